Source: an optimization exercise on an open RTL-to-GDS flow (aim: small area, a short achievable clock period and few clock cycles). Production flows keep margins and buffers that such runs may drop.
RTL that was checked went through simulation tests only; none was proved equivalent to the original.
The runs stand in the order in which they began. Some may have run side by side, so a run need not build on the results above it, and the first need not be the original design.
Some runs may be left out. An edit can pass the tests and still lose a function that they never use.
For runs 2, 3, 5, 6, 12, 15, 20, 25, 31 and 32, only the layout was checked, not whether the RTL still works.
Power figures rest on the tool's default switching activity, not on a simulated workload.

===== flow/design.v =====
module codec_core (
    input             clk,
    input             rst,
    input             cmd_valid,
    output            cmd_ready,
    input      [7:0]  cmd_opc,
    input      [4:0]  cmd_width,
    input      [15:0] cmd_len,
    input      [15:0] cmd_count,
    input             in_valid,
    output            in_ready,
    input      [15:0] in_data,
    output            out_valid,
    input             out_ready,
    output     [15:0] out_data,
    output            done,
    output            err,
    output     [3:0]  err_code,
    output     [15:0] err_info
);
    localparam [7:0] OP_RLE_ENC   = 8'h01;
    localparam [7:0] OP_RLE_DEC   = 8'h02;
    localparam [7:0] OP_Q_DOWN    = 8'h11;
    localparam [7:0] OP_Q_UP      = 8'h12;
    localparam [7:0] OP_BP_PACK   = 8'h21;
    localparam [7:0] OP_BP_UNPACK = 8'h22;
    localparam QW = 10;
    localparam [3:0] E_MALFORMED  = 4'd1;
    localparam [3:0] E_WIDTH      = 4'd2;
    localparam [3:0] E_CODE_RANGE = 4'd9;
    reg        busy;
    reg [7:0]  op;
    reg [4:0]  w;
    reg        skip;       
    reg [15:0] in_left;    
    reg [15:0] in_idx;     
    reg [15:0] cnt_left;   
    reg        ov;
    reg [15:0] od;
    reg        done_r;
    reg        err_r;
    reg [3:0]  ecode_r;
    reg [15:0] einfo_r;
    reg [31:0] acc;
    reg [5:0]  nbits;
    reg [7:0]  rv;         
    reg [7:0]  rc;         
    reg        have_run;
    reg        pend;       
    reg [7:0]  pend_d;
    reg        dec_phase;  
    reg [7:0]  dec_cnt;    
    wire out_free = !ov || out_ready;
    wire in_fire  = in_valid && in_ready;
    wire [15:0] wmask = (w >= 5'd16) ? 16'hFFFF : ((16'd1 << w) - 16'd1);
    wire [15:0] q_down = {6'd0, in_data[15] ^ 1'b1, in_data[14:16-QW]};
    wire [15:0] q_up   = {in_data[QW-1] ^ 1'b1, in_data[QW-2:0], {(16-QW){1'b0}}};
    wire        q_bad  = in_data[15:QW] != 0;
    wire [15:0] pk_code  = in_data & wmask;
    wire [31:0] pk_acc   = acc | ({16'd0, pk_code} << nbits);
    wire [5:0]  pk_nbits = nbits + {1'b0, w};
    wire        pk_bad   = (in_data & ~wmask) != 0;
    wire [31:0] up_acc   = acc | ({16'd0, in_data} << nbits);
    reg        in_rdy;
    reg        emit;
    reg [15:0] emit_d;
    reg        finish;
    always @* begin
        in_rdy = 1'b0;
        emit   = 1'b0;
        emit_d = 16'd0;
        finish = 1'b0;
        if (busy) begin
            if (skip) begin
                in_rdy = in_left != 0;
                finish = in_left == 0 && !ov;
            end else begin
                case (op)
                    OP_Q_DOWN: begin
                        in_rdy = in_left != 0 && out_free;
                        emit   = in_fire;
                        emit_d = q_down;
                        finish = in_left == 0 && !ov;
                    end
                    OP_Q_UP: begin
                        in_rdy = in_left != 0 && out_free;
                        emit   = in_fire;
                        emit_d = q_up;
                        finish = in_left == 0 && !ov;
                    end
                    OP_BP_PACK: begin
                        if (in_left != 0) begin
                            in_rdy = out_free;
                            emit   = in_fire && pk_nbits >= 6'd16;
                            emit_d = pk_acc[15:0];
                        end else if (nbits != 0) begin
                            emit   = out_free;
                            emit_d = acc[15:0];
                        end
                        finish = in_left == 0 && nbits == 0 && !ov;
                    end
                    OP_BP_UNPACK: begin
                        if (cnt_left != 0) begin
                            if (nbits >= {1'b0, w}) begin
                                emit   = out_free;
                                emit_d = acc[15:0] & wmask;
                            end else begin
                                in_rdy = in_left != 0;
                            end
                        end else begin
                            in_rdy = in_left != 0;
                        end
                        finish = cnt_left == 0 && in_left == 0 && !ov;
                    end
                    OP_RLE_ENC: begin
                        if (pend) begin
                            emit   = out_free;
                            emit_d = {8'd0, pend_d};
                        end else if (in_left != 0) begin
                            in_rdy = out_free;
                            emit   = in_fire && have_run &&
                                     (in_data[7:0] != rv || rc == 8'd255);
                            emit_d = {8'd0, rc};
                        end else if (have_run) begin
                            emit   = out_free;
                            emit_d = {8'd0, rc};
                        end
                        finish = in_left == 0 && !have_run && !pend && !ov;
                    end
                    OP_RLE_DEC: begin
                        if (dec_cnt != 0) begin
                            emit   = out_free;
                            emit_d = {8'd0, rv};
                        end else begin
                            in_rdy = in_left != 0;
                        end
                        finish = in_left == 0 && dec_cnt == 0 && !ov;
                    end
                    default: begin
                        in_rdy = in_left != 0;
                        finish = in_left == 0 && !ov;
                    end
                endcase
            end
        end
    end
    wire cmd_fire = cmd_valid && cmd_ready;
    always @(posedge clk) begin
        if (rst) begin
            busy      <= 1'b0;
            op        <= 8'd0;
            w         <= 5'd0;
            skip      <= 1'b0;
            in_left   <= 16'd0;
            in_idx    <= 16'd0;
            cnt_left  <= 16'd0;
            ov        <= 1'b0;
            od        <= 16'd0;
            done_r    <= 1'b0;
            err_r     <= 1'b0;
            ecode_r   <= 4'd0;
            einfo_r   <= 16'd0;
            acc       <= 32'd0;
            nbits     <= 6'd0;
            rv        <= 8'd0;
            rc        <= 8'd0;
            have_run  <= 1'b0;
            pend      <= 1'b0;
            pend_d    <= 8'd0;
            dec_phase <= 1'b0;
            dec_cnt   <= 8'd0;
        end else begin
            done_r <= 1'b0;
            if (emit) begin
                ov <= 1'b1;
                od <= emit_d;
            end else if (out_ready) begin
                ov <= 1'b0;
            end
            if (cmd_fire) begin
                busy      <= 1'b1;
                op        <= cmd_opc;
                w         <= cmd_width;
                in_left   <= cmd_len;
                in_idx    <= 16'd0;
                cnt_left  <= cmd_count;
                acc       <= 32'd0;
                nbits     <= 6'd0;
                rv        <= 8'd0;
                rc        <= 8'd0;
                have_run  <= 1'b0;
                pend      <= 1'b0;
                dec_phase <= 1'b0;
                dec_cnt   <= 8'd0;
                skip      <= 1'b0;
                err_r     <= 1'b0;
                ecode_r   <= 4'd0;
                einfo_r   <= 16'd0;
                if ((cmd_opc == OP_BP_PACK || cmd_opc == OP_BP_UNPACK) &&
                    (cmd_width == 5'd0 || cmd_width > 5'd16)) begin
                    skip    <= 1'b1;
                    err_r   <= 1'b1;
                    ecode_r <= E_WIDTH;
                    einfo_r <= {11'd0, cmd_width};
                end else if (cmd_opc == OP_RLE_DEC && cmd_len[0]) begin
                    skip    <= 1'b1;
                    err_r   <= 1'b1;
                    ecode_r <= E_MALFORMED;
                    einfo_r <= cmd_len;
                end
            end
            if (busy) begin
                if (finish) begin
                    busy   <= 1'b0;
                    done_r <= 1'b1;
                end
                if (in_fire) begin
                    in_left <= in_left - 16'd1;
                    in_idx  <= in_idx + 16'd1;
                end
                if (!skip) begin
                    case (op)
                        OP_Q_UP: begin
                            if (in_fire && q_bad && !err_r) begin
                                err_r   <= 1'b1;
                                ecode_r <= E_CODE_RANGE;
                                einfo_r <= in_idx;
                            end
                        end
                        OP_BP_PACK: begin
                            if (in_fire) begin
                                if (pk_bad && !err_r) begin
                                    err_r   <= 1'b1;
                                    ecode_r <= E_CODE_RANGE;
                                    einfo_r <= in_idx;
                                end
                                if (pk_nbits >= 6'd16) begin
                                    acc   <= pk_acc >> 16;
                                    nbits <= pk_nbits - 6'd16;
                                end else begin
                                    acc   <= pk_acc;
                                    nbits <= pk_nbits;
                                end
                            end else if (in_left == 0 && nbits != 0 && out_free) begin
                                acc   <= 32'd0;
                                nbits <= 6'd0;
                            end
                        end
                        OP_BP_UNPACK: begin
                            if (cnt_left != 0) begin
                                if (nbits >= {1'b0, w}) begin
                                    if (out_free) begin
                                        acc      <= acc >> w;
                                        nbits    <= nbits - {1'b0, w};
                                        cnt_left <= cnt_left - 16'd1;
                                    end
                                end else if (in_left != 0) begin
                                    if (in_fire) begin
                                        acc   <= up_acc;
                                        nbits <= nbits + 6'd16;
                                    end
                                end else begin
                                    nbits <= nbits + 6'd16;
                                end
                            end
                        end
                        OP_RLE_ENC: begin
                            if (pend) begin
                                if (out_free)
                                    pend <= 1'b0;
                            end else if (in_fire) begin
                                if (!have_run) begin
                                    have_run <= 1'b1;
                                    rv       <= in_data[7:0];
                                    rc       <= 8'd1;
                                end else if (in_data[7:0] == rv && rc != 8'd255) begin
                                    rc <= rc + 8'd1;
                                end else begin
                                    pend   <= 1'b1;
                                    pend_d <= rv;
                                    rv     <= in_data[7:0];
                                    rc     <= 8'd1;
                                end
                            end else if (in_left == 0 && have_run && out_free) begin
                                pend     <= 1'b1;
                                pend_d   <= rv;
                                have_run <= 1'b0;
                            end
                        end
                        OP_RLE_DEC: begin
                            if (dec_cnt != 0) begin
                                if (out_free)
                                    dec_cnt <= dec_cnt - 8'd1;
                            end else if (in_fire) begin
                                if (!dec_phase) begin
                                    rc        <= in_data[7:0];
                                    dec_phase <= 1'b1;
                                end else begin
                                    rv        <= in_data[7:0];
                                    dec_cnt   <= rc;
                                    dec_phase <= 1'b0;
                                end
                            end
                        end
                        default: ;
                    endcase
                end
            end
        end
    end
    assign cmd_ready = !busy;
    assign in_ready  = in_rdy;
    assign out_valid = ov;
    assign out_data  = od;
    assign done      = done_r;
    assign err       = err_r;
    assign err_code  = ecode_r;
    assign err_info  = einfo_r;
endmodule

===== flow/run.sh =====
#!/bin/bash
# synth_recipe.tcl (not shown) runs the flow's synth.tcl, then flattens the netlist and writes it again
# the make line also repeats each setting of config.mk as NAME=value (left out here)
make -C /OpenROAD-flow-scripts/flow DESIGN_CONFIG=/design/flow/config.mk WORK_HOME=/design/flow/orfs CLKGATE_MAP_FILE= SYNTH_SCRIPT=/design/flow/synth_recipe.tcl finish

===== flow/config.mk =====
export PLATFORM = sky130hd
export DESIGN_NAME = codec_core
export DESIGN_NICKNAME = codec_core
export VERILOG_FILES = /design/flow/design.v
export SDC_FILE = /design/flow/constraint.sdc
export NUM_CORES = 4
export LEC_CHECK = 0
export CAP_MARGIN = 20
export CORE_MARGIN = 2
export CORE_UTILIZATION = 40
export SLEW_MARGIN = 20

===== flow/constraint.sdc =====
create_clock -name core_clock -period 5.0 [get_ports {clk}]
set_input_delay 1.0000 -clock core_clock [delete_from_list [all_inputs] [get_ports {clk}]]
set_output_delay 1.0000 -clock core_clock [all_outputs]
set_load 0.01 [all_outputs]

==> results of run 1 <==
## critical path, cell delays in order (launching register included)
cell and delay [ns]:
dfxtp_2 0.33, inv_2 0.31, ha_1 0.28, inv_1 0.06, fa_1 0.41, nand3_1 0.11
a31o_2 0.16, nand2_1 0.13, a21oi_1 0.22, nor2_1 0.15, nor3_1 0.32, clkdlybuf4s50_1 0.62
## worst max-delay path by stage
stage | slack [ns] | to | cells past startpoint | from
3_5_place_dp | 0.71 | acc[4]$_SDFF_PP0_ | 12 | w[0]$_SDFFE_PP0P_
5_1_grt | 0.21 | in_ready | 10 | w[3]$_SDFFE_PP0P_
3_3_place_gp | 0.71 | acc[3]$_SDFF_PP0_ | 11 | w[0]$_SDFFE_PP0P_
6_report | 0.37 | in_ready | 11 | nbits[0]$_SDFFE_PP0P_
4_1_cts | 0.46 | in_ready | 11 | nbits[0]$_SDFFE_PP0P_
2_1_floorplan | 0.59 | od[12]$_SDFFE_PP0P_ | 18 | w[2]$_SDFFE_PP0P_
## where the power goes
group	internal, mW	leakage [nW]	switching [mW]
sequential	1.43	1.42	0.0429
clock	0.753	0.288	0.716
combinational	0.370	4.60	0.808
total	2.55	6.31	1.57
## final cells by class
type                    instances  area [µm²]  area share (%)
inverters                      40         150           0.779
clock inverters                14         175           0.908
repair buffers                225        1960            10.2
multi-input cells            1870       12400            64.2
well taps                     539         674            3.50
flip-flops and latches        175        3510            18.2
diodes                          1        2.50          0.0130
clock buffers                  17         425            2.21
## cells in the final DEF (no fill, tap or decap), types with 18 or more instances in the layout
master	synthesis	layout
a211oi_1	41	40
a21oi_1	191	191
a221oi_1	33	33
a22oi_1	23	23
a31oi_1	43	43
and3_1	25	25
buf_4	8	119
clkdlybuf4s50_1	0	105
dfxtp_1	175	168
inv_1	35	35
mux2_2	22	22
mux2i_1	65	65
mux4_2	49	49
nand2_1	264	263
nand2b_1	25	25
nand3_1	65	65
nor2_1	246	245
nor2b_1	27	25
nor3_1	83	83
nor4_1	21	21
o211ai_1	30	30
o21ai_0	139	138
o22ai_1	35	35
o31ai_1	23	23
or3_1	20	20
xnor2_1	18	18
## sequential cells by signal (all words and copies together), names as in the netlist, 16 cells and up
| register | flops |
|---|---|
| einfo_r | 16 |
| acc | 32 |
| od | 16 |
| cnt_left | 16 |
| in_idx | 16 |
| in_left | 16 |
## cells by family (layout without fill, tap and decap cells)
group | after synthesis | in the layout
AND/OR/NAND/NOR | 867 | 867
AO/OA/AOI/OAI | 814 | 814
buffers and inverters | 260 | 296
flip-flops | 175 | 175
multiplexers | 137 | 137
XOR/XNOR | 33 | 33
adder cells (fa/ha/maj) | 19 | 19
other | 0 | 1
## per-layer routing
metal | vias to the layer above | GRT usage (%) | wire length (µm)
li1 | 8860 | - | -
met1 | 9973 | 53.9 | 36000
met2 | 1571 | 62.9 | 40000
met3 | 359 | 10.2 | 10800
met4 | 2 | 25.1 | 6540
met5 | - | 0 | 60
==> results.txt, run 1 <==
Area growth, synth to finish=13.9%; status=complete, no violations; worst reg2reg setup slack=around 0.56 ns; Mapped Cells=around 2300; Max VDD drop=about 250 µV; Placer Congestion=1.03; RR Endpoint=acc[4]$_SDFF_PP0_; Post-Layout Cell Count=roughly 2900; Port Buf Inserts=106; Hold Buf Count CTS=0; critical path class=reg -> out; Worst setup EP type=output pin; PostCTS Resize Cnt=0; Min-Delay Path Depth=2; Synth top area share=approximately a fifth; complex-gate fraction of the synthesized area=about a third; synthesized area per cell=about 7.3 µm²; Adder-Cell Fraction of Synth Area=roughly 1.5%; CP Launch Type=register; Hold WS=roughly 0.48 ns; Worst Min Path Start=cnt_left[7]$_SDFF_PP0_; asr flop ratio synth=0%; Yosys reg bits=about 180; most common cell in the netlist=nand2_1; antenna-violating nets left=0; Reg2Reg Depth=12; skew final=between 0.02 and 0.03 ns; Worst-Margin Slew=~1.1 ns; pin count of the biggest net entering global routing=74; Inserted Clock Buffers=17; width of the die=210 µm; Total GRT Usage=roughly two fifths; mux cell area share after synthesis=between 10% and 20%; Synth cell types=slightly above 100; Post-synth top cells=nand2_1, nor2_1, a21oi_1; Leak=6.31 nW; final instance area=around 19000 µm²; vias in the first global route=19400; gr ovfl total=0; Iter 0 DRT Violations=about 3100; fin. max-slew vios=0; sequential area share after synthesis=20.7%; Clk pin slew, worst setup/hold paths=0.09 ns; nets=around 2400; Tcrit/Tclk final=around 93%; core box area=~42000 µm²; Setup Buffers After CTS=0; simple logic cell fraction of the synthesized area=between 20% and 30%; overall power=about 4.1 mW; # DRC=0; CP arrival=approximately 3.6 ns; global-route wire length before repair=~130000 µm; post-synthesis cell area=approximately 17000 µm²; unrepaired setup endpoints after global routing=false; Synth area leader=dfxtp_1; Initial Utilization=roughly two fifths; Synth Flop Type=dfxtp_1; CTS Sinks=175; number of flops mapped to enable cells by yosys=0; Req. time, crit path=~4 ns; total number of vias=~21000; XOR/XNOR share of the synthesized area=1.71%; total placed cells including tap cells=2849; reg-to-reg critical path startpoint=w[0]$_SDFFE_PP0P_; Tmin final=between 4 and 5 ns; Clock Path Buffers=2; total routed wirelength=93400 µm; Cell Area, Placed=approximately 19000 µm²; Die Span Y=around 210 µm; Synth area leaders=dfxtp_1, mux4_2, nand2_1; Top Ports=roughly 110; WL per Instance=around 32 µm; share of cells above drive strength 1=12.0%; Syn. warnings=1; Layout Utilization=46.1%; fill count=around 4300; fmax=between 200 and 250 MHz; PD cells=~210 nW/µm²; antenna violations before repair=2; Final HPWL DP=between 60000 and 70000 µm; Max-cap violations=0; Rows=75; DP Worst Slack=0.706 ns; H-tree Lvls=4; setup ws final=0.366 ns; DR pass1 iterations=8; slew margin rel.=between 20% and 30%; setup TNS=0 ns; worst-path fanout max=11; via/cell ratio=7.21; dominant combinational cell family by area after synthesis=compound AO/OA/AOI/OAI gates; worst-skew pair later-pin latency=around 0.50 ns; CTS root buf=clkbuf_16; Final setup viols=0; HP Class=reg -> reg; Net Count, Synth=about 2400; final hold vios=0; hold endpoint=cnt_left[7]$_SDFF_PP0_; Die Area=roughly 44000 µm²; TritonCTS clock tree=built
Testbench counts, summed over its fixed seeds: cycles 66,569.
==> inputs of run 2 (changes only) <==
==> flow/design.v (replaced) <==
module codec_core (
    input             clk,
    input             rst,
    input             cmd_valid,
    output            cmd_ready,
    input      [7:0]  cmd_opc,
    input      [4:0]  cmd_width,
    input      [15:0] cmd_len,
    input      [15:0] cmd_count,
    input             in_valid,
    output            in_ready,
    input      [15:0] in_data,
    output            out_valid,
    input             out_ready,
    output     [15:0] out_data,
    output            done,
    output            err,
    output     [3:0]  err_code,
    output     [15:0] err_info
);
    reg        busy;       
    reg        fin;        
    reg        fresh;      
    reg        skip;       
    reg [1:0]  fam;        
    reg        dir;        
    reg [4:0]  w;          
    reg [3:0]  p;          
    reg [15:0] in_left;    
    reg [15:0] cnt;        
    reg [15:0] idx;        
    reg [15:0] W0;         
    reg        ld;         
    reg        tl;         
    reg        err_r;
    reg        c_w;        
    reg        c_r;        
    reg        ov;
    reg [15:0] od;
    reg        done_r;
    wire is_rle = ~fam[1] & ~fam[0];
    wire is_q   = fam[0];
    wire is_bp  = fam[1];
    wire enc = is_rle & ~dir;
    wire dec = is_rle &  dir;
    wire qd  = is_q   & ~dir;
    wire qu  = is_q   &  dir;
    wire pk  = is_bp  & ~dir;
    wire up  = is_bp  &  dir;
    wire work = busy & ~fin;
    wire room = ~ov | out_ready;
    wire inz  = in_left == 16'd0;
    wire in1  = in_left == 16'd1;
    wire cntz = cnt == 16'd0;
    wire cnt1 = cnt == 16'd1;
    wire [15:0] mask;
    wire [15:0] gep;
    genvar j;
    generate
        for (j = 0; j < 16; j = j + 1) begin : g_th
            assign mask[j] = w > j;
            assign gep[j]  = p <= j;
        end
    endgenerate
    wire [4:0] sum   = {1'b0, p} + w;
    wire       crs = sum[4];
    wire       need  = sum[4] & (|sum[3:0]);
    wire        right = up | qd;
    wire [3:0]  amt   = right ? p : (4'd0 - p);
    wire [15:0] m2    = up ? {16{~inz}} : qd ? 16'hFFFF : (mask & {16{~tl}});
    wire [15:0] selw  = {16{up}} & gep;
    wire [15:0] flip  = {qd, 5'd0, qu, 9'd0};
    wire [15:0] X     = (selw & W0) | (~selw & ((in_data & m2) ^ flip));
    wire [15:0] r1    = amt[0] ? {X[0],     X[15:1]}  : X;
    wire [15:0] r2    = amt[1] ? {r1[1:0],  r1[15:2]} : r1;
    wire [15:0] r4    = amt[2] ? {r2[3:0],  r2[15:4]} : r2;
    wire [15:0] R     = amt[3] ? {r4[7:0],  r4[15:8]} : r4;
    wire [15:0] bp_out = right ? (R & mask) : ((gep & R) | (~gep & W0));
    wire [15:0] carry  = R & ~gep;
    wire bad = |(in_data & ~mask);
    wire [15:0] ib   = fresh ? {11'd0, w & {5{skip & is_bp}}} : idx;
    wire        run  = |ib[7:0];
    wire        same = (in_data[7:0] == W0[15:8]) & ~(&ib[7:0]);
    wire        err_eff = ~fresh & err_r;
    reg        in_rdy, emit, finish;
    reg [1:0]  esel;       
    wire       take = in_rdy & in_valid;
    always @* begin
        in_rdy = 1'b0;
        emit   = 1'b0;
        finish = 1'b0;
        esel   = 2'd0;
        if (work) begin
            if (skip) begin
                in_rdy = ~inz;
                finish = inz | (in_valid & in1);
            end else if (is_q) begin
                in_rdy = ~inz & room;
                emit   = take;
                finish = inz | (take & in1);
            end else if (pk) begin
                if (tl) begin
                    emit   = room;
                    finish = room;
                end else if (~inz) begin
                    in_rdy = room;
                    emit   = take & (crs | in1);
                    finish = take & in1 & ~need;
                end else
                    finish = 1'b1;
            end else if (up) begin
                if (cntz) begin
                    in_rdy = ~inz;
                    finish = inz | (in_valid & in1);
                end else if (~ld) begin
                    in_rdy = ~inz;
                end else begin
                    in_rdy = room & crs & ~inz;
                    emit   = room & (~crs | inz | in_valid);
                    finish = emit & cnt1 & (inz | (crs & in1));
                end
            end else if (dec) begin
                if (ld) begin
                    if (cntz) begin
                        in_rdy = ~inz;
                        finish = take & in1;
                    end else begin
                        in_rdy = room & ~inz;
                        emit   = take;
                        esel   = 2'd1;
                        finish = take & in1 & cnt1;
                    end
                end else if (~cntz) begin
                    emit   = room;
                    esel   = 2'd2;
                    in_rdy = room & cnt1 & ~inz;
                    finish = room & cnt1 & inz;
                end else begin
                    in_rdy = ~inz;
                    finish = inz;
                end
            end else begin  
                if (tl) begin
                    emit = room;
                    esel = 2'd3;
                end else if (ld) begin
                    emit   = room;
                    esel   = 2'd2;
                    in_rdy = room & ~inz;
                    finish = room & inz & ~run;
                end else if (~inz) begin
                    in_rdy = room;
                    emit   = take & run & ~same;
                    esel   = 2'd3;
                end else if (run) begin
                    emit = room;
                    esel = 2'd3;
                end else
                    finish = 1'b1;
            end
        end
    end
    reg [15:0] emit_d;
    always @* begin
        case (esel)
            2'd0: emit_d = bp_out;
            2'd1: emit_d = {8'd0, in_data[7:0]};
            2'd2: emit_d = {8'd0, W0[7:0]};
            default: emit_d = {8'd0, ib[7:0]};
        endcase
    end
    wire cmd_fire = cmd_valid & ~busy;
    wire e_brk  = enc & ~tl & take & run & ~same;
    wire e_tail = enc & ~tl & ~ld & inz & run & room;
    wire inc = take & ~(skip & is_bp) & ~(~skip & (qu | pk) & (err_eff | bad));
    always @(posedge clk) begin
        if (rst) begin
            busy   <= 1'b0;
            fin    <= 1'b0;
            ov     <= 1'b0;
            done_r <= 1'b0;
        end else begin
            done_r <= fin & room;
            if (fin & room)
                fin <= 1'b0;
            if (emit)
                ov <= 1'b1;
            else if (out_ready)
                ov <= 1'b0;
            if (work & finish) begin
                busy <= 1'b0;
                fin  <= 1'b1;
            end
            if (cmd_fire)
                busy <= 1'b1;
        end
        if (emit)
            od <= emit_d;
        if (cmd_fire) begin
            fam     <= cmd_opc[5:4];
            dir     <= cmd_opc[1];
            w       <= cmd_opc[4] ? 5'd10 : cmd_width;
            p       <= cmd_opc[4] ? 4'd6 : 4'd0;
            in_left <= cmd_len;
            cnt     <= cmd_count & {16{cmd_opc[5]}};
            W0      <= 16'd0;
            ld      <= 1'b0;
            tl      <= 1'b0;
            fresh   <= 1'b1;
            skip    <= (cmd_opc[5] & (cmd_width == 5'd0 || cmd_width > 5'd16)) |
                       (~cmd_opc[5] & ~cmd_opc[4] & cmd_opc[1] & cmd_len[0]);
        end else if (work) begin
            fresh <= 1'b0;
            if (fresh) begin
                err_r <= skip | (take & (qu | pk) & bad);
                c_w   <= skip & is_bp;
                c_r   <= ~skip;
            end else if (take & ~skip & (qu | pk) & bad)
                err_r <= 1'b1;
            if (e_brk)
                idx <= 16'd1;
            else if (e_tail)
                idx <= 16'd0;
            else
                idx <= ib + {15'd0, inc};
            if (take)
                in_left <= in_left - 16'd1;
            if (~skip) begin
                if (pk) begin
                    if (tl) begin
                        if (room) tl <= 1'b0;
                    end else if (take) begin
                        p  <= sum[3:0];
                        W0 <= crs ? carry : bp_out;
                        if (in1 & need) tl <= 1'b1;
                    end
                end else if (up) begin
                    if (~cntz) begin
                        if (~ld) begin
                            if (inz | in_valid) begin
                                W0 <= in_data & {16{~inz}};
                                ld <= 1'b1;
                            end
                        end else if (emit) begin
                            cnt <= cnt - 16'd1;
                            p   <= sum[3:0];
                            if (crs) W0 <= in_data & {16{~inz}};
                        end
                    end
                end else if (dec) begin
                    if (take & ~ld) begin
                        cnt <= {8'd0, in_data[7:0]};
                        ld  <= 1'b1;
                    end else if (emit)
                        cnt <= cnt - 16'd1;
                    if (ld & take)
                        ld <= 1'b0;
                    if (ld & emit)
                        W0[7:0] <= in_data[7:0];
                end else if (enc) begin
                    if (take)
                        W0[15:8] <= in_data[7:0];
                    if (e_brk | e_tail)
                        W0[7:0] <= W0[15:8];
                    if (tl) begin
                        if (room) tl <= 1'b0;
                    end else if (ld) begin
                        if (e_brk) tl <= 1'b1;
                        else if (room) ld <= 1'b0;
                    end else if (e_brk | e_tail)
                        ld <= 1'b1;
                end
            end
        end
    end
    assign cmd_ready = ~busy;
    assign in_ready  = in_rdy;
    assign out_valid = ov;
    assign out_data  = od;
    assign done      = done_r;
    assign err       = err_r;
    assign err_code  = {~c_w & c_r, 1'b0, c_w, ~c_w};
    assign err_info  = idx;
endmodule
==> results.txt, run 2 <==
status=complete, no violations; Synth top area share=25.4%; nets=roughly 1400; Inserted Clock Buffers=9; Net Count, Synth=1294; Yosys reg bits=103; crit-path max cell delay=between 0.6 and 0.7 ns; Clk pin slew, worst setup/hold paths=0.08 ns; Worst-Margin Slew=between 1 and 1.5 ns; Setup Buffers After CTS=0; number of flops mapped to enable cells by yosys=80; Die Area=approximately 25000 µm²; Reg2Reg Depth=12; cell family with the largest share of critical-path delay=simple AND/OR/NAND/NOR gates; Synth cell types=93; CP arrival=roughly 4.7 ns; antenna-violating nets left=0; global-route wire length before repair=around 57000 µm; Syn. warnings=1; CTS root buf=clkbuf_16; core box area=23300 µm²; HP Class=reg -> reg; Synth area leaders=edfxtp_1, nand2_1, dfxtp_1; Iter 0 DRT Violations=1441; Leak=~3.9 nW; reg-to-reg critical path startpoint=in_left[0]$_DFFE_PP_; gr ovfl total=0; pin count of the biggest net entering global routing=between 40 and 50; slew margin rel.=between 10% and 20%; total number of vias=10300; Layout Utilization=between 40% and 50%; Req. time, crit path=between 5 and 6 ns; critical path class=reg -> reg; share of cells above drive strength 1=approximately 9%; width of the die=between 150 and 200 µm; via/cell ratio=6.43; Buf/Inv on CP=1; setup ws final=around 0.43 ns; Tcrit/Tclk final=91.4%; Worst setup EP type=register; WL per Instance=~23 µm; skew final=0.0100 ns; vias in the first global route=approximately 9500; DP Worst Slack=a little over 0.6 ns; diode count=0; Placer Congestion=1.03; DR pass1 iterations=8; Total GRT Usage=30.0%; post-synthesis cell area=about 9500 µm²; antenna violations before repair=1; most used cell along the critical path=nor2_1; Post-Layout Cell Count=between 1500 and 2000; total placed cells including tap cells=1586; hold endpoint=done_r$_SDFF_PP0_; PostCTS Resize Cnt=0; sequential area share after synthesis=a little under a third; overall power=between 3 and 4 mW; Port Buf Inserts=100; worst reg2reg setup slack=roughly 0.43 ns; RR Endpoint=od[10]$_DFFE_PN_; # DRC=0; Tmin final=between 4 and 5 ns; Top Ports=107; cell breakdown of the critical path=inv_1 -> ha_1 -> or3b_2 -> or3b_1 -> nor3_2 -> o21ai_0 -> o21a_1 -> mux4_2 -> nor2_1 -> a21oi_1 -> a32oi_1 -> nor2_1; commonest non-fill, non-tap cell in the layout=nand2_1; Initial Utilization=40.6%; Die Span Y=about 160 µm; Final HPWL DP=roughly 28000 µm; asr flop ratio synth=0%; leading cell types in the layout, fill and taps excluded=nand2_1, nor2_1, clkdlybuf4s50_1, o21ai_0, a21oi_1; Worst Min Path Start=fin$_SDFFE_PP0P_; Final setup viols=0; final hold vios=0; worst-skew pair later-pin latency=between 0.3 and 0.4 ns; unrepaired setup endpoints after global routing=false; synthesized area per cell=between 7 and 8 µm²; Max-cap violations=0; TritonCTS clock tree=built; crit path max-delay cell type=nor3_2; PD cells=between 200 and 300 nW/µm²; Post-synth top cells=nand2_1, nor2_1, o21ai_0; Max VDD drop=around 180 µV; setup TNS=0 ns; most common cell in the netlist=nand2_1; Mapped Cells=between 1000 and 1500; fmax=around 220 MHz; Rows=56; Min-Delay Path Depth=1; Clock Path Buffers=2; fin. max-slew vios=0; CP Launch Type=register; CTS Sinks=103; Synth area leader=edfxtp_1; Hold Buf Count CTS=0; total routed wirelength=around 37000 µm; H-tree Lvls=3; worst-path fanout max=9; Area growth, synth to finish=18.2%; Synth Flop Type=edfxtp_1
-- run 2: changes by cell type in the layout (fill, tap and decap cells not counted), moves of 32 or more --
| cell | change |
|---|---|
| a21oi_1 | -107 |
| dfxtp_1 | -145 |
| o21ai_0 | -49 |
| mux2i_1 | -53 |
| o22ai_1 | -32 |
| nor2_1 | -123 |
| buf_4 | -60 |
| edfxtp_1 | +80 |
| mux4_2 | -46 |
| nor3_1 | -51 |
| nand2_1 | -133 |
-- run 2: area by class of cell --
class,count,area [µm²]
clock buffers,9,225
clock inverters,7,67.6
fillers,2328,12100
inverters,26,97.6
multi-input cells,979,6090
flip-flops and latches,103,2860
well taps,319,399
repair buffers,159,1440
-- run 2: power breakdown --
part | leakage [nW] | total [mW] | switching [mW] | internal, mW
clock | 0.145 | 0.718 | 0.367 | 0.351
sequential | 0.956 | 1.12 | 0.0903 | 1.03
combinational | 2.75 | 1.31 | 0.830 | 0.478
-- run 2: worst max path at each step --
stage                               startpoint  slack, ns  cells past startpoint                     to
after floorplan           in_left[0]$_DFFE_PP_       0.85                     14     p[0]$_SDFFCE_PP0P_
after global placement              in_data[7]       0.65                     18  idx[12]$_SDFFCE_PP0P_
after detailed placement  in_left[0]$_DFFE_PP_       0.62                     12       od[10]$_DFFE_PN_
after CTS                   p[0]$_SDFFCE_PP0P_       0.49                     11               in_ready
after global routing        p[0]$_SDFFCE_PP0P_       0.23                     11               in_ready
final                     in_left[0]$_DFFE_PP_       0.43                     12       od[10]$_DFFE_PN_
-- run 2: metrics by stage --
step / instance area [µm²] / hold slack (ns)
final: 11200 / 0.493
after global routing: 11200 / 0.512
after CTS: 11200 / 0.490
after detailed placement: 10900 / 0.478
after global placement: 10900 / 0.475
after floorplan: 9460 / 0.450
-- run 2: per-layer routing --
metal  wire length [µm]  global-route usage [%]
met5                 15                       0
met4               1540                    10.7
met3               4080                    6.49
met2              15900                    45.1
met1              15800                    42.3
-- run 2: logic make-up (layout without fill, tap and decap cells) --
family	count (synthesis)	in the layout	synth area share (%)
xor+xnor	56	56	5.18
compound gates	411	411	29.4
other cells	1	1	0.0396
flops	103	103	30.3
simple gates	473	473	24.2
fa+ha+maj	16	16	2.17
mux	22	22	2.92
buf+inv	131	201	5.75
-- run 2: worst reg2reg max path: stages, from the launching register on --
cell	delay (ns)
edfxtp_1	0.45
inv_1	0.11
ha_1	0.18
or3b_2	0.53
or3b_1	0.48
nor3_2	0.61
o21ai_0	0.34
o21a_1	0.31
mux4_2	0.51
nor2_1	0.10
a21oi_1	0.10
a32oi_1	0.48
nor2_1	0.09
==> inputs of run 3 (changes only) <==
--- a/flow/config.mk
+++ b/flow/config.mk
@@ -9,3 +9,4 @@
 export CORE_MARGIN = 2
 export CORE_UTILIZATION = 40
+export SETUP_SLACK_MARGIN = 2.4
 export SLEW_MARGIN = 20
==> results.txt, run 3 <==
status=complete, no violations; global-route wire length before repair=approximately 63000 µm; width of the die=between 150 and 200 µm; nets=1498; final instance area=approximately 14000 µm²; Top Ports=107; Layout Utilization=~60%; Syn. warnings=1; Die Span Y=around 160 µm; Post-synth top cells=nand2_1, nor2_1, o21ai_0; reg-to-reg critical path startpoint=in_left[1]$_DFFE_PP_; Net Count, Synth=1294; Crit. path cell count=19; Reg2Reg Depth=19; crit-path max cell delay=about 0.44 ns; Clock Path Buffers=2; critical path class=reg -> reg; unrepaired setup endpoints after global routing=true; Synth area leader=edfxtp_1; most common cell in the netlist=nand2_1; # DRC=0; fin. max-slew vios=0; worst-skew pair later-pin latency=0.37 ns; post-synthesis cell area=between 9000 and 10000 µm²; CTS root buf=clkbuf_16; share of cells above drive strength 1=between 30 and 40%; crit path max-delay cell type=edfxtp_1; Rows=between 50 and 60; Placer Congestion=~1; Initial Utilization=roughly two fifths; cell family with the largest share of critical-path delay=buffers and inverters; CP arrival=4.08 ns; CTS Sinks=slightly above 100; CP Launch Type=register; Tcrit/Tclk final=between 70% and 80%; Worst setup EP type=register; sequential area share after synthesis=between 30 and 40%; Max-cap violations=0; gr ovfl total=0; synthesized area per cell=approximately 7.8 µm²; Yosys reg bits=a little over 100; worst-path fanout max=7; pin count of the biggest net entering global routing=47; setup ws final=roughly 1.2 ns; skew final=0.0134 ns; total routed wirelength=between 40000 and 50000 µm; Final HPWL DP=27700 µm; DR pass1 iterations=8; Critical Path Sink=W0[9]$_SDFFE_PP0P_; Synth area leaders=edfxtp_1, nand2_1, dfxtp_1; Die Area=approximately 25000 µm²; P_int=roughly 2.2 mW; Synth cell types=93; switching power=between 1.5 and 2 mW; Synth top area share=25.4%; TritonCTS clock tree=built; HP Class=reg -> reg; overall power=3.73 mW; asr flop ratio synth=0%; diode count=0; WL per Instance=~25 µm; Crit. Startpoint=in_left[1]$_DFFE_PP_; leading cell types in the layout, fill and taps excluded=buf_4, nand2_1, nor2_1, clkdlybuf4s50_1, edfxtp_1; Worst-Margin Slew=0.788 ns; number of flops mapped to enable cells by yosys=80; core box area=around 23000 µm²; Hold Buf Count CTS=0; Post-Layout Cell Count=1741; H-tree Lvls=3; Tmin final=roughly 3.8 ns; Inserted Clock Buffers=9; Area growth, synth to finish=47.3%; Logic pwr share=between 40% and 50%; antenna violations before repair=1; Synth Flop Type=edfxtp_1; total placed cells including tap cells=between 1500 and 2000; clock network power share=around a fifth; Req. time, crit path=5.31 ns; Port Buf Inserts=100; total number of vias=~11000; Iter 0 DRT Violations=1678; antenna-violating nets left=0; Clk pin slew, worst setup/hold paths=around 0.090 ns; commonest non-fill, non-tap cell in the layout=buf_4; Seq pwr share=30.0%; Max VDD drop=142 µV; RR Endpoint=W0[9]$_SDFFE_PP0P_; Hold WS=between 0.4 and 0.5 ns; Cell Area, Placed=approximately 11000 µm²; cell breakdown of the critical path=inv_2 -> ha_4 -> or3b_4 -> or3b_4 -> buf_8 -> nor2_4 -> buf_6 -> buf_4 -> a211oi_1 -> a211o_1 -> nand3_2 -> a21boi_4 -> buf_4 -> buf_6 -> a31o_4 -> buf_12 -> buf_4 -> buf_4 -> a21oi_2; PD cells=roughly 270 nW/µm²; most used cell along the critical path=buf_4; Leak=~5.0 nW; Buf/Inv on CP=9; vias in the first global route=10500; via/cell ratio=6.48; fmax=266 MHz; worst reg2reg setup slack=roughly 1.2 ns; slew margin rel.=a little under half; Final setup viols=0; switch share=42.2%; Mapped Cells=1213; final hold vios=0; DP Worst Slack=0.613 ns; setup TNS=0 ns; Total GRT Usage=33.6%
==> run 3: cell counts after synthesis <==
No cell type changed its count.
==> run 3: layer usage <==
metal | GRT usage [%] | wire, µm | up-vias
li1 | - | - | 4988
met1 | 44.6 | 17000 | 5267
met2 | 49.9 | 18500 | 836
met3 | 9.14 | 5230 | 193
met4 | 17.2 | 2470 | 0
met5 | 0 | 0 | -
==> run 3: power groups by stage <==
stage                     combinational, mW  sequential (mW)  clock [mW]
after floorplan                       0.878             1.10           0
after global placement                 1.30             1.14           0
after detailed placement               1.30             1.14           0
after CTS                              1.62             1.11       0.771
after global routing                   1.92             1.13       0.803
final                                  1.84             1.12       0.770
==> run 3: how the worst min path moves through the flow <==
stage,from,cells past startpoint,end,slack (ns)
2_1_floorplan,fin$_SDFFE_PP0P_,2,fin$_SDFFE_PP0P_,0.45
3_3_place_gp,fin$_SDFFE_PP0P_,2,fin$_SDFFE_PP0P_,0.48
3_5_place_dp,fin$_SDFFE_PP0P_,2,fin$_SDFFE_PP0P_,0.48
4_1_cts,fin$_SDFFE_PP0P_,2,fin$_SDFFE_PP0P_,0.50
5_1_grt,fin$_SDFFE_PP0P_,1,done_r$_SDFF_PP0_,0.52
6_report,fin$_SDFFE_PP0P_,1,done_r$_SDFF_PP0_,0.50
==> run 3: layout make-up <==
type / count / area [µm²]
clock inverters: 7 / 90.1
fillers: 2032 / 9390
flip-flops and latches: 103 / 2860
inverters: 26 / 97.6
repair buffers: 298 / 2850
clock buffers: 9 / 225
well taps: 319 / 399
multi-input cells: 979 / 7420
==> run 3: cells by family (layout without fill, tap and decap cells) <==
group	count (synthesis)	count (layout)	synth area share [%]
AO/OA/AOI/OAI	411	411	29.4
XOR/XNOR	56	56	5.18
other	1	1	0.0396
flip-flops	103	103	30.3
multiplexers	22	22	2.92
AND/OR/NAND/NOR	473	473	24.2
buffers and inverters	131	340	5.75
adder cells (fa/ha/maj)	16	16	2.17
==> run 3: worst register-to-register path: cells and delay by family, from the launching register on <==
family | cells | cell delay, ns
adders and majority gates | 1 | 0.13
AOI/OAI and AO/OA | 5 | 0.80
buffers and inverters | 9 | 1.20
and+or+nand+nor | 4 | 1.13
DFF | 1 | 0.44
==> run 3: repair_timing <==
| item | in CTS | in global routing |
|---|---|---|
| setup buffers | 108 | 21 |
| gates resized for setup | 210 | 113 |
| gates cloned | 4 | 1 |
| pin swaps | 74 | 45 |
| setup endpoints to repair | 124 | 115 |
==> inputs of run 4 (changes only) <==
==> flow/design.v (replaced) <==
module codec_core (
    input             clk,
    input             rst,
    input             cmd_valid,
    output            cmd_ready,
    input      [7:0]  cmd_opc,
    input      [4:0]  cmd_width,
    input      [15:0] cmd_len,
    input      [15:0] cmd_count,
    input             in_valid,
    output            in_ready,
    input      [15:0] in_data,
    output            out_valid,
    input             out_ready,
    output     [15:0] out_data,
    output            done,
    output            err,
    output     [3:0]  err_code,
    output     [15:0] err_info
);
    reg        busy;       
    reg        fin;        
    reg        fresh;      
    reg        skip;       
    reg [1:0]  fam;        
    reg        dir;        
    reg [4:0]  w;          
    reg [3:0]  p;          
    reg [3:0]  amt;        
    reg [15:0] in_left;    
    reg [15:0] cnt;        
    reg [15:0] idx;        
    reg [15:0] W0;         
    reg        ld;         
    reg        tl;         
    reg        rn;         
    reg        inz, in1;   
    reg        cntz, cnt1; 
    reg        crs, need;  
    reg        err_r;
    reg        c_w;        
    reg        c_r;        
    reg        ov;
    reg [15:0] od;
    reg        done_r;
    wire is_rle = ~fam[1] & ~fam[0];
    wire is_q   = fam[0];
    wire is_bp  = fam[1];
    wire enc = is_rle & ~dir;
    wire dec = is_rle &  dir;
    wire qd  = is_q   & ~dir;
    wire qu  = is_q   &  dir;
    wire pk  = is_bp  & ~dir;
    wire up  = is_bp  &  dir;
    wire work = busy & ~fin;
    wire room = ~ov | out_ready;
    wire [15:0] mask;      
    wire [15:0] gep;       
    genvar j;
    generate
        for (j = 0; j < 16; j = j + 1) begin : g_th
            assign mask[j] = w > j;
            assign gep[j]  = p <= j;
        end
    endgenerate
    wire [4:0]  sum   = {1'b0, p} + w;
    wire [4:0]  sum2  = {1'b0, sum[3:0]} + w;
    wire        left  = pk | qu;
    wire [15:0] m2    = up ? {16{~inz}} : left ? (mask & {16{~tl}}) : 16'hFFFF;
    wire [15:0] selw  = up ? gep : {16{enc | (dec & ~ld)}};
    wire [15:0] flip  = {qd, 5'd0, qu, 9'd0};
    wire [15:0] X     = (selw & W0) | (~selw & ((in_data & m2) ^ flip));
    wire [15:0] r1    = amt[0] ? {X[0],     X[15:1]}  : X;
    wire [15:0] r2    = amt[1] ? {r1[1:0],  r1[15:2]} : r1;
    wire [15:0] r4    = amt[2] ? {r2[3:0],  r2[15:4]} : r2;
    wire [15:0] R     = amt[3] ? {r4[7:0],  r4[15:8]} : r4;
    wire [15:0] bp_out = left ? ((gep & R) | (~gep & W0)) : (R & mask);
    wire bad  = |(in_data & ~mask);
    wire same = (in_data[7:0] == W0[7:0]) & ~cntz;
    wire [15:0] in_left_m1 = in_left - 16'd1;
    wire [15:0] cnt_m1     = cnt - 16'd1;
    wire [15:0] idx_p1     = idx + 16'd1;
    wire        in_left2   = in_left == 16'd2;
    wire        cnt2       = cnt == 16'd2;
    wire wq = work & ~skip;
    wire rdy_a = work & ~inz & (skip | (up & (cntz | ~ld)) | (dec & cntz));
    wire rdy_b = wq & ~inz & (is_q | (pk & ~tl) | (up & ld & ~cntz & crs) |
                              (dec & ~cntz & (ld | cnt1)) | (enc & ~tl));
    wire in_rdy = rdy_a | (rdy_b & room);
    wire take   = in_valid & in_rdy;
    wire em_r  = wq & ((pk & tl) | (up & ld & ~cntz & (~crs | inz)) | (dec & ~ld & ~cntz) |
                       (enc & (tl | ld)) | (enc & ~tl & ~ld & inz & rn));
    wire em_rv = wq & up & ld & ~cntz & crs & ~inz;
    wire em_t  = wq & (is_q | (pk & ~tl & (crs | in1)) | (dec & ld & ~cntz));
    wire em_tb = wq & enc & ~tl & ~ld & rn;
    wire emit  = (room & (em_r | (em_rv & in_valid))) | (take & (em_t | (em_tb & ~same)));
    wire f_1  = (work & skip & inz) | (wq & ((is_q & inz) | (pk & ~tl & inz) | (up & cntz & inz) |
                                             (dec & ~ld & cntz & inz) | (enc & ~tl & ~ld & inz & ~rn)));
    wire f_v  = (work & skip & in1) | (wq & up & cntz & in1);
    wire f_t  = wq & ((is_q & in1) | (pk & ~tl & in1 & ~need) | (dec & ld & in1 & (cntz | cnt1)));
    wire f_r  = wq & ((pk & tl) | (up & ld & ~cntz & cnt1 & inz) | (dec & ~ld & ~cntz & cnt1 & inz) |
                      (enc & ld & ~tl & inz & ~rn));
    wire f_rv = wq & up & ld & ~cntz & cnt1 & crs & in1;
    wire finish = f_1 | (in_valid & f_v) | (take & f_t) | (room & (f_r | (f_rv & in_valid)));
    wire ecnt     = enc & (tl | ~ld);
    wire cmd_fire = cmd_valid & ~busy;
    wire wk       = wq;
    wire e_brk   = take & ~same & wk & enc & ~tl & rn;
    wire e_tail  = room & wk & enc & ~tl & ~ld & inz & rn;
    wire e_start = take & wk & enc & ~rn;
    wire e_ext   = take & same & wk & enc & rn;
    wire d_load  = take & wk & dec & ~ld;
    wire c_dec   = (emit & wk & (up | dec)) | e_ext;
    wire step    = (take & wk & pk & ~tl) | (emit & wk & up & ld & ~cntz);
    wire inc     = take & (skip ? dec : ~((qu | pk) & ((~fresh & err_r) | bad)));
    always @(posedge clk) begin
        if (rst) begin
            busy   <= 1'b0;
            fin    <= 1'b0;
            ov     <= 1'b0;
            done_r <= 1'b0;
        end else begin
            done_r <= fin & room;
            ov     <= emit | (ov & ~out_ready);
            if (cmd_fire)
                busy <= 1'b1;
            else if (work & finish)
                busy <= 1'b0;
            if (work & finish)
                fin <= 1'b1;
            else if (room)
                fin <= 1'b0;
        end
        if (emit)
            od <= ecnt ? {8'd0, ~cnt[7:0]} : bp_out;
        if (cmd_fire) begin
            fam   <= cmd_opc[5:4];
            dir   <= cmd_opc[1];
            w     <= cmd_opc[4] ? 5'd10 : cmd_opc[5] ? cmd_width : 5'd8;
            skip  <= (cmd_opc[5] & (cmd_width == 5'd0 || cmd_width > 5'd16)) |
                     (~cmd_opc[5] & ~cmd_opc[4] & cmd_opc[1] & cmd_len[0]);
            fresh <= 1'b1;
        end else if (work)
            fresh <= 1'b0;
        if (cmd_fire) begin
            in_left <= cmd_len;
            inz     <= cmd_len == 16'd0;
            in1     <= cmd_len == 16'd1;
        end else if (take) begin
            in_left <= in_left_m1;
            inz     <= in1;
            in1     <= in_left2;
        end
        if (cmd_fire) begin
            p    <= cmd_opc[4] ? 4'd6 : (~cmd_opc[5] & ~cmd_opc[1]) ? 4'd8 : 4'd0;
            amt  <= cmd_opc[4] ? (cmd_opc[1] ? 4'd10 : 4'd6) : (~cmd_opc[5] & ~cmd_opc[1]) ? 4'd8 : 4'd0;
            crs  <= cmd_width[4];
            need <= cmd_width[4] & (|cmd_width[3:0]);
        end else if (step) begin
            p    <= sum[3:0];
            amt  <= dir ? sum[3:0] : 4'd0 - sum[3:0];
            crs  <= sum2[4];
            need <= sum2[4] & (|sum2[3:0]);
        end
        if (cmd_fire) begin
            cnt  <= cmd_count & {16{cmd_opc[5]}};
            cntz <= ~cmd_opc[5] | (cmd_count == 16'd0);
            cnt1 <= cmd_opc[5] & (cmd_count == 16'd1);
        end else if (d_load) begin
            cnt  <= {8'd0, in_data[7:0]};
            cntz <= in_data[7:0] == 8'd0;
            cnt1 <= in_data[7:0] == 8'd1;
        end else if (e_start | e_brk) begin
            cnt  <= 16'h00FE;
            cntz <= 1'b0;
            cnt1 <= 1'b0;
        end else if (c_dec) begin
            cnt  <= cnt_m1;
            cntz <= cnt1;
            cnt1 <= cnt2;
        end
        if (cmd_fire)
            W0 <= 16'd0;
        else if (wk) begin
            if (pk) begin
                if (~tl & take)
                    W0 <= crs ? (R & ~gep) : bp_out;
            end else if (e_brk | e_tail)
                W0 <= {W0[7:0], in_data[7:0]};
            else if ((up & ~cntz & (ld ? (emit & crs) : (inz | in_valid))) |
                     (is_rle & take))
                W0 <= in_data & {16{~inz}};
        end
        if (cmd_fire) begin
            ld <= 1'b0;
            tl <= 1'b0;
            rn <= 1'b0;
        end else if (wk) begin
            if (pk) begin
                if (tl) begin
                    if (room) tl <= 1'b0;
                end else if (take & in1 & need)
                    tl <= 1'b1;
            end else if (up) begin
                if (~cntz & ~ld & (inz | in_valid))
                    ld <= 1'b1;
            end else if (dec) begin
                if (take)
                    ld <= ~ld;
            end else if (enc) begin
                if (e_start)
                    rn <= 1'b1;
                else if (e_tail)
                    rn <= 1'b0;
                if (tl) begin
                    if (room) tl <= 1'b0;
                end else if (ld) begin
                    if (e_brk) tl <= 1'b1;
                    else if (room) ld <= 1'b0;
                end else if (e_brk | e_tail)
                    ld <= 1'b1;
            end
        end
        if (work) begin
            if (fresh) begin
                err_r <= skip | (take & (qu | pk) & bad);
                c_w   <= skip & is_bp;
                c_r   <= ~skip;
                idx   <= inc ? 16'd1 : {11'd0, w & {5{skip & is_bp}}};
            end else begin
                if (take & ~skip & (qu | pk) & bad)
                    err_r <= 1'b1;
                if (inc)
                    idx <= idx_p1;
            end
        end
    end
    assign cmd_ready = ~busy;
    assign in_ready  = in_rdy;
    assign out_valid = ov;
    assign out_data  = od;
    assign done      = done_r;
    assign err       = err_r;
    assign err_code  = {~c_w & c_r, 1'b0, c_w, ~c_w};
    assign err_info  = idx;
endmodule
--- a/flow/config.mk
+++ b/flow/config.mk
@@ -6,7 +6,7 @@
 export NUM_CORES = 4
 export LEC_CHECK = 0
+export ABC_AREA = 1
 export CAP_MARGIN = 20
 export CORE_MARGIN = 2
 export CORE_UTILIZATION = 40
-export SETUP_SLACK_MARGIN = 2.4
 export SLEW_MARGIN = 20
==> results.txt, run 4 <==
Tmin final=about 3.9 ns; H-tree Lvls=4; Synth cell types=54; final hold vios=0; Hold WS=between 0.4 and 0.5 ns; antenna-violating nets left=0; Area growth, synth to finish=19.3%; total routed wirelength=~33000 µm; CTS root buf=clkbuf_16; global-route wire length before repair=51200 µm; Port Buf Inserts=100; post-synthesis cell area=9280 µm²; Req. time, crit path=5.11 ns; diode count=0; Yosys reg bits=approximately 110; Die Span Y=156 µm; Post-synth top cells=nand2_1, nand3_1, inv_1; crit-path max cell delay=about 0.63 ns; cell breakdown of the critical path=clkdlybuf4s50_1 -> inv_1 -> nand2_1 -> nand3_1 -> nand3b_1 -> nor2_1 -> nor2_1 -> nand4_1 -> nand2_1 -> nor2_2 -> inv_1 -> nor2_1 -> o21ai_1 -> buf_4; synthesized area per cell=around 6.7 µm²; skew final=between 0.01 and 0.015 ns; Buf/Inv on CP=4; Tcrit/Tclk final=77.5%; Iter 0 DRT Violations=about 1300; Final HPWL DP=24600 µm; share of cells above drive strength 1=roughly 6%; nets=about 1500; fill count=~2400; Net Count, Synth=around 1500; core box area=around 23000 µm²; total number of vias=9959; number of flops mapped to enable cells by yosys=89; Worst-Margin Slew=~1.1 ns; Hold Buf Count CTS=0; CTS Sinks=about 110; Worst setup EP type=register; CP Launch Type=input port; Mapped Cells=approximately 1400; Leak=around 4.7 nW; Clk pin slew, worst setup/hold paths=roughly 0.060 ns; Inserted Clock Buffers=17; via/cell ratio=approximately 5.6; fin. max-slew vios=0; Setup Buffers After CTS=0; Clock Path Buffers=2; Total GRT Usage=approximately 27%; cell family with the largest share of critical-path delay=simple AND/OR/NAND/NOR gates; most used cell along the critical path=nor2_1; DR pass1 iterations=6; crit path max-delay cell type=nand4_1; # DRC=0; setup TNS=0 ns; sequential area share after synthesis=between 30% and 40%; Top Ports=roughly 110; vias in the first global route=9215; PD cells=317 nW/µm²; Placer Congestion=just under 1; commonest non-fill, non-tap cell in the layout=nand2_1; Synth top area share=roughly 29%; TritonCTS clock tree=built; fmax=roughly 260 MHz; Die Area=24400 µm²; asr flop ratio synth=0%; Synth area leader=edfxtp_1; antenna violations before repair=0; pin count of the biggest net entering global routing=44; Final setup viols=0; worst-skew pair later-pin latency=~0.43 ns; critical path class=in -> reg; Syn. warnings=1; status=complete, no violations; gr ovfl total=0; Synth area leaders=edfxtp_1, nand2_1, nand3_1; Max-cap violations=0; PostCTS Resize Cnt=0; slew margin rel.=between 20 and 30%; width of the die=about 160 µm; Initial Utilization=between 40% and 50%; CP arrival=just under 4 ns; unrepaired setup endpoints after global routing=false; Rows=55; most common cell in the netlist=nand2_1; WL per Instance=around 19 µm; worst-path fanout max=18; Max VDD drop=between 200 and 250 µV; leading cell types in the layout, fill and taps excluded=nand2_1, nand3_1, inv_1, nor2_1, clkdlybuf4s50_1; HP Class=reg -> reg; Synth Flop Type=edfxtp_1
## run 4: cell types whose count changed in the layout (fill, tap and decap cells not counted), sizes merged, moves of 16 or more
cell,change
a21oi,-18
a31oi,-29
buf,-185
inv,+123
nand2,+238
nand2b,-17
nand3,+203
nor2b,-20
nor3,-16
o21a,-16
xor2,-24
## run 4: path summary, 6_finish.rpt
kind                            depth (start not counted)  slack [ns]             start             endpoint
worst max-delay path                                   14        1.13        in_data[4]     cnt[6]$_DFFE_PP_
worst min-delay path                                    2        0.48  fin$_SDFFE_PP0P_    done_r$_SDFF_PP0_
worst max register to register                         18        1.27     dir$_DFFE_PP_  W0[15]$_SDFFE_PP0P_
worst min register to register                          2        0.48  fin$_SDFFE_PP0P_    done_r$_SDFF_PP0_
## run 4: area by class of cell
class                      count  area [µm²]  area share, %
clock inverter                13         135           1.22
timing repair buffer         114        1110           9.99
clock buffer                  19         433           3.91
multi-input combinational   1074        5340           48.2
sequential                   113        3150           28.5
inverter                     147         554           5.01
tap                          285         357           3.22
## run 4: routing by layer
metal / part of all wire, % / GRT usage [%] / vias to the layer above
li1: - / - / 4885
met1: 45 / 37.7 / 4574
met2: 45 / 43.7 / 436
met3: 7.5 / 4.29 / 64
met4: 2.7 / 9.17 / 0
met5: 0 / 0 / -
## run 4: power by group
group / switching, mW / internal (mW) / leakage, nW
logic: 0.668 / 0.353 / 3.42
registers: 0.121 / 1.14 / 1.05
clock network: 0.495 / 0.734 / 0.279
total: 1.28 / 2.23 / 4.75
## run 4: stage by stage
step | std cells | instance area (µm²) | util, % | worst slack [ns] | total power [mW]
finish | 1765 | 11100 | 48.8 | 1.13 | 3.51
global route | 1765 | 11100 | 48.8 | 0.963 | 3.68
CTS | 1765 | 11100 | 48.8 | 1.23 | 3.50
detailed placement | 1733 | 10500 | 46.3 | 0.796 | 2.28
global placement | 1733 | 10500 | 46.3 | 0.783 | 2.27
floorplan | 1387 | 9280 | - | 1.34 | 1.92
## run 4: cell families after synthesis
group	count (synthesis)	share of synthesized area [%]
buffers and inverters	200	8.57
DFF	113	34.0
adders and majority gates	16	2.32
and+or+nand+nor	814	38.9
other	1	0.0404
xor gates and xnor gates	28	2.64
AOI/OAI and AO/OA	215	13.5
## run 4: tightest hold or removal path, cell delays in order, from the launching register on
cell,delay (ns)
dfxtp_1,0.31
nand2_1,0.08
nor2_1,0.05
Testbench counts for the RTL of run 4, summed over its fixed seeds: cycles 54,166.
==> inputs of run 5 (changes only) <==
--- a/flow/design.v
+++ b/flow/design.v
@@ -21,5 +21,4 @@
     reg        busy;       
     reg        fin;        
-    reg        fresh;      
     reg        skip;       
     reg [1:0]  fam;        
@@ -30,5 +29,4 @@
     reg [15:0] in_left;    
     reg [15:0] cnt;        
-    reg [15:0] idx;        
     reg [15:0] W0;         
     reg        ld;         
@@ -43,5 +41,4 @@
     reg        ov;
     reg [15:0] od;
-    reg        done_r;
     wire is_rle = ~fam[1] & ~fam[0];
     wire is_q   = fam[0];
@@ -68,5 +65,5 @@
     wire        left  = pk | qu;
     wire [15:0] m2    = up ? {16{~inz}} : left ? (mask & {16{~tl}}) : 16'hFFFF;
-    wire [15:0] selw  = up ? gep : {16{enc | (dec & ~ld)}};
+    wire [15:0] selw  = up ? (gep & {16{ld}}) : {16{enc | (dec & ~ld)}};
     wire [15:0] flip  = {qd, 5'd0, qu, 9'd0};
     wire [15:0] X     = (selw & W0) | (~selw & ((in_data & m2) ^ flip));
@@ -80,16 +77,15 @@
     wire [15:0] in_left_m1 = in_left - 16'd1;
     wire [15:0] cnt_m1     = cnt - 16'd1;
-    wire [15:0] idx_p1     = idx + 16'd1;
     wire        in_left2   = in_left == 16'd2;
     wire        cnt2       = cnt == 16'd2;
     wire wq = work & ~skip;
-    wire rdy_a = work & ~inz & (skip | (up & (cntz | ~ld)) | (dec & cntz));
-    wire rdy_b = wq & ~inz & (is_q | (pk & ~tl) | (up & ld & ~cntz & crs) |
+    wire rdy_a = work & ~inz & (skip | (up & cntz) | (dec & cntz));
+    wire rdy_b = wq & ~inz & (is_q | (pk & ~tl) | (up & ~cntz & (~ld | crs)) |
                               (dec & ~cntz & (ld | cnt1)) | (enc & ~tl));
     wire in_rdy = rdy_a | (rdy_b & room);
     wire take   = in_valid & in_rdy;
-    wire em_r  = wq & ((pk & tl) | (up & ld & ~cntz & (~crs | inz)) | (dec & ~ld & ~cntz) |
+    wire em_r  = wq & ((pk & tl) | (up & ~cntz & ((ld & ~crs) | inz)) | (dec & ~ld & ~cntz) |
                        (enc & (tl | ld)) | (enc & ~tl & ~ld & inz & rn));
-    wire em_rv = wq & up & ld & ~cntz & crs & ~inz;
+    wire em_rv = wq & up & ~cntz & (~ld | crs) & ~inz;
     wire em_t  = wq & (is_q | (pk & ~tl & (crs | in1)) | (dec & ld & ~cntz));
     wire em_tb = wq & enc & ~tl & ~ld & rn;
@@ -99,11 +95,14 @@
     wire f_v  = (work & skip & in1) | (wq & up & cntz & in1);
     wire f_t  = wq & ((is_q & in1) | (pk & ~tl & in1 & ~need) | (dec & ld & in1 & (cntz | cnt1)));
-    wire f_r  = wq & ((pk & tl) | (up & ld & ~cntz & cnt1 & inz) | (dec & ~ld & ~cntz & cnt1 & inz) |
+    wire f_r  = wq & ((pk & tl) | (up & ~cntz & cnt1 & inz) | (dec & ~ld & ~cntz & cnt1 & inz) |
                       (enc & ld & ~tl & inz & ~rn));
-    wire f_rv = wq & up & ld & ~cntz & cnt1 & crs & in1;
+    wire f_rv = wq & up & ~cntz & cnt1 & (~ld | crs) & in1;
     wire finish = f_1 | (in_valid & f_v) | (take & f_t) | (room & (f_r | (f_rv & in_valid)));
     wire ecnt     = enc & (tl | ~ld);
-    wire cmd_fire = cmd_valid & ~busy;
+    wire cmd_rdy  = ~busy & (~fin | room);
+    wire cmd_fire = cmd_valid & cmd_rdy;
     wire wk       = wq;
+    wire wbad     = cmd_width == 5'd0 || cmd_width > 5'd16;
+    wire skip_c   = (cmd_opc[5] & wbad) | (~cmd_opc[5] & ~cmd_opc[4] & cmd_opc[1] & cmd_len[0]);
     wire e_brk   = take & ~same & wk & enc & ~tl & rn;
     wire e_tail  = room & wk & enc & ~tl & ~ld & inz & rn;
@@ -111,7 +110,6 @@
     wire e_ext   = take & same & wk & enc & rn;
     wire d_load  = take & wk & dec & ~ld;
-    wire c_dec   = (emit & wk & (up | dec)) | e_ext;
-    wire step    = (take & wk & pk & ~tl) | (emit & wk & up & ld & ~cntz);
-    wire inc     = take & (skip ? dec : ~((qu | pk) & ((~fresh & err_r) | bad)));
+    wire c_dec   = (emit & wk & (up | dec)) | e_ext | (take & ~bad & wk & (qu | pk) & ~err_r);
+    wire step    = (take & wk & pk & ~tl) | (emit & wk & up & ~cntz);
     always @(posedge clk) begin
         if (rst) begin
@@ -119,7 +117,5 @@
             fin    <= 1'b0;
             ov     <= 1'b0;
-            done_r <= 1'b0;
         end else begin
-            done_r <= fin & room;
             ov     <= emit | (ov & ~out_ready);
             if (cmd_fire)
@@ -138,9 +134,10 @@
             dir   <= cmd_opc[1];
             w     <= cmd_opc[4] ? 5'd10 : cmd_opc[5] ? cmd_width : 5'd8;
-            skip  <= (cmd_opc[5] & (cmd_width == 5'd0 || cmd_width > 5'd16)) |
-                     (~cmd_opc[5] & ~cmd_opc[4] & cmd_opc[1] & cmd_len[0]);
-            fresh <= 1'b1;
-        end else if (work)
-            fresh <= 1'b0;
+            skip  <= skip_c;
+            err_r <= skip_c;
+            c_w   <= cmd_opc[5] & wbad;
+            c_r   <= cmd_opc[5] | cmd_opc[4];
+        end else if (take & ~skip & (qu | pk) & bad)
+            err_r <= 1'b1;
         if (cmd_fire) begin
             in_left <= cmd_len;
@@ -164,5 +161,6 @@
         end
         if (cmd_fire) begin
-            cnt  <= cmd_count & {16{cmd_opc[5]}};
+            cnt  <= cmd_opc[5] ? (wbad ? ~{11'd0, cmd_width} : cmd_opc[1] ? cmd_count : 16'hFFFF) :
+                    cmd_opc[4] ? 16'hFFFF : (cmd_opc[1] & cmd_len[0]) ? ~cmd_len : 16'd0;
             cntz <= ~cmd_opc[5] | (cmd_count == 16'd0);
             cnt1 <= cmd_opc[5] & (cmd_count == 16'd1);
@@ -188,5 +186,5 @@
             end else if (e_brk | e_tail)
                 W0 <= {W0[7:0], in_data[7:0]};
-            else if ((up & ~cntz & (ld ? (emit & crs) : (inz | in_valid))) |
+            else if ((up & ~cntz & emit & (crs | ~ld)) |
                      (is_rle & take))
                 W0 <= in_data & {16{~inz}};
@@ -203,6 +201,6 @@
                     tl <= 1'b1;
             end else if (up) begin
-                if (~cntz & ~ld & (inz | in_valid))
-                    ld <= 1'b1;
+                if (~cntz & ~ld & emit)
+                    ld <= ~crs;
             end else if (dec) begin
                 if (take)
@@ -222,25 +220,12 @@
             end
         end
-        if (work) begin
-            if (fresh) begin
-                err_r <= skip | (take & (qu | pk) & bad);
-                c_w   <= skip & is_bp;
-                c_r   <= ~skip;
-                idx   <= inc ? 16'd1 : {11'd0, w & {5{skip & is_bp}}};
-            end else begin
-                if (take & ~skip & (qu | pk) & bad)
-                    err_r <= 1'b1;
-                if (inc)
-                    idx <= idx_p1;
-            end
-        end
     end
-    assign cmd_ready = ~busy;
+    assign cmd_ready = cmd_rdy;
     assign in_ready  = in_rdy;
     assign out_valid = ov;
     assign out_data  = od;
-    assign done      = done_r;
+    assign done      = fin & room;
     assign err       = err_r;
     assign err_code  = {~c_w & c_r, 1'b0, c_w, ~c_w};
-    assign err_info  = idx;
+    assign err_info  = ~cnt;
 endmodule
==> results.txt, run 5 <==
Reg2Reg Depth=13; vias in the first global route=approximately 9100; status=complete, no violations; setup ws final=about 1.4 ns; fin. max-slew vios=0; WL per Instance=between 15 and 20 µm; critical path class=reg -> out; Initial Utilization=40.7%; sequential area share after synthesis=between 20% and 30%; unrepaired setup endpoints after global routing=false; H-tree Lvls=3; Rows=54; Worst-Margin Slew=1.04 ns; Die Area=23400 µm²; Leak=about 4.7 nW; Mapped Cells=about 1400; Post-synth top cells=nand2_1, nand3_1, inv_1; width of the die=153 µm; diode count=0; antenna violations before repair=0; Req. time, crit path=4.00 ns; DR pass1 iterations=5; nets=about 1500; commonest non-fill, non-tap cell in the layout=nand2_1; Synth Flop Type=edfxtp_1; synthesized area per cell=between 6 and 7 µm²; Setup Buffers After CTS=0; simple logic cell fraction of the synthesized area=40.2%; Total GRT Usage=28.5%; Synth area leaders=edfxtp_1, nand2_1, nand3_1; XOR/XNOR share of the synthesized area=between 2 and 2.5%; Hold Buf Count CTS=0; Synth cell types=55; area occupied by multi-input gates=approximately 5300 µm²; Placer Congestion=0.965; antenna-violating nets left=0; fmax=around 280 MHz; Max-cap violations=0; skew final=0.00919 ns; Synth area leader=edfxtp_1; complex-gate fraction of the synthesized area=between 10 and 15%; leading cell types in the layout, fill and taps excluded=nand2_1, nand3_1, inv_1, nor2_1, o21ai_0; Final HPWL DP=approximately 26000 µm; mux cell area share after synthesis=0%; slew margin rel.=between 30 and 40%; most common cell in the netlist=nand2_1; Top Ports=approximately 110; fill count=roughly 2300; HP Class=reg -> reg; core box area=about 22000 µm²; Iter 0 DRT Violations=974; Critical Path Sink=in_ready; Synth top area share=about 25%; Adder-Cell Fraction of Synth Area=2.06%; Clk pin slew, worst setup/hold paths=~0.08 ns; worst-skew pair later-pin latency=between 0.3 and 0.4 ns; gr ovfl total=0; CTS root buf=clkbuf_16; crit path max-delay cell type=edfxtp_1; Clock Path Buffers=2; cell breakdown of the critical path=nand2_4 -> nor2_1 -> nand2_1 -> nand3_1 -> nand3_2 -> nand2_4 -> clkdlybuf4s50_1; worst-path fanout max=12; Net Count, Synth=~1500; Final setup viols=0; Port Buf Inserts=100; CTS Sinks=between 90 and 100; share of cells above drive strength 1=6.44%; total routed wirelength=~34000 µm; Layout Utilization=between 40% and 50%; RR Endpoint=cnt1$_DFFE_PP_; setup TNS=0 ns; FF+latch area=around 2600 µm²; Crit. Startpoint=dir$_DFFE_PP_; number of flops mapped to enable cells by yosys=73; Area growth, synth to finish=16.2%; Tcrit/Tclk final=72.4%; Yosys reg bits=95; crit-path max cell delay=0.84 ns; worst reg2reg setup slack=around 1.5 ns; global-route wire length before repair=approximately 52000 µm; total number of vias=between 9000 and 10000; Tmin final=about 3.6 ns; Inserted Clock Buffers=9; post-synthesis cell area=8870 µm²; PostCTS Resize Cnt=0; Worst setup EP type=output pin; dominant combinational cell family by area after synthesis=simple AND/OR/NAND/NOR gates; DP Worst Slack=1.22 ns; Syn. warnings=1; reg-to-reg critical path startpoint=dir$_DFFE_PP_; final hold vios=0; # DRC=0; pin count of the biggest net entering global routing=48; Max VDD drop=171 µV; CP Launch Type=register; via/cell ratio=about 5.6; Die Span Y=around 150 µm; most used cell along the critical path=nand2_4; asr flop ratio synth=0%; CP arrival=2.62 ns; PD cells=between 200 and 300 nW/µm²; TritonCTS clock tree=built
## run 5: changes by cell type after synthesis, moves of 8 or more
cell,before,now
nor2_2,6,14
xnor2_1,14,6
nand3_1,249,208
edfxtp_1,89,73
inv_1,139,170
o221ai_1,12,4
nor2_1,128,138
clkbuf_1,31,20
## run 5: logic make-up (layout without fill, tap and decap cells)
| kind of cell | count (synthesis) | count (layout) |
|---|---|---|
| and+or+nand+nor | 793 | 793 |
| other | 1 | 1 |
| DFF | 95 | 95 |
| AOI/OAI and AO/OA | 224 | 224 |
| xor gates and xnor gates | 23 | 23 |
| adders and majority gates | 14 | 14 |
| buffers and inverters | 237 | 310 |
## run 5: cell type report
type                    instances  area share (%)
inverters                     187            6.81
multi-input cells            1055            51.0
repair buffers                107            10.2
well taps                     280            3.40
clock buffers                   9            2.18
flip-flops and latches         95            25.5
clock inverters                 7           0.862
## run 5: how the worst min path moves through the flow
stage / from / end / slack, ns / cells after the start
after detailed placement: busy$_SDFFE_PP0P_ / busy$_SDFFE_PP0P_ / 0.49 / 2
after floorplan: busy$_SDFFE_PP0P_ / busy$_SDFFE_PP0P_ / 0.45 / 2
final: busy$_SDFFE_PP0P_ / busy$_SDFFE_PP0P_ / 0.50 / 2
after global routing: busy$_SDFFE_PP0P_ / busy$_SDFFE_PP0P_ / 0.53 / 2
after CTS: busy$_SDFFE_PP0P_ / busy$_SDFFE_PP0P_ / 0.50 / 2
after global placement: busy$_SDFFE_PP0P_ / busy$_SDFFE_PP0P_ / 0.48 / 2
## run 5: metal layers
metal	track usage, %	vias to the layer above	part of all wire [%]
li1	-	4744	-
met1	38.8	4497	43
met2	45.4	436	46
met3	3.43	69	6.8
met4	12.9	0	4.3
met5	0	-	0
## run 5: metrics by stage
stage          total power, mW  hold WS [ns]  cells  area, µm²
2_1_floorplan             1.72         0.454   1387       8870
3_3_place_gp              2.09         0.478   1724       9990
3_5_place_dp              2.09         0.488   1724       9990
4_1_cts                   2.86         0.500   1740      10300
5_1_grt                   3.03         0.525   1740      10300
6_report                  2.87         0.498   1740      10300
## run 5: report_power, final
group / total (mW) / switching [mW] / internal, mW
Combinational: 1.03 / 0.684 / 0.351
Clock: 0.778 / 0.377 / 0.401
Sequential: 1.06 / 0.109 / 0.951
## run 5: worst max-delay path: cells and delay by family (launching register included)
family	cells	cell delay (ns)
flip-flops	1	0.84
buffers and inverters	1	0.54
AND/OR/NAND/NOR	6	0.86
==> inputs of run 6 (changes only) <==
==> flow/flow/run.sh (new file) <==
#!/bin/bash
# Standard synthesis, then the standard ORFS layout steps with two changes:
# port buffers are buf_2 (not the platform's default delay buffer) and the
# resizer may swap cells across footprints.
set -euo pipefail
bash standard.sh synth > synth.log 2>&1
bash standard.sh "BUFFER_PORTS_ARGS=-buffer_cell sky130_fd_sc_hd__buf_2" \
    MATCH_CELL_FOOTPRINT=0 finish > layout.log 2>&1
==> flow/standard.sh (new file) <==
#!/bin/bash
# synth_recipe.tcl (not shown) runs the flow's synth.tcl, then flattens the netlist and writes it again
# the make line also repeats each setting of config.mk as NAME=value (left out here)
make -C /OpenROAD-flow-scripts/flow DESIGN_CONFIG=/design/flow/config.mk WORK_HOME=/design/flow/orfs CLKGATE_MAP_FILE= SYNTH_SCRIPT=/design/flow/synth_recipe.tcl "${@:-finish}"
removed: flow/run.sh
==> results.txt, run 6 <==
critical path class=reg -> reg; width of the die=roughly 150 µm; status=complete, no violations; total routed wirelength=between 30000 and 40000 µm; CTS root buf=clkbuf_16; Worst-Margin Slew=around 1.0 ns; commonest non-fill, non-tap cell in the layout=nand2_1; H-tree Lvls=3; cell breakdown of the critical path=inv_2 -> nand2_2 -> nand2_2 -> inv_1 -> nor2_1 -> a31oi_1 -> nand3_1; most common cell in the netlist=nand2_1; Initial Utilization=around two fifths; fin. max-slew vios=0; Synth cell types=55; Mapped Cells=between 1000 and 1500; post-synthesis cell area=between 8000 and 9000 µm²; Setup Buffers After CTS=0; CP Launch Type=register; antenna-violating nets left=0; Synth top area share=24.7%; diode count=0; Leak=about 4.7 nW; PostCTS Resize Cnt=0; Inserted Clock Buffers=9; # DRC=0; Synth area leaders=edfxtp_1, nand2_1, nand3_1; Req. time, crit path=a little under 5 ns; Syn. warnings=1; number of flops mapped to enable cells by yosys=73; Hold Buf Count CTS=0; global-route wire length before repair=a little over 50000 µm; Clock Path Buffers=2; Synth area leader=edfxtp_1; fill count=approximately 2400; Tmin final=3.63 ns; CTS Sinks=95; slew margin rel.=30.1%; Placer Congestion=0.968; CP arrival=around 3.5 ns; Max-cap violations=0; PD cells=~280 nW/µm²; crit path max-delay cell type=edfxtp_1; overall power=approximately 2.8 mW; final hold vios=0; via/cell ratio=~5.7; Yosys reg bits=between 90 and 100; Max VDD drop=174 µV; TritonCTS clock tree=built; nets=between 1500 and 2000; vias in the first global route=approximately 9000; synthesized area per cell=~6.4 µm²; DR pass1 iterations=8; Synth Flop Type=edfxtp_1; pin count of the biggest net entering global routing=56; Worst setup EP type=register; reg-to-reg critical path startpoint=dir$_DFFE_PP_; fmax=275 MHz; crit-path max cell delay=0.77 ns; worst-skew pair later-pin latency=between 0.3 and 0.4 ns; Iter 0 DRT Violations=1113; Final setup viols=0; Total GRT Usage=approximately 28%; Worst Min Path Start=busy$_SDFFE_PP0P_; sequential area share after synthesis=roughly 30%; Top Ports=about 110; Area growth, synth to finish=10.3%; core box area=about 22000 µm²; Die Span Y=153 µm; unrepaired setup endpoints after global routing=false; WL per Instance=19.3 µm; skew final=0.0125 ns; leading cell types in the layout, fill and taps excluded=nand2_1, nand3_1, inv_1, nor2_1, o21ai_0; final instance area=between 9000 and 10000 µm²; share of cells above drive strength 1=13.2%; antenna violations before repair=0; Tcrit/Tclk final=72.6%; Cell Area, Placed=~9500 µm²; Final HPWL DP=roughly 26000 µm; setup TNS=0 ns; Crit. Startpoint=dir$_DFFE_PP_; worst-path fanout max=43; total number of vias=around 10000; Port Buf Inserts=100; Net Count, Synth=roughly 1500; HP Class=reg -> reg; Hold WS=0.493 ns; Layout Utilization=~45%; Die Area=about 23000 µm²; Clk pin slew, worst setup/hold paths=roughly 0.07 ns; most used cell along the critical path=nand2_2; gr ovfl total=0; Post-synth top cells=nand2_1, nand3_1, inv_1; Rows=54; asr flop ratio synth=0%
==> run 6: changes by cell type in the layout (fill, tap and decap cells not counted), moves of 2 or more <==
cell	previous run	this run
buf_2	0	100
buf_4	7	5
clkdlybuf4s50_1	100	0
clkinv_4	0	2
==> run 6: area by class of cell <==
class,instances,area (µm²),area share [%]
clock inverters,7,86.3,0.882
clock buffers,9,225,2.30
flip-flops and latches,95,2630,26.9
multi-input cells,1055,5260,53.7
inverters,187,702,7.17
repair buffers,105,538,5.50
well taps,280,350,3.58
==> run 6: through the flow <==
| stage | setup slack [ns] | cells |
|---|---|---|
| global route | 1.16 | 1738 |
| finish | 1.37 | 1738 |
| CTS | 1.44 | 1738 |
| detailed placement | 1.21 | 1722 |
| global placement | 1.30 | 1722 |
| floorplan | 1.94 | 1387 |
==> run 6: kinds of logic after synthesis <==
kind of cell | share of synthesized area, %
and+or+nand+nor | 40.2
xor gates and xnor gates | 2.27
DFF | 29.7
other | 0.0423
adders and majority gates | 2.06
buffers and inverters | 11.2
AOI/OAI and AO/OA | 14.6
==> run 6: final timing paths <==
check	depth (start not counted)	slack, ns	endpoint
worst min register to register	2	0.49	busy$_SDFFE_PP0P_
worst max register to register	7	1.37	cnt[11]$_DFFE_PP_
worst max-delay path	7	1.37	cnt[11]$_DFFE_PP_
worst min-delay path	2	0.49	busy$_SDFFE_PP0P_
==> run 6: power breakdown <==
part | switching, mW | internal, mW | total (mW)
combinational | 0.680 | 0.304 | 0.984
clock | 0.375 | 0.361 | 0.736
sequential | 0.109 | 0.952 | 1.06
==> run 6: critical path: cells and delay by family, from the launching register on <==
family | cells | cell delay [ns]
AOI/OAI and AO/OA | 1 | 0.17
buffers and inverters | 2 | 0.66
DFF | 1 | 0.77
and+or+nand+nor | 4 | 1.49
==> run 6: routing by layer <==
metal / vias to the layer above / wire length [µm] / track usage [%] / part of all wire (%)
li1: 4744 / - / - / -
met1: 4552 / 14700 / 39.3 / 44
met2: 450 / 14900 / 44.2 / 45
met3: 78 / 2350 / 3.77 / 7.0
met4: 0 / 1510 / 12.0 / 4.5
met5: - / 0 / 0 / 0
==> inputs of run 7 (changes only) <==
==> flow/design.v (replaced) <==
module codec_core (
    input             clk,
    input             rst,
    input             cmd_valid,
    output            cmd_ready,
    input      [7:0]  cmd_opc,
    input      [4:0]  cmd_width,
    input      [15:0] cmd_len,
    input      [15:0] cmd_count,
    input             in_valid,
    output            in_ready,
    input      [15:0] in_data,
    output            out_valid,
    input             out_ready,
    output     [15:0] out_data,
    output            done,
    output            err,
    output     [3:0]  err_code,
    output     [15:0] err_info
);
    reg        busy;       
    reg        fin;        
    reg        skip;       
    reg        enc, dec, qd, qu, pk, up;   
    reg [4:0]  w;          
    reg [3:0]  p;          
    reg [3:0]  amt;        
    reg [15:0] in_left;    
    reg [15:0] cnt;        
    reg [15:0] W0;         
    reg        ld;         
    reg        tl;         
    reg        rn;         
    reg        inz, in1;   
    reg        cntz, cnt1; 
    reg        crs, need;  
    reg        mA, mB;     
    reg        err_r;
    reg        c_w;        
    reg        c_r;        
    reg        ov;
    reg [15:0] od;
    wire is_q   = qd | qu;
    wire is_rle = enc | dec;
    wire left   = pk | qu;
    wire work = busy & ~fin;
    wire room = ~ov | out_ready;
    wire [15:0] mask;      
    wire [15:0] gep;       
    genvar j;
    generate
        for (j = 0; j < 16; j = j + 1) begin : g_th
            assign mask[j] = w > j;
            assign gep[j]  = p <= j;
        end
    endgenerate
    wire [4:0]  sum   = {1'b0, p} + w;
    wire [4:0]  sum2  = {1'b0, sum[3:0]} + w;
    wire [15:0] m2    = up ? {16{~inz}} : left ? (mask & {16{~tl}}) : 16'hFFFF;
    wire [15:0] selw  = up ? (gep & {16{ld}}) : {16{enc | (dec & ~ld)}};
    wire [15:0] flip  = {qd, 5'd0, qu, 9'd0};
    wire [15:0] X     = (selw & W0) | (~selw & ((in_data & m2) ^ flip));
    wire [15:0] r1    = amt[0] ? {X[0],     X[15:1]}  : X;
    wire [15:0] r2    = amt[1] ? {r1[1:0],  r1[15:2]} : r1;
    wire [15:0] r4    = amt[2] ? {r2[3:0],  r2[15:4]} : r2;
    wire [15:0] R     = amt[3] ? {r4[7:0],  r4[15:8]} : r4;
    wire [15:0] bp_out = left ? ((gep & R) | (~gep & W0)) : (R & mask);
    wire bad  = |(in_data & ~mask);
    wire same = (in_data[7:0] == W0[7:0]) & ~cntz;
    wire [15:0] in_left_m1 = in_left - 16'd1;
    wire [15:0] cnt_m1     = cnt - 16'd1;
    wire        in_left2   = in_left == 16'd2;
    wire        cnt2       = cnt == 16'd2;
    wire in_rdy = mA | (mB & room);
    wire take   = in_valid & in_rdy;
    wire em_r  = work & ((pk & tl) | (up & ~cntz & ((ld & ~crs) | inz)) | (dec & ~ld & ~cntz) |
                         (enc & (tl | ld)) | (enc & ~tl & ~ld & inz & rn));
    wire em_rv = work & up & ~cntz & (~ld | crs) & ~inz;
    wire em_t  = work & (is_q | (pk & ~tl & (crs | in1)) | (dec & ld & ~cntz));
    wire em_tb = work & enc & ~tl & ~ld & rn;
    wire emit  = (room & (em_r | (em_rv & in_valid))) | (take & (em_t | (em_tb & ~same)));
    wire f_1  = work & ((skip & inz) | (is_q & inz) | (pk & ~tl & inz) | (up & cntz & inz) |
                        (dec & ~ld & cntz & inz) | (enc & ~tl & ~ld & inz & ~rn));
    wire f_v  = work & ((skip & in1) | (up & cntz & in1));
    wire f_t  = work & ((is_q & in1) | (pk & ~tl & in1 & ~need) | (dec & ld & in1 & (cntz | cnt1)));
    wire f_r  = work & ((pk & tl) | (up & ~cntz & cnt1 & inz) | (dec & ~ld & ~cntz & cnt1 & inz) |
                        (enc & ld & ~tl & inz & ~rn));
    wire f_rv = work & up & ~cntz & cnt1 & (~ld | crs) & in1;
    wire finish = f_1 | (in_valid & f_v) | (take & f_t) | (room & (f_r | (f_rv & in_valid)));
    wire ecnt     = enc & (tl | ~ld);
    wire cmd_rdy  = ~busy & (~fin | room);
    wire cmd_fire = cmd_valid & cmd_rdy;
    wire c_bp     = cmd_opc[5];
    wire c_q      = cmd_opc[4];
    wire c_dir    = cmd_opc[1];
    wire wbad     = cmd_width == 5'd0 || cmd_width > 5'd16;
    wire skip_c   = (c_bp & wbad) | (~c_bp & ~c_q & c_dir & cmd_len[0]);
    wire c_enc    = ~skip_c & ~c_bp & ~c_q & ~c_dir;
    wire c_dec    = ~skip_c & ~c_bp & ~c_q &  c_dir;
    wire c_qd     = ~skip_c & c_q & ~c_dir;
    wire c_qu     = ~skip_c & c_q &  c_dir;
    wire c_pk     = ~skip_c & c_bp & ~c_dir;
    wire c_up     = ~skip_c & c_bp &  c_dir;
    wire c_inz    = cmd_len == 16'd0;
    wire c_cntz   = ~c_up | (cmd_count == 16'd0);
    wire c_cnt1   = c_up & (cmd_count == 16'd1);
    wire e_brk   = take & ~same & enc & ~tl & rn;
    wire e_tail  = room & work & enc & ~tl & ~ld & inz & rn;
    wire e_start = take & enc & ~rn;
    wire e_ext   = take & same & enc & rn;
    wire d_load  = take & dec & ~ld;
    wire c_dec1  = (emit & (up | dec)) | e_ext | (take & ~bad & (qu | pk) & ~err_r);
    wire step    = (take & pk & ~tl) | (emit & up & ~cntz);
    reg inz_n, in1_n, cntz_n, cnt1_n, crs_n, ld_n, tl_n, rn_n;
    always @* begin
        inz_n  = inz;
        in1_n  = in1;
        cntz_n = cntz;
        cnt1_n = cnt1;
        crs_n  = crs;
        ld_n   = ld;
        tl_n   = tl;
        rn_n   = rn;
        if (cmd_fire) begin
            inz_n  = c_inz;
            in1_n  = cmd_len == 16'd1;
            cntz_n = c_cntz;
            cnt1_n = c_cnt1;
            crs_n  = cmd_width[4];
            ld_n   = 1'b0;
            tl_n   = 1'b0;
            rn_n   = 1'b0;
        end else begin
            if (take) begin
                inz_n = in1;
                in1_n = in_left2;
            end
            if (d_load) begin
                cntz_n = in_data[7:0] == 8'd0;
                cnt1_n = in_data[7:0] == 8'd1;
            end else if (e_start | e_brk) begin
                cntz_n = 1'b0;
                cnt1_n = 1'b0;
            end else if (c_dec1) begin
                cntz_n = cnt1;
                cnt1_n = cnt2;
            end
            if (step)
                crs_n = sum2[4];
            if (pk) begin
                if (tl) begin
                    if (room) tl_n = 1'b0;
                end else if (take & in1 & need)
                    tl_n = 1'b1;
            end
            if (up & ~cntz & ~ld & emit)
                ld_n = ~crs;
            if (dec & take)
                ld_n = ~ld;
            if (enc) begin
                if (e_start)
                    rn_n = 1'b1;
                else if (e_tail)
                    rn_n = 1'b0;
                if (tl) begin
                    if (room) tl_n = 1'b0;
                end else if (ld) begin
                    if (e_brk) tl_n = 1'b1;
                    else if (room) ld_n = 1'b0;
                end else if (e_brk | e_tail)
                    ld_n = 1'b1;
            end
        end
    end
    wire busy_n = cmd_fire | (busy & ~(work & finish));
    wire fin_n  = (work & finish) | (fin & ~room);
    wire enc_n  = cmd_fire ? c_enc : enc;
    wire dec_n  = cmd_fire ? c_dec : dec;
    wire q_n    = cmd_fire ? (c_qd | c_qu) : is_q;
    wire pk_n   = cmd_fire ? c_pk : pk;
    wire up_n   = cmd_fire ? c_up : up;
    wire skip_n = cmd_fire ? skip_c : skip;
    wire act_n  = busy_n & ~fin_n & ~inz_n;
    wire mA_n   = act_n & (skip_n | ((up_n | dec_n) & cntz_n));
    wire mB_n   = act_n & (q_n | (pk_n & ~tl_n) | (up_n & ~cntz_n & (~ld_n | crs_n)) |
                           (dec_n & ~cntz_n & (ld_n | cnt1_n)) | (enc_n & ~tl_n));
    always @(posedge clk) begin
        if (rst) begin
            busy <= 1'b0;
            fin  <= 1'b0;
            ov   <= 1'b0;
            mA   <= 1'b0;
            mB   <= 1'b0;
        end else begin
            busy <= busy_n;
            fin  <= fin_n;
            ov   <= emit | (ov & ~out_ready);
            mA   <= mA_n;
            mB   <= mB_n;
        end
        inz  <= inz_n;
        in1  <= in1_n;
        cntz <= cntz_n;
        cnt1 <= cnt1_n;
        crs  <= crs_n;
        ld   <= ld_n;
        tl   <= tl_n;
        rn   <= rn_n;
        if (emit)
            od <= ecnt ? {8'd0, ~cnt[7:0]} : bp_out;
        if (cmd_fire) begin
            enc   <= c_enc;
            dec   <= c_dec;
            qd    <= c_qd;
            qu    <= c_qu;
            pk    <= c_pk;
            up    <= c_up;
            w     <= c_q ? 5'd10 : c_bp ? cmd_width : 5'd8;
            skip  <= skip_c;
            err_r <= skip_c;
            c_w   <= c_bp & wbad;
            c_r   <= c_bp | c_q;
        end else if (take & (qu | pk) & bad)
            err_r <= 1'b1;
        if (cmd_fire)
            in_left <= cmd_len;
        else if (take)
            in_left <= in_left_m1;
        if (cmd_fire) begin
            p    <= c_q ? 4'd6 : (~c_bp & ~c_dir) ? 4'd8 : 4'd0;
            amt  <= c_q ? (c_dir ? 4'd10 : 4'd6) : (~c_bp & ~c_dir) ? 4'd8 : 4'd0;
            need <= cmd_width[4] & (|cmd_width[3:0]);
        end else if (step) begin
            p    <= sum[3:0];
            amt  <= up ? sum[3:0] : 4'd0 - sum[3:0];
            need <= sum2[4] & (|sum2[3:0]);
        end
        if (cmd_fire)
            cnt <= c_bp ? (wbad ? ~{11'd0, cmd_width} : c_dir ? cmd_count : 16'hFFFF) :
                   c_q ? 16'hFFFF : (c_dir & cmd_len[0]) ? ~cmd_len : 16'd0;
        else if (d_load)
            cnt <= {8'd0, in_data[7:0]};
        else if (e_start | e_brk)
            cnt <= 16'h00FE;
        else if (c_dec1)
            cnt <= cnt_m1;
        if (cmd_fire)
            W0 <= 16'd0;
        else if (take & pk & ~tl)
            W0 <= crs ? (R & ~gep) : bp_out;
        else if (e_brk | e_tail)
            W0 <= {W0[7:0], in_data[7:0]};
        else if ((up & ~cntz & emit & (crs | ~ld)) | (is_rle & take))
            W0 <= in_data & {16{~inz}};
    end
    assign cmd_ready = cmd_rdy;
    assign in_ready  = in_rdy;
    assign out_valid = ov;
    assign out_data  = od;
    assign done      = fin & room;
    assign err       = err_r;
    assign err_code  = {~c_w & c_r, 1'b0, c_w, ~c_w};
    assign err_info  = ~cnt;
endmodule
==> flow/run.sh (new file) <==
#!/bin/bash
# synth_recipe.tcl (not shown) runs the flow's synth.tcl, then flattens the netlist and writes it again
# the make line also repeats each setting of config.mk as NAME=value (left out here)
make -C /OpenROAD-flow-scripts/flow DESIGN_CONFIG=/design/flow/config.mk WORK_HOME=/design/flow/orfs CLKGATE_MAP_FILE= SYNTH_SCRIPT=/design/flow/synth_recipe.tcl finish
--- a/flow/config.mk
+++ b/flow/config.mk
@@ -10,3 +10,4 @@
 export CORE_MARGIN = 2
 export CORE_UTILIZATION = 40
+export SETUP_SLACK_MARGIN = 2.5
 export SLEW_MARGIN = 20
removed: flow/flow/run.sh
removed: flow/standard.sh
==> results.txt, run 7 <==
Synth top area share=about a quarter; vias in the first global route=~9500; Yosys reg bits=100; # DRC=0; Logic pwr share=between 40% and 50%; critical path class=reg -> reg; WL per Instance=between 20 and 25 µm; Worst Min Path Start=skip$_DFF_P_; Total GRT Usage=roughly 31%; Net Count, Synth=1356; worst-skew pair later-pin latency=0.39 ns; CTS root buf=clkbuf_16; via/cell ratio=around 6.0; switch share=43.4%; Synth area leaders=edfxtp_1, nand3_1, nand2_1; pin count of the biggest net entering global routing=74; Crit. Startpoint=p[0]$_SDFFCE_PP0P_; reg-to-reg critical path startpoint=p[0]$_SDFFCE_PP0P_; commonest non-fill, non-tap cell in the layout=nand2_1; Synth area leader=edfxtp_1; share of cells above drive strength 1=approximately 30%; fmax=349 MHz; CP Launch Type=register; status=complete, no violations; Mapped Cells=between 1000 and 1500; Seq pwr share=between 30% and 40%; overall power=between 3 and 4 mW; global-route wire length before repair=around 53000 µm; TritonCTS clock tree=built; gr ovfl total=0; most common cell in the netlist=nand2_1; Initial Utilization=40.4%; Final setup viols=0; Die Area=22200 µm²; Synth Flop Type=edfxtp_1; Worst-Margin Slew=0.962 ns; Max VDD drop=around 160 µV; worst-path fanout max=11; unrepaired setup endpoints after global routing=true; Placer Congestion=around 1.0; Syn. warnings=1; H-tree Lvls=3; Inserted Clock Buffers=9; asr flop ratio synth=0%; Die Span Y=roughly 150 µm; total number of vias=approximately 10000; Post-synth top cells=nand2_1, nand3_1, inv_1; Synth cell types=54; clock network power share=roughly a fifth; CP arrival=3.00 ns; FF+latch area=between 2000 and 3000 µm²; leading cell types in the layout, fill and taps excluded=nand2_1, nand3_1, inv_1, buf_4, nor2_1; P_int=between 2 and 2.5 mW; Iter 0 DRT Violations=about 1200; sequential area share after synthesis=between 30% and 40%; Final HPWL DP=roughly 24000 µm; Clock Path Buffers=2; HP Class=reg -> reg; Port Buf Inserts=100; setup TNS=0 ns; core box area=approximately 21000 µm²; nets=between 1500 and 2000; Max-cap violations=0; DP Worst Slack=slightly below 1 ns; Tmin final=between 2 and 3 ns; Top Ports=107; Tcrit/Tclk final=a little under three fifths; total routed wirelength=36400 µm; CTS Sinks=100; Req. time, crit path=~5.1 ns; number of flops mapped to enable cells by yosys=67; Clk pin slew, worst setup/hold paths=about 0.080 ns; Rows=53; cell breakdown of the critical path=buf_12 -> buf_4 -> buf_4 -> a21oi_4 -> nand2_2 -> o21ai_2 -> mux2i_2 -> nand2_1 -> nand3_1 -> nand3_1 -> nand3_1 -> nand2_2 -> nand2_1 -> nand2_1 -> nand2_1 -> o21ai_1; most used cell along the critical path=nand2_1; Worst setup EP type=register; skew final=~0.020 ns; DR pass1 iterations=6; width of the die=149 µm; antenna violations before repair=0; fill count=roughly 1900; PD cells=about 290 nW/µm²; slew margin rel.=between 30 and 40%; Area growth, synth to finish=48.9%; post-synthesis cell area=between 8000 and 9000 µm²; diode count=0; crit-path max cell delay=around 0.44 ns; fin. max-slew vios=0; setup ws final=around 2.1 ns; final hold vios=0; synthesized area per cell=6.59 µm²; Leak=5.40 nW; antenna-violating nets left=0; switching power=about 1.6 mW; crit path max-delay cell type=edfxtp_1; area occupied by multi-input gates=~6200 µm²
run 7: cell count changes in the layout (fill, tap and decap cells not counted), sizes merged, moves of 16 or more:
cell	change
inv	-30
clkdlybuf4s50	+66
nor2	-27
o21ai	+19
nand3	-16
nand2	-133
a21oi	+22
buf	+41
run 7: final cells by class:
type	count	share of cell area (%)
Inverter	163	5.62
Timing Repair Buffer	234	17.8
Sequential cell	100	21.5
Clock buffer	9	1.80
Tap cell	275	2.75
Multi-Input combinational cell	970	49.8
Clock inverter	7	0.750
run 7: through the flow:
stage                     hold WS (ns)  std cells  cell area (µm²)  util (%)
after detailed placement         0.475       1612             9720      46.7
after global routing             0.519       1758            12500      60.1
after global placement           0.475       1612             9720      46.7
final                            0.490       1758            12500      60.1
after CTS                        0.495       1695            11200      53.6
after floorplan                  0.458       1276             8560         -
run 7: worst max-delay path, delay by kind of cell (launching register included):
family / cells / cell delay [ns]
AOI/OAI and AO/OA: 3 / 0.41
buffers and inverters: 3 / 0.47
DFF: 1 / 0.44
muxes: 1 / 0.27
and+or+nand+nor: 9 / 1.03
run 7: power by group through the flow:
stage	logic (mW)	clock network [mW]	registers, mW
4_1_cts	1.36	0.784	1.13
6_report	1.71	0.779	1.14
5_1_grt	1.82	0.816	1.16
3_5_place_dp	1.17	0	1.16
3_3_place_gp	1.16	0	1.16
2_1_floorplan	0.830	0	1.10
run 7: cells by family (layout without fill, tap and decap cells):
| logic type | Yosys count | after routing | share of synthesized area, % |
|---|---|---|---|
| xor gates and xnor gates | 28 | 28 | 2.92 |
| AOI/OAI and AO/OA | 285 | 285 | 19.4 |
| adders and majority gates | 14 | 14 | 2.17 |
| other | 1 | 1 | 0.0446 |
| and+or+nand+nor | 635 | 640 | 33.5 |
| DFF | 100 | 100 | 31.8 |
| muxes | 2 | 2 | 0.238 |
| buffers and inverters | 211 | 413 | 9.90 |
run 7: worst paths after layout:
check                         end  slack, ns  cells after the start
setup / recovery  od[5]$_DFFE_PP_       2.14                     16
hold / removal       skip$_DFF_P_       0.49                      1
setup reg to reg  od[5]$_DFFE_PP_       2.14                     16
hold reg to reg      skip$_DFF_P_       0.49                      1
run 7: routing by layer:
| layer | track usage, % | vias up | wire length (µm) |
|---|---|---|---|
| met1 | 39.8 | 4862 | 14300 |
| met2 | 49.4 | 643 | 16700 |
| met4 | 16.0 | 0 | 2040 |
| met3 | 4.92 | 169 | 3410 |
| met5 | 0 | - | 0 |
| li1 | - | 4798 | - |
run 7: what timing repair did:
action	4_1_cts	5_1_grt
hold endpoints to repair	0	0
setup buffers	62	61
hold buffers	0	0
gates cloned	5	2
setup endpoints to repair	168	81
pin swaps	45	53
gates resized for setup	232	222
Testbench counts for the RTL of run 7, summed over its fixed seeds: cycles 53,953.
==> inputs of run 8 (changes only) <==
==> flow/flow/run.sh (new file) <==
#!/bin/bash
# Standard synthesis, then the standard ORFS layout steps with two changes:
# port buffers are buf_2 (not the platform's default delay buffer) and the
# resizer may swap cells across footprints.
set -euo pipefail
bash standard.sh synth > synth.log 2>&1
bash standard.sh "BUFFER_PORTS_ARGS=-buffer_cell sky130_fd_sc_hd__buf_2" \
    MATCH_CELL_FOOTPRINT=0 finish > layout.log 2>&1
==> flow/standard.sh (new file) <==
#!/bin/bash
# synth_recipe.tcl (not shown) runs the flow's synth.tcl, then flattens the netlist and writes it again
# the make line also repeats each setting of config.mk as NAME=value (left out here)
make -C /OpenROAD-flow-scripts/flow DESIGN_CONFIG=/design/flow/config.mk WORK_HOME=/design/flow/orfs CLKGATE_MAP_FILE= SYNTH_SCRIPT=/design/flow/synth_recipe.tcl "${@:-finish}"
removed: flow/run.sh
==> results.txt, run 8 <==
final instance area=~12000 µm²; H-tree Lvls=3; Cell Area, Placed=between 9000 and 10000 µm²; Synth top area share=a little under a quarter; cell breakdown of the critical path=buf_12 -> buf_4 -> buf_6 -> nor2_4 -> buf_6 -> nor2_4 -> o21ai_2 -> inv_2 -> nand4_1 -> o211ai_1 -> o211ai_1 -> nand3_1 -> nand3_2 -> nand3_2 -> nand2_2 -> nor2_1; Hold Buf Count CTS=0; Total GRT Usage=a little under a third; asr flop ratio synth=0%; Seq pwr share=30.3%; nets=approximately 1600; Max-cap violations=0; share of cells above drive strength 1=37.3%; sequential area share after synthesis=31.8%; switching power=between 1.5 and 2 mW; Post-synth top cells=nand2_1, nand3_1, inv_1; Net Count, Synth=roughly 1400; unrepaired setup endpoints after global routing=true; PD cells=306 nW/µm²; status=complete, no violations; CP Launch Type=register; crit-path max cell delay=between 0.4 and 0.5 ns; pin count of the biggest net entering global routing=74; Iter 0 DRT Violations=1378; setup ws final=between 1.5 and 2 ns; post-synthesis cell area=around 8400 µm²; crit path max-delay cell type=edfxtp_1; fmax=between 300 and 400 MHz; Syn. warnings=1; Synth Flop Type=edfxtp_1; fin. max-slew vios=0; Clk pin slew, worst setup/hold paths=around 0.080 ns; via/cell ratio=6.04; Final HPWL DP=24100 µm; core box area=approximately 21000 µm²; WL per Instance=approximately 21 µm; overall power=around 3.7 mW; TritonCTS clock tree=built; CTS root buf=clkbuf_16; Placer Congestion=approximately 0.97; gr ovfl total=0; clock network power share=about a fifth; synthesized area per cell=roughly 6.6 µm²; total number of vias=approximately 11000; Synth area leader=edfxtp_1; antenna violations before repair=1; width of the die=about 150 µm; Port Buf Inserts=100; Hold WS=between 0.5 and 0.6 ns; slew margin rel.=between 30% and 40%; Tmin final=3.03 ns; number of flops mapped to enable cells by yosys=67; Rows=53; Logic pwr share=between 40% and 50%; # DRC=0; Yosys reg bits=100; DR pass1 iterations=9; skew final=just under 0.007 ns; Mapped Cells=between 1000 and 1500; worst-path fanout max=3; Worst setup EP type=register; Worst-Margin Slew=between 0.9 and 1 ns; Leak=between 5 and 6 nW; critical path class=reg -> reg; Initial Utilization=about two fifths; leading cell types in the layout, fill and taps excluded=nand2_1, inv_1, buf_4, nand3_1, nor2_1; final hold vios=0; Inserted Clock Buffers=9; diode count=0; setup TNS=0 ns; Synth area leaders=edfxtp_1, nand3_1, nand2_1; Area growth, synth to finish=44.5%; HP Class=reg -> reg; Die Area=around 22000 µm²; Synth cell types=54; Post-Layout Cell Count=approximately 1800; antenna-violating nets left=0; Tcrit/Tclk final=around three fifths; P_int=roughly 2.1 mW; Top Ports=107; total routed wirelength=between 30000 and 40000 µm; switch share=44.0%; CP arrival=~3.2 ns; Req. time, crit path=approximately 5.1 ns; Die Span Y=149 µm; total placed cells including tap cells=between 1500 and 2000; vias in the first global route=approximately 9500; CTS Sinks=100; commonest non-fill, non-tap cell in the layout=nand2_1; DP Worst Slack=roughly 1.4 ns; Final setup viols=0; Clock Path Buffers=2; worst-skew pair later-pin latency=0.37 ns; Layout Utilization=58.3%; Max VDD drop=165 µV; fill count=1922; most common cell in the netlist=nand2_1; global-route wire length before repair=~54000 µm
[run 8: path summary, 6_finish.rpt]
check	startpoint	end	slack, ns	depth (start not counted)
worst min register to register	skip$_DFF_P_	skip$_DFF_P_	0.56	1
worst min-delay path	skip$_DFF_P_	skip$_DFF_P_	0.56	1
worst max-delay path	p[0]$_SDFFCE_PP0P_	od[9]$_SDFFCE_PP0P_	1.97	16
worst max register to register	p[0]$_SDFFCE_PP0P_	od[9]$_SDFFCE_PP0P_	1.97	16
[run 8: area by class of cell]
| type | count | area [µm²] | share of cell area [%] |
|---|---|---|---|
| multi-input cells | 970 | 6390 | 52.6 |
| flip-flops and latches | 100 | 2680 | 22.1 |
| repair buffers | 230 | 1720 | 14.2 |
| inverters | 163 | 692 | 5.70 |
| well taps | 275 | 344 | 2.83 |
| clock buffers | 9 | 225 | 1.85 |
| clock inverters | 7 | 75.1 | 0.618 |
| repair inverters | 2 | 15.0 | 0.124 |
[run 8: repair_timing]
action                                  4_1_cts  5_1_grt
gates resized for setup                     203      187
cloned                                        8        0
endpoints found under the setup margin      125       83
pin swaps                                    52       71
endpoints found under the hold margin         0        0
setup buffers                                79       41
[run 8: critical path, delay by kind of cell, from the launching register on]
kind	cells	cell delay (ns)
AO/OA/AOI/OAI	3	0.49
buffers and inverters	5	0.60
flip-flops	1	0.44
AND/OR/NAND/NOR	8	1.24
[run 8: cell families after synthesis]
group	after synthesis	share of synthesized area (%)
adders and majority gates	14	2.17
DFF	100	31.8
muxes	2	0.238
AOI/OAI and AO/OA	285	19.4
buffers and inverters	211	9.90
xor gates and xnor gates	28	2.92
other	1	0.0446
and+or+nand+nor	635	33.5
[run 8: metal layers]
metal / share of wire [%] / track usage, % / vias up
li1: - / - / 4788
met1: 39 / 40.8 / 4884
met2: 44 / 49.1 / 716
met3: 11 / 6.70 / 212
met4: 6.3 / 17.6 / 2
met5: 0.035 / 0 / -
[run 8: power groups by stage]
stage / logic [mW] / clock network, mW / registers [mW]
6_report: 1.85 / 0.742 / 1.13
5_1_grt: 1.96 / 0.773 / 1.14
4_1_cts: 1.49 / 0.750 / 1.14
3_5_place_dp: 1.12 / 0 / 1.16
3_3_place_gp: 1.12 / 0 / 1.16
2_1_floorplan: 0.830 / 0 / 1.10
==> inputs of run 9 (changes only) <==
==> flow/design.v: back to that of run 4 <==
==> flow/run.sh (new file) <==
#!/bin/bash
# synth_recipe.tcl (not shown) runs the flow's synth.tcl, then flattens the netlist and writes it again
# the make line also repeats each setting of config.mk as NAME=value (left out here)
make -C /OpenROAD-flow-scripts/flow DESIGN_CONFIG=/design/flow/config.mk WORK_HOME=/design/flow/orfs CLKGATE_MAP_FILE= SYNTH_SCRIPT=/design/flow/synth_recipe.tcl finish
--- a/flow/config.mk
+++ b/flow/config.mk
@@ -10,4 +10,4 @@
 export CORE_MARGIN = 2
 export CORE_UTILIZATION = 40
-export SETUP_SLACK_MARGIN = 2.5
+export SETUP_SLACK_MARGIN = 2.3
 export SLEW_MARGIN = 20
removed: flow/flow/run.sh
removed: flow/standard.sh
==> results.txt, run 9 <==
status=complete, no violations; clock network power share=34.0%; Top Ports=~110; Tmin final=roughly 2.8 ns; Buf/Inv on CP=3; H-tree Lvls=4; cell family with the largest share of critical-path delay=simple AND/OR/NAND/NOR gates; Worst-Margin Slew=approximately 0.75 ns; Initial Utilization=between 40% and 50%; reg-to-reg critical path startpoint=dir$_DFFE_PP_; via/cell ratio=around 5.8; Die Area=approximately 24000 µm²; DP Worst Slack=0.841 ns; share of cells above drive strength 1=between 10% and 20%; hold endpoint=done_r$_SDFF_PP0_; CTS Sinks=between 100 and 150; synthesized area per cell=roughly 6.7 µm²; Post-synth top cells=nand2_1, nand3_1, inv_1; critical path class=reg -> out; switching power=about 1.4 mW; setup TNS=0 ns; Synth area leaders=edfxtp_1, nand2_1, nand3_1; Req. time, crit path=about 4 ns; unrepaired setup endpoints after global routing=true; fin. max-slew vios=0; Inserted Clock Buffers=17; number of flops mapped to enable cells by yosys=89; P_int=2.37 mW; PD cells=305 nW/µm²; Post-Layout Cell Count=1827; crit path max-delay cell type=edfxtp_1; fmax=357 MHz; Hold Buf Count CTS=0; vias in the first global route=~9900; Logic pwr share=32.6%; Port Buf Inserts=100; Synth Flop Type=edfxtp_1; most common cell in the netlist=nand2_1; switch share=36.7%; pin count of the biggest net entering global routing=44; Area growth, synth to finish=32.0%; Max-cap violations=0; antenna violations before repair=0; Synth area leader=edfxtp_1; final hold vios=0; asr flop ratio synth=0%; nets=~1600; # DRC=0; CP arrival=1.80 ns; Synth cell types=between 50 and 60; worst reg2reg setup slack=between 2 and 2.5 ns; Syn. warnings=1; Min-Delay Path Depth=2; Yosys reg bits=113; Net Count, Synth=1469; gr ovfl total=0; setup ws final=roughly 2.2 ns; antenna-violating nets left=0; diode count=0; Placer Congestion=approximately 1.0; Clk pin slew, worst setup/hold paths=roughly 0.060 ns; Worst setup EP type=output pin; Synth top area share=between 20 and 30%; post-synthesis cell area=between 9000 and 10000 µm²; Reg2Reg Depth=21; Seq pwr share=between 30% and 40%; Total GRT Usage=between 20% and 30%; WL per Instance=about 19 µm; Mapped Cells=1387; total number of vias=approximately 11000; cell breakdown of the critical path=buf_4 -> nand2_8 -> clkinv_16 -> nand2_8 -> nor2_4 -> nor2_1 -> nand2_1 -> nand3_2 -> nand2_4 -> buf_6; DR pass1 iterations=6; sequential area share after synthesis=approximately a third; width of the die=156 µm; CP Launch Type=register; CTS root buf=clkbuf_16; Clock Path Buffers=2; Iter 0 DRT Violations=1062; worst-skew pair later-pin latency=roughly 0.43 ns; Final HPWL DP=24700 µm; core box area=approximately 23000 µm²; TritonCTS clock tree=built; Die Span Y=156 µm; Tcrit/Tclk final=between 50% and 60%; total placed cells including tap cells=~1700; leading cell types in the layout, fill and taps excluded=nand2_1, nand3_1, inv_1, nor2_1, edfxtp_1; commonest non-fill, non-tap cell in the layout=nand2_1; Layout Utilization=about 54%; Rows=55; HP Class=reg -> reg; Leak=just over 5 nW; crit-path max cell delay=approximately 0.45 ns; global-route wire length before repair=between 50000 and 60000 µm; slew margin rel.=roughly 50%; worst-path fanout max=6; RR Endpoint=W0[10]$_SDFFE_PP0P_; Worst Min Path Start=fin$_SDFFE_PP0P_; total routed wirelength=around 35000 µm; Final setup viols=0; Max VDD drop=approximately 220 µV; skew final=0.0111 ns; fill count=about 2200; most used cell along the critical path=nand2_8
==> run 9: how the worst max path moves through the flow <==
stage / from / endpoint / slack, ns / depth (start not counted)
2_1_floorplan: w[0]$_SDFFCE_PP0P_ / need$_DFFE_PP_ / 2.32 / 10
3_3_place_gp: in_data[6] / cnt[3]$_DFFE_PP_ / 0.89 / 13
3_5_place_dp: in_data[5] / cnt[3]$_DFFE_PP_ / 0.84 / 14
4_1_cts: w[2]$_SDFFCE_PP0P_ / need$_DFFE_PP_ / 2.20 / 10
5_1_grt: dir$_DFFE_PP_ / in_ready / 2.11 / 10
6_report: dir$_DFFE_PP_ / in_ready / 2.20 / 10
==> run 9: cell type report <==
cell class / instances / area, µm² / area share [%]
flip-flops and latches: 113 / 3160 / 25.8
clock buffers: 18 / 429 / 3.50
inverters: 147 / 594 / 4.85
clock inverters: 14 / 161 / 1.32
well taps: 285 / 357 / 2.91
multi-input cells: 1078 / 5890 / 48.1
repair buffers: 172 / 1660 / 13.5
==> run 9: logic make-up after synthesis <==
family / Yosys count / share of synthesized area, %
flops: 113 / 34.0
compound gates: 215 / 13.5
buf+inv: 200 / 8.57
xor+xnor: 28 / 2.64
fa+ha+maj: 16 / 2.32
other cells: 1 / 0.0404
simple gates: 814 / 38.9
==> run 9: repair_timing <==
| action | in CTS | in global routing |
|---|---|---|
| pin swaps | 18 | 20 |
| gates cloned | 3 | 1 |
| setup buffers | 43 | 19 |
| gates resized for setup | 90 | 99 |
| endpoints found under the setup margin | 118 | 85 |
==> run 9: worst min-delay path, cell delays in order, from the launching register on <==
cell	delay, ns
dfxtp_1	0.31
nand2_1	0.09
nor2_1	0.05
==> run 9: per-layer routing <==
| metal | part of all wire, % | vias up | GRT usage (%) |
|---|---|---|---|
| li1 | - | 5003 | - |
| met1 | 42 | 4830 | 38.3 |
| met2 | 45 | 559 | 46.0 |
| met3 | 8.9 | 125 | 5.01 |
| met4 | 4.1 | 0 | 12.5 |
| met5 | 0 | - | 0 |
==> run 9: power groups by stage <==
stage | combinational, mW | sequential [mW] | clock, mW
2_1_floorplan | 0.701 | 1.22 | 0
3_3_place_gp | 0.987 | 1.28 | 0
3_5_place_dp | 1.00 | 1.28 | 0
4_1_cts | 1.11 | 1.24 | 1.27
5_1_grt | 1.33 | 1.26 | 1.32
6_report | 1.22 | 1.25 | 1.27
==> run 9: stage by stage <==
stage                     power (mW)  instance area (µm²)  hold WS [ns]
after floorplan                 1.92                 9310         0.446
after global placement          2.27                10500         0.480
after detailed placement        2.28                10500         0.478
after CTS                       3.63                11700         0.488
after global routing            3.91                12200         0.525
final                           3.73                12200         0.495
Testbench counts for the RTL of run 9, summed over its fixed seeds: cycles 54,166.
==> inputs of run 10 (changes only) <==
==> flow/design.v: back to that of run 7 <==
--- a/flow/config.mk
+++ b/flow/config.mk
@@ -10,4 +10,5 @@
 export CORE_MARGIN = 2
 export CORE_UTILIZATION = 40
-export SETUP_SLACK_MARGIN = 2.3
+export SETUP_SLACK_MARGIN = 2.4
 export SLEW_MARGIN = 20
+export TNS_END_PERCENT = 5
==> results.txt, run 10 <==
top layer used by detailed routing=met4; XOR/XNOR share of the synthesized area=about 2.9%; Mapped Cells=1276; Top Ports=between 100 and 150; CTS root buf=clkbuf_16; Iter 0 DRT Violations=approximately 1100; Leak=between 4 and 5 nW; complex-gate fraction of the synthesized area=19.4%; WL per Instance=a little under 20 µm; synthesized area per cell=6.59 µm²; setup TNS=0 ns; Crit. path cell count=18; width of the die=149 µm; Final setup viols=0; Yosys reg bits=100; Synth Flop Type=edfxtp_1; vias in the first global route=9066; overall power=3.26 mW; Crit. Startpoint=p[0]$_SDFFCE_PP0P_; most common cell in the netlist=nand2_1; leading cell types in the layout, fill and taps excluded=nand2_1, nand3_1, inv_1, nor2_1, o21ai_0; Die Area=~22000 µm²; antenna violations before repair=0; Net Count, Synth=1356; cell family with the largest share of critical-path delay=adder cells; Buf/Inv on CP=5; core box area=between 20000 and 25000 µm²; crit-path max cell delay=about 0.43 ns; gr ovfl total=0; Max-cap violations=0; skew final=0.0151 ns; global-route wire length before repair=slightly below 50000 µm; diode count=0; RR Endpoint=mB$_SDFF_PP0_; asr flop ratio synth=0%; TritonCTS clock tree=built; Req. time, crit path=about 5.3 ns; PD cells=about 300 nW/µm²; Worst-Margin Slew=0.738 ns; Hold Buf Count CTS=0; Synth cell types=54; Synth top area share=a little under a quarter; Synth area leaders=edfxtp_1, nand3_1, nand2_1; commonest non-fill, non-tap cell in the layout=nand2_1; Tmin final=2.83 ns; CP Launch Type=register; Clk pin slew, worst setup/hold paths=0.08 ns; fmax=353 MHz; HP Class=reg -> reg; mux cell area share after synthesis=less than 1%; WL met2=14700 µm; Placer Congestion=roughly 1; number of flops mapped to enable cells by yosys=67; critical path class=reg -> reg; Layout Utilization=52.3%; Initial Utilization=just over 40%; Inserted Clock Buffers=9; reg-to-reg critical path startpoint=p[0]$_SDFFCE_PP0P_; Total GRT Usage=between 20% and 30%; worst reg2reg setup slack=about 2.2 ns; via/cell ratio=between 5 and 6; total routed wirelength=approximately 33000 µm; post-synthesis cell area=around 8400 µm²; cell breakdown of the critical path=buf_12 -> ha_4 -> fa_2 -> xnor2_4 -> inv_2 -> ha_4 -> inv_1 -> o21bai_2 -> a21oi_2 -> xor2_1 -> inv_1 -> nand2_1 -> o211ai_1 -> nand3_1 -> nand2_1 -> nand4_1 -> nand2_1 -> inv_1; M1 WL=approximately 13000 µm; status=complete, no violations; worst-skew pair later-pin latency=approximately 0.38 ns; unrepaired setup endpoints after global routing=true; hold endpoint=fin$_SDFF_PP0_; total number of vias=slightly below 10000; Area growth, synth to finish=29.6%; share of cells above drive strength 1=between 10% and 20%; worst-path fanout max=3; Synth area leader=edfxtp_1; DR pass1 iterations=6; nets=about 1500; Final HPWL DP=about 24000 µm; Clock Path Buffers=2; Min-Delay Path Depth=2; # DRC=0; Reg2Reg Depth=18; slew margin rel.=approximately 51%; Adder-Cell Fraction of Synth Area=2.17%; Tcrit/Tclk final=56.6%; Worst setup EP type=register; CP arrival=3.10 ns; H-tree Lvls=3; Syn. warnings=1; sequential area share after synthesis=between 30% and 40%; pin count of the biggest net entering global routing=between 70 and 80; CTS Sinks=100; fill count=~2100; Rows=53; Port Buf Inserts=100; met3 routed WL=roughly 3000 µm; antenna-violating nets left=0; dominant combinational cell family by area after synthesis=simple AND/OR/NAND/NOR gates; crit path max-delay cell type=edfxtp_1; simple logic cell fraction of the synthesized area=approximately 34%; final hold vios=0; fin. max-slew vios=0; Die Span Y=approximately 150 µm; Max VDD drop=175 µV; Post-synth top cells=nand2_1, nand3_1, inv_1; Worst Min Path Start=fin$_SDFF_PP0_
[run 10: cell types whose count changed in the layout (fill, tap and decap cells not counted), sizes merged, moves of 5 or more]
cell and change:
a21oi +14, clkbuf -9, dfxtp +9, edfxtp -22, inv +12, nand2 -129
nand3 -53, nor2 -7, o211ai +12, o21ai +30, o221ai -9, o22ai +13
o31ai +5, or2 +7
[run 10: cell families after synthesis]
family                     after synthesis
xor gates and xnor gates                28
other                                    1
AOI/OAI and AO/OA                      285
buffers and inverters                  211
DFF                                    100
muxes                                    2
adders and majority gates               14
and+or+nand+nor                        635
[run 10: cell type report]
cell class | instances | area [µm²] | share of cell area (%)
Clock buffer | 9 | 225 | 2.07
Clock inverter | 7 | 75.1 | 0.689
Inverter | 163 | 643 | 5.90
Multi-Input combinational cell | 966 | 5380 | 49.4
Sequential cell | 100 | 2680 | 24.6
Tap cell | 275 | 344 | 3.16
Timing Repair Buffer | 165 | 1530 | 14.0
Timing Repair inverter | 2 | 12.5 | 0.115
[run 10: worst register-to-register path: cells and delay by family (launching register included)]
| kind | cells | cell delay [ns] |
|---|---|---|
| compound gates | 3 | 0.35 |
| xor+xnor | 2 | 0.32 |
| fa+ha+maj | 3 | 0.80 |
| buf+inv | 5 | 0.38 |
| flops | 1 | 0.43 |
| simple gates | 5 | 0.43 |
[run 10: routing by layer]
metal	track usage [%]	vias up
li1	-	4643
met2	46.1	500
met4	14.1	0
met1	38.6	4472
met3	4.92	129
met5	0	-
[run 10: what timing repair did]
item	CTS	global route
cloned	4	0
gates resized for setup	129	49
endpoints found under the hold margin	0	0
pin swaps	19	10
setup buffers	31	21
setup endpoints to repair	162	85
[run 10: worst max path at each step]
stage	end	slack, ns
detailed placement	W0[0]$_SDFFE_PP0P_	0.92
global route	mB$_SDFF_PP0_	2.02
global placement	W0[6]$_SDFFE_PP0P_	1.00
CTS	mB$_SDFF_PP0_	2.17
floorplan	mB$_SDFF_PP0_	2.32
finish	mB$_SDFF_PP0_	2.17
[run 10: per-stage QoR]
stage	hold WS (ns)	instance area (µm²)	cells	setup slack, ns
floorplan	0.458	8470	1276	2.32
global placement	0.473	9680	1615	1.00
detailed placement	0.481	9680	1615	0.917
CTS	0.500	10600	1666	2.17
global route	0.524	10900	1687	2.02
finish	0.501	10900	1687	2.17
[run 10: report_power, final]
part / total, mW / internal, mW / switching [mW] / leakage, nW
clock network: 0.732 / 0.355 / 0.377 / 0.144
logic: 1.39 / 0.529 / 0.862 / 3.59
registers: 1.14 / 1.02 / 0.122 / 0.910
total: 3.26 / 1.90 / 1.36 / 4.64
Testbench counts for the RTL of run 10, summed over its fixed seeds: cycles 53,953.
==> inputs of run 11 (changes only) <==
--- a/flow/config.mk
+++ b/flow/config.mk
@@ -10,5 +10,5 @@
 export CORE_MARGIN = 2
 export CORE_UTILIZATION = 40
-export SETUP_SLACK_MARGIN = 2.4
+export SETUP_SLACK_MARGIN = 2.6
 export SLEW_MARGIN = 20
 export TNS_END_PERCENT = 5
==> results.txt, run 11 <==
final hold vios=0; Syn. warnings=1; # DRC=0; CTS root buf=clkbuf_16; CP arrival=between 3 and 4 ns; XOR/XNOR share of the synthesized area=under 10%; Crit. path cell count=18; Inserted Clock Buffers=9; CP Launch Type=input port; vias in the first global route=between 9000 and 10000; Final setup viols=0; simple logic cell fraction of the synthesized area=roughly a third; PD cells=between 200 and 300 nW/µm²; Synth area leader=edfxtp_1; Synth area leaders=edfxtp_1, nand3_1, nand2_1; status=complete, no violations; complex-gate fraction of the synthesized area=approximately a fifth; fmax=between 300 and 400 MHz; Buf/Inv on CP=6; antenna violations before repair=0; worst-skew pair later-pin latency=approximately 0.37 ns; Clock Path Buffers=2; Worst-Margin Slew=~1.0 ns; dominant combinational cell family by area after synthesis=simple AND/OR/NAND/NOR gates; sequential area share after synthesis=a little under a third; Top Ports=about 110; mux cell area share after synthesis=less than 1%; Iter 0 DRT Violations=990; Mapped Cells=1276; Area growth, synth to finish=32.5%; Yosys reg bits=100; Port Buf Inserts=100; unrepaired setup endpoints after global routing=true; Rows=53; Tmin final=2.89 ns; CTS Sinks=100; Worst setup EP type=register; leading cell types in the layout, fill and taps excluded=nand2_1, nand3_1, inv_1, nor2_1, o21ai_0; overall power=approximately 3.3 mW; antenna-violating nets left=0; worst-path fanout max=7; post-synthesis cell area=around 8400 µm²; Max-cap violations=0; critical path class=in -> reg; Synth cell types=54; total routed wirelength=~34000 µm; HP Class=reg -> reg; Placer Congestion=roughly 0.98; synthesized area per cell=between 6 and 7 µm²; crit path max-delay cell type=bufbuf_16; width of the die=about 150 µm; Adder-Cell Fraction of Synth Area=~2.2%; crit-path max cell delay=roughly 0.3 ns; most common cell in the netlist=nand2_1; nets=around 1500; worst reg2reg setup slack=2.12 ns; pin count of the biggest net entering global routing=74; Synth top area share=about a quarter; Total GRT Usage=30.7%; Leak=4.75 nW; TritonCTS clock tree=built; commonest non-fill, non-tap cell in the layout=nand2_1; fin. max-slew vios=0; Final HPWL DP=around 25000 µm; cell breakdown of the critical path=clkdlybuf4s15_1 -> buf_6 -> inv_2 -> nand2_1 -> nand2_1 -> nor2_1 -> nand3_2 -> nor2_2 -> nor3_2 -> nand2_1 -> buf_6 -> nand2_4 -> buf_4 -> nor4_4 -> nand2_4 -> bufbuf_16 -> o21a_1 -> a21oi_1; Post-synth top cells=nand2_1, nand3_1, inv_1; cell family with the largest share of critical-path delay=simple AND/OR/NAND/NOR gates; Max VDD drop=~180 µV; Hold Buf Count CTS=0; slew margin rel.=between 30 and 40%; Reg2Reg Depth=18; Min-Delay Path Depth=1; diode count=0; share of cells above drive strength 1=between 15 and 20%; Tcrit/Tclk final=57.7%; via/cell ratio=5.83; Die Span Y=149 µm; Net Count, Synth=approximately 1400; global-route wire length before repair=roughly 52000 µm; Die Area=22200 µm²; Layout Utilization=53.5%; Initial Utilization=between 40% and 50%; Req. time, crit path=5.30 ns; asr flop ratio synth=0%; setup TNS=0 ns; gr ovfl total=0; Clk pin slew, worst setup/hold paths=around 0.090 ns; most used cell along the critical path=nand2_1; skew final=0.0125 ns; number of flops mapped to enable cells by yosys=67; core box area=20800 µm²; Synth Flop Type=edfxtp_1; DR pass1 iterations=6; total number of vias=~9900; WL per Instance=between 20 and 25 µm; H-tree Lvls=3
-- run 11: cell counts after synthesis --
No cell type changed its count.
-- run 11: cells by family after synthesis --
kind of cell,count (synthesis)
mux,2
compound gates,285
other cells,1
buf+inv,211
flops,100
simple gates,635
xor+xnor,28
fa+ha+maj,14
-- run 11: where the power goes --
part           leakage, nW  total [mW]  internal [mW]  switching [mW]
combinational         3.69        1.42          0.538           0.885
sequential           0.911        1.14           1.02           0.128
clock                0.152       0.760          0.363           0.397
total                 4.75        3.33           1.92            1.41
-- run 11: path summary, 6_finish.rpt --
path | from | endpoint
max | in_data[1] | W0[15]$_SDFFE_PP0P_
min | skip$_DFF_P_ | skip$_DFF_P_
max reg2reg | p[0]$_SDFFCE_PP0P_ | mB$_SDFF_PP0_
min reg2reg | skip$_DFF_P_ | skip$_DFF_P_
-- run 11: layout make-up --
cell class | instances | area [µm²]
Fill cell | 2088 | 9690
Multi-Input combinational cell | 967 | 5520
Sequential cell | 100 | 2690
Timing Repair Buffer | 171 | 1620
Inverter | 163 | 651
Tap cell | 275 | 344
Clock buffer | 9 | 225
Clock inverter | 7 | 91.3
-- run 11: worst reg2reg max path, cell delays in order (launching register included) --
cell and delay [ns]:
edfxtp_1 0.43, buf_12 0.16, ha_4 0.16, fa_2 0.43, xnor2_4 0.16, inv_2 0.06
ha_4 0.27, inv_1 0.04, o21bai_2 0.15, a21oi_2 0.08, xor2_1 0.16, inv_1 0.07
nand2_1 0.05, o211ai_1 0.12, nand3_1 0.11, nand2_1 0.08, nand4_1 0.11, nand2_1 0.11
inv_1 0.04
-- run 11: what timing repair did --
action	CTS	global route
cloned	4	0
setup buffers	39	20
setup endpoints to repair	180	162
pin swaps	26	14
resized for setup	151	65
-- run 11: routing by layer --
layer,GRT usage (%),wire (µm)
met5,0,0
met4,13.5,1730
met3,5.29,2940
met2,49.5,15400
met1,40.6,14000
-- run 11: per-stage QoR --
stage,setup slack [ns],area (µm²),std cells,hold slack (ns)
after floorplan,2.32,8470,1276,0.458
after global placement,0.994,9660,1613,0.472
after detailed placement,0.940,9660,1613,0.480
after CTS,2.15,10700,1672,0.501
after global routing,1.87,11100,1692,0.537
final,2.11,11100,1692,0.498
==> inputs of run 12 (changes only) <==
--- a/flow/design.v
+++ b/flow/design.v
@@ -34,5 +34,5 @@
     reg        inz, in1;   
     reg        cntz, cnt1; 
-    reg        crs, need;  
+    reg [4:0]  ps;         
     reg        mA, mB;     
     reg        err_r;
@@ -55,6 +55,7 @@
         end
     endgenerate
-    wire [4:0]  sum   = {1'b0, p} + w;
-    wire [4:0]  sum2  = {1'b0, sum[3:0]} + w;
+    wire [4:0]  sum2  = {1'b0, ps[3:0]} + w;    
+    wire        crs   = ps[4];                  
+    wire        need  = ps[4] & (|ps[3:0]);     
     wire [15:0] m2    = up ? {16{~inz}} : left ? (mask & {16{~tl}}) : 16'hFFFF;
     wire [15:0] selw  = up ? (gep & {16{ld}}) : {16{enc | (dec & ~ld)}};
@@ -203,5 +204,4 @@
         cntz <= cntz_n;
         cnt1 <= cnt1_n;
-        crs  <= crs_n;
         ld   <= ld_n;
         tl   <= tl_n;
@@ -230,9 +230,9 @@
             p    <= c_q ? 4'd6 : (~c_bp & ~c_dir) ? 4'd8 : 4'd0;
             amt  <= c_q ? (c_dir ? 4'd10 : 4'd6) : (~c_bp & ~c_dir) ? 4'd8 : 4'd0;
-            need <= cmd_width[4] & (|cmd_width[3:0]);
+            ps   <= cmd_width;
         end else if (step) begin
-            p    <= sum[3:0];
-            amt  <= up ? sum[3:0] : 4'd0 - sum[3:0];
-            need <= sum2[4] & (|sum2[3:0]);
+            p    <= ps[3:0];
+            amt  <= up ? ps[3:0] : 4'd0 - ps[3:0];
+            ps   <= sum2;
         end
         if (cmd_fire)
==> flow/flow/run.sh (new file) <==
#!/bin/bash
# Standard synthesis, then the standard ORFS layout steps, with buf_2 port
# buffers in place of the platform's default delay-cell buffers.
set -euo pipefail
bash standard.sh synth > synth.log 2>&1
bash standard.sh "BUFFER_PORTS_ARGS=-buffer_cell sky130_fd_sc_hd__buf_2" finish > layout.log 2>&1
==> flow/standard.sh (new file) <==
#!/bin/bash
# synth_recipe.tcl (not shown) runs the flow's synth.tcl, then flattens the netlist and writes it again
# the make line also repeats each setting of config.mk as NAME=value (left out here)
make -C /OpenROAD-flow-scripts/flow DESIGN_CONFIG=/design/flow/config.mk WORK_HOME=/design/flow/orfs CLKGATE_MAP_FILE= SYNTH_SCRIPT=/design/flow/synth_recipe.tcl "${@:-finish}"
--- a/flow/config.mk
+++ b/flow/config.mk
@@ -10,5 +10,5 @@
 export CORE_MARGIN = 2
 export CORE_UTILIZATION = 40
-export SETUP_SLACK_MARGIN = 2.6
+export SETUP_SLACK_MARGIN = 2.4
 export SLEW_MARGIN = 20
 export TNS_END_PERCENT = 5
removed: flow/run.sh
==> results.txt, run 12 <==
CTS Sinks=approximately 100; post-synthesis cell area=8480 µm²; width of the die=150 µm; Net Count, Synth=about 1400; setup TNS=0 ns; via/cell ratio=slightly below 6; Port Buf Inserts=100; global-route wire length before repair=between 50000 and 60000 µm; Synth cell types=between 50 and 60; Total GRT Usage=between 30% and 40%; Synth area leaders=edfxtp_1, nand2_1, nand3_1; most used cell along the critical path=buf_6; Req. time, crit path=around 4.0 ns; fin. max-slew vios=0; fmax=~370 MHz; Initial Utilization=between 40% and 50%; final hold vios=0; vias in the first global route=around 9000; HP Class=reg -> reg; # DRC=0; antenna-violating nets left=0; Clk pin slew, worst setup/hold paths=around 0.09 ns; slew margin rel.=between 30% and 40%; Worst setup EP type=output pin; worst-path fanout max=3; Tmin final=between 2 and 3 ns; Final HPWL DP=between 20000 and 30000 µm; share of cells above drive strength 1=around 29%; Mapped Cells=roughly 1300; number of flops mapped to enable cells by yosys=71; WL per Instance=approximately 21 µm; Rows=53; CTS root buf=clkbuf_16; Tcrit/Tclk final=between 50% and 60%; Area growth, synth to finish=30.6%; Synth area leader=edfxtp_1; nets=roughly 1500; PD cells=about 290 nW/µm²; CP Launch Type=input port; worst-skew pair later-pin latency=0.38 ns; asr flop ratio synth=0%; setup ws final=around 2.3 ns; core box area=20900 µm²; cell family with the largest share of critical-path delay=buffers and inverters; total routed wirelength=36000 µm; status=complete, no violations; Max VDD drop=157 µV; H-tree Lvls=3; antenna violations before repair=2; Yosys reg bits=103; pin count of the biggest net entering global routing=66; Buf/Inv on CP=4; Final setup viols=0; Placer Congestion=1.00; Hold Buf Count CTS=0; Die Span Y=about 150 µm; total number of vias=about 10000; crit path max-delay cell type=nor2_4; cell breakdown of the critical path=buf_6 -> nor2_4 -> buf_6 -> nand2_4 -> nand2_2 -> inv_2 -> buf_6; sequential area share after synthesis=around a third; Synth Flop Type=edfxtp_1; Worst-Margin Slew=1.00 ns; DR pass1 iterations=6; fill count=roughly 2200; TritonCTS clock tree=built; critical path class=in -> out; Synth top area share=25.1%; Inserted Clock Buffers=9; Max-cap violations=0; unrepaired setup endpoints after global routing=true; crit-path max cell delay=0.17 ns; skew final=between 0.015 and 0.02 ns; synthesized area per cell=6.65 µm²; Leak=~5 nW; Die Area=22400 µm²; commonest non-fill, non-tap cell in the layout=nand2_1; leading cell types in the layout, fill and taps excluded=nand2_1, inv_1, nand3_1, nor2_1, o21ai_0; Top Ports=~110; Clock Path Buffers=2; Syn. warnings=1; Post-synth top cells=nand2_1, nand3_1, inv_1; most common cell in the netlist=nand2_1; Iter 0 DRT Violations=1008; CP arrival=between 1.5 and 2 ns; gr ovfl total=0; DP Worst Slack=1.19 ns
==> run 12: changes by cell type after synthesis, sizes merged, moves of 6 or more <==
cell / before / now
nand2: 242 / 257
nor2: 129 / 138
o22ai: 17 / 7
xor2: 18 / 12
o221ai: 3 / 11
a21oi: 80 / 74
a31oi: 9 / 15
nand3: 198 / 184
nor3: 21 / 12
o21ai: 135 / 152
==> run 12: kinds of logic after synthesis <==
family	count (synthesis)	synth area share, %
DFF	103	32.7
xor gates and xnor gates	19	1.96
adders and majority gates	10	1.56
AOI/OAI and AO/OA	302	20.9
buffers and inverters	209	9.63
other	1	0.0442
and+or+nand+nor	631	33.2
==> run 12: worst min-delay path, cell delays in order, from the launching register on <==
cell,delay (ns)
dfxtp_1,0.32
o21ai_1,0.13
a21oi_1,0.04
==> run 12: metrics by stage <==
| stage | instances | instance area (µm²) | util (%) | power (mW) | hold slack, ns |
|---|---|---|---|---|---|
| floorplan | 1275 | 8500 | - | 1.81 | 0.493 |
| global placement | 1613 | 9210 | 44.1 | 2.15 | 0.522 |
| detailed placement | 1613 | 9210 | 44.1 | 2.15 | 0.518 |
| CTS | 1670 | 10100 | 48.5 | 2.98 | 0.514 |
| global route | 1702 | 11100 | 53.0 | 3.33 | 0.553 |
| finish | 1703 | 11100 | 53.0 | 3.18 | 0.536 |
==> run 12: path summary, 6_finish.rpt <==
check             cells past startpoint  slack [ns]                start                   to
setup reg to reg                     13        2.33       p[3]$_DFFE_PP_      od[1]$_DFFE_PP_
setup / recovery                      7        2.31            out_ready            cmd_ready
hold / removal                        2        0.54  W0[11]$_SDFFE_PP0P_  W0[11]$_SDFFE_PP0P_
hold reg to reg                       2        0.54  W0[11]$_SDFFE_PP0P_  W0[11]$_SDFFE_PP0P_
==> run 12: timing repair <==
item                                    4_1_cts  5_1_grt
pin swaps                                    14       54
endpoints found under the setup margin       81       82
setup buffers                                38       29
gates cloned                                  3        3
resized for setup                            91      176
==> run 12: area by class of cell <==
| type | instances | area, µm² | share of cell area (%) |
|---|---|---|---|
| clock buffers | 11 | 253 | 2.28 |
| repair inverters | 1 | 5.00 | 0.0452 |
| clock inverters | 5 | 46.3 | 0.418 |
| diodes | 1 | 2.50 | 0.0226 |
| inverters | 163 | 644 | 5.82 |
| flip-flops and latches | 103 | 2780 | 25.1 |
| well taps | 275 | 344 | 3.11 |
| repair buffers | 179 | 1300 | 11.7 |
| multi-input cells | 965 | 5700 | 51.5 |
==> run 12: where the power goes <==
group	internal (mW)	leakage, nW	total (mW)	switching (mW)
registers	1.04	0.940	1.17	0.128
logic	0.449	3.80	1.26	0.813
clock network	0.377	0.149	0.751	0.375
==> run 12: metal layers <==
layer  vias up  GRT usage [%]  part of all wire, %
met5         -              0                    0
met4         0           12.0                  3.9
met3        88           4.82                  8.8
met2       499           47.9                   45
met1      4698           43.5                   42
li1       4689              -                    -
==> inputs of run 13 (changes only) <==
--- a/flow/design.v
+++ b/flow/design.v
@@ -34,5 +34,5 @@
     reg        inz, in1;   
     reg        cntz, cnt1; 
-    reg [4:0]  ps;         
+    reg        crs, need;  
     reg        mA, mB;     
     reg        err_r;
@@ -55,7 +55,6 @@
         end
     endgenerate
-    wire [4:0]  sum2  = {1'b0, ps[3:0]} + w;    
-    wire        crs   = ps[4];                  
-    wire        need  = ps[4] & (|ps[3:0]);     
+    wire [4:0]  sum   = {1'b0, p} + w;
+    wire [4:0]  sum2  = {1'b0, sum[3:0]} + w;
     wire [15:0] m2    = up ? {16{~inz}} : left ? (mask & {16{~tl}}) : 16'hFFFF;
     wire [15:0] selw  = up ? (gep & {16{ld}}) : {16{enc | (dec & ~ld)}};
@@ -204,4 +203,5 @@
         cntz <= cntz_n;
         cnt1 <= cnt1_n;
+        crs  <= crs_n;
         ld   <= ld_n;
         tl   <= tl_n;
@@ -230,9 +230,9 @@
             p    <= c_q ? 4'd6 : (~c_bp & ~c_dir) ? 4'd8 : 4'd0;
             amt  <= c_q ? (c_dir ? 4'd10 : 4'd6) : (~c_bp & ~c_dir) ? 4'd8 : 4'd0;
-            ps   <= cmd_width;
+            need <= cmd_width[4] & (|cmd_width[3:0]);
         end else if (step) begin
-            p    <= ps[3:0];
-            amt  <= up ? ps[3:0] : 4'd0 - ps[3:0];
-            ps   <= sum2;
+            p    <= sum[3:0];
+            amt  <= up ? sum[3:0] : 4'd0 - sum[3:0];
+            need <= sum2[4] & (|sum2[3:0]);
         end
         if (cmd_fire)
--- a/flow/config.mk
+++ b/flow/config.mk
@@ -10,4 +10,5 @@
 export CORE_MARGIN = 2
 export CORE_UTILIZATION = 40
+export PLACE_DENSITY = 0.75
 export SETUP_SLACK_MARGIN = 2.4
 export SLEW_MARGIN = 20
==> results.txt, run 13 <==
via/cell ratio=about 5.9; PD cells=about 320 nW/µm²; Worst setup EP type=register; Synth area leaders=edfxtp_1, nand3_1, nand2_1; Placer Congestion=0.973; Rows=53; share of cells above drive strength 1=between 20% and 30%; # DRC=0; Final HPWL DP=around 24000 µm; final hold vios=0; diode count=0; antenna violations before repair=1; leading cell types in the layout, fill and taps excluded=nand2_1, nand3_1, inv_1, nor2_1, o21ai_0; number of flops mapped to enable cells by yosys=67; fmax=about 340 MHz; setup ws final=around 2.1 ns; Hold Buf Count CTS=0; critical path class=reg -> reg; DP Worst Slack=between 1 and 1.5 ns; H-tree Lvls=3; core box area=about 21000 µm²; HP Class=reg -> reg; unrepaired setup endpoints after global routing=true; Yosys reg bits=100; nets=around 1500; Synth top area share=23.9%; worst-path fanout max=2; Port Buf Inserts=100; Worst-Margin Slew=approximately 1 ns; Die Area=22200 µm²; Die Span Y=149 µm; Max-cap violations=0; Iter 0 DRT Violations=1190; Mapped Cells=1276; final instance area=roughly 10000 µm²; WL per Instance=around 19 µm; area occupied by multi-input gates=around 5400 µm²; status=complete, no violations; total routed wirelength=about 33000 µm; vias in the first global route=8782; commonest non-fill, non-tap cell in the layout=nand2_1; Inserted Clock Buffers=9; DR pass1 iterations=8; CP arrival=between 3 and 4 ns; Tcrit/Tclk final=a little under 60%; FF+latch area=between 2000 and 3000 µm²; gr ovfl total=0; Final setup viols=0; skew final=approximately 0.014 ns; Tmin final=roughly 2.9 ns; total number of vias=between 9000 and 10000; width of the die=between 100 and 150 µm; slew margin rel.=between 30% and 40%; synthesized area per cell=6.59 µm²; overall power=~3.3 mW; Post-synth top cells=nand2_1, nand3_1, inv_1; Synth cell types=54; CTS root buf=clkbuf_16; Clk pin slew, worst setup/hold paths=around 0.08 ns; antenna-violating nets left=0; pin count of the biggest net entering global routing=36; CP Launch Type=register; fin. max-slew vios=0; TritonCTS clock tree=built; worst-skew pair later-pin latency=0.37 ns; Synth area leader=edfxtp_1; fill count=approximately 2100; Synth Flop Type=edfxtp_1; Net Count, Synth=roughly 1400; CTS Sinks=100; Initial Utilization=40.4%; Total GRT Usage=~28%; Top Ports=roughly 110; setup TNS=0 ns; post-synthesis cell area=between 8000 and 9000 µm²; Max VDD drop=between 150 and 200 µV; Clock Path Buffers=2; global-route wire length before repair=around 48000 µm; Layout Utilization=between 50% and 60%; Syn. warnings=1; Req. time, crit path=5.26 ns; Area growth, synth to finish=23.9%; most common cell in the netlist=nand2_1; Leak=~4.6 nW; Cell Area, Placed=9160 µm²; sequential area share after synthesis=31.8%; asr flop ratio synth=0%
==> run 13: layout make-up <==
type	count	share of cell area, %
Inverter	163	6.11
Timing Repair inverter	1	0.0721
Timing Repair Buffer	158	9.56
Tap cell	275	3.30
Clock buffer	9	2.16
Clock inverter	7	0.829
Multi-Input combinational cell	968	52.2
Sequential cell	100	25.7
==> run 13: cell families (layout without fill, tap and decap cells) <==
kind of cell,count (synthesis),after routing,synth area share [%]
buffers and inverters,211,338,9.90
multiplexers,2,2,0.238
XOR/XNOR,28,28,2.92
flip-flops,100,100,31.8
AND/OR/NAND/NOR,635,638,33.5
adder cells (fa/ha/maj),14,14,2.17
AO/OA/AOI/OAI,285,285,19.4
other,1,1,0.0446
==> run 13: report_power, final <==
part	switching (mW)	internal, mW	total, mW	leakage, nW
combinational	0.889	0.503	1.39	3.54
clock	0.360	0.398	0.758	0.148
sequential	0.132	1.02	1.15	0.910
total	1.38	1.92	3.30	4.60
==> run 13: worst max-delay path: stages (launching register included) <==
cell	delay, ns
edfxtp_1	0.44
buf_12	0.15
ha_4	0.16
fa_2	0.40
xnor2_4	0.17
inv_2	0.07
ha_4	0.27
inv_2	0.03
o21bai_1	0.16
a21oi_1	0.10
xor2_1	0.17
inv_1	0.07
nand2_1	0.05
o211ai_1	0.15
nand3_1	0.13
nand2_1	0.09
nand4_1	0.10
nand2_1	0.08
inv_1	0.04
==> run 13: path summary, 6_finish.rpt <==
| path | startpoint | to | slack [ns] | cells after the start |
|---|---|---|---|---|
| worst max-delay path | p[0]$_SDFFCE_PP0P_ | mB$_SDFF_PP0_ | 2.06 | 18 |
| worst min-delay path | skip$_DFF_P_ | skip$_DFF_P_ | 0.49 | 1 |
| worst max register to register | p[0]$_SDFFCE_PP0P_ | mB$_SDFF_PP0_ | 2.06 | 18 |
| worst min register to register | skip$_DFF_P_ | skip$_DFF_P_ | 0.49 | 1 |
==> run 13: metrics by stage <==
step / std cells / hold slack (ns)
after floorplan: 1276 / 0.458
after global placement: 1612 / 0.473
after detailed placement: 1612 / 0.474
after CTS: 1648 / 0.491
after global routing: 1681 / 0.503
final: 1681 / 0.489
==> run 13: timing repair <==
action / CTS / global route
endpoints found under the setup margin: 94 / 84
pin swaps: 11 / 29
resized for setup: 53 / 72
cloned: 4 / 1
setup buffers: 16 / 32
==> run 13: per-layer routing <==
layer / wire (µm) / part of all wire (%) / track usage, % / vias up
li1: - / - / - / 4628
met3: 3250 / 10 / 5.08 / 137
met5: 16 / 0.049 / 0 / -
met1: 12700 / 39 / 36.5 / 4552
met4: 1830 / 5.6 / 13.1 / 2
met2: 14700 / 45 / 44.9 / 634
Testbench counts for the RTL of run 13, summed over its fixed seeds: cycles 53,953.
==> inputs of run 14 (changes only) <==
--- a/flow/config.mk
+++ b/flow/config.mk
@@ -10,6 +10,5 @@
 export CORE_MARGIN = 2
 export CORE_UTILIZATION = 40
-export PLACE_DENSITY = 0.75
-export SETUP_SLACK_MARGIN = 2.4
+export SETUP_SLACK_MARGIN = 2.2
 export SLEW_MARGIN = 20
 export TNS_END_PERCENT = 5
==> results.txt, run 14 <==
pin count of the biggest net entering global routing=53; skew final=approximately 0.013 ns; Die Area=roughly 22000 µm²; cell breakdown of the critical path=inv_1 -> nand3_1 -> nor2_1 -> nand2_1 -> nand4_1 -> a21oi_4 -> nand2_8 -> nand2_2 -> or2_0 -> nand2_2 -> bufbuf_16 -> o21ai_0 -> a21oi_1; global-route wire length before repair=between 50000 and 60000 µm; asr flop ratio synth=0%; RR Endpoint=W0[4]$_SDFFE_PP0P_; Placer Congestion=between 0.9 and 1; overall power=3.19 mW; Yosys reg bits=100; Min-Delay Path Depth=1; H-tree Lvls=3; complex-gate fraction of the synthesized area=between 10% and 20%; HP Class=reg -> reg; Clock Path Buffers=2; Synth cell types=54; worst reg2reg setup slack=2.06 ns; WL per Instance=20.3 µm; antenna violations before repair=1; DR pass1 iterations=5; unrepaired setup endpoints after global routing=true; XOR/XNOR share of the synthesized area=under 10%; cell family with the largest share of critical-path delay=simple AND/OR/NAND/NOR gates; Post-synth top cells=nand2_1, nand3_1, inv_1; antenna-violating nets left=0; nets=between 1000 and 1500; commonest non-fill, non-tap cell in the layout=nand2_1; Max VDD drop=197 µV; post-synthesis cell area=around 8400 µm²; crit-path max cell delay=about 0.54 ns; Req. time, crit path=between 5 and 6 ns; Synth area leader=edfxtp_1; Tcrit/Tclk final=58.7%; fmax=around 340 MHz; Mapped Cells=approximately 1300; Synth area leaders=edfxtp_1, nand3_1, nand2_1; Net Count, Synth=roughly 1400; hold endpoint=skip$_DFF_P_; total routed wirelength=33900 µm; Port Buf Inserts=100; Worst setup EP type=register; number of flops mapped to enable cells by yosys=between 60 and 70; Buf/Inv on CP=2; simple logic cell fraction of the synthesized area=33.5%; most common cell in the netlist=nand2_1; Synth top area share=about a quarter; CP arrival=between 3 and 4 ns; dominant combinational cell family by area after synthesis=simple AND/OR/NAND/NOR gates; Clk pin slew, worst setup/hold paths=around 0.080 ns; leading cell types in the layout, fill and taps excluded=nand2_1, nand3_1, inv_1, nor2_1, o21ai_0; Reg2Reg Depth=13; Rows=53; Initial Utilization=40.4%; Leak=about 4.5 nW; final hold vios=0; PD cells=about 310 nW/µm²; fin. max-slew vios=0; TritonCTS clock tree=built; Adder-Cell Fraction of Synth Area=roughly 2.2%; status=complete, no violations; Max-cap violations=0; critical path class=reg -> reg; Final HPWL DP=between 20000 and 25000 µm; slew margin rel.=about a third; share of cells above drive strength 1=between 10% and 20%; synthesized area per cell=around 6.6 µm²; crit path max-delay cell type=dfxtp_2; gr ovfl total=0; worst-skew pair later-pin latency=around 0.38 ns; Worst-Margin Slew=about 1 ns; worst-path fanout max=16; most used cell along the critical path=nand2_2; setup TNS=0 ns; Die Span Y=~150 µm; vias in the first global route=roughly 9000; reg-to-reg critical path startpoint=tl$_DFF_P_; width of the die=approximately 150 µm; total number of vias=about 9700; Final setup viols=0; Synth Flop Type=edfxtp_1; Total GRT Usage=30.0%; Iter 0 DRT Violations=1109; Inserted Clock Buffers=9; mux cell area share after synthesis=less than 1%; Syn. warnings=1; core box area=20800 µm²; Layout Utilization=slightly below 50%; Area growth, synth to finish=21.1%; via/cell ratio=5.80; CTS Sinks=100; Worst Min Path Start=skip$_DFF_P_; Top Ports=roughly 110; # DRC=0; CTS root buf=clkbuf_16; Tmin final=roughly 2.9 ns; CP Launch Type=register; sequential area share after synthesis=31.8%
run 14: cell types whose count changed in the layout (fill, tap and decap cells not counted), sizes merged:
cell / before / now
buf: 157 / 150
bufbuf: 1 / 2
bufinv: 1 / 0
clkinv: 7 / 6
clkinvlp: 4 / 5
diode: 0 / 1
inv: 159 / 160
nand2: 245 / 244
run 14: cell families after synthesis:
family | Yosys count
XOR/XNOR | 28
adder cells (fa/ha/maj) | 14
buffers and inverters | 211
other | 1
AND/OR/NAND/NOR | 635
AO/OA/AOI/OAI | 285
multiplexers | 2
flip-flops | 100
run 14: power breakdown:
part | leakage, nW | total, mW | internal, mW | switching (mW)
logic | 3.46 | 1.29 | 0.450 | 0.837
registers | 0.910 | 1.14 | 1.02 | 0.125
clock network | 0.151 | 0.761 | 0.362 | 0.398
run 14: final cells by class:
| type | instances | area (µm²) |
|---|---|---|
| sequential | 100 | 2680 |
| timing repair inverter | 1 | 5.00 |
| clock inverter | 7 | 86.3 |
| tap | 275 | 344 |
| multi-input combinational | 967 | 5240 |
| fill | 2222 | 10600 |
| inverter | 163 | 637 |
| clock buffer | 9 | 225 |
| antenna | 1 | 2.50 |
| timing repair buffer | 152 | 970 |
run 14: repair_timing:
action | in CTS | in global routing
hold buffers | 0 | 0
gates cloned | 3 | 2
pin swaps | 13 | 9
setup buffers | 20 | 21
resized for setup | 54 | 44
endpoints found under the setup margin | 73 | 81
run 14: how the worst max path moves through the flow:
stage / from / to / cells after the start / slack (ns)
2_1_floorplan: out_ready / in1$_DFFE_PP_ / 11 / 2.14
3_3_place_gp: out_ready / W0[8]$_SDFFE_PP0P_ / 16 / 1.27
3_5_place_dp: out_ready / W0[8]$_SDFFE_PP0P_ / 16 / 1.19
4_1_cts: p[0]$_SDFFCE_PP0P_ / mB$_SDFF_PP0_ / 16 / 2.12
5_1_grt: p[0]$_SDFFCE_PP0P_ / mB$_SDFF_PP0_ / 16 / 1.94
6_report: tl$_DFF_P_ / W0[4]$_SDFFE_PP0P_ / 13 / 2.06
run 14: per-stage QoR:
step	hold WS [ns]	setup WS (ns)	instance area, µm²	cells
5_1_grt	0.527	1.94	10200	1674
3_3_place_gp	0.476	1.27	9120	1612
4_1_cts	0.506	2.12	9870	1651
3_5_place_dp	0.486	1.19	9120	1612
6_report	0.506	2.06	10200	1675
2_1_floorplan	0.458	2.14	8420	1276
run 14: routing by layer:
layer | GRT usage (%) | share of wire (%) | up-vias
li1 | - | - | 4617
met1 | 40.5 | 42 | 4473
met2 | 47.4 | 45 | 518
met3 | 4.10 | 8.2 | 101
met4 | 14.5 | 5.0 | 0
met5 | 0 | 0 | -
==> inputs of run 15 (changes only) <==
--- a/flow/design.v
+++ b/flow/design.v
@@ -24,5 +24,5 @@
     reg        enc, dec, qd, qu, pk, up;   
     reg [4:0]  w;          
-    reg [3:0]  p;          
+    reg [15:0] gep;        
     reg [3:0]  amt;        
     reg [15:0] in_left;    
@@ -34,5 +34,5 @@
     reg        inz, in1;   
     reg        cntz, cnt1; 
-    reg        crs, need;  
+    reg [4:0]  ps;         
     reg        mA, mB;     
     reg        err_r;
@@ -47,14 +47,15 @@
     wire room = ~ov | out_ready;
     wire [15:0] mask;      
-    wire [15:0] gep;       
+    wire [15:0] gep_n;     
     genvar j;
     generate
         for (j = 0; j < 16; j = j + 1) begin : g_th
             assign mask[j] = w > j;
-            assign gep[j]  = p <= j;
+            assign gep_n[j] = ps[3:0] <= j;
         end
     endgenerate
-    wire [4:0]  sum   = {1'b0, p} + w;
-    wire [4:0]  sum2  = {1'b0, sum[3:0]} + w;
+    wire [4:0]  sum2  = {1'b0, ps[3:0]} + w;    
+    wire        crs   = ps[4];                  
+    wire        need  = ps[4] & (|ps[3:0]);     
     wire [15:0] m2    = up ? {16{~inz}} : left ? (mask & {16{~tl}}) : 16'hFFFF;
     wire [15:0] selw  = up ? (gep & {16{ld}}) : {16{enc | (dec & ~ld)}};
@@ -203,5 +204,4 @@
         cntz <= cntz_n;
         cnt1 <= cnt1_n;
-        crs  <= crs_n;
         ld   <= ld_n;
         tl   <= tl_n;
@@ -228,11 +228,11 @@
             in_left <= in_left_m1;
         if (cmd_fire) begin
-            p    <= c_q ? 4'd6 : (~c_bp & ~c_dir) ? 4'd8 : 4'd0;
+            gep  <= c_q ? 16'hFFC0 : (~c_bp & ~c_dir) ? 16'hFF00 : 16'hFFFF;
             amt  <= c_q ? (c_dir ? 4'd10 : 4'd6) : (~c_bp & ~c_dir) ? 4'd8 : 4'd0;
-            need <= cmd_width[4] & (|cmd_width[3:0]);
+            ps   <= cmd_width;
         end else if (step) begin
-            p    <= sum[3:0];
-            amt  <= up ? sum[3:0] : 4'd0 - sum[3:0];
-            need <= sum2[4] & (|sum2[3:0]);
+            gep  <= gep_n;
+            amt  <= up ? ps[3:0] : 4'd0 - ps[3:0];
+            ps   <= sum2;
         end
         if (cmd_fire)
--- a/flow/config.mk
+++ b/flow/config.mk
@@ -10,5 +10,5 @@
 export CORE_MARGIN = 2
 export CORE_UTILIZATION = 40
-export SETUP_SLACK_MARGIN = 2.2
+export SETUP_SLACK_MARGIN = 2.4
 export SLEW_MARGIN = 20
 export TNS_END_PERCENT = 5
==> results.txt, run 15 <==
asr flop ratio synth=0%; pin count of the biggest net entering global routing=45; Iter 0 DRT Violations=1026; antenna-violating nets left=0; Clock Path Buffers=2; total number of vias=9868; CTS Sinks=roughly 120; cell family with the largest share of critical-path delay=buffers and inverters; WL per Instance=about 20 µm; Die Area=between 20000 and 25000 µm²; Synth area leaders=edfxtp_1, nand2_1, nand3_1; total routed wirelength=roughly 35000 µm; fin. max-slew vios=0; crit path max-delay cell type=buf_2; Buf/Inv on CP=5; fill count=2248; Min-Delay Path Depth=2; hold endpoint=fin$_SDFF_PP0_; via/cell ratio=5.68; Hold Buf Count CTS=0; sequential area share after synthesis=between 30% and 40%; global-route wire length before repair=about 52000 µm; area occupied by multi-input gates=approximately 5700 µm²; skew final=between 0.02 and 0.025 ns; Final HPWL DP=between 20000 and 30000 µm; nets=roughly 1500; Placer Congestion=roughly 0.99; antenna violations before repair=0; Die Span Y=around 150 µm; Worst-Margin Slew=between 0.8 and 0.9 ns; # DRC=0; cell breakdown of the critical path=buf_2 -> inv_2 -> nand2_4 -> inv_4 -> nand2_2 -> nand2_1 -> inv_2 -> buf_2; share of cells above drive strength 1=28.4%; RR Endpoint=mB$_SDFF_PP0_; CP Launch Type=input port; reg-to-reg critical path startpoint=tl$_DFF_P_; Port Buf Inserts=100; Inserted Clock Buffers=17; Post-synth top cells=nand2_1, nand3_1, inv_1; core box area=around 22000 µm²; crit-path max cell delay=approximately 0.13 ns; worst reg2reg setup slack=2.39 ns; status=complete, no violations; DR pass1 iterations=5; gr ovfl total=0; width of the die=between 150 and 200 µm; overall power=4.13 mW; Worst setup EP type=output pin; Area growth, synth to finish=28.0%; Synth top area share=~28%; CP arrival=about 1.6 ns; fmax=roughly 380 MHz; Synth Flop Type=edfxtp_1; CTS root buf=clkbuf_16; Worst Min Path Start=fin$_SDFF_PP0_; leading cell types in the layout, fill and taps excluded=nand2_1, inv_1, nor2_1, o21ai_0; FF+latch area=around 3100 µm²; Max-cap violations=0; Synth cell types=55; number of flops mapped to enable cells by yosys=83; worst-skew pair later-pin latency=0.44 ns; Crit. path cell count=8; H-tree Lvls=4; unrepaired setup endpoints after global routing=true; slew margin rel.=about two fifths; Leak=5.04 nW; TritonCTS clock tree=built; commonest non-fill, non-tap cell in the layout=nand2_1; post-synthesis cell area=8950 µm²; Syn. warnings=1; Synth area leader=edfxtp_1; most common cell in the netlist=nand2_1; Tcrit/Tclk final=about 53%; vias in the first global route=approximately 9000; Rows=54; Req. time, crit path=4.00 ns; Top Ports=roughly 110; critical path class=in -> out; Initial Utilization=about two fifths; Mapped Cells=~1300; Tmin final=2.64 ns; synthesized area per cell=around 7 µm²; Final setup viols=0; Yosys reg bits=around 120; Max VDD drop=205 µV; Clk pin slew, worst setup/hold paths=~0.060 ns; HP Class=reg -> reg; setup TNS=0 ns; diode count=0; Net Count, Synth=~1400; worst-path fanout max=4; Total GRT Usage=between 20% and 30%; PD cells=between 300 and 400 nW/µm²; Reg2Reg Depth=17; final hold vios=0
run 15: what timing repair did:
| action | in CTS | in global routing |
|---|---|---|
| cloned | 2 | 2 |
| setup buffers | 16 | 31 |
| pin swaps | 8 | 48 |
| gates resized for setup | 54 | 153 |
| setup endpoints to repair | 97 | 93 |
run 15: logic make-up after synthesis:
logic type / count (synthesis) / share of synthesized area [%]
simple gates: 658 / 32.7
buf+inv: 205 / 9.31
fa+ha+maj: 12 / 1.76
flops: 115 / 35.0
compound gates: 301 / 19.1
other cells: 1 / 0.0419
xor+xnor: 22 / 2.15
run 15: per-stage QoR:
| step | setup slack [ns] | instance area (µm²) | hold slack [ns] | util (%) | cells |
|---|---|---|---|---|---|
| global placement | 1.49 | 9680 | 0.502 | 44.2 | 1653 |
| global route | 2.28 | 11500 | 0.517 | 52.3 | 1736 |
| detailed placement | 1.47 | 9680 | 0.514 | 44.2 | 1653 |
| finish | 2.36 | 11500 | 0.505 | 52.3 | 1736 |
| floorplan | 2.38 | 9030 | 0.480 | - | 1314 |
| CTS | 2.35 | 10700 | 0.522 | 48.7 | 1703 |
run 15: how the worst max path moves through the flow:
stage / to / slack, ns / start
after floorplan: mA$_SDFF_PP0_ / 2.38 / cmd_width[3]
after global placement: W0[5]$_SDFFE_PP0P_ / 1.49 / out_ready
after detailed placement: W0[7]$_SDFFE_PP0P_ / 1.47 / out_ready
after CTS: mB$_SDFF_PP0_ / 2.35 / out_ready
after global routing: od[3]$_DFFE_PP_ / 2.28 / w[3]$_SDFFCE_PP1P_
final: cmd_ready / 2.36 / out_ready
run 15: area by class of cell:
class	count	area share [%]
Clock buffer	18	3.75
Tap cell	280	3.06
Clock inverter	14	1.75
Timing Repair Buffer	158	9.22
Sequential cell	115	27.5
Multi-Input combinational cell	996	49.4
Inverter	155	5.35
run 15: tightest hold or removal path: cells and delay by family (launching register included):
kind               cells  cell delay (ns)
AOI/OAI and AO/OA      1             0.06
DFF                    1             0.32
and+or+nand+nor        1             0.09
run 15: per-layer routing:
metal	vias to the layer above	track usage (%)	wire, µm
met4	0	9.57	1130
met3	81	6.76	3170
met5	-	0	0
li1	4741	-	-
met1	4560	40.6	15500
met2	486	43.3	15200
run 15: where the power goes:
part           internal (mW)  switching (mW)
logic                  0.486           0.942
clock network          0.840           0.496
registers               1.20           0.169
total                   2.52            1.61
==> inputs of run 16 (changes only) <==
--- a/flow/design.v
+++ b/flow/design.v
@@ -24,5 +24,5 @@
     reg        enc, dec, qd, qu, pk, up;   
     reg [4:0]  w;          
-    reg [15:0] gep;        
+    reg [3:0]  p;          
     reg [3:0]  amt;        
     reg [15:0] in_left;    
@@ -34,5 +34,5 @@
     reg        inz, in1;   
     reg        cntz, cnt1; 
-    reg [4:0]  ps;         
+    reg        crs, need;  
     reg        mA, mB;     
     reg        err_r;
@@ -47,15 +47,14 @@
     wire room = ~ov | out_ready;
     wire [15:0] mask;      
-    wire [15:0] gep_n;     
+    wire [15:0] gep;       
     genvar j;
     generate
         for (j = 0; j < 16; j = j + 1) begin : g_th
             assign mask[j] = w > j;
-            assign gep_n[j] = ps[3:0] <= j;
+            assign gep[j]  = p <= j;
         end
     endgenerate
-    wire [4:0]  sum2  = {1'b0, ps[3:0]} + w;    
-    wire        crs   = ps[4];                  
-    wire        need  = ps[4] & (|ps[3:0]);     
+    wire [4:0]  sum   = {1'b0, p} + w;
+    wire [4:0]  sum2  = {1'b0, sum[3:0]} + w;
     wire [15:0] m2    = up ? {16{~inz}} : left ? (mask & {16{~tl}}) : 16'hFFFF;
     wire [15:0] selw  = up ? (gep & {16{ld}}) : {16{enc | (dec & ~ld)}};
@@ -204,4 +203,5 @@
         cntz <= cntz_n;
         cnt1 <= cnt1_n;
+        crs  <= crs_n;
         ld   <= ld_n;
         tl   <= tl_n;
@@ -228,11 +228,11 @@
             in_left <= in_left_m1;
         if (cmd_fire) begin
-            gep  <= c_q ? 16'hFFC0 : (~c_bp & ~c_dir) ? 16'hFF00 : 16'hFFFF;
+            p    <= c_q ? 4'd6 : (~c_bp & ~c_dir) ? 4'd8 : 4'd0;
             amt  <= c_q ? (c_dir ? 4'd10 : 4'd6) : (~c_bp & ~c_dir) ? 4'd8 : 4'd0;
-            ps   <= cmd_width;
+            need <= cmd_width[4] & (|cmd_width[3:0]);
         end else if (step) begin
-            gep  <= gep_n;
-            amt  <= up ? ps[3:0] : 4'd0 - ps[3:0];
-            ps   <= sum2;
+            p    <= sum[3:0];
+            amt  <= up ? sum[3:0] : 4'd0 - sum[3:0];
+            need <= sum2[4] & (|sum2[3:0]);
         end
         if (cmd_fire)
==> results.txt, run 16 <==
status=complete, no violations; slew margin rel.=44.6%; Die Span Y=~150 µm; Worst setup EP type=register; Synth top area share=between 20% and 30%; setup TNS=0 ns; Port Buf Inserts=100; global-route wire length before repair=approximately 50000 µm; Leak=4.67 nW; Buf/Inv on CP=2; Synth area leader=edfxtp_1; Tmin final=2.81 ns; reg-to-reg critical path startpoint=w[0]$_SDFFCE_PP0P_; TritonCTS clock tree=built; Post-synth top cells=nand2_1, nand3_1, inv_1; CP Launch Type=register; worst-skew pair later-pin latency=around 0.38 ns; antenna-violating nets left=0; area occupied by multi-input gates=about 5400 µm²; fin. max-slew vios=0; Mapped Cells=1276; Final setup viols=0; Req. time, crit path=~5.3 ns; Clock Path Buffers=2; Total GRT Usage=a little under a third; # DRC=0; CTS Sinks=100; number of flops mapped to enable cells by yosys=67; Rows=53; via/cell ratio=5.79; DP Worst Slack=roughly 1.3 ns; vias in the first global route=around 9000; HP Class=reg -> reg; Layout Utilization=50.7%; most common cell in the netlist=nand2_1; Worst-Margin Slew=0.828 ns; Initial Utilization=40.4%; final instance area=approximately 11000 µm²; antenna violations before repair=0; Clk pin slew, worst setup/hold paths=0.09 ns; Die Area=about 22000 µm²; Cell Area, Placed=9170 µm²; final hold vios=0; WL per Instance=around 20 µm; total routed wirelength=about 33000 µm; Reg2Reg Depth=15; commonest non-fill, non-tap cell in the layout=nand2_1; Synth Flop Type=edfxtp_1; Max VDD drop=184 µV; Worst Min Path Start=skip$_DFF_P_; core box area=20800 µm²; DR pass1 iterations=6; post-synthesis cell area=approximately 8400 µm²; Yosys reg bits=100; width of the die=between 100 and 150 µm; hold endpoint=skip$_DFF_P_; share of cells above drive strength 1=22.1%; PD cells=309 nW/µm²; nets=roughly 1500; FF+latch area=2680 µm²; crit path max-delay cell type=fa_2; sequential area share after synthesis=about a third; Net Count, Synth=approximately 1400; RR Endpoint=mB$_SDFF_PP0_; most used cell along the critical path=nand2_1; setup ws final=approximately 2.2 ns; diode count=0; fmax=about 360 MHz; Inserted Clock Buffers=9; total number of vias=slightly below 10000; asr flop ratio synth=0%; worst-path fanout max=2; Syn. warnings=1; CP arrival=roughly 3.1 ns; H-tree Lvls=3; synthesized area per cell=about 6.6 µm²; Top Ports=about 110; unrepaired setup endpoints after global routing=true; CTS root buf=clkbuf_16; Area growth, synth to finish=25.5%; Synth cell types=54; Iter 0 DRT Violations=around 1100; Synth area leaders=edfxtp_1, nand3_1, nand2_1; skew final=0.0138 ns; Final HPWL DP=~24000 µm; Max-cap violations=0; gr ovfl total=0; leading cell types in the layout, fill and taps excluded=nand2_1, nand3_1, inv_1, o21ai_0, nor2_1; worst reg2reg setup slack=~2.2 ns; Tcrit/Tclk final=56.1%; pin count of the biggest net entering global routing=57; Placer Congestion=0.983; critical path class=reg -> reg; Min-Delay Path Depth=1; cell breakdown of the critical path=ha_4 -> fa_2 -> ha_4 -> a21oi_4 -> o21bai_4 -> a21oi_4 -> xor2_2 -> inv_1 -> nand2_1 -> o211ai_1 -> nand3_1 -> nand2_1 -> nand4_1 -> nand2_1 -> inv_1; crit-path max cell delay=~0.57 ns; fill count=2143; cell family with the largest share of critical-path delay=adder cells
-- run 16: area by class of cell --
cell class | count | share of cell area [%]
Clock buffer | 9 | 2.13
Clock inverter | 7 | 0.865
Inverter | 163 | 6.20
Multi-Input combinational cell | 967 | 51.1
Sequential cell | 100 | 25.4
Tap cell | 275 | 3.26
Timing Repair Buffer | 168 | 10.9
Timing Repair inverter | 1 | 0.0711
-- run 16: cells by family after synthesis --
family                     synth area share (%)
and+or+nand+nor                            33.5
AOI/OAI and AO/OA                          19.4
buffers and inverters                      9.90
DFF                                        31.8
xor gates and xnor gates                   2.92
adders and majority gates                  2.17
muxes                                     0.238
other                                    0.0446
-- run 16: worst max-delay path by stage --
stage                                  start       endpoint  slack, ns  depth (start not counted)
after floorplan           w[0]$_SDFFCE_PP0P_  mB$_SDFF_PP0_       2.32                         17
after global placement             out_ready  mB$_SDFF_PP0_       1.30                         16
after detailed placement           out_ready  mB$_SDFF_PP0_       1.27                         16
after CTS                 w[0]$_SDFFCE_PP0P_  mB$_SDFF_PP0_       2.18                         15
after global routing      w[0]$_SDFFCE_PP0P_  mB$_SDFF_PP0_       2.05                         17
final                     w[0]$_SDFFCE_PP0P_  mB$_SDFF_PP0_       2.19                         15
-- run 16: metrics by stage --
step	instances	hold slack [ns]	power [mW]
after floorplan	1276	0.458	1.91
after global placement	1613	0.492	2.27
after detailed placement	1613	0.499	2.27
after CTS	1673	0.521	3.18
after global routing	1690	0.550	3.44
final	1690	0.515	3.26
-- run 16: where the power goes --
part	switching [mW]	internal [mW]
registers	0.123	1.02
logic	0.865	0.485
clock network	0.408	0.363
total	1.40	1.86
-- run 16: timing repair --
| item | CTS | global route |
|---|---|---|
| hold buffers | 0 | 0 |
| pin swaps | 26 | 13 |
| endpoints found under the hold margin | 0 | 0 |
| setup endpoints to repair | 139 | 79 |
| cloned | 4 | 0 |
| setup buffers | 40 | 17 |
| resized for setup | 103 | 47 |
-- run 16: layer usage --
layer / wire (µm) / vias up / global-route usage [%] / share of wire, %
li1: - / 4642 / - / -
met1: 13700 / 4537 / 40.2 / 41
met2: 15100 / 509 / 47.2 / 46
met3: 2480 / 102 / 4.25 / 7.5
met4: 1810 / 0 / 15.3 / 5.5
met5: 0 / - / 0 / 0
-- run 16: worst register-to-register path, delay by kind of cell (launching register included) --
| family | cells | cell delay [ns] |
|---|---|---|
| adders and majority gates | 3 | 1.00 |
| AOI/OAI and AO/OA | 4 | 0.58 |
| DFF | 1 | 0.49 |
| and+or+nand+nor | 5 | 0.38 |
| xor gates and xnor gates | 1 | 0.19 |
| buffers and inverters | 2 | 0.11 |
Testbench counts for the RTL of run 16, summed over its fixed seeds: cycles 53,953.
==> inputs of run 17 (changes only) <==
--- a/flow/design.v
+++ b/flow/design.v
@@ -110,5 +110,5 @@
     wire e_ext   = take & same & enc & rn;
     wire d_load  = take & dec & ~ld;
-    wire c_dec1  = (emit & (up | dec)) | e_ext | (take & ~bad & (qu | pk) & ~err_r);
+    wire c_dec1  = (emit & (up | dec)) | e_ext | (take & (qu | pk) & ~err_r) | (take & skip & ~c_w);
     wire step    = (take & pk & ~tl) | (emit & up & ~cntz);
     reg inz_n, in1_n, cntz_n, cnt1_n, crs_n, ld_n, tl_n, rn_n;
@@ -237,6 +237,5 @@
         end
         if (cmd_fire)
-            cnt <= c_bp ? (wbad ? ~{11'd0, cmd_width} : c_dir ? cmd_count : 16'hFFFF) :
-                   c_q ? 16'hFFFF : (c_dir & cmd_len[0]) ? ~cmd_len : 16'd0;
+            cnt <= ({16{c_up}} & cmd_count) | {{11{skip_c}}, {5{skip_c}} & ~(cmd_width & {5{c_bp}})};
         else if (d_load)
             cnt <= {8'd0, in_data[7:0]};
--- a/flow/config.mk
+++ b/flow/config.mk
@@ -10,4 +10,5 @@
 export CORE_MARGIN = 2
 export CORE_UTILIZATION = 40
+export CTS_BUF_LIST = sky130_fd_sc_hd__clkbuf_8
 export SETUP_SLACK_MARGIN = 2.4
 export SLEW_MARGIN = 20
==> results.txt, run 17 <==
final instance area=roughly 10000 µm²; status=complete, no violations; Area growth, synth to finish=21.7%; Synth area leaders=edfxtp_1, nand2_1, nand3_1; via/cell ratio=roughly 5.7; leading cell types in the layout, fill and taps excluded=nand2_1, inv_1, nand3_1, nor2_1, buf_2; fmax=approximately 360 MHz; Yosys reg bits=100; Inserted Clock Buffers=9; Final HPWL DP=around 24000 µm; Max VDD drop=approximately 130 µV; pin count of the biggest net entering global routing=61; Port Buf Inserts=100; Clock Path Buffers=2; worst-skew pair later-pin latency=0.42 ns; post-synthesis cell area=approximately 8300 µm²; Tcrit/Tclk final=between 50% and 60%; WL per Instance=roughly 20 µm; Net Count, Synth=1359; asr flop ratio synth=0%; diode count=0; Final setup viols=0; Mapped Cells=around 1300; commonest non-fill, non-tap cell in the layout=nand2_1; global-route wire length before repair=around 50000 µm; DR pass1 iterations=5; synthesized area per cell=approximately 6.5 µm²; worst reg2reg setup slack=2.20 ns; final hold vios=0; number of flops mapped to enable cells by yosys=67; Worst setup EP type=register; antenna-violating nets left=0; CTS Sinks=100; Leak=approximately 4.6 nW; Layout Utilization=roughly 50%; Max-cap violations=0; most used cell along the critical path=nand2_1; H-tree Lvls=3; PD cells=304 nW/µm²; antenna violations before repair=0; Die Area=about 22000 µm²; total routed wirelength=around 33000 µm; width of the die=between 100 and 150 µm; HP Class=reg -> reg; most common cell in the netlist=nand2_1; fill count=2184; cell breakdown of the critical path=ha_4 -> fa_2 -> fa_2 -> nand2_2 -> nand2_1 -> a21oi_2 -> xor2_2 -> a21oi_1 -> nand3b_1 -> nand3_2 -> nand2_1 -> nand4_1 -> nand2_1 -> inv_1; Die Span Y=approximately 150 µm; Post-synth top cells=nand2_1, nand3_1, inv_1; Top Ports=~110; crit path max-delay cell type=edfxtp_1; Tmin final=2.80 ns; Syn. warnings=1; Clk pin slew, worst setup/hold paths=around 0.12 ns; vias in the first global route=just under 9000; Placer Congestion=a little under 1; CTS root buf=clkbuf_8; # DRC=0; fin. max-slew vios=0; crit-path max cell delay=~0.50 ns; Total GRT Usage=just under 30%; gr ovfl total=0; unrepaired setup endpoints after global routing=true; Synth Flop Type=edfxtp_1; Rows=between 50 and 60; TritonCTS clock tree=built; Synth top area share=between 20% and 30%; sequential area share after synthesis=32.1%; worst-path fanout max=2; critical path class=reg -> reg; Worst-Margin Slew=between 0.8 and 0.9 ns; cell family with the largest share of critical-path delay=adder cells; Buf/Inv on CP=1; core box area=roughly 20000 µm²; total number of vias=between 9000 and 10000; nets=1478; share of cells above drive strength 1=between 20% and 30%; Req. time, crit path=around 5.4 ns; Initial Utilization=between 40% and 50%; setup TNS=0 ns; skew final=roughly 0.016 ns; Synth cell types=55; Synth area leader=edfxtp_1; slew margin rel.=a little over two fifths; CP arrival=between 3 and 4 ns; Iter 0 DRT Violations=877; Cell Area, Placed=9070 µm²; CP Launch Type=register
-- run 17: cell types whose count changed after synthesis, sizes merged, moves of 6 or more --
cell / previous run / this run
xnor2: 10 / 4
xor2: 18 / 26
nand4: 13 / 23
nand3: 198 / 164
nand2: 242 / 297
o211ai: 17 / 10
a31oi: 9 / 16
o22ai: 17 / 4
nor2: 129 / 120
inv: 159 / 170
o21ai: 135 / 122
-- run 17: layer usage --
layer	global-route usage [%]	wire length [µm]
met4	11.6	1350
met5	0	0
met2	47.4	15000
met3	3.83	2260
met1	39.6	14000
-- run 17: stage by stage --
step	hold WS (ns)	total power, mW	cells	worst slack [ns]
finish	0.533	3.08	1672	2.20
global route	0.565	3.26	1672	2.05
CTS	0.533	2.97	1658	2.21
detailed placement	0.514	2.28	1613	1.26
global placement	0.498	2.27	1613	1.27
floorplan	0.460	1.90	1278	2.20
-- run 17: power by group --
group	internal [mW]	switching [mW]	total, mW
combinational	0.454	0.859	1.31
clock	0.250	0.370	0.620
sequential	1.02	0.127	1.15
total	1.72	1.36	3.08
-- run 17: final cells by class --
type / count / area [µm²] / area share [%]
inverters: 175 / 681 / 6.72
flip-flops and latches: 100 / 2680 / 26.5
clock inverters: 7 / 103 / 1.01
clock buffers: 9 / 124 / 1.22
repair buffers: 150 / 906 / 8.95
multi-input cells: 961 / 5300 / 52.3
well taps: 270 / 338 / 3.34
-- run 17: final timing paths --
path	startpoint	to	cells past startpoint
setup / recovery	w[0]$_SDFFCE_PP0P_	mB$_SDFF_PP0_	14
hold / removal	fin$_SDFF_PP0_	fin$_SDFF_PP0_	2
setup reg to reg	w[0]$_SDFFCE_PP0P_	mB$_SDFF_PP0_	14
hold reg to reg	fin$_SDFF_PP0_	fin$_SDFF_PP0_	2
-- run 17: what timing repair did --
| action | 4_1_cts | 5_1_grt |
|---|---|---|
| setup buffers | 28 | 14 |
| pin swaps | 11 | 22 |
| gates cloned | 1 | 0 |
| endpoints found under the setup margin | 91 | 73 |
| hold buffers | 0 | 0 |
| resized for setup | 64 | 66 |
-- run 17: tightest hold or removal path, cell delays in order, from the launching register on --
cell     delay, ns
dfxtp_1       0.33
nand2_1       0.10
a21oi_1       0.07
-- run 17: cells by family (layout without fill, tap and decap cells) --
group                      Yosys count  in the layout  synth area share (%)
and+or+nand+nor                    653            654                  34.5
AOI/OAI and AO/OA                  261            261                  17.6
buffers and inverters              218            341                  10.2
DFF                                100            100                  32.1
xor gates and xnor gates            30             30                  3.16
adders and majority gates           15             15                  2.44
other                                1              1                0.0451
Testbench counts for the RTL of run 17, summed over its fixed seeds: cycles 53,953.
==> inputs of run 18 (changes only) <==
--- a/flow/config.mk
+++ b/flow/config.mk
@@ -10,6 +10,5 @@
 export CORE_MARGIN = 2
 export CORE_UTILIZATION = 40
-export CTS_BUF_LIST = sky130_fd_sc_hd__clkbuf_8
-export SETUP_SLACK_MARGIN = 2.4
+export SETUP_SLACK_MARGIN = 2.5
 export SLEW_MARGIN = 20
 export TNS_END_PERCENT = 5
==> results.txt, run 18 <==
status=complete, no violations; total routed wirelength=between 30000 and 40000 µm; CP Launch Type=register; Post-synth top cells=nand2_1, nand3_1, inv_1; CTS root buf=clkbuf_16; Max-cap violations=0; most used cell along the critical path=nand2_1; sequential area share after synthesis=~32%; Hold WS=0.528 ns; nets=approximately 1500; setup TNS=0 ns; met3 routed WL=2390 µm; global-route wire length before repair=between 50000 and 60000 µm; M1 WL=~14000 µm; PD cells=between 300 and 400 nW/µm²; Final setup viols=0; fill count=approximately 2100; CP arrival=~3.1 ns; share of cells above drive strength 1=23.9%; cell breakdown of the critical path=ha_4 -> fa_2 -> fa_2 -> nand2_2 -> nand2_1 -> a21oi_2 -> xor2_2 -> a21oi_1 -> nand3b_1 -> nand3_2 -> nand2_1 -> nand4_1 -> nand2_1 -> inv_1; # DRC=0; Final HPWL DP=24400 µm; Tmin final=2.80 ns; most common cell in the netlist=nand2_1; skew final=~0.015 ns; crit path max-delay cell type=edfxtp_1; crit-path max cell delay=roughly 0.48 ns; slew margin rel.=37.0%; final hold vios=0; diode count=0; worst-path fanout max=2; Total GRT Usage=29.9%; H-tree Lvls=3; width of the die=148 µm; Placer Congestion=0.983; final instance area=10600 µm²; Leak=about 4.8 nW; fmax=about 360 MHz; Port Buf Inserts=100; antenna violations before repair=0; Worst-Margin Slew=roughly 0.94 ns; gr ovfl total=0; TritonCTS clock tree=built; Synth Flop Type=edfxtp_1; commonest non-fill, non-tap cell in the layout=nand2_1; WL met2=~15000 µm; total number of vias=roughly 9600; Mapped Cells=1278; Clk pin slew, worst setup/hold paths=approximately 0.08 ns; DR pass1 iterations=6; vias in the first global route=between 8000 and 9000; WL per Instance=19.7 µm; overall power=between 3 and 4 mW; Inserted Clock Buffers=9; HP Class=reg -> reg; Tcrit/Tclk final=around 56%; Clock Path Buffers=2; post-synthesis cell area=8320 µm²; Die Span Y=between 100 and 150 µm; pin count of the biggest net entering global routing=a little over 60; asr flop ratio synth=0%; Area growth, synth to finish=26.9%; number of flops mapped to enable cells by yosys=between 60 and 70; Iter 0 DRT Violations=between 700 and 800; Cell Area, Placed=between 9000 and 10000 µm²; core box area=20300 µm²; antenna-violating nets left=0; Syn. warnings=1; Synth top area share=about a quarter; Req. time, crit path=~5.3 ns; DP Worst Slack=1.26 ns; Rows=52; Yosys reg bits=100; Synth cell types=55; Max VDD drop=between 150 and 200 µV; via/cell ratio=around 5.7; worst-skew pair later-pin latency=about 0.37 ns; Worst setup EP type=register; Die Area=about 22000 µm²; Synth area leaders=edfxtp_1, nand2_1, nand3_1; Synth area leader=edfxtp_1; Initial Utilization=roughly two fifths; top layer used by detailed routing=met4; Net Count, Synth=roughly 1400; CTS Sinks=100; unrepaired setup endpoints after global routing=true; critical path class=reg -> reg; leading cell types in the layout, fill and taps excluded=nand2_1, inv_1, nand3_1, nor2_1, buf_2; synthesized area per cell=around 6.5 µm²; setup ws final=roughly 2.2 ns; Top Ports=107; Hold Buf Count CTS=0; fin. max-slew vios=0
[run 18: critical path, delay by kind of cell, from the launching register on]
kind | cells | cell delay (ns)
xor+xnor | 1 | 0.23
compound gates | 2 | 0.24
simple gates | 7 | 0.70
flops | 1 | 0.48
buf+inv | 1 | 0.05
fa+ha+maj | 3 | 1.05
[run 18: path summary, 6_finish.rpt]
| check | cells after the start | end | startpoint | slack (ns) |
|---|---|---|---|---|
| worst max-delay path | 14 | mB$_SDFF_PP0_ | w[0]$_SDFFCE_PP0P_ | 2.20 |
| worst min-delay path | 2 | skip$_DFF_P_ | skip$_DFF_P_ | 0.53 |
| worst max register to register | 14 | mB$_SDFF_PP0_ | w[0]$_SDFFCE_PP0P_ | 2.20 |
| worst min register to register | 2 | skip$_DFF_P_ | skip$_DFF_P_ | 0.53 |
[run 18: cell type report]
class	count	area, µm²	share of cell area, %
inverters	175	693	6.57
clock buffers	9	225	2.13
repair inverters	1	6.26	0.0593
well taps	270	338	3.20
multi-input cells	961	5390	51.1
flip-flops and latches	100	2680	25.4
repair buffers	167	1120	10.6
clock inverters	7	103	0.972
[run 18: layer usage]
layer,vias up,GRT usage (%)
li1,4598,-
met1,4499,40.3
met2,426,47.5
met3,97,4.02
met4,0,14.1
met5,-,0
[run 18: metrics by stage]
step,cells,utilization [%]
floorplan,1278,-
global placement,1613,44.7
global route,1690,52.0
detailed placement,1613,44.7
CTS,1672,49.7
finish,1690,52.0
[run 18: repair_timing]
action / in CTS / in global routing
setup buffers: 39 / 18
endpoints found under the setup margin: 118 / 100
pin swaps: 17 / 25
cloned: 4 / 0
gates resized for setup: 88 / 93
[run 18: logic make-up after synthesis]
kind of cell	Yosys count	synth area share, %
AO/OA/AOI/OAI	261	17.6
flip-flops	100	32.1
other	1	0.0451
XOR/XNOR	30	3.16
buffers and inverters	218	10.2
adder cells (fa/ha/maj)	15	2.44
AND/OR/NAND/NOR	653	34.5
[run 18: power by group]
part           total, mW  switching, mW  internal, mW
combinational       1.36          0.880         0.480
clock              0.801          0.393         0.408
sequential          1.15          0.127          1.02
total               3.31           1.40          1.91
==> inputs of run 19 (changes only) <==
--- a/flow/config.mk
+++ b/flow/config.mk
@@ -10,5 +10,7 @@
 export CORE_MARGIN = 2
 export CORE_UTILIZATION = 40
-export SETUP_SLACK_MARGIN = 2.5
+export CTS_BUF_LIST = sky130_fd_sc_hd__clkbuf_8
+export CTS_CLUSTER_SIZE = 10
+export SETUP_SLACK_MARGIN = 2.4
 export SLEW_MARGIN = 20
 export TNS_END_PERCENT = 5
==> results.txt, run 19 <==
Top Ports=between 100 and 150; CP Launch Type=register; unrepaired setup endpoints after global routing=true; DP Worst Slack=between 1 and 1.5 ns; gr ovfl total=0; cell breakdown of the critical path=ha_4 -> fa_2 -> fa_2 -> nand2_2 -> nand2_1 -> a21oi_2 -> xor2_2 -> a21oi_1 -> nand3b_1 -> nand3_2 -> nand2_1 -> nand4_1 -> nand2_1 -> inv_1; vias in the first global route=between 8000 and 9000; sequential area share after synthesis=32.1%; worst-skew pair later-pin latency=~0.42 ns; global-route wire length before repair=~49000 µm; leading cell types in the layout, fill and taps excluded=nand2_1, inv_1, nand3_1, nor2_1, buf_2; critical path class=reg -> reg; most used cell along the critical path=nand2_1; final hold vios=0; Synth area leaders=edfxtp_1, nand2_1, nand3_1; switching power=1.36 mW; PD cells=304 nW/µm²; Seq pwr share=between 30% and 40%; Net Count, Synth=~1400; Synth Flop Type=edfxtp_1; area occupied by multi-input gates=5300 µm²; width of the die=between 100 and 150 µm; P_int=1.72 mW; Tcrit/Tclk final=56.0%; fin. max-slew vios=0; antenna-violating nets left=0; total number of vias=9484; Worst-Margin Slew=~0.85 ns; number of flops mapped to enable cells by yosys=67; H-tree Lvls=3; antenna violations before repair=0; Logic pwr share=between 40% and 50%; asr flop ratio synth=0%; HP Class=reg -> reg; post-synthesis cell area=~8300 µm²; Die Span Y=148 µm; Leak=4.64 nW; diode count=0; worst reg2reg setup slack=2.20 ns; Iter 0 DRT Violations=around 880; Inserted Clock Buffers=9; Synth cell types=55; Final setup viols=0; nets=about 1500; Req. time, crit path=~5.4 ns; pin count of the biggest net entering global routing=~60; Hold Buf Count CTS=0; TritonCTS clock tree=built; Yosys reg bits=100; WL per Instance=a little under 20 µm; Tmin final=2.80 ns; FF+latch area=2680 µm²; worst-path fanout max=2; switch share=between 40 and 50%; CTS root buf=clkbuf_8; crit path max-delay cell type=edfxtp_1; Clock Path Buffers=2; fill count=between 2000 and 2500; CP arrival=roughly 3.2 ns; via/cell ratio=about 5.7; synthesized area per cell=between 6 and 7 µm²; Final HPWL DP=between 20000 and 25000 µm; Mapped Cells=1278; Post-synth top cells=nand2_1, nand3_1, inv_1; status=complete, no violations; Placer Congestion=about 0.98; Worst setup EP type=register; Synth area leader=edfxtp_1; # DRC=0; DR pass1 iterations=5; overall power=roughly 3.1 mW; core box area=approximately 20000 µm²; Syn. warnings=1; commonest non-fill, non-tap cell in the layout=nand2_1; slew margin rel.=a little over two fifths; total placed cells including tap cells=around 1600; Port Buf Inserts=100; crit-path max cell delay=0.50 ns; Max VDD drop=approximately 130 µV; share of cells above drive strength 1=a little over a fifth; setup ws final=around 2.2 ns; Post-Layout Cell Count=between 1500 and 2000; clock network power share=about a fifth; skew final=approximately 0.016 ns; Rows=52; Initial Utilization=about two fifths; CTS Sinks=100; Max-cap violations=0; Clk pin slew, worst setup/hold paths=between 0.1 and 0.15 ns; total routed wirelength=32600 µm; Die Area=between 20000 and 25000 µm²; setup TNS=0 ns; Total GRT Usage=29.2%; Synth top area share=about a quarter; Area growth, synth to finish=21.7%; most common cell in the netlist=nand2_1; fmax=around 360 MHz
-- run 19: changes by cell type in the layout (fill, tap and decap cells not counted), sizes merged --
| cell | change |
|---|---|
| bufbuf | -1 |
| inv | -1 |
| clkinvlp | -2 |
| clkbuf | -1 |
| buf | -15 |
| clkinv | +2 |
-- run 19: power groups by stage --
| stage | combinational [mW] | clock, mW | sequential, mW |
|---|---|---|---|
| 2_1_floorplan | 0.801 | 0 | 1.10 |
| 3_3_place_gp | 1.10 | 0 | 1.17 |
| 3_5_place_dp | 1.11 | 0 | 1.17 |
| 4_1_cts | 1.20 | 0.628 | 1.14 |
| 5_1_grt | 1.45 | 0.653 | 1.16 |
| 6_report | 1.31 | 0.620 | 1.15 |
-- run 19: worst paths after layout --
kind	from	to	cells past startpoint
worst min register to register	fin$_SDFF_PP0_	fin$_SDFF_PP0_	2
worst max register to register	w[0]$_SDFFCE_PP0P_	mB$_SDFF_PP0_	14
worst max-delay path	w[0]$_SDFFCE_PP0P_	mB$_SDFF_PP0_	14
worst min-delay path	fin$_SDFF_PP0_	fin$_SDFF_PP0_	2
-- run 19: per-layer routing --
| layer | GRT usage, % | routed length (µm) | vias to the layer above | part of all wire [%] |
|---|---|---|---|---|
| met3 | 3.83 | 2260 | 84 | 6.9 |
| met5 | 0 | 0 | - | 0 |
| met2 | 47.4 | 15000 | 419 | 46 |
| met1 | 39.6 | 14000 | 4423 | 43 |
| met4 | 11.6 | 1350 | 0 | 4.1 |
| li1 | - | - | 4558 | - |
-- run 19: kinds of logic after synthesis --
logic type / count (synthesis) / synth area share [%]
and+or+nand+nor: 653 / 34.5
adders and majority gates: 15 / 2.44
AOI/OAI and AO/OA: 261 / 17.6
DFF: 100 / 32.1
other: 1 / 0.0451
xor gates and xnor gates: 30 / 3.16
buffers and inverters: 218 / 10.2
-- run 19: what timing repair did --
| item | CTS | global route |
|---|---|---|
| setup buffers | 28 | 14 |
| resized for setup | 64 | 66 |
| pin swaps | 11 | 22 |
| setup endpoints to repair | 91 | 73 |
| gates cloned | 1 | 0 |
-- run 19: layout make-up --
type / count / share of cell area, %
Clock inverter: 7 / 1.01
Clock buffer: 9 / 1.22
Inverter: 175 / 6.72
Timing Repair Buffer: 150 / 8.95
Tap cell: 270 / 3.34
Sequential cell: 100 / 26.5
Multi-Input combinational cell: 961 / 52.3
-- run 19: through the flow --
stage / hold WS, ns / cell area (µm²) / util [%]
4_1_cts: 0.533 / 9780 / 48.2
3_3_place_gp: 0.498 / 9070 / 44.7
5_1_grt: 0.565 / 10100 / 49.9
3_5_place_dp: 0.514 / 9070 / 44.7
6_report: 0.533 / 10100 / 49.9
2_1_floorplan: 0.460 / 8370 / -
-- run 19: worst max-delay path: cells and delay by family, from the launching register on --
family	cells	cell delay (ns)
adder cells (fa/ha/maj)	3	1.06
AND/OR/NAND/NOR	7	0.69
flip-flops	1	0.50
AO/OA/AOI/OAI	2	0.23
buffers and inverters	1	0.05
XOR/XNOR	1	0.23
==> inputs of run 20 (changes only) <==
--- a/flow/design.v
+++ b/flow/design.v
@@ -245,5 +245,5 @@
             cnt <= cnt_m1;
         if (cmd_fire)
-            W0 <= 16'd0;
+            W0[5:0] <= 6'd0;         
         else if (take & pk & ~tl)
             W0 <= crs ? (R & ~gep) : bp_out;
--- a/flow/config.mk
+++ b/flow/config.mk
@@ -10,6 +10,4 @@
 export CORE_MARGIN = 2
 export CORE_UTILIZATION = 40
-export CTS_BUF_LIST = sky130_fd_sc_hd__clkbuf_8
-export CTS_CLUSTER_SIZE = 10
 export SETUP_SLACK_MARGIN = 2.4
 export SLEW_MARGIN = 20
==> results.txt, run 20 <==
width of the die=around 150 µm; Crit. Startpoint=dec$_DFF_P_; global-route wire length before repair=50200 µm; worst reg2reg setup slack=roughly 2.2 ns; Final HPWL DP=around 25000 µm; PD cells=roughly 310 nW/µm²; Post-synth top cells=nand2_1, nand3_1, inv_1; HP Class=reg -> reg; Initial Utilization=~40%; H-tree Lvls=3; diode count=0; Leak=roughly 4.7 nW; Iter 0 DRT Violations=899; Top Ports=about 110; core box area=approximately 20000 µm²; # DRC=0; CTS Sinks=100; antenna-violating nets left=0; Die Span Y=around 150 µm; sequential area share after synthesis=33.5%; Tmin final=around 2.8 ns; reg-to-reg critical path startpoint=dec$_DFF_P_; fmax=363 MHz; Synth cell types=55; RR Endpoint=od[5]$_DFFE_PP_; Net Count, Synth=1315; Worst Min Path Start=skip$_DFF_P_; DR pass1 iterations=6; unrepaired setup endpoints after global routing=true; via/cell ratio=~5.7; Synth area leaders=edfxtp_1, nand2_1, nand3_1; Req. time, crit path=5.09 ns; Area growth, synth to finish=26.0%; Tcrit/Tclk final=between 50% and 60%; Placer Congestion=0.988; crit-path max cell delay=0.38 ns; status=complete, no violations; final hold vios=0; Worst setup EP type=register; share of cells above drive strength 1=a little under a quarter; Inserted Clock Buffers=9; Max-cap violations=0; Clock Path Buffers=2; slew margin rel.=between 50 and 60%; synthesized area per cell=6.71 µm²; Min-Delay Path Depth=2; most common cell in the netlist=nand2_1; Yosys reg bits=100; Die Area=between 20000 and 25000 µm²; Reg2Reg Depth=14; hold endpoint=skip$_DFF_P_; number of flops mapped to enable cells by yosys=77; total number of vias=9498; Total GRT Usage=29.9%; fin. max-slew vios=0; skew final=between 0.02 and 0.025 ns; critical path class=reg -> reg; crit path max-delay cell type=dfxtp_1; Final setup viols=0; antenna violations before repair=0; cell breakdown of the critical path=inv_1 -> nor2_2 -> o21ai_2 -> nand2_1 -> inv_1 -> or2_2 -> nand3_1 -> nand3_1 -> nand3_1 -> nand3_1 -> nand2_1 -> nand2_1 -> nand3_1 -> o21ai_0; CTS root buf=clkbuf_16; TritonCTS clock tree=built; commonest non-fill, non-tap cell in the layout=nand2_1; worst-path fanout max=5; gr ovfl total=0; total routed wirelength=around 33000 µm; Hold WS=0.534 ns; leading cell types in the layout, fill and taps excluded=nand2_1, nand3_1, inv_1, buf_2; Synth Flop Type=edfxtp_1; Synth area leader=edfxtp_1; CP arrival=2.85 ns; Mapped Cells=approximately 1200; Worst-Margin Slew=roughly 0.74 ns; pin count of the biggest net entering global routing=between 50 and 60; WL per Instance=between 20 and 25 µm; Clk pin slew, worst setup/hold paths=around 0.080 ns; Hold Buf Count CTS=0; Synth top area share=27.9%; CP Launch Type=register; nets=roughly 1500; worst-skew pair later-pin latency=0.37 ns; post-synthesis cell area=between 8000 and 9000 µm²; Syn. warnings=1; Rows=52; most used cell along the critical path=nand3_1; Port Buf Inserts=100; vias in the first global route=8927; setup TNS=0 ns; asr flop ratio synth=0%; Max VDD drop=about 190 µV
## run 20: power breakdown
group / internal (mW) / total [mW] / switching, mW
clock: 0.402 / 0.745 / 0.343
sequential: 1.03 / 1.15 / 0.122
combinational: 0.485 / 1.37 / 0.883
total: 1.91 / 3.26 / 1.35
## run 20: worst max-delay path, delay by kind of cell (launching register included)
kind                   cells  cell delay (ns)
buffers and inverters      2             0.16
AND/OR/NAND/NOR           10             1.58
flip-flops                 1             0.38
AO/OA/AOI/OAI              2             0.37
## run 20: stage by stage
stage          area (µm²)  cells  power, mW  setup slack, ns  util [%]
2_1_floorplan        8370   1234       1.90             2.37         -
3_3_place_gp         9060   1570       2.30             1.22      44.7
3_5_place_dp         9060   1570       2.30             1.12      44.7
4_1_cts             10100   1640       3.20             2.15      49.7
5_1_grt             10400   1657       3.44             2.05      51.4
6_report            10400   1657       3.26             2.24      51.4
## run 20: how the worst max path moves through the flow
stage	slack, ns	endpoint
2_1_floorplan	2.37	mB$_SDFF_PP0_
3_3_place_gp	1.22	W0[9]$_DFFE_PP_
3_5_place_dp	1.12	W0[9]$_DFFE_PP_
4_1_cts	2.15	mB$_SDFF_PP0_
5_1_grt	2.05	od[7]$_DFFE_PP_
6_report	2.24	od[5]$_DFFE_PP_
## run 20: cell families (layout without fill, tap and decap cells)
kind of cell	Yosys count	in the layout	synth area share (%)
and+or+nand+nor	643	644	34.0
AOI/OAI and AO/OA	240	241	17.0
buffers and inverters	204	355	9.75
DFF	100	100	33.5
xor gates and xnor gates	31	31	3.28
adders and majority gates	15	15	2.45
other	1	1	0.0453
## run 20: routing by layer
metal	share of wire (%)	track usage, %	vias up	wire length, µm
met5	0	0	-	0
met3	7.2	4.41	86	2400
met2	45	48.8	463	15100
met4	5.1	14.3	0	1710
li1	-	-	4518	-
met1	42	39.2	4431	14100
## run 20: repair_timing
item	CTS	global route
setup buffers	52	15
cloned	2	2
setup endpoints to repair	93	90
gates resized for setup	90	54
pin swaps	24	19
## run 20: layout make-up
cell class / count / area [µm²]
clock inverter: 6 / 61.3
inverter: 163 / 649
timing repair inverter: 2 / 10.0
tap: 270 / 338
clock buffer: 10 / 239
fill: 2118 / 9870
multi-input combinational: 932 / 5200
timing repair buffer: 174 / 1150
sequential: 100 / 2780
==> inputs of run 21 (changes only) <==
--- a/flow/design.v
+++ b/flow/design.v
@@ -245,5 +245,5 @@
             cnt <= cnt_m1;
         if (cmd_fire)
-            W0[5:0] <= 6'd0;         
+            W0 <= 16'd0;
         else if (take & pk & ~tl)
             W0 <= crs ? (R & ~gep) : bp_out;
--- a/flow/config.mk
+++ b/flow/config.mk
@@ -10,4 +10,5 @@
 export CORE_MARGIN = 2
 export CORE_UTILIZATION = 40
+export CTS_BUF_LIST = sky130_fd_sc_hd__clkbuf_8 sky130_fd_sc_hd__clkbuf_16
 export SETUP_SLACK_MARGIN = 2.4
 export SLEW_MARGIN = 20
==> results.txt, run 21 <==
Die Area=about 22000 µm²; skew final=between 0.015 and 0.02 ns; HP Class=reg -> reg; Adder-Cell Fraction of Synth Area=2.44%; Logic pwr share=approximately 41%; Hold Buf Count CTS=0; Reg2Reg Depth=14; worst reg2reg setup slack=2.22 ns; XOR/XNOR share of the synthesized area=3.16%; crit-path max cell delay=between 0.15 and 0.2 ns; CP Launch Type=input port; antenna-violating nets left=0; P_int=approximately 1.9 mW; Net Count, Synth=approximately 1400; Clk pin slew, worst setup/hold paths=around 0.080 ns; Synth area leaders=edfxtp_1, nand2_1, nand3_1; vias in the first global route=between 8000 and 9000; TritonCTS clock tree=built; worst-skew pair later-pin latency=approximately 0.38 ns; cell family with the largest share of critical-path delay=buffers and inverters; width of the die=148 µm; global-route wire length before repair=approximately 50000 µm; fmax=354 MHz; number of flops mapped to enable cells by yosys=67; synthesized area per cell=between 6 and 7 µm²; H-tree Lvls=3; Clock Path Buffers=2; Req. time, crit path=approximately 4.0 ns; antenna violations before repair=0; total routed wirelength=33100 µm; gr ovfl total=0; # DRC=0; Max-cap violations=0; Initial Utilization=around 41%; share of cells above drive strength 1=between 20% and 30%; pin count of the biggest net entering global routing=61; switching power=~1.4 mW; Port Buf Inserts=100; most common cell in the netlist=nand2_1; Synth area leader=edfxtp_1; critical path class=in -> out; setup TNS=0 ns; Mapped Cells=1278; mux cell area share after synthesis=0%; Iter 0 DRT Violations=788; WL per Instance=19.8 µm; Tcrit/Tclk final=a little under three fifths; Worst setup EP type=output pin; Inserted Clock Buffers=9; most used cell along the critical path=buf_2; Post-synth top cells=nand2_1, nand3_1, inv_1; fin. max-slew vios=0; RR Endpoint=mB$_SDFF_PP0_; Final HPWL DP=24400 µm; cell breakdown of the critical path=buf_2 -> nor2_4 -> inv_4 -> a21oi_4 -> buf_4 -> inv_1 -> buf_2; DR pass1 iterations=6; CP arrival=~1.8 ns; sequential area share after synthesis=32.1%; status=complete, no violations; Die Span Y=around 150 µm; Synth top area share=24.2%; via/cell ratio=around 5.7; simple logic cell fraction of the synthesized area=34.5%; slew margin rel.=around 37%; Synth Flop Type=edfxtp_1; CTS root buf=clkbuf_16; Area growth, synth to finish=24.0%; unrepaired setup endpoints after global routing=true; complex-gate fraction of the synthesized area=around 18%; CTS Sinks=100; Final setup viols=0; Rows=52; Crit. Startpoint=out_ready; Top Ports=roughly 110; Critical Path Sink=in_ready; Max VDD drop=176 µV; Buf/Inv on CP=5; core box area=around 20000 µm²; Crit. path cell count=7; Syn. warnings=1; asr flop ratio synth=0%; clock network power share=24.5%; diode count=0; dominant combinational cell family by area after synthesis=simple AND/OR/NAND/NOR gates; nets=roughly 1500; total number of vias=about 9500; Seq pwr share=a little over a third; commonest non-fill, non-tap cell in the layout=nand2_1; Synth cell types=55; final hold vios=0; Tmin final=2.83 ns; crit path max-delay cell type=a21oi_4; leading cell types in the layout, fill and taps excluded=nand2_1, inv_1, nand3_1, nor2_1, buf_2; reg-to-reg critical path startpoint=w[0]$_SDFFCE_PP0P_; overall power=around 3.3 mW; post-synthesis cell area=~8300 µm²; Total GRT Usage=around 30%; Yosys reg bits=100; worst-path fanout max=5; Worst-Margin Slew=around 0.93 ns; switch share=42.4%; PD cells=between 300 and 400 nW/µm²; Placer Congestion=around 0.98; Leak=4.68 nW
## run 21: cell count changes in the layout (fill, tap and decap cells not counted), moves of 5 or more
cell | previous run | this run
a21oi_1 | 38 | 68
buf_4 | 69 | 46
nand3_1 | 165 | 144
dfxtp_1 | 18 | 30
edfxtp_1 | 77 | 67
nand2_1 | 264 | 272
nor2_1 | 94 | 100
xnor2_1 | 9 | 3
xor2_1 | 18 | 24
inv_1 | 141 | 146
nand2_2 | 14 | 19
nand3_2 | 12 | 17
or2_1 | 1 | 6
## run 21: cell families after synthesis
group / after synthesis
xor gates and xnor gates: 30
DFF: 100
adders and majority gates: 15
AOI/OAI and AO/OA: 261
and+or+nand+nor: 653
buffers and inverters: 218
other: 1
## run 21: what timing repair did
action                                  4_1_cts  5_1_grt
resized for setup                            71       76
cloned                                        3        0
pin swaps                                    15       21
endpoints found under the setup margin      109       73
setup buffers                                32       11
endpoints found under the hold margin         0        0
## run 21: area by class of cell
type / instances / area, µm²
clock inverters: 7 / 103
repair inverters: 1 / 6.26
flip-flops and latches: 100 / 2680
clock buffers: 9 / 225
fillers: 2167 / 9980
multi-input cells: 961 / 5320
repair buffers: 152 / 957
inverters: 175 / 689
well taps: 270 / 338
## run 21: worst min-delay path by stage
stage                        start              to  slack (ns)  cells after the start
finish                skip$_DFF_P_    skip$_DFF_P_        0.53                      2
global route          skip$_DFF_P_    skip$_DFF_P_        0.56                      2
CTS                 fin$_SDFF_PP0_  fin$_SDFF_PP0_        0.53                      2
detailed placement  fin$_SDFF_PP0_  fin$_SDFF_PP0_        0.51                      2
global placement    fin$_SDFF_PP0_  fin$_SDFF_PP0_        0.50                      2
floorplan             skip$_DFF_P_    skip$_DFF_P_        0.46                      2
## run 21: through the flow
stage	cells	hold WS, ns	area [µm²]	util [%]	setup slack, ns
after detailed placement	1613	0.514	9070	44.7	1.26
after floorplan	1278	0.460	8370	-	2.20
after global routing	1675	0.559	10300	50.8	2.06
after global placement	1613	0.498	9070	44.7	1.27
final	1675	0.525	10300	50.8	2.17
after CTS	1664	0.527	9950	49.0	2.22
## run 21: power by group through the flow
stage	clock network, mW	logic [mW]	registers [mW]
after floorplan	0	0.801	1.10
after global placement	0	1.10	1.17
after detailed placement	0	1.11	1.17
after CTS	0.809	1.21	1.14
after global routing	0.836	1.46	1.16
final	0.801	1.33	1.15
## run 21: routing by layer
metal / global-route usage, % / share of wire [%] / routed length [µm] / vias to the layer above
li1: - / - / - / 4568
met1: 39.9 / 42 / 14000 / 4427
met2: 47.7 / 45 / 14900 / 447
met3: 4.17 / 7.9 / 2600 / 101
met4: 12.7 / 4.9 / 1620 / 0
met5: 0 / 0 / 0 / -
## run 21: worst register-to-register path: stages, from the launching register on
cell	delay [ns]
edfxtp_1	0.48
ha_4	0.22
fa_2	0.46
fa_2	0.38
nand2_2	0.08
nand2_1	0.06
a21oi_2	0.18
xor2_2	0.22
a21oi_1	0.05
nand3b_1	0.24
nand3_2	0.12
nand2_1	0.06
nand4_1	0.08
nand2_1	0.06
inv_1	0.05
Testbench counts for the RTL of run 21, summed over its fixed seeds: cycles 53,953.
==> inputs of run 22 (changes only) <==
--- a/flow/config.mk
+++ b/flow/config.mk
@@ -10,5 +10,4 @@
 export CORE_MARGIN = 2
 export CORE_UTILIZATION = 40
-export CTS_BUF_LIST = sky130_fd_sc_hd__clkbuf_8 sky130_fd_sc_hd__clkbuf_16
 export SETUP_SLACK_MARGIN = 2.4
 export SLEW_MARGIN = 20
==> results.txt, run 22 <==
status=complete, no violations; HP Class=reg -> reg; pin count of the biggest net entering global routing=61; fin. max-slew vios=0; Max-cap violations=0; Total GRT Usage=29.6%; Tcrit/Tclk final=approximately 57%; global-route wire length before repair=49900 µm; worst-path fanout max=5; total placed cells including tap cells=around 1600; Synth area leaders=edfxtp_1, nand2_1, nand3_1; critical path class=in -> out; Hold WS=approximately 0.53 ns; total number of vias=roughly 9500; post-synthesis cell area=~8300 µm²; Initial Utilization=between 40% and 50%; Synth area leader=edfxtp_1; number of flops mapped to enable cells by yosys=67; Syn. warnings=1; PD cells=317 nW/µm²; Yosys reg bits=100; most common cell in the netlist=nand2_1; Mapped Cells=roughly 1300; asr flop ratio synth=0%; unrepaired setup endpoints after global routing=true; # DRC=0; Tmin final=~2.8 ns; gr ovfl total=0; Area growth, synth to finish=24.0%; Max VDD drop=roughly 180 µV; sequential area share after synthesis=32.1%; switching power=between 1 and 1.5 mW; CTS Sinks=100; via/cell ratio=5.70; leading cell types in the layout, fill and taps excluded=nand2_1, inv_1, nand3_1, nor2_1, buf_2; Die Area=approximately 22000 µm²; Iter 0 DRT Violations=between 700 and 800; Port Buf Inserts=100; CP arrival=~1.8 ns; skew final=approximately 0.016 ns; WL per Instance=approximately 20 µm; worst-skew pair later-pin latency=between 0.3 and 0.4 ns; Die Span Y=roughly 150 µm; Logic pwr share=a little over 40%; share of cells above drive strength 1=around 22%; Seq pwr share=around a third; Req. time, crit path=around 4.0 ns; core box area=20300 µm²; vias in the first global route=a little under 9000; Rows=52; setup TNS=0 ns; Worst-Margin Slew=around 0.93 ns; Leak=about 4.7 nW; H-tree Lvls=3; Top Ports=107; Placer Congestion=between 0.9 and 1; Inserted Clock Buffers=9; antenna-violating nets left=0; DR pass1 iterations=6; diode count=0; Synth top area share=~24%; Net Count, Synth=around 1400; Clk pin slew, worst setup/hold paths=0.08 ns; Post-Layout Cell Count=about 1700; slew margin rel.=a little under two fifths; total routed wirelength=approximately 33000 µm; Post-synth top cells=nand2_1, nand3_1, inv_1; nets=approximately 1500; CP Launch Type=input port; width of the die=between 100 and 150 µm; Clock Path Buffers=2; commonest non-fill, non-tap cell in the layout=nand2_1; P_int=between 1.5 and 2 mW; Synth Flop Type=edfxtp_1; Layout Utilization=50.8%; Final setup viols=0; Worst setup EP type=output pin; Final HPWL DP=between 20000 and 25000 µm; clock network power share=between 20 and 25%; antenna violations before repair=0; Hold Buf Count CTS=0; TritonCTS clock tree=built; final hold vios=0; switch share=42.4%; Synth cell types=55; synthesized area per cell=between 6 and 7 µm²; fmax=between 300 and 400 MHz; CTS root buf=clkbuf_16
==> run 22: cell counts in the layout (fill, tap and decap cells not counted) <==
No cell type changed its count.
==> run 22: cell families after synthesis <==
| family | count (synthesis) | synth area share, % |
|---|---|---|
| flops | 100 | 32.1 |
| other cells | 1 | 0.0451 |
| buf+inv | 218 | 10.2 |
| fa+ha+maj | 15 | 2.44 |
| compound gates | 261 | 17.6 |
| simple gates | 653 | 34.5 |
| xor+xnor | 30 | 3.16 |
==> run 22: metal layers <==
layer / track usage (%) / vias up / part of all wire [%]
li1: - / 4568 / -
met1: 39.9 / 4427 / 42
met2: 47.7 / 447 / 45
met3: 4.17 / 101 / 7.9
met4: 12.7 / 0 / 4.9
met5: 0 / - / 0
==> run 22: what timing repair did <==
action                     4_1_cts  5_1_grt
pin swaps                       15       21
gates cloned                     3        0
setup buffers                   32       11
gates resized for setup         71       76
setup endpoints to repair      109       73
==> run 22: power groups by stage <==
stage / clock network (mW) / registers (mW) / logic [mW]
6_report: 0.801 / 1.15 / 1.33
5_1_grt: 0.836 / 1.16 / 1.46
4_1_cts: 0.809 / 1.14 / 1.21
3_5_place_dp: 0 / 1.17 / 1.11
3_3_place_gp: 0 / 1.17 / 1.10
2_1_floorplan: 0 / 1.10 / 0.801
==> run 22: per-stage QoR <==
step	area, µm²	power [mW]	setup WS, ns
detailed placement	9070	2.28	1.26
CTS	9950	3.16	2.22
finish	10300	3.27	2.17
global placement	9070	2.27	1.27
global route	10300	3.46	2.06
floorplan	8370	1.90	2.20
==> run 22: critical path, cell delays in order <==
cell,delay [ns]
buf_2,0.11
nor2_4,0.15
inv_4,0.08
a21oi_4,0.19
buf_4,0.14
inv_1,0.03
buf_2,0.13
==> run 22: final cells by class <==
cell class / instances / area [µm²]
flip-flops and latches: 100 / 2680
clock inverters: 7 / 103
repair buffers: 152 / 957
well taps: 270 / 338
repair inverters: 1 / 6.26
inverters: 175 / 689
fillers: 2167 / 9980
clock buffers: 9 / 225
multi-input cells: 961 / 5320
==> run 22: worst paths after layout <==
kind	start	to	slack, ns	cells past startpoint
min	skip$_DFF_P_	skip$_DFF_P_	0.53	2
max	out_ready	in_ready	2.17	7
min reg2reg	skip$_DFF_P_	skip$_DFF_P_	0.53	2
max reg2reg	w[0]$_SDFFCE_PP0P_	mB$_SDFF_PP0_	2.22	14
==> inputs of run 23 (changes only) <==
--- a/flow/config.mk
+++ b/flow/config.mk
@@ -10,4 +10,6 @@
 export CORE_MARGIN = 2
 export CORE_UTILIZATION = 40
+export CTS_BUF_LIST = sky130_fd_sc_hd__clkbuf_8
+export CTS_CLUSTER_DIAMETER = 25
 export SETUP_SLACK_MARGIN = 2.4
 export SLEW_MARGIN = 20
==> results.txt, run 23 <==
status=complete, no violations; asr flop ratio synth=0%; post-synthesis cell area=around 8300 µm²; worst-path fanout max=2; Placer Congestion=between 0.9 and 1; CP Launch Type=register; setup ws final=between 2 and 2.5 ns; RR Endpoint=mB$_SDFF_PP0_; nets=between 1000 and 1500; Tcrit/Tclk final=~56%; Mapped Cells=1278; Die Area=22000 µm²; gr ovfl total=0; Synth Flop Type=edfxtp_1; final hold vios=0; Tmin final=about 2.8 ns; Hold Buf Count CTS=0; Req. time, crit path=between 5 and 6 ns; Net Count, Synth=between 1000 and 1500; fmax=357 MHz; pin count of the biggest net entering global routing=between 60 and 70; share of cells above drive strength 1=between 20% and 30%; Max-cap violations=0; Total GRT Usage=roughly 29%; Synth area leader=edfxtp_1; diode count=0; width of the die=about 150 µm; vias in the first global route=8761; Die Span Y=148 µm; Reg2Reg Depth=14; Yosys reg bits=100; worst reg2reg setup slack=~2.2 ns; Initial Utilization=approximately two fifths; fin. max-slew vios=0; hold endpoint=fin$_SDFF_PP0_; setup TNS=0 ns; Clk pin slew, worst setup/hold paths=around 0.12 ns; # DRC=0; unrepaired setup endpoints after global routing=true; Worst Min Path Start=fin$_SDFF_PP0_; slew margin rel.=between 40 and 50%; fill count=between 2000 and 2500; Synth cell types=between 50 and 60; Iter 0 DRT Violations=a little under 900; DP Worst Slack=approximately 1.3 ns; commonest non-fill, non-tap cell in the layout=nand2_1; skew final=0.0158 ns; Post-synth top cells=nand2_1, nand3_1, inv_1; WL per Instance=19.5 µm; Worst-Margin Slew=roughly 0.85 ns; Rows=52; most common cell in the netlist=nand2_1; HP Class=reg -> reg; via/cell ratio=5.67; area occupied by multi-input gates=about 5300 µm²; antenna-violating nets left=0; Leak=4.64 nW; leading cell types in the layout, fill and taps excluded=nand2_1, inv_1, nand3_1, nor2_1, buf_2; number of flops mapped to enable cells by yosys=67; DR pass1 iterations=5; TritonCTS clock tree=built; Port Buf Inserts=100; Top Ports=107; synthesized area per cell=~6.5 µm²; reg-to-reg critical path startpoint=w[0]$_SDFFCE_PP0P_; Area growth, synth to finish=21.7%; Max VDD drop=130 µV; Inserted Clock Buffers=9; FF+latch area=2680 µm²; Synth area leaders=edfxtp_1, nand2_1, nand3_1; CTS root buf=clkbuf_8; Syn. warnings=1; CP arrival=3.17 ns; sequential area share after synthesis=32.1%; Clock Path Buffers=2; antenna violations before repair=0; Final setup viols=0; Final HPWL DP=around 24000 µm; Min-Delay Path Depth=2; Synth top area share=24.2%; H-tree Lvls=3; worst-skew pair later-pin latency=around 0.42 ns; core box area=20300 µm²; PD cells=304 nW/µm²; total routed wirelength=around 33000 µm; critical path class=reg -> reg; CTS Sinks=100; total number of vias=~9500; Worst setup EP type=register; global-route wire length before repair=about 49000 µm
==> run 23: cell counts after synthesis <==
No cell type changed its count.
==> run 23: where the power goes <==
part           internal [mW]  switching, mW
clock network          0.250          0.370
logic                  0.454          0.859
registers               1.02          0.127
==> run 23: worst max-delay path by stage <==
stage | from | end | slack (ns) | cells past startpoint
CTS | w[0]$_SDFFCE_PP0P_ | mB$_SDFF_PP0_ | 2.21 | 16
floorplan | in_data[1] | W0[6]$_SDFFE_PP0P_ | 2.20 | 21
detailed placement | in_data[5] | W0[0]$_SDFFE_PP0P_ | 1.26 | 18
finish | w[0]$_SDFFCE_PP0P_ | mB$_SDFF_PP0_ | 2.20 | 14
global route | w[0]$_SDFFCE_PP0P_ | mB$_SDFF_PP0_ | 2.05 | 14
global placement | in_data[5] | W0[0]$_SDFFE_PP0P_ | 1.27 | 18
==> run 23: cells by family (layout without fill, tap and decap cells) <==
logic type | after synthesis | count (layout) | share of synthesized area (%)
and+or+nand+nor | 653 | 654 | 34.5
AOI/OAI and AO/OA | 261 | 261 | 17.6
buffers and inverters | 218 | 341 | 10.2
DFF | 100 | 100 | 32.1
xor gates and xnor gates | 30 | 30 | 3.16
adders and majority gates | 15 | 15 | 2.44
other | 1 | 1 | 0.0451
==> run 23: critical path, cell delays in order, from the launching register on <==
cell	delay (ns)
edfxtp_1	0.50
ha_4	0.22
fa_2	0.46
fa_2	0.38
nand2_2	0.08
nand2_1	0.06
a21oi_2	0.18
xor2_2	0.23
a21oi_1	0.05
nand3b_1	0.24
nand3_2	0.12
nand2_1	0.06
nand4_1	0.07
nand2_1	0.06
inv_1	0.05
==> run 23: cell type report <==
cell class              instances  share of cell area [%]
clock buffers                   9                    1.22
clock inverters                 7                    1.01
inverters                     175                    6.72
multi-input cells             961                    52.3
flip-flops and latches        100                    26.5
well taps                     270                    3.34
repair buffers                150                    8.95
==> run 23: what timing repair did <==
action / 4_1_cts / 5_1_grt
pin swaps: 11 / 22
setup buffers: 28 / 14
cloned: 1 / 0
gates resized for setup: 64 / 66
endpoints found under the setup margin: 91 / 73
==> run 23: metal layers <==
layer	vias up	track usage, %	part of all wire [%]
met5	-	0	0
met4	0	11.6	4.1
met3	84	3.83	6.9
met2	419	47.4	46
met1	4423	39.6	43
li1	4558	-	-
==> run 23: metrics by stage <==
stage	hold WS [ns]	area, µm²	util [%]	total power [mW]	std cells
2_1_floorplan	0.460	8370	-	1.90	1278
3_3_place_gp	0.498	9070	44.7	2.27	1613
3_5_place_dp	0.514	9070	44.7	2.28	1613
4_1_cts	0.533	9780	48.2	2.97	1658
5_1_grt	0.565	10100	49.9	3.26	1672
6_report	0.533	10100	49.9	3.08	1672
==> inputs of run 24 (changes only) <==
--- a/flow/config.mk
+++ b/flow/config.mk
@@ -10,7 +10,5 @@
 export CORE_MARGIN = 2
 export CORE_UTILIZATION = 40
-export CTS_BUF_LIST = sky130_fd_sc_hd__clkbuf_8
-export CTS_CLUSTER_DIAMETER = 25
 export SETUP_SLACK_MARGIN = 2.4
 export SLEW_MARGIN = 20
-export TNS_END_PERCENT = 5
+export TNS_END_PERCENT = 15
==> results.txt, run 24 <==
final instance area=between 10000 and 15000 µm²; unrepaired setup endpoints after global routing=true; Iter 0 DRT Violations=911; met2 Use GR=approximately 49%; Die Span Y=approximately 150 µm; Clock Path Buffers=2; Worst setup EP type=register; slew margin rel.=between 30 and 40%; DR pass1 iterations=6; total placed cells including tap cells=1613; Synth cell types=55; total routed wirelength=about 34000 µm; Rows=52; setup TNS=0 ns; Total GRT Usage=a little under a third; share of cells above drive strength 1=25.7%; Top Ports=107; H-tree Lvls=3; diode count=0; cell family with the largest share of critical-path delay=adder cells; fmax=~370 MHz; Req. time, crit path=between 5 and 6 ns; Hold WS=between 0.5 and 0.6 ns; HP Class=reg -> reg; Worst-Margin Slew=around 0.9 ns; Max VDD drop=about 180 µV; antenna violations before repair=0; TritonCTS clock tree=built; number of flops mapped to enable cells by yosys=67; Port Buf Inserts=100; XOR/XNOR share of the synthesized area=between 3 and 4%; Layout Utilization=~53%; worst-skew pair later-pin latency=~0.38 ns; mux cell area share after synthesis=0%; Cell Area, Placed=roughly 9100 µm²; nets=~1500; Hold Buf Count CTS=0; Synth top area share=24.2%; status=complete, no violations; critical path class=reg -> reg; CP Launch Type=register; Area growth, synth to finish=28.8%; fin. max-slew vios=0; Leak=4.84 nW; Tmin final=2.73 ns; complex-gate fraction of the synthesized area=around 18%; synthesized area per cell=between 6 and 7 µm²; Synth Flop Type=edfxtp_1; asr flop ratio synth=0%; Max-cap violations=0; CTS Sinks=100; core box area=20300 µm²; Synth area leaders=edfxtp_1, nand2_1, nand3_1; leading cell types in the layout, fill and taps excluded=nand2_1, inv_1, nand3_1, nor2_1, buf_2; dominant combinational cell family by area after synthesis=simple AND/OR/NAND/NOR gates; pin count of the biggest net entering global routing=40; Inserted Clock Buffers=9; Adder-Cell Fraction of Synth Area=approximately 2.4%; Final setup viols=0; # DRC=0; simple logic cell fraction of the synthesized area=34.5%; sequential area share after synthesis=about a third; cell breakdown of the critical path=ha_2 -> fa_2 -> xnor2_2 -> inv_2 -> ha_4 -> nand2_2 -> nand2_2 -> a21oi_4 -> xor2_2 -> a21oi_1 -> nand3b_1 -> nand3_2 -> nand2_1 -> nand4_1 -> nand2_1 -> inv_1; PD cells=about 310 nW/µm²; crit-path max cell delay=approximately 0.46 ns; commonest non-fill, non-tap cell in the layout=nand2_1; antenna-violating nets left=0; WL per Instance=19.9 µm; Post-Layout Cell Count=between 1500 and 2000; Synth area leader=edfxtp_1; Tcrit/Tclk final=54.7%; Placer Congestion=roughly 0.98; met1 Track Usage GR=approximately 40%; busiest grt layer=met2; most common cell in the netlist=nand2_1; Mapped Cells=1278; Buf/Inv on CP=2; vias in the first global route=just under 9000; via/cell ratio=roughly 5.8; final hold vios=0; Final HPWL DP=between 20000 and 25000 µm; Initial Utilization=between 40% and 50%; width of the die=about 150 µm; post-synthesis cell area=8320 µm²; skew final=0.0146 ns; CP arrival=3.06 ns; Post-synth top cells=nand2_1, nand3_1, inv_1; Net Count, Synth=about 1400; Die Area=approximately 22000 µm²; Yosys reg bits=100; crit path max-delay cell type=edfxtp_1; M3 GR Usage=4.45%; Syn. warnings=1; worst-path fanout max=2; Clk pin slew, worst setup/hold paths=~0.09 ns; global-route wire length before repair=~50000 µm; gr ovfl total=0; total number of vias=~9700; CTS root buf=clkbuf_16
-- run 24: cell counts after synthesis --
Identical to the previous run, type by type.
-- run 24: tightest hold or removal path: stages (launching register included) --
cell and delay, ns:
dfxtp_1 0.35, nand2_1 0.07, nand2_1 0.06
-- run 24: path summary, 6_finish.rpt --
path,start,end,slack [ns],cells after the start
max,w[0]$_SDFFCE_PP0P_,mB$_SDFF_PP0_,2.27,16
min,skip$_DFF_P_,skip$_DFF_P_,0.53,2
max reg2reg,w[0]$_SDFFCE_PP0P_,mB$_SDFF_PP0_,2.27,16
min reg2reg,skip$_DFF_P_,skip$_DFF_P_,0.53,2
-- run 24: report_power, final --
part | total [mW] | internal, mW | leakage [nW] | switching (mW)
Sequential | 1.15 | 1.02 | 0.914 | 0.127
Combinational | 1.42 | 0.510 | 3.77 | 0.910
Clock | 0.802 | 0.408 | 0.160 | 0.394
Total | 3.37 | 1.94 | 4.84 | 1.43
-- run 24: per-stage QoR --
stage,total power [mW],setup WS (ns)
floorplan,1.90,2.20
global placement,2.27,1.27
detailed placement,2.28,1.26
CTS,3.19,2.22
global route,3.55,2.11
finish,3.37,2.27
-- run 24: cell families after synthesis --
| kind of cell | Yosys count |
|---|---|
| xor+xnor | 30 |
| simple gates | 653 |
| buf+inv | 218 |
| other cells | 1 |
| flops | 100 |
| compound gates | 261 |
| fa+ha+maj | 15 |
-- run 24: repair_timing --
item                       in CTS  in global routing
cloned                          4                  0
setup buffers                  39                 17
resized for setup              87                129
pin swaps                      17                 20
hold endpoints to repair        0                  0
setup endpoints to repair     109                 71
-- run 24: layout make-up --
cell class / count / area, µm²
Timing Repair inverter: 1 / 8.76
Fill cell: 2116 / 9580
Inverter: 175 / 704
Timing Repair Buffer: 166 / 1160
Clock inverter: 7 / 103
Multi-Input combinational cell: 961 / 5500
Tap cell: 270 / 338
Sequential cell: 100 / 2680
Clock buffer: 9 / 225
-- run 24: routing by layer --
layer	vias up	share of wire, %
li1	4603	-
met1	4557	43
met2	464	46
met3	91	7.5
met4	0	4.0
met5	-	0
==> inputs of run 25 (changes only) <==
--- a/flow/design.v
+++ b/flow/design.v
@@ -48,4 +48,5 @@
     wire [15:0] mask;      
     wire [15:0] gep;       
+    wire [15:0] lts;       
     genvar j;
     generate
@@ -53,9 +54,12 @@
             assign mask[j] = w > j;
             assign gep[j]  = p <= j;
+            assign lts[j]  = sum[3:0] > j;
         end
     endgenerate
     wire [4:0]  sum   = {1'b0, p} + w;
     wire [4:0]  sum2  = {1'b0, sum[3:0]} + w;
-    wire [15:0] m2    = up ? {16{~inz}} : left ? (mask & {16{~tl}}) : 16'hFFFF;
+    wire [15:0] m2    = up ? {16{~inz}} : {16{~tl}};
+    wire [15:0] k_in  = crs ? gep : (gep & lts);
+    wire [15:0] k_out = crs ? (lts & ~gep) : 16'd0;
     wire [15:0] selw  = up ? (gep & {16{ld}}) : {16{enc | (dec & ~ld)}};
     wire [15:0] flip  = {qd, 5'd0, qu, 9'd0};
@@ -65,5 +69,5 @@
     wire [15:0] r4    = amt[2] ? {r2[3:0],  r2[15:4]} : r2;
     wire [15:0] R     = amt[3] ? {r4[7:0],  r4[15:8]} : r4;
-    wire [15:0] bp_out = left ? ((gep & R) | (~gep & W0)) : (R & mask);
+    wire [15:0] bp_out = left ? ((k_in & R) | (~gep & W0)) : (R & mask);
     wire bad  = |(in_data & ~mask);
     wire same = (in_data[7:0] == W0[7:0]) & ~cntz;
@@ -127,5 +131,5 @@
             cntz_n = c_cntz;
             cnt1_n = c_cnt1;
-            crs_n  = cmd_width[4];
+            crs_n  = cmd_width[4] | ~c_bp;    
             ld_n   = 1'b0;
             tl_n   = 1'b0;
@@ -247,9 +251,9 @@
             W0 <= 16'd0;
         else if (take & pk & ~tl)
-            W0 <= crs ? (R & ~gep) : bp_out;
-        else if (e_brk | e_tail)
-            W0 <= {W0[7:0], in_data[7:0]};
-        else if ((up & ~cntz & emit & (crs | ~ld)) | (is_rle & take))
-            W0 <= in_data & {16{~inz}};
+            W0 <= crs ? (R & k_out) : bp_out;
+        else if (e_tail | (up & ~cntz & emit & (crs | ~ld)) | (is_rle & take)) begin
+            W0[7:0]  <= in_data[7:0] & {8{~inz}};
+            W0[15:8] <= (e_brk | e_tail) ? W0[7:0] : (in_data[15:8] & {8{~inz}});
+        end
     end
     assign cmd_ready = cmd_rdy;
--- a/flow/config.mk
+++ b/flow/config.mk
@@ -12,3 +12,3 @@
 export SETUP_SLACK_MARGIN = 2.4
 export SLEW_MARGIN = 20
-export TNS_END_PERCENT = 15
+export TNS_END_PERCENT = 5
==> results.txt, run 25 <==
status=complete, no violations; simple logic cell fraction of the synthesized area=approximately a third; H-tree Lvls=3; Initial Utilization=roughly 41%; final instance area=roughly 11000 µm²; Leak=about 4.7 nW; Inserted Clock Buffers=9; cell breakdown of the critical path=buf_4 -> clkinvlp_4 -> a21oi_4 -> o21ai_2 -> o21ai_2 -> nand3_1 -> o21ai_1 -> nand2_1 -> nand3_1 -> nand3_1 -> nand3_2 -> o2111ai_1 -> nand2_1 -> nand3_1 -> o21ai_0; Cell Area, Placed=~9100 µm²; Worst-Margin Slew=about 0.87 ns; worst-skew pair later-pin latency=~0.37 ns; XOR/XNOR share of the synthesized area=approximately 2.5%; CTS Sinks=100; final hold vios=0; via/cell ratio=about 5.9; number of flops mapped to enable cells by yosys=67; Min-Delay Path Depth=2; width of the die=between 100 and 150 µm; DP Worst Slack=between 1 and 1.5 ns; Yosys reg bits=100; Net Count, Synth=about 1300; Layout Utilization=between 50% and 60%; worst reg2reg setup slack=2.15 ns; nets=about 1500; setup TNS=0 ns; Reg2Reg Depth=15; critical path class=reg -> reg; skew final=0.0141 ns; Final setup viols=0; diode count=0; RR Endpoint=od[0]$_DFFE_PP_; Rows=52; Tcrit/Tclk final=57.0%; Die Span Y=~150 µm; unrepaired setup endpoints after global routing=true; Final HPWL DP=between 20000 and 30000 µm; Adder-Cell Fraction of Synth Area=between 2 and 2.5%; Tmin final=2.85 ns; slew margin rel.=about 42%; Placer Congestion=0.999; Iter 0 DRT Violations=between 1000 and 1500; post-synthesis cell area=8320 µm²; complex-gate fraction of the synthesized area=~19%; hold endpoint=skip$_DFF_P_; sequential area share after synthesis=roughly a third; core box area=roughly 20000 µm²; Clock Path Buffers=2; Total GRT Usage=a little under a third; gr ovfl total=0; fin. max-slew vios=0; Req. time, crit path=slightly above 5 ns; Area growth, synth to finish=26.6%; Port Buf Inserts=100; Die Area=~22000 µm²; TritonCTS clock tree=built; Synth area leaders=edfxtp_1, nand2_1, nand3_1; Synth cell types=57; vias in the first global route=9205; crit path max-delay cell type=edfxtp_1; Synth area leader=edfxtp_1; # DRC=0; Post-synth top cells=nand2_1, nand3_1, inv_1; total placed cells including tap cells=1598; overall power=about 3.4 mW; total routed wirelength=between 30000 and 40000 µm; CTS root buf=clkbuf_16; antenna-violating nets left=0; Worst Min Path Start=skip$_DFF_P_; global-route wire length before repair=approximately 53000 µm; Post-Layout Cell Count=1684; WL per Instance=around 21 µm; asr flop ratio synth=0%; worst-path fanout max=5; Synth Flop Type=edfxtp_1; CP Launch Type=register; Hold WS=between 0.5 and 0.6 ns; Synth top area share=24.2%; leading cell types in the layout, fill and taps excluded=nand2_1, nand3_1, inv_1, buf_2, nor2_1; share of cells above drive strength 1=23.6%; dominant combinational cell family by area after synthesis=simple AND/OR/NAND/NOR gates; Worst setup EP type=register; total number of vias=a little under 10000; mux cell area share after synthesis=0%; PD cells=approximately 320 nW/µm²; setup ws final=about 2.1 ns; HP Class=reg -> reg; pin count of the biggest net entering global routing=37; crit-path max cell delay=0.40 ns; fmax=~350 MHz; Top Ports=about 110; CP arrival=between 3 and 4 ns; Syn. warnings=1; Mapped Cells=between 1000 and 1500; most used cell along the critical path=nand3_1; most common cell in the netlist=nand2_1; synthesized area per cell=between 6 and 7 µm²; Max-cap violations=0; DR pass1 iterations=7; Clk pin slew, worst setup/hold paths=around 0.08 ns; commonest non-fill, non-tap cell in the layout=nand2_1; Max VDD drop=approximately 170 µV; reg-to-reg critical path startpoint=p[1]$_DFFE_PP_; antenna violations before repair=1
## run 25: cell types whose count changed after synthesis, moves of 5 or more
| cell | change |
|---|---|
| o21ai_1 | +5 |
| nand3_1 | +10 |
| o211ai_1 | +11 |
| a31oi_1 | -10 |
| nand2_1 | -12 |
| o21ai_0 | -14 |
| o22ai_1 | +5 |
| clkbuf_1 | -7 |
| xor2_1 | -10 |
| nor2_1 | -9 |
## run 25: per-layer routing
metal  track usage (%)  wire length, µm  up-vias
met3              4.75             2810      134
met2              48.8            15400      555
met4              18.4             2210        0
li1                  -                -     4607
met1              42.0            14700     4573
met5                 0                0        -
## run 25: cell type report
type	instances	area [µm²]
inverter	176	697
sequential	100	2680
tap	270	338
timing repair inverter	1	5.00
clock buffer	9	225
multi-input combinational	943	5340
clock inverter	7	91.3
timing repair buffer	178	1160
fill	2072	9770
## run 25: report_power, final
group | switching [mW] | total [mW] | internal [mW]
sequential | 0.130 | 1.14 | 1.02
clock | 0.417 | 0.780 | 0.364
combinational | 0.944 | 1.45 | 0.507
## run 25: what timing repair did
action / CTS / global route
endpoints found under the setup margin: 122 / 83
cloned: 3 / 0
hold buffers: 0 / 0
setup buffers: 47 / 20
pin swaps: 22 / 26
resized for setup: 79 / 58
## run 25: kinds of logic after synthesis
logic type | count (synthesis)
compound gates | 269
xor+xnor | 24
fa+ha+maj | 16
buf+inv | 216
flops | 100
other cells | 1
simple gates | 631
## run 25: worst max path at each step
| stage | startpoint | end | slack, ns | depth (start not counted) |
|---|---|---|---|---|
| after detailed placement | in_data[0] | W0[12]$_SDFFE_PP0P_ | 1.22 | 17 |
| after global placement | out_ready | mB$_SDFF_PP0_ | 1.25 | 17 |
| after global routing | p[1]$_DFFE_PP_ | od[7]$_DFFE_PP_ | 2.03 | 18 |
| final | p[1]$_DFFE_PP_ | od[0]$_DFFE_PP_ | 2.15 | 15 |
| after floorplan | out_ready | in1$_DFFE_PP_ | 2.30 | 8 |
| after CTS | w[0]$_SDFFCE_PP0P_ | mB$_SDFF_PP0_ | 2.15 | 16 |
## run 25: critical path, delay by kind of cell, from the launching register on
| family | cells | cell delay [ns] |
|---|---|---|
| AOI/OAI and AO/OA | 6 | 1.00 |
| DFF | 1 | 0.40 |
| and+or+nand+nor | 7 | 0.88 |
| buffers and inverters | 2 | 0.37 |
==> inputs of run 26 (changes only) <==
--- a/flow/design.v
+++ b/flow/design.v
@@ -48,5 +48,4 @@
     wire [15:0] mask;      
     wire [15:0] gep;       
-    wire [15:0] lts;       
     genvar j;
     generate
@@ -54,12 +53,9 @@
             assign mask[j] = w > j;
             assign gep[j]  = p <= j;
-            assign lts[j]  = sum[3:0] > j;
         end
     endgenerate
     wire [4:0]  sum   = {1'b0, p} + w;
     wire [4:0]  sum2  = {1'b0, sum[3:0]} + w;
-    wire [15:0] m2    = up ? {16{~inz}} : {16{~tl}};
-    wire [15:0] k_in  = crs ? gep : (gep & lts);
-    wire [15:0] k_out = crs ? (lts & ~gep) : 16'd0;
+    wire [15:0] m2    = up ? {16{~inz}} : left ? (mask & {16{~tl}}) : 16'hFFFF;
     wire [15:0] selw  = up ? (gep & {16{ld}}) : {16{enc | (dec & ~ld)}};
     wire [15:0] flip  = {qd, 5'd0, qu, 9'd0};
@@ -69,5 +65,5 @@
     wire [15:0] r4    = amt[2] ? {r2[3:0],  r2[15:4]} : r2;
     wire [15:0] R     = amt[3] ? {r4[7:0],  r4[15:8]} : r4;
-    wire [15:0] bp_out = left ? ((k_in & R) | (~gep & W0)) : (R & mask);
+    wire [15:0] bp_out = left ? ((gep & R) | (~gep & W0)) : (R & mask);
     wire bad  = |(in_data & ~mask);
     wire same = (in_data[7:0] == W0[7:0]) & ~cntz;
@@ -131,5 +127,5 @@
             cntz_n = c_cntz;
             cnt1_n = c_cnt1;
-            crs_n  = cmd_width[4] | ~c_bp;    
+            crs_n  = cmd_width[4];
             ld_n   = 1'b0;
             tl_n   = 1'b0;
@@ -251,9 +247,9 @@
             W0 <= 16'd0;
         else if (take & pk & ~tl)
-            W0 <= crs ? (R & k_out) : bp_out;
-        else if (e_tail | (up & ~cntz & emit & (crs | ~ld)) | (is_rle & take)) begin
-            W0[7:0]  <= in_data[7:0] & {8{~inz}};
-            W0[15:8] <= (e_brk | e_tail) ? W0[7:0] : (in_data[15:8] & {8{~inz}});
-        end
+            W0 <= crs ? (R & ~gep) : bp_out;
+        else if (e_brk | e_tail)
+            W0 <= {W0[7:0], in_data[7:0]};
+        else if ((up & ~cntz & emit & (crs | ~ld)) | (is_rle & take))
+            W0 <= in_data & {16{~inz}};
     end
     assign cmd_ready = cmd_rdy;
--- a/flow/config.mk
+++ b/flow/config.mk
@@ -12,3 +12,3 @@
 export SETUP_SLACK_MARGIN = 2.4
 export SLEW_MARGIN = 20
-export TNS_END_PERCENT = 5
+export TNS_END_PERCENT = 1
==> results.txt, run 26 <==
width of the die=about 150 µm; Max VDD drop=203 µV; post-synthesis cell area=roughly 8300 µm²; worst reg2reg setup slack=2.24 ns; slew margin rel.=a little over half; most common cell in the netlist=nand2_1; Final HPWL DP=24400 µm; Port Buf Inserts=100; Leak=around 4.6 nW; Syn. warnings=1; Synth Flop Type=edfxtp_1; Cell Area, Placed=9060 µm²; Die Span Y=148 µm; Inserted Clock Buffers=9; Top Ports=~110; commonest non-fill, non-tap cell in the layout=nand2_1; Iter 0 DRT Violations=830; Worst setup EP type=register; skew final=0.0126 ns; PD cells=312 nW/µm²; antenna-violating nets left=0; H-tree Lvls=3; crit path max-delay cell type=or2_1; setup ws final=2.17 ns; Yosys reg bits=100; Synth top area share=around a quarter; Req. time, crit path=between 5 and 6 ns; status=complete, no violations; Synth area leader=edfxtp_1; TritonCTS clock tree=built; asr flop ratio synth=0%; Reg2Reg Depth=15; DR pass1 iterations=7; core box area=roughly 20000 µm²; hold endpoint=skip$_DFF_P_; total routed wirelength=32500 µm; gr ovfl total=0; Mapped Cells=around 1300; Tmin final=around 2.8 ns; share of cells above drive strength 1=approximately 20%; critical path class=in -> reg; DP Worst Slack=roughly 1.2 ns; Rows=52; final instance area=a little over 10000 µm²; setup TNS=0 ns; Clk pin slew, worst setup/hold paths=0.09 ns; Buf/Inv on CP=4; via/cell ratio=about 5.7; Synth cell types=55; Worst-Margin Slew=roughly 0.71 ns; worst-skew pair later-pin latency=0.37 ns; Total GRT Usage=between 20% and 30%; Area growth, synth to finish=22.0%; diode count=0; number of flops mapped to enable cells by yosys=67; fin. max-slew vios=0; Worst Min Path Start=skip$_DFF_P_; vias in the first global route=8735; Min-Delay Path Depth=2; Net Count, Synth=around 1400; WL per Instance=19.5 µm; Post-synth top cells=nand2_1, nand3_1, inv_1; CP arrival=3.08 ns; CTS Sinks=100; fmax=roughly 350 MHz; reg-to-reg critical path startpoint=p[3]$_DFFE_PP_; Initial Utilization=between 40% and 50%; Placer Congestion=0.974; RR Endpoint=od[4]$_DFFE_PP_; Die Area=22000 µm²; unrepaired setup endpoints after global routing=true; total number of vias=9470; Synth area leaders=edfxtp_1, nand2_1, nand3_1; Hold Buf Count CTS=0; cell breakdown of the critical path=buf_2 -> inv_1 -> nand2_1 -> o21ai_0 -> nor2_1 -> nand3_2 -> nand2_1 -> nand2_1 -> nand2_4 -> nand2_8 -> nand2_4 -> or2_1 -> nand2_4 -> inv_8 -> a21oi_1 -> nand2_1 -> inv_1 -> a21oi_1; Hold WS=about 0.52 ns; antenna violations before repair=0; Clock Path Buffers=2; sequential area share after synthesis=between 30% and 40%; pin count of the biggest net entering global routing=61; Tcrit/Tclk final=a little under three fifths; synthesized area per cell=6.51 µm²; final hold vios=0; nets=about 1500; CP Launch Type=input port; global-route wire length before repair=a little under 50000 µm; most used cell along the critical path=nand2_1; leading cell types in the layout, fill and taps excluded=nand2_1, nand3_1, inv_1, nor2_1, buf_2; worst-path fanout max=16; crit-path max cell delay=0.27 ns; Final setup viols=0; cell family with the largest share of critical-path delay=simple AND/OR/NAND/NOR gates; # DRC=0; CTS root buf=clkbuf_16; Max-cap violations=0; HP Class=reg -> reg
## run 26: cell types whose count changed after synthesis, sizes merged, moves of 5 or more
cell	change
a31oi	+10
nand2	+14
nor2	+11
o211ai	-15
o22ai	-5
clkbuf	+6
xor2	+10
or2	+8
o21ai	+5
nand3	-11
## run 26: cell families after synthesis
kind of cell / after synthesis / share of synthesized area (%)
xor+xnor: 30 / 3.16
simple gates: 653 / 34.5
other cells: 1 / 0.0451
flops: 100 / 32.1
buf+inv: 218 / 10.2
fa+ha+maj: 15 / 2.44
compound gates: 261 / 17.6
## run 26: repair_timing
action / in CTS / in global routing
resized for setup: 40 / 80
endpoints found under the setup margin: 109 / 87
endpoints found under the hold margin: 0 / 0
setup buffers: 17 / 24
pin swaps: 5 / 21
cloned: 0 / 1
## run 26: worst max path at each step
| stage | to | cells after the start | slack, ns | start |
|---|---|---|---|---|
| 2_1_floorplan | W0[6]$_SDFFE_PP0P_ | 21 | 2.20 | in_data[1] |
| 3_3_place_gp | W0[0]$_SDFFE_PP0P_ | 18 | 1.26 | in_data[5] |
| 3_5_place_dp | W0[0]$_SDFFE_PP0P_ | 18 | 1.22 | in_data[5] |
| 4_1_cts | mB$_SDFF_PP0_ | 20 | 2.16 | in_data[5] |
| 5_1_grt | mB$_SDFF_PP0_ | 16 | 2.08 | w[2]$_SDFFCE_PP0P_ |
| 6_report | W0[12]$_SDFFE_PP0P_ | 18 | 2.17 | in_data[5] |
## run 26: worst min-delay path, delay by kind of cell, from the launching register on
kind	cells	cell delay, ns
AND/OR/NAND/NOR	2	0.13
flip-flops	1	0.34
## run 26: per-layer routing
metal | GRT usage, % | vias up | part of all wire, %
li1 | - | 4561 | -
met1 | 38.6 | 4391 | 42
met2 | 46.2 | 424 | 46
met3 | 4.08 | 94 | 7.3
met4 | 13.2 | 0 | 4.6
met5 | 0 | - | 0
## run 26: power by group
| group | leakage (nW) | switching (mW) | internal [mW] |
|---|---|---|---|
| logic | 3.59 | 0.835 | 0.440 |
| clock network | 0.141 | 0.386 | 0.356 |
| registers | 0.913 | 0.131 | 1.02 |
| total | 4.64 | 1.35 | 1.82 |
## run 26: through the flow
step / power [mW] / std cells / utilization, %
after detailed placement: 2.28 / 1612 / 44.6
after floorplan: 1.90 / 1278 / -
after CTS: 3.07 / 1645 / 47.6
after global placement: 2.27 / 1612 / 44.6
after global routing: 3.36 / 1670 / 50.0
final: 3.17 / 1670 / 50.0
## run 26: area by class of cell
class / count / area, µm²
Clock buffer: 9 / 225
Sequential cell: 100 / 2680
Tap cell: 270 / 338
Clock inverter: 7 / 73.8
Multi-Input combinational cell: 961 / 5240
Inverter: 175 / 692
Timing Repair Buffer: 148 / 902
Fill cell: 2120 / 10200
Testbench counts for the RTL of run 26, summed over its fixed seeds: cycles 53,953.
==> inputs of run 27 (changes only) <==
--- a/flow/design.v
+++ b/flow/design.v
@@ -34,5 +34,5 @@
     reg        inz, in1;   
     reg        cntz, cnt1; 
-    reg        crs, need;  
+    reg [4:0]  ps;         
     reg        mA, mB;     
     reg        err_r;
@@ -48,4 +48,5 @@
     wire [15:0] mask;      
     wire [15:0] gep;       
+    wire [15:0] lts;       
     genvar j;
     generate
@@ -53,9 +54,13 @@
             assign mask[j] = w > j;
             assign gep[j]  = p <= j;
+            assign lts[j]  = ps[3:0] > j;
         end
     endgenerate
-    wire [4:0]  sum   = {1'b0, p} + w;
-    wire [4:0]  sum2  = {1'b0, sum[3:0]} + w;
-    wire [15:0] m2    = up ? {16{~inz}} : left ? (mask & {16{~tl}}) : 16'hFFFF;
+    wire [4:0]  sum2  = {1'b0, ps[3:0]} + w;    
+    wire        crs   = ps[4];                  
+    wire        need  = ps[4] & (|ps[3:0]);     
+    wire [15:0] m2    = up ? {16{~inz}} : {16{~tl}};
+    wire [15:0] k_in  = crs ? gep : (gep & lts);
+    wire [15:0] k_out = crs ? (lts & ~gep) : 16'd0;
     wire [15:0] selw  = up ? (gep & {16{ld}}) : {16{enc | (dec & ~ld)}};
     wire [15:0] flip  = {qd, 5'd0, qu, 9'd0};
@@ -65,5 +70,5 @@
     wire [15:0] r4    = amt[2] ? {r2[3:0],  r2[15:4]} : r2;
     wire [15:0] R     = amt[3] ? {r4[7:0],  r4[15:8]} : r4;
-    wire [15:0] bp_out = left ? ((gep & R) | (~gep & W0)) : (R & mask);
+    wire [15:0] bp_out = left ? ((k_in & R) | (~gep & W0)) : (R & mask);
     wire bad  = |(in_data & ~mask);
     wire same = (in_data[7:0] == W0[7:0]) & ~cntz;
@@ -127,5 +132,5 @@
             cntz_n = c_cntz;
             cnt1_n = c_cnt1;
-            crs_n  = cmd_width[4];
+            crs_n  = cmd_width[4] | ~c_bp;    
             ld_n   = 1'b0;
             tl_n   = 1'b0;
@@ -203,5 +208,4 @@
         cntz <= cntz_n;
         cnt1 <= cnt1_n;
-        crs  <= crs_n;
         ld   <= ld_n;
         tl   <= tl_n;
@@ -230,9 +234,9 @@
             p    <= c_q ? 4'd6 : (~c_bp & ~c_dir) ? 4'd8 : 4'd0;
             amt  <= c_q ? (c_dir ? 4'd10 : 4'd6) : (~c_bp & ~c_dir) ? 4'd8 : 4'd0;
-            need <= cmd_width[4] & (|cmd_width[3:0]);
+            ps   <= c_bp ? cmd_width : 5'd16;
         end else if (step) begin
-            p    <= sum[3:0];
-            amt  <= up ? sum[3:0] : 4'd0 - sum[3:0];
-            need <= sum2[4] & (|sum2[3:0]);
+            p    <= ps[3:0];
+            amt  <= up ? ps[3:0] : 4'd0 - ps[3:0];
+            ps   <= sum2;
         end
         if (cmd_fire)
@@ -247,9 +251,9 @@
             W0 <= 16'd0;
         else if (take & pk & ~tl)
-            W0 <= crs ? (R & ~gep) : bp_out;
-        else if (e_brk | e_tail)
-            W0 <= {W0[7:0], in_data[7:0]};
-        else if ((up & ~cntz & emit & (crs | ~ld)) | (is_rle & take))
-            W0 <= in_data & {16{~inz}};
+            W0 <= crs ? (R & k_out) : bp_out;
+        else if (e_tail | (up & ~cntz & emit & (crs | ~ld)) | (is_rle & take)) begin
+            W0[7:0]  <= in_data[7:0] & {8{~inz}};
+            W0[15:8] <= (e_brk | e_tail) ? W0[7:0] : (in_data[15:8] & {8{~inz}});
+        end
     end
     assign cmd_ready = cmd_rdy;
--- a/flow/config.mk
+++ b/flow/config.mk
@@ -12,3 +12,3 @@
 export SETUP_SLACK_MARGIN = 2.4
 export SLEW_MARGIN = 20
-export TNS_END_PERCENT = 1
+export TNS_END_PERCENT = 5
==> results.txt, run 27 <==
Tcrit/Tclk final=around 54%; fmax=~370 MHz; Crit. path cell count=14; Req. time, crit path=between 5 and 6 ns; gr ovfl total=0; Leak=4.67 nW; post-synthesis cell area=8380 µm²; Synth area leaders=edfxtp_1, nand3_1, nand2_1; leading cell types in the layout, fill and taps excluded=nand2_1, nand3_1, inv_1, buf_2, nor2_1; skew final=0.0120 ns; Top Ports=between 100 and 150; Die Span Y=around 150 µm; CTS root buf=clkbuf_16; most used cell along the critical path=nand3_2; RR Endpoint=od[12]$_SDFFCE_PP0N_; fin. max-slew vios=0; Max VDD drop=approximately 170 µV; Placer Congestion=between 0.9 and 1; Mapped Cells=between 1000 and 1500; Layout Utilization=about 52%; Final setup viols=0; crit path max-delay cell type=edfxtp_1; Min-Delay Path Depth=2; Worst-Margin Slew=1.00 ns; share of cells above drive strength 1=between 20 and 30%; CTS Sinks=103; critical path class=reg -> reg; global-route wire length before repair=around 53000 µm; crit-path max cell delay=between 0.5 and 0.6 ns; CP Launch Type=register; final hold vios=0; TritonCTS clock tree=built; cell family with the largest share of critical-path delay=simple AND/OR/NAND/NOR gates; Initial Utilization=41.0%; hold endpoint=fin$_SDFF_PP0_; Clk pin slew, worst setup/hold paths=0.08 ns; Post-synth top cells=nand2_1, nand3_1, inv_1; commonest non-fill, non-tap cell in the layout=nand2_1; sequential area share after synthesis=33.1%; Net Count, Synth=about 1300; Synth cell types=59; HP Class=reg -> reg; most common cell in the netlist=nand2_1; fill count=around 2100; Worst Min Path Start=fin$_SDFF_PP0_; Port Buf Inserts=100; worst reg2reg setup slack=~2.3 ns; Clock Path Buffers=2; Reg2Reg Depth=14; number of flops mapped to enable cells by yosys=71; PD cells=approximately 320 nW/µm²; Yosys reg bits=about 100; antenna-violating nets left=0; setup TNS=0 ns; reg-to-reg critical path startpoint=p[3]$_DFFE_PP_; cell breakdown of the critical path=buf_6 -> nor2_4 -> nand2_4 -> o21ai_2 -> inv_2 -> o211ai_1 -> nand3_1 -> nand3_2 -> nand3_2 -> nand3_2 -> nand2_1 -> nand2_2 -> o21ai_4 -> and2_4; total routed wirelength=around 35000 µm; Tmin final=approximately 2.7 ns; Synth top area share=25.4%; CP arrival=~2.8 ns; vias in the first global route=~9100; # DRC=0; Total GRT Usage=between 30 and 40%; synthesized area per cell=slightly below 7 µm²; via/cell ratio=approximately 5.8; worst-skew pair later-pin latency=roughly 0.37 ns; asr flop ratio synth=0%; nets=between 1000 and 1500; Die Area=about 22000 µm²; Buf/Inv on CP=2; Max-cap violations=0; core box area=about 20000 µm²; Synth Flop Type=edfxtp_1; unrepaired setup endpoints after global routing=true; DR pass1 iterations=7; width of the die=149 µm; Iter 0 DRT Violations=865; worst-path fanout max=5; total number of vias=about 9600; slew margin rel.=between 30 and 40%; Syn. warnings=1; status=complete, no violations; Hold Buf Count CTS=0; H-tree Lvls=3; Inserted Clock Buffers=9; antenna violations before repair=0; Final HPWL DP=around 25000 µm; Synth area leader=edfxtp_1; Area growth, synth to finish=26.9%; Worst setup EP type=register; WL per Instance=between 20 and 25 µm; pin count of the biggest net entering global routing=30; Rows=52; diode count=0
run 27: kinds of logic after synthesis:
group	count (synthesis)	share of synthesized area (%)
buffers and inverters	209	9.93
adder cells (fa/ha/maj)	12	1.88
other	1	0.0447
AO/OA/AOI/OAI	265	18.8
flip-flops	103	33.1
AND/OR/NAND/NOR	620	33.5
XOR/XNOR	27	2.82
run 27: through the flow:
| stage | cell area [µm²] | setup slack [ns] | hold slack, ns | total power [mW] | std cells |
|---|---|---|---|---|---|
| detailed placement | 9170 | 1.19 | 0.520 | 2.45 | 1571 |
| global placement | 9170 | 1.23 | 0.512 | 2.45 | 1571 |
| global route | 10600 | 2.19 | 0.565 | 3.65 | 1650 |
| CTS | 10200 | 2.33 | 0.531 | 3.33 | 1634 |
| floorplan | 8480 | 2.36 | 0.459 | 2.02 | 1237 |
| finish | 10600 | 2.28 | 0.531 | 3.46 | 1650 |
run 27: final cells by class:
class	count	area (µm²)	share of cell area, %
multi-input combinational	927	5440	51.2
timing repair inverter	1	5.00	0.0471
tap	270	338	3.18
clock inverter	7	77.6	0.729
clock buffer	9	225	2.12
inverter	165	673	6.33
timing repair buffer	168	1090	10.3
sequential	103	2780	26.1
run 27: timing repair:
| item | 4_1_cts | 5_1_grt |
|---|---|---|
| setup endpoints to repair | 103 | 68 |
| resized for setup | 89 | 88 |
| setup buffers | 44 | 16 |
| pin swaps | 14 | 45 |
| gates cloned | 3 | 0 |
run 27: power breakdown:
| group | switching (mW) | internal, mW |
|---|---|---|
| clock network | 0.359 | 0.396 |
| registers | 0.157 | 1.07 |
| logic | 0.963 | 0.507 |
| total | 1.48 | 1.98 |
run 27: worst min-delay path, stage by stage, from the launching register on:
cell and delay, ns:
dfxtp_1 0.33, nand2_1 0.10, a21oi_1 0.07
run 27: how the worst max path moves through the flow:
stage,to,slack (ns),start
5_1_grt,od[12]$_SDFFCE_PP0N_,2.19,p[3]$_DFFE_PP_
3_5_place_dp,mB$_SDFF_PP0_,1.19,cmd_width[2]
2_1_floorplan,W0[2]$_SDFFE_PP0P_,2.36,in_data[3]
4_1_cts,in_ready,2.33,out_ready
6_report,od[12]$_SDFFCE_PP0N_,2.28,p[3]$_DFFE_PP_
3_3_place_gp,mB$_SDFF_PP0_,1.23,cmd_width[2]
run 27: layer usage:
metal / vias up / GRT usage, % / routed length, µm
li1: 4565 / - / -
met1: 4475 / 41.7 / 14600
met2: 452 / 50.0 / 15700
met3: 131 / 4.10 / 2270
met4: 0 / 15.8 / 2070
met5: - / 0 / 0
Testbench counts for the RTL of run 27, summed over its fixed seeds: cycles 53,953.
==> inputs of run 28 (changes only) <==
==> flow/flow/run.sh (replaced) <==
#!/bin/bash
# Standard synthesis, then the standard ORFS layout steps, with buf_1 port
# buffers in place of the platform's default delay-cell buffers.
set -euo pipefail
bash standard.sh synth > synth.log 2>&1
bash standard.sh "BUFFER_PORTS_ARGS=-buffer_cell sky130_fd_sc_hd__buf_1" finish > layout.log 2>&1
==> results.txt, run 28 <==
sequential area share after synthesis=between 30% and 40%; critical path class=reg -> reg; Final HPWL DP=approximately 24000 µm; TritonCTS clock tree=built; fin. max-slew vios=0; final hold vios=0; P_int=1.94 mW; Max-cap violations=0; Post-synth top cells=nand2_1, nand3_1, inv_1; Die Span Y=149 µm; mux cell area share after synthesis=0%; CP arrival=~2.9 ns; Synth top area share=between 20 and 30%; asr flop ratio synth=0%; Syn. warnings=1; Adder-Cell Fraction of Synth Area=under 10%; HP Class=reg -> reg; CP Launch Type=register; Crit. Startpoint=ld$_DFF_P_; via/cell ratio=around 5.8; Rows=52; met1 Track Usage GR=approximately two fifths; total routed wirelength=33900 µm; Tcrit/Tclk final=between 50% and 60%; global-route wire length before repair=between 50000 and 60000 µm; Hold WS=~0.53 ns; skew final=0.00975 ns; reg-to-reg critical path startpoint=ld$_DFF_P_; Total GRT Usage=between 30% and 40%; Top Ports=107; Inserted Clock Buffers=9; setup TNS=0 ns; worst reg2reg setup slack=2.23 ns; WL per Instance=20.4 µm; Seq pwr share=a little under two fifths; gr ovfl total=0; met2 Use GR=between 40 and 50%; worst-path fanout max=12; number of flops mapped to enable cells by yosys=71; most common cell in the netlist=nand2_1; Synth area leader=edfxtp_1; CTS Sinks=103; leading cell types in the layout, fill and taps excluded=nand2_1, nand3_1, inv_1, nor2_1, buf_1; Clk pin slew, worst setup/hold paths=about 0.070 ns; clock network power share=21.5%; unrepaired setup endpoints after global routing=true; switch share=a little over two fifths; XOR/XNOR share of the synthesized area=2.82%; Mapped Cells=between 1000 and 1500; switching power=approximately 1.4 mW; worst-skew pair later-pin latency=between 0.3 and 0.4 ns; Initial Utilization=41.0%; Tmin final=approximately 2.8 ns; Worst-Margin Slew=approximately 0.77 ns; complex-gate fraction of the synthesized area=about a fifth; Max VDD drop=between 150 and 200 µV; simple logic cell fraction of the synthesized area=about a third; Yosys reg bits=about 100; Leak=4.40 nW; CTS root buf=clkbuf_16; Placer Congestion=between 1 and 1.5; Final setup viols=0; Clock Path Buffers=2; slew margin rel.=roughly half; Iter 0 DRT Violations=~840; Worst setup EP type=register; # DRC=0; RR Endpoint=od[0]$_DFFE_PN_; PD cells=between 300 and 400 nW/µm²; Port Buf Inserts=100; Net Count, Synth=between 1000 and 1500; Die Area=22100 µm²; Logic pwr share=between 40 and 50%; dominant combinational cell family by area after synthesis=simple AND/OR/NAND/NOR gates; share of cells above drive strength 1=16.4%; commonest non-fill, non-tap cell in the layout=nand2_1; DR pass1 iterations=5; total number of vias=around 9700; antenna-violating nets left=0; M3 GR Usage=4.98%; Req. time, crit path=slightly above 5 ns; post-synthesis cell area=~8400 µm²; vias in the first global route=around 8900; synthesized area per cell=approximately 6.8 µm²; Synth cell types=slightly below 60; nets=approximately 1500; status=complete, no violations; Cell Area, Placed=9030 µm²; diode count=0; Synth Flop Type=edfxtp_1; fmax=roughly 360 MHz; core box area=around 20000 µm²; width of the die=between 100 and 150 µm; pin count of the biggest net entering global routing=28; busiest grt layer=met2; Critical Path Sink=od[0]$_DFFE_PN_; final instance area=~10000 µm²; antenna violations before repair=0; Synth area leaders=edfxtp_1, nand3_1, nand2_1; Reg2Reg Depth=17; Area growth, synth to finish=23.4%; H-tree Lvls=3
run 28: cell families after synthesis:
| group | count (synthesis) |
|---|---|
| compound gates | 265 |
| other cells | 1 |
| simple gates | 620 |
| xor+xnor | 27 |
| buf+inv | 209 |
| flops | 103 |
| fa+ha+maj | 12 |
run 28: final cells by class:
| cell class | instances | area [µm²] |
|---|---|---|
| Fill cell | 2156 | 10100 |
| Clock buffer | 9 | 225 |
| Timing Repair Buffer | 175 | 1050 |
| Tap cell | 270 | 338 |
| Clock inverter | 7 | 70.1 |
| Inverter | 165 | 667 |
| Multi-Input combinational cell | 928 | 5210 |
| Timing Repair inverter | 2 | 10.0 |
| Sequential cell | 103 | 2780 |
run 28: metrics by stage:
step	worst slack [ns]	utilization (%)	power, mW	instances
2_1_floorplan	2.36	-	2.02	1237
3_3_place_gp	1.14	44.2	2.41	1569
3_5_place_dp	1.13	44.2	2.42	1569
4_1_cts	2.30	49.0	3.26	1636
5_1_grt	2.13	50.6	3.54	1659
6_report	2.23	50.6	3.35	1659
run 28: power groups by stage:
stage               Sequential (mW)  Combinational [mW]  Clock [mW]
CTS                            1.24                1.28       0.736
detailed placement             1.26                1.15           0
floorplan                      1.17               0.851           0
global route                   1.26                1.51       0.771
finish                         1.25                1.38       0.721
global placement               1.26                1.15           0
run 28: worst min-delay path by stage:
stage / slack (ns) / endpoint / from / depth (start not counted)
6_report: 0.53 / fin$_SDFF_PP0_ / fin$_SDFF_PP0_ / 2
5_1_grt: 0.57 / fin$_SDFF_PP0_ / fin$_SDFF_PP0_ / 2
4_1_cts: 0.53 / fin$_SDFF_PP0_ / fin$_SDFF_PP0_ / 2
3_5_place_dp: 0.52 / fin$_SDFF_PP0_ / fin$_SDFF_PP0_ / 2
3_3_place_gp: 0.51 / W0[13]$_SDFFE_PP0P_ / W0[13]$_SDFFE_PP0P_ / 2
2_1_floorplan: 0.46 / skip$_DFF_P_ / skip$_DFF_P_ / 2
run 28: repair_timing:
item	4_1_cts	5_1_grt
gates cloned	5	1
setup buffers	46	22
pin swaps	23	24
hold buffers	0	0
gates resized for setup	83	48
setup endpoints to repair	113	84
run 28: routing by layer:
layer | wire [µm] | share of wire [%]
met4 | 1710 | 5.0
met1 | 13900 | 41
met5 | 0 | 0
met3 | 3030 | 8.9
met2 | 15300 | 45
run 28: critical path, cell delays in order (launching register included):
cell and delay [ns]:
dfxtp_2 0.40, inv_2 0.08, nand2_2 0.11, nand2_2 0.11, nand2_8 0.14, nand2_1 0.14
inv_1 0.10, nand3_1 0.08, o21ai_0 0.10, inv_1 0.16, nand2_1 0.11, nand3_1 0.11
nand3_1 0.15, nand3_1 0.24, nand2_1 0.17, o21ai_1 0.09, nand3_1 0.10, o21ai_0 0.11
==> inputs of run 29 (changes only) <==
==> flow/flow/run.sh (replaced) <==
#!/bin/bash
# Standard synthesis, then the standard ORFS layout steps, with buf_2 port
# buffers in place of the platform's default delay-cell buffers.
set -euo pipefail
bash standard.sh synth > synth.log 2>&1
bash standard.sh "BUFFER_PORTS_ARGS=-buffer_cell sky130_fd_sc_hd__buf_2" finish > layout.log 2>&1
--- a/flow/config.mk
+++ b/flow/config.mk
@@ -6,5 +6,5 @@
 export NUM_CORES = 4
 export LEC_CHECK = 0
-export ABC_AREA = 1
+export ABC_AREA = 0
 export CAP_MARGIN = 20
 export CORE_MARGIN = 2
==> results.txt, run 29 <==
Req. time, crit path=slightly above 5 ns; Tcrit/Tclk final=around three fifths; Area growth, synth to finish=22.5%; TritonCTS clock tree=built; fin. max-slew vios=0; antenna violations before repair=0; critical path class=reg -> reg; asr flop ratio synth=0%; total number of vias=a little under 10000; Die Area=23700 µm²; Final HPWL DP=25000 µm; share of cells above drive strength 1=between 20% and 30%; Iter 0 DRT Violations=~1100; met1 Track Usage GR=40.5%; Inserted Clock Buffers=9; Synth cell types=94; nets=between 1000 and 1500; total routed wirelength=~36000 µm; width of the die=around 150 µm; Rows=54; Port Buf Inserts=100; Tmin final=around 3.1 ns; Critical Path Sink=od[10]$_SDFFCE_PP0N_; Leak=slightly above 4 nW; core box area=22000 µm²; post-synthesis cell area=9000 µm²; slew margin rel.=between 40% and 50%; Total GRT Usage=29.0%; Hold Buf Count CTS=0; setup ws final=roughly 1.9 ns; vias in the first global route=between 8000 and 9000; Final setup viols=0; Synth top area share=about a quarter; synthesized area per cell=about 8 µm²; Clock Path Buffers=2; Mapped Cells=roughly 1100; Reg2Reg Depth=10; H-tree Lvls=3; Clk pin slew, worst setup/hold paths=approximately 0.08 ns; final instance area=11000 µm²; WL per Instance=between 20 and 25 µm; most common cell in the netlist=nand2_1; DP Worst Slack=roughly 1.1 ns; Crit. Startpoint=p[1]$_DFFE_PP_; DR pass1 iterations=6; number of flops mapped to enable cells by yosys=71; reg-to-reg critical path startpoint=p[1]$_DFFE_PP_; setup TNS=0 ns; global-route wire length before repair=52800 µm; worst-path fanout max=6; CP arrival=between 3 and 4 ns; skew final=~0.017 ns; gr ovfl total=0; unrepaired setup endpoints after global routing=true; final hold vios=0; leading cell types in the layout, fill and taps excluded=nand2_1, nor2_1, buf_2, o21ai_0, a21oi_1; Synth area leaders=edfxtp_1, dfxtp_1, nand2_1; antenna-violating nets left=0; CP Launch Type=register; Placer Congestion=0.958; worst reg2reg setup slack=1.92 ns; Initial Utilization=between 40% and 50%; busiest grt layer=met2; CTS root buf=clkbuf_16; Syn. warnings=1; Post-synth top cells=nand2_1, nor2_1, a21oi_1, o21ai_0, edfxtp_1; Synth Flop Type=edfxtp_1; Max VDD drop=206 µV; commonest non-fill, non-tap cell in the layout=nand2_1; met2 Use GR=about 43%; total placed cells including tap cells=roughly 1400; Post-Layout Cell Count=between 1500 and 2000; # DRC=0; sequential area share after synthesis=a little under a third; RR Endpoint=od[10]$_SDFFCE_PP0N_; Synth area leader=edfxtp_1; worst-skew pair later-pin latency=between 0.3 and 0.4 ns; PD cells=326 nW/µm²; Worst setup EP type=register; overall power=3.60 mW; Die Span Y=about 150 µm; M3 GR Usage=4.76%; Max-cap violations=0; Net Count, Synth=1202; diode count=0; Top Ports=~110; fmax=approximately 320 MHz; Worst-Margin Slew=0.858 ns; status=complete, no violations; Cell Area, Placed=around 9700 µm²; HP Class=reg -> reg; CTS Sinks=103; pin count of the biggest net entering global routing=58; via/cell ratio=~6.5; Yosys reg bits=just over 100
-- run 29: cell types whose count changed in the layout (fill, tap and decap cells not counted), moves of 22 or more --
| cell | change |
|---|---|
| xnor2_1 | +31 |
| buf_1 | -88 |
| buf_2 | +96 |
| a21oi_1 | +22 |
| nand2_1 | -86 |
| nand3_1 | -132 |
| inv_1 | -94 |
-- run 29: what timing repair did --
item                                    in CTS  in global routing
setup buffers                               29                 18
endpoints found under the setup margin     114                118
gates resized for setup                     80                 59
pin swaps                                   14                 19
gates cloned                                 2                  2
-- run 29: through the flow --
stage | hold WS, ns | utilization (%)
global route | 0.567 | 50.2
finish | 0.506 | 50.2
floorplan | 0.461 | -
global placement | 0.487 | 44.2
detailed placement | 0.499 | 44.2
CTS | 0.519 | 48.3
-- run 29: layout make-up --
| class | count | area, µm² |
|---|---|---|
| Fill cell | 2129 | 10900 |
| Multi-Input combinational cell | 897 | 6310 |
| Sequential cell | 103 | 2780 |
| Timing Repair Buffer | 170 | 1110 |
| Tap cell | 280 | 350 |
| Clock buffer | 9 | 225 |
| Inverter | 48 | 185 |
| Clock inverter | 7 | 75.1 |
-- run 29: power breakdown --
group          switching [mW]  total [mW]  internal, mW
Combinational           0.956        1.62         0.667
Sequential              0.147        1.21          1.07
Clock                   0.366       0.761         0.395
Total                    1.47        3.60          2.13
-- run 29: worst min-delay path by stage --
stage	depth (start not counted)	slack, ns	endpoint	startpoint
2_1_floorplan	2	0.46	W0[15]$_SDFFE_PP0P_	W0[15]$_SDFFE_PP0P_
3_3_place_gp	2	0.49	W0[15]$_SDFFE_PP0P_	W0[15]$_SDFFE_PP0P_
3_5_place_dp	2	0.50	W0[15]$_SDFFE_PP0P_	W0[15]$_SDFFE_PP0P_
4_1_cts	2	0.52	W0[15]$_SDFFE_PP0P_	W0[15]$_SDFFE_PP0P_
5_1_grt	2	0.57	W0[15]$_SDFFE_PP0P_	W0[15]$_SDFFE_PP0P_
6_report	2	0.51	W0[15]$_SDFFE_PP0P_	W0[15]$_SDFFE_PP0P_
-- run 29: metal layers --
metal	up-vias	wire length [µm]
met4	0	1910
met3	116	3610
met2	642	15700
li1	4415	-
met5	-	0
met1	4641	14500
-- run 29: logic make-up (layout without fill, tap and decap cells) --
family	Yosys count	after routing	synth area share (%)
XOR/XNOR	39	39	3.79
buffers and inverters	126	234	5.71
multiplexers	51	51	7.87
AND/OR/NAND/NOR	445	445	24.2
adder cells (fa/ha/maj)	13	13	1.86
other	1	1	0.0416
AO/OA/AOI/OAI	346	348	25.7
flip-flops	103	103	30.8
-- run 29: critical path, cell delays in order (launching register included) --
cell	delay (ns)
edfxtp_1	0.49
buf_4	0.22
o21a_4	0.23
nand2b_1	0.19
a21o_1	0.22
and2_1	0.20
mux4_2	0.51
a221oi_4	0.33
mux2i_2	0.15
a21oi_2	0.24
nor2_1	0.07
==> inputs of run 30 (changes only) <==
--- a/flow/design.v
+++ b/flow/design.v
@@ -35,5 +35,4 @@
     reg        cntz, cnt1; 
     reg [4:0]  ps;         
-    reg        mA, mB;     
     reg        err_r;
     reg        c_w;        
@@ -77,4 +76,7 @@
     wire        in_left2   = in_left == 16'd2;
     wire        cnt2       = cnt == 16'd2;
+    wire mA = work & ~inz & (skip | ((up | dec) & cntz));
+    wire mB = work & ~inz & (is_q | (pk & ~tl) | (up & ~cntz & (~ld | crs)) |
+                             (dec & ~cntz & (ld | cnt1)) | (enc & ~tl));
     wire in_rdy = mA | (mB & room);
     wire take   = in_valid & in_rdy;
@@ -117,5 +119,5 @@
     wire c_dec1  = (emit & (up | dec)) | e_ext | (take & (qu | pk) & ~err_r) | (take & skip & ~c_w);
     wire step    = (take & pk & ~tl) | (emit & up & ~cntz);
-    reg inz_n, in1_n, cntz_n, cnt1_n, crs_n, ld_n, tl_n, rn_n;
+    reg inz_n, in1_n, cntz_n, cnt1_n, ld_n, tl_n, rn_n;
     always @* begin
         inz_n  = inz;
@@ -123,5 +125,4 @@
         cntz_n = cntz;
         cnt1_n = cnt1;
-        crs_n  = crs;
         ld_n   = ld;
         tl_n   = tl;
@@ -132,5 +133,4 @@
             cntz_n = c_cntz;
             cnt1_n = c_cnt1;
-            crs_n  = cmd_width[4] | ~c_bp;    
             ld_n   = 1'b0;
             tl_n   = 1'b0;
@@ -151,6 +151,4 @@
                 cnt1_n = cnt2;
             end
-            if (step)
-                crs_n = sum2[4];
             if (pk) begin
                 if (tl) begin
@@ -180,14 +178,4 @@
     wire busy_n = cmd_fire | (busy & ~(work & finish));
     wire fin_n  = (work & finish) | (fin & ~room);
-    wire enc_n  = cmd_fire ? c_enc : enc;
-    wire dec_n  = cmd_fire ? c_dec : dec;
-    wire q_n    = cmd_fire ? (c_qd | c_qu) : is_q;
-    wire pk_n   = cmd_fire ? c_pk : pk;
-    wire up_n   = cmd_fire ? c_up : up;
-    wire skip_n = cmd_fire ? skip_c : skip;
-    wire act_n  = busy_n & ~fin_n & ~inz_n;
-    wire mA_n   = act_n & (skip_n | ((up_n | dec_n) & cntz_n));
-    wire mB_n   = act_n & (q_n | (pk_n & ~tl_n) | (up_n & ~cntz_n & (~ld_n | crs_n)) |
-                           (dec_n & ~cntz_n & (ld_n | cnt1_n)) | (enc_n & ~tl_n));
     always @(posedge clk) begin
         if (rst) begin
@@ -195,12 +183,8 @@
             fin  <= 1'b0;
             ov   <= 1'b0;
-            mA   <= 1'b0;
-            mB   <= 1'b0;
         end else begin
             busy <= busy_n;
             fin  <= fin_n;
             ov   <= emit | (ov & ~out_ready);
-            mA   <= mA_n;
-            mB   <= mB_n;
         end
         inz  <= inz_n;
--- a/flow/config.mk
+++ b/flow/config.mk
@@ -6,5 +6,5 @@
 export NUM_CORES = 4
 export LEC_CHECK = 0
-export ABC_AREA = 0
+export ABC_AREA = 1
 export CAP_MARGIN = 20
 export CORE_MARGIN = 2
==> results.txt, run 30 <==
Worst Min Path Start=fin$_SDFF_PP0_; Synth top area share=27.9%; HP Class=reg -> reg; final hold vios=0; Die Area=22400 µm²; Clk pin slew, worst setup/hold paths=about 0.070 ns; Tcrit/Tclk final=~55%; # DRC=0; Initial Utilization=between 40 and 50%; Clock Path Buffers=2; final instance area=slightly above 10000 µm²; worst-skew pair later-pin latency=0.37 ns; Leak=around 4.6 nW; total routed wirelength=around 34000 µm; Final setup viols=0; Max VDD drop=about 250 µV; CTS root buf=clkbuf_16; sequential area share after synthesis=33.1%; Hold Buf Count CTS=0; Hold WS=about 0.55 ns; Cell Area, Placed=9140 µm²; CP Launch Type=register; core box area=approximately 21000 µm²; Total GRT Usage=between 20 and 30%; Inserted Clock Buffers=9; Tmin final=approximately 2.8 ns; pin count of the biggest net entering global routing=58; Worst-Margin Slew=~0.76 ns; leading cell types in the layout, fill and taps excluded=nand2_1, nand3_1, inv_1, buf_2, nor2_1; Rows=53; skew final=between 0.015 and 0.02 ns; Synth area leaders=edfxtp_1, nand3_1, nand2_1; Final HPWL DP=around 25000 µm; Worst setup EP type=output pin; H-tree Lvls=3; Synth Flop Type=edfxtp_1; setup ws final=2.25 ns; total number of vias=9569; Synth area leader=edfxtp_1; CP arrival=around 1.8 ns; Yosys reg bits=101; via/cell ratio=approximately 5.7; global-route wire length before repair=50600 µm; Net Count, Synth=about 1400; Post-synth top cells=nand2_1, nand3_1, inv_1; most common cell in the netlist=nand2_1; width of the die=roughly 150 µm; Area growth, synth to finish=19.2%; antenna violations before repair=0; status=complete, no violations; slew margin rel.=~49%; nets=roughly 1500; share of cells above drive strength 1=around 18%; number of flops mapped to enable cells by yosys=79; Req. time, crit path=~4.0 ns; Mapped Cells=1291; Port Buf Inserts=100; Synth cell types=between 50 and 60; Reg2Reg Depth=16; PD cells=around 320 nW/µm²; Syn. warnings=1; Die Span Y=about 150 µm; Crit. Startpoint=up$_DFFE_PP_; critical path class=reg -> out; commonest non-fill, non-tap cell in the layout=nand2_1; WL per Instance=slightly above 20 µm; DP Worst Slack=1.44 ns; Top Ports=between 100 and 150; fmax=roughly 360 MHz; TritonCTS clock tree=built; vias in the first global route=roughly 8600; setup TNS=0 ns; fin. max-slew vios=0; reg-to-reg critical path startpoint=up$_DFFE_PP_; DR pass1 iterations=8; diode count=0; synthesized area per cell=6.59 µm²; asr flop ratio synth=0%; Iter 0 DRT Violations=1062; Min-Delay Path Depth=2; unrepaired setup endpoints after global routing=true; Placer Congestion=between 0.9 and 1; worst-path fanout max=5; Max-cap violations=0; post-synthesis cell area=about 8500 µm²; antenna-violating nets left=0; gr ovfl total=0; CTS Sinks=101
## run 30: cell types whose count changed after synthesis, moves of 20 or more
cell      before  now
nand2_1      128  301
mux2i_1       31    0
a21oi_1       83   63
clkbuf_1      54   18
nand3_1       43  239
xnor2_1       36    4
inv_1         45  151
## run 30: layout make-up
type / count / area (µm²)
clock inverters: 7 / 87.6
flip-flops and latches: 101 / 2820
multi-input cells: 978 / 5170
clock buffers: 9 / 225
repair buffers: 137 / 862
fillers: 2205 / 10800
inverters: 159 / 632
well taps: 275 / 344
## run 30: worst paths after layout
path,to,slack [ns]
worst max-delay path,in_ready,2.25
worst min-delay path,fin$_SDFF_PP0_,0.55
worst max register to register,od[6]$_DFFE_PN_,2.32
worst min register to register,fin$_SDFF_PP0_,0.55
## run 30: kinds of logic (layout without fill, tap and decap cells)
logic type | count (synthesis) | count (layout) | share of synthesized area [%]
AND/OR/NAND/NOR | 743 | 744 | 39.4
XOR/XNOR | 23 | 23 | 2.37
AO/OA/AOI/OAI | 199 | 199 | 13.1
adder cells (fa/ha/maj) | 11 | 11 | 1.71
other | 1 | 1 | 0.0441
flip-flops | 101 | 101 | 33.1
buffers and inverters | 213 | 312 | 10.4
## run 30: what timing repair did
action	4_1_cts	5_1_grt
gates cloned	1	1
gates resized for setup	36	56
pin swaps	5	13
endpoints found under the setup margin	109	115
setup buffers	11	18
hold endpoints to repair	0	0
## run 30: power breakdown
part	internal, mW	switching [mW]
clock	0.402	0.384
combinational	0.415	0.867
sequential	1.06	0.140
total	1.88	1.39
## run 30: per-layer routing
| layer | up-vias | track usage, % | part of all wire [%] |
|---|---|---|---|
| met2 | 497 | 46.1 | 44 |
| li1 | 4583 | - | - |
| met4 | 0 | 15.0 | 5.3 |
| met5 | - | 0 | 0 |
| met1 | 4404 | 41.5 | 43 |
| met3 | 85 | 3.66 | 7.9 |
## run 30: per-stage QoR
stage               utilization (%)  total power, mW  cells
finish                         48.4             3.27   1666
global route                   48.4             3.44   1666
CTS                            46.5             3.17   1647
detailed placement             43.6             2.36   1619
global placement               43.6             2.36   1619
floorplan                         -             1.97   1291
## run 30: worst max-delay path: stages (launching register included)
cell and delay [ns]:
edfxtp_1 0.44, buf_12 0.18, clkinv_8 0.06, nor2_4 0.04, o21ai_2 0.08, nand2_2 0.09
o21ai_2 0.16, nand2_2 0.08, nand2_4 0.11, inv_4 0.04, buf_6 0.11
Testbench counts for the RTL of run 30, summed over its fixed seeds: cycles 53,953.
==> inputs of run 31 (changes only) <==
--- a/flow/design.v
+++ b/flow/design.v
@@ -32,6 +32,6 @@
     reg        tl;         
     reg        rn;         
-    reg        inz, in1;   
-    reg        cntz, cnt1; 
+    reg        inz;        
+    reg        cntz;       
     reg [4:0]  ps;         
     reg        err_r;
@@ -74,6 +74,6 @@
     wire [15:0] in_left_m1 = in_left - 16'd1;
     wire [15:0] cnt_m1     = cnt - 16'd1;
-    wire        in_left2   = in_left == 16'd2;
-    wire        cnt2       = cnt == 16'd2;
+    wire        in1        = in_left == 16'd1;
+    wire        cnt1       = cnt == 16'd1;
     wire mA = work & ~inz & (skip | ((up | dec) & cntz));
     wire mB = work & ~inz & (is_q | (pk & ~tl) | (up & ~cntz & (~ld | crs)) |
@@ -111,5 +111,4 @@
     wire c_inz    = cmd_len == 16'd0;
     wire c_cntz   = ~c_up | (cmd_count == 16'd0);
-    wire c_cnt1   = c_up & (cmd_count == 16'd1);
     wire e_brk   = take & ~same & enc & ~tl & rn;
     wire e_tail  = room & work & enc & ~tl & ~ld & inz & rn;
@@ -119,10 +118,8 @@
     wire c_dec1  = (emit & (up | dec)) | e_ext | (take & (qu | pk) & ~err_r) | (take & skip & ~c_w);
     wire step    = (take & pk & ~tl) | (emit & up & ~cntz);
-    reg inz_n, in1_n, cntz_n, cnt1_n, ld_n, tl_n, rn_n;
+    reg inz_n, cntz_n, ld_n, tl_n, rn_n;
     always @* begin
         inz_n  = inz;
-        in1_n  = in1;
         cntz_n = cntz;
-        cnt1_n = cnt1;
         ld_n   = ld;
         tl_n   = tl;
@@ -130,7 +127,5 @@
         if (cmd_fire) begin
             inz_n  = c_inz;
-            in1_n  = cmd_len == 16'd1;
             cntz_n = c_cntz;
-            cnt1_n = c_cnt1;
             ld_n   = 1'b0;
             tl_n   = 1'b0;
@@ -139,15 +134,11 @@
             if (take) begin
                 inz_n = in1;
-                in1_n = in_left2;
             end
             if (d_load) begin
                 cntz_n = in_data[7:0] == 8'd0;
-                cnt1_n = in_data[7:0] == 8'd1;
             end else if (e_start | e_brk) begin
                 cntz_n = 1'b0;
-                cnt1_n = 1'b0;
             end else if (c_dec1) begin
                 cntz_n = cnt1;
-                cnt1_n = cnt2;
             end
             if (pk) begin
@@ -189,7 +180,5 @@
         end
         inz  <= inz_n;
-        in1  <= in1_n;
         cntz <= cntz_n;
-        cnt1 <= cnt1_n;
         ld   <= ld_n;
         tl   <= tl_n;
==> results.txt, run 31 <==
status=complete, no violations; Critical Path Sink=in_ready; WL per Instance=about 21 µm; Area growth, synth to finish=22.2%; Initial Utilization=40.6%; CP arrival=between 1.5 and 2 ns; Clk pin slew, worst setup/hold paths=roughly 0.070 ns; Worst-Margin Slew=0.721 ns; setup ws final=2.07 ns; slew margin rel.=between 50% and 60%; Rows=53; cell family with the largest share of critical-path delay=simple AND/OR/NAND/NOR gates; leading cell types in the layout, fill and taps excluded=nand2_1, nand3_1, inv_1, nor2_1, buf_2; Top Ports=107; PD cells=roughly 300 nW/µm²; Synth cell types=a little under 60; sequential area share after synthesis=32.5%; Max-cap violations=0; TritonCTS clock tree=built; HP Class=reg -> reg; commonest non-fill, non-tap cell in the layout=nand2_1; Leak=4.60 nW; Die Area=22400 µm²; Iter 0 DRT Violations=between 900 and 1000; diode count=0; Worst setup EP type=output pin; CTS Sinks=slightly below 100; Synth Flop Type=edfxtp_1; Tmin final=~3 ns; Die Span Y=roughly 150 µm; antenna-violating nets left=0; core box area=20900 µm²; worst-skew pair later-pin latency=around 0.36 ns; Port Buf Inserts=100; Syn. warnings=1; asr flop ratio synth=0%; CP Launch Type=register; Placer Congestion=between 0.9 and 1; Mapped Cells=about 1300; Net Count, Synth=1354; Layout Utilization=49.6%; Post-synth top cells=nand2_1, nand3_1, inv_1; Final setup viols=0; Max VDD drop=approximately 180 µV; Reg2Reg Depth=16; pin count of the biggest net entering global routing=35; Synth top area share=between 20% and 30%; nets=between 1000 and 1500; via/cell ratio=about 5.7; Clock Path Buffers=2; reg-to-reg critical path startpoint=up$_DFFE_PP_; global-route wire length before repair=~52000 µm; width of the die=between 100 and 150 µm; fill count=~2200; total placed cells including tap cells=roughly 1600; skew final=around 0.0094 ns; Post-Layout Cell Count=~1700; post-synthesis cell area=~8500 µm²; final hold vios=0; H-tree Lvls=3; DP Worst Slack=1.49 ns; Crit. Startpoint=cnt[1]$_DFFE_PP_; Tcrit/Tclk final=a little under 60%; Synth area leader=edfxtp_1; cell breakdown of the critical path=inv_2 -> ha_4 -> inv_2 -> nor2_2 -> nand4_1 -> o21ai_1 -> nand2_1 -> nand2_1 -> nand2_2 -> a21oi_4 -> buf_6; gr ovfl total=0; Total GRT Usage=31.0%; unrepaired setup endpoints after global routing=true; total number of vias=~9600; Crit. path cell count=11; Req. time, crit path=4.00 ns; worst-path fanout max=3; worst reg2reg setup slack=between 2 and 2.5 ns; most common cell in the netlist=nand2_1; crit-path max cell delay=0.39 ns; number of flops mapped to enable cells by yosys=a little under 80; fmax=between 300 and 400 MHz; synthesized area per cell=6.65 µm²; vias in the first global route=roughly 9000; Final HPWL DP=around 26000 µm; RR Endpoint=W0[11]$_SDFFE_PP0P_; setup TNS=0 ns; share of cells above drive strength 1=19.5%; # DRC=0; Yosys reg bits=99; crit path max-delay cell type=edfxtp_1; critical path class=reg -> out; antenna violations before repair=0; fin. max-slew vios=0; Buf/Inv on CP=3; DR pass1 iterations=5; Inserted Clock Buffers=9; CTS root buf=clkbuf_16; Synth area leaders=edfxtp_1, nand3_1, nand2_1; total routed wirelength=between 30000 and 40000 µm
[run 31: cell count changes after synthesis, sizes merged, moves of 4 or more]
cell	previous run	this run
inv	158	146
nor3	37	26
nand2	313	303
o21ai	87	96
buf	35	28
clkbuf	19	25
nand4	24	19
o211ai	4	9
nand3	242	238
o21a	1	5
o221ai	6	2
[run 31: cells by family (layout without fill, tap and decap cells)]
kind of cell             count (synthesis)  count (layout)  synth area share, %
other                                    1               1               0.0442
AO/OA/AOI/OAI                          222             222                 15.1
XOR/XNOR                                26              26                 2.69
flip-flops                              99              99                 32.5
buffers and inverters                  202             324                 9.93
AND/OR/NAND/NOR                        714             720                 38.0
adder cells (fa/ha/maj)                 12              12                 1.86
[run 31: stage by stage]
| stage | instance area [µm²] | total power [mW] | hold slack [ns] |
|---|---|---|---|
| after CTS | 10000 | 3.06 | 0.465 |
| final | 10400 | 3.12 | 0.460 |
| after global placement | 9150 | 2.27 | 0.448 |
| after detailed placement | 9150 | 2.27 | 0.455 |
| after global routing | 10400 | 3.29 | 0.500 |
| after floorplan | 8520 | 1.89 | 0.433 |
[run 31: tightest hold or removal path: cells and delay by family (launching register included)]
kind | cells | cell delay (ns)
AND/OR/NAND/NOR | 1 | 0.06
flip-flops | 1 | 0.31
AO/OA/AOI/OAI | 1 | 0.05
[run 31: final cells by class]
type	count	area, µm²	area share (%)
clock buffer	13	260	2.51
clock inverter	3	23.8	0.229
inverter	149	591	5.70
multi-input combinational	981	5360	51.7
sequential	99	2750	26.6
tap	275	344	3.32
timing repair buffer	158	1030	9.92
timing repair inverter	1	5.00	0.0483
[run 31: how the worst min path moves through the flow]
| stage | start | endpoint | slack [ns] | cells after the start |
|---|---|---|---|---|
| floorplan | busy$_SDFF_PP0_ | busy$_SDFF_PP0_ | 0.43 | 2 |
| global placement | busy$_SDFF_PP0_ | busy$_SDFF_PP0_ | 0.45 | 2 |
| detailed placement | busy$_SDFF_PP0_ | busy$_SDFF_PP0_ | 0.45 | 2 |
| CTS | busy$_SDFF_PP0_ | busy$_SDFF_PP0_ | 0.46 | 2 |
| global route | busy$_SDFF_PP0_ | busy$_SDFF_PP0_ | 0.50 | 2 |
| finish | busy$_SDFF_PP0_ | busy$_SDFF_PP0_ | 0.46 | 2 |
[run 31: routing by layer]
metal	share of wire (%)	GRT usage (%)
met5	0	0
met4	7.4	20.7
met3	5.9	3.08
met2	46	49.4
met1	41	39.9
[run 31: report_power, final]
part | internal [mW] | leakage [nW] | switching (mW)
combinational | 0.422 | 3.55 | 0.850
sequential | 1.02 | 0.923 | 0.127
clock | 0.367 | 0.132 | 0.332
[run 31: repair_timing]
action | 4_1_cts | 5_1_grt
cloned | 5 | 2
setup buffers | 38 | 12
endpoints found under the setup margin | 117 | 152
pin swaps | 12 | 10
hold buffers | 0 | 0
resized for setup | 55 | 37
==> inputs of run 32 (changes only) <==
--- a/flow/design.v
+++ b/flow/design.v
@@ -25,5 +25,4 @@
     reg [4:0]  w;          
     reg [3:0]  p;          
-    reg [3:0]  amt;        
     reg [15:0] in_left;    
     reg [15:0] cnt;        
@@ -32,6 +31,6 @@
     reg        tl;         
     reg        rn;         
-    reg        inz;        
-    reg        cntz;       
+    reg        inz, in1;   
+    reg        cntz, cnt1; 
     reg [4:0]  ps;         
     reg        err_r;
@@ -65,4 +64,5 @@
     wire [15:0] flip  = {qd, 5'd0, qu, 9'd0};
     wire [15:0] X     = (selw & W0) | (~selw & ((in_data & m2) ^ flip));
+    wire [3:0]  amt   = left ? (4'd0 - p) : p;    
     wire [15:0] r1    = amt[0] ? {X[0],     X[15:1]}  : X;
     wire [15:0] r2    = amt[1] ? {r1[1:0],  r1[15:2]} : r1;
@@ -74,6 +74,6 @@
     wire [15:0] in_left_m1 = in_left - 16'd1;
     wire [15:0] cnt_m1     = cnt - 16'd1;
-    wire        in1        = in_left == 16'd1;
-    wire        cnt1       = cnt == 16'd1;
+    wire        in_left2   = in_left == 16'd2;
+    wire        cnt2       = cnt == 16'd2;
     wire mA = work & ~inz & (skip | ((up | dec) & cntz));
     wire mB = work & ~inz & (is_q | (pk & ~tl) | (up & ~cntz & (~ld | crs)) |
@@ -111,4 +111,5 @@
     wire c_inz    = cmd_len == 16'd0;
     wire c_cntz   = ~c_up | (cmd_count == 16'd0);
+    wire c_cnt1   = c_up & (cmd_count == 16'd1);
     wire e_brk   = take & ~same & enc & ~tl & rn;
     wire e_tail  = room & work & enc & ~tl & ~ld & inz & rn;
@@ -118,8 +119,10 @@
     wire c_dec1  = (emit & (up | dec)) | e_ext | (take & (qu | pk) & ~err_r) | (take & skip & ~c_w);
     wire step    = (take & pk & ~tl) | (emit & up & ~cntz);
-    reg inz_n, cntz_n, ld_n, tl_n, rn_n;
+    reg inz_n, in1_n, cntz_n, cnt1_n, ld_n, tl_n, rn_n;
     always @* begin
         inz_n  = inz;
+        in1_n  = in1;
         cntz_n = cntz;
+        cnt1_n = cnt1;
         ld_n   = ld;
         tl_n   = tl;
@@ -127,5 +130,7 @@
         if (cmd_fire) begin
             inz_n  = c_inz;
+            in1_n  = cmd_len == 16'd1;
             cntz_n = c_cntz;
+            cnt1_n = c_cnt1;
             ld_n   = 1'b0;
             tl_n   = 1'b0;
@@ -134,11 +139,15 @@
             if (take) begin
                 inz_n = in1;
+                in1_n = in_left2;
             end
             if (d_load) begin
                 cntz_n = in_data[7:0] == 8'd0;
+                cnt1_n = in_data[7:0] == 8'd1;
             end else if (e_start | e_brk) begin
                 cntz_n = 1'b0;
+                cnt1_n = 1'b0;
             end else if (c_dec1) begin
                 cntz_n = cnt1;
+                cnt1_n = cnt2;
             end
             if (pk) begin
@@ -180,5 +189,7 @@
         end
         inz  <= inz_n;
+        in1  <= in1_n;
         cntz <= cntz_n;
+        cnt1 <= cnt1_n;
         ld   <= ld_n;
         tl   <= tl_n;
@@ -206,9 +217,7 @@
         if (cmd_fire) begin
             p    <= c_q ? 4'd6 : (~c_bp & ~c_dir) ? 4'd8 : 4'd0;
-            amt  <= c_q ? (c_dir ? 4'd10 : 4'd6) : (~c_bp & ~c_dir) ? 4'd8 : 4'd0;
             ps   <= c_bp ? cmd_width : 5'd16;
         end else if (step) begin
             p    <= ps[3:0];
-            amt  <= up ? ps[3:0] : 4'd0 - ps[3:0];
             ps   <= sum2;
         end
==> results.txt, run 32 <==
CP arrival=1.67 ns; setup ws final=about 2.3 ns; CTS Sinks=98; crit path max-delay cell type=nor2_4; cell breakdown of the critical path=buf_2 -> nor2_4 -> inv_2 -> nand2_1 -> nand2_2 -> nand2_2 -> inv_2 -> buf_6; Hold Buf Count CTS=0; crit-path max cell delay=about 0.14 ns; antenna-violating nets left=0; Layout Utilization=between 50% and 60%; worst-skew pair later-pin latency=between 0.3 and 0.4 ns; Mapped Cells=~1300; synthesized area per cell=6.80 µm²; Area growth, synth to finish=26.8%; nets=between 1000 and 1500; commonest non-fill, non-tap cell in the layout=nand2_1; total number of vias=about 9900; final hold vios=0; sequential area share after synthesis=a little under a third; width of the die=about 150 µm; Die Area=roughly 23000 µm²; fin. max-slew vios=0; critical path class=in -> out; Clk pin slew, worst setup/hold paths=approximately 0.07 ns; HP Class=reg -> reg; diode count=0; Synth area leader=edfxtp_1; via/cell ratio=about 6; leading cell types in the layout, fill and taps excluded=nand2_1, nand3_1, inv_1, nor2_1, buf_2; Req. time, crit path=~4.0 ns; DR pass1 iterations=13; most common cell in the netlist=nand2_1; Leak=slightly below 5 nW; antenna violations before repair=0; Worst-Margin Slew=around 0.7 ns; Port Buf Inserts=100; Max VDD drop=about 170 µV; Final setup viols=0; Inserted Clock Buffers=9; global-route wire length before repair=51500 µm; Syn. warnings=1; Tcrit/Tclk final=a little over half; Clock Path Buffers=2; Worst setup EP type=output pin; # DRC=0; fmax=375 MHz; TritonCTS clock tree=built; share of cells above drive strength 1=roughly 27%; Net Count, Synth=1347; core box area=~21000 µm²; DP Worst Slack=about 1.6 ns; Rows=between 50 and 60; Die Span Y=roughly 150 µm; total routed wirelength=between 30000 and 40000 µm; Initial Utilization=about two fifths; status=complete, no violations; skew final=~0.014 ns; asr flop ratio synth=0%; slew margin rel.=52.7%; number of flops mapped to enable cells by yosys=76; vias in the first global route=8992; Iter 0 DRT Violations=1103; WL per Instance=about 21 µm; Final HPWL DP=~25000 µm; Synth Flop Type=edfxtp_1; Placer Congestion=0.979; CP Launch Type=input port; Top Ports=around 110; Synth cell types=61; pin count of the biggest net entering global routing=65; gr ovfl total=0; unrepaired setup endpoints after global routing=true; PD cells=~330 nW/µm²; post-synthesis cell area=approximately 8600 µm²; setup TNS=0 ns; H-tree Lvls=3; Tmin final=around 2.7 ns; Yosys reg bits=~100; Total GRT Usage=between 30% and 40%; CTS root buf=clkbuf_16; worst-path fanout max=3; Post-synth top cells=nand2_1, nand3_1, inv_1; Synth area leaders=edfxtp_1, nand3_1, nand2_1; Max-cap violations=0; Synth top area share=26.5%
run 32: cells by family after synthesis:
| kind of cell | count (synthesis) | share of synthesized area (%) |
|---|---|---|
| buffers and inverters | 209 | 10.5 |
| AO/OA/AOI/OAI | 215 | 14.9 |
| XOR/XNOR | 22 | 2.67 |
| other | 1 | 0.0435 |
| adder cells (fa/ha/maj) | 12 | 1.83 |
| flip-flops | 98 | 31.6 |
| AND/OR/NAND/NOR | 712 | 38.5 |
run 32: final cells by class:
class,instances,area [µm²]
Clock buffer,9,225
Clock inverter,7,76.3
Fill cell,2137,10100
Inverter,160,637
Multi-Input combinational cell,965,5800
Sequential cell,98,2730
Tap cell,275,344
Timing Repair Buffer,167,1130
run 32: layer usage:
layer	track usage, %	routed length, µm	vias up
met2	47.4	15800	556
met3	4.88	3100	137
met5	0	0	-
met1	39.2	14200	4564
li1	-	-	4625
met4	17.1	2190	0
run 32: critical path: cells and delay by family:
family                 cells  cell delay, ns
and+or+nand+nor            4            0.37
buffers and inverters      4            0.31
run 32: power by group:
group	switching (mW)	leakage, nW	internal, mW
registers	0.111	0.916	1.02
logic	1.16	3.80	0.583
clock network	0.348	0.148	0.394
run 32: worst paths after layout:
check / to / cells past startpoint / slack (ns) / from
min reg2reg: busy$_SDFF_PP0_ / 2 / 0.48 / busy$_SDFF_PP0_
max reg2reg: od[8]$_SDFFCE_PP0P_ / 16 / 2.41 / p[0]$_SDFFCE_PP0P_
min: busy$_SDFF_PP0_ / 2 / 0.48 / busy$_SDFF_PP0_
max: in_ready / 8 / 2.33 / out_ready
run 32: repair_timing:
| action | in CTS | in global routing |
|---|---|---|
| setup buffers | 32 | 24 |
| setup endpoints to repair | 97 | 81 |
| cloned | 2 | 3 |
| resized for setup | 66 | 139 |
| pin swaps | 19 | 27 |
| hold endpoints to repair | 0 | 0 |
run 32: metrics by stage:
stage               cell area [µm²]  hold WS, ns  std cells  power (mW)
floorplan                      8660        0.444       1269        2.05
global placement               9270        0.465       1604        2.49
detailed placement             9270        0.475       1604        2.49
CTS                           10100        0.486       1654        3.37
global route                  10900        0.510       1681        3.81
finish                        10900        0.483       1681        3.62
==> inputs of run 33 (changes only) <==
--- a/flow/design.v
+++ b/flow/design.v
@@ -25,4 +25,5 @@
     reg [4:0]  w;          
     reg [3:0]  p;          
+    reg [3:0]  amt;        
     reg [15:0] in_left;    
     reg [15:0] cnt;        
@@ -64,5 +65,4 @@
     wire [15:0] flip  = {qd, 5'd0, qu, 9'd0};
     wire [15:0] X     = (selw & W0) | (~selw & ((in_data & m2) ^ flip));
-    wire [3:0]  amt   = left ? (4'd0 - p) : p;    
     wire [15:0] r1    = amt[0] ? {X[0],     X[15:1]}  : X;
     wire [15:0] r2    = amt[1] ? {r1[1:0],  r1[15:2]} : r1;
@@ -217,7 +217,9 @@
         if (cmd_fire) begin
             p    <= c_q ? 4'd6 : (~c_bp & ~c_dir) ? 4'd8 : 4'd0;
+            amt  <= c_q ? (c_dir ? 4'd10 : 4'd6) : (~c_bp & ~c_dir) ? 4'd8 : 4'd0;
             ps   <= c_bp ? cmd_width : 5'd16;
         end else if (step) begin
             p    <= ps[3:0];
+            amt  <= up ? ps[3:0] : 4'd0 - ps[3:0];
             ps   <= sum2;
         end
--- a/flow/config.mk
+++ b/flow/config.mk
@@ -10,5 +10,5 @@
 export CORE_MARGIN = 2
 export CORE_UTILIZATION = 40
-export SETUP_SLACK_MARGIN = 2.4
+export SETUP_SLACK_MARGIN = 2.3
 export SLEW_MARGIN = 20
 export TNS_END_PERCENT = 5
==> results.txt, run 33 <==
Final HPWL DP=25200 µm; asr flop ratio synth=0%; fill count=around 2200; status=complete, no violations; Seq pwr share=approximately 37%; fin. max-slew vios=0; worst-skew pair later-pin latency=0.37 ns; Synth Flop Type=edfxtp_1; HP Class=reg -> reg; setup ws final=between 2 and 2.5 ns; PD cells=approximately 320 nW/µm²; Yosys reg bits=101; Req. time, crit path=approximately 4 ns; post-synthesis cell area=between 8000 and 9000 µm²; Max-cap violations=0; Hold Buf Count CTS=0; CP Launch Type=register; Die Area=22400 µm²; Logic pwr share=around two fifths; Tcrit/Tclk final=55.7%; TritonCTS clock tree=built; core box area=~21000 µm²; busiest grt layer=met2; Total GRT Usage=around 30%; crit path max-delay cell type=edfxtp_1; Final setup viols=0; Hold WS=about 0.55 ns; commonest non-fill, non-tap cell in the layout=nand2_1; Tmin final=between 2 and 3 ns; synthesized area per cell=between 6 and 7 µm²; Adder-Cell Fraction of Synth Area=under 10%; Iter 0 DRT Violations=approximately 1100; dominant combinational cell family by area after synthesis=simple AND/OR/NAND/NOR gates; P_int=around 1.9 mW; nets=approximately 1500; CTS root buf=clkbuf_16; complex-gate fraction of the synthesized area=13.1%; Worst setup EP type=output pin; vias in the first global route=between 8000 and 9000; Placer Congestion=about 0.99; DP Worst Slack=~1.4 ns; Inserted Clock Buffers=9; Synth area leader=edfxtp_1; crit-path max cell delay=~0.44 ns; Post-Layout Cell Count=between 1500 and 2000; Synth area leaders=edfxtp_1, nand3_1, nand2_1; width of the die=150 µm; total placed cells including tap cells=1619; total number of vias=just under 10000; worst-path fanout max=6; antenna violations before repair=0; Leak=~4.5 nW; # DRC=0; critical path class=reg -> out; clock network power share=roughly a quarter; WL per Instance=20.2 µm; simple logic cell fraction of the synthesized area=between 30% and 40%; cell breakdown of the critical path=buf_12 -> inv_8 -> nor2_4 -> o21ai_2 -> nand2_2 -> o21ai_2 -> nand2_1 -> nand2_2 -> inv_2 -> buf_2; Clk pin slew, worst setup/hold paths=roughly 0.070 ns; most common cell in the netlist=nand2_1; Area growth, synth to finish=17.2%; H-tree Lvls=3; skew final=around 0.015 ns; Clock Path Buffers=2; sequential area share after synthesis=33.1%; Post-synth top cells=nand2_1, nand3_1, inv_1; CP arrival=1.79 ns; Synth cell types=52; area occupied by multi-input gates=a little over 5000 µm²; Worst-Margin Slew=approximately 0.77 ns; Layout Utilization=a little under half; gr ovfl total=0; Initial Utilization=40.6%; Port Buf Inserts=100; FF+latch area=2820 µm²; slew margin rel.=slightly below 50%; Buf/Inv on CP=4; Net Count, Synth=1368; unrepaired setup endpoints after global routing=true; met1 Track Usage GR=a little over two fifths; final hold vios=0; DR pass1 iterations=8; Synth top area share=between 20 and 30%; Top Ports=approximately 110; mux cell area share after synthesis=0%; cell family with the largest share of critical-path delay=buffers and inverters; global-route wire length before repair=between 50000 and 60000 µm; Syn. warnings=1; M3 GR Usage=3.48%; setup TNS=0 ns; switching power=1.38 mW; Max VDD drop=249 µV; share of cells above drive strength 1=~17%; Rows=53; CTS Sinks=101; antenna-violating nets left=0; fmax=359 MHz; total routed wirelength=33500 µm; diode count=0; met2 Use GR=between 40% and 50%; number of flops mapped to enable cells by yosys=79; switch share=around 42%; Mapped Cells=1291; Die Span Y=~150 µm; leading cell types in the layout, fill and taps excluded=nand2_1, nand3_1, inv_1, buf_2, nor2_1; XOR/XNOR share of the synthesized area=2.37%; pin count of the biggest net entering global routing=58; via/cell ratio=5.83
run 33: changes by cell type after synthesis, sizes merged, moves of 3 or more:
cell	delta
nor4	+4
o21ai	-9
nor3	+8
a221oi	-3
clkbuf	+6
nor2	-22
o221ai	+3
nand3	-7
o31ai	-5
o211ai	-8
o22ai	+4
nand2	+48
edfxtp	+3
run 33: power groups by stage:
stage	clock [mW]	combinational [mW]	sequential, mW
finish	0.781	1.26	1.20
CTS	0.789	1.19	1.20
global placement	0	1.15	1.22
floorplan	0	0.821	1.15
global route	0.814	1.38	1.22
detailed placement	0	1.15	1.22
run 33: path summary, 6_finish.rpt:
path	from	endpoint	slack, ns	cells after the start
hold / removal	fin$_SDFF_PP0_	fin$_SDFF_PP0_	0.55	2
setup / recovery	up$_DFFE_PP_	in_ready	2.21	10
setup reg to reg	qu$_DFFE_PP_	W0[13]$_SDFFE_PP0P_	2.29	10
hold reg to reg	fin$_SDFF_PP0_	fin$_SDFF_PP0_	0.55	2
run 33: per-layer routing:
metal	wire, µm	vias up
met1	14400	4507
met2	14800	491
met3	2470	88
met5	0	-
met4	1730	0
li1	-	4564
run 33: layout make-up:
| cell class | count | share of cell area, % |
|---|---|---|
| clock buffers | 9 | 2.26 |
| repair buffers | 126 | 7.72 |
| inverters | 159 | 6.26 |
| flip-flops and latches | 101 | 28.2 |
| clock inverters | 7 | 0.879 |
| well taps | 275 | 3.45 |
| multi-input cells | 977 | 51.2 |
run 33: cells by family after synthesis:
logic type	Yosys count
flops	101
simple gates	743
compound gates	199
fa+ha+maj	11
buf+inv	213
other cells	1
xor+xnor	23
run 33: what timing repair did:
item	CTS	global route
endpoints found under the setup margin	103	83
setup buffers	11	7
pin swaps	4	5
cloned	1	0
gates resized for setup	29	48
run 33: worst register-to-register path, stage by stage, from the launching register on:
cell	delay, ns
edfxtp_1	0.42
buf_4	0.15
buf_4	0.13
nor2_1	0.10
buf_4	0.31
inv_1	0.39
nor3_1	0.67
nand3_1	0.20
nand2_1	0.10
nand2_1	0.05
a21oi_1	0.13
run 33: per-stage QoR:
step                      power, mW  area [µm²]
final                          3.24        9970
after global routing           3.42        9970
after CTS                      3.17        9700
after detailed placement       2.36        9140
after global placement         2.36        9140
after floorplan                1.97        8550
Testbench counts for the RTL of run 33, summed over its fixed seeds: cycles 53,953.

==> what the ideal ports hide <==
Ports are ideal in the flow. The routed layouts listed here were re-timed in OpenROAD.
Step 1: set_driving_cell puts a clkbuf_16 on clk and a buf_2 on each other input, an assumption about the parent block.
Step 2 moves the port delays by t, midway between the first and last clock arrival at a register: inputs arrive t later, outputs are due t later. That takes back most of the time a late clock gives input paths.
a / b / c = ideal / step 1 / step 2; a / b = the first two.
run | t (ns) | setup WS [ns] | latest minus earliest clock arrival (ns) | slew at the worst register clock pin (ns) | worst data-port slew with drivers (ns)
run 1 | 0.550 | 0.366 / 0.306 / 0.539 | 0.028 / 0.027 | 0.09 / 0.09 | 0.05
run 2 | 0.407 | 0.429 / 0.429 / 0.429 | 0.010 / 0.010 | 0.08 / 0.08 | 0.05
run 3 | 0.420 | 1.234 / 1.213 / 1.017 | 0.014 / 0.014 | 0.09 / 0.09 | 0.06
run 4 | 0.471 | 1.127 / 1.146 / 0.675 | 0.015 / 0.015 | 0.07 / 0.07 | 0.05
run 5 | 0.412 | 1.378 / 1.329 / 1.188 | 0.009 / 0.010 | 0.08 / 0.08 | 0.06
run 6 | 0.412 | 1.369 / 1.369 / 1.217 | 0.012 / 0.012 | 0.08 / 0.08 | 0.06
run 7 | 0.424 | 2.139 / 2.139 / 1.870 | 0.019 / 0.020 | 0.09 / 0.09 | 0.07
run 8 | 0.419 | 1.967 / 1.967 / 1.814 | 0.008 / 0.009 | 0.08 / 0.08 | 0.07
run 9 | 0.467 | 2.202 / 2.157 / 1.818 | 0.011 / 0.011 | 0.06 / 0.06 | 0.04
run 10 | 0.418 | 2.170 / 2.170 / 1.794 | 0.017 / 0.018 | 0.09 / 0.09 | 0.05
run 11 | 0.413 | 2.113 / 2.124 / 1.712 | 0.012 / 0.012 | 0.09 / 0.09 | 0.06
run 12 | 0.414 | 2.315 / 2.284 / 1.952 | 0.017 / 0.017 | 0.09 / 0.09 | 0.06
run 13 | 0.407 | 2.064 / 2.064 / 1.731 | 0.014 / 0.014 | 0.08 / 0.08 | 0.06
run 14 | 0.413 | 2.065 / 2.065 / 1.693 | 0.013 / 0.013 | 0.09 / 0.09 | 0.05
run 15 | 0.476 | 2.361 / 2.342 / 1.935 | 0.021 / 0.021 | 0.07 / 0.07 | 0.04
run 16 | 0.419 | 2.193 / 2.175 / 1.828 | 0.014 / 0.014 | 0.09 / 0.09 | 0.06
run 17 | 0.455 | 2.202 / 2.202 / 1.831 | 0.017 / 0.017 | 0.13 / 0.13 | 0.04
run 18 | 0.414 | 2.203 / 2.203 / 1.910 | 0.016 / 0.015 | 0.09 / 0.09 | 0.04
run 19 | 0.455 | 2.202 / 2.202 / 1.831 | 0.017 / 0.017 | 0.13 / 0.13 | 0.04
run 20 | 0.409 | 2.242 / 2.242 / 1.923 | 0.020 / 0.021 | 0.08 / 0.08 | 0.05
run 21 | 0.417 | 2.172 / 2.150 / 1.856 | 0.016 / 0.016 | 0.09 / 0.09 | 0.04
run 22 | 0.417 | 2.172 / 2.150 / 1.856 | 0.016 / 0.016 | 0.09 / 0.09 | 0.04
run 23 | 0.455 | 2.202 / 2.202 / 1.831 | 0.017 / 0.017 | 0.13 / 0.13 | 0.04
run 24 | 0.418 | 2.266 / 2.264 / 1.875 | 0.016 / 0.015 | 0.09 / 0.09 | 0.04
run 25 | 0.414 | 2.149 / 2.149 / 1.810 | 0.014 / 0.014 | 0.09 / 0.09 | 0.04
run 26 | 0.411 | 2.172 / 2.194 / 1.792 | 0.014 / 0.014 | 0.09 / 0.09 | 0.04
run 27 | 0.405 | 2.281 / 2.281 / 1.935 | 0.012 / 0.012 | 0.08 / 0.08 | 0.04
run 28 | 0.399 | 2.232 / 2.232 / 1.903 | 0.013 / 0.014 | 0.08 / 0.08 | 0.04
run 29 | 0.413 | 1.916 / 1.916 / 1.553 | 0.017 / 0.017 | 0.09 / 0.09 | 0.04
run 30 | 0.410 | 2.245 / 2.200 / 2.023 | 0.017 / 0.016 | 0.09 / 0.09 | 0.05
run 31 | 0.401 | 2.065 / 2.016 / 1.822 | 0.010 / 0.009 | 0.07 / 0.07 | 0.03
run 32 | 0.410 | 2.331 / 2.301 / 1.991 | 0.014 / 0.014 | 0.08 / 0.08 | 0.04
run 33 | 0.410 | 2.215 / 2.169 / 1.935 | 0.017 / 0.016 | 0.09 / 0.09 | 0.05
After both steps setup and hold are still met in every run listed. For run 4, which loses most, drivers alone change the setup slack by +0.019 ns; drivers and shift together by -0.452 ns.
